From an optimization exercise on the open Yosys and OpenROAD flow, aimed at small area, a short achievable clock period and few clock cycles; shortcuts taken in it are not production practice.
RTL that was checked went through simulation tests only; none was proved equivalent to the original.
The runs stand in the order in which they began. Some may have run side by side, so a run need not build on the results above it, and the first need not be the original design.
Not every run is shown, and edits may drop behaviour that the tests do not exercise.
For runs 5 to 14, 17 to 20, 23 and 24, only the layout was checked, not whether the RTL still works.

[design/flow/design.v]
module cinepak_yuv_pixel (
    input  wire [7:0]  y,
    input  wire [7:0]  u,       
    input  wire [7:0]  v,       
    input  wire [1:0]  fmt,
    output reg  [23:0] pix
);
    wire signed [9:0] ys = {2'b00, y};
    wire signed [9:0] us = {{2{u[7]}}, u};
    wire signed [9:0] vs = {{2{v[7]}}, v};
    wire signed [9:0] r_sum = ys + (vs <<< 1);
    wire signed [9:0] g_sum = ys - (us >>> 1) - vs;
    wire signed [9:0] b_sum = ys + (us <<< 1);
    wire [7:0] r = r_sum[9] ? 8'd0 : (r_sum[8] ? 8'd255 : r_sum[7:0]);
    wire [7:0] g = g_sum[9] ? 8'd0 : (g_sum[8] ? 8'd255 : g_sum[7:0]);
    wire [7:0] b = b_sum[9] ? 8'd0 : (b_sum[8] ? 8'd255 : b_sum[7:0]);
    always @* begin
        case (fmt)
            2'd0:    pix = {8'd0, r[7:3], g[7:2], b[7:3]};
            2'd1:    pix = {10'd0, r[7:3], g[7:3], b[7:4]};
            2'd2:    pix = {r, g, b};
            default: pix = {16'd0, y};
        endcase
    end
endmodule
module cinepak_cb_loader (
    input  wire        clk,
    input  wire        rst,
    input  wire        in_valid,
    output wire        in_ready,
    input  wire [7:0]  in_data,
    input  wire [1:0]  fmt,
    output reg         out_valid,
    input  wire        out_ready,
    output reg         out_v1,
    output reg  [7:0]  out_index,
    output reg  [95:0] out_pix
);
    localparam ST_HDR  = 2'd0;    
    localparam ST_CB   = 2'd1;    
    localparam ST_SKIP = 2'd2;    
    reg  [1:0]  state;
    reg  [1:0]  hcnt;             
    reg  [7:0]  hdr_id;
    reg  [15:0] hdr_size_hi;      
    reg  [23:0] remaining;        
    reg         cb_sparse;
    reg         cb_short;
    reg         cb_v1;
    reg  [1:0]  cb_fmt;
    reg  [8:0]  cbi;              
    reg  [31:0] flag;             
    reg         flag_loaded;      
    reg  [2:0]  fcnt;             
    reg         in_word;          
    reg         in_entry;         
    reg  [39:0] ent;              
    reg         eb_valid;
    reg         eb_v1;
    reg  [7:0]  eb_index;
    reg  [1:0]  eb_fmt;
    reg  [7:0]  eb_y0, eb_y1, eb_y2, eb_y3, eb_u, eb_v;
    wire out_free = !out_valid || out_ready;
    wire eb_free  = !eb_valid || out_free;
    assign in_ready = eb_free &&
                      ((state == ST_HDR) || (state == ST_SKIP) ||
                       (state == ST_CB && (in_word || in_entry)));
    wire take = in_valid && in_ready;
    wire [2:0]  ent_len   = cb_short ? 3'd4 : 3'd6;
    wire        idx_done  = cbi[8];
    wire        need_word = cb_sparse && !flag_loaded;
    wire        bit_set   = !cb_sparse || flag[31];
    wire [23:0] size_full = {hdr_size_hi, in_data};
    wire [23:0] ch_size   = (size_full >= 24'd4) ? size_full - 24'd4 : 24'd0;
    wire        is_cb     = (hdr_id[7:3] == 5'b00100);
    wire [8:0]  cbi_next  = cbi + 9'd1;
    always @(posedge clk) begin
        if (rst) begin
            state       <= ST_HDR;
            hcnt        <= 2'd0;
            hdr_id      <= 8'd0;
            hdr_size_hi <= 16'd0;
            remaining   <= 24'd0;
            cb_sparse   <= 1'b0;
            cb_short    <= 1'b0;
            cb_v1       <= 1'b0;
            cb_fmt      <= 2'd0;
            cbi         <= 9'd0;
            flag        <= 32'd0;
            flag_loaded <= 1'b0;
            fcnt        <= 3'd0;
            in_word     <= 1'b0;
            in_entry    <= 1'b0;
            ent         <= 40'd0;
            eb_valid    <= 1'b0;
            eb_v1       <= 1'b0;
            eb_index    <= 8'd0;
            eb_fmt      <= 2'd0;
            eb_y0       <= 8'd0;
            eb_y1       <= 8'd0;
            eb_y2       <= 8'd0;
            eb_y3       <= 8'd0;
            eb_u        <= 8'd0;
            eb_v        <= 8'd0;
        end else begin
            if (eb_valid && out_free)
                eb_valid <= 1'b0;
            case (state)
            ST_HDR: begin
                if (take) begin
                    hcnt <= hcnt + 2'd1;
                    case (hcnt)
                        2'd0: begin
                            hdr_id <= in_data;
                            cb_fmt <= fmt;
                        end
                        2'd1: hdr_size_hi[15:8] <= in_data;
                        2'd2: hdr_size_hi[7:0]  <= in_data;
                        default: begin
                            remaining   <= ch_size;
                            cb_sparse   <= hdr_id[0];
                            cb_v1       <= hdr_id[1];
                            cb_short    <= hdr_id[2];
                            cbi         <= 9'd0;
                            flag_loaded <= 1'b0;
                            fcnt        <= 3'd0;
                            in_word     <= 1'b0;
                            in_entry    <= 1'b0;
                            if (ch_size == 24'd0)
                                state <= ST_HDR;
                            else if (is_cb)
                                state <= ST_CB;
                            else
                                state <= ST_SKIP;
                        end
                    endcase
                end
            end
            ST_SKIP: begin
                if (take) begin
                    remaining <= remaining - 24'd1;
                    if (remaining == 24'd1)
                        state <= ST_HDR;
                end
            end
            ST_CB: begin
                if (in_word) begin
                    if (take) begin
                        remaining <= remaining - 24'd1;
                        flag      <= {flag[23:0], in_data};
                        if (fcnt == 3'd3) begin
                            fcnt        <= 3'd0;
                            in_word     <= 1'b0;
                            flag_loaded <= 1'b1;
                        end else begin
                            fcnt <= fcnt + 3'd1;
                        end
                    end
                end else if (in_entry) begin
                    if (take) begin
                        remaining <= remaining - 24'd1;
                        if (fcnt == ent_len - 3'd1) begin
                            fcnt     <= 3'd0;
                            in_entry <= 1'b0;
                            eb_valid <= 1'b1;
                            eb_v1    <= cb_v1;
                            eb_index <= cbi[7:0];
                            eb_fmt   <= cb_fmt;
                            if (cb_short) begin
                                eb_y0 <= ent[23:16];
                                eb_y1 <= ent[15:8];
                                eb_y2 <= ent[7:0];
                                eb_y3 <= in_data;
                                eb_u  <= 8'd0;
                                eb_v  <= 8'd0;
                            end else begin
                                eb_y0 <= ent[39:32];
                                eb_y1 <= ent[31:24];
                                eb_y2 <= ent[23:16];
                                eb_y3 <= ent[15:8];
                                eb_u  <= ent[7:0];
                                eb_v  <= in_data;
                            end
                            cbi  <= cbi_next;
                            flag <= {flag[30:0], 1'b0};
                            if (cbi_next[4:0] == 5'd0)
                                flag_loaded <= 1'b0;
                        end else begin
                            fcnt <= fcnt + 3'd1;
                            ent  <= {ent[31:0], in_data};
                        end
                    end
                end else begin
                    if (idx_done) begin
                        state <= (remaining == 24'd0) ? ST_HDR : ST_SKIP;
                    end else if (need_word) begin
                        if (remaining < 24'd4)
                            state <= (remaining == 24'd0) ? ST_HDR : ST_SKIP;
                        else
                            in_word <= 1'b1;
                    end else if (bit_set) begin
                        if (remaining < {21'd0, ent_len})
                            state <= (remaining == 24'd0) ? ST_HDR : ST_SKIP;
                        else
                            in_entry <= 1'b1;
                    end else begin
                        cbi  <= cbi_next;
                        flag <= {flag[30:0], 1'b0};
                        if (cbi_next[4:0] == 5'd0)
                            flag_loaded <= 1'b0;
                    end
                end
            end
            default: state <= ST_HDR;
            endcase
        end
    end
    wire [23:0] pix0, pix1, pix2, pix3;
    cinepak_yuv_pixel u_pix0 (.y(eb_y0), .u(eb_u), .v(eb_v), .fmt(eb_fmt), .pix(pix0));
    cinepak_yuv_pixel u_pix1 (.y(eb_y1), .u(eb_u), .v(eb_v), .fmt(eb_fmt), .pix(pix1));
    cinepak_yuv_pixel u_pix2 (.y(eb_y2), .u(eb_u), .v(eb_v), .fmt(eb_fmt), .pix(pix2));
    cinepak_yuv_pixel u_pix3 (.y(eb_y3), .u(eb_u), .v(eb_v), .fmt(eb_fmt), .pix(pix3));
    always @(posedge clk) begin
        if (rst) begin
            out_valid <= 1'b0;
            out_v1    <= 1'b0;
            out_index <= 8'd0;
            out_pix   <= 96'd0;
        end else if (out_free) begin
            out_valid <= eb_valid;
            if (eb_valid) begin
                out_v1    <= eb_v1;
                out_index <= eb_index;
                out_pix   <= {pix3, pix2, pix1, pix0};
            end
        end
    end
endmodule
[design/flow/run.sh]
#!/bin/bash
# synth_recipe.tcl (not shown) runs the flow's synth.tcl, then flattens the netlist and writes it again
# the make line also repeats each setting of config.mk as NAME=value (left out here)
make -C /OpenROAD-flow-scripts/flow DESIGN_CONFIG=/design/flow/config.mk WORK_HOME=/design/flow/orfs CLKGATE_MAP_FILE= SYNTH_SCRIPT=/design/flow/synth_recipe.tcl finish
[design/flow/config.mk]
export PLATFORM = sky130hd
export DESIGN_NAME = cinepak_cb_loader
export DESIGN_NICKNAME = cinepak_cb_loader
export VERILOG_FILES = /design/flow/design.v
export SDC_FILE = /design/flow/constraint.sdc
export NUM_CORES = 4
export LEC_CHECK = 0
export CAP_MARGIN = 20
export CORE_MARGIN = 2
export CORE_UTILIZATION = 40
export PLACE_DENSITY = 0.6
export SLEW_MARGIN = 20
[design/flow/constraint.sdc]
create_clock -name core_clock -period 5.0 [get_ports {clk}]
set_input_delay 1.0000 -clock core_clock [delete_from_list [all_inputs] [get_ports {clk}]]
set_output_delay 1.0000 -clock core_clock [all_outputs]
set_load 0.01 [all_outputs]
==> out/qor.csv, run 1 <==
stage,metric,value,unit
floorplanning,Die X-Extent,228,um
logic_synthesis,Main synth FF type,dfxtp_1,
worst_setup_path,worst setup path start,eb_u[1]$_SDFFE_PP0P_,
place,gpl congestion,0.990,
clocking,CTS root buf,clkbuf_16,
logic_synthesis,Post-Syn Area per Cell,7.90,um^2
worst_hold_path,hold crit path type,reg2reg,
worst_setup_path,data required time of the worst path,5.47,ns
sta,worst slew pin tran,1.11,ns
sta,Final Cycle Share,0.779,
clocking,clock sinks,310,
clocking,CTS hold repair buffers,0,
drt,Post-Route WL,75000,um
clocking,CTS tree,built,
worst_setup_path,Worst setup endpoint,out_pix[77]$_SDFFE_PP0P_,
clocking,Skew-Pair Late Insertion Delay,0.58,ns
sta,f_max,257,MHz
sta,setup_tns,0,ns
place,DP HPWL,55600,um
worst_hold_path,hold depth,2,
cells_and_area,Area Overhead vs Synth,17.2,%
grt,gr ovfl total,0,
clocking,CTS max path bufs,3,
logic_synthesis,Yosys top cell by area,dfxtp_1,
cells_and_area,ANT cells,0,
logic_synthesis,Synth top area share,0.309,
clocking,TritonCTS buffer count,38,
worst_setup_path,capturing point of the worst reg2reg path,out_pix[77]$_SDFFE_PP0P_,
sta,RSZ-0062 raised after global routing,false,
logic_synthesis,synth warn,2,
worst_setup_path,worst reg-to-reg path cell count,12,
logic_synthesis,Synth area leaders,"dfxtp_1 31%, ha_1 7.3%, nand2_1 6.5%",
logic_synthesis,Syn Std Cell Area,20100,um^2
drt,Via density,5.94,
status,outcome,finished clean,
grt,initial antenna violation count,1,
clocking,CTS resizes,0,
sta,final setup fails,0,
sta,endpoints failing hold,0,
worst_setup_path,WS Path Type,reg2reg,
sta,fin worst setup slack,1.10,ns
grt,Tot GR Track Use,0.281,
logic_synthesis,Synth Instances,2541,
floorplanning,Rows,82,
drt,via count,19700,
floorplanning,Core Area,49900,um^2
sta,worst rel slew slack,0.258,
drt,DRC,0,
logic_synthesis,Post-synth EDFFs,0,
logic_synthesis,syn nets,2716,
sta,Slew Limit Fails,0,
place,Port-buffer cells,120,
worst_setup_path,Critical R2R Launch,eb_u[1]$_SDFFE_PP0P_,
logic_synthesis,fraction of registers with async set or reset after synthesis,0,
floorplanning,# IOs,121,
clocking,Clock transition at path regs,0.06,ns
cells_and_area,nets@finish,2797,
worst_setup_path,crit path max fanout,9,
floorplanning,die area,52000,um^2
grt,vias in the first global route,18900,
sta,Worst Skew,0.0260,ns
cells_and_area,layout cell share with drive strength beyond 1,0.0622,
logic_synthesis,number of synthesized register bits,310,
floorplanning,Chip Height,228,um
worst_setup_path,startpoint types,register,
logic_synthesis,Yosys cell types,82,
logic_synthesis,"Seq/Total Area, Yosys",0.309,
worst_setup_path,Worst Path Arrival,4.37,ns
floorplanning,Initial Util,0.403,
worst_setup_path,Reg2Reg Setup Slack,1.10,ns
drt,Routed WL per cell,22.6,um
cells_and_area,filler cell count in the final layout,4993,
worst_setup_path,CP Capture Type,register,
drt,drt first-iter violations,1692,
grt,largest net degree at the start of global routing,212,
cells_and_area,Final Core Density,0.472,
sta,WHS,0.448,ns
place,pre-CTS setup slack,0.916,ns
drt,Post-DRT Antenna Nets,0,
job,Max-Cap Viols,0,
clocking,setup bufs post-CTS,0,
drt,DR pass1 iterations,6,
grt,first-pass GRT wire length,115000,um
sta,post-route minimum period,3.90,ns
clocking,H-tree depth,2,
cell usage after synthesis (all sizes together), types with 6 or more instances:
cell type / number
o2111ai: 9
mux2i: 96
and2: 6
ha: 117
a31oi: 17
inv: 84
o21a: 21
xnor2: 58
fa: 44
nand4: 8
nand3: 46
a221o: 7
nor3: 53
o31a: 8
a21oi: 233
nand3b: 22
o21ai: 164
nor4: 17
o22ai: 21
nand2: 347
clkbuf: 137
or3: 24
a32oi: 9
nor2: 276
or2: 12
a22oi: 41
o21bai: 11
nand2b: 16
o32ai: 9
o311ai: 7
xor2: 33
or4: 12
nor2b: 19
nor3b: 8
dfxtp: 310
a221oi: 16
buf: 9
o31ai: 11
a21o: 22
o211ai: 17
a211oi: 85
o221ai: 10
registers in the layout, indices dropped and copies added, names as in the netlist, 3 cells and up:
signal,count
ent,40
eb_y3,8
hdr_size_hi,16
out_index,8
cbi,9
remaining,24
eb_index,8
fcnt,3
eb_u,8
eb_y2,8
eb_v,8
eb_y1,8
eb_y0,8
out_pix,96
flag,32
hdr_id,8
metal layers:
layer  track usage  wire (um)  vias up
li1              -          -     9323
met1         0.352      31300     9462
met2         0.468      34600      757
met3        0.0504       5060      188
met4         0.136       4120        2
met5             0         15        -
cells by family (layout without fill, tap and decap cells):
group                    Yosys count  after routing  share of synthesized area
AND/OR/NAND/NOR                  885            885                      0.198
AO/OA/AOI/OAI                    764            764                      0.243
flip-flops                       310            310                      0.309
buffers and inverters            231            341                     0.0436
adder cells (fa/ha/maj)          161            161                      0.117
multiplexers                      99             99                     0.0496
XOR/XNOR                          91             91                     0.0397
metrics by stage:
step	std cells	instance area, um^2
finish	3323	23500
global route	3323	23500
CTS	3323	23500
detailed placement	3254	22100
global placement	3254	22100
floorplan	2541	20100
cells in the final DEF, fill, tap and decap left out, types with 11 or more instances in the layout:
cell type | netlist | routed
a21o_1 | 22 | 22
or3_1 | 23 | 23
xor2_1 | 33 | 33
o21a_1 | 21 | 21
a31oi_1 | 17 | 17
nand3_1 | 46 | 46
o21ai_1 | 41 | 41
nor2_1 | 276 | 275
o31ai_1 | 11 | 11
o21bai_1 | 11 | 11
o21ai_0 | 123 | 123
o22ai_1 | 21 | 21
mux2i_1 | 96 | 96
nand2_1 | 347 | 346
clkbuf_16 | 0 | 38
fa_1 | 44 | 44
a211oi_1 | 85 | 85
xnor2_1 | 58 | 58
nor3_1 | 52 | 51
or4_1 | 12 | 12
a221oi_1 | 16 | 16
a21oi_1 | 233 | 232
dfxtp_1 | 310 | 306
o211ai_1 | 16 | 16
a22oi_1 | 41 | 41
nand3b_1 | 22 | 22
ha_1 | 117 | 117
nor2b_1 | 19 | 19
clkdlybuf4s50_1 | 0 | 119
buf_4 | 0 | 65
nor4_1 | 15 | 15
inv_1 | 83 | 83
nand2b_1 | 16 | 16
how the worst min path moves through the flow:
| stage | startpoint | end |
|---|---|---|
| global route | out_pix[0]$_SDFFE_PP0P_ | out_pix[0]$_SDFFE_PP0P_ |
| detailed placement | out_pix[0]$_SDFFE_PP0P_ | out_pix[0]$_SDFFE_PP0P_ |
| CTS | out_pix[5]$_SDFFE_PP0P_ | out_pix[5]$_SDFFE_PP0P_ |
| finish | out_pix[5]$_SDFFE_PP0P_ | out_pix[5]$_SDFFE_PP0P_ |
| global placement | out_pix[51]$_SDFFE_PP0P_ | out_pix[51]$_SDFFE_PP0P_ |
| floorplan | cb_v1$_SDFFE_PP0P_ | eb_v1$_SDFFE_PP0P_ |
critical path, stage by stage (launching register included):
cell,delay [ns]
dfxtp_1,0.46
inv_1,0.34
fa_1,0.64
inv_1,0.05
ha_1,0.17
o211ai_1,0.17
nand2_1,0.12
a21o_1,0.21
a41oi_1,0.25
a221oi_1,0.18
xnor2_1,0.70
o21ai_0,0.17
a221o_1,0.34
layout make-up:
type,instances,area (um^2),area share
clock buffer,50,1090,0.0462
clock inverter,19,304,0.0129
inverter,85,319,0.0136
multi-input combinational,2000,13000,0.554
sequential,310,6210,0.264
tap,672,841,0.0358
timing repair buffer,187,1730,0.0737
Testbench counts, summed over its fixed seeds: cycles 88,793.
Power of run 1 is not shown: the default activity estimate is doubtful for this run.
==> run 2: changes to the inputs <==
==> design/flow/design.v (replaced) <==
module cinepak_yuv_pixel (
    input  wire [7:0]  y,
    input  wire [7:0]  u,       
    input  wire [7:0]  v,       
    input  wire [1:0]  fmt,
    output reg  [23:0] pix
);
    wire signed [9:0] ys = {2'b00, y};
    wire signed [9:0] us = {{2{u[7]}}, u};
    wire signed [9:0] vs = {{2{v[7]}}, v};
    wire signed [9:0] r_sum = ys + (vs <<< 1);
    wire signed [9:0] g_sum = ys - (us >>> 1) - vs;
    wire signed [9:0] b_sum = ys + (us <<< 1);
    wire [7:0] r = r_sum[9] ? 8'd0 : (r_sum[8] ? 8'd255 : r_sum[7:0]);
    wire [7:0] g = g_sum[9] ? 8'd0 : (g_sum[8] ? 8'd255 : g_sum[7:0]);
    wire [7:0] b = b_sum[9] ? 8'd0 : (b_sum[8] ? 8'd255 : b_sum[7:0]);
    always @* begin
        case (fmt)
            2'd0:    pix = {8'd0, r[7:3], g[7:2], b[7:3]};
            2'd1:    pix = {10'd0, r[7:3], g[7:3], b[7:4]};
            2'd2:    pix = {r, g, b};
            default: pix = {16'd0, y};
        endcase
    end
endmodule
module cinepak_cb_loader (
    input  wire        clk,
    input  wire        rst,
    input  wire        in_valid,
    output wire        in_ready,
    input  wire [7:0]  in_data,
    input  wire [1:0]  fmt,
    output reg         out_valid,
    input  wire        out_ready,
    output reg         out_v1,
    output reg  [7:0]  out_index,
    output reg  [95:0] out_pix
);
    localparam M_HDR  = 2'd0;    
    localparam M_CB   = 2'd1;    
    localparam M_SKIP = 2'd2;    
    reg  [1:0]  mode;
    reg  [1:0]  hcnt;             
    reg  [23:0] rem;              
    reg         cb_is;            
    reg         cb_sparse;
    reg         cb_v1;
    reg         cb_short;
    reg  [1:0]  cb_fmt;
    reg  [2:0]  fcnt;             
    reg         is_ent;           
    reg  [31:0] mask;             
    reg  [3:0]  grp;              
    reg  [7:0]  cur_idx;          
    reg  [7:0]  sy0, sy1, sy2, sy3, su, sv;
    reg  [1:0]  conv_fmt;
    reg         conv_short;
    reg  [2:0]  rdy;              
    reg  [1:0]  pc;               
    reg         in_rdy;
    assign in_ready = in_rdy;
    wire take = in_valid && in_rdy;
    wire last  = (rem == 24'd5);
    wire fits4 = (rem[23:3] != 21'd0);                          
    wire fits6 = (rem[23:4] != 20'd0) || (rem[3:1] == 3'b101)    
                                      || (rem[3:2] == 2'b11);
    wire fitsn = cb_short ? fits4 : fits6;
    wire        mask_zero = (mask == 32'd0);
    wire        done      = mask_zero && grp[3];
    wire        need_flag = mask_zero && cb_sparse;
    wire [31:0] m_eff     = mask_zero ? 32'hffffffff : mask;
    function [4:0] lead0;
        input [31:0] m;
        integer i;
        begin
            lead0 = 5'd0;
            for (i = 0; i < 32; i = i + 1)
                if (m[i]) lead0 = 31 - i;
        end
    endfunction
    wire [2:0] grp_m1 = grp[2:0] - 3'd1;
    wire [7:0] next_idx = {(mask_zero ? grp[2:0] : grp_m1), lead0(m_eff)};
    wire in_cb   = (mode == M_CB);
    wire fs      = in_cb && (fcnt == 3'd0);
    wire fs_ent  = fs && !done && !need_flag && fitsn;
    wire fs_flag = fs && !done && need_flag && fits4;
    wire fs_skip = fs && !fs_ent && !fs_flag;
    wire mid_ent  = in_cb && (fcnt != 3'd0) && is_ent;
    wire mid_flag = in_cb && (fcnt != 3'd0) && !is_ent;
    wire ent_end  = mid_ent && (fcnt == (cb_short ? 3'd3 : 3'd5));
    wire [23:0] size_full = {rem[23:8], in_data};
    wire        no_pay    = (rem[23:8] == 16'd0) && (in_data <= 8'd4);
    wire out_free = !out_valid || out_ready;
    wire conv     = (rdy != 3'd0) && ((pc != 2'd0) || out_free);
    wire y_in     = take && cb_short && (fs_ent || mid_ent);
    wire ent_in   = take && !cb_short && ent_end;
    wire [2:0] rdy_n = rdy - {2'd0, conv} + {2'd0, y_in} + {ent_in, 2'd0};
    wire [1:0] pc_n  = pc + {1'b0, conv};
    wire out_valid_n = (out_valid && !out_ready) || (conv && pc == 2'd3);
    always @(posedge clk) begin
        if (rst) begin
            mode   <= M_HDR;
            hcnt   <= 2'd0;
            fcnt   <= 3'd0;
            rdy    <= 3'd0;
            pc     <= 2'd0;
            in_rdy <= 1'b1;
            out_valid <= 1'b0;
        end else begin
            rdy    <= rdy_n;
            pc     <= pc_n;
            out_valid <= out_valid_n;
            in_rdy <= !((rdy_n == 3'd4) && (pc_n == 2'd0) && out_valid_n);
            if (take) begin
                case (mode)
                M_HDR: begin
                    hcnt <= hcnt + 2'd1;
                    if (hcnt == 2'd3) begin
                        fcnt <= 3'd0;
                        if (no_pay)
                            mode <= M_HDR;
                        else if (cb_is)
                            mode <= M_CB;
                        else
                            mode <= M_SKIP;
                    end
                end
                default: begin
                    if (last) begin
                        mode <= M_HDR;
                        hcnt <= 2'd0;
                    end else if (fs_skip) begin
                        mode <= M_SKIP;
                    end
                    if (fs_flag || fs_ent)
                        fcnt <= 3'd1;
                    if (mid_flag || mid_ent)
                        fcnt <= ((mid_flag && fcnt == 3'd3) || ent_end) ? 3'd0 : fcnt + 3'd1;
                end
                endcase
            end
        end
    end
    always @(posedge clk) begin
        if (take && mode == M_HDR && hcnt == 2'd3) begin
            grp  <= 4'd0;
            mask <= 32'd0;
        end
        if (take && mode != M_HDR)
            rem <= rem - 24'd1;
        if (take && fs_flag) begin
            mask[31:24] <= in_data;
            grp    <= grp + 4'd1;
            is_ent <= 1'b0;
        end
        if (take && fs_ent) begin
            if (mask_zero) begin
                mask <= 32'hffffffff;
                grp  <= grp + 4'd1;
            end
            cur_idx    <= next_idx;
            conv_fmt   <= cb_fmt;
            conv_short <= cb_short;
            is_ent     <= 1'b1;
        end
        if (in_rdy) begin
            if (mode == M_HDR) begin
                case (hcnt)
                    2'd0: begin
                        cb_is     <= (in_data[7:3] == 5'b00100);
                        cb_sparse <= in_data[0];
                        cb_v1     <= in_data[1];
                        cb_short  <= in_data[2];
                        cb_fmt    <= fmt;
                    end
                    2'd1: rem[23:16] <= in_data;
                    2'd2: rem[15:8]  <= in_data;
                    default: rem[7:0] <= in_data;
                endcase
            end
            if (fs_ent) sy0 <= in_data;
            if (mid_ent) begin
                case (fcnt)
                    3'd1: sy1 <= in_data;
                    3'd2: sy2 <= in_data;
                    3'd3: sy3 <= in_data;
                    3'd4: su  <= in_data;
                    default: sv <= in_data;
                endcase
                if (fcnt == 3'd1)
                    mask[~cur_idx[4:0]] <= 1'b0;
            end
            if (mid_flag) begin
                case (fcnt)
                    3'd1: mask[23:16] <= in_data;
                    3'd2: mask[15:8]  <= in_data;
                    default: mask[7:0] <= in_data;
                endcase
            end
        end
    end
    reg [7:0] ysel;
    always @* begin
        case (pc)
            2'd0: ysel = sy0;
            2'd1: ysel = sy1;
            2'd2: ysel = sy2;
            default: ysel = sy3;
        endcase
    end
    wire [7:0]  ueff = conv_short ? 8'd0 : su;
    wire [7:0]  veff = conv_short ? 8'd0 : sv;
    wire [23:0] pix;
    cinepak_yuv_pixel u_pix (.y(ysel), .u(ueff), .v(veff), .fmt(conv_fmt), .pix(pix));
    always @(posedge clk) begin
        if (conv) begin
            case (pc)
                2'd0: begin
                    out_pix[23:0] <= pix;
                    out_v1        <= cb_v1;
                    out_index     <= cur_idx;
                end
                2'd1: out_pix[47:24] <= pix;
                2'd2: out_pix[71:48] <= pix;
                default: out_pix[95:72] <= pix;
            endcase
        end
    end
endmodule
==> out/qor.csv, run 2 <==
stage,metric,value,unit,change
status,outcome,finished clean,,unchanged
sta,setup_tns,0,ns,unchanged
worst_setup_path,worst reg-to-reg path cell count,13,,was 12
logic_synthesis,syn nets,1130,,was 2716
worst_setup_path,Critical R2R Launch,pc[0]$_SDFF_PP0_,,was eb_u[1]$_SDFFE_PP0P_
drt,Via density,5.38,,was 5.94
clocking,setup bufs post-CTS,0,,unchanged
logic_synthesis,post-synthesis xor/xnor area fraction,0.0340,,was 0.0397
worst_setup_path,"Largest delay share family, worst path",compound AO/OA/AOI/OAI gates,,unchanged
place,DP HPWL,20400,um,was 55600 um
drt,Post-DRT Antenna Nets,0,,unchanged
clocking,H-tree depth,1,,was 2
cells_and_area,layout cell share with drive strength beyond 1,0.0818,,was 0.0622
logic_synthesis,Synth Instances,1059,,was 2541
floorplanning,# IOs,121,,unchanged
logic_synthesis,number of synthesized register bits,245,,was 310
drt,DRC,0,,unchanged
logic_synthesis,"Seq/Total Area, Yosys",0.557,,was 0.309
clocking,CTS root buf,clkbuf_16,,unchanged
cells_and_area,nets@finish,1248,,was 2797
grt,gr ovfl total,0,,unchanged
worst_setup_path,Worst Path Arrival,4.66,ns,was 4.37 ns
logic_synthesis,largest family of logic cells by synthesized area,compound AO/OA/AOI/OAI gates,,unchanged
worst_setup_path,CP Capture Type,register,,unchanged
logic_synthesis,Synth area leaders,"edfxtp_1 43%, dfxtp_1 13%, ha_1 4.7%",,"was dfxtp_1 31%, ha_1 7.3%, nand2_1 6.5%"
drt,drt first-iter violations,732,,was 1692
logic_synthesis,compound-cell area share of the yosys netlist,0.141,,was 0.243
logic_synthesis,Yosys top cell by area,edfxtp_1,,was dfxtp_1
worst_setup_path,largest stage delay on the critical path,0.66,ns,was 0.70 ns
grt,largest net degree at the start of global routing,38,,was 212
cells_and_area,Largest register FFs,96,,unchanged
logic_synthesis,list of most frequent post-synthesis cells,"170 x edfxtp_1, 96 x nor2_1, 88 x nand2_1",,"was 347 x nand2_1, 310 x dfxtp_1, 276 x nor2_1"
sta,Slew Limit Fails,0,,unchanged
clocking,TritonCTS buffer count,27,,was 38
logic_synthesis,Post-synth EDFFs,170,,was 0
drt,via count,8541,,was 19700
logic_synthesis,Synth top area share,0.431,,was 0.309
clocking,CTS max path bufs,3,,unchanged
sta,final setup fails,0,,unchanged
job,Max-Cap Viols,0,,unchanged
logic_synthesis,synth warn,2,,unchanged
cells_and_area,most frequent cells in the layout,"170 x edfxtp_1, 120 x clkdlybuf4s50_1, 96 x nor2_1",,"was 346 x nand2_1, 306 x dfxtp_1, 275 x nor2_1"
sta,Final Cycle Share,0.878,,was 0.779
grt,Tot GR Track Use,0.183,,was 0.281
logic_synthesis,Yosys cell types,73,,was 82
place,Port-buffer cells,120,,unchanged
worst_setup_path,WS Path Type,reg2reg,,unchanged
floorplanning,Initial Util,0.403,,about the same
worst_setup_path,most frequent CP cell,inv_1,,unchanged
cells_and_area,largest reg by FF count,out_pix,,unchanged
logic_synthesis,fraction of synthesized area in multiplexers,0.0252,,was 0.0496
grt,vias in the first global route,8026,,was 18900
drt,DR pass1 iterations,5,,was 6
cells_and_area,"commonest non-fill, non-tap cell in the layout",edfxtp_1,,was nand2_1
clocking,CTS tree,built,,unchanged
sta,worst slew pin tran,1.03,ns,was 1.11 ns
sta,f_max,228,MHz,was 257 MHz
clocking,clock sinks,245,,was 310
sta,worst rel slew slack,0.304,,was 0.258
worst_setup_path,worst-path cell chain,mux4_2 -> inv_1 -> fa_1 -> inv_1 -> ha_1 -> a21o_1 -> a221oi_1 -> nor4bb_1 -> a311oi_1 -> buf_4 -> o21a_1 -> o32ai_1 -> a211oi_1,,was inv_1 -> fa_1 -> inv_1 -> ha_1 -> o211ai_1 -> nand2_1 -> a21o_1 -> a41oi_1 -> a221oi_1 -> xnor2_1 -> o21ai_0 -> a221o_1
cells_and_area,ANT cells,0,,unchanged
floorplanning,Core Area,29400,um^2,was 49900 um^2
logic_synthesis,most frequent cell after synthesis,edfxtp_1,,was nand2_1
logic_synthesis,Post-Syn Area per Cell,11.2,um^2,was 7.90 um^2
worst_setup_path,crit path max fanout,13,,was 9
clocking,Clock transition at path regs,0.06,ns,about the same
sta,post-route minimum period,4.39,ns,was 3.90 ns
floorplanning,Rows,63,,was 82
drt,Routed WL per cell,18.3,um,was 22.6 um
floorplanning,Chip Height,176,um,was 228 um
place,gpl congestion,0.876,,was 0.990
clocking,Skew-Pair Late Insertion Delay,0.54,ns,was 0.58 ns
clocking,CTS hold repair buffers,0,,unchanged
cells_and_area,largest registers,"out_pix x96, mask x32, rem x24",,"was out_pix x96, ent x40, flag x32"
drt,Post-Route WL,29000,um,was 75000 um
logic_synthesis,fraction of registers with async set or reset after synthesis,0,,unchanged
sta,endpoints failing hold,0,,unchanged
worst_setup_path,Worst Path Buf+Inv,3,,was 2
worst_setup_path,startpoint types,register,,unchanged
worst_setup_path,data required time of the worst path,5.27,ns,was 5.47 ns
logic_synthesis,Syn Std Cell Area,11900,um^2,was 20100 um^2
worst_hold_path,hold path start,cb_fmt[0]$_DFFE_PP_,,was out_pix[5]$_SDFFE_PP0P_
worst_setup_path,Reg2Reg Setup Slack,0.61,ns,was 1.10 ns
worst_setup_path,Critical Path Slowest Stage Cell,mux4_2,,was xnor2_1
logic_synthesis,simple-gate share of the synthesized area,0.136,,was 0.198
clocking,CTS resizes,0,,unchanged
floorplanning,die area,31000,um^2,was 52000 um^2
cells_and_area,Area Overhead vs Synth,21.8,%,was 17.2%
worst_hold_path,hold depth,0,,was 2
sta,Worst Skew,0.0241,ns,was 0.0260 ns
worst_hold_path,hold crit path type,reg2reg,,unchanged
worst_setup_path,capturing point of the worst reg2reg path,out_pix[80]$_DFFE_PP_,,was out_pix[77]$_SDFFE_PP0P_
grt,first-pass GRT wire length,44600,um,was 115000 um
floorplanning,Die X-Extent,176,um,was 228 um
sta,RSZ-0062 raised after global routing,false,,unchanged
worst_hold_path,hold path endpoint,conv_fmt[0]$_DFFE_PP_,,was out_pix[5]$_SDFFE_PP0P_
logic_synthesis,Adder-Cell Fraction of Synth Area,0.0677,,was 0.117
grt,initial antenna violation count,0,,was 1
logic_synthesis,Main synth FF type,edfxtp_1,,was dfxtp_1
## run 2: kinds of logic (layout without fill, tap and decap cells)
kind of cell | Yosys count | after routing
and+or+nand+nor | 329 | 329
DFF | 245 | 245
AOI/OAI and AO/OA | 244 | 244
buffers and inverters | 118 | 257
adders and majority gates | 57 | 57
xor gates and xnor gates | 46 | 46
muxes | 20 | 20
## run 2: worst max path at each step
stage                                 from                endpoint  slack, ns  cells past startpoint
after floorplan                  out_ready  out_index[0]$_DFFE_PP_       0.28                      2
after global placement    pc[0]$_SDFF_PP0_   out_pix[32]$_DFFE_PP_       0.77                     13
after detailed placement  pc[0]$_SDFF_PP0_   out_pix[32]$_DFFE_PP_       0.59                     13
after CTS                 pc[0]$_SDFF_PP0_   out_pix[80]$_DFFE_PP_       0.55                     13
after global routing      pc[0]$_SDFF_PP0_   out_pix[80]$_DFFE_PP_       0.28                     13
final                     pc[0]$_SDFF_PP0_   out_pix[80]$_DFFE_PP_       0.61                     13
## run 2: worst reg2reg max path: cells and delay by family (launching register included)
kind	cells	cell delay, ns
multiplexers	1	0.66
flip-flops	1	0.60
AO/OA/AOI/OAI	6	1.59
AND/OR/NAND/NOR	1	0.11
adder cells (fa/ha/maj)	2	0.71
buffers and inverters	3	0.46
## run 2: cell type report
cell class,count,area (um^2)
Fill cell,2656,15000
Sequential cell,245,6610
Multi-Input combinational cell,696,4810
Timing Repair Buffer,141,1360
Clock buffer,29,683
Tap cell,390,488
Inverter,66,248
Clock inverter,21,246
## run 2: through the flow
step,worst slack [ns],instance area [um^2],cells,hold WS (ns),util
2_1_floorplan,0.281,11900,1059,0.400,-
3_3_place_gp,0.771,13500,1538,0.402,0.459
3_5_place_dp,0.585,13500,1538,0.407,0.459
6_report,0.612,14400,1588,0.421,0.491
4_1_cts,0.551,14400,1588,0.422,0.491
5_1_grt,0.278,14400,1588,0.437,0.491
## run 2: routing by layer
layer	vias up	part of all wire	track usage
met3	63	0.062	0.0224
met1	4055	0.44	0.246
met5	-	0	0
met4	0	0.029	0.0613
met2	308	0.46	0.308
li1	4115	-	-
Testbench counts for the RTL of run 2, summed over its fixed seeds: cycles 73,504.
Power of run 2 is not shown: the default activity estimate is doubtful for this run.
==> run 3: changes to the inputs <==
--- a/design/flow/config.mk
+++ b/design/flow/config.mk
@@ -9,4 +9,5 @@
 export CORE_MARGIN = 2
 export CORE_UTILIZATION = 40
 export PLACE_DENSITY = 0.6
+export SETUP_SLACK_MARGIN = 3
 export SLEW_MARGIN = 20
==> out/qor.csv, run 3 <==
stage,metric,value,unit,change
status,outcome,finished clean,,unchanged
logic_synthesis,Yosys top cell by area,edfxtp_1,,unchanged
cells_and_area,cell area after layout,16400,um^2,was 14400 um^2
drt,Post-DRT Antenna Nets,0,,unchanged
worst_setup_path,capturing point of the worst reg2reg path,in_rdy$_SDFF_PP1_,,was out_pix[80]$_DFFE_PP_
place,Port-buffer cells,120,,unchanged
place,DP HPWL,20500,um,was 20400 um
cells_and_area,ANT cells,0,,unchanged
worst_setup_path,worst-path cell chain,or4_4 -> and4bb_1 -> or3b_4 -> o21ai_4 -> nand2_2 -> nand3_2 -> ha_4 -> inv_2 -> ha_4 -> inv_2 -> fa_2 -> xor2_1 -> xnor2_1 -> xor2_1 -> or4_1,,was mux4_2 -> inv_1 -> fa_1 -> inv_1 -> ha_1 -> a21o_1 -> a221oi_1 -> nor4bb_1 -> a311oi_1 -> buf_4 -> o21a_1 -> o32ai_1 -> a211oi_1
logic_synthesis,number of synthesized register bits,245,,unchanged
floorplanning,# IOs,121,,unchanged
grt,vias in the first global route,8869,,was 8026
sta,setup_tns,0,ns,unchanged
worst_setup_path,Critical R2R Launch,mask[12]$_DFF_P_,,was pc[0]$_SDFF_PP0_
sta,Slew Limit Fails,0,,unchanged
grt,largest net degree at the start of global routing,38,,unchanged
floorplanning,Core Area,29400,um^2,unchanged
clocking,CTS hold repair buffers,0,,unchanged
drt,Post-Route WL,32700,um,was 29000 um
logic_synthesis,Synth area leaders,"edfxtp_1 43%, dfxtp_1 13%, ha_1 4.7%",,unchanged
logic_synthesis,fraction of registers with async set or reset after synthesis,0,,unchanged
clocking,CTS root buf,clkbuf_16,,unchanged
drt,DRC,0,,unchanged
grt,gr ovfl total,0,,unchanged
drt,via count,9098,,was 8541
place,placed inst area,14100,um^2,was 13500 um^2
worst_setup_path,CP Capture Type,register,,unchanged
cells_and_area,most frequent cells in the layout,"170 x edfxtp_1, 103 x buf_2, 83 x nand2_1, 83 x buf_4",,"was 170 x edfxtp_1, 120 x clkdlybuf4s50_1, 96 x nor2_1"
floorplanning,Chip Height,176,um,unchanged
worst_setup_path,Reg2Reg Setup Slack,1.33,ns,was 0.61 ns
logic_synthesis,syn nets,1130,,unchanged
sta,worst rel slew slack,0.203,,was 0.304
worst_setup_path,startpoint types,register,,unchanged
drt,Routed WL per cell,19.4,um,was 18.3 um
cells_and_area,largest registers,"out_pix x96, mask x32, rem x24",,unchanged
worst_hold_path,hold path start,cb_fmt[1]$_DFFE_PP_,,was cb_fmt[0]$_DFFE_PP_
logic_synthesis,most frequent cell after synthesis,edfxtp_1,,unchanged
logic_synthesis,Main synth FF type,edfxtp_1,,unchanged
floorplanning,die area,31000,um^2,unchanged
clocking,H-tree depth,1,,unchanged
clocking,CTS max path bufs,3,,unchanged
clocking,Clock transition at path regs,0.06,ns,about the same
worst_setup_path,crit path max fanout,4,,was 13
sta,RSZ-0062 raised after global routing,true,,was false
logic_synthesis,Synth top area share,0.431,,unchanged
worst_hold_path,hold path endpoint,conv_fmt[1]$_DFFE_PP_,,was conv_fmt[0]$_DFFE_PP_
sta,f_max,272,MHz,was 228 MHz
cells_and_area,Final Core Density,0.558,,was 0.491
sta,worst slew pin tran,1.19,ns,was 1.03 ns
worst_setup_path,data required time of the worst path,5.41,ns,was 5.27 ns
worst_setup_path,Worst Path Buf+Inv,2,,was 3
logic_synthesis,Syn Std Cell Area,11900,um^2,unchanged
place,gpl congestion,0.835,,was 0.876
sta,endpoints failing hold,0,,unchanged
worst_setup_path,WS Path Type,reg2reg,,unchanged
logic_synthesis,Post-Syn Area per Cell,11.2,um^2,unchanged
logic_synthesis,synth warn,2,,unchanged
logic_synthesis,list of most frequent post-synthesis cells,"170 x edfxtp_1, 96 x nor2_1, 88 x nand2_1",,unchanged
grt,Tot GR Track Use,0.207,,was 0.183
worst_setup_path,"Largest delay share family, worst path",simple AND/OR/NAND/NOR gates,,was compound AO/OA/AOI/OAI gates
worst_setup_path,worst reg-to-reg path cell count,15,,was 13
clocking,TritonCTS buffer count,27,,unchanged
worst_hold_path,hold depth,0,,unchanged
clocking,clock sinks,245,,unchanged
sta,Final Cycle Share,0.734,,was 0.878
cells_and_area,"commonest non-fill, non-tap cell in the layout",edfxtp_1,,unchanged
drt,Via density,5.39,,was 5.38
clocking,CTS tree,built,,unchanged
worst_hold_path,hold crit path type,reg2reg,,unchanged
cells_and_area,Largest register FFs,96,,unchanged
floorplanning,Rows,63,,unchanged
sta,post-route minimum period,3.67,ns,was 4.39 ns
floorplanning,Die X-Extent,176,um,unchanged
clocking,Skew-Pair Late Insertion Delay,0.54,ns,about the same
sta,Worst Skew,0.0148,ns,was 0.0241 ns
grt,initial antenna violation count,0,,unchanged
floorplanning,Initial Util,0.403,,unchanged
logic_synthesis,Post-synth EDFFs,170,,unchanged
worst_setup_path,Critical Path Slowest Stage Cell,or4_4,,was mux4_2
worst_setup_path,Worst Path Arrival,4.08,ns,was 4.66 ns
logic_synthesis,"Seq/Total Area, Yosys",0.557,,unchanged
cells_and_area,largest reg by FF count,out_pix,,unchanged
drt,drt first-iter violations,507,,was 732
cells_and_area,nets@finish,1350,,was 1248
grt,first-pass GRT wire length,49900,um,was 44600 um
cells_and_area,Area Overhead vs Synth,38.2,%,was 21.8%
logic_synthesis,Yosys cell types,73,,unchanged
job,Max-Cap Viols,0,,unchanged
logic_synthesis,Synth Instances,1059,,unchanged
worst_setup_path,largest stage delay on the critical path,0.55,ns,was 0.66 ns
drt,DR pass1 iterations,5,,unchanged
cells_and_area,layout cell share with drive strength beyond 1,0.408,,was 0.0818
sta,final setup fails,0,,unchanged
[run 3: cell counts after synthesis]
No cell type changed its count.
[run 3: cells by family after synthesis]
logic type	synth area share
buf+inv	0.0387
compound gates	0.141
fa+ha+maj	0.0677
mux	0.0252
xor+xnor	0.0340
simple gates	0.136
flops	0.557
[run 3: per-layer routing]
metal  vias up  routed length [um]  global-route usage
met3        78                1880              0.0299
met4         0                1250              0.0799
met2       284               16000               0.358
met1      4415               13500               0.262
li1       4321                   -                   -
met5         -                   0                   0
[run 3: area by class of cell]
class	count	area, um^2
flip-flops and latches	245	6640
clock buffers	35	736
repair buffers	242	1850
clock inverters	14	161
fillers	2469	13000
well taps	390	488
multi-input cells	697	6270
inverters	66	248
[run 3: how the worst max path moves through the flow]
| stage | start | slack, ns | cells past startpoint | endpoint |
|---|---|---|---|---|
| floorplan | mask[24]$_DFF_P_ | 1.16 | 16 | in_rdy$_SDFF_PP1_ |
| global placement | mask[25]$_DFF_P_ | 0.95 | 15 | in_rdy$_SDFF_PP1_ |
| detailed placement | mask[25]$_DFF_P_ | 0.90 | 15 | in_rdy$_SDFF_PP1_ |
| CTS | pc[0]$_SDFF_PP0_ | 1.34 | 15 | out_pix[15]$_DFFE_PP_ |
| global route | pc[0]$_SDFF_PP0_ | 1.18 | 16 | out_pix[87]$_DFFE_PP_ |
| finish | mask[12]$_DFF_P_ | 1.33 | 15 | in_rdy$_SDFF_PP1_ |
[run 3: stage by stage]
stage / cells / setup WS (ns) / hold WS (ns)
final: 1689 / 1.33 / 0.417
after global placement: 1539 / 0.955 / 0.403
after CTS: 1674 / 1.34 / 0.418
after detailed placement: 1539 / 0.899 / 0.405
after floorplan: 1059 / 1.16 / 0.400
after global routing: 1689 / 1.18 / 0.423
[run 3: timing repair]
action	4_1_cts	5_1_grt
endpoints found under the setup margin	371	321
pin swaps	69	52
resized for setup	636	51
gates cloned	2	0
setup buffers	84	14
Power of run 3 is not shown: the default activity estimate is doubtful for this run.
==> run 4: changes to the inputs <==
--- a/design/flow/config.mk
+++ b/design/flow/config.mk
@@ -9,5 +9,5 @@
 export CORE_MARGIN = 2
 export CORE_UTILIZATION = 40
 export PLACE_DENSITY = 0.6
-export SETUP_SLACK_MARGIN = 3
+export SETUP_SLACK_MARGIN = 2
 export SLEW_MARGIN = 20
==> out/qor.csv, run 4 <==
stage,metric,value,unit,change
cells_and_area,nets@finish,1317,,was 1350
clocking,CTS hold repair buffers,0,,unchanged
cells_and_area,Largest register FFs,96,,unchanged
logic_synthesis,most frequent cell after synthesis,edfxtp_1,,unchanged
grt,vias in the first global route,8617,,was 8869
worst_setup_path,worst reg-to-reg path cell count,15,,unchanged
worst_setup_path,startpoint types,register,,unchanged
status,outcome,finished clean,,unchanged
grt,largest net degree at the start of global routing,38,,unchanged
sta,Slew Limit Fails,0,,unchanged
floorplanning,Rows,63,,unchanged
clocking,clock sinks,245,,unchanged
logic_synthesis,Synth area leaders,"edfxtp_1 43%, dfxtp_1 13%, ha_1 4.7%",,unchanged
grt,initial antenna violation count,0,,unchanged
sta,worst slew pin tran,1.06,ns,was 1.19 ns
place,DP HPWL,20400,um,was 20500 um
place,pre-CTS setup slack,0.827,ns,was 0.899 ns
worst_setup_path,Worst Path Buf+Inv,5,,was 2
floorplanning,Initial Util,0.403,,unchanged
clocking,TritonCTS buffer count,27,,unchanged
drt,Routed WL per cell,18.7,um,was 19.4 um
cells_and_area,Area Overhead vs Synth,33.5,%,was 38.2%
sta,worst rel slew slack,0.289,,was 0.203
place,gpl congestion,0.857,,was 0.835
logic_synthesis,number of synthesized register bits,245,,unchanged
logic_synthesis,Adder-Cell Fraction of Synth Area,0.0677,,unchanged
logic_synthesis,Post-synth EDFFs,170,,unchanged
drt,Via density,5.38,,was 5.39
cells_and_area,layout cell share with drive strength beyond 1,0.235,,was 0.408
cells_and_area,Final Core Density,0.538,,was 0.558
logic_synthesis,Synth Instances,1059,,unchanged
cells_and_area,ANT cells,0,,unchanged
logic_synthesis,synth warn,2,,unchanged
logic_synthesis,"Seq/Total Area, Yosys",0.557,,unchanged
cells_and_area,largest registers,"out_pix x96, mask x32, rem x24",,unchanged
sta,Final Cycle Share,0.734,,about the same
grt,first-pass GRT wire length,47800,um,was 49900 um
grt,Tot GR Track Use,0.196,,was 0.207
worst_setup_path,CP Capture Type,register,,unchanged
worst_setup_path,Critical Path Slowest Stage Cell,mux4_2,,was or4_4
sta,fin worst setup slack,1.33,ns,about the same
logic_synthesis,compound-cell area share of the yosys netlist,0.141,,unchanged
clocking,CTS max path bufs,3,,unchanged
clocking,CTS root buf,clkbuf_16,,unchanged
grt,gr ovfl total,0,,unchanged
drt,Post-Route WL,30900,um,was 32700 um
floorplanning,Chip Height,176,um,unchanged
drt,Post-DRT Antenna Nets,0,,unchanged
worst_setup_path,crit path max fanout,7,,was 4
clocking,H-tree depth,1,,unchanged
worst_setup_path,Worst Path Arrival,3.96,ns,was 4.08 ns
worst_hold_path,hold path endpoint,out_v1$_DFFE_PP_,,was conv_fmt[1]$_DFFE_PP_
sta,setup_tns,0,ns,unchanged
job,Max-Cap Viols,0,,unchanged
worst_setup_path,capturing point of the worst reg2reg path,out_pix[8]$_DFFE_PP_,,was in_rdy$_SDFF_PP1_
logic_synthesis,post-synthesis xor/xnor area fraction,0.0340,,unchanged
logic_synthesis,Synth top area share,0.431,,unchanged
cells_and_area,"commonest non-fill, non-tap cell in the layout",edfxtp_1,,unchanged
drt,drt first-iter violations,495,,was 507
drt,via count,8901,,was 9098
logic_synthesis,Yosys top cell by area,edfxtp_1,,unchanged
logic_synthesis,Post-Syn Area per Cell,11.2,um^2,unchanged
worst_hold_path,hold path start,cb_v1$_DFFE_PP_,,was cb_fmt[1]$_DFFE_PP_
sta,endpoints failing hold,0,,unchanged
worst_setup_path,"Largest delay share family, worst path",compound AO/OA/AOI/OAI gates,,was simple AND/OR/NAND/NOR gates
logic_synthesis,fraction of synthesized area in multiplexers,0.0252,,unchanged
logic_synthesis,list of most frequent post-synthesis cells,"170 x edfxtp_1, 96 x nor2_1, 88 x nand2_1",,unchanged
logic_synthesis,Syn Std Cell Area,11900,um^2,unchanged
logic_synthesis,largest family of logic cells by synthesized area,compound AO/OA/AOI/OAI gates,,unchanged
sta,final setup fails,0,,unchanged
clocking,Clock transition at path regs,0.06,ns,about the same
clocking,CTS tree,built,,unchanged
worst_setup_path,WS Path Type,reg2reg,,unchanged
floorplanning,# IOs,121,,unchanged
sta,post-route minimum period,3.67,ns,about the same
drt,DRC,0,,unchanged
worst_hold_path,hold crit path type,reg2reg,,unchanged
sta,RSZ-0062 raised after global routing,true,,unchanged
floorplanning,Core Area,29400,um^2,unchanged
drt,DR pass1 iterations,5,,unchanged
worst_setup_path,data required time of the worst path,5.29,ns,was 5.41 ns
floorplanning,Die X-Extent,176,um,unchanged
cells_and_area,largest reg by FF count,out_pix,,unchanged
place,Port-buffer cells,120,,unchanged
worst_hold_path,hold depth,0,,unchanged
sta,f_max,273,MHz,was 272 MHz
clocking,Skew-Pair Late Insertion Delay,0.54,ns,about the same
logic_synthesis,Yosys cell types,73,,unchanged
logic_synthesis,syn nets,1130,,unchanged
logic_synthesis,fraction of registers with async set or reset after synthesis,0,,unchanged
worst_setup_path,worst-path cell chain,buf_6 -> mux4_2 -> inv_2 -> fa_1 -> inv_2 -> ha_4 -> and3_4 -> a221oi_4 -> a21o_1 -> a311oi_2 -> buf_6 -> o21a_1 -> o32ai_2 -> a211oi_2 -> buf_4,,was or4_4 -> and4bb_1 -> or3b_4 -> o21ai_4 -> nand2_2 -> nand3_2 -> ha_4 -> inv_2 -> ha_4 -> inv_2 -> fa_2 -> xor2_1 -> xnor2_1 -> xor2_1 -> or4_1
logic_synthesis,Main synth FF type,edfxtp_1,,unchanged
cells_and_area,most frequent cells in the layout,"170 x edfxtp_1, 120 x clkdlybuf4s50_1, 85 x nand2_1",,"was 170 x edfxtp_1, 103 x buf_2, 83 x nand2_1, 83 x buf_4"
worst_setup_path,Reg2Reg Setup Slack,1.33,ns,about the same
worst_setup_path,Critical R2R Launch,pc[0]$_SDFF_PP0_,,was mask[12]$_DFF_P_
floorplanning,die area,31000,um^2,unchanged
sta,Worst Skew,0.0141,ns,was 0.0148 ns
logic_synthesis,simple-gate share of the synthesized area,0.136,,unchanged
worst_setup_path,largest stage delay on the critical path,0.54,ns,was 0.55 ns
sta,WHS,0.419,ns,was 0.417 ns
run 4: routing by layer:
metal  global-route usage  part of all wire  vias up
met3               0.0295             0.061       72
li1                     -                 -     4263
met5                    0                 0        -
met4               0.0754             0.032        0
met1                0.254              0.42     4265
met2                0.332              0.48      301
run 4: timing repair:
action,CTS,global route
setup buffers,61,8
gates cloned,2,0
setup endpoints to repair,117,123
resized for setup,118,48
pin swaps,58,29
run 4: layout make-up:
| class | count | area [um^2] |
|---|---|---|
| fill | 2500 | 13600 |
| sequential | 245 | 6620 |
| multi-input combinational | 697 | 5570 |
| timing repair buffer | 209 | 1980 |
| clock buffer | 29 | 683 |
| tap | 390 | 488 |
| inverter | 66 | 248 |
| clock inverter | 20 | 244 |
run 4: worst register-to-register path, stage by stage, from the launching register on:
cell	delay, ns
dfxtp_4	0.43
buf_6	0.12
mux4_2	0.54
inv_2	0.09
fa_1	0.42
inv_2	0.08
ha_4	0.22
and3_4	0.17
a221oi_4	0.35
a21o_1	0.18
a311oi_2	0.12
buf_6	0.17
o21a_1	0.18
o32ai_2	0.14
a211oi_2	0.05
buf_4	0.17
run 4: kinds of logic after synthesis:
kind of cell             after synthesis
XOR/XNOR                              46
buffers and inverters                118
AND/OR/NAND/NOR                      329
AO/OA/AOI/OAI                        244
flip-flops                           245
multiplexers                          20
adder cells (fa/ha/maj)               57
run 4: worst max path at each step:
stage,to,cells after the start,startpoint,slack [ns]
final,out_pix[8]$_DFFE_PP_,15,pc[0]$_SDFF_PP0_,1.33
after global routing,out_pix[63]$_DFFE_PP_,12,pc[0]$_SDFF_PP0_,1.17
after CTS,in_rdy$_SDFF_PP1_,15,mask[25]$_DFF_P_,1.31
after detailed placement,out_pix[81]$_DFFE_PP_,12,pc[1]$_SDFF_PP0_,0.83
after global placement,in_rdy$_SDFF_PP1_,15,mask[24]$_DFF_P_,0.93
after floorplan,in_rdy$_SDFF_PP1_,16,mask[24]$_DFF_P_,1.16
run 4: through the flow:
stage / std cells / area (um^2)
final: 1656 / 15800
after detailed placement: 1536 / 13600
after global routing: 1656 / 15800
after floorplan: 1059 / 12000
after CTS: 1648 / 15500
after global placement: 1536 / 13600
Power of run 4 is not shown: the default activity estimate is doubtful for this run.
==> run 5: changes to the inputs <==
--- a/design/flow/design.v
+++ b/design/flow/design.v
@@ -2,26 +2,55 @@
     input  wire [7:0]  y,
     input  wire [7:0]  u,       
     input  wire [7:0]  v,       
-    input  wire [1:0]  fmt,
-    output reg  [23:0] pix
+    input  wire [3:0]  f,
+    output wire [23:0] pix
 );
-    wire signed [9:0] ys = {2'b00, y};
-    wire signed [9:0] us = {{2{u[7]}}, u};
-    wire signed [9:0] vs = {{2{v[7]}}, v};
-    wire signed [9:0] r_sum = ys + (vs <<< 1);
-    wire signed [9:0] g_sum = ys - (us >>> 1) - vs;
-    wire signed [9:0] b_sum = ys + (us <<< 1);
+    wire [9:0] ys = {2'b00, y};
+    wire [9:0] v2 = {v[7], v, 1'b0};
+    wire [9:0] u2 = {u[7], u, 1'b0};
+    wire [9:0] nuh = ~{{3{u[7]}}, u[7:1]};
+    wire [9:0] nvs = ~{{2{v[7]}}, v};
+    wire [9:0] cs_s = ys ^ nuh ^ nvs;
+    wire [9:0] cs_c = (ys & nuh) | (ys & nvs) | (nuh & nvs);
+    wire [9:0] r_sum, g_sum, b_sum;
+    cinepak_add10 u_ar (.a(ys),   .b(v2),                 .ci(1'b0), .s(r_sum));
+    cinepak_add10 u_ab (.a(ys),   .b(u2),                 .ci(1'b0), .s(b_sum));
+    cinepak_add10 u_ag (.a(cs_s), .b({cs_c[8:0], 1'b1}),  .ci(1'b1), .s(g_sum));
     wire [7:0] r = r_sum[9] ? 8'd0 : (r_sum[8] ? 8'd255 : r_sum[7:0]);
     wire [7:0] g = g_sum[9] ? 8'd0 : (g_sum[8] ? 8'd255 : g_sum[7:0]);
     wire [7:0] b = b_sum[9] ? 8'd0 : (b_sum[8] ? 8'd255 : b_sum[7:0]);
-    always @* begin
-        case (fmt)
-            2'd0:    pix = {8'd0, r[7:3], g[7:2], b[7:3]};
-            2'd1:    pix = {10'd0, r[7:3], g[7:3], b[7:4]};
-            2'd2:    pix = {r, g, b};
-            default: pix = {16'd0, y};
-        endcase
-    end
+    assign pix = ({24{f[0]}} & {8'd0, r[7:3], g[7:2], b[7:3]})
+               | ({24{f[1]}} & {10'd0, r[7:3], g[7:3], b[7:4]})
+               | ({24{f[2]}} & {r, g, b})
+               | ({24{f[3]}} & {16'd0, y});
+endmodule
+module cinepak_add10 (
+    input  wire [9:0] a,
+    input  wire [9:0] b,
+    input  wire       ci,
+    output wire [9:0] s
+);
+    wire [9:0] g = a & b;
+    wire [9:0] p = a ^ b;
+    wire [9:0] gl [0:4];
+    wire [9:0] pl [0:4];
+    assign gl[0] = {g[9:1], g[0] | (p[0] & ci)};
+    assign pl[0] = p;
+    genvar k, i;
+    generate
+        for (k = 0; k < 4; k = k + 1) begin : lvl
+            for (i = 0; i < 10; i = i + 1) begin : bit_
+                if ((i >> k) & 1) begin : merge
+                    assign gl[k+1][i] = gl[k][i] | (pl[k][i] & gl[k][((i >> k) << k) - 1]);
+                    assign pl[k+1][i] = pl[k][i] & pl[k][((i >> k) << k) - 1];
+                end else begin : pass
+                    assign gl[k+1][i] = gl[k][i];
+                    assign pl[k+1][i] = pl[k][i];
+                end
+            end
+        end
+    endgenerate
+    assign s = p ^ {gl[4][8:0], ci};
 endmodule
 module cinepak_cb_loader (
     input  wire        clk,
@@ -52,65 +81,75 @@
     reg  [31:0] mask;             
     reg  [3:0]  grp;              
     reg  [7:0]  cur_idx;          
-    reg  [7:0]  sy0, sy1, sy2, sy3, su, sv;
-    reg  [1:0]  conv_fmt;
-    reg         conv_short;
+    reg  [7:0]  q0, q1, q2, q3;
+    reg  [2:0]  qn;               
+    reg  [7:0]  su, sv;
+    reg  [3:0]  conv_f;           
     reg  [2:0]  rdy;              
     reg  [1:0]  pc;               
     reg         in_rdy;
     assign in_ready = in_rdy;
     wire take = in_valid && in_rdy;
     wire last  = (rem == 24'd5);
-    wire fits4 = (rem[23:3] != 21'd0);                          
+    wire fits4 = (rem[23:3] != 21'd0);                           
     wire fits6 = (rem[23:4] != 20'd0) || (rem[3:1] == 3'b101)    
                                       || (rem[3:2] == 2'b11);
     wire fitsn = cb_short ? fits4 : fits6;
+    reg  [23:0] rem_dec;
+    integer d;
+    always @* begin
+        for (d = 0; d < 24; d = d + 1)
+            rem_dec[d] = rem[d] ^ ((rem & ((24'd1 << d) - 24'd1)) == 24'd0);
+    end
     wire        mask_zero = (mask == 32'd0);
     wire        done      = mask_zero && grp[3];
     wire        need_flag = mask_zero && cb_sparse;
     wire [31:0] m_eff     = mask_zero ? 32'hffffffff : mask;
-    function [4:0] lead0;
-        input [31:0] m;
-        integer i;
-        begin
-            lead0 = 5'd0;
-            for (i = 0; i < 32; i = i + 1)
-                if (m[i]) lead0 = 31 - i;
-        end
-    endfunction
-    wire [2:0] grp_m1 = grp[2:0] - 3'd1;
-    wire [7:0] next_idx = {(mask_zero ? grp[2:0] : grp_m1), lead0(m_eff)};
-    wire in_cb   = (mode == M_CB);
-    wire fs      = in_cb && (fcnt == 3'd0);
-    wire fs_ent  = fs && !done && !need_flag && fitsn;
-    wire fs_flag = fs && !done && need_flag && fits4;
-    wire fs_skip = fs && !fs_ent && !fs_flag;
+    reg  [4:0] lead;
+    integer l;
+    always @* begin
+        lead = 5'd0;
+        for (l = 0; l < 32; l = l + 1)
+            if (m_eff[l]) lead = 31 - l;
+    end
+    wire [2:0] grp_m1   = grp[2:0] - 3'd1;
+    wire [7:0] next_idx = {(mask_zero ? grp[2:0] : grp_m1), lead};
+    wire in_cb    = (mode == M_CB);
+    wire fs       = in_cb && (fcnt == 3'd0);
+    wire fs_ent   = fs && !done && !need_flag && fitsn;
+    wire fs_flag  = fs && !done && need_flag && fits4;
+    wire fs_skip  = fs && !fs_ent && !fs_flag;
     wire mid_ent  = in_cb && (fcnt != 3'd0) && is_ent;
     wire mid_flag = in_cb && (fcnt != 3'd0) && !is_ent;
     wire ent_end  = mid_ent && (fcnt == (cb_short ? 3'd3 : 3'd5));
-    wire [23:0] size_full = {rem[23:8], in_data};
-    wire        no_pay    = (rem[23:8] == 16'd0) && (in_data <= 8'd4);
+    wire y_byte   = fs_ent || (mid_ent && !fcnt[2]);
+    wire no_pay = (rem[23:8] == 16'd0) && (in_data <= 8'd4);
     wire out_free = !out_valid || out_ready;
     wire conv     = (rdy != 3'd0) && ((pc != 2'd0) || out_free);
-    wire y_in     = take && cb_short && (fs_ent || mid_ent);
+    wire y_in     = take && y_byte;
+    wire y_rdy    = y_in && cb_short;
     wire ent_in   = take && !cb_short && ent_end;
-    wire [2:0] rdy_n = rdy - {2'd0, conv} + {2'd0, y_in} + {ent_in, 2'd0};
+    wire [2:0] rdy_n = rdy - {2'd0, conv} + {2'd0, y_rdy} + {ent_in, 2'd0};
+    wire [2:0] qn_n  = qn - {2'd0, conv} + {2'd0, y_in};
     wire [1:0] pc_n  = pc + {1'b0, conv};
     wire out_valid_n = (out_valid && !out_ready) || (conv && pc == 2'd3);
+    wire [2:0] wp    = qn - {2'd0, conv};
     always @(posedge clk) begin
         if (rst) begin
             mode   <= M_HDR;
             hcnt   <= 2'd0;
             fcnt   <= 3'd0;
             rdy    <= 3'd0;
+            qn     <= 3'd0;
             pc     <= 2'd0;
             in_rdy <= 1'b1;
             out_valid <= 1'b0;
         end else begin
             rdy    <= rdy_n;
+            qn     <= qn_n;
             pc     <= pc_n;
             out_valid <= out_valid_n;
-            in_rdy <= !((rdy_n == 3'd4) && (pc_n == 2'd0) && out_valid_n);
+            in_rdy <= !(qn_n[2] && (rdy_n != 3'd0) && (pc_n == 2'd0) && out_valid_n);
             if (take) begin
                 case (mode)
                 M_HDR: begin
@@ -147,7 +186,7 @@
             mask <= 32'd0;
         end
         if (take && mode != M_HDR)
-            rem <= rem - 24'd1;
+            rem <= rem_dec;
         if (take && fs_flag) begin
             mask[31:24] <= in_data;
             grp    <= grp + 4'd1;
@@ -158,10 +197,13 @@
                 mask <= 32'hffffffff;
                 grp  <= grp + 4'd1;
             end
-            cur_idx    <= next_idx;
-            conv_fmt   <= cb_fmt;
-            conv_short <= cb_short;
-            is_ent     <= 1'b1;
+            cur_idx <= next_idx;
+            conv_f  <= 4'b0001 << cb_fmt;
+            is_ent  <= 1'b1;
+            if (cb_short) begin
+                su <= 8'd0;
+                sv <= 8'd0;
+            end
         end
         if (in_rdy) begin
             if (mode == M_HDR) begin
@@ -178,15 +220,9 @@
                     default: rem[7:0] <= in_data;
                 endcase
             end
-            if (fs_ent) sy0 <= in_data;
             if (mid_ent) begin
-                case (fcnt)
-                    3'd1: sy1 <= in_data;
-                    3'd2: sy2 <= in_data;
-                    3'd3: sy3 <= in_data;
-                    3'd4: su  <= in_data;
-                    default: sv <= in_data;
-                endcase
+                if (fcnt == 3'd4) su <= in_data;
+                if (fcnt == 3'd5) sv <= in_data;
                 if (fcnt == 3'd1)
                     mask[~cur_idx[4:0]] <= 1'b0;
             end
@@ -199,19 +235,24 @@
             end
         end
     end
-    reg [7:0] ysel;
-    always @* begin
-        case (pc)
-            2'd0: ysel = sy0;
-            2'd1: ysel = sy1;
-            2'd2: ysel = sy2;
-            default: ysel = sy3;
-        endcase
-    end
-    wire [7:0]  ueff = conv_short ? 8'd0 : su;
-    wire [7:0]  veff = conv_short ? 8'd0 : sv;
+    wire wr = in_rdy && y_byte;
+    always @(posedge clk) begin
+        if (conv) begin
+            q0 <= q1;
+            q1 <= q2;
+            q2 <= q3;
+        end
+        if (wr) begin
+            case (wp[1:0])
+                2'd0: q0 <= in_data;
+                2'd1: q1 <= in_data;
+                2'd2: q2 <= in_data;
+                default: q3 <= in_data;
+            endcase
+        end
+    end
     wire [23:0] pix;
-    cinepak_yuv_pixel u_pix (.y(ysel), .u(ueff), .v(veff), .fmt(conv_fmt), .pix(pix));
+    cinepak_yuv_pixel u_pix (.y(q0), .u(su), .v(sv), .f(conv_f), .pix(pix));
     always @(posedge clk) begin
         if (conv) begin
             case (pc)
==> out/qor.csv, run 5 <==
stage,metric,value,unit,change
worst_setup_path,most frequent CP cell,buf_6,,
cells_and_area,largest reg by FF count,out_pix,,unchanged
logic_synthesis,Synth area leaders,"edfxtp_1 33%, dfxtp_1 20%, ha_1 5.6%",,"was edfxtp_1 43%, dfxtp_1 13%, ha_1 4.7%"
grt,largest net degree at the start of global routing,42,,was 38
sta,Worst Skew,0.0175,ns,was 0.0141 ns
cells_and_area,area of the multi-input gates,5730,um^2,was 5570 um^2
floorplanning,Rows,63,,unchanged
logic_synthesis,Yosys top cell by area,edfxtp_1,,unchanged
grt,vias in the first global route,9080,,was 8617
drt,Post-Route WL,32100,um,was 30900 um
sta,Final Cycle Share,0.738,,was 0.734
clocking,CTS root buf,clkbuf_16,,unchanged
logic_synthesis,Post-Syn Area per Cell,10.4,um^2,was 11.2 um^2
logic_synthesis,Yosys cell types,70,,was 73
sta,worst rel slew slack,0.365,,was 0.289
sta,f_max,271,MHz,was 273 MHz
drt,Post-DRT Antenna Nets,0,,unchanged
cells_and_area,Final Core Density,0.518,,was 0.538
sta,final setup fails,0,,unchanged
sta,setup_tns,0,ns,unchanged
worst_setup_path,WS Path Type,reg2reg,,unchanged
logic_synthesis,Syn Std Cell Area,12000,um^2,was 11900 um^2
worst_setup_path,worst-path cell chain,inv_2 -> fa_1 -> ha_1 -> nor2b_4 -> o21ai_2 -> a21boi_2 -> o41ai_2 -> buf_4 -> buf_6 -> buf_6 -> buf_6 -> buf_6 -> buf_6 -> buf_6 -> buf_6 -> buf_6 -> buf_6 -> buf_6 -> buf_6 -> mux2i_4 -> o22ai_2,,was buf_6 -> mux4_2 -> inv_2 -> fa_1 -> inv_2 -> ha_4 -> and3_4 -> a221oi_4 -> a21o_1 -> a311oi_2 -> buf_6 -> o21a_1 -> o32ai_2 -> a211oi_2 -> buf_4
logic_synthesis,synth warn,2,,unchanged
floorplanning,die area,31400,um^2,was 31000 um^2
logic_synthesis,Synth Instances,1148,,was 1059
sta,Slew Limit Fails,0,,unchanged
grt,Tot GR Track Use,0.203,,was 0.196
logic_synthesis,Main synth FF type,edfxtp_1,,unchanged
cells_and_area,filler cell count in the final layout,2689,,was 2500
worst_setup_path,startpoint types,register,,unchanged
worst_setup_path,worst reg-to-reg path cell count,21,,was 15
cells_and_area,Area Overhead vs Synth,27.7,%,was 33.5%
worst_setup_path,Reg2Reg Setup Slack,1.31,ns,was 1.33 ns
sta,endpoints failing hold,0,,unchanged
cells_and_area,largest registers,"out_pix x96, mask x32, rem x24",,unchanged
worst_setup_path,worst setup path start,sv[2]$_DFF_P_,,was pc[0]$_SDFF_PP0_
floorplanning,# IOs,121,,unchanged
drt,Via density,5.46,,was 5.38
worst_setup_path,crit path max fanout,4,,was 7
worst_setup_path,capturing point of the worst reg2reg path,out_pix[15]$_DFFE_PP_,,was out_pix[8]$_DFFE_PP_
grt,initial antenna violation count,0,,unchanged
sta,RSZ-0062 raised after global routing,true,,unchanged
clocking,TritonCTS buffer count,27,,unchanged
drt,via count,9265,,was 8901
worst_setup_path,Worst setup endpoint,out_pix[15]$_DFFE_PP_,,was out_pix[8]$_DFFE_PP_
drt,drt first-iter violations,717,,was 495
sta,post-route minimum period,3.69,ns,was 3.67 ns
worst_setup_path,Worst Path Arrival,3.95,ns,was 3.96 ns
place,gpl congestion,0.884,,was 0.857
drt,Routed WL per cell,18.9,um,was 18.7 um
cells_and_area,"commonest non-fill, non-tap cell in the layout",edfxtp_1,,unchanged
status,outcome,finished clean,,unchanged
clocking,clock sinks,249,,was 245
sta,worst slew pin tran,0.949,ns,was 1.06 ns
logic_synthesis,Post-synth EDFFs,131,,was 170
grt,first-pass GRT wire length,50100,um,was 47800 um
clocking,Skew-Pair Late Insertion Delay,0.53,ns,was 0.54 ns
worst_setup_path,Critical Path Slowest Stage Cell,fa_1,,was mux4_2
worst_setup_path,data required time of the worst path,5.26,ns,was 5.29 ns
cells_and_area,FF/Latch Area,6310,um^2,was 6620 um^2
floorplanning,Initial Util,0.406,,was 0.403
worst_setup_path,Critical R2R Launch,sv[2]$_DFF_P_,,was pc[0]$_SDFF_PP0_
floorplanning,Chip Height,177,um,was 176 um
logic_synthesis,list of most frequent post-synthesis cells,"131 x edfxtp_1, 118 x dfxtp_1, 109 x nand2_1",,"was 170 x edfxtp_1, 96 x nor2_1, 88 x nand2_1"
logic_synthesis,number of synthesized register bits,249,,was 245
worst_setup_path,largest stage delay on the critical path,0.57,ns,was 0.54 ns
worst_hold_path,hold crit path type,reg2reg,,unchanged
worst_hold_path,hold depth,0,,unchanged
logic_synthesis,most frequent cell after synthesis,edfxtp_1,,unchanged
cells_and_area,layout cell share with drive strength beyond 1,0.143,,was 0.235
worst_setup_path,CP Capture Type,register,,unchanged
cells_and_area,most frequent cells in the layout,"131 x edfxtp_1, 120 x clkdlybuf4s50_1, 109 x dfxtp_1",,"was 170 x edfxtp_1, 120 x clkdlybuf4s50_1, 85 x nand2_1"
floorplanning,Core Area,29600,um^2,was 29400 um^2
clocking,CTS tree,built,,unchanged
floorplanning,Die X-Extent,177,um,was 176 um
logic_synthesis,syn nets,1232,,was 1130
logic_synthesis,"Seq/Total Area, Yosys",0.525,,was 0.557
cells_and_area,nets@finish,1372,,was 1317
clocking,H-tree depth,1,,unchanged
place,Port-buffer cells,120,,unchanged
clocking,Clock transition at path regs,0.07,ns,was 0.06 ns
drt,DR pass1 iterations,5,,unchanged
cells_and_area,ANT cells,0,,unchanged
logic_synthesis,Synth top area share,0.328,,was 0.431
job,Max-Cap Viols,0,,unchanged
cells_and_area,Largest register FFs,96,,unchanged
drt,DRC,0,,unchanged
logic_synthesis,fraction of registers with async set or reset after synthesis,0,,unchanged
grt,gr ovfl total,0,,unchanged
place,DP HPWL,21600,um,was 20400 um
clocking,CTS max path bufs,3,,unchanged
[run 5: cell types whose count changed after synthesis, sizes merged, moves of 21 or more]
cell | before | now
mux2i | 4 | 28
dfxtp | 75 | 118
nor2 | 96 | 70
a21oi | 40 | 74
nand2 | 88 | 109
edfxtp | 170 | 131
[run 5: repair_timing]
item,CTS,global route
setup buffers,23,10
endpoints found under the setup margin,63,106
pin swaps,25,26
hold buffers,0,0
resized for setup,66,34
[run 5: logic make-up (layout without fill, tap and decap cells)]
kind of cell | after synthesis | after routing | synth area share
simple gates | 371 | 371 | 0.156
compound gates | 274 | 274 | 0.145
flops | 249 | 249 | 0.525
buf+inv | 119 | 279 | 0.0391
fa+ha+maj | 70 | 70 | 0.0831
xor+xnor | 34 | 34 | 0.0248
mux | 31 | 31 | 0.0262
[run 5: worst min-delay path by stage]
stage / start / end / slack [ns]
2_1_floorplan: cur_idx[5]$_DFFE_PP_ / out_index[5]$_DFFE_PP_ / 0.40
3_3_place_gp: cb_v1$_DFFE_PP_ / out_v1$_DFFE_PP_ / 0.40
3_5_place_dp: cb_v1$_DFFE_PP_ / out_v1$_DFFE_PP_ / 0.41
4_1_cts: cb_v1$_DFFE_PP_ / out_v1$_DFFE_PP_ / 0.42
5_1_grt: cb_v1$_DFFE_PP_ / out_v1$_DFFE_PP_ / 0.43
6_report: cb_v1$_DFFE_PP_ / out_v1$_DFFE_PP_ / 0.42
[run 5: final cells by class]
type / count / share of cell area
repair buffers: 165 / 0.105
multi-input cells: 780 / 0.374
clock buffers: 27 / 0.0441
flip-flops and latches: 249 / 0.412
clock inverters: 22 / 0.0166
well taps: 390 / 0.0319
inverters: 65 / 0.0159
[run 5: metrics by stage]
stage	setup WS (ns)	hold WS (ns)	area, um^2	std cells
2_1_floorplan	1.61	0.400	12100	1148
3_3_place_gp	1.15	0.404	13600	1615
3_5_place_dp	1.07	0.405	13600	1615
4_1_cts	1.35	0.420	15000	1687
5_1_grt	1.21	0.431	15300	1698
6_report	1.31	0.422	15300	1698
[run 5: metal layers]
metal	track usage	vias to the layer above	share of wire
li1	-	4479	-
met1	0.251	4430	0.41
met2	0.360	294	0.50
met3	0.0352	62	0.063
met4	0.0658	0	0.026
met5	0	-	0
[run 5: critical path: cells and delay by family (launching register included)]
family                   cells  cell delay, ns
AO/OA/AOI/OAI                4            0.66
adder cells (fa/ha/maj)      2            0.81
buffers and inverters       13            1.14
flip-flops                   1            0.34
multiplexers                 1            0.34
AND/OR/NAND/NOR              1            0.13
Power of run 5 is not shown: the default activity estimate is doubtful for this run.
==> run 6: changes to the inputs <==
--- a/design/flow/config.mk
+++ b/design/flow/config.mk
@@ -9,5 +9,5 @@
 export CORE_MARGIN = 2
 export CORE_UTILIZATION = 40
 export PLACE_DENSITY = 0.6
-export SETUP_SLACK_MARGIN = 2
+export SETUP_SLACK_MARGIN = 3
 export SLEW_MARGIN = 20
==> out/qor.csv, run 6 <==
stage,metric,value,unit,change
worst_setup_path,largest stage delay on the critical path,0.57,ns,about the same
worst_setup_path,Critical Path Slowest Stage Cell,fa_2,,was fa_1
cells_and_area,largest reg by FF count,out_pix,,unchanged
logic_synthesis,Post-Syn Area per Cell,10.4,um^2,unchanged
logic_synthesis,fraction of registers with async set or reset after synthesis,0,,unchanged
grt,Tot GR Track Use,0.229,,was 0.203
cells_and_area,layout cell share with drive strength beyond 1,0.388,,was 0.143
clocking,H-tree depth,1,,unchanged
logic_synthesis,Yosys cell types,70,,unchanged
grt,largest net degree at the start of global routing,25,,was 42
grt,initial antenna violation count,0,,unchanged
worst_setup_path,worst setup path start,su[3]$_DFF_P_,,was sv[2]$_DFF_P_
logic_synthesis,most frequent cell after synthesis,edfxtp_1,,unchanged
floorplanning,Core Area,29600,um^2,unchanged
status,outcome,finished clean,,unchanged
logic_synthesis,Synth area leaders,"edfxtp_1 33%, dfxtp_1 20%, ha_1 5.6%",,unchanged
drt,Routed WL per cell,21.0,um,was 18.9 um
worst_setup_path,crit path max fanout,5,,was 4
logic_synthesis,Syn Std Cell Area,12000,um^2,unchanged
cells_and_area,Largest register FFs,96,,unchanged
floorplanning,# IOs,121,,unchanged
logic_synthesis,number of synthesized register bits,249,,unchanged
drt,Via density,5.64,,was 5.46
sta,f_max,267,MHz,was 271 MHz
worst_hold_path,hold crit path type,reg2reg,,unchanged
sta,final setup fails,0,,unchanged
cells_and_area,ANT cells,0,,unchanged
floorplanning,Chip Height,177,um,unchanged
sta,endpoints failing hold,0,,unchanged
clocking,CTS max path bufs,3,,unchanged
cells_and_area,most frequent cells in the layout,"131 x edfxtp_1, 105 x buf_2, 102 x nand2_1",,"was 131 x edfxtp_1, 120 x clkdlybuf4s50_1, 109 x dfxtp_1"
sta,worst slew pin tran,1.00,ns,was 0.949 ns
place,DP HPWL,22100,um,was 21600 um
logic_synthesis,Post-synth EDFFs,131,,unchanged
clocking,clock sinks,249,,unchanged
logic_synthesis,syn nets,1232,,unchanged
clocking,CTS hold repair buffers,0,,unchanged
grt,gr ovfl total,0,,unchanged
logic_synthesis,list of most frequent post-synthesis cells,"131 x edfxtp_1, 118 x dfxtp_1, 109 x nand2_1",,unchanged
clocking,TritonCTS buffer count,27,,unchanged
sta,Worst Skew,0.0166,ns,was 0.0175 ns
sta,post-route minimum period,3.74,ns,was 3.69 ns
clocking,CTS tree,built,,unchanged
logic_synthesis,Synth Instances,1148,,unchanged
drt,via count,10100,,was 9265
logic_synthesis,"Seq/Total Area, Yosys",0.525,,unchanged
logic_synthesis,Yosys top cell by area,edfxtp_1,,unchanged
cells_and_area,nets@finish,1470,,was 1372
clocking,CTS root buf,clkbuf_16,,unchanged
drt,DR pass1 iterations,5,,unchanged
sta,Slew Limit Fails,0,,unchanged
logic_synthesis,synth warn,2,,unchanged
worst_setup_path,CP Capture Type,register,,unchanged
sta,WHS,0.425,ns,was 0.422 ns
worst_setup_path,startpoint types,register,,unchanged
grt,first-pass GRT wire length,55900,um,was 50100 um
place,placed inst area,14000,um^2,was 13600 um^2
job,Max-Cap Viols,0,,unchanged
logic_synthesis,Synth top area share,0.328,,unchanged
place,Port-buffer cells,120,,unchanged
floorplanning,Die X-Extent,177,um,unchanged
worst_setup_path,WS Path Type,reg2reg,,unchanged
sta,setup_tns,0,ns,unchanged
floorplanning,die area,31400,um^2,unchanged
sta,Final Cycle Share,0.748,,was 0.738
place,gpl congestion,0.906,,was 0.884
worst_setup_path,worst-path cell chain,inv_2 -> fa_1 -> ha_1 -> nor2b_4 -> o21ai_2 -> a21boi_2 -> o41ai_2 -> nor2b_1 -> nor2_1 -> fa_2 -> buf_4 -> nand2b_1 -> or4_1 -> nand4_1 -> o221ai_2,,was inv_2 -> fa_1 -> ha_1 -> nor2b_4 -> o21ai_2 -> a21boi_2 -> o41ai_2 -> buf_4 -> buf_6 -> buf_6 -> buf_6 -> buf_6 -> buf_6 -> buf_6 -> buf_6 -> buf_6 -> buf_6 -> buf_6 -> buf_6 -> mux2i_4 -> o22ai_2
clocking,Clock transition at path regs,0.07,ns,about the same
floorplanning,Initial Util,0.406,,unchanged
cells_and_area,cell area after layout,16900,um^2,was 15300 um^2
cells_and_area,"commonest non-fill, non-tap cell in the layout",edfxtp_1,,unchanged
worst_hold_path,hold path start,cb_v1$_DFFE_PP_,,unchanged
drt,DRC,0,,unchanged
cells_and_area,filler cell count in the final layout,2436,,was 2689
worst_setup_path,data required time of the worst path,5.25,ns,was 5.26 ns
logic_synthesis,Main synth FF type,edfxtp_1,,unchanged
drt,Post-Route WL,37700,um,was 32100 um
cells_and_area,Area Overhead vs Synth,40.8,%,was 27.7%
worst_setup_path,Worst Path Arrival,3.99,ns,was 3.95 ns
cells_and_area,largest registers,"out_pix x96, mask x32, rem x24",,unchanged
worst_setup_path,Critical R2R Launch,su[3]$_DFF_P_,,was sv[2]$_DFF_P_
clocking,Skew-Pair Late Insertion Delay,0.54,ns,was 0.53 ns
sta,RSZ-0062 raised after global routing,true,,unchanged
drt,Post-DRT Antenna Nets,0,,unchanged
drt,drt first-iter violations,669,,was 717
floorplanning,Rows,63,,unchanged
sta,worst rel slew slack,0.329,,was 0.365
grt,vias in the first global route,9771,,was 9080
[run 6: cell counts after synthesis]
No cell type changed its count.
[run 6: critical path: cells and delay by family, from the launching register on]
kind	cells	cell delay, ns
compound gates	4	0.53
buf+inv	2	0.24
fa+ha+maj	3	1.38
flops	1	0.34
simple gates	6	0.98
[run 6: area by class of cell]
class                           instances  area [um^2]  area share
Clock inverter                         19          160     0.00949
Clock buffer                           30          687      0.0407
Multi-Input combinational cell        786         6790       0.402
Tap cell                              390          488      0.0289
Inverter                               65          251      0.0149
Sequential cell                       249         6330       0.375
Timing Repair Buffer                  257         2180       0.129
[run 6: final timing paths]
check                           to  slack, ns  cells past startpoint
min               out_v1$_DFFE_PP_       0.42                      0
max          out_pix[55]$_DFFE_PP_       1.26                     15
max reg2reg  out_pix[55]$_DFFE_PP_       1.26                     15
min reg2reg       out_v1$_DFFE_PP_       0.42                      0
[run 6: what timing repair did]
action | in CTS | in global routing
cloned | 11 | 0
endpoints found under the setup margin | 367 | 364
gates resized for setup | 619 | 121
endpoints found under the hold margin | 0 | 0
setup buffers | 73 | 47
pin swaps | 64 | 58
[run 6: kinds of logic after synthesis]
group / after synthesis / share of synthesized area
compound gates: 274 / 0.145
xor+xnor: 34 / 0.0248
fa+ha+maj: 70 / 0.0831
buf+inv: 119 / 0.0391
flops: 249 / 0.525
mux: 31 / 0.0262
simple gates: 371 / 0.156
[run 6: per-stage QoR]
stage                     instances  setup WS, ns  utilization
final                          1796          1.26        0.571
after CTS                      1748          1.39        0.538
after global routing           1796          1.13        0.571
after global placement         1615          1.17        0.474
after floorplan                1148          1.61            -
after detailed placement       1615          1.07        0.474
[run 6: routing by layer]
| layer | vias up | routed length [um] | global-route usage |
|---|---|---|---|
| li1 | 4700 | - | - |
| met4 | 0 | 1710 | 0.0933 |
| met3 | 125 | 2470 | 0.0316 |
| met2 | 406 | 18600 | 0.405 |
| met1 | 4895 | 14900 | 0.281 |
| met5 | - | 0 | 0 |
Power of run 6 is not shown: the default activity estimate is doubtful for this run.
==> run 7: changes to the inputs <==
--- a/design/flow/design.v
+++ b/design/flow/design.v
@@ -2,20 +2,17 @@
     input  wire [7:0]  y,
     input  wire [7:0]  u,       
     input  wire [7:0]  v,       
+    input  wire [8:0]  nw,      
     input  wire [3:0]  f,
     output wire [23:0] pix
 );
     wire [9:0] ys = {2'b00, y};
     wire [9:0] v2 = {v[7], v, 1'b0};
     wire [9:0] u2 = {u[7], u, 1'b0};
-    wire [9:0] nuh = ~{{3{u[7]}}, u[7:1]};
-    wire [9:0] nvs = ~{{2{v[7]}}, v};
-    wire [9:0] cs_s = ys ^ nuh ^ nvs;
-    wire [9:0] cs_c = (ys & nuh) | (ys & nvs) | (nuh & nvs);
     wire [9:0] r_sum, g_sum, b_sum;
     cinepak_add10 u_ar (.a(ys),   .b(v2),                 .ci(1'b0), .s(r_sum));
     cinepak_add10 u_ab (.a(ys),   .b(u2),                 .ci(1'b0), .s(b_sum));
-    cinepak_add10 u_ag (.a(cs_s), .b({cs_c[8:0], 1'b1}),  .ci(1'b1), .s(g_sum));
+    cinepak_add10 u_ag (.a(ys),   .b({nw[8], nw}),        .ci(1'b1), .s(g_sum));
     wire [7:0] r = r_sum[9] ? 8'd0 : (r_sum[8] ? 8'd255 : r_sum[7:0]);
     wire [7:0] g = g_sum[9] ? 8'd0 : (g_sum[8] ? 8'd255 : g_sum[7:0]);
     wire [7:0] b = b_sum[9] ? 8'd0 : (b_sum[8] ? 8'd255 : b_sum[7:0]);
@@ -84,17 +81,18 @@
     reg  [7:0]  q0, q1, q2, q3;
     reg  [2:0]  qn;               
     reg  [7:0]  su, sv;
+    reg  [8:0]  nw;               
     reg  [3:0]  conv_f;           
     reg  [2:0]  rdy;              
     reg  [1:0]  pc;               
     reg         in_rdy;
     assign in_ready = in_rdy;
     wire take = in_valid && in_rdy;
-    wire last  = (rem == 24'd5);
-    wire fits4 = (rem[23:3] != 21'd0);                           
-    wire fits6 = (rem[23:4] != 20'd0) || (rem[3:1] == 3'b101)    
-                                      || (rem[3:2] == 2'b11);
+    reg  last;                    
+    reg  fits4;                   
+    reg  fits6;                   
     wire fitsn = cb_short ? fits4 : fits6;
+    wire rem_hi0 = (rem[23:8] == 16'd0);
     reg  [23:0] rem_dec;
     integer d;
     always @* begin
@@ -123,17 +121,20 @@
     wire mid_flag = in_cb && (fcnt != 3'd0) && !is_ent;
     wire ent_end  = mid_ent && (fcnt == (cb_short ? 3'd3 : 3'd5));
     wire y_byte   = fs_ent || (mid_ent && !fcnt[2]);
-    wire no_pay = (rem[23:8] == 16'd0) && (in_data <= 8'd4);
+    wire no_pay = rem_hi0 && (in_data <= 8'd4);
     wire out_free = !out_valid || out_ready;
     wire conv     = (rdy != 3'd0) && ((pc != 2'd0) || out_free);
     wire y_in     = take && y_byte;
     wire y_rdy    = y_in && cb_short;
     wire ent_in   = take && !cb_short && ent_end;
-    wire [2:0] rdy_n = rdy - {2'd0, conv} + {2'd0, y_rdy} + {ent_in, 2'd0};
+    wire [2:0] rdy_n = ent_in ? 3'd4 : rdy - {2'd0, conv} + {2'd0, y_rdy};
     wire [2:0] qn_n  = qn - {2'd0, conv} + {2'd0, y_in};
     wire [1:0] pc_n  = pc + {1'b0, conv};
     wire out_valid_n = (out_valid && !out_ready) || (conv && pc == 2'd3);
     wire [2:0] wp    = qn - {2'd0, conv};
+    wire full_n   = (qn == 3'd4) ? (conv == y_in) : (qn == 3'd3 && y_in && !conv);
+    wire rdy_nz_n = ent_in || y_rdy || rdy[2] || rdy[1] || (rdy[0] && !conv);
+    wire pc0_n    = conv ? (pc == 2'd3) : (pc == 2'd0);
     always @(posedge clk) begin
         if (rst) begin
             mode   <= M_HDR;
@@ -149,7 +150,7 @@
             qn     <= qn_n;
             pc     <= pc_n;
             out_valid <= out_valid_n;
-            in_rdy <= !(qn_n[2] && (rdy_n != 3'd0) && (pc_n == 2'd0) && out_valid_n);
+            in_rdy <= !(full_n && rdy_nz_n && pc0_n && out_valid_n);
             if (take) begin
                 case (mode)
                 M_HDR: begin
@@ -185,8 +186,17 @@
             grp  <= 4'd0;
             mask <= 32'd0;
         end
-        if (take && mode != M_HDR)
-            rem <= rem_dec;
+        if (take && mode != M_HDR) begin
+            rem   <= rem_dec;
+            last  <= (rem == 24'd6);
+            fits4 <= !rem_hi0 || (rem[7:0] >= 8'd9);
+            fits6 <= !rem_hi0 || (rem[7:0] >= 8'd11);
+        end
+        if (take && mode == M_HDR && hcnt == 2'd3) begin
+            last  <= rem_hi0 && (in_data == 8'd5);
+            fits4 <= !rem_hi0 || (in_data >= 8'd8);
+            fits6 <= !rem_hi0 || (in_data >= 8'd10);
+        end
         if (take && fs_flag) begin
             mask[31:24] <= in_data;
             grp    <= grp + 4'd1;
@@ -203,6 +213,7 @@
             if (cb_short) begin
                 su <= 8'd0;
                 sv <= 8'd0;
+                nw <= 9'h1ff;
             end
         end
         if (in_rdy) begin
@@ -222,7 +233,10 @@
             end
             if (mid_ent) begin
                 if (fcnt == 3'd4) su <= in_data;
-                if (fcnt == 3'd5) sv <= in_data;
+                if (fcnt == 3'd5) begin
+                    sv <= in_data;
+                    nw <= ~({su[7], su[7], su[7:1]} + {in_data[7], in_data});
+                end
                 if (fcnt == 3'd1)
                     mask[~cur_idx[4:0]] <= 1'b0;
             end
@@ -252,7 +266,7 @@
         end
     end
     wire [23:0] pix;
-    cinepak_yuv_pixel u_pix (.y(q0), .u(su), .v(sv), .f(conv_f), .pix(pix));
+    cinepak_yuv_pixel u_pix (.y(q0), .u(su), .v(sv), .nw(nw), .f(conv_f), .pix(pix));
     always @(posedge clk) begin
         if (conv) begin
             case (pc)
--- a/design/flow/config.mk
+++ b/design/flow/config.mk
@@ -9,5 +9,5 @@
 export CORE_MARGIN = 2
 export CORE_UTILIZATION = 40
 export PLACE_DENSITY = 0.6
-export SETUP_SLACK_MARGIN = 3
+export SETUP_SLACK_MARGIN = 2
 export SLEW_MARGIN = 20
==> out/qor.csv, run 7 <==
stage,metric,value,unit,change
status,outcome,finished clean,,unchanged
sta,Slew Limit Fails,0,,unchanged
cells_and_area,cell area after layout,15100,um^2,was 16900 um^2
logic_synthesis,simple-gate share of the synthesized area,0.139,,was 0.156
logic_synthesis,Post-Syn Area per Cell,10.5,um^2,was 10.4 um^2
place,Port-buffer cells,120,,unchanged
cells_and_area,nets@finish,1386,,was 1470
sta,WHS,0.419,ns,was 0.425 ns
logic_synthesis,compound-cell area share of the yosys netlist,0.156,,was 0.145
job,Max-Cap Viols,0,,unchanged
cells_and_area,Final Core Density,0.499,,was 0.571
drt,Post-DRT Antenna Nets,0,,unchanged
clocking,TritonCTS buffer count,29,,was 27
place,placed inst area,14000,um^2,about the same
worst_hold_path,hold crit path type,reg2reg,,unchanged
floorplanning,Chip Height,179,um,was 177 um
sta,worst slew pin tran,0.849,ns,was 1.00 ns
worst_setup_path,Critical Path Slowest Stage Cell,or4_4,,was fa_2
grt,Tot GR Track Use,0.190,,was 0.229
cells_and_area,largest reg by FF count,out_pix,,unchanged
place,gpl congestion,0.846,,was 0.906
worst_setup_path,crit path max fanout,5,,unchanged
logic_synthesis,Post-synth EDFFs,134,,was 131
floorplanning,Initial Util,0.404,,was 0.406
sta,post-route minimum period,3.03,ns,was 3.74 ns
cells_and_area,Area Overhead vs Synth,23.5,%,was 40.8%
place,DP HPWL,21100,um,was 22100 um
grt,first-pass GRT wire length,47800,um,was 55900 um
sta,f_max,330,MHz,was 267 MHz
sta,Worst Skew,0.0106,ns,was 0.0166 ns
sta,RSZ-0062 raised after global routing,true,,unchanged
cells_and_area,ANT cells,0,,unchanged
worst_setup_path,largest stage delay on the critical path,0.54,ns,was 0.57 ns
worst_setup_path,startpoint types,register,,unchanged
cells_and_area,layout cell share with drive strength beyond 1,0.0983,,was 0.388
sta,endpoints failing hold,0,,unchanged
floorplanning,Rows,64,,was 63
floorplanning,Die X-Extent,179,um,was 177 um
logic_synthesis,fraction of synthesized area in multiplexers,0.0213,,was 0.0262
grt,gr ovfl total,0,,unchanged
floorplanning,die area,32100,um^2,was 31400 um^2
drt,Post-Route WL,30600,um,was 37700 um
sta,setup_tns,0,ns,unchanged
logic_synthesis,"Seq/Total Area, Yosys",0.536,,was 0.525
cells_and_area,largest registers,"out_pix x96, mask x32, rem x24",,unchanged
logic_synthesis,Main synth FF type,edfxtp_1,,unchanged
floorplanning,# IOs,121,,unchanged
floorplanning,Core Area,30300,um^2,was 29600 um^2
sta,Final Cycle Share,0.605,,was 0.748
logic_synthesis,Syn Std Cell Area,12300,um^2,was 12000 um^2
worst_setup_path,data required time of the worst path,5.40,ns,was 5.25 ns
logic_synthesis,Synth top area share,0.328,,about the same
clocking,H-tree depth,1,,unchanged
worst_setup_path,CP Capture Type,register,,unchanged
clocking,CTS max path bufs,3,,unchanged
logic_synthesis,Yosys top cell by area,edfxtp_1,,unchanged
logic_synthesis,list of most frequent post-synthesis cells,"134 x edfxtp_1, 127 x dfxtp_1, 116 x nand2_1",,"was 131 x edfxtp_1, 118 x dfxtp_1, 109 x nand2_1"
logic_synthesis,Synth area leaders,"edfxtp_1 33%, dfxtp_1 21%, ha_1 6.3%",,"was edfxtp_1 33%, dfxtp_1 20%, ha_1 5.6%"
worst_setup_path,WS Path Type,reg2reg,,unchanged
cells_and_area,"commonest non-fill, non-tap cell in the layout",edfxtp_1,,unchanged
logic_synthesis,Adder-Cell Fraction of Synth Area,0.0780,,was 0.0831
logic_synthesis,largest family of logic cells by synthesized area,compound AO/OA/AOI/OAI gates,,was simple AND/OR/NAND/NOR gates
clocking,CTS hold repair buffers,0,,unchanged
logic_synthesis,synth warn,2,,unchanged
grt,initial antenna violation count,0,,unchanged
logic_synthesis,Synth Instances,1170,,was 1148
grt,largest net degree at the start of global routing,36,,was 25
cells_and_area,Largest register FFs,96,,unchanged
logic_synthesis,syn nets,1255,,was 1232
drt,drt first-iter violations,540,,was 669
clocking,Clock transition at path regs,0.06,ns,was 0.07 ns
drt,DRC,0,,unchanged
clocking,clock sinks,261,,was 249
logic_synthesis,Yosys cell types,67,,was 70
clocking,CTS tree,built,,unchanged
drt,Routed WL per cell,17.8,um,was 21.0 um
sta,final setup fails,0,,unchanged
grt,vias in the first global route,8618,,was 9771
logic_synthesis,number of synthesized register bits,261,,was 249
drt,DR pass1 iterations,7,,was 5
sta,worst rel slew slack,0.429,,was 0.329
logic_synthesis,fraction of registers with async set or reset after synthesis,0,,unchanged
clocking,CTS root buf,clkbuf_16,,unchanged
logic_synthesis,most frequent cell after synthesis,edfxtp_1,,unchanged
worst_setup_path,worst-path cell chain,or4_4 -> nand4b_1 -> nor3_4 -> o22ai_2 -> nand2_1 -> ha_1 -> inv_1 -> ha_1 -> inv_1 -> fa_2 -> xnor2_2 -> xnor2_1 -> nor2_1 -> nor2_1,,was inv_2 -> fa_1 -> ha_1 -> nor2b_4 -> o21ai_2 -> a21boi_2 -> o41ai_2 -> nor2b_1 -> nor2_1 -> fa_2 -> buf_4 -> nand2b_1 -> or4_1 -> nand4_1 -> o221ai_2
worst_setup_path,Worst Path Arrival,3.43,ns,was 3.99 ns
drt,via count,9151,,was 10100
logic_synthesis,post-synthesis xor/xnor area fraction,0.0350,,was 0.0248
drt,Via density,5.32,,was 5.64
cells_and_area,most frequent cells in the layout,"134 x edfxtp_1, 124 x dfxtp_1, 119 x clkdlybuf4s50_1",,"was 131 x edfxtp_1, 105 x buf_2, 102 x nand2_1"
clocking,Skew-Pair Late Insertion Delay,0.55,ns,was 0.54 ns
-- run 7: cell types whose count changed after synthesis, moves of 12 or more --
cell / change
a22oi_1: -31
nand3_1: -12
a21o_1: +23
o21ai_0: +43
a22o_1: +15
a21oi_1: +31
o31ai_1: -16
-- run 7: worst paths after layout --
check,startpoint,to,slack [ns],depth (start not counted)
max,mask[9]$_DFF_P_,rdy[2]$_SDFF_PP0_,1.97,14
min,cur_idx[5]$_DFFE_PP_,out_index[5]$_DFFE_PP_,0.42,0
max reg2reg,mask[9]$_DFF_P_,rdy[2]$_SDFF_PP0_,1.97,14
min reg2reg,cur_idx[5]$_DFFE_PP_,out_index[5]$_DFFE_PP_,0.42,0
-- run 7: critical path: cells and delay by family (launching register included) --
family	cells	cell delay, ns
AOI/OAI and AO/OA	1	0.13
xor gates and xnor gates	2	0.26
adders and majority gates	3	0.72
buffers and inverters	2	0.10
DFF	1	0.36
and+or+nand+nor	6	1.32
-- run 7: kinds of logic (layout without fill, tap and decap cells) --
family / count (synthesis) / in the layout
xor+xnor: 49 / 49
flops: 261 / 261
simple gates: 344 / 344
buf+inv: 106 / 259
fa+ha+maj: 71 / 71
compound gates: 313 / 313
mux: 26 / 26
-- run 7: repair_timing --
item,4_1_cts,5_1_grt
setup endpoints to repair,80,43
gates resized for setup,22,24
pin swaps,9,16
setup buffers,4,6
-- run 7: layout make-up --
| class | instances | area (um^2) |
|---|---|---|
| Clock buffer | 32 | 737 |
| Clock inverter | 21 | 220 |
| Fill cell | 2785 | 15200 |
| Inverter | 56 | 210 |
| Multi-Input combinational cell | 803 | 5470 |
| Sequential cell | 261 | 6570 |
| Tap cell | 396 | 495 |
| Timing Repair Buffer | 150 | 1440 |
-- run 7: metal layers --
layer,vias up,routed length [um],GRT usage,part of all wire
li1,4504,-,-,-
met1,4365,13700,0.253,0.45
met2,231,14700,0.326,0.48
met3,51,1550,0.0259,0.051
met4,0,647,0.0498,0.021
met5,-,0,0,0
-- run 7: metrics by stage --
| stage | std cells | setup WS, ns |
|---|---|---|
| floorplan | 1170 | 1.48 |
| global placement | 1656 | 1.33 |
| detailed placement | 1656 | 1.21 |
| CTS | 1713 | 1.90 |
| global route | 1719 | 1.80 |
| finish | 1719 | 1.97 |
Power of run 7 is not shown: the default activity estimate is doubtful for this run.
==> run 8: changes to the inputs <==
--- a/design/flow/config.mk
+++ b/design/flow/config.mk
@@ -7,7 +7,8 @@
 export LEC_CHECK = 0
 export CAP_MARGIN = 20
 export CORE_MARGIN = 2
-export CORE_UTILIZATION = 40
-export PLACE_DENSITY = 0.6
-export SETUP_SLACK_MARGIN = 2
+export CORE_UTILIZATION = 60
+export CTS_BUF_LIST = sky130_fd_sc_hd__clkbuf_4 sky130_fd_sc_hd__clkbuf_8
+export PLACE_DENSITY = 0.75
+export SETUP_SLACK_MARGIN = 2.5
 export SLEW_MARGIN = 20
==> out/qor.csv, run 8 <==
stage,metric,value,unit,change
sta,final setup fails,0,,unchanged
sta,Worst Skew,0.0342,ns,was 0.0106 ns
logic_synthesis,Yosys cell types,67,,unchanged
worst_setup_path,WS Path Type,reg2reg,,unchanged
floorplanning,Die X-Extent,147,um,was 179 um
sta,worst slew pin tran,0.896,ns,was 0.849 ns
grt,vias in the first global route,9403,,was 8618
sta,endpoints failing hold,0,,unchanged
clocking,Skew-Pair Late Insertion Delay,0.57,ns,was 0.55 ns
logic_synthesis,Main synth FF type,edfxtp_1,,unchanged
sta,Slew Limit Fails,0,,unchanged
worst_setup_path,data required time of the worst path,5.28,ns,was 5.40 ns
drt,Post-Route WL,33800,um,was 30600 um
logic_synthesis,number of synthesized register bits,261,,unchanged
worst_setup_path,Critical Path Slowest Stage Cell,dfxtp_4,,was or4_4
logic_synthesis,Post-Syn Area per Cell,10.5,um^2,unchanged
cells_and_area,ANT cells,0,,unchanged
worst_setup_path,Worst Path Arrival,3.20,ns,was 3.43 ns
clocking,CTS max path bufs,3,,unchanged
sta,post-route minimum period,2.92,ns,was 3.03 ns
grt,gr ovfl total,0,,unchanged
worst_setup_path,CP Capture Type,register,,unchanged
logic_synthesis,Post-synth EDFFs,134,,unchanged
sta,f_max,342,MHz,was 330 MHz
drt,drt first-iter violations,810,,was 540
drt,DR pass1 iterations,8,,was 7
logic_synthesis,Yosys top cell by area,edfxtp_1,,unchanged
floorplanning,Chip Height,147,um,was 179 um
grt,Tot GR Track Use,0.289,,was 0.190
sta,RSZ-0062 raised after global routing,true,,unchanged
cells_and_area,Largest register FFs,96,,unchanged
cells_and_area,filler cell count in the final layout,1226,,was 2785
place,Port-buffer cells,120,,unchanged
cells_and_area,Area Overhead vs Synth,32.2,%,was 23.5%
logic_synthesis,"Seq/Total Area, Yosys",0.536,,unchanged
cells_and_area,"commonest non-fill, non-tap cell in the layout",edfxtp_1,,unchanged
worst_setup_path,worst-path cell chain,inv_4 -> ha_4 -> inv_2 -> fa_2 -> a21o_1 -> a21o_1 -> a21oi_2 -> o21ai_2 -> a21oi_2 -> ha_4 -> buf_6 -> buf_6 -> nand2b_4 -> a221o_1,,was or4_4 -> nand4b_1 -> nor3_4 -> o22ai_2 -> nand2_1 -> ha_1 -> inv_1 -> ha_1 -> inv_1 -> fa_2 -> xnor2_2 -> xnor2_1 -> nor2_1 -> nor2_1
cells_and_area,Final Core Density,0.803,,was 0.499
drt,Routed WL per cell,20.1,um,was 17.8 um
floorplanning,# IOs,121,,unchanged
logic_synthesis,Syn Std Cell Area,12300,um^2,unchanged
place,pre-CTS setup slack,1.35,ns,was 1.21 ns
cells_and_area,largest registers,"out_pix x96, mask x32, rem x24",,unchanged
place,DP HPWL,20200,um,was 21100 um
clocking,TritonCTS buffer count,42,,was 29
sta,worst rel slew slack,0.398,,was 0.429
logic_synthesis,Synth Instances,1170,,unchanged
sta,setup_tns,0,ns,unchanged
drt,Post-DRT Antenna Nets,0,,unchanged
floorplanning,die area,21600,um^2,was 32100 um^2
logic_synthesis,list of most frequent post-synthesis cells,"134 x edfxtp_1, 127 x dfxtp_1, 116 x nand2_1",,unchanged
drt,via count,10200,,was 9151
worst_setup_path,"Largest delay share family, worst path",compound AO/OA/AOI/OAI gates,,was simple AND/OR/NAND/NOR gates
worst_setup_path,startpoint types,register,,unchanged
clocking,Clock transition at path regs,0.06,ns,about the same
drt,Via density,6.05,,was 5.32
drt,DRC,0,,unchanged
clocking,CTS root buf,clkbuf_8,,was clkbuf_16
grt,largest net degree at the start of global routing,36,,unchanged
cells_and_area,nets@finish,1470,,was 1386
clocking,H-tree depth,2,,was 1
logic_synthesis,most frequent cell after synthesis,edfxtp_1,,unchanged
cells_and_area,largest reg by FF count,out_pix,,unchanged
clocking,CTS hold repair buffers,0,,unchanged
job,Max-Cap Viols,0,,unchanged
grt,first-pass GRT wire length,49400,um,was 47800 um
cells_and_area,most frequent cells in the layout,"134 x edfxtp_1, 120 x dfxtp_1, 113 x clkdlybuf4s50_1",,"was 134 x edfxtp_1, 124 x dfxtp_1, 119 x clkdlybuf4s50_1"
sta,Final Cycle Share,0.585,,was 0.605
worst_setup_path,crit path max fanout,7,,was 5
logic_synthesis,Synth area leaders,"edfxtp_1 33%, dfxtp_1 21%, ha_1 6.3%",,unchanged
worst_setup_path,Worst Path Buf+Inv,4,,was 2
logic_synthesis,synth warn,2,,unchanged
clocking,CTS tree,built,,unchanged
worst_setup_path,largest stage delay on the critical path,0.36,ns,was 0.54 ns
sta,fin worst setup slack,2.08,ns,was 1.97 ns
clocking,clock sinks,261,,unchanged
logic_synthesis,fraction of registers with async set or reset after synthesis,0,,unchanged
status,outcome,finished clean,,unchanged
grt,initial antenna violation count,0,,unchanged
logic_synthesis,Synth top area share,0.328,,unchanged
cells_and_area,layout cell share with drive strength beyond 1,0.214,,was 0.0983
worst_hold_path,hold crit path type,reg2reg,,unchanged
floorplanning,Core Area,20200,um^2,was 30300 um^2
place,gpl congestion,0.909,,was 0.846
logic_synthesis,syn nets,1255,,unchanged
floorplanning,Initial Util,0.608,,was 0.404
floorplanning,Rows,52,,was 64
==> run 8: cell count changes in the layout (fill, tap and decap cells not counted), moves of 11 or more <==
cell | previous run | this run
clkbuf_16 | 29 | 0
buf_4 | 28 | 68
buf_6 | 1 | 18
clkbuf_4 | 0 | 13
a21oi_1 | 100 | 89
clkbuf_8 | 0 | 45
==> run 8: logic make-up (layout without fill, tap and decap cells) <==
family / Yosys count / count (layout) / share of synthesized area
simple gates: 344 / 346 / 0.139
compound gates: 313 / 313 / 0.156
flops: 261 / 261 / 0.536
buf+inv: 106 / 350 / 0.0347
fa+ha+maj: 71 / 71 / 0.0780
xor+xnor: 49 / 49 / 0.0350
mux: 26 / 26 / 0.0213
==> run 8: worst register-to-register path, cell delays in order, from the launching register on <==
cell	delay, ns
dfxtp_4	0.36
inv_4	0.07
ha_4	0.14
inv_2	0.03
fa_2	0.33
a21o_1	0.16
a21o_1	0.18
a21oi_2	0.18
o21ai_2	0.09
a21oi_2	0.19
ha_4	0.27
buf_6	0.13
buf_6	0.11
nand2b_4	0.05
a221o_1	0.34
==> run 8: cell type report <==
type                            instances  area [um^2]  area share
Clock buffer                           58          717      0.0442
Clock inverter                         17          106     0.00656
Inverter                               56          218      0.0134
Multi-Input combinational cell        805         6040       0.373
Sequential cell                       261         6590       0.406
Tap cell                              270          338      0.0208
Timing Repair Buffer                  219         2190       0.135
==> run 8: layer usage <==
metal  GRT usage  share of wire  up-vias
li1            -              -     4697
met1       0.369           0.40     4851
met2       0.491           0.49      523
met3      0.0463          0.070      128
met4       0.124          0.040        0
met5           0              0        -
==> run 8: worst paths after layout <==
| path | to | cells after the start | slack, ns | from |
|---|---|---|---|---|
| min | out_v1$_DFFE_PP_ | 0 | 0.45 | cb_v1$_DFFE_PP_ |
| max | out_pix[81]$_DFFE_PP_ | 14 | 2.08 | q0[0]$_DFF_P_ |
| max reg2reg | out_pix[81]$_DFFE_PP_ | 14 | 2.08 | q0[0]$_DFF_P_ |
| min reg2reg | out_v1$_DFFE_PP_ | 0 | 0.45 | cb_v1$_DFFE_PP_ |
==> run 8: stage by stage <==
step | hold slack, ns | std cells | area [um^2]
after CTS | 0.442 | 1653 | 15600
after global routing | 0.443 | 1686 | 16200
after floorplan | 0.400 | 1170 | 12500
after global placement | 0.405 | 1528 | 13900
after detailed placement | 0.411 | 1528 | 13900
final | 0.453 | 1686 | 16200
==> run 8: what timing repair did <==
action,4_1_cts,5_1_grt
cloned,3,2
pin swaps,38,40
gates resized for setup,107,78
hold endpoints to repair,0,0
setup endpoints to repair,215,208
setup buffers,47,31
Power of run 8 is not shown: the default activity estimate is doubtful for this run.
==> run 9: changes to the inputs <==
--- a/design/flow/design.v
+++ b/design/flow/design.v
@@ -99,7 +99,7 @@
         for (d = 0; d < 24; d = d + 1)
             rem_dec[d] = rem[d] ^ ((rem & ((24'd1 << d) - 24'd1)) == 24'd0);
     end
-    wire        mask_zero = (mask == 32'd0);
+    reg         mask_zero;        
     wire        done      = mask_zero && grp[3];
     wire        need_flag = mask_zero && cb_sparse;
     wire [31:0] m_eff     = mask_zero ? 32'hffffffff : mask;
@@ -127,11 +127,18 @@
     wire y_in     = take && y_byte;
     wire y_rdy    = y_in && cb_short;
     wire ent_in   = take && !cb_short && ent_end;
-    wire [2:0] rdy_n = ent_in ? 3'd4 : rdy - {2'd0, conv} + {2'd0, y_rdy};
-    wire [2:0] qn_n  = qn - {2'd0, conv} + {2'd0, y_in};
+    wire [2:0] rdy_up = rdy + 3'd1;
+    wire [2:0] rdy_dn = rdy - 3'd1;
+    wire [2:0] qn_up  = qn + 3'd1;
+    wire [2:0] qn_dn  = qn - 3'd1;
+    wire [2:0] rdy_n = ent_in ? 3'd4 :
+                       (y_rdy && !conv) ? rdy_up :
+                       (!y_rdy && conv) ? rdy_dn : rdy;
+    wire [2:0] qn_n  = (y_in && !conv) ? qn_up :
+                       (!y_in && conv) ? qn_dn : qn;
     wire [1:0] pc_n  = pc + {1'b0, conv};
     wire out_valid_n = (out_valid && !out_ready) || (conv && pc == 2'd3);
-    wire [2:0] wp    = qn - {2'd0, conv};
+    wire [2:0] wp    = conv ? qn_dn : qn;
     wire full_n   = (qn == 3'd4) ? (conv == y_in) : (qn == 3'd3 && y_in && !conv);
     wire rdy_nz_n = ent_in || y_rdy || rdy[2] || rdy[1] || (rdy[0] && !conv);
     wire pc0_n    = conv ? (pc == 2'd3) : (pc == 2'd0);
@@ -185,6 +192,7 @@
         if (take && mode == M_HDR && hcnt == 2'd3) begin
             grp  <= 4'd0;
             mask <= 32'd0;
+            mask_zero <= 1'b1;
         end
         if (take && mode != M_HDR) begin
             rem   <= rem_dec;
@@ -199,12 +207,14 @@
         end
         if (take && fs_flag) begin
             mask[31:24] <= in_data;
+            mask_zero   <= (in_data == 8'd0);
             grp    <= grp + 4'd1;
             is_ent <= 1'b0;
         end
         if (take && fs_ent) begin
             if (mask_zero) begin
                 mask <= 32'hffffffff;
+                mask_zero <= 1'b0;
                 grp  <= grp + 4'd1;
             end
             cur_idx <= next_idx;
@@ -237,14 +247,25 @@
                     sv <= in_data;
                     nw <= ~({su[7], su[7], su[7:1]} + {in_data[7], in_data});
                 end
-                if (fcnt == 3'd1)
+                if (fcnt == 3'd1) begin
                     mask[~cur_idx[4:0]] <= 1'b0;
+                    mask_zero <= ((mask & ~(32'h80000000 >> cur_idx[4:0])) == 32'd0);
+                end
             end
             if (mid_flag) begin
                 case (fcnt)
-                    3'd1: mask[23:16] <= in_data;
-                    3'd2: mask[15:8]  <= in_data;
-                    default: mask[7:0] <= in_data;
+                    3'd1: begin
+                        mask[23:16] <= in_data;
+                        mask_zero   <= (mask[31:24] == 8'd0) && (mask[15:0] == 16'd0) && (in_data == 8'd0);
+                    end
+                    3'd2: begin
+                        mask[15:8]  <= in_data;
+                        mask_zero   <= (mask[31:16] == 16'd0) && (mask[7:0] == 8'd0) && (in_data == 8'd0);
+                    end
+                    default: begin
+                        mask[7:0]   <= in_data;
+                        mask_zero   <= (mask[31:8] == 24'd0) && (in_data == 8'd0);
+                    end
                 endcase
             end
         end
--- a/design/flow/config.mk
+++ b/design/flow/config.mk
@@ -7,8 +7,7 @@
 export LEC_CHECK = 0
 export CAP_MARGIN = 20
 export CORE_MARGIN = 2
-export CORE_UTILIZATION = 60
-export CTS_BUF_LIST = sky130_fd_sc_hd__clkbuf_4 sky130_fd_sc_hd__clkbuf_8
-export PLACE_DENSITY = 0.75
+export CORE_UTILIZATION = 40
+export PLACE_DENSITY = 0.6
 export SETUP_SLACK_MARGIN = 2.5
 export SLEW_MARGIN = 20
==> out/qor.csv, run 9 <==
stage,metric,value,unit,change
place,DP HPWL,24200,um,was 20200 um
drt,DRC,0,,unchanged
worst_hold_path,hold depth,0,,unchanged
floorplanning,Die X-Extent,185,um,was 147 um
cells_and_area,largest reg by FF count,out_pix,,unchanged
clocking,CTS max path bufs,3,,unchanged
logic_synthesis,Main synth FF type,edfxtp_1,,unchanged
place,Port-buffer cells,120,,unchanged
place,pre-CTS setup slack,1.34,ns,was 1.35 ns
worst_setup_path,CP Capture Type,register,,unchanged
drt,Via density,5.45,,was 6.05
worst_hold_path,hold crit path type,reg2reg,,unchanged
logic_synthesis,Synth area leaders,"edfxtp_1 31%, dfxtp_1 20%, ha_1 6.3%",,"was edfxtp_1 33%, dfxtp_1 21%, ha_1 6.3%"
sta,worst rel slew slack,0.447,,was 0.398
cells_and_area,largest registers,"out_pix x96, mask x32, rem x24",,unchanged
logic_synthesis,Synth Instances,1294,,was 1170
sta,Slew Limit Fails,0,,unchanged
logic_synthesis,Post-Syn Area per Cell,10.1,um^2,was 10.5 um^2
sta,worst slew pin tran,0.829,ns,was 0.896 ns
logic_synthesis,Syn Std Cell Area,13000,um^2,was 12300 um^2
logic_synthesis,synth warn,2,,unchanged
sta,fin worst setup slack,2.32,ns,was 2.08 ns
job,Max-Cap Viols,0,,unchanged
logic_synthesis,Synth top area share,0.309,,was 0.328
clocking,TritonCTS buffer count,29,,was 42
sta,Worst Skew,0.0217,ns,was 0.0342 ns
clocking,H-tree depth,1,,was 2
sta,endpoints failing hold,0,,unchanged
floorplanning,# IOs,121,,unchanged
floorplanning,die area,34100,um^2,was 21600 um^2
cells_and_area,Area Overhead vs Synth,31.5,%,was 32.2%
drt,Post-Route WL,35600,um,was 33800 um
worst_setup_path,Critical R2R Launch,q0[0]$_DFF_P_,,unchanged
cells_and_area,ANT cells,0,,unchanged
logic_synthesis,Yosys top cell by area,edfxtp_1,,unchanged
sta,setup_tns,0,ns,unchanged
logic_synthesis,list of most frequent post-synthesis cells,"162 x nand2_1, 134 x edfxtp_1, 128 x dfxtp_1",,"was 134 x edfxtp_1, 127 x dfxtp_1, 116 x nand2_1"
drt,DR pass1 iterations,5,,was 8
cells_and_area,filler cell count in the final layout,2799,,was 1226
cells_and_area,most frequent cells in the layout,"152 x nand2_1, 134 x edfxtp_1, 114 x dfxtp_1",,"was 134 x edfxtp_1, 120 x dfxtp_1, 113 x clkdlybuf4s50_1"
logic_synthesis,number of synthesized register bits,262,,was 261
cells_and_area,nets@finish,1553,,was 1470
logic_synthesis,most frequent cell after synthesis,nand2_1,,was edfxtp_1
clocking,CTS root buf,clkbuf_16,,was clkbuf_8
sta,RSZ-0062 raised after global routing,true,,unchanged
sta,post-route minimum period,2.68,ns,was 2.92 ns
cells_and_area,Largest register FFs,96,,unchanged
sta,Final Cycle Share,0.537,,was 0.585
worst_setup_path,worst reg-to-reg path cell count,12,,was 14
logic_synthesis,Post-synth EDFFs,134,,unchanged
drt,Routed WL per cell,18.5,um,was 20.1 um
sta,final setup fails,0,,unchanged
floorplanning,Core Area,32300,um^2,was 20200 um^2
cells_and_area,FF/Latch Area,6630,um^2,was 6590 um^2
floorplanning,Rows,66,,was 52
worst_setup_path,crit path max fanout,6,,was 7
cells_and_area,layout cell share with drive strength beyond 1,0.192,,was 0.214
grt,gr ovfl total,0,,unchanged
worst_setup_path,WS Path Type,reg2reg,,unchanged
floorplanning,Initial Util,0.404,,was 0.608
drt,via count,10500,,was 10200
grt,largest net degree at the start of global routing,35,,was 36
drt,drt first-iter violations,701,,was 810
worst_hold_path,hold path start,cur_idx[7]$_DFFE_PP_,,was cb_v1$_DFFE_PP_
cells_and_area,"commonest non-fill, non-tap cell in the layout",nand2_1,,was edfxtp_1
grt,Tot GR Track Use,0.205,,was 0.289
status,outcome,finished clean,,unchanged
logic_synthesis,syn nets,1383,,was 1255
worst_setup_path,capturing point of the worst reg2reg path,out_pix[30]$_DFFE_PP_,,was out_pix[81]$_DFFE_PP_
clocking,CTS hold repair buffers,0,,unchanged
sta,WHS,0.417,ns,was 0.453 ns
grt,first-pass GRT wire length,55200,um,was 49400 um
clocking,clock sinks,262,,was 261
worst_setup_path,Worst Path Arrival,2.98,ns,was 3.20 ns
clocking,Clock transition at path regs,0.06,ns,about the same
worst_setup_path,Reg2Reg Setup Slack,2.32,ns,was 2.08 ns
cells_and_area,area of the multi-input gates,6840,um^2,was 6040 um^2
worst_setup_path,startpoint types,register,,unchanged
place,placed inst area,15000,um^2,was 13900 um^2
place,gpl congestion,0.892,,was 0.909
grt,initial antenna violation count,0,,unchanged
clocking,Skew-Pair Late Insertion Delay,0.57,ns,about the same
worst_hold_path,hold path endpoint,out_index[7]$_DFFE_PP_,,was out_v1$_DFFE_PP_
floorplanning,Chip Height,185,um,was 147 um
drt,Post-DRT Antenna Nets,0,,unchanged
cells_and_area,cell area after layout,17100,um^2,was 16200 um^2
logic_synthesis,Yosys cell types,76,,was 67
sta,f_max,373,MHz,was 342 MHz
logic_synthesis,"Seq/Total Area, Yosys",0.505,,was 0.536
worst_setup_path,data required time of the worst path,5.30,ns,was 5.28 ns
clocking,CTS tree,built,,unchanged
logic_synthesis,fraction of registers with async set or reset after synthesis,0,,unchanged
grt,vias in the first global route,10200,,was 9403
-- run 9: cell types whose count changed in the layout (fill, tap and decap cells not counted), moves of 15 or more --
cell,change
nand2_1,+45
o21ai_0,-50
clkbuf_16,+29
o21ai_1,+20
mux2_1,+15
clkbuf_8,-44
a211oi_1,+21
dlymetal6s2s_1,+20
clkdlybuf4s50_1,-27
nor2_1,+17
-- run 9: through the flow --
step / util / cells
after CTS: 0.514 / 1901
after floorplan: - / 1294
after global placement: 0.463 / 1812
after global routing: 0.531 / 1928
after detailed placement: 0.463 / 1812
final: 0.531 / 1928
-- run 9: layout make-up --
type | count | area share
flip-flops and latches | 262 | 0.387
multi-input cells | 913 | 0.399
repair buffers | 198 | 0.110
clock buffers | 34 | 0.0440
inverters | 60 | 0.0145
clock inverters | 19 | 0.0132
well taps | 442 | 0.0323
-- run 9: worst max-delay path by stage --
stage / from / end / slack (ns)
3_5_place_dp: out_ready / q1[5]$_DFF_P_ / 1.34
2_1_floorplan: out_ready / rdy[2]$_SDFFE_PP0P_ / 2.21
3_3_place_gp: out_ready / q1[1]$_DFF_P_ / 1.36
5_1_grt: nw[0]$_DFF_P_ / out_pix[78]$_DFFE_PP_ / 2.17
6_report: q0[0]$_DFF_P_ / out_pix[30]$_DFFE_PP_ / 2.32
4_1_cts: q0[0]$_DFF_P_ / out_pix[78]$_DFFE_PP_ / 2.26
-- run 9: routing by layer --
layer / share of wire / wire length [um] / GRT usage / vias up
li1: - / - / - / 5041
met1: 0.43 / 15400 / 0.262 / 5045
met2: 0.48 / 17000 / 0.350 / 329
met3: 0.052 / 1870 / 0.0281 / 89
met4: 0.040 / 1420 / 0.0845 / 0
met5: 0 / 0 / 0 / -
-- run 9: cells by family (layout without fill, tap and decap cells) --
group,Yosys count,after routing,share of synthesized area
fa+ha+maj,75,75,0.0771
xor+xnor,45,45,0.0302
simple gates,436,438,0.161
buf+inv,121,311,0.0356
compound gates,317,317,0.159
mux,38,38,0.0317
flops,262,262,0.505
-- run 9: repair_timing --
item	4_1_cts	5_1_grt
gates cloned	2	0
setup endpoints to repair	196	210
setup buffers	34	26
resized for setup	100	94
pin swaps	29	31
-- run 9: critical path, cell delays in order (launching register included) --
cell	delay, ns
dfxtp_4	0.35
inv_4	0.06
ha_4	0.12
inv_2	0.03
fa_2	0.37
a21oi_4	0.15
o21ai_2	0.08
o41ai_4	0.26
o21ba_4	0.18
ha_4	0.18
a21oi_4	0.07
a22o_1	0.21
a221o_1	0.33
Power of run 9 is not shown: the default activity estimate is doubtful for this run.
==> run 10: changes to the inputs <==
==> design/flow/design.v: back to that of run 7 <==
==> design/flow/flow/run.sh (new file) <==
#!/bin/bash
# Standard ORFS layout, with small port buffers instead of delay cells and
# free cell sizing during timing repair.
bash standard.sh BUFFER_PORTS_ARGS="-buffer_cell sky130_fd_sc_hd__buf_2" MATCH_CELL_FOOTPRINT=0 finish > standard.log 2>&1
==> design/flow/standard.sh (new file) <==
#!/bin/bash
# synth_recipe.tcl (not shown) runs the flow's synth.tcl, then flattens the netlist and writes it again
# the make line also repeats each setting of config.mk as NAME=value (left out here)
make -C /OpenROAD-flow-scripts/flow DESIGN_CONFIG=/design/flow/config.mk WORK_HOME=/design/flow/orfs CLKGATE_MAP_FILE= SYNTH_SCRIPT=/design/flow/synth_recipe.tcl "${@:-finish}"
removed: design/flow/run.sh
==> out/qor.csv, run 10 <==
stage,metric,value,unit,change
place,Port-buffer cells,120,,unchanged
grt,first-pass GRT wire length,48600,um,was 55200 um
logic_synthesis,Main synth FF type,edfxtp_1,,unchanged
logic_synthesis,Synth top area share,0.328,,was 0.309
status,outcome,finished clean,,unchanged
worst_setup_path,Worst Path Arrival,3.34,ns,was 2.98 ns
logic_synthesis,Synth Instances,1170,,was 1294
floorplanning,Die X-Extent,179,um,was 185 um
logic_synthesis,syn nets,1255,,was 1383
floorplanning,# IOs,121,,unchanged
logic_synthesis,Yosys top cell by area,edfxtp_1,,unchanged
drt,Post-DRT Antenna Nets,0,,unchanged
place,DP HPWL,20300,um,was 24200 um
grt,Tot GR Track Use,0.192,,was 0.205
sta,Slew Limit Fails,0,,unchanged
drt,Via density,5.36,,was 5.45
worst_setup_path,"Largest delay share family, worst path",simple AND/OR/NAND/NOR gates,,was compound AO/OA/AOI/OAI gates
grt,vias in the first global route,8908,,was 10200
worst_setup_path,data required time of the worst path,5.42,ns,was 5.30 ns
drt,DRC,0,,unchanged
worst_setup_path,largest stage delay on the critical path,0.50,ns,was 0.37 ns
drt,DR pass1 iterations,8,,was 5
floorplanning,Initial Util,0.404,,about the same
clocking,clock sinks,261,,was 262
logic_synthesis,fraction of registers with async set or reset after synthesis,0,,unchanged
clocking,CTS root buf,clkbuf_16,,unchanged
cells_and_area,Largest register FFs,96,,unchanged
sta,Worst Skew,0.0102,ns,was 0.0217 ns
floorplanning,Rows,64,,was 66
worst_setup_path,Critical Path Slowest Stage Cell,nor4_1,,was fa_2
sta,f_max,343,MHz,was 373 MHz
clocking,H-tree depth,1,,unchanged
drt,Routed WL per cell,17.9,um,was 18.5 um
grt,largest net degree at the start of global routing,34,,was 35
sta,Final Cycle Share,0.584,,was 0.537
clocking,CTS tree,built,,unchanged
logic_synthesis,Synth area leaders,"edfxtp_1 33%, dfxtp_1 21%, ha_1 6.3%",,"was edfxtp_1 31%, dfxtp_1 20%, ha_1 6.3%"
place,placed inst area,13400,um^2,was 15000 um^2
drt,drt first-iter violations,723,,was 701
place,gpl congestion,0.887,,was 0.892
grt,gr ovfl total,0,,unchanged
cells_and_area,largest registers,"out_pix x96, mask x32, rem x24",,unchanged
clocking,TritonCTS buffer count,29,,unchanged
sta,post-route minimum period,2.92,ns,was 2.68 ns
cells_and_area,Area Overhead vs Synth,25.7,%,was 31.5%
sta,worst slew pin tran,0.929,ns,was 0.829 ns
drt,Post-Route WL,31400,um,was 35600 um
cells_and_area,cell area after layout,15400,um^2,was 17100 um^2
floorplanning,die area,32100,um^2,was 34100 um^2
cells_and_area,nets@finish,1426,,was 1553
logic_synthesis,synth warn,2,,unchanged
worst_setup_path,CP Capture Type,register,,unchanged
drt,via count,9430,,was 10500
sta,final setup fails,0,,unchanged
clocking,CTS max path bufs,3,,unchanged
cells_and_area,layout cell share with drive strength beyond 1,0.268,,was 0.192
worst_setup_path,WS Path Type,reg2reg,,unchanged
sta,endpoints failing hold,0,,unchanged
logic_synthesis,number of synthesized register bits,261,,was 262
cells_and_area,ANT cells,0,,unchanged
logic_synthesis,Syn Std Cell Area,12300,um^2,was 13000 um^2
worst_setup_path,startpoint types,register,,unchanged
logic_synthesis,Post-synth EDFFs,134,,unchanged
worst_setup_path,worst-path cell chain,nor4_1 -> nand4b_1 -> nor3_4 -> o22ai_4 -> nand2_2 -> ha_4 -> inv_2 -> ha_4 -> inv_2 -> fa_2 -> xnor2_2 -> xnor2_1 -> nor2_1 -> nor2_1,,was inv_4 -> ha_4 -> inv_2 -> fa_2 -> a21oi_4 -> o21ai_2 -> o41ai_4 -> o21ba_4 -> ha_4 -> a21oi_4 -> a22o_1 -> a221o_1
worst_hold_path,hold crit path type,reg2reg,,unchanged
clocking,Skew-Pair Late Insertion Delay,0.55,ns,was 0.57 ns
logic_synthesis,most frequent cell after synthesis,edfxtp_1,,was nand2_1
cells_and_area,most frequent cells in the layout,"134 x edfxtp_1, 121 x dfxtp_1, 119 x buf_2",,"was 152 x nand2_1, 134 x edfxtp_1, 114 x dfxtp_1"
worst_setup_path,crit path max fanout,5,,was 6
sta,setup_tns,0,ns,unchanged
logic_synthesis,Post-Syn Area per Cell,10.5,um^2,was 10.1 um^2
floorplanning,Chip Height,179,um,was 185 um
logic_synthesis,Yosys cell types,67,,was 76
job,Max-Cap Viols,0,,unchanged
clocking,Clock transition at path regs,0.06,ns,about the same
logic_synthesis,list of most frequent post-synthesis cells,"134 x edfxtp_1, 127 x dfxtp_1, 116 x nand2_1",,"was 162 x nand2_1, 134 x edfxtp_1, 128 x dfxtp_1"
worst_setup_path,Reg2Reg Setup Slack,2.08,ns,was 2.32 ns
cells_and_area,largest reg by FF count,out_pix,,unchanged
clocking,CTS hold repair buffers,0,,unchanged
logic_synthesis,"Seq/Total Area, Yosys",0.536,,was 0.505
grt,initial antenna violation count,0,,unchanged
worst_setup_path,Worst Path Buf+Inv,2,,unchanged
floorplanning,Core Area,30300,um^2,was 32300 um^2
sta,RSZ-0062 raised after global routing,true,,unchanged
cells_and_area,"commonest non-fill, non-tap cell in the layout",edfxtp_1,,was nand2_1
sta,worst rel slew slack,0.380,,was 0.447
[run 10: cell types whose count changed after synthesis, sizes merged, moves of 10 or more]
| cell | delta |
|---|---|
| nand2 | -46 |
| nor2 | -15 |
| mux2i | +13 |
| a211oi | -21 |
| and3 | -10 |
| o21ai | +33 |
| nor3 | -12 |
| mux2 | -25 |
[run 10: what timing repair did]
action	CTS	global route
pin swaps	33	22
setup endpoints to repair	212	210
cloned	4	1
resized for setup	80	62
setup buffers	38	18
[run 10: routing by layer]
layer | share of wire | GRT usage
met1 | 0.43 | 0.246
met2 | 0.49 | 0.339
met3 | 0.055 | 0.0271
met4 | 0.029 | 0.0535
met5 | 0 | 0
[run 10: cells by family after synthesis]
kind of cell / synth area share
fa+ha+maj: 0.0780
flops: 0.536
simple gates: 0.139
xor+xnor: 0.0350
mux: 0.0213
buf+inv: 0.0347
compound gates: 0.156
[run 10: final timing paths]
| check | endpoint | cells after the start | startpoint |
|---|---|---|---|
| max reg2reg | rdy[2]$_SDFF_PP0_ | 14 | mask[4]$_DFF_P_ |
| min | out_v1$_DFFE_PP_ | 0 | cb_v1$_DFFE_PP_ |
| max | rdy[2]$_SDFF_PP0_ | 14 | mask[4]$_DFF_P_ |
| min reg2reg | out_v1$_DFFE_PP_ | 0 | cb_v1$_DFFE_PP_ |
[run 10: worst reg2reg max path: cells and delay by family (launching register included)]
| family | cells | cell delay, ns |
|---|---|---|
| XOR/XNOR | 2 | 0.26 |
| flip-flops | 1 | 0.35 |
| AND/OR/NAND/NOR | 6 | 1.33 |
| AO/OA/AOI/OAI | 1 | 0.11 |
| adder cells (fa/ha/maj) | 3 | 0.67 |
| buffers and inverters | 2 | 0.09 |
[run 10: stage by stage]
stage               setup WS [ns]   util  hold WS [ns]  std cells
floorplan                    2.01      -         0.400       1170
global placement             1.48  0.441         0.406       1645
detailed placement           1.44  0.441         0.409       1645
CTS                          2.07  0.494         0.423       1740
global route                 2.03  0.508         0.440       1759
finish                       2.08  0.508         0.420       1759
[run 10: layout make-up]
cell class / count / area (um^2)
fill: 2757 / 14900
sequential: 261 / 6580
inverter: 56 / 210
timing repair buffer: 189 / 1250
clock buffer: 41 / 811
tap: 396 / 495
multi-input combinational: 804 / 5950
clock inverter: 12 / 119
Power of run 10 is not shown: the default activity estimate is doubtful for this run.
==> run 11: changes to the inputs <==
--- a/design/flow/config.mk
+++ b/design/flow/config.mk
@@ -9,5 +9,5 @@
 export CORE_MARGIN = 2
 export CORE_UTILIZATION = 40
 export PLACE_DENSITY = 0.6
-export SETUP_SLACK_MARGIN = 2.5
+export SETUP_SLACK_MARGIN = 2
 export SLEW_MARGIN = 20
==> out/qor.csv, run 11 <==
stage,metric,value,unit,change
worst_setup_path,CP Capture Type,register,,unchanged
sta,worst rel slew slack,0.330,,was 0.380
clocking,H-tree depth,1,,unchanged
floorplanning,Die X-Extent,179,um,unchanged
clocking,Skew-Pair Late Insertion Delay,0.56,ns,was 0.55 ns
floorplanning,Core Area,30300,um^2,unchanged
status,outcome,finished clean,,unchanged
drt,via count,9130,,was 9430
clocking,Clock transition at path regs,0.06,ns,about the same
job,Max-Cap Viols,0,,unchanged
drt,Via density,5.31,,was 5.36
cells_and_area,largest registers,"out_pix x96, mask x32, rem x24",,unchanged
logic_synthesis,number of synthesized register bits,261,,unchanged
logic_synthesis,Synth Instances,1170,,unchanged
worst_setup_path,startpoint types,register,,unchanged
drt,drt first-iter violations,527,,was 723
logic_synthesis,Synth top area share,0.328,,unchanged
worst_setup_path,Critical Path Slowest Stage Cell,or4_4,,was nor4_1
grt,gr ovfl total,0,,unchanged
worst_setup_path,Worst Path Arrival,3.57,ns,was 3.34 ns
drt,Routed WL per cell,17.5,um,was 17.9 um
cells_and_area,nets@finish,1384,,was 1426
worst_setup_path,"Largest delay share family, worst path",simple AND/OR/NAND/NOR gates,,unchanged
sta,worst slew pin tran,0.997,ns,was 0.929 ns
worst_hold_path,hold crit path type,reg2reg,,unchanged
logic_synthesis,"Seq/Total Area, Yosys",0.536,,unchanged
place,placed inst area,13300,um^2,was 13400 um^2
cells_and_area,most frequent cells in the layout,"134 x edfxtp_1, 123 x dfxtp_1, 120 x buf_2",,"was 134 x edfxtp_1, 121 x dfxtp_1, 119 x buf_2"
drt,DR pass1 iterations,5,,was 8
logic_synthesis,fraction of registers with async set or reset after synthesis,0,,unchanged
sta,Worst Skew,0.0183,ns,was 0.0102 ns
logic_synthesis,most frequent cell after synthesis,edfxtp_1,,unchanged
logic_synthesis,Yosys cell types,67,,unchanged
floorplanning,# IOs,121,,unchanged
grt,first-pass GRT wire length,46700,um,was 48600 um
sta,endpoints failing hold,0,,unchanged
sta,fin worst setup slack,1.92,ns,was 2.08 ns
cells_and_area,layout cell share with drive strength beyond 1,0.188,,was 0.268
worst_setup_path,largest stage delay on the critical path,0.54,ns,was 0.50 ns
worst_setup_path,data required time of the worst path,5.49,ns,was 5.42 ns
sta,setup_tns,0,ns,unchanged
cells_and_area,Largest register FFs,96,,unchanged
floorplanning,Initial Util,0.404,,unchanged
cells_and_area,ANT cells,0,,unchanged
worst_hold_path,hold path start,cur_idx[7]$_DFFE_PP_,,was cb_v1$_DFFE_PP_
grt,largest net degree at the start of global routing,42,,was 34
logic_synthesis,Post-Syn Area per Cell,10.5,um^2,unchanged
worst_setup_path,Critical R2R Launch,mask[10]$_DFF_P_,,was mask[4]$_DFF_P_
clocking,CTS hold repair buffers,0,,unchanged
logic_synthesis,list of most frequent post-synthesis cells,"134 x edfxtp_1, 127 x dfxtp_1, 116 x nand2_1",,unchanged
logic_synthesis,Main synth FF type,edfxtp_1,,unchanged
clocking,CTS root buf,clkbuf_16,,unchanged
drt,Post-DRT Antenna Nets,0,,unchanged
cells_and_area,largest reg by FF count,out_pix,,unchanged
worst_hold_path,hold path endpoint,out_index[7]$_DFFE_PP_,,was out_v1$_DFFE_PP_
cells_and_area,Area Overhead vs Synth,18.5,%,was 25.7%
cells_and_area,cell area after layout,14500,um^2,was 15400 um^2
sta,post-route minimum period,3.08,ns,was 2.92 ns
sta,WHS,0.423,ns,was 0.420 ns
logic_synthesis,syn nets,1255,,unchanged
logic_synthesis,Syn Std Cell Area,12300,um^2,unchanged
place,pre-CTS setup slack,1.41,ns,was 1.44 ns
floorplanning,die area,32100,um^2,unchanged
sta,f_max,325,MHz,was 343 MHz
grt,vias in the first global route,8764,,was 8908
clocking,CTS tree,built,,unchanged
cells_and_area,"commonest non-fill, non-tap cell in the layout",edfxtp_1,,unchanged
clocking,clock sinks,261,,unchanged
worst_setup_path,worst-path cell chain,or4_4 -> nand4b_1 -> nor3_4 -> o22ai_2 -> nand2_1 -> ha_1 -> inv_1 -> ha_1 -> inv_1 -> fa_2 -> xnor2_2 -> xnor2_1 -> nor2_1 -> nor2_1,,was nor4_1 -> nand4b_1 -> nor3_4 -> o22ai_4 -> nand2_2 -> ha_4 -> inv_2 -> ha_4 -> inv_2 -> fa_2 -> xnor2_2 -> xnor2_1 -> nor2_1 -> nor2_1
logic_synthesis,Synth area leaders,"edfxtp_1 33%, dfxtp_1 21%, ha_1 6.3%",,unchanged
worst_setup_path,worst reg-to-reg path cell count,14,,unchanged
floorplanning,Chip Height,179,um,unchanged
place,Port-buffer cells,120,,unchanged
floorplanning,Rows,64,,unchanged
worst_setup_path,capturing point of the worst reg2reg path,rdy[2]$_SDFF_PP0_,,unchanged
sta,RSZ-0062 raised after global routing,true,,unchanged
clocking,TritonCTS buffer count,29,,unchanged
drt,Post-Route WL,30100,um,was 31400 um
logic_synthesis,Yosys top cell by area,edfxtp_1,,unchanged
logic_synthesis,synth warn,2,,unchanged
place,DP HPWL,20200,um,was 20300 um
worst_setup_path,crit path max fanout,4,,was 5
worst_hold_path,hold depth,0,,unchanged
grt,initial antenna violation count,0,,unchanged
worst_setup_path,Reg2Reg Setup Slack,1.92,ns,was 2.08 ns
sta,Slew Limit Fails,0,,unchanged
worst_setup_path,Worst Path Buf+Inv,2,,unchanged
sta,Final Cycle Share,0.616,,was 0.584
sta,final setup fails,0,,unchanged
place,gpl congestion,0.867,,was 0.887
drt,DRC,0,,unchanged
clocking,CTS max path bufs,3,,unchanged
logic_synthesis,Post-synth EDFFs,134,,unchanged
worst_setup_path,WS Path Type,reg2reg,,unchanged
grt,Tot GR Track Use,0.184,,was 0.192
==> run 11: through the flow <==
step	util	std cells
after floorplan	-	1170
after global placement	0.438	1647
after detailed placement	0.438	1648
after CTS	0.474	1710
after global routing	0.478	1718
final	0.478	1718
==> run 11: repair_timing <==
item                                    in CTS  in global routing
pin swaps                                   14                 20
endpoints found under the setup margin      64                 93
cloned                                       0                  1
resized for setup                           21                 23
setup buffers                                8                  7
==> run 11: cells by family after synthesis <==
group                    synth area share
buffers and inverters              0.0347
AO/OA/AOI/OAI                       0.156
multiplexers                       0.0213
flip-flops                          0.536
AND/OR/NAND/NOR                     0.139
XOR/XNOR                           0.0350
adder cells (fa/ha/maj)            0.0780
==> run 11: area by class of cell <==
type / instances / area [um^2]
Sequential cell: 261 / 6570
Fill cell: 2813 / 15800
Inverter: 56 / 210
Timing Repair Buffer: 147 / 818
Multi-Input combinational cell: 804 / 5470
Tap cell: 396 / 495
Clock inverter: 16 / 124
Clock buffer: 38 / 835
==> run 11: metal layers <==
layer | routed length [um] | global-route usage | vias up
met1 | 13300 | 0.240 | 4341
met3 | 1430 | 0.0235 | 53
met5 | 0 | 0 | -
met4 | 734 | 0.0491 | 0
li1 | - | - | 4506
met2 | 14600 | 0.322 | 230
==> run 11: worst max-delay path by stage <==
stage	start	end	slack (ns)	depth (start not counted)
floorplan	out_ready	out_index[0]$_DFFE_PP_	1.48	3
global placement	out_ready	rdy[2]$_SDFF_PP0_	1.42	13
detailed placement	out_ready	rdy[2]$_SDFF_PP0_	1.41	13
CTS	mask[10]$_DFF_P_	rdy[2]$_SDFF_PP0_	1.90	14
global route	mask[10]$_DFF_P_	rdy[2]$_SDFF_PP0_	1.76	14
finish	mask[10]$_DFF_P_	rdy[2]$_SDFF_PP0_	1.92	14
==> run 11: worst register-to-register path, delay by kind of cell, from the launching register on <==
family | cells | cell delay [ns]
buffers and inverters | 2 | 0.11
AO/OA/AOI/OAI | 1 | 0.14
AND/OR/NAND/NOR | 6 | 1.40
adder cells (fa/ha/maj) | 3 | 0.72
flip-flops | 1 | 0.33
XOR/XNOR | 2 | 0.31
Power of run 11 is not shown: the default activity estimate is doubtful for this run.
==> run 12: changes to the inputs <==
--- a/design/flow/config.mk
+++ b/design/flow/config.mk
@@ -9,5 +9,6 @@
 export CORE_MARGIN = 2
 export CORE_UTILIZATION = 40
 export PLACE_DENSITY = 0.6
-export SETUP_SLACK_MARGIN = 2
+export SETUP_SLACK_MARGIN = 3
 export SLEW_MARGIN = 20
+export TNS_END_PERCENT = 0
==> out/qor.csv, run 12 <==
stage,metric,value,unit,change
sta,RSZ-0062 raised after global routing,true,,unchanged
drt,Post-Route WL,30300,um,was 30100 um
worst_hold_path,hold crit path type,reg2reg,,unchanged
worst_setup_path,CP Capture Type,register,,unchanged
worst_setup_path,Worst Path Arrival,3.22,ns,was 3.57 ns
cells_and_area,Largest register FFs,96,,unchanged
logic_synthesis,Synth Instances,1170,,unchanged
logic_synthesis,Post-Syn Area per Cell,10.5,um^2,unchanged
clocking,H-tree depth,1,,unchanged
clocking,CTS max path bufs,3,,unchanged
clocking,TritonCTS buffer count,28,,was 29
logic_synthesis,synth warn,2,,unchanged
floorplanning,Rows,64,,unchanged
status,outcome,finished clean,,unchanged
floorplanning,Chip Height,179,um,unchanged
logic_synthesis,"Seq/Total Area, Yosys",0.536,,unchanged
clocking,CTS root buf,clkbuf_16,,unchanged
logic_synthesis,Synth top area share,0.328,,unchanged
sta,f_max,339,MHz,was 325 MHz
cells_and_area,largest registers,"out_pix x96, mask x32, rem x24",,unchanged
place,Port-buffer cells,120,,unchanged
sta,endpoints failing hold,0,,unchanged
grt,initial antenna violation count,0,,unchanged
logic_synthesis,fraction of synthesized area in multiplexers,0.0213,,unchanged
drt,Routed WL per cell,17.7,um,was 17.5 um
logic_synthesis,compound-cell area share of the yosys netlist,0.156,,unchanged
grt,first-pass GRT wire length,47600,um,was 46700 um
sta,Worst Skew,0.0154,ns,was 0.0183 ns
floorplanning,Initial Util,0.404,,unchanged
worst_setup_path,worst setup path start,q0[0]$_DFF_P_,,was mask[10]$_DFF_P_
place,DP HPWL,20300,um,was 20200 um
logic_synthesis,number of synthesized register bits,261,,unchanged
clocking,CTS hold repair buffers,0,,unchanged
drt,Post-DRT Antenna Nets,0,,unchanged
worst_setup_path,startpoint types,register,,unchanged
drt,drt first-iter violations,592,,was 527
logic_synthesis,Syn Std Cell Area,12300,um^2,unchanged
logic_synthesis,Main synth FF type,edfxtp_1,,unchanged
worst_hold_path,hold path start,cur_idx[5]$_DFFE_PP_,,was cur_idx[7]$_DFFE_PP_
sta,post-route minimum period,2.95,ns,was 3.08 ns
sta,Slew Limit Fails,0,,unchanged
logic_synthesis,Yosys top cell by area,edfxtp_1,,unchanged
logic_synthesis,most frequent cell after synthesis,edfxtp_1,,unchanged
sta,worst slew pin tran,0.943,ns,was 0.997 ns
logic_synthesis,simple-gate share of the synthesized area,0.139,,unchanged
cells_and_area,layout cell share with drive strength beyond 1,0.185,,was 0.188
place,placed inst area,13300,um^2,about the same
cells_and_area,"commonest non-fill, non-tap cell in the layout",edfxtp_1,,unchanged
sta,final setup fails,0,,unchanged
cells_and_area,most frequent cells in the layout,"134 x edfxtp_1, 124 x dfxtp_1, 120 x buf_2",,"was 134 x edfxtp_1, 123 x dfxtp_1, 120 x buf_2"
drt,DR pass1 iterations,5,,unchanged
place,gpl congestion,0.859,,was 0.867
sta,worst rel slew slack,0.371,,was 0.330
cells_and_area,largest reg by FF count,out_pix,,unchanged
logic_synthesis,Yosys cell types,67,,unchanged
logic_synthesis,fraction of registers with async set or reset after synthesis,0,,unchanged
clocking,CTS tree,built,,unchanged
cells_and_area,ANT cells,0,,unchanged
floorplanning,Core Area,30300,um^2,unchanged
floorplanning,# IOs,121,,unchanged
worst_setup_path,data required time of the worst path,5.28,ns,was 5.49 ns
worst_setup_path,Critical R2R Launch,q0[0]$_DFF_P_,,was mask[10]$_DFF_P_
sta,Final Cycle Share,0.589,,was 0.616
grt,largest net degree at the start of global routing,36,,was 42
cells_and_area,nets@finish,1377,,was 1384
floorplanning,Die X-Extent,179,um,unchanged
logic_synthesis,Synth area leaders,"edfxtp_1 33%, dfxtp_1 21%, ha_1 6.3%",,unchanged
drt,Via density,5.35,,was 5.31
clocking,Clock transition at path regs,0.06,ns,about the same
floorplanning,die area,32100,um^2,unchanged
logic_synthesis,largest family of logic cells by synthesized area,compound AO/OA/AOI/OAI gates,,unchanged
grt,Tot GR Track Use,0.188,,was 0.184
job,Max-Cap Viols,0,,unchanged
logic_synthesis,post-synthesis xor/xnor area fraction,0.0350,,unchanged
drt,DRC,0,,unchanged
logic_synthesis,list of most frequent post-synthesis cells,"134 x edfxtp_1, 127 x dfxtp_1, 116 x nand2_1",,unchanged
cells_and_area,cell area after layout,14500,um^2,about the same
sta,setup_tns,0,ns,unchanged
grt,gr ovfl total,0,,unchanged
logic_synthesis,Adder-Cell Fraction of Synth Area,0.0780,,unchanged
grt,vias in the first global route,8916,,was 8764
clocking,Skew-Pair Late Insertion Delay,0.55,ns,was 0.56 ns
logic_synthesis,Post-synth EDFFs,134,,unchanged
logic_synthesis,syn nets,1255,,unchanged
drt,via count,9147,,was 9130
worst_setup_path,WS Path Type,reg2reg,,unchanged
clocking,clock sinks,261,,unchanged
cells_and_area,Area Overhead vs Synth,18.2,%,was 18.5%
worst_setup_path,crit path max fanout,4,,unchanged
==> run 12: cell counts after synthesis <==
Identical to the previous run, type by type.
==> run 12: timing repair <==
item                       4_1_cts  5_1_grt
gates resized for setup         29       10
pin swaps                       13        9
cloned                           1        0
setup endpoints to repair      353      352
setup buffers                   10        2
==> run 12: path summary, 6_finish.rpt <==
path,to,slack (ns),depth (start not counted)
max,out_pix[81]$_DFFE_PP_,2.05,15
min,out_index[5]$_DFFE_PP_,0.42,0
max reg2reg,out_pix[81]$_DFFE_PP_,2.05,15
min reg2reg,out_index[5]$_DFFE_PP_,0.42,0
==> run 12: per-stage QoR <==
step	util	std cells	worst slack, ns	hold slack [ns]
3_3_place_gp	0.438	1645	1.49	0.406
2_1_floorplan	-	1170	2.01	0.400
6_report	0.477	1710	2.05	0.420
4_1_cts	0.476	1708	2.04	0.422
3_5_place_dp	0.439	1645	1.42	0.406
5_1_grt	0.477	1710	1.94	0.430
==> run 12: kinds of logic after synthesis <==
group / count (synthesis)
AO/OA/AOI/OAI: 313
XOR/XNOR: 49
adder cells (fa/ha/maj): 71
buffers and inverters: 106
flip-flops: 261
multiplexers: 26
AND/OR/NAND/NOR: 344
==> run 12: critical path, cell delays in order, from the launching register on <==
cell	delay (ns)
dfxtp_2	0.34
inv_2	0.06
ha_1	0.13
inv_1	0.05
fa_2	0.35
a21o_1	0.16
a21o_1	0.19
a21oi_2	0.19
buf_4	0.14
buf_4	0.09
buf_4	0.09
buf_4	0.09
o21bai_1	0.06
xnor2_1	0.19
nand2_1	0.15
a221o_1	0.41
==> run 12: layout make-up <==
class | count | area, um^2
clock buffer | 36 | 741
clock inverter | 16 | 200
fill | 2790 | 15900
inverter | 56 | 210
multi-input combinational | 804 | 5500
sequential | 261 | 6570
tap | 396 | 495
timing repair buffer | 141 | 762
==> run 12: per-layer routing <==
layer  share of wire  global-route usage
met5               0                   0
met4           0.020              0.0481
met3           0.048              0.0257
met2            0.48               0.331
met1            0.45               0.242
Power of run 12 is not shown: the default activity estimate is doubtful for this run.
==> run 13: changes to the inputs <==
--- a/design/flow/design.v
+++ b/design/flow/design.v
@@ -99,7 +99,7 @@
         for (d = 0; d < 24; d = d + 1)
             rem_dec[d] = rem[d] ^ ((rem & ((24'd1 << d) - 24'd1)) == 24'd0);
     end
-    wire        mask_zero = (mask == 32'd0);
+    reg         mask_zero;
     wire        done      = mask_zero && grp[3];
     wire        need_flag = mask_zero && cb_sparse;
     wire [31:0] m_eff     = mask_zero ? 32'hffffffff : mask;
@@ -127,11 +127,18 @@
     wire y_in     = take && y_byte;
     wire y_rdy    = y_in && cb_short;
     wire ent_in   = take && !cb_short && ent_end;
-    wire [2:0] rdy_n = ent_in ? 3'd4 : rdy - {2'd0, conv} + {2'd0, y_rdy};
-    wire [2:0] qn_n  = qn - {2'd0, conv} + {2'd0, y_in};
+    wire [2:0] rdy_up = rdy + 3'd1;
+    wire [2:0] rdy_dn = rdy - 3'd1;
+    wire [2:0] qn_up  = qn + 3'd1;
+    wire [2:0] qn_dn  = qn - 3'd1;
+    wire [2:0] rdy_n = ent_in ? 3'd4 :
+                       (y_rdy && !conv) ? rdy_up :
+                       (!y_rdy && conv) ? rdy_dn : rdy;
+    wire [2:0] qn_n  = (y_in && !conv) ? qn_up :
+                       (!y_in && conv) ? qn_dn : qn;
     wire [1:0] pc_n  = pc + {1'b0, conv};
     wire out_valid_n = (out_valid && !out_ready) || (conv && pc == 2'd3);
-    wire [2:0] wp    = qn - {2'd0, conv};
+    wire [2:0] wp    = conv ? qn_dn : qn;
     wire full_n   = (qn == 3'd4) ? (conv == y_in) : (qn == 3'd3 && y_in && !conv);
     wire rdy_nz_n = ent_in || y_rdy || rdy[2] || rdy[1] || (rdy[0] && !conv);
     wire pc0_n    = conv ? (pc == 2'd3) : (pc == 2'd0);
@@ -182,6 +189,12 @@
         end
     end
     always @(posedge clk) begin
+        if (take && mode == M_HDR && hcnt == 2'd3)
+            mask_zero <= 1'b1;
+        else if (in_rdy && mid_flag && fcnt == 3'd3)
+            mask_zero <= (mask[31:8] == 24'd0) && (in_data == 8'd0);
+        else
+            mask_zero <= (mask == 32'd0);
         if (take && mode == M_HDR && hcnt == 2'd3) begin
             grp  <= 4'd0;
             mask <= 32'd0;
--- a/design/flow/config.mk
+++ b/design/flow/config.mk
@@ -9,6 +9,5 @@
 export CORE_MARGIN = 2
 export CORE_UTILIZATION = 40
 export PLACE_DENSITY = 0.6
-export SETUP_SLACK_MARGIN = 3
+export SETUP_SLACK_MARGIN = 2.3
 export SLEW_MARGIN = 20
-export TNS_END_PERCENT = 0
==> out/qor.csv, run 13 <==
stage,metric,value,unit,change
cells_and_area,"commonest non-fill, non-tap cell in the layout",edfxtp_1,,unchanged
sta,RSZ-0062 raised after global routing,true,,unchanged
cells_and_area,Largest register FFs,96,,unchanged
worst_setup_path,crit path max fanout,6,,was 4
sta,f_max,360,MHz,was 339 MHz
drt,drt first-iter violations,782,,was 592
clocking,clock sinks,262,,was 261
logic_synthesis,Main synth FF type,edfxtp_1,,unchanged
drt,Post-Route WL,30800,um,was 30300 um
cells_and_area,ANT cells,0,,unchanged
drt,DRC,0,,unchanged
sta,fin worst setup slack,2.22,ns,was 2.05 ns
worst_setup_path,Critical Path Slowest Stage Cell,a221o_1,,unchanged
worst_setup_path,worst setup path start,q0[0]$_DFF_P_,,unchanged
worst_hold_path,hold crit path type,reg2reg,,unchanged
job,Max-Cap Viols,0,,unchanged
logic_synthesis,syn nets,1308,,was 1255
logic_synthesis,fraction of registers with async set or reset after synthesis,0,,unchanged
floorplanning,Chip Height,181,um,was 179 um
place,Port-buffer cells,120,,unchanged
drt,Via density,5.40,,was 5.35
cells_and_area,area of the multi-input gates,5790,um^2,was 5500 um^2
grt,largest net degree at the start of global routing,46,,was 36
grt,initial antenna violation count,0,,unchanged
clocking,CTS hold repair buffers,0,,unchanged
floorplanning,Initial Util,0.408,,was 0.404
floorplanning,Core Area,30700,um^2,was 30300 um^2
clocking,CTS root buf,clkbuf_16,,unchanged
cells_and_area,most frequent cells in the layout,"134 x edfxtp_1, 129 x nand2_1, 121 x nor2_1",,"was 134 x edfxtp_1, 124 x dfxtp_1, 120 x buf_2"
logic_synthesis,Synth area leaders,"edfxtp_1 32%, dfxtp_1 20%, ha_1 6.3%",,"was edfxtp_1 33%, dfxtp_1 21%, ha_1 6.3%"
grt,vias in the first global route,9119,,was 8916
logic_synthesis,synth warn,2,,unchanged
cells_and_area,nets@finish,1432,,was 1377
floorplanning,Die X-Extent,181,um,was 179 um
logic_synthesis,Yosys cell types,79,,was 67
worst_setup_path,Reg2Reg Setup Slack,2.22,ns,was 2.05 ns
logic_synthesis,list of most frequent post-synthesis cells,"134 x edfxtp_1, 132 x nand2_1, 128 x dfxtp_1",,"was 134 x edfxtp_1, 127 x dfxtp_1, 116 x nand2_1"
worst_setup_path,worst reg-to-reg path cell count,13,,was 15
drt,DR pass1 iterations,6,,was 5
sta,Slew Limit Fails,0,,unchanged
cells_and_area,largest registers,"out_pix x96, mask x32, rem x24",,unchanged
worst_setup_path,Critical R2R Launch,q0[0]$_DFF_P_,,unchanged
worst_hold_path,hold depth,0,,unchanged
clocking,Skew-Pair Late Insertion Delay,0.55,ns,about the same
clocking,CTS tree,built,,unchanged
drt,Routed WL per cell,17.5,um,was 17.7 um
cells_and_area,Area Overhead vs Synth,17.8,%,was 18.2%
worst_setup_path,startpoint types,register,,unchanged
cells_and_area,FF/Latch Area,6600,um^2,was 6570 um^2
logic_synthesis,"Seq/Total Area, Yosys",0.525,,was 0.536
worst_setup_path,capturing point of the worst reg2reg path,out_pix[58]$_DFFE_PP_,,was out_pix[81]$_DFFE_PP_
logic_synthesis,most frequent cell after synthesis,edfxtp_1,,unchanged
clocking,CTS max path bufs,3,,unchanged
worst_hold_path,hold path endpoint,out_index[7]$_DFFE_PP_,,was out_index[5]$_DFFE_PP_
logic_synthesis,Synth top area share,0.321,,was 0.328
sta,Worst Skew,0.0146,ns,was 0.0154 ns
logic_synthesis,number of synthesized register bits,262,,was 261
cells_and_area,filler cell count in the final layout,2877,,was 2790
sta,final setup fails,0,,unchanged
place,gpl congestion,0.862,,was 0.859
worst_setup_path,data required time of the worst path,5.28,ns,about the same
place,pre-CTS setup slack,1.80,ns,was 1.42 ns
cells_and_area,Final Core Density,0.480,,was 0.477
clocking,H-tree depth,1,,unchanged
worst_setup_path,CP Capture Type,register,,unchanged
drt,via count,9520,,was 9147
worst_setup_path,Worst Path Arrival,3.05,ns,was 3.22 ns
grt,Tot GR Track Use,0.185,,was 0.188
logic_synthesis,Syn Std Cell Area,12500,um^2,was 12300 um^2
status,outcome,finished clean,,unchanged
sta,Final Cycle Share,0.555,,was 0.589
drt,Post-DRT Antenna Nets,0,,unchanged
sta,post-route minimum period,2.78,ns,was 2.95 ns
logic_synthesis,Post-Syn Area per Cell,10.3,um^2,was 10.5 um^2
logic_synthesis,Yosys top cell by area,edfxtp_1,,unchanged
worst_setup_path,worst-path cell chain,inv_4 -> ha_4 -> inv_2 -> fa_2 -> a21o_1 -> nand4_1 -> nand2_2 -> a21o_1 -> a21oi_2 -> ha_4 -> nand2b_1 -> mux2_4 -> a221o_1,,was inv_2 -> ha_1 -> inv_1 -> fa_2 -> a21o_1 -> a21o_1 -> a21oi_2 -> buf_4 -> buf_4 -> buf_4 -> buf_4 -> o21bai_1 -> xnor2_1 -> nand2_1 -> a221o_1
clocking,TritonCTS buffer count,29,,was 28
sta,worst rel slew slack,0.496,,was 0.371
sta,worst slew pin tran,0.756,ns,was 0.943 ns
floorplanning,die area,32800,um^2,was 32100 um^2
grt,gr ovfl total,0,,unchanged
floorplanning,Rows,64,,unchanged
worst_setup_path,largest stage delay on the critical path,0.36,ns,was 0.41 ns
cells_and_area,largest reg by FF count,out_pix,,unchanged
grt,first-pass GRT wire length,49500,um,was 47600 um
place,DP HPWL,21000,um,was 20300 um
clocking,Clock transition at path regs,0.06,ns,about the same
floorplanning,# IOs,121,,unchanged
worst_setup_path,WS Path Type,reg2reg,,unchanged
sta,endpoints failing hold,0,,unchanged
worst_hold_path,hold path start,cur_idx[7]$_DFFE_PP_,,was cur_idx[5]$_DFFE_PP_
logic_synthesis,Post-synth EDFFs,134,,unchanged
sta,setup_tns,0,ns,unchanged
logic_synthesis,Synth Instances,1222,,was 1170
cells_and_area,layout cell share with drive strength beyond 1,0.195,,was 0.185
-- run 13: changes by cell type after synthesis, sizes merged, moves of 14 or more --
cell	change
nor2	+45
nand2	+16
a21o	-14
a21oi	-21
o21ai	-33
a31oi	+28
mux2i	-21
-- run 13: layout make-up --
class / instances / area share
clock inverters: 16 / 0.00898
inverters: 50 / 0.0130
clock buffers: 36 / 0.0509
repair buffers: 146 / 0.0549
multi-input cells: 857 / 0.392
flip-flops and latches: 262 / 0.447
well taps: 396 / 0.0335
-- run 13: per-layer routing --
layer | GRT usage | vias up | part of all wire | routed length [um]
met5 | 0 | - | 0 | 0
met4 | 0.0566 | 0 | 0.027 | 830
met3 | 0.0254 | 54 | 0.048 | 1480
met2 | 0.306 | 259 | 0.46 | 14200
met1 | 0.254 | 4513 | 0.46 | 14300
li1 | - | 4694 | - | -
-- run 13: worst max path at each step --
stage,endpoint,slack [ns],cells after the start
after floorplan,rdy[2]$_SDFFE_PP0P_,2.15,11
final,out_pix[58]$_DFFE_PP_,2.22,13
after detailed placement,rdy[2]$_SDFFE_PP0P_,1.80,10
after global routing,out_pix[58]$_DFFE_PP_,2.13,13
after CTS,out_pix[58]$_DFFE_PP_,2.25,13
after global placement,rdy[2]$_SDFFE_PP0P_,1.80,10
-- run 13: through the flow --
| step | area, um^2 | std cells | hold slack [ns] |
|---|---|---|---|
| after floorplan | 12600 | 1222 | 0.400 |
| after detailed placement | 13500 | 1693 | 0.409 |
| final | 14800 | 1763 | 0.414 |
| after CTS | 14600 | 1758 | 0.422 |
| after global routing | 14800 | 1763 | 0.417 |
| after global placement | 13500 | 1692 | 0.410 |
-- run 13: logic make-up (layout without fill, tap and decap cells) --
family,Yosys count,count (layout),synth area share
AO/OA/AOI/OAI,303,303,0.158
adder cells (fa/ha/maj),72,72,0.0772
AND/OR/NAND/NOR,430,430,0.169
multiplexers,7,7,0.00589
flip-flops,262,262,0.525
buffers and inverters,103,248,0.0332
XOR/XNOR,45,45,0.0314
-- run 13: critical path, delay by kind of cell (launching register included) --
family | cells | cell delay, ns
fa+ha+maj | 3 | 0.66
mux | 1 | 0.28
buf+inv | 2 | 0.09
flops | 1 | 0.35
compound gates | 4 | 0.88
simple gates | 3 | 0.24
-- run 13: what timing repair did --
action,4_1_cts,5_1_grt
pin swaps,8,7
cloned,0,0
setup endpoints to repair,84,110
setup buffers,13,4
resized for setup,34,28
Power of run 13 is not shown: the default activity estimate is doubtful for this run.
==> run 14: changes to the inputs <==
--- a/design/flow/config.mk
+++ b/design/flow/config.mk
@@ -9,5 +9,6 @@
 export CORE_MARGIN = 2
 export CORE_UTILIZATION = 40
 export PLACE_DENSITY = 0.6
-export SETUP_SLACK_MARGIN = 2.3
+export SETUP_SLACK_MARGIN = 3
 export SLEW_MARGIN = 20
+export TNS_END_PERCENT = 0
==> out/qor.csv, run 14 <==
stage,metric,value,unit,change
sta,setup_tns,0,ns,unchanged
clocking,clock sinks,262,,unchanged
cells_and_area,largest registers,"out_pix x96, mask x32, rem x24",,unchanged
logic_synthesis,syn nets,1308,,unchanged
logic_synthesis,synth warn,2,,unchanged
logic_synthesis,"Seq/Total Area, Yosys",0.525,,unchanged
logic_synthesis,Yosys top cell by area,edfxtp_1,,unchanged
worst_hold_path,hold depth,0,,unchanged
cells_and_area,Non-Filler Instances,1762,,was 1763
clocking,CTS root buf,clkbuf_16,,unchanged
floorplanning,Rows,64,,unchanged
logic_synthesis,Synth Instances,1222,,unchanged
clocking,CTS hold repair buffers,0,,unchanged
place,Cells after DPL,1692,,was 1693
sta,final setup fails,0,,unchanged
logic_synthesis,Synth top area share,0.321,,unchanged
drt,drt first-iter violations,616,,was 782
clocking,Clock transition at path regs,0.06,ns,about the same
place,gpl congestion,0.861,,was 0.862
worst_setup_path,startpoint types,register,,unchanged
floorplanning,Chip Height,181,um,unchanged
worst_setup_path,Reg2Reg Setup Slack,2.21,ns,was 2.22 ns
clocking,CTS tree,built,,unchanged
drt,Via density,5.43,,was 5.40
worst_setup_path,worst reg-to-reg path cell count,5,,was 13
sta,RSZ-0062 raised after global routing,true,,unchanged
clocking,TritonCTS buffer count,29,,unchanged
drt,via count,9568,,was 9520
drt,DR pass1 iterations,7,,was 6
worst_setup_path,WS Path Type,reg2reg,,unchanged
cells_and_area,nets@finish,1429,,was 1432
logic_synthesis,Post-synth EDFFs,134,,unchanged
floorplanning,Core Area,30700,um^2,unchanged
cells_and_area,"commonest non-fill, non-tap cell in the layout",edfxtp_1,,unchanged
cells_and_area,filler cell count in the final layout,2869,,was 2877
grt,vias in the first global route,9030,,was 9119
floorplanning,Initial Util,0.408,,unchanged
logic_synthesis,most frequent cell after synthesis,edfxtp_1,,unchanged
worst_setup_path,CP Capture Type,register,,unchanged
worst_setup_path,Worst Path Arrival,3.11,ns,was 3.05 ns
floorplanning,Die X-Extent,181,um,unchanged
logic_synthesis,Syn Std Cell Area,12500,um^2,unchanged
drt,DRC,0,,unchanged
place,Port-buffer cells,120,,unchanged
logic_synthesis,Post-Syn Area per Cell,10.3,um^2,unchanged
cells_and_area,most frequent cells in the layout,"134 x edfxtp_1, 132 x nand2_1, 123 x dfxtp_1",,"was 134 x edfxtp_1, 129 x nand2_1, 121 x nor2_1"
job,Max-Cap Viols,0,,unchanged
logic_synthesis,fraction of registers with async set or reset after synthesis,0,,unchanged
clocking,Skew-Pair Late Insertion Delay,0.56,ns,was 0.55 ns
sta,endpoints failing hold,0,,unchanged
worst_setup_path,Worst setup endpoint,last$_DFFE_PP_,,was out_pix[58]$_DFFE_PP_
sta,worst rel slew slack,0.300,,was 0.496
grt,first-pass GRT wire length,49600,um,was 49500 um
sta,Slew Limit Fails,0,,unchanged
cells_and_area,ANT cells,0,,unchanged
worst_setup_path,Critical R2R Launch,mode[1]$_SDFFE_PP0P_,,was q0[0]$_DFF_P_
sta,post-route minimum period,2.79,ns,was 2.78 ns
clocking,H-tree depth,1,,unchanged
drt,Post-Route WL,31300,um,was 30800 um
floorplanning,# IOs,121,,unchanged
worst_setup_path,capturing point of the worst reg2reg path,last$_DFFE_PP_,,was out_pix[58]$_DFFE_PP_
worst_setup_path,worst setup path start,mode[1]$_SDFFE_PP0P_,,was q0[0]$_DFF_P_
logic_synthesis,list of most frequent post-synthesis cells,"134 x edfxtp_1, 132 x nand2_1, 128 x dfxtp_1",,unchanged
sta,Worst Skew,0.00743,ns,was 0.0146 ns
drt,Routed WL per cell,17.8,um,was 17.5 um
place,DP HPWL,21100,um,was 21000 um
cells_and_area,largest reg by FF count,out_pix,,unchanged
logic_synthesis,Yosys cell types,79,,unchanged
cells_and_area,Area Overhead vs Synth,16.9,%,was 17.8%
sta,Final Cycle Share,0.559,,was 0.555
grt,Tot GR Track Use,0.188,,was 0.185
worst_setup_path,crit path max fanout,24,,was 6
logic_synthesis,Synth area leaders,"edfxtp_1 32%, dfxtp_1 20%, ha_1 6.3%",,unchanged
sta,worst slew pin tran,1.04,ns,was 0.756 ns
floorplanning,die area,32800,um^2,unchanged
clocking,CTS max path bufs,3,,unchanged
worst_setup_path,data required time of the worst path,5.32,ns,was 5.28 ns
grt,initial antenna violation count,0,,unchanged
logic_synthesis,number of synthesized register bits,262,,unchanged
sta,f_max,358,MHz,was 360 MHz
cells_and_area,Largest register FFs,96,,unchanged
grt,largest net degree at the start of global routing,35,,was 46
grt,gr ovfl total,0,,unchanged
status,outcome,finished clean,,unchanged
drt,Post-DRT Antenna Nets,0,,unchanged
logic_synthesis,Main synth FF type,edfxtp_1,,unchanged
cells_and_area,layout cell share with drive strength beyond 1,0.178,,was 0.195
worst_hold_path,hold crit path type,reg2reg,,unchanged
-- run 14: how the worst min path moves through the flow --
stage	from	end	slack (ns)
2_1_floorplan	cur_idx[5]$_DFFE_PP_	out_index[5]$_DFFE_PP_	0.40
6_report	cur_idx[5]$_DFFE_PP_	out_index[5]$_DFFE_PP_	0.42
5_1_grt	cur_idx[5]$_DFFE_PP_	out_index[5]$_DFFE_PP_	0.43
4_1_cts	cur_idx[5]$_DFFE_PP_	out_index[5]$_DFFE_PP_	0.42
3_5_place_dp	cur_idx[5]$_DFFE_PP_	out_index[5]$_DFFE_PP_	0.41
3_3_place_gp	cur_idx[5]$_DFFE_PP_	out_index[5]$_DFFE_PP_	0.40
-- run 14: repair_timing --
item	4_1_cts	5_1_grt
endpoints found under the setup margin	384	410
setup buffers	10	4
resized for setup	22	9
pin swaps	14	9
gates cloned	2	0
-- run 14: cell type report --
class	instances	area [um^2]	share of cell area
Timing Repair Buffer	141	758	0.0517
Tap cell	396	495	0.0338
Inverter	50	190	0.0130
Sequential cell	262	6600	0.450
Clock inverter	12	131	0.00896
Clock buffer	42	805	0.0549
Multi-Input combinational cell	859	5680	0.388
-- run 14: metal layers --
layer | up-vias | routed length, um | track usage
met4 | 0 | 775 | 0.0533
met2 | 312 | 14500 | 0.313
met3 | 56 | 1880 | 0.0288
met1 | 4476 | 14200 | 0.255
met5 | - | 0 | 0
li1 | 4724 | - | -
-- run 14: per-stage QoR --
step,worst slack (ns),instance area (um^2),hold WS (ns),util
2_1_floorplan,2.15,12600,0.400,-
3_3_place_gp,1.79,13500,0.405,0.439
3_5_place_dp,1.77,13500,0.406,0.439
4_1_cts,2.17,14600,0.420,0.475
5_1_grt,2.10,14700,0.427,0.477
6_report,2.21,14700,0.418,0.477
-- run 14: cell families (layout without fill, tap and decap cells) --
group,Yosys count,in the layout,share of synthesized area
simple gates,430,432,0.169
xor+xnor,45,45,0.0314
fa+ha+maj,72,72,0.0772
buf+inv,103,245,0.0332
flops,262,262,0.525
compound gates,303,303,0.158
mux,7,7,0.00589
-- run 14: worst max-delay path, stage by stage, from the launching register on --
cell and delay [ns]:
dfxtp_1 0.41, nor2_1 0.60, nand4_1 0.70, buf_4 0.47, nor4b_1 0.18, o21a_1 0.19
Power of run 14 is not shown: the default activity estimate is doubtful for this run.
==> run 15: changes to the inputs <==
--- a/design/flow/design.v
+++ b/design/flow/design.v
@@ -1,25 +1,31 @@
-module cinepak_yuv_pixel (
+module cinepak_yuv_sum (
     input  wire [7:0]  y,
     input  wire [7:0]  u,       
     input  wire [7:0]  v,       
     input  wire [8:0]  nw,      
+    output wire [9:0]  r_sum,
+    output wire [9:0]  g_sum,
+    output wire [9:0]  b_sum
+);
+    wire [9:0] ys = {2'b00, y};
+    cinepak_add10 u_ar (.a(ys), .b({v[7], v, 1'b0}), .ci(1'b0), .s(r_sum));
+    cinepak_add10 u_ab (.a(ys), .b({u[7], u, 1'b0}), .ci(1'b0), .s(b_sum));
+    cinepak_add10 u_ag (.a(ys), .b({nw[8], nw}),     .ci(1'b1), .s(g_sum));
+endmodule
+module cinepak_yuv_pack (
+    input  wire [9:0]  r_sum,
+    input  wire [9:0]  g_sum,
+    input  wire [9:0]  b_sum,
     input  wire [3:0]  f,
     output wire [23:0] pix
 );
-    wire [9:0] ys = {2'b00, y};
-    wire [9:0] v2 = {v[7], v, 1'b0};
-    wire [9:0] u2 = {u[7], u, 1'b0};
-    wire [9:0] r_sum, g_sum, b_sum;
-    cinepak_add10 u_ar (.a(ys),   .b(v2),                 .ci(1'b0), .s(r_sum));
-    cinepak_add10 u_ab (.a(ys),   .b(u2),                 .ci(1'b0), .s(b_sum));
-    cinepak_add10 u_ag (.a(ys),   .b({nw[8], nw}),        .ci(1'b1), .s(g_sum));
     wire [7:0] r = r_sum[9] ? 8'd0 : (r_sum[8] ? 8'd255 : r_sum[7:0]);
     wire [7:0] g = g_sum[9] ? 8'd0 : (g_sum[8] ? 8'd255 : g_sum[7:0]);
     wire [7:0] b = b_sum[9] ? 8'd0 : (b_sum[8] ? 8'd255 : b_sum[7:0]);
     assign pix = ({24{f[0]}} & {8'd0, r[7:3], g[7:2], b[7:3]})
                | ({24{f[1]}} & {10'd0, r[7:3], g[7:3], b[7:4]})
                | ({24{f[2]}} & {r, g, b})
-               | ({24{f[3]}} & {16'd0, y});
+               | ({24{f[3]}} & {16'd0, b});
 endmodule
 module cinepak_add10 (
     input  wire [9:0] a,
@@ -73,11 +79,15 @@
     reg         cb_v1;
     reg         cb_short;
     reg  [1:0]  cb_fmt;
+    reg         fresh;            
     reg  [2:0]  fcnt;             
     reg         is_ent;           
     reg  [31:0] mask;             
     reg  [3:0]  grp;              
     reg  [7:0]  cur_idx;          
+    reg         cur_v1;
+    reg  [7:0]  s2idx;            
+    reg         s2v1;             
     reg  [7:0]  q0, q1, q2, q3;
     reg  [2:0]  qn;               
     reg  [7:0]  su, sv;
@@ -85,6 +95,9 @@
     reg  [3:0]  conv_f;           
     reg  [2:0]  rdy;              
     reg  [1:0]  pc;               
+    reg         s2v;              
+    reg  [1:0]  s2pc;             
+    reg  [9:0]  s2r, s2g, s2b;    
     reg         in_rdy;
     assign in_ready = in_rdy;
     wire take = in_valid && in_rdy;
@@ -121,9 +134,11 @@
     wire mid_flag = in_cb && (fcnt != 3'd0) && !is_ent;
     wire ent_end  = mid_ent && (fcnt == (cb_short ? 3'd3 : 3'd5));
     wire y_byte   = fs_ent || (mid_ent && !fcnt[2]);
+    wire hdr_end  = take && (mode == M_HDR) && (hcnt == 2'd3);
     wire no_pay = rem_hi0 && (in_data <= 8'd4);
     wire out_free = !out_valid || out_ready;
-    wire conv     = (rdy != 3'd0) && ((pc != 2'd0) || out_free);
+    wire s2_move  = s2v && ((s2pc != 2'd0) || out_free);
+    wire conv     = (rdy != 3'd0) && (!s2v || s2_move);
     wire y_in     = take && y_byte;
     wire y_rdy    = y_in && cb_short;
     wire ent_in   = take && !cb_short && ent_end;
@@ -137,27 +152,34 @@
     wire [2:0] qn_n  = (y_in && !conv) ? qn_up :
                        (!y_in && conv) ? qn_dn : qn;
     wire [1:0] pc_n  = pc + {1'b0, conv};
-    wire out_valid_n = (out_valid && !out_ready) || (conv && pc == 2'd3);
+    wire       s2v_n  = conv || (s2v && !s2_move);
+    wire [1:0] s2pc_n = conv ? pc : s2pc;
+    wire out_valid_n = (out_valid && !out_ready) || (s2_move && s2pc == 2'd3);
     wire [2:0] wp    = conv ? qn_dn : qn;
-    wire full_n   = (qn == 3'd4) ? (conv == y_in) : (qn == 3'd3 && y_in && !conv);
-    wire rdy_nz_n = ent_in || y_rdy || rdy[2] || rdy[1] || (rdy[0] && !conv);
-    wire pc0_n    = conv ? (pc == 2'd3) : (pc == 2'd0);
+    wire fresh_n     = hdr_end ? (!no_pay && cb_is) : (take ? 1'b0 : fresh);
+    wire sure_n   = !s2v_n || (s2pc_n != 2'd0) || !out_valid_n;
+    wire rdy_nz_n = (rdy_n != 3'd0);
     always @(posedge clk) begin
         if (rst) begin
             mode   <= M_HDR;
             hcnt   <= 2'd0;
             fcnt   <= 3'd0;
+            fresh  <= 1'b0;
             rdy    <= 3'd0;
             qn     <= 3'd0;
             pc     <= 2'd0;
+            s2v    <= 1'b0;
             in_rdy <= 1'b1;
             out_valid <= 1'b0;
         end else begin
             rdy    <= rdy_n;
             qn     <= qn_n;
             pc     <= pc_n;
+            s2v    <= s2v_n;
+            fresh  <= fresh_n;
             out_valid <= out_valid_n;
-            in_rdy <= !(full_n && rdy_nz_n && pc0_n && out_valid_n);
+            in_rdy <= !((qn_n == 3'd4) && rdy_nz_n && !sure_n) &&
+                      !(fresh_n && (qn_n != 3'd0));
             if (take) begin
                 case (mode)
                 M_HDR: begin
@@ -189,13 +211,13 @@
         end
     end
     always @(posedge clk) begin
-        if (take && mode == M_HDR && hcnt == 2'd3)
+        if (hdr_end)
             mask_zero <= 1'b1;
         else if (in_rdy && mid_flag && fcnt == 3'd3)
             mask_zero <= (mask[31:8] == 24'd0) && (in_data == 8'd0);
         else
             mask_zero <= (mask == 32'd0);
-        if (take && mode == M_HDR && hcnt == 2'd3) begin
+        if (hdr_end) begin
             grp  <= 4'd0;
             mask <= 32'd0;
         end
@@ -205,7 +227,7 @@
             fits4 <= !rem_hi0 || (rem[7:0] >= 8'd9);
             fits6 <= !rem_hi0 || (rem[7:0] >= 8'd11);
         end
-        if (take && mode == M_HDR && hcnt == 2'd3) begin
+        if (hdr_end) begin
             last  <= rem_hi0 && (in_data == 8'd5);
             fits4 <= !rem_hi0 || (in_data >= 8'd8);
             fits6 <= !rem_hi0 || (in_data >= 8'd10);
@@ -220,10 +242,11 @@
                 mask <= 32'hffffffff;
                 grp  <= grp + 4'd1;
             end
-            cur_idx <= next_idx;
             conv_f  <= 4'b0001 << cb_fmt;
+            cur_idx <= next_idx;
+            cur_v1  <= cb_v1;
             is_ent  <= 1'b1;
-            if (cb_short) begin
+            if (cb_short || cb_fmt == 2'd3) begin
                 su <= 8'd0;
                 sv <= 8'd0;
                 nw <= 9'h1ff;
@@ -245,8 +268,8 @@
                 endcase
             end
             if (mid_ent) begin
-                if (fcnt == 3'd4) su <= in_data;
-                if (fcnt == 3'd5) begin
+                if (fcnt == 3'd4 && cb_fmt != 2'd3) su <= in_data;
+                if (fcnt == 3'd5 && cb_fmt != 2'd3) begin
                     sv <= in_data;
                     nw <= ~({su[7], su[7], su[7:1]} + {in_data[7], in_data});
                 end
@@ -278,15 +301,30 @@
             endcase
         end
     end
-    wire [23:0] pix;
-    cinepak_yuv_pixel u_pix (.y(q0), .u(su), .v(sv), .nw(nw), .f(conv_f), .pix(pix));
+    wire [9:0] r_sum, g_sum, b_sum;
+    cinepak_yuv_sum u_sum (.y(q0), .u(su), .v(sv), .nw(nw),
+                           .r_sum(r_sum), .g_sum(g_sum), .b_sum(b_sum));
     always @(posedge clk) begin
         if (conv) begin
-            case (pc)
+            s2pc <= pc;
+            if (pc == 2'd0) begin
+                s2idx <= cur_idx;
+                s2v1  <= cur_v1;
+            end
+            s2r  <= r_sum;
+            s2g  <= g_sum;
+            s2b  <= b_sum;
+        end
+    end
+    wire [23:0] pix;
+    cinepak_yuv_pack u_pack (.r_sum(s2r), .g_sum(s2g), .b_sum(s2b), .f(conv_f), .pix(pix));
+    always @(posedge clk) begin
+        if (s2_move) begin
+            case (s2pc)
                 2'd0: begin
                     out_pix[23:0] <= pix;
-                    out_v1        <= cb_v1;
-                    out_index     <= cur_idx;
+                    out_v1        <= s2v1;
+                    out_index     <= s2idx;
                 end
                 2'd1: out_pix[47:24] <= pix;
                 2'd2: out_pix[71:48] <= pix;
==> out/qor.csv, run 15 <==
stage,metric,value,unit,change
drt,DRC,0,,unchanged
sta,Worst Skew,0.0157,ns,was 0.00743 ns
status,outcome,finished clean,,unchanged
clocking,CTS tree,built,,unchanged
floorplanning,die area,35900,um^2,was 32800 um^2
logic_synthesis,Post-Syn Area per Cell,10.7,um^2,was 10.3 um^2
cells_and_area,nets@finish,1502,,was 1429
clocking,H-tree depth,2,,was 1
logic_synthesis,Yosys cell types,68,,was 79
sta,worst slew pin tran,0.700,ns,was 1.04 ns
floorplanning,# IOs,121,,unchanged
cells_and_area,most frequent cells in the layout,"173 x edfxtp_1, 141 x nand2_1, 126 x dfxtp_1",,"was 134 x edfxtp_1, 132 x nand2_1, 123 x dfxtp_1"
logic_synthesis,simple-gate share of the synthesized area,0.142,,was 0.169
worst_hold_path,hold crit path type,reg2reg,,unchanged
sta,final setup fails,0,,unchanged
clocking,clock sinks,305,,was 262
floorplanning,Core Area,33700,um^2,was 30700 um^2
worst_hold_path,hold depth,0,,unchanged
grt,vias in the first global route,9302,,was 9030
logic_synthesis,post-synthesis xor/xnor area fraction,0.0274,,was 0.0314
worst_setup_path,startpoint types,input pin,,was register
drt,Post-Route WL,31500,um,was 31300 um
cells_and_area,area of the multi-input gates,5720,um^2,was 5680 um^2
cells_and_area,largest reg by FF count,out_pix,,unchanged
cells_and_area,largest registers,"out_pix x96, mask x32, rem x24",,unchanged
sta,endpoints failing hold,0,,unchanged
place,Port-buffer cells,120,,unchanged
clocking,Skew-Pair Late Insertion Delay,0.52,ns,was 0.56 ns
sta,Slew Limit Fails,0,,unchanged
clocking,TritonCTS buffer count,34,,was 29
sta,worst rel slew slack,0.528,,was 0.300
grt,gr ovfl total,0,,unchanged
logic_synthesis,number of synthesized register bits,305,,was 262
logic_synthesis,Synth area leaders,"edfxtp_1 38%, dfxtp_1 19%, ha_1 5.6%",,"was edfxtp_1 32%, dfxtp_1 20%, ha_1 6.3%"
drt,via count,9861,,was 9568
logic_synthesis,Post-synth EDFFs,173,,was 134
sta,RSZ-0062 raised after global routing,true,,unchanged
logic_synthesis,Synth Instances,1291,,was 1222
worst_setup_path,Worst Path Arrival,2.79,ns,was 3.11 ns
clocking,Clock transition at path regs,0.06,ns,about the same
logic_synthesis,fraction of synthesized area in multiplexers,0.0167,,was 0.00589
clocking,CTS root buf,clkbuf_16,,unchanged
clocking,CTS hold repair buffers,0,,unchanged
drt,DR pass1 iterations,5,,was 7
worst_setup_path,CP Capture Type,register,,unchanged
worst_setup_path,crit path max fanout,18,,was 24
cells_and_area,ANT cells,0,,unchanged
floorplanning,Die X-Extent,189,um,was 181 um
job,Max-Cap Viols,0,,unchanged
sta,setup_tns,0,ns,unchanged
grt,first-pass GRT wire length,50500,um,was 49600 um
place,DP HPWL,21300,um,was 21100 um
drt,drt first-iter violations,817,,was 616
worst_setup_path,data required time of the worst path,5.38,ns,was 5.32 ns
floorplanning,Initial Util,0.408,,about the same
logic_synthesis,fraction of registers with async set or reset after synthesis,0,,unchanged
drt,Via density,5.22,,was 5.43
cells_and_area,FF/Latch Area,7850,um^2,was 6600 um^2
grt,initial antenna violation count,0,,unchanged
floorplanning,Chip Height,189,um,was 181 um
logic_synthesis,most frequent cell after synthesis,edfxtp_1,,unchanged
grt,largest net degree at the start of global routing,59,,was 35
logic_synthesis,synth warn,2,,unchanged
logic_synthesis,Yosys top cell by area,edfxtp_1,,unchanged
cells_and_area,"commonest non-fill, non-tap cell in the layout",edfxtp_1,,unchanged
drt,Routed WL per cell,16.7,um,was 17.8 um
sta,Final Cycle Share,0.481,,was 0.559
logic_synthesis,syn nets,1375,,was 1308
worst_setup_path,WS Path Type,in2reg,,was reg2reg
cells_and_area,Largest register FFs,96,,unchanged
logic_synthesis,list of most frequent post-synthesis cells,"173 x edfxtp_1, 142 x nand2_1, 132 x dfxtp_1",,"was 134 x edfxtp_1, 132 x nand2_1, 128 x dfxtp_1"
place,gpl congestion,0.915,,was 0.861
sta,f_max,416,MHz,was 358 MHz
cells_and_area,Area Overhead vs Synth,18.4,%,was 16.9%
floorplanning,Rows,67,,was 64
logic_synthesis,Syn Std Cell Area,13800,um^2,was 12500 um^2
logic_synthesis,Main synth FF type,edfxtp_1,,unchanged
sta,WHS,0.420,ns,was 0.418 ns
logic_synthesis,Adder-Cell Fraction of Synth Area,0.0680,,was 0.0772
cells_and_area,filler cell count in the final layout,3108,,was 2869
logic_synthesis,compound-cell area share of the yosys netlist,0.145,,was 0.158
logic_synthesis,"Seq/Total Area, Yosys",0.570,,was 0.525
drt,Post-DRT Antenna Nets,0,,unchanged
logic_synthesis,largest family of logic cells by synthesized area,compound AO/OA/AOI/OAI gates,,was simple AND/OR/NAND/NOR gates
grt,Tot GR Track Use,0.176,,was 0.188
worst_setup_path,worst reg-to-reg path cell count,8,,was 5
cells_and_area,layout cell share with drive strength beyond 1,0.188,,was 0.178
sta,post-route minimum period,2.41,ns,was 2.79 ns
logic_synthesis,Synth top area share,0.378,,was 0.321
clocking,CTS max path bufs,3,,unchanged
run 15: cell count changes in the layout (fill, tap and decap cells not counted), sizes merged, moves of 9 or more:
cell / change
and2: -9
nor3: -15
buf: +9
a21o: +14
nand2: +9
edfxtp: +39
mux2i: +19
a31oi: -19
a211oi: +9
o21ai: +32
run 15: per-layer routing:
layer  vias to the layer above  global-route usage  share of wire
met2                       274               0.295           0.47
li1                       4919                   -              -
met3                        51              0.0285          0.058
met4                         0              0.0489          0.023
met5                         -                   0              0
met1                      4617               0.236           0.45
run 15: path summary, 6_finish.rpt:
kind / startpoint / end / slack, ns
worst max-delay path: in_data[0] / nw[8]$_DFF_P_ / 2.59
worst min-delay path: cur_idx[5]$_DFFE_PP_ / s2idx[5]$_DFFE_PP_ / 0.42
worst max register to register: fcnt[1]$_SDFFE_PP0P_ / mask[14]$_DFF_P_ / 2.62
worst min register to register: cur_idx[5]$_DFFE_PP_ / s2idx[5]$_DFFE_PP_ / 0.42
run 15: logic make-up after synthesis:
logic type               Yosys count
XOR/XNOR                          43
buffers and inverters            111
AO/OA/AOI/OAI                    324
AND/OR/NAND/NOR                  415
adder cells (fa/ha/maj)           70
multiplexers                      23
flip-flops                       305
run 15: area by class of cell:
| type | instances | share of cell area |
|---|---|---|
| Timing Repair Buffer | 151 | 0.0543 |
| Sequential cell | 305 | 0.482 |
| Inverter | 50 | 0.0115 |
| Clock buffer | 40 | 0.0562 |
| Tap cell | 448 | 0.0344 |
| Clock inverter | 19 | 0.0106 |
| Multi-Input combinational cell | 876 | 0.351 |
run 15: metrics by stage:
stage	worst slack [ns]	instances	util	cell area, um^2
3_3_place_gp	1.91	1810	0.439	14800
4_1_cts	2.65	1884	0.480	16200
2_1_floorplan	2.35	1291	-	13800
5_1_grt	2.52	1889	0.483	16300
6_report	2.59	1889	0.483	16300
3_5_place_dp	1.87	1810	0.439	14800
run 15: critical path: stages:
cell	delay, ns
buf_6	0.15
ha_2	0.21
fa_2	0.35
a21o_1	0.18
a21oi_2	0.16
o21bai_1	0.10
a21oi_2	0.16
nor2b_1	0.08
nor4b_2	0.27
o22ai_1	0.11
run 15: timing repair:
item / CTS / global route
gates cloned: 1 / 0
pin swaps: 12 / 9
hold endpoints to repair: 0 / 0
setup endpoints to repair: 304 / 278
gates resized for setup: 62 / 13
setup buffers: 14 / 4
Testbench counts for the RTL of run 15, summed over its fixed seeds: cycles 73,511.
Power of run 15 is not shown: the default activity estimate is doubtful for this run.
==> run 16: changes to the inputs <==
--- a/design/flow/config.mk
+++ b/design/flow/config.mk
@@ -7,8 +7,8 @@
 export LEC_CHECK = 0
 export CAP_MARGIN = 20
 export CORE_MARGIN = 2
-export CORE_UTILIZATION = 40
-export PLACE_DENSITY = 0.6
+export CORE_UTILIZATION = 55
+export PLACE_DENSITY = 0.75
 export SETUP_SLACK_MARGIN = 3
 export SLEW_MARGIN = 20
 export TNS_END_PERCENT = 0
==> out/qor.csv, run 16 <==
stage,metric,value,unit,change
drt,DR pass1 iterations,5,,unchanged
grt,vias in the first global route,9560,,was 9302
sta,Final Cycle Share,0.481,,about the same
clocking,H-tree depth,1,,was 2
drt,Via density,5.74,,was 5.22
sta,final setup fails,0,,unchanged
logic_synthesis,fraction of registers with async set or reset after synthesis,0,,unchanged
drt,Post-DRT Antenna Nets,0,,unchanged
sta,worst slew pin tran,1.01,ns,was 0.700 ns
floorplanning,Rows,57,,was 67
logic_synthesis,Post-Syn Area per Cell,10.7,um^2,unchanged
sta,setup_tns,0,ns,unchanged
sta,endpoints failing hold,0,,unchanged
cells_and_area,ANT cells,0,,unchanged
logic_synthesis,Adder-Cell Fraction of Synth Area,0.0680,,unchanged
cells_and_area,most frequent cells in the layout,"173 x edfxtp_1, 142 x nand2_1, 126 x dfxtp_1",,"was 173 x edfxtp_1, 141 x nand2_1, 126 x dfxtp_1"
floorplanning,Chip Height,162,um,was 189 um
logic_synthesis,list of most frequent post-synthesis cells,"173 x edfxtp_1, 142 x nand2_1, 132 x dfxtp_1",,unchanged
sta,Worst Skew,0.0123,ns,was 0.0157 ns
logic_synthesis,syn nets,1375,,unchanged
sta,post-route minimum period,2.41,ns,about the same
worst_setup_path,largest stage delay on the critical path,0.39,ns,was 0.35 ns
worst_setup_path,worst-path cell chain,buf_16 -> ha_4 -> fa_2 -> a21o_1 -> a21oi_2 -> o21bai_1 -> a21oi_2 -> nor2b_1 -> nor4b_2 -> o22ai_1,,was buf_6 -> ha_2 -> fa_2 -> a21o_1 -> a21oi_2 -> o21bai_1 -> a21oi_2 -> nor2b_1 -> nor4b_2 -> o22ai_1
worst_setup_path,data required time of the worst path,5.42,ns,was 5.38 ns
status,outcome,finished clean,,unchanged
logic_synthesis,number of synthesized register bits,305,,unchanged
logic_synthesis,Yosys cell types,68,,unchanged
grt,largest net degree at the start of global routing,59,,unchanged
logic_synthesis,Synth Instances,1291,,unchanged
logic_synthesis,Main synth FF type,edfxtp_1,,unchanged
logic_synthesis,synth warn,2,,unchanged
worst_setup_path,Critical R2R Launch,rem[10]$_DFF_P_,,was fcnt[1]$_SDFFE_PP0P_
cells_and_area,"commonest non-fill, non-tap cell in the layout",edfxtp_1,,unchanged
worst_hold_path,hold path start,s2idx[3]$_DFFE_PP_,,was cur_idx[5]$_DFFE_PP_
sta,RSZ-0062 raised after global routing,true,,unchanged
place,gpl congestion,0.926,,was 0.915
sta,f_max,416,MHz,about the same
drt,Routed WL per cell,17.3,um,was 16.7 um
logic_synthesis,Post-synth EDFFs,173,,unchanged
drt,drt first-iter violations,779,,was 817
worst_hold_path,hold depth,0,,unchanged
worst_setup_path,Worst Path Arrival,2.83,ns,was 2.79 ns
drt,DRC,0,,unchanged
logic_synthesis,post-synthesis xor/xnor area fraction,0.0274,,unchanged
drt,Post-Route WL,30500,um,was 31500 um
worst_setup_path,worst reg-to-reg path cell count,6,,was 8
cells_and_area,layout cell share with drive strength beyond 1,0.194,,was 0.188
grt,initial antenna violation count,0,,unchanged
cells_and_area,Area Overhead vs Synth,17.8,%,was 18.4%
cells_and_area,nets@finish,1501,,was 1502
floorplanning,Die X-Extent,162,um,was 189 um
grt,Tot GR Track Use,0.226,,was 0.176
worst_setup_path,crit path max fanout,6,,was 18
clocking,CTS tree,built,,unchanged
grt,first-pass GRT wire length,48200,um,was 50500 um
worst_setup_path,Critical Path Slowest Stage Cell,fa_2,,unchanged
clocking,TritonCTS buffer count,31,,was 34
cells_and_area,largest registers,"out_pix x96, mask x32, rem x24",,unchanged
cells_and_area,largest reg by FF count,out_pix,,unchanged
clocking,clock sinks,305,,unchanged
logic_synthesis,"Seq/Total Area, Yosys",0.570,,unchanged
worst_setup_path,Reg2Reg Setup Slack,2.65,ns,was 2.62 ns
logic_synthesis,compound-cell area share of the yosys netlist,0.145,,unchanged
floorplanning,# IOs,121,,unchanged
logic_synthesis,Synth area leaders,"edfxtp_1 38%, dfxtp_1 19%, ha_1 5.6%",,unchanged
worst_hold_path,hold crit path type,reg2reg,,unchanged
logic_synthesis,largest family of logic cells by synthesized area,compound AO/OA/AOI/OAI gates,,unchanged
logic_synthesis,Synth top area share,0.378,,unchanged
worst_setup_path,most frequent CP cell,a21oi_2,,unchanged
floorplanning,Initial Util,0.562,,was 0.408
clocking,Clock transition at path regs,0.06,ns,about the same
logic_synthesis,simple-gate share of the synthesized area,0.142,,unchanged
drt,via count,10100,,was 9861
job,Max-Cap Viols,0,,unchanged
logic_synthesis,Syn Std Cell Area,13800,um^2,unchanged
floorplanning,die area,26300,um^2,was 35900 um^2
logic_synthesis,most frequent cell after synthesis,edfxtp_1,,unchanged
logic_synthesis,Yosys top cell by area,edfxtp_1,,unchanged
place,DP HPWL,20200,um,was 21300 um
logic_synthesis,fraction of synthesized area in multiplexers,0.0167,,unchanged
worst_hold_path,hold path endpoint,out_index[3]$_DFFE_PP_,,was s2idx[5]$_DFFE_PP_
cells_and_area,Largest register FFs,96,,unchanged
worst_setup_path,CP Capture Type,register,,unchanged
floorplanning,Core Area,24500,um^2,was 33700 um^2
sta,worst rel slew slack,0.328,,was 0.528
grt,gr ovfl total,0,,unchanged
clocking,CTS root buf,clkbuf_16,,unchanged
sta,Slew Limit Fails,0,,unchanged
place,Port-buffer cells,120,,unchanged
clocking,CTS max path bufs,3,,unchanged
worst_setup_path,WS Path Type,in2reg,,unchanged
clocking,Skew-Pair Late Insertion Delay,0.55,ns,was 0.52 ns
worst_setup_path,startpoint types,input pin,,unchanged
worst_setup_path,capturing point of the worst reg2reg path,rem[22]$_DFF_P_,,was mask[14]$_DFF_P_
-- run 16: cell families (layout without fill, tap and decap cells) --
group,count (synthesis),count (layout)
multiplexers,23,23
AO/OA/AOI/OAI,324,324
buffers and inverters,111,261
flip-flops,305,305
AND/OR/NAND/NOR,415,415
adder cells (fa/ha/maj),70,70
XOR/XNOR,43,43
-- run 16: how the worst max path moves through the flow --
stage | slack, ns | endpoint | startpoint
finish | 2.59 | nw[8]$_DFF_P_ | in_data[0]
global placement | 1.92 | nw[8]$_DFF_P_ | in_data[0]
detailed placement | 1.82 | nw[8]$_DFF_P_ | in_data[0]
CTS | 2.65 | rem[22]$_DFF_P_ | rem[10]$_DFF_P_
global route | 2.53 | s2g[8]$_DFFE_PP_ | q0[0]$_DFF_P_
floorplan | 2.35 | nw[8]$_DFF_P_ | in_data[0]
-- run 16: per-stage QoR --
step / setup slack [ns] / area, um^2 / utilization / hold slack (ns) / std cells
floorplan: 2.35 / 13800 / - / 0.400 / 1291
global placement: 1.92 / 14600 / 0.598 / 0.406 / 1686
detailed placement: 1.82 / 14600 / 0.598 / 0.405 / 1686
CTS: 2.65 / 16000 / 0.655 / 0.418 / 1757
global route: 2.53 / 16200 / 0.662 / 0.427 / 1765
finish: 2.59 / 16200 / 0.662 / 0.418 / 1765
-- run 16: worst max-delay path, delay by kind of cell --
| kind | cells | cell delay [ns] |
|---|---|---|
| fa+ha+maj | 2 | 0.55 |
| compound gates | 5 | 0.76 |
| buf+inv | 1 | 0.12 |
| simple gates | 2 | 0.38 |
-- run 16: cell type report --
class                   count  area, um^2
clock inverters            25         339
multi-input cells         875        5720
fillers                  1809        8260
repair buffers            154         918
inverters                  50         188
well taps                 324         405
clock buffers              32         779
flip-flops and latches    305        7850
-- run 16: layer usage --
| metal | global-route usage | up-vias | part of all wire |
|---|---|---|---|
| li1 | - | 4900 | - |
| met1 | 0.295 | 4758 | 0.43 |
| met2 | 0.387 | 396 | 0.48 |
| met3 | 0.0340 | 77 | 0.064 |
| met4 | 0.0768 | 0 | 0.030 |
| met5 | 0 | - | 0 |
-- run 16: what timing repair did --
| item | 4_1_cts | 5_1_grt |
|---|---|---|
| pin swaps | 16 | 12 |
| hold buffers | 0 | 0 |
| endpoints found under the hold margin | 0 | 0 |
| gates resized for setup | 55 | 22 |
| setup buffers | 14 | 6 |
| gates cloned | 0 | 2 |
| setup endpoints to repair | 305 | 282 |
Power of run 16 is not shown: the default activity estimate is doubtful for this run.
==> run 17: changes to the inputs <==
--- a/design/flow/design.v
+++ b/design/flow/design.v
@@ -80,7 +80,7 @@
     reg         cb_short;
     reg  [1:0]  cb_fmt;
     reg         fresh;            
-    reg  [2:0]  fcnt;             
+    reg  [5:0]  fo;               
     reg         is_ent;           
     reg  [31:0] mask;             
     reg  [3:0]  grp;              
@@ -126,14 +126,14 @@
     wire [2:0] grp_m1   = grp[2:0] - 3'd1;
     wire [7:0] next_idx = {(mask_zero ? grp[2:0] : grp_m1), lead};
     wire in_cb    = (mode == M_CB);
-    wire fs       = in_cb && (fcnt == 3'd0);
+    wire fs       = in_cb && fo[0];
     wire fs_ent   = fs && !done && !need_flag && fitsn;
     wire fs_flag  = fs && !done && need_flag && fits4;
     wire fs_skip  = fs && !fs_ent && !fs_flag;
-    wire mid_ent  = in_cb && (fcnt != 3'd0) && is_ent;
-    wire mid_flag = in_cb && (fcnt != 3'd0) && !is_ent;
-    wire ent_end  = mid_ent && (fcnt == (cb_short ? 3'd3 : 3'd5));
-    wire y_byte   = fs_ent || (mid_ent && !fcnt[2]);
+    wire mid_ent  = in_cb && !fo[0] && is_ent;
+    wire mid_flag = in_cb && !fo[0] && !is_ent;
+    wire ent_end  = mid_ent && (cb_short ? fo[3] : fo[5]);
+    wire y_byte   = fs_ent || (mid_ent && !fo[4] && !fo[5]);
     wire hdr_end  = take && (mode == M_HDR) && (hcnt == 2'd3);
     wire no_pay = rem_hi0 && (in_data <= 8'd4);
     wire out_free = !out_valid || out_ready;
@@ -163,7 +163,7 @@
         if (rst) begin
             mode   <= M_HDR;
             hcnt   <= 2'd0;
-            fcnt   <= 3'd0;
+            fo     <= 6'd1;
             fresh  <= 1'b0;
             rdy    <= 3'd0;
             qn     <= 3'd0;
@@ -185,7 +185,7 @@
                 M_HDR: begin
                     hcnt <= hcnt + 2'd1;
                     if (hcnt == 2'd3) begin
-                        fcnt <= 3'd0;
+                        fo   <= 6'd1;
                         if (no_pay)
                             mode <= M_HDR;
                         else if (cb_is)
@@ -202,9 +202,9 @@
                         mode <= M_SKIP;
                     end
                     if (fs_flag || fs_ent)
-                        fcnt <= 3'd1;
+                        fo   <= 6'd2;
                     if (mid_flag || mid_ent)
-                        fcnt <= ((mid_flag && fcnt == 3'd3) || ent_end) ? 3'd0 : fcnt + 3'd1;
+                        fo   <= ((mid_flag && fo[3]) || ent_end) ? 6'd1 : {fo[4:0], 1'b0};
                 end
                 endcase
             end
@@ -213,7 +213,7 @@
     always @(posedge clk) begin
         if (hdr_end)
             mask_zero <= 1'b1;
-        else if (in_rdy && mid_flag && fcnt == 3'd3)
+        else if (in_rdy && mid_flag && fo[3])
             mask_zero <= (mask[31:8] == 24'd0) && (in_data == 8'd0);
         else
             mask_zero <= (mask == 32'd0);
@@ -268,24 +268,24 @@
                 endcase
             end
             if (mid_ent) begin
-                if (fcnt == 3'd4 && cb_fmt != 2'd3) su <= in_data;
-                if (fcnt == 3'd5 && cb_fmt != 2'd3) begin
+                if (fo[4] && cb_fmt != 2'd3) su <= in_data;
+                if (fo[5] && cb_fmt != 2'd3) begin
                     sv <= in_data;
-                    nw <= ~({su[7], su[7], su[7:1]} + {in_data[7], in_data});
+                    nw <= ~w_sum[8:0];
                 end
-                if (fcnt == 3'd1)
+                if (fo[1])
                     mask[~cur_idx[4:0]] <= 1'b0;
             end
             if (mid_flag) begin
-                case (fcnt)
-                    3'd1: mask[23:16] <= in_data;
-                    3'd2: mask[15:8]  <= in_data;
-                    default: mask[7:0] <= in_data;
-                endcase
+                if (fo[1]) mask[23:16] <= in_data;
+                if (fo[2]) mask[15:8]  <= in_data;
+                if (fo[3]) mask[7:0]   <= in_data;
             end
         end
     end
     wire wr = in_rdy && y_byte;
+    wire [9:0] w_sum;
+    cinepak_add10 u_aw (.a({{3{su[7]}}, su[7:1]}), .b({{2{in_data[7]}}, in_data}), .ci(1'b0), .s(w_sum));
     always @(posedge clk) begin
         if (conv) begin
             q0 <= q1;
==> design/flow/flow/run.sh (replaced) <==
#!/bin/bash
# Standard ORFS layout, with small port buffers instead of delay cells and
# free cell sizing during timing repair.
bash standard.sh BUFFER_PORTS_ARGS="-buffer_cell sky130_fd_sc_hd__buf_1" MATCH_CELL_FOOTPRINT=0 finish > standard.log 2>&1
--- a/design/flow/config.mk
+++ b/design/flow/config.mk
@@ -7,8 +7,10 @@
 export LEC_CHECK = 0
 export CAP_MARGIN = 20
 export CORE_MARGIN = 2
-export CORE_UTILIZATION = 55
-export PLACE_DENSITY = 0.75
+export CORE_UTILIZATION = 40
+export CTS_CLUSTER_DIAMETER = 60
+export CTS_CLUSTER_SIZE = 30
+export PLACE_DENSITY = 0.6
 export SETUP_SLACK_MARGIN = 3
 export SLEW_MARGIN = 20
 export TNS_END_PERCENT = 0
==> out/qor.csv, run 17 <==
stage,metric,value,unit,change
logic_synthesis,list of most frequent post-synthesis cells,"173 x edfxtp_1, 155 x nand2_1, 135 x dfxtp_1",,"was 173 x edfxtp_1, 142 x nand2_1, 132 x dfxtp_1"
drt,Post-DRT Antenna Nets,0,,unchanged
job,Max-Cap Viols,0,,unchanged
floorplanning,Rows,68,,was 57
logic_synthesis,most frequent cell after synthesis,edfxtp_1,,unchanged
logic_synthesis,number of synthesized register bits,308,,was 305
logic_synthesis,compound-cell area share of the yosys netlist,0.144,,was 0.145
cells_and_area,layout cell share with drive strength beyond 1,0.109,,was 0.194
logic_synthesis,Syn Std Cell Area,13900,um^2,was 13800 um^2
clocking,CTS tree,built,,unchanged
clocking,CTS root buf,clkbuf_16,,unchanged
worst_setup_path,worst reg-to-reg path cell count,7,,was 6
worst_setup_path,worst setup path start,cur_idx[0]$_SDFFCE_PP0P_,,was in_data[0]
logic_synthesis,largest family of logic cells by synthesized area,compound AO/OA/AOI/OAI gates,,unchanged
floorplanning,Core Area,34400,um^2,was 24500 um^2
worst_setup_path,crit path max fanout,8,,was 6
clocking,Skew-Pair Late Insertion Delay,0.58,ns,was 0.55 ns
logic_synthesis,synth warn,2,,unchanged
drt,drt first-iter violations,712,,was 779
grt,gr ovfl total,0,,unchanged
sta,Final Cycle Share,0.469,,was 0.481
drt,Routed WL per cell,17.7,um,was 17.3 um
logic_synthesis,"Seq/Total Area, Yosys",0.568,,was 0.570
worst_hold_path,hold crit path type,reg2reg,,unchanged
drt,via count,9833,,was 10100
cells_and_area,Area Overhead vs Synth,16.0,%,was 17.8%
worst_setup_path,Reg2Reg Setup Slack,2.65,ns,about the same
floorplanning,Initial Util,0.405,,was 0.562
sta,worst slew pin tran,0.748,ns,was 1.01 ns
sta,Slew Limit Fails,0,,unchanged
worst_setup_path,Worst setup endpoint,mask[8]$_DFF_P_,,was nw[8]$_DFF_P_
cells_and_area,"commonest non-fill, non-tap cell in the layout",edfxtp_1,,unchanged
grt,initial antenna violation count,0,,unchanged
floorplanning,die area,36300,um^2,was 26300 um^2
grt,vias in the first global route,9246,,was 9560
sta,post-route minimum period,2.35,ns,was 2.41 ns
sta,worst rel slew slack,0.495,,was 0.328
worst_setup_path,Critical R2R Launch,cur_idx[0]$_SDFFCE_PP0P_,,was rem[10]$_DFF_P_
drt,DRC,0,,unchanged
worst_setup_path,data required time of the worst path,5.45,ns,was 5.42 ns
worst_setup_path,CP Capture Type,register,,unchanged
worst_setup_path,capturing point of the worst reg2reg path,mask[8]$_DFF_P_,,was rem[22]$_DFF_P_
clocking,clock sinks,308,,was 305
place,Port-buffer cells,120,,unchanged
clocking,TritonCTS buffer count,27,,was 31
worst_setup_path,WS Path Type,reg2reg,,was in2reg
cells_and_area,most frequent cells in the layout,"173 x edfxtp_1, 155 x nand2_1, 132 x dfxtp_1",,"was 173 x edfxtp_1, 142 x nand2_1, 126 x dfxtp_1"
sta,endpoints failing hold,0,,unchanged
sta,setup_tns,0,ns,unchanged
clocking,CTS max path bufs,3,,unchanged
grt,largest net degree at the start of global routing,59,,unchanged
logic_synthesis,Adder-Cell Fraction of Synth Area,0.0646,,was 0.0680
worst_setup_path,startpoint types,register,,was input pin
place,DP HPWL,22500,um,was 20200 um
grt,first-pass GRT wire length,51400,um,was 48200 um
logic_synthesis,syn nets,1334,,was 1375
drt,Post-Route WL,32800,um,was 30500 um
sta,final setup fails,0,,unchanged
logic_synthesis,Synth top area share,0.373,,was 0.378
status,outcome,finished clean,,unchanged
floorplanning,Chip Height,190,um,was 162 um
logic_synthesis,post-synthesis xor/xnor area fraction,0.0283,,was 0.0274
logic_synthesis,Synth Instances,1255,,was 1291
sta,Worst Skew,0.0369,ns,was 0.0123 ns
logic_synthesis,Synth area leaders,"edfxtp_1 37%, dfxtp_1 19%, ha_1 4.9%",,"was edfxtp_1 38%, dfxtp_1 19%, ha_1 5.6%"
sta,RSZ-0062 raised after global routing,true,,unchanged
sta,f_max,426,MHz,was 416 MHz
cells_and_area,Largest register FFs,96,,unchanged
cells_and_area,filler cell count in the final layout,3222,,was 1809
logic_synthesis,Post-synth EDFFs,173,,unchanged
logic_synthesis,Main synth FF type,edfxtp_1,,unchanged
logic_synthesis,fraction of registers with async set or reset after synthesis,0,,unchanged
place,gpl congestion,0.896,,was 0.926
worst_setup_path,Worst Path Arrival,2.80,ns,was 2.83 ns
floorplanning,# IOs,121,,unchanged
logic_synthesis,Yosys cell types,79,,was 68
logic_synthesis,Yosys top cell by area,edfxtp_1,,unchanged
grt,Tot GR Track Use,0.179,,was 0.226
cells_and_area,ANT cells,0,,unchanged
drt,Via density,5.30,,was 5.74
logic_synthesis,fraction of synthesized area in multiplexers,0.0243,,was 0.0167
logic_synthesis,simple-gate share of the synthesized area,0.141,,was 0.142
drt,DR pass1 iterations,5,,unchanged
clocking,Clock transition at path regs,0.08,ns,was 0.06 ns
cells_and_area,nets@finish,1458,,was 1501
cells_and_area,largest registers,"out_pix x96, mask x32, rem x24",,unchanged
cells_and_area,largest reg by FF count,out_pix,,unchanged
floorplanning,Die X-Extent,190,um,was 162 um
clocking,H-tree depth,1,,unchanged
logic_synthesis,Post-Syn Area per Cell,11.1,um^2,was 10.7 um^2
-- run 17: cell count changes after synthesis, moves of 14 or more --
cell	delta
clkbuf_1	-15
o21ai_0	-17
a221oi_1	+17
nor2_1	-38
a21oi_1	-39
a211oi_1	-16
mux2_2	+14
-- run 17: cells by family after synthesis --
group,after synthesis
AO/OA/AOI/OAI,291
XOR/XNOR,45
adder cells (fa/ha/maj),66
buffers and inverters,105
flip-flops,308
multiplexers,32
AND/OR/NAND/NOR,408
-- run 17: repair_timing --
item | 4_1_cts | 5_1_grt
pin swaps | 7 | 3
gates resized for setup | 25 | 9
gates cloned | 1 | 0
hold buffers | 0 | 0
setup buffers | 8 | 1
setup endpoints to repair | 319 | 302
-- run 17: worst min path at each step --
stage	slack (ns)	from	depth (start not counted)	end
3_5_place_dp	0.41	cur_idx[5]$_DFFE_PP_	0	s2idx[5]$_DFFE_PP_
6_report	0.41	cur_idx[5]$_DFFE_PP_	0	s2idx[5]$_DFFE_PP_
2_1_floorplan	0.40	cb_v1$_DFFE_PP_	0	cur_v1$_DFFE_PP_
4_1_cts	0.40	cur_idx[7]$_DFFE_PP_	0	s2idx[7]$_DFFE_PP_
3_3_place_gp	0.41	s2idx[0]$_DFFE_PP_	0	out_index[0]$_DFFE_PP_
5_1_grt	0.41	cur_idx[5]$_DFFE_PP_	0	s2idx[5]$_DFFE_PP_
-- run 17: cell type report --
type                            instances  area, um^2  share of cell area
Sequential cell                       308        7900               0.490
Multi-Input combinational cell        843        5760               0.357
Timing Repair Buffer                  150         701              0.0434
Clock buffer                           27         676              0.0419
Tap cell                              455         569              0.0353
Clock inverter                         23         342              0.0212
Inverter                               49         184              0.0114
-- run 17: per-layer routing --
| metal | part of all wire | vias to the layer above | global-route usage |
|---|---|---|---|
| met5 | 0 | - | 0 |
| met4 | 0.024 | 0 | 0.0459 |
| met3 | 0.052 | 45 | 0.0213 |
| met2 | 0.48 | 293 | 0.307 |
| met1 | 0.45 | 4666 | 0.242 |
| li1 | - | 4829 | - |
-- run 17: critical path, stage by stage, from the launching register on --
cell and delay [ns]:
edfxtp_1 0.49, ha_1 0.26, nand3_1 0.25, xnor2_2 0.32, nand2b_1 0.16, nor2b_2 0.40, a221oi_1 0.16, a21o_1 0.19
-- run 17: through the flow --
stage	instance area (um^2)	utilization	setup slack [ns]	cells	hold slack (ns)
2_1_floorplan	13900	-	2.43	1255	0.400
3_3_place_gp	14900	0.433	1.84	1794	0.407
3_5_place_dp	14900	0.433	1.76	1794	0.406
4_1_cts	16100	0.467	2.67	1853	0.395
5_1_grt	16100	0.469	2.54	1855	0.413
6_report	16100	0.469	2.65	1855	0.407
Power of run 17 is not shown: the default activity estimate is doubtful for this run.
==> run 18: changes to the inputs <==
==> design/flow/flow/run.sh (replaced) <==
#!/bin/bash
# Standard ORFS layout, with small port buffers instead of delay cells and
# free cell sizing during timing repair.
bash standard.sh BUFFER_PORTS_ARGS="-buffer_cell sky130_fd_sc_hd__buf_2" MATCH_CELL_FOOTPRINT=0 finish > standard.log 2>&1
--- a/design/flow/config.mk
+++ b/design/flow/config.mk
@@ -8,9 +8,7 @@
 export CAP_MARGIN = 20
 export CORE_MARGIN = 2
 export CORE_UTILIZATION = 40
-export CTS_CLUSTER_DIAMETER = 60
-export CTS_CLUSTER_SIZE = 30
 export PLACE_DENSITY = 0.6
-export SETUP_SLACK_MARGIN = 3
+export SETUP_SLACK_MARGIN = 3.5
 export SLEW_MARGIN = 20
 export TNS_END_PERCENT = 0
==> out/qor.csv, run 18 <==
stage,metric,value,unit,change
cells_and_area,nets@finish,1462,,was 1458
clocking,Skew-Pair Late Insertion Delay,0.51,ns,was 0.58 ns
cells_and_area,Area Overhead vs Synth,17.8,%,was 16.0%
grt,largest net degree at the start of global routing,55,,was 59
sta,f_max,428,MHz,was 426 MHz
grt,Tot GR Track Use,0.179,,about the same
drt,Via density,5.33,,was 5.30
cells_and_area,layout cell share with drive strength beyond 1,0.196,,was 0.109
logic_synthesis,Post-Syn Area per Cell,11.1,um^2,unchanged
sta,RSZ-0062 raised after global routing,true,,unchanged
clocking,Clock transition at path regs,0.06,ns,was 0.08 ns
logic_synthesis,synth warn,2,,unchanged
logic_synthesis,Synth top area share,0.373,,unchanged
cells_and_area,largest reg by FF count,out_pix,,unchanged
logic_synthesis,Post-synth EDFFs,173,,unchanged
floorplanning,Die X-Extent,190,um,unchanged
place,gpl congestion,0.900,,was 0.896
status,outcome,finished clean,,unchanged
logic_synthesis,number of synthesized register bits,308,,unchanged
grt,gr ovfl total,0,,unchanged
floorplanning,Chip Height,190,um,unchanged
drt,DR pass1 iterations,6,,was 5
place,Port-buffer cells,120,,unchanged
logic_synthesis,Synth Instances,1255,,unchanged
logic_synthesis,Synth area leaders,"edfxtp_1 37%, dfxtp_1 19%, ha_1 4.9%",,unchanged
logic_synthesis,syn nets,1334,,unchanged
floorplanning,Core Area,34400,um^2,unchanged
floorplanning,Rows,68,,unchanged
clocking,CTS root buf,clkbuf_16,,unchanged
sta,post-route minimum period,2.34,ns,was 2.35 ns
worst_hold_path,hold crit path type,reg2reg,,unchanged
cells_and_area,"commonest non-fill, non-tap cell in the layout",edfxtp_1,,unchanged
worst_setup_path,CP Capture Type,register,,unchanged
cells_and_area,filler cell count in the final layout,3163,,was 3222
sta,final setup fails,0,,unchanged
sta,worst slew pin tran,0.796,ns,was 0.748 ns
floorplanning,die area,36300,um^2,unchanged
drt,Post-Route WL,32500,um,was 32800 um
clocking,clock sinks,308,,unchanged
clocking,CTS hold repair buffers,0,,unchanged
logic_synthesis,fraction of registers with async set or reset after synthesis,0,,unchanged
grt,vias in the first global route,9518,,was 9246
sta,setup_tns,0,ns,unchanged
clocking,CTS tree,built,,unchanged
worst_setup_path,crit path max fanout,16,,was 8
worst_setup_path,startpoint types,input pin,,was register
logic_synthesis,most frequent cell after synthesis,edfxtp_1,,unchanged
logic_synthesis,Syn Std Cell Area,13900,um^2,unchanged
sta,endpoints failing hold,0,,unchanged
cells_and_area,ANT cells,0,,unchanged
cells_and_area,most frequent cells in the layout,"173 x edfxtp_1, 155 x nand2_1, 131 x dfxtp_1",,"was 173 x edfxtp_1, 155 x nand2_1, 132 x dfxtp_1"
floorplanning,Initial Util,0.405,,unchanged
worst_setup_path,WS Path Type,in2reg,,was reg2reg
grt,initial antenna violation count,0,,unchanged
clocking,CTS max path bufs,3,,unchanged
logic_synthesis,"Seq/Total Area, Yosys",0.568,,unchanged
logic_synthesis,Yosys cell types,79,,unchanged
drt,Routed WL per cell,17.4,um,was 17.7 um
sta,Worst Skew,0.0167,ns,was 0.0369 ns
logic_synthesis,Main synth FF type,edfxtp_1,,unchanged
worst_setup_path,data required time of the worst path,5.43,ns,was 5.45 ns
grt,first-pass GRT wire length,51300,um,was 51400 um
drt,via count,9918,,was 9833
worst_setup_path,Worst Path Arrival,2.76,ns,was 2.80 ns
logic_synthesis,list of most frequent post-synthesis cells,"173 x edfxtp_1, 155 x nand2_1, 135 x dfxtp_1",,unchanged
cells_and_area,largest registers,"out_pix x96, mask x32, rem x24",,unchanged
sta,worst rel slew slack,0.465,,was 0.495
drt,Post-DRT Antenna Nets,0,,unchanged
floorplanning,# IOs,121,,unchanged
drt,drt first-iter violations,679,,was 712
sta,Slew Limit Fails,0,,unchanged
job,Max-Cap Viols,0,,unchanged
drt,DRC,0,,unchanged
clocking,H-tree depth,2,,was 1
cells_and_area,Largest register FFs,96,,unchanged
logic_synthesis,Yosys top cell by area,edfxtp_1,,unchanged
place,DP HPWL,21900,um,was 22500 um
clocking,TritonCTS buffer count,35,,was 27
sta,Final Cycle Share,0.467,,was 0.469
-- run 18: changes by cell type in the layout (fill, tap and decap cells not counted), moves of 3 or more --
| cell | before | now |
|---|---|---|
| buf_1 | 119 | 0 |
| buf_2 | 0 | 117 |
| clkbuf_16 | 27 | 37 |
| clkbuf_1 | 0 | 7 |
| buf_4 | 28 | 24 |
| inv_12 | 4 | 0 |
| inv_16 | 4 | 0 |
| clkinv_2 | 1 | 4 |
| clkinv_8 | 3 | 0 |
| inv_8 | 3 | 0 |
-- run 18: final cells by class --
class / instances / area [um^2] / area share
repair buffers: 146 / 827 / 0.0505
inverters: 49 / 184 / 0.0112
clock buffers: 46 / 980 / 0.0598
clock inverters: 15 / 145 / 0.00886
well taps: 455 / 569 / 0.0347
flip-flops and latches: 308 / 7900 / 0.482
multi-input cells: 843 / 5780 / 0.353
-- run 18: worst max-delay path: stages --
cell and delay (ns):
buf_2 0.28, or3_1 0.50, or3_1 0.38, nor4_2 0.28, a21oi_1 0.12, o21ai_0 0.20
-- run 18: layer usage --
layer / wire length, um / global-route usage / vias up / share of wire
li1: - / - / 4852 / -
met1: 14300 / 0.226 / 4658 / 0.44
met2: 15200 / 0.305 / 330 / 0.47
met3: 1860 / 0.0300 / 78 / 0.057
met4: 1090 / 0.0686 / 0 / 0.034
met5: 0 / 0 / - / 0
-- run 18: metrics by stage --
step / worst slack, ns / hold WS (ns) / cell area, um^2 / utilization / cells
floorplan: 2.43 / 0.400 / 13900 / - / 1255
global placement: 1.73 / 0.402 / 15000 / 0.435 / 1786
detailed placement: 1.62 / 0.405 / 15000 / 0.435 / 1786
CTS: 2.69 / 0.419 / 16300 / 0.473 / 1856
global route: 2.60 / 0.426 / 16400 / 0.477 / 1862
finish: 2.66 / 0.419 / 16400 / 0.477 / 1862
-- run 18: final timing paths --
kind / startpoint / to / slack (ns) / depth (start not counted)
min reg2reg: s2idx[4]$_DFFE_PP_ / out_index[4]$_DFFE_PP_ / 0.42 / 0
min: s2idx[4]$_DFFE_PP_ / out_index[4]$_DFFE_PP_ / 0.42 / 0
max reg2reg: cur_idx[1]$_SDFFCE_PP0P_ / mask[19]$_DFF_P_ / 2.70 / 7
max: in_data[4] / mask_zero$_SDFF_PP1_ / 2.66 / 6
-- run 18: logic make-up (layout without fill, tap and decap cells) --
| kind of cell | after synthesis | in the layout | share of synthesized area |
|---|---|---|---|
| buffers and inverters | 105 | 256 | 0.0300 |
| AO/OA/AOI/OAI | 291 | 292 | 0.144 |
| XOR/XNOR | 45 | 45 | 0.0283 |
| flip-flops | 308 | 308 | 0.568 |
| adder cells (fa/ha/maj) | 66 | 66 | 0.0646 |
| multiplexers | 32 | 32 | 0.0243 |
| AND/OR/NAND/NOR | 408 | 408 | 0.141 |
-- run 18: repair_timing --
| item | in CTS | in global routing |
|---|---|---|
| setup buffers | 8 | 5 |
| pin swaps | 13 | 6 |
| resized for setup | 32 | 15 |
| setup endpoints to repair | 410 | 437 |
| cloned | 1 | 0 |
Power of run 18 is not shown: the default activity estimate is doubtful for this run.
==> run 19: changes to the inputs <==
==> design/flow/flow/run.sh (replaced) <==
#!/bin/bash
# Standard ORFS layout, with small port buffers instead of delay cells and
# free cell sizing during timing repair.
bash standard.sh BUFFER_PORTS_ARGS="-buffer_cell sky130_fd_sc_hd__buf_1" MATCH_CELL_FOOTPRINT=0 finish > standard.log 2>&1
--- a/design/flow/config.mk
+++ b/design/flow/config.mk
@@ -8,6 +8,8 @@
 export CAP_MARGIN = 20
 export CORE_MARGIN = 2
 export CORE_UTILIZATION = 40
+export CTS_CLUSTER_DIAMETER = 60
+export CTS_CLUSTER_SIZE = 30
 export PLACE_DENSITY = 0.6
 export SETUP_SLACK_MARGIN = 3.5
 export SLEW_MARGIN = 20
==> out/qor.csv, run 19 <==
stage,metric,value,unit,change
logic_synthesis,Synth Instances,1255,,unchanged
worst_setup_path,data required time of the worst path,5.45,ns,was 5.43 ns
worst_setup_path,Worst Path Buf+Inv,0,,was 1
place,DP HPWL,22500,um,was 21900 um
logic_synthesis,Synth top area share,0.373,,unchanged
drt,Routed WL per cell,17.7,um,was 17.4 um
clocking,Skew-Pair Late Insertion Delay,0.58,ns,was 0.51 ns
logic_synthesis,number of synthesized register bits,308,,unchanged
worst_setup_path,Critical Path Slowest Stage Cell,edfxtp_1,,was or3_1
sta,Worst Skew,0.0369,ns,was 0.0167 ns
drt,met2 WL,15600,um,was 15200 um
logic_synthesis,synth warn,2,,unchanged
drt,drt first-iter violations,712,,was 679
sta,Final Cycle Share,0.469,,was 0.467
clocking,Clock transition at path regs,0.08,ns,was 0.06 ns
clocking,CTS root buf,clkbuf_16,,unchanged
cells_and_area,most frequent cells in the layout,"173 x edfxtp_1, 155 x nand2_1, 132 x dfxtp_1",,"was 173 x edfxtp_1, 155 x nand2_1, 131 x dfxtp_1"
logic_synthesis,fraction of registers with async set or reset after synthesis,0,,unchanged
cells_and_area,Area Overhead vs Synth,16.0,%,was 17.8%
clocking,CTS max path bufs,3,,unchanged
floorplanning,die area,36300,um^2,unchanged
drt,routed length on met1,14700,um,was 14300 um
sta,endpoints failing hold,0,,unchanged
floorplanning,Core Area,34400,um^2,unchanged
drt,Via density,5.30,,was 5.33
clocking,TritonCTS buffer count,27,,was 35
floorplanning,Chip Height,190,um,unchanged
logic_synthesis,"Seq/Total Area, Yosys",0.568,,unchanged
cells_and_area,layout cell share with drive strength beyond 1,0.109,,was 0.196
place,pre-CTS setup slack,1.76,ns,was 1.62 ns
drt,WL met3,1720,um,was 1860 um
worst_setup_path,CP Capture Type,register,,unchanged
worst_setup_path,WS Path Type,reg2reg,,was in2reg
worst_hold_path,hold crit path type,reg2reg,,unchanged
sta,post-route minimum period,2.35,ns,was 2.34 ns
drt,DR pass1 iterations,5,,was 6
logic_synthesis,syn nets,1334,,unchanged
logic_synthesis,Syn Std Cell Area,13900,um^2,unchanged
logic_synthesis,Post-Syn Area per Cell,11.1,um^2,unchanged
logic_synthesis,list of most frequent post-synthesis cells,"173 x edfxtp_1, 155 x nand2_1, 135 x dfxtp_1",,unchanged
logic_synthesis,Post-synth EDFFs,173,,unchanged
grt,vias in the first global route,9246,,was 9518
worst_setup_path,worst-path cell chain,ha_1 -> nand3_1 -> xnor2_2 -> nand2b_1 -> nor2b_2 -> a221oi_1 -> a21o_1,,was buf_2 -> or3_1 -> or3_1 -> nor4_2 -> a21oi_1 -> o21ai_0
clocking,clock sinks,308,,unchanged
drt,uppermost layer routed,met4,,unchanged
floorplanning,Die X-Extent,190,um,unchanged
sta,f_max,426,MHz,was 428 MHz
drt,via count,9833,,was 9918
drt,Post-Route WL,32800,um,was 32500 um
worst_setup_path,startpoint types,register,,was input pin
sta,Slew Limit Fails,0,,unchanged
job,Max-Cap Viols,0,,unchanged
sta,worst rel slew slack,0.495,,was 0.465
worst_setup_path,"Largest delay share family, worst path",simple AND/OR/NAND/NOR gates,,unchanged
logic_synthesis,Yosys cell types,79,,unchanged
cells_and_area,largest reg by FF count,out_pix,,unchanged
cells_and_area,Largest register FFs,96,,unchanged
cells_and_area,nets@finish,1458,,was 1462
status,outcome,finished clean,,unchanged
place,gpl congestion,0.896,,was 0.900
grt,gr ovfl total,0,,unchanged
place,Port-buffer cells,120,,unchanged
sta,WHS,0.407,ns,was 0.419 ns
cells_and_area,ANT cells,0,,unchanged
worst_setup_path,crit path max fanout,8,,was 16
grt,first-pass GRT wire length,51400,um,was 51300 um
logic_synthesis,Synth area leaders,"edfxtp_1 37%, dfxtp_1 19%, ha_1 4.9%",,unchanged
logic_synthesis,Yosys top cell by area,edfxtp_1,,unchanged
floorplanning,Initial Util,0.405,,unchanged
logic_synthesis,most frequent cell after synthesis,edfxtp_1,,unchanged
drt,Post-DRT Antenna Nets,0,,unchanged
sta,RSZ-0062 raised after global routing,true,,unchanged
clocking,H-tree depth,1,,was 2
sta,setup_tns,0,ns,unchanged
grt,Tot GR Track Use,0.179,,about the same
logic_synthesis,Main synth FF type,edfxtp_1,,unchanged
grt,largest net degree at the start of global routing,59,,was 55
sta,final setup fails,0,,unchanged
floorplanning,# IOs,121,,unchanged
floorplanning,Rows,68,,unchanged
worst_setup_path,Worst Path Arrival,2.80,ns,was 2.76 ns
clocking,CTS tree,built,,unchanged
cells_and_area,"commonest non-fill, non-tap cell in the layout",edfxtp_1,,unchanged
worst_setup_path,largest stage delay on the critical path,0.49,ns,was 0.50 ns
sta,fin worst setup slack,2.65,ns,was 2.66 ns
drt,DRC,0,,unchanged
grt,initial antenna violation count,0,,unchanged
cells_and_area,largest registers,"out_pix x96, mask x32, rem x24",,unchanged
sta,worst slew pin tran,0.748,ns,was 0.796 ns
run 19: changes by cell type in the layout (fill, tap and decap cells not counted), moves of 3 or more:
cell       previous run  this run
buf_1                 0       119
buf_2               117         0
buf_4                24        28
clkbuf_1              7         0
clkbuf_16            37        27
clkinv_2              4         1
clkinv_8              0         3
inv_12                0         4
inv_16                0         4
inv_8                 0         3
run 19: cells by family (layout without fill, tap and decap cells):
group,count (synthesis),in the layout,synth area share
flops,308,308,0.568
xor+xnor,45,45,0.0283
fa+ha+maj,66,66,0.0646
buf+inv,105,249,0.0300
simple gates,408,408,0.141
compound gates,291,292,0.144
mux,32,32,0.0243
run 19: layout make-up:
cell class                 count  area, um^2
fill                        3222       18200
sequential                   308        7900
multi-input combinational    843        5760
timing repair buffer         150         701
clock buffer                  27         676
tap                          455         569
clock inverter                23         342
inverter                      49         184
run 19: repair_timing:
| item | CTS | global route |
|---|---|---|
| hold buffers | 0 | 0 |
| setup endpoints to repair | 412 | 433 |
| pin swaps | 7 | 3 |
| gates resized for setup | 25 | 9 |
| setup buffers | 8 | 1 |
| cloned | 1 | 0 |
run 19: worst register-to-register path, delay by kind of cell, from the launching register on:
kind	cells	cell delay, ns
adder cells (fa/ha/maj)	1	0.27
AO/OA/AOI/OAI	2	0.35
XOR/XNOR	1	0.32
flip-flops	1	0.49
AND/OR/NAND/NOR	3	0.81
run 19: routing by layer:
metal,track usage,up-vias
li1,-,4829
met1,0.242,4666
met2,0.307,293
met3,0.0213,45
met4,0.0459,0
met5,0,-
run 19: worst paths after layout:
path | end | slack, ns | cells past startpoint | from
max | mask[8]$_DFF_P_ | 2.65 | 7 | cur_idx[0]$_SDFFCE_PP0P_
min reg2reg | s2idx[5]$_DFFE_PP_ | 0.41 | 0 | cur_idx[5]$_DFFE_PP_
max reg2reg | mask[8]$_DFF_P_ | 2.65 | 7 | cur_idx[0]$_SDFFCE_PP0P_
min | s2idx[5]$_DFFE_PP_ | 0.41 | 0 | cur_idx[5]$_DFFE_PP_
run 19: metrics by stage:
step	util	instance area [um^2]	instances
after CTS	0.467	16100	1853
after global routing	0.469	16100	1855
final	0.469	16100	1855
after floorplan	-	13900	1255
after global placement	0.433	14900	1794
after detailed placement	0.433	14900	1794
Power of run 19 is not shown: the default activity estimate is doubtful for this run.
==> run 20: changes to the inputs <==
--- a/design/flow/config.mk
+++ b/design/flow/config.mk
@@ -8,9 +8,9 @@
 export CAP_MARGIN = 20
 export CORE_MARGIN = 2
 export CORE_UTILIZATION = 40
-export CTS_CLUSTER_DIAMETER = 60
-export CTS_CLUSTER_SIZE = 30
+export CTS_CLUSTER_DIAMETER = 75
+export CTS_CLUSTER_SIZE = 36
 export PLACE_DENSITY = 0.6
-export SETUP_SLACK_MARGIN = 3.5
+export SETUP_SLACK_MARGIN = 3
 export SLEW_MARGIN = 20
 export TNS_END_PERCENT = 0
==> out/qor.csv, run 20 <==
stage,metric,value,unit,change
clocking,TritonCTS buffer count,19,,was 27
drt,Post-Route WL,32700,um,was 32800 um
logic_synthesis,post-synthesis xor/xnor area fraction,0.0283,,unchanged
worst_setup_path,WS Path Type,reg2reg,,unchanged
clocking,CTS root buf,clkbuf_16,,unchanged
drt,via count,9853,,was 9833
place,DP HPWL,22500,um,unchanged
worst_setup_path,startpoint types,register,,unchanged
logic_synthesis,Yosys top cell by area,edfxtp_1,,unchanged
grt,initial antenna violation count,0,,unchanged
drt,DR pass1 iterations,5,,unchanged
logic_synthesis,Synth area leaders,"edfxtp_1 37%, dfxtp_1 19%, ha_1 4.9%",,unchanged
sta,f_max,428,MHz,was 426 MHz
drt,drt first-iter violations,672,,was 712
clocking,CTS tree,built,,unchanged
logic_synthesis,Yosys cell types,79,,unchanged
sta,RSZ-0062 raised after global routing,true,,unchanged
floorplanning,Rows,68,,unchanged
sta,post-route minimum period,2.34,ns,was 2.35 ns
grt,vias in the first global route,9149,,was 9246
worst_hold_path,hold crit path type,reg2reg,,unchanged
logic_synthesis,fraction of synthesized area in multiplexers,0.0243,,unchanged
logic_synthesis,largest family of logic cells by synthesized area,compound AO/OA/AOI/OAI gates,,unchanged
sta,final setup fails,0,,unchanged
grt,Tot GR Track Use,0.180,,was 0.179
worst_setup_path,Worst Path Arrival,2.76,ns,was 2.80 ns
logic_synthesis,number of synthesized register bits,308,,unchanged
drt,DRC,0,,unchanged
logic_synthesis,Adder-Cell Fraction of Synth Area,0.0646,,unchanged
worst_setup_path,data required time of the worst path,5.42,ns,was 5.45 ns
clocking,CTS max path bufs,3,,unchanged
job,Max-Cap Viols,0,,unchanged
cells_and_area,largest reg by FF count,out_pix,,unchanged
logic_synthesis,simple-gate share of the synthesized area,0.141,,unchanged
sta,WHS,0.428,ns,was 0.407 ns
floorplanning,Core Area,34400,um^2,unchanged
worst_setup_path,largest stage delay on the critical path,0.34,ns,was 0.49 ns
sta,Slew Limit Fails,0,,unchanged
cells_and_area,largest registers,"out_pix x96, mask x32, rem x24",,unchanged
cells_and_area,layout cell share with drive strength beyond 1,0.103,,was 0.109
clocking,H-tree depth,1,,unchanged
cells_and_area,"commonest non-fill, non-tap cell in the layout",edfxtp_1,,unchanged
sta,worst slew pin tran,0.774,ns,was 0.748 ns
logic_synthesis,list of most frequent post-synthesis cells,"173 x edfxtp_1, 155 x nand2_1, 135 x dfxtp_1",,unchanged
logic_synthesis,Syn Std Cell Area,13900,um^2,unchanged
sta,Worst Skew,0.0236,ns,was 0.0369 ns
drt,Routed WL per cell,17.8,um,was 17.7 um
floorplanning,Chip Height,190,um,unchanged
logic_synthesis,syn nets,1334,,unchanged
logic_synthesis,Post-Syn Area per Cell,11.1,um^2,unchanged
logic_synthesis,Main synth FF type,edfxtp_1,,unchanged
logic_synthesis,compound-cell area share of the yosys netlist,0.144,,unchanged
clocking,Skew-Pair Late Insertion Delay,0.54,ns,was 0.58 ns
sta,endpoints failing hold,0,,unchanged
logic_synthesis,Synth top area share,0.373,,unchanged
floorplanning,# IOs,121,,unchanged
worst_setup_path,Critical Path Slowest Stage Cell,dfxtp_2,,was edfxtp_1
grt,gr ovfl total,0,,unchanged
worst_setup_path,CP Capture Type,register,,unchanged
cells_and_area,ANT cells,0,,unchanged
cells_and_area,Largest register FFs,96,,unchanged
worst_setup_path,crit path max fanout,2,,was 8
logic_synthesis,fraction of registers with async set or reset after synthesis,0,,unchanged
logic_synthesis,"Seq/Total Area, Yosys",0.568,,unchanged
cells_and_area,Area Overhead vs Synth,14.5,%,was 16.0%
grt,first-pass GRT wire length,51400,um,about the same
grt,largest net degree at the start of global routing,59,,unchanged
logic_synthesis,most frequent cell after synthesis,edfxtp_1,,unchanged
logic_synthesis,Synth Instances,1255,,unchanged
logic_synthesis,Post-synth EDFFs,173,,unchanged
place,Port-buffer cells,120,,unchanged
place,gpl congestion,0.896,,unchanged
drt,Post-DRT Antenna Nets,0,,unchanged
floorplanning,Die X-Extent,190,um,unchanged
status,outcome,finished clean,,unchanged
floorplanning,die area,36300,um^2,unchanged
clocking,Clock transition at path regs,0.11,ns,was 0.08 ns
floorplanning,Initial Util,0.405,,unchanged
drt,Via density,5.35,,was 5.30
logic_synthesis,synth warn,2,,unchanged
worst_setup_path,worst-path cell chain,inv_2 -> ha_1 -> inv_1 -> fa_2 -> a21o_1 -> a21o_1 -> a21o_1 -> a21o_1 -> a21o_1 -> a21oi_2 -> ha_1 -> inv_1,,was ha_1 -> nand3_1 -> xnor2_2 -> nand2b_1 -> nor2b_2 -> a221oi_1 -> a21o_1
worst_setup_path,most frequent CP cell,a21o_1,,
clocking,CTS hold repair buffers,0,,unchanged
sta,Final Cycle Share,0.467,,was 0.469
cells_and_area,nets@finish,1452,,was 1458
clocking,clock sinks,308,,unchanged
sta,worst rel slew slack,0.477,,was 0.495
cells_and_area,most frequent cells in the layout,"173 x edfxtp_1, 155 x nand2_1, 131 x dfxtp_1",,"was 173 x edfxtp_1, 155 x nand2_1, 132 x dfxtp_1"
sta,setup_tns,0,ns,unchanged
[run 20: cell counts after synthesis]
No cell type changed its count.
[run 20: cells by family after synthesis]
group	after synthesis
muxes	32
and+or+nand+nor	408
adders and majority gates	66
xor gates and xnor gates	45
buffers and inverters	105
AOI/OAI and AO/OA	291
DFF	308
[run 20: metal layers]
metal,global-route usage,share of wire
met4,0.0388,0.019
met2,0.310,0.48
met3,0.0219,0.058
met1,0.242,0.45
met5,0,0
[run 20: path summary, 6_finish.rpt]
check | start | to | slack (ns) | cells past startpoint
max | q0[0]$_DFF_P_ | s2g[8]$_DFFE_PP_ | 2.66 | 12
min | cur_v1$_DFFE_PP_ | s2v1$_DFFE_PP_ | 0.43 | 0
max reg2reg | q0[0]$_DFF_P_ | s2g[8]$_DFFE_PP_ | 2.66 | 12
min reg2reg | cur_v1$_DFFE_PP_ | s2v1$_DFFE_PP_ | 0.43 | 0
[run 20: critical path, delay by kind of cell, from the launching register on]
| kind | cells | cell delay [ns] |
|---|---|---|
| AO/OA/AOI/OAI | 6 | 0.99 |
| adder cells (fa/ha/maj) | 3 | 0.70 |
| buffers and inverters | 3 | 0.16 |
| flip-flops | 1 | 0.34 |
[run 20: final cells by class]
cell class	count	area, um^2
well taps	455	569
clock buffers	19	475
repair buffers	152	717
flip-flops and latches	308	7900
inverters	49	184
clock inverters	15	305
fillers	3227	18400
multi-input cells	843	5770
[run 20: timing repair]
item                       4_1_cts  5_1_grt
setup endpoints to repair      319      300
pin swaps                        9        4
gates resized for setup         29       12
gates cloned                     1        0
setup buffers                    9        2
[run 20: per-stage QoR]
stage                     cells  worst slack, ns   util  instance area, um^2
final                      1841             2.66  0.463                15900
after global routing       1841             2.54  0.463                15900
after CTS                  1838             2.67  0.461                15800
after detailed placement   1794             1.76  0.433                14900
after global placement     1794             1.84  0.433                14900
after floorplan            1255             2.43      -                13900
Power of run 20 is not shown: the default activity estimate is doubtful for this run.
==> run 21: changes to the inputs <==
--- a/design/flow/design.v
+++ b/design/flow/design.v
@@ -115,16 +115,21 @@
     reg         mask_zero;
     wire        done      = mask_zero && grp[3];
     wire        need_flag = mask_zero && cb_sparse;
-    wire [31:0] m_eff     = mask_zero ? 32'hffffffff : mask;
     reg  [4:0] lead;
     integer l;
     always @* begin
         lead = 5'd0;
         for (l = 0; l < 32; l = l + 1)
-            if (m_eff[l]) lead = 31 - l;
+            if (mask[l]) lead = 31 - l;
     end
     wire [2:0] grp_m1   = grp[2:0] - 3'd1;
-    wire [7:0] next_idx = {(mask_zero ? grp[2:0] : grp_m1), lead};
+    wire [7:0] next_idx = mask_zero ? {grp[2:0], 5'd0} : {grp_m1, lead};
+    reg  [31:0] clr;
+    integer c;
+    always @* begin
+        for (c = 0; c < 32; c = c + 1)
+            clr[c] = (cur_idx[4:0] == 31 - c);
+    end
     wire in_cb    = (mode == M_CB);
     wire fs       = in_cb && fo[0];
     wire fs_ent   = fs && !done && !need_flag && fitsn;
@@ -274,7 +279,7 @@
                     nw <= ~w_sum[8:0];
                 end
                 if (fo[1])
-                    mask[~cur_idx[4:0]] <= 1'b0;
+                    mask <= mask & ~clr;
             end
             if (mid_flag) begin
                 if (fo[1]) mask[23:16] <= in_data;
--- a/design/flow/config.mk
+++ b/design/flow/config.mk
@@ -8,8 +8,8 @@
 export CAP_MARGIN = 20
 export CORE_MARGIN = 2
 export CORE_UTILIZATION = 40
-export CTS_CLUSTER_DIAMETER = 75
-export CTS_CLUSTER_SIZE = 36
+export CTS_CLUSTER_DIAMETER = 70
+export CTS_CLUSTER_SIZE = 33
 export PLACE_DENSITY = 0.6
 export SETUP_SLACK_MARGIN = 3
 export SLEW_MARGIN = 20
==> out/qor.csv, run 21 <==
stage,metric,value,unit,change
logic_synthesis,post-synthesis xor/xnor area fraction,0.0245,,was 0.0283
worst_setup_path,worst setup path start,q0[0]$_DFF_P_,,unchanged
logic_synthesis,list of most frequent post-synthesis cells,"173 x edfxtp_1, 135 x dfxtp_1, 134 x nand2_1",,"was 173 x edfxtp_1, 155 x nand2_1, 135 x dfxtp_1"
floorplanning,# IOs,121,,unchanged
place,gpl congestion,0.851,,was 0.896
cells_and_area,filler cell count in the final layout,3115,,was 3227
logic_synthesis,compound-cell area share of the yosys netlist,0.138,,was 0.144
worst_setup_path,largest stage delay on the critical path,0.35,ns,was 0.34 ns
drt,drt first-iter violations,734,,was 672
logic_synthesis,Yosys top cell by area,edfxtp_1,,unchanged
floorplanning,Initial Util,0.406,,was 0.405
logic_synthesis,Syn Std Cell Area,13600,um^2,was 13900 um^2
grt,first-pass GRT wire length,48600,um,was 51400 um
grt,gr ovfl total,0,,unchanged
logic_synthesis,"Seq/Total Area, Yosys",0.581,,was 0.568
sta,endpoints failing hold,0,,unchanged
logic_synthesis,Yosys cell types,79,,unchanged
cells_and_area,cell area after layout,15500,um^2,was 15900 um^2
sta,Worst Skew,0.0220,ns,was 0.0236 ns
cells_and_area,Largest register FFs,96,,unchanged
worst_hold_path,hold crit path type,reg2reg,,unchanged
place,Port-buffer cells,120,,unchanged
drt,Routed WL per cell,16.8,um,was 17.8 um
logic_synthesis,Main synth FF type,edfxtp_1,,unchanged
cells_and_area,Area Overhead vs Synth,14.2,%,was 14.5%
logic_synthesis,Adder-Cell Fraction of Synth Area,0.0640,,was 0.0646
clocking,CTS root buf,clkbuf_16,,unchanged
floorplanning,die area,35500,um^2,was 36300 um^2
sta,RSZ-0062 raised after global routing,true,,unchanged
worst_setup_path,Reg2Reg Setup Slack,2.60,ns,was 2.66 ns
grt,initial antenna violation count,0,,unchanged
drt,Post-Route WL,30400,um,was 32700 um
place,DP HPWL,20900,um,was 22500 um
sta,Final Cycle Share,0.481,,was 0.467
logic_synthesis,Post-Syn Area per Cell,11.0,um^2,was 11.1 um^2
sta,Slew Limit Fails,0,,unchanged
logic_synthesis,syn nets,1312,,was 1334
clocking,CTS hold repair buffers,0,,unchanged
grt,met2 Use GR,0.281,,was 0.310
worst_setup_path,capturing point of the worst reg2reg path,s2g[8]$_DFFE_PP_,,unchanged
status,outcome,finished clean,,unchanged
sta,worst rel slew slack,0.505,,was 0.477
logic_synthesis,largest family of logic cells by synthesized area,compound AO/OA/AOI/OAI gates,,unchanged
grt,met1 Track Usage GR,0.231,,was 0.242
grt,met3 usage,0.0278,,was 0.0219
sta,worst slew pin tran,0.740,ns,was 0.774 ns
logic_synthesis,Post-synth EDFFs,173,,unchanged
worst_setup_path,Worst Path Arrival,2.83,ns,was 2.76 ns
drt,DR pass1 iterations,5,,unchanged
logic_synthesis,simple-gate share of the synthesized area,0.137,,was 0.141
drt,DRC,0,,unchanged
worst_setup_path,startpoint types,register,,unchanged
floorplanning,Die X-Extent,188,um,was 190 um
cells_and_area,largest reg by FF count,out_pix,,unchanged
drt,Post-DRT Antenna Nets,0,,unchanged
floorplanning,Core Area,33500,um^2,was 34400 um^2
grt,most used routing layer,met2,,unchanged
clocking,CTS tree,built,,unchanged
floorplanning,Rows,67,,was 68
worst_setup_path,most frequent CP cell,a21o_1,,unchanged
sta,WHS,0.411,ns,was 0.428 ns
clocking,Skew-Pair Late Insertion Delay,0.54,ns,about the same
worst_setup_path,CP Capture Type,register,,unchanged
worst_setup_path,worst reg-to-reg path cell count,13,,was 12
cells_and_area,area of the multi-input gates,5390,um^2,was 5770 um^2
drt,Via density,5.24,,was 5.35
cells_and_area,nets@finish,1420,,was 1452
clocking,CTS max path bufs,3,,unchanged
logic_synthesis,Synth top area share,0.382,,was 0.373
logic_synthesis,synth warn,2,,unchanged
clocking,Clock transition at path regs,0.10,ns,was 0.11 ns
cells_and_area,largest registers,"out_pix x96, mask x32, rem x24",,unchanged
cells_and_area,ANT cells,0,,unchanged
logic_synthesis,Synth Instances,1236,,was 1255
sta,f_max,416,MHz,was 428 MHz
grt,Tot GR Track Use,0.170,,was 0.180
cells_and_area,most frequent cells in the layout,"173 x edfxtp_1, 134 x nand2_1, 130 x dfxtp_1",,"was 173 x edfxtp_1, 155 x nand2_1, 131 x dfxtp_1"
worst_setup_path,crit path max fanout,2,,unchanged
worst_setup_path,WS Path Type,reg2reg,,unchanged
worst_setup_path,worst-path cell chain,inv_4 -> ha_4 -> inv_2 -> fa_2 -> a21o_1 -> a21o_1 -> a21o_1 -> a21oi_2 -> nor2b_2 -> o21a_1 -> nor2_1 -> ha_1 -> inv_1,,was inv_2 -> ha_1 -> inv_1 -> fa_2 -> a21o_1 -> a21o_1 -> a21o_1 -> a21o_1 -> a21o_1 -> a21oi_2 -> ha_1 -> inv_1
place,placed inst area,14500,um^2,was 14900 um^2
place,pre-CTS setup slack,1.43,ns,was 1.76 ns
logic_synthesis,fraction of synthesized area in multiplexers,0.0223,,was 0.0243
clocking,clock sinks,308,,unchanged
grt,largest net degree at the start of global routing,58,,was 59
worst_setup_path,Critical R2R Launch,q0[0]$_DFF_P_,,unchanged
logic_synthesis,number of synthesized register bits,308,,unchanged
cells_and_area,"commonest non-fill, non-tap cell in the layout",edfxtp_1,,unchanged
floorplanning,Chip Height,188,um,was 190 um
worst_setup_path,data required time of the worst path,5.42,ns,about the same
worst_setup_path,Critical Path Slowest Stage Cell,fa_2,,was dfxtp_2
sta,setup_tns,0,ns,unchanged
clocking,TritonCTS buffer count,22,,was 19
sta,fin worst setup slack,2.60,ns,was 2.66 ns
cells_and_area,FF/Latch Area,7900,um^2,about the same
job,Max-Cap Viols,0,,unchanged
grt,vias in the first global route,8973,,was 9149
logic_synthesis,most frequent cell after synthesis,edfxtp_1,,unchanged
clocking,H-tree depth,1,,unchanged
logic_synthesis,fraction of registers with async set or reset after synthesis,0,,unchanged
worst_setup_path,Worst setup endpoint,s2g[8]$_DFFE_PP_,,unchanged
logic_synthesis,Synth area leaders,"edfxtp_1 38%, dfxtp_1 20%, ha_1 4.8%",,"was edfxtp_1 37%, dfxtp_1 19%, ha_1 4.9%"
sta,post-route minimum period,2.40,ns,was 2.34 ns
drt,via count,9471,,was 9853
cells_and_area,layout cell share with drive strength beyond 1,0.0897,,was 0.103
sta,final setup fails,0,,unchanged
-- run 21: worst min-delay path by stage --
stage	startpoint	end	slack [ns]	depth (start not counted)
floorplan	cb_v1$_DFFE_PP_	cur_v1$_DFFE_PP_	0.40	0
global placement	s2idx[7]$_DFFE_PP_	out_index[7]$_DFFE_PP_	0.40	0
detailed placement	s2idx[5]$_DFFE_PP_	out_index[5]$_DFFE_PP_	0.41	0
CTS	cur_v1$_DFFE_PP_	s2v1$_DFFE_PP_	0.41	0
global route	cur_v1$_DFFE_PP_	s2v1$_DFFE_PP_	0.41	0
finish	cur_v1$_DFFE_PP_	s2v1$_DFFE_PP_	0.41	0
-- run 21: kinds of logic after synthesis --
kind of cell,Yosys count
simple gates,395
flops,308
compound gates,295
buf+inv,106
fa+ha+maj,64
xor+xnor,38
mux,30
-- run 21: worst max-delay path, delay by kind of cell (launching register included) --
| family | cells | cell delay, ns |
|---|---|---|
| adder cells (fa/ha/maj) | 3 | 0.72 |
| AND/OR/NAND/NOR | 2 | 0.18 |
| buffers and inverters | 3 | 0.15 |
| flip-flops | 1 | 0.34 |
| AO/OA/AOI/OAI | 5 | 0.90 |
-- run 21: what timing repair did --
item                       CTS  global route
setup buffers                5             1
resized for setup           33            11
pin swaps                    2             9
setup endpoints to repair  314           291
-- run 21: final cells by class --
class                   count  area share
flip-flops and latches    308       0.509
multi-input cells         822       0.347
repair buffers            143      0.0409
clock buffers              23      0.0371
well taps                 448      0.0361
clock inverters            17      0.0180
inverters                  47      0.0118
-- run 21: per-stage QoR --
stage	util	instances
after floorplan	-	1236
after global placement	0.432	1762
after detailed placement	0.432	1762
after CTS	0.462	1807
after global routing	0.463	1808
final	0.463	1808
-- run 21: routing by layer --
metal | share of wire | up-vias
met4 | 0.028 | 0
met5 | 0 | -
li1 | - | 4698
met2 | 0.46 | 252
met3 | 0.055 | 55
met1 | 0.46 | 4466
Testbench counts for the RTL of run 21, summed over its fixed seeds: cycles 73,511.
Power of run 21 is not shown: the default activity estimate is doubtful for this run.
==> run 22: changes to the inputs <==
--- a/design/flow/config.mk
+++ b/design/flow/config.mk
@@ -8,8 +8,8 @@
 export CAP_MARGIN = 20
 export CORE_MARGIN = 2
 export CORE_UTILIZATION = 40
-export CTS_CLUSTER_DIAMETER = 70
-export CTS_CLUSTER_SIZE = 33
+export CTS_CLUSTER_DIAMETER = 75
+export CTS_CLUSTER_SIZE = 36
 export PLACE_DENSITY = 0.6
 export SETUP_SLACK_MARGIN = 3
 export SLEW_MARGIN = 20
==> out/qor.csv, run 22 <==
stage,metric,value,unit,change
logic_synthesis,synth warn,2,,unchanged
sta,post-route minimum period,2.38,ns,was 2.40 ns
floorplanning,Core Area,33500,um^2,unchanged
drt,drt first-iter violations,763,,was 734
cells_and_area,largest reg by FF count,out_pix,,unchanged
sta,worst slew pin tran,0.752,ns,was 0.740 ns
logic_synthesis,Post-Syn Area per Cell,11.0,um^2,unchanged
sta,RSZ-0062 raised after global routing,true,,unchanged
floorplanning,Die X-Extent,188,um,unchanged
cells_and_area,Largest register FFs,96,,unchanged
cells_and_area,most frequent cells in the layout,"173 x edfxtp_1, 134 x nand2_1, 130 x dfxtp_1",,unchanged
drt,Post-DRT Antenna Nets,0,,unchanged
place,placed inst area,14500,um^2,unchanged
logic_synthesis,Synth Instances,1236,,unchanged
worst_hold_path,hold path endpoint,out_index[3]$_DFFE_PP_,,was s2v1$_DFFE_PP_
sta,Slew Limit Fails,0,,unchanged
drt,DRC,0,,unchanged
clocking,CTS max path bufs,3,,unchanged
sta,setup_tns,0,ns,unchanged
sta,worst rel slew slack,0.497,,was 0.505
grt,largest net degree at the start of global routing,58,,unchanged
logic_synthesis,fraction of registers with async set or reset after synthesis,0,,unchanged
cells_and_area,area of the multi-input gates,5370,um^2,was 5390 um^2
worst_hold_path,hold path start,s2idx[3]$_DFFE_PP_,,was cur_v1$_DFFE_PP_
place,Port-buffer cells,120,,unchanged
sta,endpoints failing hold,0,,unchanged
logic_synthesis,Post-synth EDFFs,173,,unchanged
grt,Tot GR Track Use,0.170,,about the same
floorplanning,die area,35500,um^2,unchanged
cells_and_area,Final Core Density,0.458,,was 0.463
sta,WHS,0.413,ns,was 0.411 ns
sta,Worst Skew,0.0194,ns,was 0.0220 ns
logic_synthesis,Yosys top cell by area,edfxtp_1,,unchanged
cells_and_area,nets@finish,1417,,was 1420
cells_and_area,cell area after layout,15300,um^2,was 15500 um^2
logic_synthesis,syn nets,1312,,unchanged
clocking,H-tree depth,1,,unchanged
floorplanning,# IOs,121,,unchanged
clocking,CTS hold repair buffers,0,,unchanged
logic_synthesis,list of most frequent post-synthesis cells,"173 x edfxtp_1, 135 x dfxtp_1, 134 x nand2_1",,unchanged
clocking,Clock transition at path regs,0.10,ns,about the same
clocking,clock sinks,308,,unchanged
floorplanning,Initial Util,0.406,,unchanged
worst_setup_path,crit path max fanout,15,,was 2
clocking,CTS root buf,clkbuf_16,,unchanged
drt,Post-Route WL,30400,um,about the same
worst_setup_path,worst reg-to-reg path cell count,13,,unchanged
logic_synthesis,Main synth FF type,edfxtp_1,,unchanged
clocking,TritonCTS buffer count,20,,was 22
grt,initial antenna violation count,0,,unchanged
place,gpl congestion,0.851,,unchanged
drt,Routed WL per cell,16.9,um,was 16.8 um
cells_and_area,filler cell count in the final layout,3134,,was 3115
worst_setup_path,WS Path Type,in2reg,,was reg2reg
drt,via count,9359,,was 9471
sta,f_max,420,MHz,was 416 MHz
worst_setup_path,Critical R2R Launch,nw[0]$_DFF_P_,,was q0[0]$_DFF_P_
grt,first-pass GRT wire length,48600,um,about the same
logic_synthesis,number of synthesized register bits,308,,unchanged
worst_setup_path,startpoint types,input pin,,was register
job,Max-Cap Viols,0,,unchanged
clocking,Skew-Pair Late Insertion Delay,0.53,ns,was 0.54 ns
floorplanning,Chip Height,188,um,unchanged
cells_and_area,ANT cells,0,,unchanged
worst_setup_path,data required time of the worst path,5.46,ns,was 5.42 ns
cells_and_area,FF/Latch Area,7900,um^2,unchanged
drt,Via density,5.19,,was 5.24
logic_synthesis,Yosys cell types,79,,unchanged
cells_and_area,layout cell share with drive strength beyond 1,0.0841,,was 0.0897
worst_setup_path,Reg2Reg Setup Slack,2.62,ns,was 2.60 ns
worst_setup_path,CP Capture Type,register,,unchanged
cells_and_area,Area Overhead vs Synth,12.8,%,was 14.2%
grt,vias in the first global route,8958,,was 8973
logic_synthesis,Synth top area share,0.382,,unchanged
cells_and_area,largest registers,"out_pix x96, mask x32, rem x24",,unchanged
worst_setup_path,Worst Path Arrival,2.85,ns,was 2.83 ns
sta,final setup fails,0,,unchanged
worst_hold_path,hold depth,0,,unchanged
logic_synthesis,"Seq/Total Area, Yosys",0.581,,unchanged
grt,gr ovfl total,0,,unchanged
worst_setup_path,capturing point of the worst reg2reg path,s2g[8]$_DFFE_PP_,,unchanged
place,DP HPWL,20900,um,unchanged
logic_synthesis,Syn Std Cell Area,13600,um^2,unchanged
clocking,CTS tree,built,,unchanged
drt,DR pass1 iterations,6,,was 5
worst_hold_path,hold crit path type,reg2reg,,unchanged
status,outcome,finished clean,,unchanged
logic_synthesis,Synth area leaders,"edfxtp_1 38%, dfxtp_1 20%, ha_1 4.8%",,unchanged
cells_and_area,"commonest non-fill, non-tap cell in the layout",edfxtp_1,,unchanged
floorplanning,Rows,67,,unchanged
logic_synthesis,most frequent cell after synthesis,edfxtp_1,,unchanged
sta,Final Cycle Share,0.477,,was 0.481
run 22: cells by family (layout without fill, tap and decap cells):
| kind of cell | after synthesis | after routing | synth area share |
|---|---|---|---|
| simple gates | 395 | 395 | 0.137 |
| flops | 308 | 308 | 0.581 |
| compound gates | 295 | 295 | 0.138 |
| buf+inv | 106 | 225 | 0.0328 |
| fa+ha+maj | 64 | 64 | 0.0640 |
| xor+xnor | 38 | 38 | 0.0245 |
| mux | 30 | 30 | 0.0223 |
run 22: what timing repair did:
| action | CTS | global route |
|---|---|---|
| setup buffers | 4 | 1 |
| endpoints found under the hold margin | 0 | 0 |
| endpoints found under the setup margin | 314 | 294 |
| gates resized for setup | 31 | 4 |
| pin swaps | 1 | 1 |
run 22: area by class of cell:
class | instances | area share
Inverter | 47 | 0.0118
Tap cell | 448 | 0.0365
Timing Repair Buffer | 142 | 0.0409
Multi-Input combinational cell | 822 | 0.350
Clock buffer | 20 | 0.0326
Clock inverter | 16 | 0.0135
Sequential cell | 308 | 0.515
run 22: how the worst max path moves through the flow:
stage,to,slack (ns),cells after the start,startpoint
floorplan,nw[4]$_DFF_P_,2.48,6,in_data[0]
global placement,q0[1]$_DFF_P_,1.49,8,out_ready
detailed placement,q0[6]$_DFF_P_,1.43,8,out_ready
CTS,s2g[8]$_DFFE_PP_,2.64,13,q0[0]$_DFF_P_
global route,s2g[8]$_DFFE_PP_,2.49,13,q0[0]$_DFF_P_
finish,nw[5]$_DFF_P_,2.62,9,in_data[0]
run 22: per-layer routing:
layer / vias up / share of wire / track usage
li1: 4686 / - / -
met1: 4391 / 0.46 / 0.231
met2: 233 / 0.46 / 0.284
met3: 49 / 0.048 / 0.0255
met4: 0 / 0.025 / 0.0478
met5: - / 0 / 0
run 22: worst max-delay path: stages:
cell and delay, ns:
buf_1 0.07, buf_4 0.20, ha_1 0.23, fa_2 0.34, a21o_1 0.16, a21o_1 0.20
fa_2 0.35, xor2_1 0.16, a21oi_1 0.13
run 22: per-stage QoR:
stage,setup WS [ns],cells
3_3_place_gp,1.49,1762
3_5_place_dp,1.43,1762
6_report,2.62,1803
4_1_cts,2.64,1802
5_1_grt,2.49,1803
2_1_floorplan,2.48,1236
Power of run 22 is not shown: the default activity estimate is doubtful for this run.
==> run 23: changes to the inputs <==
--- a/design/flow/design.v
+++ b/design/flow/design.v
@@ -43,9 +43,9 @@
     generate
         for (k = 0; k < 4; k = k + 1) begin : lvl
             for (i = 0; i < 10; i = i + 1) begin : bit_
-                if ((i >> k) & 1) begin : merge
-                    assign gl[k+1][i] = gl[k][i] | (pl[k][i] & gl[k][((i >> k) << k) - 1]);
-                    assign pl[k+1][i] = pl[k][i] & pl[k][((i >> k) << k) - 1];
+                if (i >= (1 << k)) begin : merge
+                    assign gl[k+1][i] = gl[k][i] | (pl[k][i] & gl[k][i - (1 << k)]);
+                    assign pl[k+1][i] = pl[k][i] & pl[k][i - (1 << k)];
                 end else begin : pass
                     assign gl[k+1][i] = gl[k][i];
                     assign pl[k+1][i] = pl[k][i];
==> out/qor.csv, run 23 <==
stage,metric,value,unit,change
floorplanning,Die X-Extent,190,um,was 188 um
sta,Slew Limit Fails,0,,unchanged
drt,via count,10100,,was 9359
logic_synthesis,Syn Std Cell Area,13800,um^2,was 13600 um^2
sta,endpoints failing hold,0,,unchanged
clocking,Skew-Pair Late Insertion Delay,0.54,ns,was 0.53 ns
cells_and_area,layout cell share with drive strength beyond 1,0.108,,was 0.0841
logic_synthesis,number of synthesized register bits,308,,unchanged
floorplanning,die area,36000,um^2,was 35500 um^2
place,Cells after DPL,1826,,was 1762
grt,initial antenna violation count,0,,unchanged
grt,gr ovfl total,0,,unchanged
cells_and_area,most frequent cells in the layout,"173 x edfxtp_1, 147 x nand2_1, 125 x dfxtp_1",,"was 173 x edfxtp_1, 134 x nand2_1, 130 x dfxtp_1"
cells_and_area,"commonest non-fill, non-tap cell in the layout",edfxtp_1,,unchanged
cells_and_area,filler cell count in the final layout,3182,,was 3134
logic_synthesis,"Seq/Total Area, Yosys",0.572,,was 0.581
sta,Worst Skew,0.0311,ns,was 0.0194 ns
cells_and_area,FF/Latch Area,7920,um^2,was 7900 um^2
logic_synthesis,Synth top area share,0.376,,was 0.382
cells_and_area,largest reg by FF count,out_pix,,unchanged
drt,DRC,0,,unchanged
sta,post-route minimum period,2.33,ns,was 2.38 ns
grt,first-pass GRT wire length,51200,um,was 48600 um
sta,RSZ-0062 raised after global routing,true,,unchanged
logic_synthesis,Synth Instances,1297,,was 1236
logic_synthesis,Yosys cell types,69,,was 79
cells_and_area,Area Overhead vs Synth,15.8,%,was 12.8%
worst_setup_path,data required time of the worst path,5.39,ns,was 5.46 ns
clocking,Clock transition at path regs,0.11,ns,was 0.10 ns
logic_synthesis,fraction of registers with async set or reset after synthesis,0,,unchanged
cells_and_area,Non-Filler Instances,1893,,was 1803
drt,DR pass1 iterations,5,,was 6
sta,f_max,428,MHz,was 420 MHz
clocking,H-tree depth,1,,unchanged
logic_synthesis,Synth area leaders,"edfxtp_1 38%, dfxtp_1 20%, ha_1 4.6%",,"was edfxtp_1 38%, dfxtp_1 20%, ha_1 4.8%"
logic_synthesis,synth warn,2,,unchanged
drt,Via density,5.32,,was 5.19
logic_synthesis,list of most frequent post-synthesis cells,"173 x edfxtp_1, 149 x nand2_1, 135 x dfxtp_1",,"was 173 x edfxtp_1, 135 x dfxtp_1, 134 x nand2_1"
grt,vias in the first global route,9608,,was 8958
job,Max-Cap Viols,0,,unchanged
grt,Tot GR Track Use,0.178,,was 0.170
place,gpl congestion,0.872,,was 0.851
cells_and_area,ANT cells,0,,unchanged
floorplanning,# IOs,121,,unchanged
floorplanning,Chip Height,190,um,was 188 um
sta,setup_tns,0,ns,unchanged
logic_synthesis,Main synth FF type,edfxtp_1,,unchanged
logic_synthesis,syn nets,1366,,was 1312
clocking,CTS root buf,clkbuf_16,,unchanged
clocking,CTS tree,built,,unchanged
worst_hold_path,hold depth,0,,unchanged
status,outcome,finished clean,,unchanged
grt,largest net degree at the start of global routing,41,,was 58
clocking,CTS hold repair buffers,0,,unchanged
sta,worst slew pin tran,1.12,ns,was 0.752 ns
drt,Post-Route WL,32600,um,was 30400 um
place,DP HPWL,22200,um,was 20900 um
drt,drt first-iter violations,612,,was 763
logic_synthesis,Post-synth EDFFs,173,,unchanged
drt,Routed WL per cell,17.2,um,was 16.9 um
sta,final setup fails,0,,unchanged
worst_setup_path,Reg2Reg Setup Slack,2.67,ns,was 2.62 ns
worst_setup_path,Worst Path Arrival,2.73,ns,was 2.85 ns
cells_and_area,largest registers,"out_pix x96, mask x32, rem x24",,unchanged
cells_and_area,area of the multi-input gates,5670,um^2,was 5370 um^2
clocking,CTS max path bufs,3,,unchanged
worst_setup_path,WS Path Type,reg2reg,,was in2reg
floorplanning,Core Area,34300,um^2,was 33500 um^2
clocking,TritonCTS buffer count,20,,unchanged
worst_hold_path,hold crit path type,reg2reg,,unchanged
cells_and_area,nets@finish,1493,,was 1417
worst_setup_path,CP Capture Type,register,,unchanged
worst_setup_path,worst reg-to-reg path cell count,9,,was 13
logic_synthesis,most frequent cell after synthesis,edfxtp_1,,unchanged
cells_and_area,Largest register FFs,96,,unchanged
sta,Final Cycle Share,0.467,,was 0.477
floorplanning,Initial Util,0.402,,was 0.406
place,Port-buffer cells,120,,unchanged
logic_synthesis,Post-Syn Area per Cell,10.6,um^2,was 11.0 um^2
floorplanning,Rows,68,,was 67
worst_setup_path,startpoint types,register,,was input pin
worst_setup_path,crit path max fanout,4,,was 15
logic_synthesis,Yosys top cell by area,edfxtp_1,,unchanged
sta,worst rel slew slack,0.252,,was 0.497
clocking,clock sinks,308,,unchanged
drt,Post-DRT Antenna Nets,0,,unchanged
-- run 23: cell types whose count changed in the layout (fill, tap and decap cells not counted), sizes merged, moves of 7 or more --
cell   previous run  this run
nand3            27        39
nor2            122       112
nor3             30        20
buf             142       165
xnor2            23        32
a21oi            68        80
mux2i            28        20
inv              55        62
nand2           135       149
o21ai           103       114
a32oi             1         9
-- run 23: area by class of cell --
type | instances | share of cell area
clock inverters | 15 | 0.0154
multi-input cells | 874 | 0.355
inverters | 54 | 0.0132
well taps | 455 | 0.0356
repair buffers | 166 | 0.0526
clock buffers | 21 | 0.0329
flip-flops and latches | 308 | 0.495
-- run 23: per-stage QoR --
step / hold slack (ns) / setup WS, ns / utilization / instance area, um^2
floorplan: 0.400 / 1.86 / - / 13800
global placement: 0.404 / 1.28 / 0.429 / 14700
detailed placement: 0.405 / 1.25 / 0.429 / 14700
CTS: 0.399 / 2.69 / 0.460 / 15800
global route: 0.417 / 2.56 / 0.466 / 16000
finish: 0.401 / 2.67 / 0.466 / 16000
-- run 23: cells by family (layout without fill, tap and decap cells) --
family | after synthesis | after routing | share of synthesized area
adders and majority gates | 55 | 55 | 0.0520
DFF | 308 | 308 | 0.572
xor gates and xnor gates | 50 | 50 | 0.0317
buffers and inverters | 117 | 256 | 0.0327
muxes | 27 | 27 | 0.0205
and+or+nand+nor | 420 | 421 | 0.146
AOI/OAI and AO/OA | 320 | 321 | 0.145
-- run 23: path summary, 6_finish.rpt --
path / to / from
max: rem[22]$_DFF_P_ / rem[0]$_DFF_P_
min: cur_v1$_DFFE_PP_ / cb_v1$_DFFE_PP_
max reg2reg: rem[22]$_DFF_P_ / rem[0]$_DFF_P_
min reg2reg: cur_v1$_DFFE_PP_ / cb_v1$_DFFE_PP_
-- run 23: worst max-delay path, stage by stage (launching register included) --
cell	delay [ns]
dfxtp_4	0.37
inv_4	0.06
ha_4	0.13
nor3b_4	0.22
nand3_2	0.12
or4_4	0.50
or3_4	0.42
nor3_4	0.18
xnor2_1	0.13
o21ai_1	0.07
-- run 23: metal layers --
metal,global-route usage,up-vias,part of all wire
met2,0.306,314,0.47
met3,0.0253,53,0.059
met4,0.0528,0,0.028
met1,0.233,4764,0.44
li1,-,4945,-
met5,0,-,0
-- run 23: timing repair --
item                       CTS  global route
hold endpoints to repair     0             0
setup endpoints to repair  315           258
resized for setup           53            24
gates cloned                 1             1
setup buffers               10            18
pin swaps                    9            18
Power of run 23 is not shown: the default activity estimate is doubtful for this run.
==> run 24: changes to the inputs <==
--- a/design/flow/design.v
+++ b/design/flow/design.v
@@ -43,9 +43,9 @@
     generate
         for (k = 0; k < 4; k = k + 1) begin : lvl
             for (i = 0; i < 10; i = i + 1) begin : bit_
-                if (i >= (1 << k)) begin : merge
-                    assign gl[k+1][i] = gl[k][i] | (pl[k][i] & gl[k][i - (1 << k)]);
-                    assign pl[k+1][i] = pl[k][i] & pl[k][i - (1 << k)];
+                if ((i >> k) & 1) begin : merge
+                    assign gl[k+1][i] = gl[k][i] | (pl[k][i] & gl[k][((i >> k) << k) - 1]);
+                    assign pl[k+1][i] = pl[k][i] & pl[k][((i >> k) << k) - 1];
                 end else begin : pass
                     assign gl[k+1][i] = gl[k][i];
                     assign pl[k+1][i] = pl[k][i];
@@ -68,11 +68,10 @@
     output reg  [7:0]  out_index,
     output reg  [95:0] out_pix
 );
-    localparam M_HDR  = 2'd0;    
-    localparam M_CB   = 2'd1;    
-    localparam M_SKIP = 2'd2;    
-    reg  [1:0]  mode;
-    reg  [1:0]  hcnt;             
+    reg         m_hdr;            
+    reg         m_cb;             
+    reg         m_skip;           
+    reg  [3:0]  hh;               
     reg  [23:0] rem;              
     reg         cb_is;            
     reg         cb_sparse;
@@ -130,7 +129,7 @@
         for (c = 0; c < 32; c = c + 1)
             clr[c] = (cur_idx[4:0] == 31 - c);
     end
-    wire in_cb    = (mode == M_CB);
+    wire in_cb    = m_cb;
     wire fs       = in_cb && fo[0];
     wire fs_ent   = fs && !done && !need_flag && fitsn;
     wire fs_flag  = fs && !done && need_flag && fits4;
@@ -139,7 +138,7 @@
     wire mid_flag = in_cb && !fo[0] && !is_ent;
     wire ent_end  = mid_ent && (cb_short ? fo[3] : fo[5]);
     wire y_byte   = fs_ent || (mid_ent && !fo[4] && !fo[5]);
-    wire hdr_end  = take && (mode == M_HDR) && (hcnt == 2'd3);
+    wire hdr_end  = take && m_hdr && hh[3];
     wire no_pay = rem_hi0 && (in_data <= 8'd4);
     wire out_free = !out_valid || out_ready;
     wire s2_move  = s2v && ((s2pc != 2'd0) || out_free);
@@ -166,8 +165,10 @@
     wire rdy_nz_n = (rdy_n != 3'd0);
     always @(posedge clk) begin
         if (rst) begin
-            mode   <= M_HDR;
-            hcnt   <= 2'd0;
+            m_hdr  <= 1'b1;
+            m_cb   <= 1'b0;
+            m_skip <= 1'b0;
+            hh     <= 4'b0001;
             fo     <= 6'd1;
             fresh  <= 1'b0;
             rdy    <= 3'd0;
@@ -186,32 +187,29 @@
             in_rdy <= !((qn_n == 3'd4) && rdy_nz_n && !sure_n) &&
                       !(fresh_n && (qn_n != 3'd0));
             if (take) begin
-                case (mode)
-                M_HDR: begin
-                    hcnt <= hcnt + 2'd1;
-                    if (hcnt == 2'd3) begin
-                        fo   <= 6'd1;
-                        if (no_pay)
-                            mode <= M_HDR;
-                        else if (cb_is)
-                            mode <= M_CB;
-                        else
-                            mode <= M_SKIP;
+                if (m_hdr) begin
+                    hh <= {hh[2:0], hh[3]};
+                    if (hh[3]) begin
+                        fo     <= 6'd1;
+                        m_hdr  <= no_pay;
+                        m_cb   <= !no_pay && cb_is;
+                        m_skip <= !no_pay && !cb_is;
                     end
-                end
-                default: begin
+                end else begin
                     if (last) begin
-                        mode <= M_HDR;
-                        hcnt <= 2'd0;
+                        m_hdr  <= 1'b1;
+                        m_cb   <= 1'b0;
+                        m_skip <= 1'b0;
+                        hh     <= 4'b0001;
                     end else if (fs_skip) begin
-                        mode <= M_SKIP;
+                        m_cb   <= 1'b0;
+                        m_skip <= 1'b1;
                     end
                     if (fs_flag || fs_ent)
                         fo   <= 6'd2;
                     if (mid_flag || mid_ent)
                         fo   <= ((mid_flag && fo[3]) || ent_end) ? 6'd1 : {fo[4:0], 1'b0};
                 end
-                endcase
             end
         end
     end
@@ -226,7 +224,7 @@
             grp  <= 4'd0;
             mask <= 32'd0;
         end
-        if (take && mode != M_HDR) begin
+        if (take && !m_hdr) begin
             rem   <= rem_dec;
             last  <= (rem == 24'd6);
             fits4 <= !rem_hi0 || (rem[7:0] >= 8'd9);
@@ -258,19 +256,17 @@
             end
         end
         if (in_rdy) begin
-            if (mode == M_HDR) begin
-                case (hcnt)
-                    2'd0: begin
-                        cb_is     <= (in_data[7:3] == 5'b00100);
-                        cb_sparse <= in_data[0];
-                        cb_v1     <= in_data[1];
-                        cb_short  <= in_data[2];
-                        cb_fmt    <= fmt;
-                    end
-                    2'd1: rem[23:16] <= in_data;
-                    2'd2: rem[15:8]  <= in_data;
-                    default: rem[7:0] <= in_data;
-                endcase
+            if (m_hdr) begin
+                if (hh[0]) begin
+                    cb_is     <= (in_data[7:3] == 5'b00100);
+                    cb_sparse <= in_data[0];
+                    cb_v1     <= in_data[1];
+                    cb_short  <= in_data[2];
+                    cb_fmt    <= fmt;
+                end
+                if (hh[1]) rem[23:16] <= in_data;
+                if (hh[2]) rem[15:8]  <= in_data;
+                if (hh[3]) rem[7:0]   <= in_data;
             end
             if (mid_ent) begin
                 if (fo[4] && cb_fmt != 2'd3) su <= in_data;
==> out/qor.csv, run 24 <==
stage,metric,value,unit,change
cells_and_area,ANT cells,0,,unchanged
clocking,clock sinks,310,,was 308
drt,Via density,5.31,,was 5.32
drt,DR pass1 iterations,5,,unchanged
place,Port-buffer cells,120,,unchanged
worst_setup_path,startpoint types,input pin,,was register
sta,RSZ-0062 raised after global routing,true,,unchanged
logic_synthesis,"Seq/Total Area, Yosys",0.578,,was 0.572
sta,Slew Limit Fails,0,,unchanged
floorplanning,# IOs,121,,unchanged
logic_synthesis,fraction of registers with async set or reset after synthesis,0,,unchanged
floorplanning,Rows,67,,was 68
cells_and_area,area of the multi-input gates,5550,um^2,was 5670 um^2
clocking,H-tree depth,1,,unchanged
cells_and_area,largest reg by FF count,out_pix,,unchanged
job,Max-Cap Viols,0,,unchanged
floorplanning,Core Area,33600,um^2,was 34300 um^2
logic_synthesis,Yosys cell types,77,,was 69
worst_setup_path,Critical R2R Launch,q0[0]$_DFF_P_,,was rem[0]$_DFF_P_
clocking,CTS root buf,clkbuf_16,,unchanged
sta,Final Cycle Share,0.471,,was 0.467
logic_synthesis,list of most frequent post-synthesis cells,"173 x edfxtp_1, 140 x nand2_1, 137 x dfxtp_1",,"was 173 x edfxtp_1, 149 x nand2_1, 135 x dfxtp_1"
clocking,TritonCTS buffer count,17,,was 20
logic_synthesis,Post-Syn Area per Cell,10.9,um^2,was 10.6 um^2
cells_and_area,Largest register FFs,96,,unchanged
logic_synthesis,Main synth FF type,edfxtp_1,,unchanged
cells_and_area,largest registers,"out_pix x96, mask x32, rem x24",,unchanged
grt,Tot GR Track Use,0.171,,was 0.178
sta,setup_tns,0,ns,unchanged
sta,final setup fails,0,,unchanged
cells_and_area,"commonest non-fill, non-tap cell in the layout",edfxtp_1,,unchanged
place,DP HPWL,22000,um,was 22200 um
sta,Worst Skew,0.0513,ns,was 0.0311 ns
worst_hold_path,hold crit path type,reg2reg,,unchanged
sta,f_max,425,MHz,was 428 MHz
worst_setup_path,capturing point of the worst reg2reg path,s2g[8]$_DFFE_PP_,,was rem[22]$_DFF_P_
floorplanning,die area,35800,um^2,was 36000 um^2
grt,first-pass GRT wire length,49200,um,was 51200 um
worst_hold_path,hold path start,s2idx[2]$_DFFE_PP_,,was cb_v1$_DFFE_PP_
logic_synthesis,Synth area leaders,"edfxtp_1 38%, dfxtp_1 20%, ha_1 4.3%",,"was edfxtp_1 38%, dfxtp_1 20%, ha_1 4.6%"
clocking,CTS tree,built,,unchanged
drt,Post-DRT Antenna Nets,0,,unchanged
logic_synthesis,Synth top area share,0.379,,was 0.376
drt,Post-Route WL,31300,um,was 32600 um
worst_setup_path,worst setup path start,in_data[6],,was rem[0]$_DFF_P_
drt,drt first-iter violations,712,,was 612
floorplanning,Die X-Extent,189,um,was 190 um
logic_synthesis,syn nets,1326,,was 1366
logic_synthesis,Post-synth EDFFs,173,,unchanged
clocking,CTS max path bufs,3,,unchanged
worst_setup_path,Reg2Reg Setup Slack,2.68,ns,was 2.67 ns
grt,gr ovfl total,0,,unchanged
worst_setup_path,Worst setup endpoint,in_rdy$_SDFF_PP1_,,was rem[22]$_DFF_P_
cells_and_area,most frequent cells in the layout,"173 x edfxtp_1, 139 x nand2_1, 132 x dfxtp_1",,"was 173 x edfxtp_1, 147 x nand2_1, 125 x dfxtp_1"
cells_and_area,Area Overhead vs Synth,13.6,%,was 15.8%
sta,worst rel slew slack,0.302,,was 0.252
worst_setup_path,data required time of the worst path,5.47,ns,was 5.39 ns
clocking,Clock transition at path regs,0.12,ns,was 0.11 ns
grt,initial antenna violation count,0,,unchanged
place,gpl congestion,0.873,,was 0.872
cells_and_area,layout cell share with drive strength beyond 1,0.0876,,was 0.108
grt,vias in the first global route,8843,,was 9608
worst_setup_path,crit path max fanout,15,,was 4
cells_and_area,filler cell count in the final layout,3126,,was 3182
drt,Routed WL per cell,17.1,um,was 17.2 um
sta,endpoints failing hold,0,,unchanged
cells_and_area,nets@finish,1442,,was 1493
logic_synthesis,Synth Instances,1255,,was 1297
drt,via count,9714,,was 10100
logic_synthesis,synth warn,2,,unchanged
logic_synthesis,Syn Std Cell Area,13700,um^2,was 13800 um^2
logic_synthesis,number of synthesized register bits,310,,was 308
grt,largest net degree at the start of global routing,39,,was 41
drt,DRC,0,,unchanged
sta,post-route minimum period,2.35,ns,was 2.33 ns
sta,worst slew pin tran,1.04,ns,was 1.12 ns
clocking,Skew-Pair Late Insertion Delay,0.54,ns,about the same
status,outcome,finished clean,,unchanged
floorplanning,Initial Util,0.408,,was 0.402
worst_setup_path,WS Path Type,in2reg,,was reg2reg
logic_synthesis,Yosys top cell by area,edfxtp_1,,unchanged
floorplanning,Chip Height,189,um,was 190 um
cells_and_area,FF/Latch Area,7940,um^2,was 7920 um^2
worst_setup_path,worst reg-to-reg path cell count,13,,was 9
worst_setup_path,CP Capture Type,register,,unchanged
logic_synthesis,most frequent cell after synthesis,edfxtp_1,,unchanged
worst_setup_path,Worst Path Arrival,2.82,ns,was 2.73 ns
[run 24: critical path: stages]
cell and delay (ns):
buf_1 0.08, buf_4 0.21, or3_1 0.45, or3_1 0.44
o311ai_4 0.36, a21oi_1 0.14, o21ai_1 0.13
[run 24: timing repair]
| action | in CTS | in global routing |
|---|---|---|
| pin swaps | 15 | 4 |
| setup buffers | 13 | 0 |
| gates resized for setup | 42 | 7 |
| endpoints found under the setup margin | 338 | 318 |
| hold buffers | 0 | 0 |
[run 24: cells by family (layout without fill, tap and decap cells)]
group | after synthesis | count (layout) | share of synthesized area
AOI/OAI and AO/OA | 302 | 302 | 0.143
xor gates and xnor gates | 34 | 34 | 0.0217
adders and majority gates | 59 | 59 | 0.0589
buffers and inverters | 103 | 230 | 0.0289
DFF | 310 | 310 | 0.578
muxes | 36 | 36 | 0.0274
and+or+nand+nor | 411 | 411 | 0.142
[run 24: area by class of cell]
class                           instances  share of cell area
Tap cell                              448              0.0360
Multi-Input combinational cell        842               0.356
Clock inverter                         10              0.0103
Timing Repair Buffer                  153              0.0480
Sequential cell                       310               0.510
Clock buffer                           20              0.0286
Inverter                               47              0.0118
[run 24: how the worst min path moves through the flow]
| stage | to | slack (ns) | depth (start not counted) |
|---|---|---|---|
| 2_1_floorplan | cur_v1$_DFFE_PP_ | 0.40 | 0 |
| 3_3_place_gp | s2v1$_DFFE_PP_ | 0.40 | 0 |
| 3_5_place_dp | cur_v1$_DFFE_PP_ | 0.40 | 0 |
| 4_1_cts | out_index[2]$_DFFE_PP_ | 0.43 | 0 |
| 5_1_grt | out_index[2]$_DFFE_PP_ | 0.44 | 0 |
| 6_report | out_index[2]$_DFFE_PP_ | 0.43 | 0 |
[run 24: metrics by stage]
stage                     area, um^2  setup WS, ns  hold slack (ns)   util  cells
final                          15600          2.65            0.430  0.464   1830
after floorplan                13800          2.36            0.400      -   1255
after global routing           15600          2.52            0.439  0.464   1830
after global placement         14700          1.74            0.403  0.438   1787
after CTS                      15600          2.67            0.428  0.463   1830
after detailed placement       14700          1.63            0.405  0.438   1787
[run 24: metal layers]
metal  vias to the layer above  global-route usage  part of all wire
met5                         -                   0                 0
met4                         0              0.0417             0.020
met3                        45              0.0215             0.063
met2                       328               0.273              0.45
met1                      4569               0.248              0.47
li1                       4772                   -                 -
Power of run 24 is not shown: the default activity estimate is doubtful for this run.
==> run 25: changes to the inputs <==
==> design/flow/design.v: back to that of run 21 <==
--- a/design/flow/config.mk
+++ b/design/flow/config.mk
@@ -9,7 +9,7 @@
 export CORE_MARGIN = 2
 export CORE_UTILIZATION = 40
 export CTS_CLUSTER_DIAMETER = 75
-export CTS_CLUSTER_SIZE = 36
+export CTS_CLUSTER_SIZE = 50
 export PLACE_DENSITY = 0.6
 export SETUP_SLACK_MARGIN = 3
 export SLEW_MARGIN = 20
==> out/qor.csv, run 25 <==
stage,metric,value,unit,change
status,outcome,finished clean,,unchanged
logic_synthesis,syn nets,1312,,was 1326
cells_and_area,most frequent cells in the layout,"173 x edfxtp_1, 134 x nand2_1, 130 x dfxtp_1",,"was 173 x edfxtp_1, 139 x nand2_1, 132 x dfxtp_1"
worst_hold_path,hold path start,s2idx[3]$_DFFE_PP_,,was s2idx[2]$_DFFE_PP_
worst_setup_path,Reg2Reg Setup Slack,2.62,ns,was 2.68 ns
grt,initial antenna violation count,0,,unchanged
drt,Via density,5.19,,was 5.31
logic_synthesis,Synth area leaders,"edfxtp_1 38%, dfxtp_1 20%, ha_1 4.8%",,"was edfxtp_1 38%, dfxtp_1 20%, ha_1 4.3%"
worst_setup_path,capturing point of the worst reg2reg path,s2g[8]$_DFFE_PP_,,unchanged
grt,gr ovfl total,0,,unchanged
logic_synthesis,synth warn,2,,unchanged
logic_synthesis,list of most frequent post-synthesis cells,"173 x edfxtp_1, 135 x dfxtp_1, 134 x nand2_1",,"was 173 x edfxtp_1, 140 x nand2_1, 137 x dfxtp_1"
logic_synthesis,fraction of synthesized area in multiplexers,0.0223,,was 0.0274
worst_setup_path,WS Path Type,in2reg,,unchanged
drt,Post-Route WL,30400,um,was 31300 um
drt,DR pass1 iterations,6,,was 5
sta,fin worst setup slack,2.62,ns,was 2.65 ns
clocking,CTS root buf,clkbuf_16,,unchanged
clocking,CTS max path bufs,3,,unchanged
worst_setup_path,worst-path cell chain,buf_1 -> buf_4 -> ha_1 -> fa_2 -> a21o_1 -> a21o_1 -> fa_2 -> xor2_1 -> a21oi_1,,was buf_1 -> buf_4 -> or3_1 -> or3_1 -> o311ai_4 -> a21oi_1 -> o21ai_1
sta,Final Cycle Share,0.477,,was 0.471
worst_setup_path,Worst Path Buf+Inv,2,,unchanged
logic_synthesis,"Seq/Total Area, Yosys",0.581,,was 0.578
sta,final setup fails,0,,unchanged
grt,Tot GR Track Use,0.170,,was 0.171
worst_setup_path,"Largest delay share family, worst path",adder cells,,was simple AND/OR/NAND/NOR gates
sta,Slew Limit Fails,0,,unchanged
cells_and_area,largest reg by FF count,out_pix,,unchanged
worst_setup_path,worst reg-to-reg path cell count,13,,unchanged
cells_and_area,Largest register FFs,96,,unchanged
logic_synthesis,Main synth FF type,edfxtp_1,,unchanged
cells_and_area,ANT cells,0,,unchanged
logic_synthesis,Syn Std Cell Area,13600,um^2,was 13700 um^2
worst_hold_path,hold crit path type,reg2reg,,unchanged
job,Max-Cap Viols,0,,unchanged
logic_synthesis,Post-Syn Area per Cell,11.0,um^2,was 10.9 um^2
clocking,clock sinks,308,,was 310
clocking,Skew-Pair Late Insertion Delay,0.53,ns,was 0.54 ns
worst_setup_path,Critical Path Slowest Stage Cell,fa_2,,was or3_1
drt,Post-DRT Antenna Nets,0,,unchanged
cells_and_area,layout cell share with drive strength beyond 1,0.0841,,was 0.0876
grt,largest net degree at the start of global routing,58,,was 39
worst_setup_path,CP Capture Type,register,,unchanged
sta,endpoints failing hold,0,,unchanged
sta,post-route minimum period,2.38,ns,was 2.35 ns
worst_setup_path,largest stage delay on the critical path,0.35,ns,was 0.45 ns
sta,Worst Skew,0.0194,ns,was 0.0513 ns
place,gpl congestion,0.851,,was 0.873
sta,worst rel slew slack,0.497,,was 0.302
logic_synthesis,Yosys top cell by area,edfxtp_1,,unchanged
logic_synthesis,number of synthesized register bits,308,,was 310
cells_and_area,largest registers,"out_pix x96, mask x32, rem x24",,unchanged
logic_synthesis,Yosys cell types,79,,was 77
floorplanning,Die X-Extent,188,um,was 189 um
cells_and_area,"commonest non-fill, non-tap cell in the layout",edfxtp_1,,unchanged
place,Port-buffer cells,120,,unchanged
clocking,CTS tree,built,,unchanged
worst_setup_path,startpoint types,input pin,,unchanged
drt,DRC,0,,unchanged
clocking,CTS hold repair buffers,0,,unchanged
worst_setup_path,worst setup path start,in_data[0],,was in_data[6]
logic_synthesis,largest family of logic cells by synthesized area,compound AO/OA/AOI/OAI gates,,unchanged
sta,setup_tns,0,ns,unchanged
cells_and_area,nets@finish,1417,,was 1442
drt,via count,9359,,was 9714
logic_synthesis,Post-synth EDFFs,173,,unchanged
worst_hold_path,hold path endpoint,out_index[3]$_DFFE_PP_,,was out_index[2]$_DFFE_PP_
floorplanning,die area,35500,um^2,was 35800 um^2
clocking,H-tree depth,1,,unchanged
floorplanning,Rows,67,,unchanged
cells_and_area,Area Overhead vs Synth,12.8,%,was 13.6%
drt,drt first-iter violations,763,,was 712
logic_synthesis,Adder-Cell Fraction of Synth Area,0.0640,,was 0.0589
logic_synthesis,post-synthesis xor/xnor area fraction,0.0245,,was 0.0217
logic_synthesis,Synth Instances,1236,,was 1255
sta,RSZ-0062 raised after global routing,true,,unchanged
drt,Routed WL per cell,16.9,um,was 17.1 um
clocking,TritonCTS buffer count,20,,was 17
sta,f_max,420,MHz,was 425 MHz
logic_synthesis,Synth top area share,0.382,,was 0.379
place,DP HPWL,20900,um,was 22000 um
worst_hold_path,hold depth,0,,unchanged
logic_synthesis,compound-cell area share of the yosys netlist,0.138,,was 0.143
worst_setup_path,data required time of the worst path,5.46,ns,was 5.47 ns
grt,first-pass GRT wire length,48600,um,was 49200 um
floorplanning,# IOs,121,,unchanged
logic_synthesis,most frequent cell after synthesis,edfxtp_1,,unchanged
floorplanning,Initial Util,0.406,,was 0.408
logic_synthesis,fraction of registers with async set or reset after synthesis,0,,unchanged
floorplanning,Chip Height,188,um,was 189 um
clocking,Clock transition at path regs,0.10,ns,was 0.12 ns
grt,vias in the first global route,8958,,was 8843
place,pre-CTS setup slack,1.43,ns,was 1.63 ns
sta,worst slew pin tran,0.752,ns,was 1.04 ns
worst_setup_path,crit path max fanout,15,,unchanged
worst_setup_path,Worst Path Arrival,2.85,ns,was 2.82 ns
worst_setup_path,Critical R2R Launch,nw[0]$_DFF_P_,,was q0[0]$_DFF_P_
cells_and_area,Final Core Density,0.458,,was 0.464
logic_synthesis,simple-gate share of the synthesized area,0.137,,was 0.142
floorplanning,Core Area,33500,um^2,was 33600 um^2
run 25: changes by cell type after synthesis, moves of 9 or more:
| cell | delta |
|---|---|
| a21o_1 | -10 |
| mux2_2 | -9 |
| o211ai_1 | +10 |
| o21ai_0 | +50 |
| a21oi_1 | -10 |
| a32o_1 | -16 |
| o21ai_1 | -34 |
run 25: cells by family after synthesis:
| kind of cell | after synthesis |
|---|---|
| AOI/OAI and AO/OA | 295 |
| and+or+nand+nor | 395 |
| xor gates and xnor gates | 38 |
| muxes | 30 |
| buffers and inverters | 106 |
| adders and majority gates | 64 |
| DFF | 308 |
run 25: through the flow:
| step | std cells | instance area (um^2) | hold WS, ns |
|---|---|---|---|
| floorplan | 1236 | 13600 | 0.400 |
| global placement | 1762 | 14500 | 0.403 |
| detailed placement | 1762 | 14500 | 0.407 |
| CTS | 1802 | 15300 | 0.414 |
| global route | 1803 | 15300 | 0.430 |
| finish | 1803 | 15300 | 0.413 |
run 25: worst max-delay path by stage:
| stage | slack [ns] | endpoint | depth (start not counted) |
|---|---|---|---|
| floorplan | 2.48 | nw[4]$_DFF_P_ | 6 |
| global placement | 1.49 | q0[1]$_DFF_P_ | 8 |
| detailed placement | 1.43 | q0[6]$_DFF_P_ | 8 |
| CTS | 2.64 | s2g[8]$_DFFE_PP_ | 13 |
| global route | 2.49 | s2g[8]$_DFFE_PP_ | 13 |
| finish | 2.62 | nw[5]$_DFF_P_ | 9 |
run 25: timing repair:
item	in CTS	in global routing
pin swaps	1	1
setup buffers	4	1
hold endpoints to repair	0	0
setup endpoints to repair	314	294
resized for setup	31	4
cloned	0	0
run 25: layout make-up:
| class | instances | area, um^2 |
|---|---|---|
| Fill cell | 3134 | 18200 |
| Sequential cell | 308 | 7900 |
| Multi-Input combinational cell | 822 | 5370 |
| Timing Repair Buffer | 142 | 628 |
| Tap cell | 448 | 561 |
| Clock buffer | 20 | 500 |
| Clock inverter | 16 | 206 |
| Inverter | 47 | 181 |
run 25: layer usage:
layer,wire length [um],GRT usage,vias up
met2,14100,0.284,233
met3,1460,0.0255,49
met1,14100,0.231,4391
li1,-,-,4686
met5,0,0,-
met4,773,0.0478,0
Testbench counts for the RTL of run 25, summed over its fixed seeds: cycles 73,511.
Power of run 25 is not shown: the default activity estimate is doubtful for this run.
==> run 26: changes to the inputs <==
--- a/design/flow/config.mk
+++ b/design/flow/config.mk
@@ -9,7 +9,8 @@
 export CORE_MARGIN = 2
 export CORE_UTILIZATION = 40
 export CTS_CLUSTER_DIAMETER = 75
-export CTS_CLUSTER_SIZE = 50
+export CTS_CLUSTER_SIZE = 36
+export GPL_TIMING_DRIVEN = 0
 export PLACE_DENSITY = 0.6
 export SETUP_SLACK_MARGIN = 3
 export SLEW_MARGIN = 20
==> out/qor.csv, run 26 <==
stage,metric,value,unit,change
floorplanning,Chip Height,188,um,unchanged
worst_setup_path,Worst Path Buf+Inv,1,,was 2
logic_synthesis,Main synth FF type,edfxtp_1,,unchanged
cells_and_area,"commonest non-fill, non-tap cell in the layout",edfxtp_1,,unchanged
logic_synthesis,Post-Syn Area per Cell,11.0,um^2,unchanged
cells_and_area,layout cell share with drive strength beyond 1,0.0890,,was 0.0841
floorplanning,die area,35500,um^2,unchanged
grt,vias in the first global route,9310,,was 8958
worst_setup_path,WS Path Type,in2reg,,unchanged
place,DP HPWL,23500,um,was 20900 um
logic_synthesis,most frequent cell after synthesis,edfxtp_1,,unchanged
clocking,TritonCTS buffer count,20,,unchanged
place,Cells after DPL,1807,,was 1762
cells_and_area,filler cell count in the final layout,3117,,was 3134
worst_setup_path,startpoint types,input pin,,unchanged
drt,via count,9819,,was 9359
floorplanning,# IOs,121,,unchanged
status,outcome,finished clean,,unchanged
grt,gr ovfl total,0,,unchanged
cells_and_area,Area Overhead vs Synth,15.5,%,was 12.8%
cells_and_area,Largest register FFs,96,,unchanged
logic_synthesis,Synth area leaders,"edfxtp_1 38%, dfxtp_1 20%, ha_1 4.8%",,unchanged
drt,drt first-iter violations,684,,was 763
cells_and_area,nets@finish,1466,,was 1417
grt,initial antenna violation count,0,,unchanged
sta,Slew Limit Fails,0,,unchanged
clocking,CTS max path bufs,3,,unchanged
clocking,H-tree depth,1,,unchanged
floorplanning,Core Area,33500,um^2,unchanged
drt,Routed WL per cell,18.0,um,was 16.9 um
logic_synthesis,Syn Std Cell Area,13600,um^2,unchanged
logic_synthesis,Post-synth EDFFs,173,,unchanged
cells_and_area,Non-Filler Instances,1852,,was 1803
logic_synthesis,Yosys top cell by area,edfxtp_1,,unchanged
place,gpl congestion,0.884,,was 0.851
place,Port-buffer cells,120,,unchanged
worst_setup_path,Critical Path Slowest Stage Cell,buf_1,,was fa_2
cells_and_area,most frequent cells in the layout,"173 x edfxtp_1, 134 x nand2_1, 131 x dfxtp_1",,"was 173 x edfxtp_1, 134 x nand2_1, 130 x dfxtp_1"
worst_setup_path,Worst Path Arrival,2.79,ns,was 2.85 ns
clocking,CTS root buf,clkbuf_16,,unchanged
drt,Via density,5.30,,was 5.19
floorplanning,Initial Util,0.406,,unchanged
sta,worst slew pin tran,0.952,ns,was 0.752 ns
sta,Final Cycle Share,0.473,,was 0.477
worst_setup_path,data required time of the worst path,5.42,ns,was 5.46 ns
logic_synthesis,synth warn,2,,unchanged
logic_synthesis,Yosys cell types,79,,unchanged
clocking,Clock transition at path regs,0.10,ns,about the same
logic_synthesis,Synth top area share,0.382,,unchanged
sta,worst rel slew slack,0.366,,was 0.497
clocking,Skew-Pair Late Insertion Delay,0.54,ns,was 0.53 ns
clocking,CTS tree,built,,unchanged
worst_setup_path,"Largest delay share family, worst path",compound AO/OA/AOI/OAI gates,,was adder cells
sta,Worst Skew,0.0307,ns,was 0.0194 ns
sta,RSZ-0062 raised after global routing,true,,unchanged
drt,DRC,0,,unchanged
logic_synthesis,list of most frequent post-synthesis cells,"173 x edfxtp_1, 135 x dfxtp_1, 134 x nand2_1",,unchanged
worst_setup_path,crit path max fanout,8,,was 15
floorplanning,Rows,67,,unchanged
grt,Tot GR Track Use,0.185,,was 0.170
cells_and_area,largest reg by FF count,out_pix,,unchanged
cells_and_area,ANT cells,0,,unchanged
worst_setup_path,CP Capture Type,register,,unchanged
worst_setup_path,worst-path cell chain,buf_1 -> ha_1 -> a21o_1 -> a21o_1 -> a21oi_1 -> o21ai_1 -> nor2_1 -> mux2_2 -> a21oi_1,,was buf_1 -> buf_4 -> ha_1 -> fa_2 -> a21o_1 -> a21o_1 -> fa_2 -> xor2_1 -> a21oi_1
sta,endpoints failing hold,0,,unchanged
logic_synthesis,syn nets,1312,,unchanged
sta,post-route minimum period,2.37,ns,was 2.38 ns
job,Max-Cap Viols,0,,unchanged
clocking,clock sinks,308,,unchanged
logic_synthesis,number of synthesized register bits,308,,unchanged
logic_synthesis,Synth Instances,1236,,unchanged
drt,Post-DRT Antenna Nets,0,,unchanged
sta,setup_tns,0,ns,unchanged
floorplanning,Die X-Extent,188,um,unchanged
worst_hold_path,hold crit path type,reg2reg,,unchanged
logic_synthesis,fraction of registers with async set or reset after synthesis,0,,unchanged
logic_synthesis,"Seq/Total Area, Yosys",0.581,,unchanged
sta,f_max,423,MHz,was 420 MHz
grt,largest net degree at the start of global routing,36,,was 58
drt,DR pass1 iterations,5,,was 6
drt,Post-Route WL,33300,um,was 30400 um
worst_setup_path,largest stage delay on the critical path,0.44,ns,was 0.35 ns
cells_and_area,largest registers,"out_pix x96, mask x32, rem x24",,unchanged
sta,final setup fails,0,,unchanged
grt,first-pass GRT wire length,51800,um,was 48600 um
run 26: per-stage QoR:
stage                     worst slack [ns]  instance area [um^2]  utilization  hold slack (ns)
final                                 2.63                 15700        0.468            0.426
after global routing                  2.51                 15700        0.468            0.435
after global placement                1.32                 14600        0.437            0.404
after floorplan                       2.48                 13600            -            0.400
after detailed placement              1.83                 14700        0.439            0.405
after CTS                             2.67                 15700        0.468            0.424
run 26: final timing paths:
kind | startpoint | to | slack, ns | cells after the start
hold reg to reg | cur_v1$_DFFE_PP_ | s2v1$_DFFE_PP_ | 0.43 | 0
hold / removal | cur_v1$_DFFE_PP_ | s2v1$_DFFE_PP_ | 0.43 | 0
setup / recovery | in_data[2] | nw[8]$_DFF_P_ | 2.63 | 9
setup reg to reg | q0[0]$_DFF_P_ | s2g[8]$_DFFE_PP_ | 2.66 | 13
run 26: cells by family after synthesis:
| kind of cell | synth area share |
|---|---|
| buffers and inverters | 0.0328 |
| adder cells (fa/ha/maj) | 0.0640 |
| flip-flops | 0.581 |
| multiplexers | 0.0223 |
| AND/OR/NAND/NOR | 0.137 |
| XOR/XNOR | 0.0245 |
| AO/OA/AOI/OAI | 0.138 |
run 26: area by class of cell:
class	instances	area, um^2	share of cell area
Buffer	59	307	0.0195
Clock buffer	21	526	0.0335
Clock inverter	15	272	0.0173
Inverter	47	176	0.0112
Multi-Input combinational cell	822	5370	0.342
Sequential cell	308	7910	0.503
Tap cell	448	561	0.0357
Timing Repair Buffer	132	594	0.0378
run 26: what timing repair did:
item                                   in CTS  in global routing
setup buffers                               8                  0
endpoints found under the hold margin       0                  0
setup endpoints to repair                 289                310
gates cloned                                1                  0
hold buffers                                0                  0
pin swaps                                   4                  0
gates resized for setup                    45                  5
run 26: metal layers:
metal,GRT usage,vias to the layer above,part of all wire
li1,-,4783,-
met1,0.244,4695,0.45
met2,0.317,287,0.47
met3,0.0266,54,0.052
met4,0.0523,0,0.029
met5,0,-,0
Power of run 26 is not shown: the default activity estimate is doubtful for this run.
==> run 27: changes to the inputs <==
--- a/design/flow/config.mk
+++ b/design/flow/config.mk
@@ -8,9 +8,9 @@
 export CAP_MARGIN = 20
 export CORE_MARGIN = 2
 export CORE_UTILIZATION = 40
-export CTS_CLUSTER_DIAMETER = 75
-export CTS_CLUSTER_SIZE = 36
-export GPL_TIMING_DRIVEN = 0
+export CTS_BUF_LIST = sky130_fd_sc_hd__clkbuf_8 sky130_fd_sc_hd__clkbuf_16
+export CTS_CLUSTER_DIAMETER = 60
+export CTS_CLUSTER_SIZE = 24
 export PLACE_DENSITY = 0.6
 export SETUP_SLACK_MARGIN = 3
 export SLEW_MARGIN = 20
==> out/qor.csv, run 27 <==
stage,metric,value,unit,change
status,outcome,finished clean,,unchanged
logic_synthesis,Post-synth EDFFs,173,,unchanged
floorplanning,Die X-Extent,188,um,unchanged
logic_synthesis,list of most frequent post-synthesis cells,"173 x edfxtp_1, 135 x dfxtp_1, 134 x nand2_1",,unchanged
logic_synthesis,synth warn,2,,unchanged
logic_synthesis,simple-gate share of the synthesized area,0.137,,unchanged
floorplanning,die area,35500,um^2,unchanged
cells_and_area,largest registers,"out_pix x96, mask x32, rem x24",,unchanged
logic_synthesis,Yosys cell types,79,,unchanged
grt,largest net degree at the start of global routing,58,,was 36
logic_synthesis,Syn Std Cell Area,13600,um^2,unchanged
cells_and_area,area of the multi-input gates,5400,um^2,was 5370 um^2
grt,Tot GR Track Use,0.172,,was 0.185
logic_synthesis,largest family of logic cells by synthesized area,compound AO/OA/AOI/OAI gates,,unchanged
logic_synthesis,syn nets,1312,,unchanged
worst_setup_path,CP Capture Type,register,,unchanged
sta,RSZ-0062 raised after global routing,true,,unchanged
floorplanning,Chip Height,188,um,unchanged
worst_setup_path,capturing point of the worst reg2reg path,s2g[8]$_DFFE_PP_,,unchanged
drt,via count,9522,,was 9819
worst_setup_path,Worst setup endpoint,s2g[8]$_DFFE_PP_,,was nw[8]$_DFF_P_
floorplanning,Rows,67,,unchanged
cells_and_area,"commonest non-fill, non-tap cell in the layout",edfxtp_1,,unchanged
sta,Final Cycle Share,0.471,,was 0.473
logic_synthesis,Main synth FF type,edfxtp_1,,unchanged
worst_setup_path,worst setup path start,q0[0]$_DFF_P_,,was in_data[2]
floorplanning,Initial Util,0.406,,unchanged
drt,DR pass1 iterations,5,,unchanged
logic_synthesis,post-synthesis xor/xnor area fraction,0.0245,,unchanged
sta,Worst Skew,0.0168,ns,was 0.0307 ns
clocking,TritonCTS buffer count,27,,was 20
grt,first-pass GRT wire length,49100,um,was 51800 um
logic_synthesis,Adder-Cell Fraction of Synth Area,0.0640,,unchanged
clocking,Skew-Pair Late Insertion Delay,0.57,ns,was 0.54 ns
cells_and_area,Non-Filler Instances,1823,,was 1852
drt,Post-DRT Antenna Nets,0,,unchanged
floorplanning,Core Area,33500,um^2,unchanged
logic_synthesis,most frequent cell after synthesis,edfxtp_1,,unchanged
grt,initial antenna violation count,0,,unchanged
clocking,CTS root buf,clkbuf_16,,unchanged
logic_synthesis,fraction of synthesized area in multiplexers,0.0223,,unchanged
worst_setup_path,WS Path Type,reg2reg,,was in2reg
floorplanning,# IOs,121,,unchanged
worst_setup_path,data required time of the worst path,5.45,ns,was 5.42 ns
cells_and_area,filler cell count in the final layout,3098,,was 3117
place,Cells after DPL,1762,,was 1807
grt,gr ovfl total,0,,unchanged
sta,Slew Limit Fails,0,,unchanged
logic_synthesis,"Seq/Total Area, Yosys",0.581,,unchanged
clocking,H-tree depth,1,,unchanged
clocking,CTS max path bufs,3,,unchanged
logic_synthesis,fraction of registers with async set or reset after synthesis,0,,unchanged
drt,Via density,5.22,,was 5.30
sta,post-route minimum period,2.35,ns,was 2.37 ns
clocking,CTS tree,built,,unchanged
worst_setup_path,Reg2Reg Setup Slack,2.65,ns,was 2.66 ns
sta,final setup fails,0,,unchanged
drt,Routed WL per cell,16.8,um,was 18.0 um
place,DP HPWL,20900,um,was 23500 um
cells_and_area,Area Overhead vs Synth,15.8,%,was 15.5%
worst_setup_path,startpoint types,register,,was input pin
worst_setup_path,crit path max fanout,2,,was 8
worst_setup_path,worst reg-to-reg path cell count,13,,unchanged
grt,vias in the first global route,9048,,was 9310
logic_synthesis,Synth top area share,0.382,,unchanged
sta,endpoints failing hold,0,,unchanged
cells_and_area,layout cell share with drive strength beyond 1,0.103,,was 0.0890
logic_synthesis,Yosys top cell by area,edfxtp_1,,unchanged
cells_and_area,most frequent cells in the layout,"173 x edfxtp_1, 134 x nand2_1, 129 x dfxtp_1",,"was 173 x edfxtp_1, 134 x nand2_1, 131 x dfxtp_1"
cells_and_area,ANT cells,0,,unchanged
cells_and_area,FF/Latch Area,7910,um^2,unchanged
clocking,Clock transition at path regs,0.08,ns,was 0.10 ns
worst_setup_path,Worst Path Arrival,2.80,ns,was 2.79 ns
logic_synthesis,compound-cell area share of the yosys netlist,0.138,,unchanged
cells_and_area,largest reg by FF count,out_pix,,unchanged
sta,setup_tns,0,ns,unchanged
worst_setup_path,Critical R2R Launch,q0[0]$_DFF_P_,,unchanged
worst_hold_path,hold crit path type,reg2reg,,unchanged
cells_and_area,nets@finish,1431,,was 1466
place,Port-buffer cells,120,,unchanged
logic_synthesis,number of synthesized register bits,308,,unchanged
sta,worst slew pin tran,0.760,ns,was 0.952 ns
sta,f_max,425,MHz,was 423 MHz
logic_synthesis,Post-Syn Area per Cell,11.0,um^2,unchanged
cells_and_area,Largest register FFs,96,,unchanged
sta,worst rel slew slack,0.491,,was 0.366
job,Max-Cap Viols,0,,unchanged
clocking,clock sinks,308,,unchanged
logic_synthesis,Synth Instances,1236,,unchanged
drt,DRC,0,,unchanged
place,gpl congestion,0.851,,was 0.884
clocking,CTS hold repair buffers,0,,unchanged
drt,drt first-iter violations,694,,was 684
drt,Post-Route WL,30600,um,was 33300 um
logic_synthesis,Synth area leaders,"edfxtp_1 38%, dfxtp_1 20%, ha_1 4.8%",,unchanged
[run 27: how the worst min path moves through the flow]
stage,from,endpoint,slack [ns],depth (start not counted)
finish,cur_v1$_DFFE_PP_,s2v1$_DFFE_PP_,0.42,0
global route,cur_v1$_DFFE_PP_,s2v1$_DFFE_PP_,0.42,0
CTS,cur_v1$_DFFE_PP_,s2v1$_DFFE_PP_,0.41,0
detailed placement,s2idx[5]$_DFFE_PP_,out_index[5]$_DFFE_PP_,0.41,0
global placement,s2idx[7]$_DFFE_PP_,out_index[7]$_DFFE_PP_,0.40,0
floorplan,cb_v1$_DFFE_PP_,cur_v1$_DFFE_PP_,0.40,0
[run 27: layout make-up]
type	instances	share of cell area
inverters	47	0.0115
clock buffers	27	0.0429
clock inverters	22	0.0218
multi-input cells	822	0.343
repair buffers	149	0.0432
well taps	448	0.0356
flip-flops and latches	308	0.502
[run 27: cell families (layout without fill, tap and decap cells)]
| kind of cell | count (synthesis) | after routing |
|---|---|---|
| buffers and inverters | 106 | 245 |
| AO/OA/AOI/OAI | 295 | 295 |
| AND/OR/NAND/NOR | 395 | 395 |
| adder cells (fa/ha/maj) | 64 | 64 |
| XOR/XNOR | 38 | 38 |
| flip-flops | 308 | 308 |
| multiplexers | 30 | 30 |
[run 27: timing repair]
item | in CTS | in global routing
pin swaps | 8 | 9
endpoints found under the hold margin | 0 | 0
endpoints found under the setup margin | 314 | 293
setup buffers | 7 | 5
gates resized for setup | 33 | 12
[run 27: stage by stage]
step | instance area (um^2) | util | setup WS, ns | hold slack [ns]
2_1_floorplan | 13600 | - | 2.48 | 0.400
3_3_place_gp | 14500 | 0.432 | 1.49 | 0.403
3_5_place_dp | 14500 | 0.432 | 1.43 | 0.407
4_1_cts | 15700 | 0.467 | 2.64 | 0.413
5_1_grt | 15700 | 0.470 | 2.53 | 0.417
6_report | 15700 | 0.470 | 2.65 | 0.419
[run 27: metal layers]
metal  global-route usage  wire length, um  vias up
met4               0.0451              753        0
met1                0.233            13900     4492
met2                0.286            14100      249
li1                     -                -     4731
met3               0.0315             1790       50
met5                    0                0        -
[run 27: worst max-delay path, cell delays in order (launching register included)]
cell	delay (ns)
dfxtp_2	0.33
inv_2	0.07
ha_4	0.12
inv_2	0.03
fa_2	0.33
a21o_1	0.16
a21o_1	0.19
a21o_1	0.19
a21oi_2	0.17
nor2b_2	0.06
o21a_1	0.18
nor2_1	0.10
ha_1	0.24
inv_1	0.05
Power of run 27 is not shown: the default activity estimate is doubtful for this run.
==> run 28: changes to the inputs <==
--- a/design/flow/config.mk
+++ b/design/flow/config.mk
@@ -8,8 +8,8 @@
 export CAP_MARGIN = 20
 export CORE_MARGIN = 2
 export CORE_UTILIZATION = 40
-export CTS_BUF_LIST = sky130_fd_sc_hd__clkbuf_8 sky130_fd_sc_hd__clkbuf_16
-export CTS_CLUSTER_DIAMETER = 60
+export CTS_BUF_LIST = sky130_fd_sc_hd__clkbuf_8
+export CTS_CLUSTER_DIAMETER = 50
 export CTS_CLUSTER_SIZE = 24
 export PLACE_DENSITY = 0.6
 export SETUP_SLACK_MARGIN = 3
==> out/qor.csv, run 28 <==
stage,metric,value,unit,change
status,outcome,finished clean,,unchanged
logic_synthesis,Synth Instances,1236,,unchanged
drt,DRC,0,,unchanged
cells_and_area,largest registers,"out_pix x96, mask x32, rem x24",,unchanged
grt,most used routing layer,met2,,unchanged
place,gpl congestion,0.851,,unchanged
grt,met2 Use GR,0.282,,was 0.286
floorplanning,die area,35500,um^2,unchanged
cells_and_area,cell area after layout,15600,um^2,was 15700 um^2
grt,Tot GR Track Use,0.172,,about the same
sta,worst rel slew slack,0.499,,was 0.491
worst_setup_path,data required time of the worst path,5.44,ns,was 5.45 ns
floorplanning,# IOs,121,,unchanged
job,Max-Cap Viols,0,,unchanged
place,placed inst area,14500,um^2,unchanged
clocking,TritonCTS buffer count,35,,was 27
place,DP HPWL,20900,um,unchanged
sta,worst slew pin tran,0.749,ns,was 0.760 ns
sta,RSZ-0062 raised after global routing,true,,unchanged
worst_setup_path,crit path max fanout,2,,unchanged
grt,gr ovfl total,0,,unchanged
floorplanning,Rows,67,,unchanged
clocking,Clock transition at path regs,0.09,ns,was 0.08 ns
cells_and_area,nets@finish,1438,,was 1431
logic_synthesis,Synth top area share,0.382,,unchanged
logic_synthesis,Synth area leaders,"edfxtp_1 38%, dfxtp_1 20%, ha_1 4.8%",,unchanged
grt,met1 Track Usage GR,0.231,,was 0.233
logic_synthesis,Main synth FF type,edfxtp_1,,unchanged
cells_and_area,ANT cells,0,,unchanged
clocking,CTS tree,built,,unchanged
sta,Final Cycle Share,0.467,,was 0.471
grt,initial antenna violation count,0,,unchanged
worst_setup_path,CP Capture Type,register,,unchanged
drt,DR pass1 iterations,5,,unchanged
clocking,H-tree depth,2,,was 1
logic_synthesis,Post-synth EDFFs,173,,unchanged
sta,final setup fails,0,,unchanged
grt,vias in the first global route,9104,,was 9048
logic_synthesis,Yosys cell types,79,,unchanged
worst_setup_path,WS Path Type,reg2reg,,unchanged
drt,Post-Route WL,30700,um,was 30600 um
cells_and_area,most frequent cells in the layout,"173 x edfxtp_1, 134 x nand2_1, 129 x dfxtp_1",,unchanged
floorplanning,Initial Util,0.406,,unchanged
place,pre-CTS setup slack,1.43,ns,unchanged
sta,Worst Skew,0.0302,ns,was 0.0168 ns
sta,fin worst setup slack,2.67,ns,was 2.65 ns
cells_and_area,"commonest non-fill, non-tap cell in the layout",edfxtp_1,,unchanged
place,Port-buffer cells,120,,unchanged
logic_synthesis,number of synthesized register bits,308,,unchanged
sta,Slew Limit Fails,0,,unchanged
sta,post-route minimum period,2.33,ns,was 2.35 ns
clocking,CTS max path bufs,3,,unchanged
sta,setup_tns,0,ns,unchanged
logic_synthesis,Yosys top cell by area,edfxtp_1,,unchanged
grt,met3 usage,0.0326,,was 0.0315
cells_and_area,Largest register FFs,96,,unchanged
worst_setup_path,startpoint types,register,,unchanged
logic_synthesis,most frequent cell after synthesis,edfxtp_1,,unchanged
clocking,CTS root buf,clkbuf_8,,was clkbuf_16
worst_hold_path,hold crit path type,reg2reg,,unchanged
logic_synthesis,Syn Std Cell Area,13600,um^2,unchanged
floorplanning,Core Area,33500,um^2,unchanged
cells_and_area,Area Overhead vs Synth,14.8,%,was 15.8%
drt,Via density,5.18,,was 5.22
logic_synthesis,"Seq/Total Area, Yosys",0.581,,unchanged
logic_synthesis,Post-Syn Area per Cell,11.0,um^2,unchanged
floorplanning,Chip Height,188,um,unchanged
clocking,Skew-Pair Late Insertion Delay,0.57,ns,about the same
drt,Routed WL per cell,16.7,um,was 16.8 um
drt,drt first-iter violations,697,,was 694
drt,via count,9523,,was 9522
logic_synthesis,list of most frequent post-synthesis cells,"173 x edfxtp_1, 135 x dfxtp_1, 134 x nand2_1",,unchanged
sta,f_max,428,MHz,was 425 MHz
cells_and_area,largest reg by FF count,out_pix,,unchanged
logic_synthesis,fraction of registers with async set or reset after synthesis,0,,unchanged
logic_synthesis,syn nets,1312,,unchanged
worst_setup_path,Worst Path Arrival,2.77,ns,was 2.80 ns
logic_synthesis,synth warn,2,,unchanged
floorplanning,Die X-Extent,188,um,unchanged
clocking,clock sinks,308,,unchanged
grt,largest net degree at the start of global routing,58,,unchanged
grt,first-pass GRT wire length,48800,um,was 49100 um
drt,Post-DRT Antenna Nets,0,,unchanged
sta,endpoints failing hold,0,,unchanged
cells_and_area,layout cell share with drive strength beyond 1,0.112,,was 0.103
run 28: changes by cell type in the layout (fill, tap and decap cells not counted), sizes merged:
| cell | previous run | this run |
|---|---|---|
| clkinvlp | 0 | 1 |
| bufinv | 0 | 2 |
| clkbuf | 27 | 36 |
| inv | 60 | 64 |
| buf | 149 | 148 |
| clkinv | 9 | 8 |
run 28: area by class of cell:
cell class	instances	area (um^2)
clock buffers	36	495
clock inverters	28	387
fillers	3134	17900
inverters	47	181
multi-input cells	822	5410
flip-flops and latches	308	7910
well taps	448	561
repair buffers	148	677
run 28: final timing paths:
kind                       start               end  slack, ns  cells past startpoint
setup / recovery   nw[0]$_DFF_P_  s2g[8]$_DFFE_PP_       2.67                     13
hold / removal    s2v1$_DFFE_PP_  out_v1$_DFFE_PP_       0.43                      0
setup reg to reg   nw[0]$_DFF_P_  s2g[8]$_DFFE_PP_       2.67                     13
hold reg to reg   s2v1$_DFFE_PP_  out_v1$_DFFE_PP_       0.43                      0
run 28: stage by stage:
| stage | utilization | std cells | hold slack, ns |
|---|---|---|---|
| global route | 0.466 | 1837 | 0.442 |
| finish | 0.466 | 1837 | 0.431 |
| global placement | 0.432 | 1762 | 0.403 |
| floorplan | - | 1236 | 0.400 |
| detailed placement | 0.432 | 1762 | 0.407 |
| CTS | 0.464 | 1836 | 0.431 |
run 28: routing by layer:
layer / wire length [um] / vias up / part of all wire
met5: 0 / - / 0
met3: 1850 / 68 / 0.060
met4: 843 / 0 / 0.027
li1: - / 4728 / -
met1: 13900 / 4470 / 0.45
met2: 14000 / 257 / 0.46
run 28: logic make-up after synthesis:
family,Yosys count,share of synthesized area
buf+inv,106,0.0328
mux,30,0.0223
fa+ha+maj,64,0.0640
flops,308,0.581
compound gates,295,0.138
xor+xnor,38,0.0245
simple gates,395,0.137
run 28: critical path, cell delays in order, from the launching register on:
cell	delay [ns]
dfxtp_1	0.32
inv_2	0.08
ha_4	0.13
inv_2	0.03
fa_2	0.33
a21o_1	0.16
a21o_1	0.19
a21o_1	0.19
a21oi_2	0.15
nor2b_1	0.07
o21a_1	0.18
nor2_1	0.09
ha_1	0.24
inv_1	0.05
run 28: what timing repair did:
action,CTS,global route
resized for setup,35,14
pin swaps,8,10
endpoints found under the setup margin,315,290
setup buffers,10,1
hold buffers,0,0
Power of run 28 is not shown: the default activity estimate is doubtful for this run.
==> run 29: changes to the inputs <==
--- a/design/flow/design.v
+++ b/design/flow/design.v
@@ -85,9 +85,7 @@
     reg  [31:0] mask;             
     reg  [3:0]  grp;              
     reg  [7:0]  cur_idx;          
-    reg         cur_v1;
-    reg  [7:0]  s2idx;            
-    reg         s2v1;             
+    reg         cur_v1;           
     reg  [7:0]  q0, q1, q2, q3;
     reg  [2:0]  qn;               
     reg  [7:0]  su, sv;
@@ -123,7 +121,7 @@
             if (mask[l]) lead = 31 - l;
     end
     wire [2:0] grp_m1   = grp[2:0] - 3'd1;
-    wire [7:0] next_idx = mask_zero ? {grp[2:0], 5'd0} : {grp_m1, lead};
+    wire [7:0] next_idx = {grp_m1, lead};
     reg  [31:0] clr;
     integer c;
     always @* begin
@@ -145,15 +143,18 @@
     wire s2_move  = s2v && ((s2pc != 2'd0) || out_free);
     wire conv     = (rdy != 3'd0) && (!s2v || s2_move);
     wire y_in     = take && y_byte;
-    wire y_rdy    = y_in && cb_short;
+    wire y_rdy1   = take && cb_short && mid_ent && (fo[2] || fo[3]);
+    wire y_rdy2   = take && cb_short && mid_ent && fo[1];
     wire ent_in   = take && !cb_short && ent_end;
     wire [2:0] rdy_up = rdy + 3'd1;
     wire [2:0] rdy_dn = rdy - 3'd1;
+    wire [2:0] rdy_u2 = rdy + 3'd2;
     wire [2:0] qn_up  = qn + 3'd1;
     wire [2:0] qn_dn  = qn - 3'd1;
     wire [2:0] rdy_n = ent_in ? 3'd4 :
-                       (y_rdy && !conv) ? rdy_up :
-                       (!y_rdy && conv) ? rdy_dn : rdy;
+                       y_rdy2 ? (conv ? rdy_up : rdy_u2) :
+                       y_rdy1 ? (conv ? rdy : rdy_up) :
+                       (conv ? rdy_dn : rdy);
     wire [2:0] qn_n  = (y_in && !conv) ? qn_up :
                        (!y_in && conv) ? qn_dn : qn;
     wire [1:0] pc_n  = pc + {1'b0, conv};
@@ -248,8 +249,6 @@
                 grp  <= grp + 4'd1;
             end
             conv_f  <= 4'b0001 << cb_fmt;
-            cur_idx <= next_idx;
-            cur_v1  <= cb_v1;
             is_ent  <= 1'b1;
             if (cb_short || cb_fmt == 2'd3) begin
                 su <= 8'd0;
@@ -257,6 +256,10 @@
                 nw <= 9'h1ff;
             end
         end
+        if (take && mid_ent && fo[1]) begin
+            cur_idx <= next_idx;
+            cur_v1  <= cb_v1;
+        end
         if (in_rdy) begin
             if (mode == M_HDR) begin
                 case (hcnt)
@@ -278,7 +281,7 @@
                     sv <= in_data;
                     nw <= ~w_sum[8:0];
                 end
-                if (fo[1])
+                if (fo[2])
                     mask <= mask & ~clr;
             end
             if (mid_flag) begin
@@ -312,10 +315,6 @@
     always @(posedge clk) begin
         if (conv) begin
             s2pc <= pc;
-            if (pc == 2'd0) begin
-                s2idx <= cur_idx;
-                s2v1  <= cur_v1;
-            end
             s2r  <= r_sum;
             s2g  <= g_sum;
             s2b  <= b_sum;
@@ -328,8 +327,8 @@
             case (s2pc)
                 2'd0: begin
                     out_pix[23:0] <= pix;
-                    out_v1        <= s2v1;
-                    out_index     <= s2idx;
+                    out_v1        <= cur_v1;
+                    out_index     <= cur_idx;
                 end
                 2'd1: out_pix[47:24] <= pix;
                 2'd2: out_pix[71:48] <= pix;
--- a/design/flow/config.mk
+++ b/design/flow/config.mk
@@ -8,9 +8,8 @@
 export CAP_MARGIN = 20
 export CORE_MARGIN = 2
 export CORE_UTILIZATION = 40
-export CTS_BUF_LIST = sky130_fd_sc_hd__clkbuf_8
-export CTS_CLUSTER_DIAMETER = 50
-export CTS_CLUSTER_SIZE = 24
+export CTS_CLUSTER_DIAMETER = 75
+export CTS_CLUSTER_SIZE = 36
 export PLACE_DENSITY = 0.6
 export SETUP_SLACK_MARGIN = 3
 export SLEW_MARGIN = 20
==> out/qor.csv, run 29 <==
stage,metric,value,unit,change
status,outcome,finished clean,,unchanged
sta,worst slew pin tran,0.886,ns,was 0.749 ns
cells_and_area,Non-Filler Instances,1826,,was 1837
cells_and_area,Largest register FFs,96,,unchanged
logic_synthesis,list of most frequent post-synthesis cells,"164 x edfxtp_1, 135 x dfxtp_1, 125 x nor2_1",,"was 173 x edfxtp_1, 135 x dfxtp_1, 134 x nand2_1"
place,gpl congestion,0.903,,was 0.851
clocking,CTS root buf,clkbuf_16,,was clkbuf_8
cells_and_area,ANT cells,0,,unchanged
drt,Post-DRT Antenna Nets,0,,unchanged
cells_and_area,cell area after layout,15500,um^2,was 15600 um^2
clocking,CTS hold repair buffers,0,,unchanged
logic_synthesis,Yosys top cell by area,edfxtp_1,,unchanged
place,Cells after DPL,1758,,was 1762
clocking,TritonCTS buffer count,18,,was 35
clocking,clock sinks,299,,was 308
logic_synthesis,most frequent cell after synthesis,edfxtp_1,,unchanged
job,Max-Cap Viols,0,,unchanged
logic_synthesis,"Seq/Total Area, Yosys",0.569,,was 0.581
floorplanning,Die X-Extent,187,um,was 188 um
sta,post-route minimum period,2.31,ns,was 2.33 ns
floorplanning,Core Area,33300,um^2,was 33500 um^2
clocking,H-tree depth,1,,was 2
grt,first-pass GRT wire length,48800,um,about the same
logic_synthesis,Synth top area share,0.367,,was 0.382
logic_synthesis,fraction of registers with async set or reset after synthesis,0,,unchanged
worst_setup_path,Worst Path Arrival,2.74,ns,was 2.77 ns
cells_and_area,Area Overhead vs Synth,15.6,%,was 14.8%
sta,endpoints failing hold,0,,unchanged
cells_and_area,nets@finish,1442,,was 1438
drt,DR pass1 iterations,6,,was 5
logic_synthesis,Post-Syn Area per Cell,10.8,um^2,was 11.0 um^2
logic_synthesis,Yosys cell types,78,,was 79
drt,Post-Route WL,31000,um,was 30700 um
cells_and_area,largest reg by FF count,out_pix,,unchanged
logic_synthesis,syn nets,1312,,unchanged
worst_setup_path,Reg2Reg Setup Slack,2.69,ns,was 2.67 ns
drt,drt first-iter violations,684,,was 697
cells_and_area,"commonest non-fill, non-tap cell in the layout",edfxtp_1,,unchanged
sta,Final Cycle Share,0.463,,was 0.467
grt,initial antenna violation count,1,,was 0
logic_synthesis,Main synth FF type,edfxtp_1,,unchanged
cells_and_area,largest registers,"out_pix x96, mask x32, rem x24",,unchanged
sta,final setup fails,0,,unchanged
cells_and_area,most frequent cells in the layout,"164 x edfxtp_1, 124 x dfxtp_1, 120 x nor2_1",,"was 173 x edfxtp_1, 134 x nand2_1, 129 x dfxtp_1"
clocking,CTS tree,built,,unchanged
place,placed inst area,14300,um^2,was 14500 um^2
place,DP HPWL,21500,um,was 20900 um
cells_and_area,layout cell share with drive strength beyond 1,0.118,,was 0.112
floorplanning,Chip Height,187,um,was 188 um
grt,largest net degree at the start of global routing,38,,was 58
sta,Worst Skew,0.0294,ns,was 0.0302 ns
worst_setup_path,WS Path Type,in2reg,,was reg2reg
floorplanning,Initial Util,0.403,,was 0.406
grt,vias in the first global route,9043,,was 9104
drt,via count,9654,,was 9523
worst_hold_path,hold crit path type,reg2reg,,unchanged
place,Port-buffer cells,120,,unchanged
grt,gr ovfl total,0,,unchanged
sta,worst rel slew slack,0.405,,was 0.499
sta,f_max,432,MHz,was 428 MHz
logic_synthesis,number of synthesized register bits,299,,was 308
logic_synthesis,Syn Std Cell Area,13400,um^2,was 13600 um^2
grt,Tot GR Track Use,0.172,,about the same
worst_setup_path,crit path max fanout,15,,was 2
sta,setup_tns,0,ns,unchanged
clocking,Skew-Pair Late Insertion Delay,0.54,ns,was 0.57 ns
drt,Via density,5.29,,was 5.18
worst_setup_path,CP Capture Type,register,,unchanged
floorplanning,# IOs,121,,unchanged
sta,Slew Limit Fails,0,,unchanged
floorplanning,Rows,67,,unchanged
logic_synthesis,synth warn,2,,unchanged
worst_setup_path,startpoint types,input pin,,was register
floorplanning,die area,35000,um^2,was 35500 um^2
logic_synthesis,Synth Instances,1236,,unchanged
logic_synthesis,Post-synth EDFFs,164,,was 173
sta,RSZ-0062 raised after global routing,true,,unchanged
drt,Routed WL per cell,17.0,um,was 16.7 um
logic_synthesis,Synth area leaders,"edfxtp_1 37%, dfxtp_1 20%, ha_1 4.9%",,"was edfxtp_1 38%, dfxtp_1 20%, ha_1 4.8%"
clocking,Clock transition at path regs,0.11,ns,was 0.09 ns
worst_setup_path,data required time of the worst path,5.42,ns,was 5.44 ns
cells_and_area,filler cell count in the final layout,3124,,was 3134
drt,DRC,0,,unchanged
clocking,CTS max path bufs,3,,unchanged
run 29: cell types whose count changed after synthesis, moves of 7 or more:
| cell | previous run | this run |
|---|---|---|
| a222oi_1 | 0 | 7 |
| buf_2 | 9 | 16 |
| edfxtp_1 | 173 | 164 |
| a221oi_1 | 13 | 6 |
| o21ai_0 | 101 | 52 |
| nand2_1 | 134 | 118 |
| o21ai_1 | 2 | 46 |
| nand4_1 | 1 | 12 |
| nand3_1 | 26 | 14 |
run 29: layer usage:
layer / vias up / track usage / share of wire
met5: - / 0 / 0.00026
met4: 2 / 0.0531 / 0.025
met3: 51 / 0.0236 / 0.054
met2: 297 / 0.300 / 0.48
met1: 4563 / 0.223 / 0.44
li1: 4741 / - / -
run 29: worst paths after layout:
check                  startpoint                     end  cells past startpoint
min          cur_idx[7]$_DFFE_PP_  out_index[7]$_DFFE_PP_                      0
max reg2reg         nw[0]$_DFF_P_        s2g[7]$_DFFE_PP_                     13
min reg2reg  cur_idx[7]$_DFFE_PP_  out_index[7]$_DFFE_PP_                      0
max                    in_data[7]    mask_zero$_SDFF_PP1_                      7
run 29: worst max-delay path, cell delays in order:
cell     delay (ns)
buf_1          0.07
buf_4          0.22
or3_4          0.41
or3_1          0.38
nor4_4         0.25
mux2i_1        0.12
o41ai_2        0.27
run 29: area by class of cell:
cell class              count  area, um^2  share of cell area
flip-flops and latches    299        7640               0.493
multi-input cells         821        5550               0.358
repair buffers            172         880              0.0567
well taps                 448         561              0.0362
clock buffers              20         479              0.0309
inverters                  54         205              0.0132
clock inverters            12         190              0.0123
run 29: cell families after synthesis:
group | share of synthesized area
DFF | 0.569
muxes | 0.0211
AOI/OAI and AO/OA | 0.144
and+or+nand+nor | 0.140
buffers and inverters | 0.0351
adders and majority gates | 0.0635
xor gates and xnor gates | 0.0267
run 29: what timing repair did:
item / in CTS / in global routing
setup buffers: 27 / 7
pin swaps: 18 / 11
endpoints found under the setup margin: 313 / 251
resized for setup: 47 / 22
gates cloned: 0 / 1
run 29: through the flow:
| step | hold WS (ns) | worst slack, ns | utilization |
|---|---|---|---|
| 4_1_cts | 0.429 | 2.68 | 0.461 |
| 3_5_place_dp | 0.406 | 1.50 | 0.430 |
| 3_3_place_gp | 0.401 | 1.60 | 0.430 |
| 2_1_floorplan | 0.400 | 2.48 | - |
| 6_report | 0.427 | 2.69 | 0.466 |
| 5_1_grt | 0.447 | 2.58 | 0.466 |
Testbench counts for the RTL of run 29, summed over its fixed seeds: cycles 73,512.
Power of run 29 is not shown: the default activity estimate is doubtful for this run.

-- afterwards: timing with drivers on the ports --
No port has a modelled driver above. Below, the same layouts with a new extraction and two added sets of constraints.
Step 1 assumes that a clkbuf_16 drives the clock port and a buf_2 every other input.
Step 2 adds t to the input delays and takes it off the output delays; t is the mean of the earliest and latest rising clock arrival at the registers after step 1. Input paths then give back, and output paths get back, about the clock's delay inside the block.
Three values: ideal, step 1, step 2; two values: the first two.
run | shift t [ns] | slack for setup (ns) | worst data-port slew with drivers (ns) | cell pins on the clock port's net
run 1 | 0.623 | 1.103 / 1.103 / 0.905 | 0.04 | 1
run 2 | 0.577 | 0.612 / 0.612 / 0.612 | 0.08 | 1
run 3 | 0.579 | 1.329 / 1.329 / 1.329 | 0.04 | 1
run 4 | 0.587 | 1.330 / 1.330 / 1.179 | 0.03 | 1
run 5 | 0.571 | 1.308 / 1.308 / 1.308 | 0.04 | 1
run 6 | 0.575 | 1.261 / 1.261 / 1.261 | 0.04 | 1
run 7 | 0.587 | 1.973 / 1.973 / 1.417 | 0.05 | 1
run 8 | 0.601 | 2.076 / 2.076 / 1.848 | 0.05 | 1
run 9 | 0.607 | 2.316 / 2.316 / 1.734 | 0.05 | 1
run 10 | 0.592 | 2.081 / 2.081 / 1.844 | 0.05 | 1
run 11 | 0.601 | 1.922 / 1.922 / 1.702 | 0.04 | 1
run 12 | 0.597 | 2.054 / 2.054 / 1.675 | 0.06 | 1
run 13 | 0.591 | 2.223 / 2.223 / 1.902 | 0.05 | 1
run 14 | 0.607 | 2.205 / 2.205 / 1.780 | 0.05 | 1
run 15 | 0.560 | 2.594 / 2.615 / 2.055 | 0.05 | 1
run 16 | 0.597 | 2.595 / 2.538 / 1.941 | 0.16 | 1
run 17 | 0.615 | 2.653 / 2.653 / 2.095 | 0.05 | 1
run 18 | 0.548 | 2.664 / 2.695 / 2.147 | 0.05 | 1
run 19 | 0.615 | 2.653 / 2.653 / 2.095 | 0.05 | 1
run 20 | 0.585 | 2.663 / 2.663 / 2.116 | 0.06 | 1
run 21 | 0.573 | 2.596 / 2.596 / 2.091 | 0.04 | 1
run 22 | 0.569 | 2.617 / 2.623 / 2.070 | 0.04 | 1
run 23 | 0.571 | 2.666 / 2.666 / 2.095 | 0.06 | 1
run 24 | 0.556 | 2.647 / 2.650 / 2.093 | 0.08 | 1
run 25 | 0.569 | 2.617 / 2.623 / 2.070 | 0.04 | 1
run 26 | 0.575 | 2.634 / 2.655 / 2.080 | 0.03 | 1
run 27 | 0.601 | 2.645 / 2.645 / 2.073 | 0.04 | 1
run 28 | 0.593 | 2.666 / 2.666 / 2.104 | 0.04 | 1
run 29 | 0.574 | 2.685 / 2.693 / 2.130 | 0.11 | 1
After both steps setup and hold are still met in every run listed. For run 16, which loses most, drivers alone change the setup slack by -0.057 ns; drivers and shift together by -0.654 ns.
